This design comes from an exercise in tuning for small area, a short achievable clock period and few clock cycles on the open sky130 flow, not from production work. At most, simulation tests tie the RTL to the original design; equivalence was not proved. Order is by start time. A run may have started before the one above it ended, and the first run may already hold edits. The series may have gaps, and a smaller design here may also do less where the tests do not look. Function not checked in runs 3 to 10, 14, 15, 19, 20, 23, 24, 27 to 31, 34, 37, 42, 43, 46 and 51: the RTL went through the layout flow alone. Power is estimated from default activity; no workload was simulated.

File: design/flow/config.mk
export PLATFORM = sky130hd
export DESIGN_NAME = t43dr_codec
export DESIGN_NICKNAME = t43dr_codec
export VERILOG_FILES = /design/flow/design.v
export SDC_FILE = /design/flow/constraint.sdc
export NUM_CORES = 4
export LEC_CHECK = 0
export CAP_MARGIN = 20
export CORE_MARGIN = 2
export CORE_UTILIZATION = 40
export SLEW_MARGIN = 20
File: design/flow/design.v
module t43dr_encoder (
    input  wire        clk,
    input  wire        rst,
    input  wire        start_valid,
    output wire        start_ready,
    input  wire [7:0]  cmd,
    input  wire [15:0] len,
    input  wire        data_valid,
    output wire        data_ready,
    input  wire [7:0]  data,
    output reg         wire_valid,
    input  wire        wire_ready,
    output reg  [7:0]  wire_data,
    output reg         size_err
);
    localparam [7:0] START = 8'h02;
    localparam [7:0] END   = 8'h03;
    localparam [7:0] ESC   = 8'h1B;
    localparam [2:0] S_IDLE  = 3'd0,
                     S_START = 3'd1,
                     S_CMD   = 3'd2,
                     S_LENH  = 3'd3,
                     S_LENL  = 3'd4,
                     S_DATA  = 3'd5,
                     S_CHK   = 3'd6,
                     S_END   = 3'd7;
    reg [2:0]  state;
    reg [7:0]  cmd_r;
    reg [15:0] len_r;
    reg [15:0] cnt;
    reg [7:0]  sum;
    reg [7:0]  hold;       
    reg        esc_pend;   
    function is_marker(input [7:0] b);
        is_marker = (b == START) || (b == END) || (b == ESC);
    endfunction
    wire can_out = !wire_valid || wire_ready;
    assign start_ready = (state == S_IDLE);
    assign data_ready  = (state == S_DATA) && can_out && !esc_pend;
    wire start_fire = start_valid && start_ready;
    wire data_fire  = data_valid && data_ready;
    reg [7:0] field;
    always @(*) begin
        case (state)
            S_CMD:   field = cmd_r;
            S_LENH:  field = len_r[15:8];
            S_LENL:  field = len_r[7:0];
            S_CHK:   field = sum;
            default: field = 8'h00;
        endcase
    end
    always @(posedge clk) begin
        if (rst) begin
            state      <= S_IDLE;
            wire_valid <= 1'b0;
            esc_pend   <= 1'b0;
            size_err   <= 1'b0;
        end else begin
            size_err <= 1'b0;
            if (wire_valid && wire_ready)
                wire_valid <= 1'b0;
            case (state)
                S_IDLE: begin
                    if (start_fire) begin
                        if (len > 16'd512) begin
                            size_err <= 1'b1;
                        end else begin
                            cmd_r    <= cmd;
                            len_r    <= len;
                            sum      <= cmd ^ len[15:8] ^ len[7:0];
                            cnt      <= 16'd0;
                            esc_pend <= 1'b0;
                            state    <= S_START;
                        end
                    end
                end
                S_START: begin
                    if (can_out) begin
                        wire_valid <= 1'b1;
                        wire_data  <= START;
                        state      <= S_CMD;
                    end
                end
                S_CMD, S_LENH, S_LENL, S_CHK: begin
                    if (can_out) begin
                        wire_valid <= 1'b1;
                        if (!esc_pend && is_marker(field)) begin
                            wire_data <= ESC;
                            esc_pend  <= 1'b1;
                        end else begin
                            wire_data <= field;
                            esc_pend  <= 1'b0;
                            case (state)
                                S_CMD:   state <= S_LENH;
                                S_LENH:  state <= S_LENL;
                                S_LENL:  state <= (len_r == 16'd0) ? S_CHK : S_DATA;
                                default: state <= S_END;
                            endcase
                        end
                    end
                end
                S_DATA: begin
                    if (esc_pend) begin
                        if (can_out) begin
                            wire_valid <= 1'b1;
                            wire_data  <= hold;
                            esc_pend   <= 1'b0;
                            if (cnt == len_r)
                                state <= S_CHK;
                        end
                    end else if (data_fire) begin
                        wire_valid <= 1'b1;
                        sum        <= sum ^ data;
                        cnt        <= cnt + 16'd1;
                        if (is_marker(data)) begin
                            wire_data <= ESC;
                            hold      <= data;
                            esc_pend  <= 1'b1;
                        end else begin
                            wire_data <= data;
                            if (cnt + 16'd1 == len_r)
                                state <= S_CHK;
                        end
                    end
                end
                S_END: begin
                    if (can_out) begin
                        wire_valid <= 1'b1;
                        wire_data  <= END;
                        state      <= S_IDLE;
                    end
                end
                default: state <= S_IDLE;
            endcase
        end
    end
endmodule
module t43dr_decoder (
    input  wire        clk,
    input  wire        rst,
    input  wire        clear,
    input  wire        in_valid,
    output wire        in_ready,
    input  wire [7:0]  in_data,
    output reg         out_valid,
    input  wire        out_ready,
    output reg         out_last,
    output reg  [7:0]  out_data,
    output reg  [2:0]  out_status,
    output wire [7:0]  out_cmd,
    output wire [15:0] out_len
);
    localparam [7:0] START = 8'h02;
    localparam [7:0] END   = 8'h03;
    localparam [7:0] ESC   = 8'h1B;
    localparam [2:0] ST_OK       = 3'd0,
                     ST_CHECKSUM = 3'd2,
                     ST_SIZE     = 3'd3,
                     ST_FRAME    = 3'd4;
    localparam [2:0] WAIT_START = 3'd0,
                     READ_CMD   = 3'd1,
                     READ_LENH  = 3'd2,
                     READ_LENL  = 3'd3,
                     READ_DATA  = 3'd4,
                     READ_CHK   = 3'd5,
                     WAIT_END   = 3'd6;
    reg [2:0]  state;
    reg        esc;
    reg [7:0]  cmd_r;
    reg [15:0] len_r;
    reg [15:0] cnt;
    reg [7:0]  sum;
    reg [7:0]  chk;
    assign out_cmd = cmd_r;
    assign out_len = len_r;
    assign in_ready = !out_valid || out_ready;
    wire in_fire = in_valid && in_ready;
    wire [2:0]  cur_state = clear ? WAIT_START : state;
    wire        cur_esc   = clear ? 1'b0 : esc;
    wire [15:0] cur_cnt   = clear ? 16'd0 : cnt;
    wire [7:0]  cur_sum   = clear ? 8'h00 : sum;
    reg [2:0]  n_state;
    reg        n_esc;
    reg [7:0]  n_cmd;
    reg [15:0] n_len;
    reg [15:0] n_cnt;
    reg [7:0]  n_sum;
    reg [7:0]  n_chk;
    reg        ev;         
    reg        ev_last;
    reg [2:0]  ev_status;
    reg        literal;
    always @(*) begin
        n_state   = cur_state;
        n_esc     = cur_esc;
        n_cmd     = cmd_r;
        n_len     = len_r;
        n_cnt     = cur_cnt;
        n_sum     = cur_sum;
        n_chk     = chk;
        ev        = 1'b0;
        ev_last   = 1'b0;
        ev_status = ST_OK;
        literal   = 1'b0;
        if (cur_esc) begin
            n_esc   = 1'b0;
            literal = 1'b1;
        end else if (in_data == ESC) begin
            n_esc = 1'b1;
        end else if (in_data == START) begin
            n_state = READ_CMD;
            n_sum   = 8'h00;
            n_cnt   = 16'd0;
        end else if (in_data == END) begin
            if (cur_state == WAIT_END) begin
                n_state   = WAIT_START;
                ev        = 1'b1;
                ev_last   = 1'b1;
                ev_status = (cur_sum == chk) ? ST_OK : ST_CHECKSUM;
            end else if (cur_state != WAIT_START) begin
                n_state   = WAIT_START;
                ev        = 1'b1;
                ev_last   = 1'b1;
                ev_status = ST_FRAME;
            end
        end else begin
            literal = 1'b1;
        end
        if (literal) begin
            case (cur_state)
                READ_CMD: begin
                    n_cmd   = in_data;
                    n_sum   = in_data;
                    n_state = READ_LENH;
                end
                READ_LENH: begin
                    n_len[15:8] = in_data;
                    n_sum       = cur_sum ^ in_data;
                    n_state     = READ_LENL;
                end
                READ_LENL: begin
                    n_len[7:0] = in_data;
                    n_sum      = cur_sum ^ in_data;
                    n_cnt      = 16'd0;
                    if ({len_r[15:8], in_data} > 16'd512) begin
                        n_state   = WAIT_START;
                        ev        = 1'b1;
                        ev_last   = 1'b1;
                        ev_status = ST_SIZE;
                    end else if ({len_r[15:8], in_data} == 16'd0) begin
                        n_state = READ_CHK;
                    end else begin
                        n_state = READ_DATA;
                    end
                end
                READ_DATA: begin
                    n_sum   = cur_sum ^ in_data;
                    n_cnt   = cur_cnt + 16'd1;
                    ev      = 1'b1;
                    ev_last = 1'b0;
                    if (cur_cnt + 16'd1 == len_r)
                        n_state = READ_CHK;
                end
                READ_CHK: begin
                    n_chk   = in_data;
                    n_state = WAIT_END;
                end
                WAIT_END: begin
                    n_state   = WAIT_START;
                    ev        = 1'b1;
                    ev_last   = 1'b1;
                    ev_status = ST_FRAME;
                end
                default: ;  
            endcase
        end
    end
    always @(posedge clk) begin
        if (rst) begin
            state     <= WAIT_START;
            esc       <= 1'b0;
            cnt       <= 16'd0;
            sum       <= 8'h00;
            out_valid <= 1'b0;
        end else begin
            if (out_valid && out_ready)
                out_valid <= 1'b0;
            if (in_fire) begin
                state <= n_state;
                esc   <= n_esc;
                cmd_r <= n_cmd;
                len_r <= n_len;
                cnt   <= n_cnt;
                sum   <= n_sum;
                chk   <= n_chk;
                if (ev) begin
                    out_valid  <= 1'b1;
                    out_last   <= ev_last;
                    out_data   <= in_data;
                    out_status <= ev_status;
                end
            end else if (clear) begin
                state <= WAIT_START;
                esc   <= 1'b0;
                cnt   <= 16'd0;
                sum   <= 8'h00;
            end
        end
    end
endmodule
module t43dr_codec (
    input  wire        clk,
    input  wire        rst,
    input  wire        tx_start_valid,
    output wire        tx_start_ready,
    input  wire [7:0]  tx_cmd,
    input  wire [15:0] tx_len,
    input  wire        tx_data_valid,
    output wire        tx_data_ready,
    input  wire [7:0]  tx_data,
    output wire        txw_valid,
    input  wire        txw_ready,
    output wire [7:0]  txw_data,
    output wire        tx_size_err,
    input  wire        rx_clear,
    input  wire        rx_valid,
    output wire        rx_ready,
    input  wire [7:0]  rx_data,
    output wire        rxo_valid,
    input  wire        rxo_ready,
    output wire        rxo_last,
    output wire [7:0]  rxo_data,
    output wire [2:0]  rxo_status,
    output wire [7:0]  rxo_cmd,
    output wire [15:0] rxo_len
);
    t43dr_encoder u_enc (
        .clk         (clk),
        .rst         (rst),
        .start_valid (tx_start_valid),
        .start_ready (tx_start_ready),
        .cmd         (tx_cmd),
        .len         (tx_len),
        .data_valid  (tx_data_valid),
        .data_ready  (tx_data_ready),
        .data        (tx_data),
        .wire_valid  (txw_valid),
        .wire_ready  (txw_ready),
        .wire_data   (txw_data),
        .size_err    (tx_size_err)
    );
    t43dr_decoder u_dec (
        .clk        (clk),
        .rst        (rst),
        .clear      (rx_clear),
        .in_valid   (rx_valid),
        .in_ready   (rx_ready),
        .in_data    (rx_data),
        .out_valid  (rxo_valid),
        .out_ready  (rxo_ready),
        .out_last   (rxo_last),
        .out_data   (rxo_data),
        .out_status (rxo_status),
        .out_cmd    (rxo_cmd),
        .out_len    (rxo_len)
    );
endmodule
File: design/flow/run.sh
#!/bin/bash
# synth_recipe.tcl (not shown) runs the flow's synth.tcl, then flattens the netlist and writes it again
# the make line also repeats each setting of config.mk as NAME=value (left out here)
make -C /OpenROAD-flow-scripts/flow DESIGN_CONFIG=/design/flow/config.mk WORK_HOME=/design/flow/orfs CLKGATE_MAP_FILE= SYNTH_SCRIPT=/design/flow/synth_recipe.tcl finish
File: design/flow/constraint.sdc
create_clock -name core_clock -period 4.0 [get_ports {clk}]
set_input_delay 0.8000 -clock core_clock [delete_from_list [all_inputs] [get_ports {clk}]]
set_output_delay 0.8000 -clock core_clock [all_outputs]
set_load 0.01 [all_outputs]
==> results of run 1 <==
-- Yosys cell counts, types with 11 or more instances --
master                     instances  area (um^2)
sky130_fd_sc_hd__a21oi_1          47        235.2
sky130_fd_sc_hd__xor2_1           23        201.4
sky130_fd_sc_hd__dfxtp_1          35        700.7
sky130_fd_sc_hd__mux2i_1          22        220.2
sky130_fd_sc_hd__nor2_1           74        277.8
sky130_fd_sc_hd__inv_1            13        48.80
sky130_fd_sc_hd__nand3_1          34        170.2
sky130_fd_sc_hd__nor3_1           29        145.1
sky130_fd_sc_hd__o21ai_0          38        190.2
sky130_fd_sc_hd__or3_1            11        68.82
sky130_fd_sc_hd__clkbuf_1         26        97.59
sky130_fd_sc_hd__nor4_1           17        106.4
sky130_fd_sc_hd__edfxtp_1        108         3243
sky130_fd_sc_hd__nand4_1          13        81.33
sky130_fd_sc_hd__nand2_1          60        225.2
sky130_fd_sc_hd__xnor2_1          65        569.3
-- flip-flops by register name (all words and copies together), names as in the netlist, 16 cells and up --
| register | flops |
|---|---|
| u_dec.cnt | 16 |
| u_dec.len_r | 16 |
| u_enc.cnt | 16 |
| u_enc.len_r | 16 |
-- through the flow --
stage	cells	hold slack (ns)	power (mW)	util, %
CTS	1165	0.4886	3.679	50.76
global placement	1133	0.4632	1.952	47.50
detailed placement	1133	0.4801	1.953	47.50
global route	1165	0.5314	3.773	50.79
finish	1165	0.4890	3.649	50.79
floorplan	787	0.4546	1.802	-
-- logic make-up (layout without fill, tap and decap cells) --
| logic type | count (synthesis) | in the layout | share of synthesized area (%) |
|---|---|---|---|
| adders and majority gates | 1 | 1 | 0.1581 |
| DFF | 143 | 143 | 49.85 |
| buffers and inverters | 56 | 169 | 2.973 |
| and+or+nand+nor | 310 | 310 | 20.24 |
| muxes | 24 | 24 | 3.068 |
| xor gates and xnor gates | 91 | 91 | 10.61 |
| AOI/OAI and AO/OA | 162 | 162 | 13.10 |
-- routing by layer --
| layer | vias up | track usage (%) |
|---|---|---|
| li1 | 3122 | - |
| met1 | 3151 | 28.12 |
| met2 | 190 | 36.04 |
| met3 | 19 | 4.007 |
| met4 | 0 | 5.825 |
| met5 | - | 0 |
-- worst min-delay path: cells and delay by family (launching register included) --
| family | cells | cell delay [ns] |
|---|---|---|
| compound gates | 2 | 0.13 |
| flops | 1 | 0.31 |
-- how the worst max path moves through the flow --
stage	startpoint	end	slack, ns	cells after the start
after detailed placement	rx_data[2]	u_dec.cnt[9]	0.35	9
after CTS	u_enc.cnt[0]	u_enc.state[0]	0.71	8
after floorplan	tx_len[14]	u_enc.cmd_r[0]	0.03	3
final	u_enc.cnt[0]	u_enc.state[0]	0.73	8
after global placement	rx_data[2]	u_dec.cnt[7]	0.40	9
after global routing	rx_data[2]	u_dec.cnt[11]	0.58	9
-- power groups by stage --
stage	Clock (mW)	Sequential (mW)	Combinational (mW)
6_report	1.73	1.64	0.286
5_1_grt	1.82	1.64	0.310
4_1_cts	1.76	1.64	0.287
3_5_place_dp	0	1.67	0.285
3_3_place_gp	0	1.67	0.283
2_1_floorplan	0	1.65	0.153
-- cell usage in the layout (no fill, tap or decap), types with 17 or more instances in the layout --
cell type,count
sky130_fd_sc_hd__edfxtp_1,108
sky130_fd_sc_hd__clkdlybuf4s50_1,97
sky130_fd_sc_hd__nor2_1,74
sky130_fd_sc_hd__xnor2_1,65
sky130_fd_sc_hd__nand2_1,60
sky130_fd_sc_hd__a21oi_1,46
sky130_fd_sc_hd__o21ai_0,38
sky130_fd_sc_hd__dfxtp_1,35
sky130_fd_sc_hd__nand3_1,34
sky130_fd_sc_hd__nor3_1,27
sky130_fd_sc_hd__buf_4,27
sky130_fd_sc_hd__xor2_1,23
sky130_fd_sc_hd__mux2i_1,22
sky130_fd_sc_hd__nor4_1,17
sky130_fd_sc_hd__clkbuf_16,17
-- layout make-up --
type	count	area (um^2)	area share [%]
inverter	13	48.80	0.4937
clock buffer	17	425.4	4.304
timing repair buffer	124	1174	11.87
tap	265	331.6	3.354
multi-input combinational	588	3751	37.95
clock inverter	15	210.2	2.127
sequential	143	3944	39.90
==> results.py, run 1 <==
metrics = {
    "final_layout": {
        "finish.instance_area_um2": 9884,
        "n_antenna_cell": 0,
        "design.final.nets": 936,
        "fill_cells": 1757,
        "final_layout_size_suffix_gt1_share_pct": 8.444,
        "area_growth_syn_to_layout_pct": 24.94,
    },
    "worst_setup_path": {
        "cells_along_the_critical_path": "ha_1, nand4_1, nor4_1, xnor3_1, nand4_1, or4b_1, a311o_1, mux2i_1",
        "critical-path-max-stage-delay_ns": 0.62,
        "setup.worst_path.end_class": "register",
        "start_kind": "register",
        "timing.critical_path.fanout_max": 7,
        "crit_type": "reg -> reg",
        "cp.arrival_ns": 3.57,
        "r2r-end": "u_enc.state[0]",
        "timing.rr.start": "u_enc.cnt[0]",
        "rr_worst_depth": 8,
        "regToRegSetupSlack_ns": 0.73,
        "timing.critical_path.required_ns": 4.30,
        "timing.critical_path.max_delay_family": "simple AND/OR/NAND/NOR gates",
        "critical_path.most_common_cell": "sky130_fd_sc_hd__nand4_1",
        "critPathSlowestCell": "sky130_fd_sc_hd__nor4_1",
        "cp_num_buf_inv": 0,
    },
    "die": {
        "initial_core_util_pct": 40.65,
        "die_area_um2": 20920,
        "fp.coreArea_um2": 19460,
        "ioPinCount": 98,
        "dieWidth_um": 144.6,
        "die_y_um": 144.6,
        "rows": 51,
    },
    "global_route": {
        "grt_max_degree": 38,
        "grt_antenna_before_repair": 0,
        "vias_in_the_first_global_route": 6340,
        "grt.overflow.total": 0,
        "grt_usage_pct": 21.32,
        "first_pass_grt_wire_length_um": 34090,
    },
    "worst_hold_path": {
        "hold_depth": 2,
        "min-delay-start": "u_dec.cnt[14]",
        "timing.hold.worst_endpoint": "u_dec.cnt[14]",
        "timing.hold.worst.class": "reg -> reg",
    },
    "sta": {
        "rsz0062_at_grt": "false",
        "maxSlewHeadroom_pct": 47.77,
        "timing.final.crit_share_pct": 81.65,
        "period_needed_ns": 3.266,
        "drv_slew": 0,
        "timing_worst_slew_pin_value_ns": 0.7823,
        "final.setup.worst_slack_ns": 0.7340,
        "report.final.setup_viol": 0,
        "finalSetupTns_ns": 0,
        "final-hold-violation-count": 0,
        "fmaxAchievable_mhz": 306.2,
        "skew_ns": 0.01243,
    },
    "pwr": {
        "p_sw_share_pct": 24.15,
        "power_per_cell_area_nw_per_um2": 369.2,
        "cell_internal_power_mw": 2.768,
        "comb_power_share_pct": 7.8,
        "switching_power_uw": 881.3,
        "vdd_ir_max_mv": 0.2990,
        "seqPwrFrac_pct": 44.8,
        "clockPowerShare_pct": 47.3,
        "power.leakage_nw": 3.215,
    },
    "job": {
        "maxCapViolCount": 0,
    },
    "synthesis": {
        "main_flop_type_after_synthesis": "sky130_fd_sc_hd__edfxtp_1",
        "synth_cell_types": 71,
        "synth-warning-count": 2,
        "postSynthRegisterBits": 143,
        "synth_edf_count": 108,
        "synth.yosys.seq_area_share_pct": 49.85,
        "synth-async-reset-ratio_pct": 0,
        "syn-mean-instance-area_um2": 10.05,
        "syn_nets": 836,
        "syn-cell-area_um2": 7911,
        "syn-instance-count": 787,
    },
    "placement": {
        "place_hpwl_um": 15020,
        "placed_area_um2": 9244,
        "preCtsSetupSlack_ns": 0.3528,
        "place.gp.congestion": 0.8882,
        "io_buffers": 97,
    },
    "cts": {
        "cts.reportedPaths.clkPinSlew_ns": 0.06,
        "cts-root-to-sink-buffers": 2,
        "cts_resized": 0,
        "post-cts-setup-buffers": 0,
        "numCtsBuffers": 17,
        "cts_sinks": 143,
        "cts_h_tree_depth": 4,
        "hold_buffers": 0,
        "tritoncts": "built",
        "cts_root_buffer": "sky130_fd_sc_hd__clkbuf_16",
        "clock_insertion_delay_worst_skew_ns": 0.43,
    },
    "route": {
        "via_count": 6482,
        "dr.pass1.iters": 5,
        "antenna_violating_nets_post_route": 0,
        "dr_wl_met3_um": 915,
        "post-route-drc-count": 0,
        "maxUsedRoutingLayer": "met4",
        "wl_met1_um": 9594,
        "post_drt_via_cell_ratio": 5.564,
        "drt-wirelength-per-cell_um": 18.24,
        "met2RoutedLength_um": 10530,
        "first_drt_iteration_drcs": 517,
        "wl_um": 21260,
    },
    "outcome": {
        "outcome": "finished clean",
    },
}
Testbench counts, summed over its fixed seeds: cycles 76,045.
==> run 2: changes to the inputs <==
==> design/flow/design.v (replaced) <==
module t43dr_encoder (
    input  wire        clk,
    input  wire        rst,
    input  wire        start_valid,
    output wire        start_ready,
    input  wire [7:0]  cmd,
    input  wire [15:0] len,
    input  wire        data_valid,
    output wire        data_ready,
    input  wire [7:0]  data,
    output wire        wire_valid,
    input  wire        wire_ready,
    output wire [7:0]  wire_data,
    output reg         size_err
);
    localparam [7:0] START = 8'h02;
    localparam [7:0] END   = 8'h03;
    localparam [7:0] ESC   = 8'h1B;
    localparam [2:0] S_IDLE = 3'd0,
                     S_REJ  = 3'd1,
                     S_CMD  = 3'd2,
                     S_LENH = 3'd3,
                     S_LENL = 3'd4,
                     S_DATA = 3'd5,
                     S_CHK  = 3'd6,
                     S_END  = 3'd7;
    reg [2:0] state;
    reg [9:0] cnt;        
    reg [7:0] sum;
    reg       wv;         
    reg       ef;         
    reg [7:0] wd;
    function is_marker(input [7:0] b);
        is_marker = (b == START) || (b == END) || (b == ESC);
    endfunction
    assign wire_valid = wv;
    assign wire_data  = ef ? ESC : wd;
    wire can_load = !wv || (wire_ready && !ef);
    assign start_ready = (state == S_REJ) || ((state == S_CMD) && can_load);
    assign data_ready  = (state == S_DATA) && can_load;
    wire too_long = (|len[15:10]) || (len[9] && (|len[8:0]));
    reg       load;
    reg       stuff;
    reg [7:0] val;
    always @(*) begin
        load  = 1'b0;
        stuff = 1'b1;
        val   = 8'h00;
        case (state)
            S_IDLE: begin load = start_valid && !too_long && can_load; stuff = 1'b0; val = START; end
            S_CMD:  begin load = can_load; val = cmd; end
            S_LENH: begin load = can_load; val = {6'd0, cnt[9:8]}; end
            S_LENL: begin load = can_load; val = cnt[7:0]; end
            S_DATA: begin load = data_valid && can_load; val = data; end
            S_CHK:  begin load = can_load; val = sum; end
            S_END:  begin load = can_load; stuff = 1'b0; val = END; end
            default: ;
        endcase
    end
    always @(posedge clk) begin
        if (load) begin
            wd <= val;
        end
        case (state)
            S_CMD:  if (load) sum <= cmd;
            S_LENH, S_LENL, S_DATA: if (load) sum <= sum ^ val;
            default: ;
        endcase
        if (load) begin
            if (state == S_CMD)
                cnt <= len[9:0];
            else if (state == S_DATA)
                cnt <= cnt - 10'd1;
        end
    end
    always @(posedge clk) begin
        if (rst) begin
            state    <= S_IDLE;
            wv       <= 1'b0;
            ef       <= 1'b0;
            size_err <= 1'b0;
        end else begin
            size_err <= (state == S_REJ);
            if (load) begin
                wv <= 1'b1;
                ef <= stuff && is_marker(val);
            end else if (wv && wire_ready) begin
                if (ef)
                    ef <= 1'b0;
                else
                    wv <= 1'b0;
            end
            case (state)
                S_IDLE: if (start_valid) begin
                            if (too_long) state <= S_REJ;
                            else if (can_load) state <= S_CMD;
                        end
                S_REJ:  state <= S_IDLE;
                S_CMD:  if (load) state <= S_LENH;
                S_LENH: if (load) state <= S_LENL;
                S_LENL: if (load) state <= (cnt == 10'd0) ? S_CHK : S_DATA;
                S_DATA: if (load && cnt == 10'd1) state <= S_CHK;
                S_CHK:  if (load) state <= S_END;
                default: if (load) state <= S_IDLE;
            endcase
        end
    end
endmodule
module t43dr_decoder (
    input  wire        clk,
    input  wire        rst,
    input  wire        clear,
    input  wire        in_valid,
    output wire        in_ready,
    input  wire [7:0]  in_data,
    output reg         out_valid,
    input  wire        out_ready,
    output reg         out_last,
    output wire [7:0]  out_data,
    output wire [2:0]  out_status,
    output wire [7:0]  out_cmd,
    output wire [15:0] out_len
);
    localparam [7:0] START = 8'h02;
    localparam [7:0] END   = 8'h03;
    localparam [7:0] ESC   = 8'h1B;
    localparam [2:0] ST_OK       = 3'd0,
                     ST_CHECKSUM = 3'd2,
                     ST_SIZE     = 3'd3,
                     ST_FRAME    = 3'd4;
    localparam [2:0] WAIT_START = 3'd0,
                     READ_CMD   = 3'd1,
                     READ_LENH  = 3'd2,
                     READ_LENL  = 3'd3,
                     READ_DATA  = 3'd4,
                     READ_CHK   = 3'd5,
                     WAIT_END   = 3'd6;
    reg [2:0]  state;
    reg        esc;
    reg [7:0]  cmd_r;
    reg [15:0] len_r;
    reg [9:0]  cnt;
    reg [7:0]  sum;
    reg [7:0]  ev_r;
    assign out_cmd    = cmd_r;
    assign out_len    = len_r;
    assign out_data   = ev_r;
    assign out_status = ev_r[2:0];
    assign in_ready = !out_valid || out_ready;
    wire in_fire = in_valid && in_ready;
    wire [2:0] cur_state = clear ? WAIT_START : state;
    wire       cur_esc   = clear ? 1'b0 : esc;
    wire is_esc   = (in_data == ESC);
    wire is_start = (in_data == START);
    wire is_end   = (in_data == END);
    wire literal  = cur_esc || !(is_esc || is_start || is_end);
    wire [15:0] len_in   = {len_r[15:8], in_data};
    wire        len_big  = (|len_r[15:10]) || (len_r[9] && (|in_data));
    wire        len_zero = (len_r[9:8] == 2'd0) && (in_data == 8'd0);
    wire [9:0]  cnt_inc  = cnt + 10'd1;
    wire        cnt_last = (cnt_inc == len_r[9:0]);
    reg [2:0] n_state;
    reg       ev;
    reg       ev_last;
    reg [2:0] ev_status;
    always @(*) begin
        n_state   = cur_state;
        ev        = 1'b0;
        ev_last   = 1'b1;
        ev_status = ST_FRAME;
        if (literal) begin
            case (cur_state)
                READ_CMD:  n_state = READ_LENH;
                READ_LENH: n_state = READ_LENL;
                READ_LENL: begin
                    if (len_big) begin
                        n_state   = WAIT_START;
                        ev        = 1'b1;
                        ev_status = ST_SIZE;
                    end else if (len_zero) begin
                        n_state = READ_CHK;
                    end else begin
                        n_state = READ_DATA;
                    end
                end
                READ_DATA: begin
                    ev      = 1'b1;
                    ev_last = 1'b0;
                    if (cnt_last)
                        n_state = READ_CHK;
                end
                READ_CHK:  n_state = WAIT_END;
                WAIT_END: begin
                    n_state = WAIT_START;
                    ev      = 1'b1;
                end
                default: ;
            endcase
        end else if (is_start) begin
            n_state = READ_CMD;
        end else if (is_end) begin
            n_state = WAIT_START;
            if (cur_state == WAIT_END) begin
                ev        = 1'b1;
                ev_status = (sum == 8'h00) ? ST_OK : ST_CHECKSUM;
            end else if (cur_state != WAIT_START) begin
                ev = 1'b1;
            end
        end
    end
    always @(posedge clk) begin
        if (in_fire && literal) begin
            case (cur_state)
                READ_CMD:  begin cmd_r <= in_data; sum <= in_data; end
                READ_LENH: begin len_r[15:8] <= in_data; sum <= sum ^ in_data; end
                READ_LENL: begin len_r[7:0] <= in_data; sum <= sum ^ in_data; cnt <= 10'd0; end
                READ_DATA: begin sum <= sum ^ in_data; cnt <= cnt_inc; end
                READ_CHK:  sum <= sum ^ in_data;
                default: ;
            endcase
        end
        if (in_ready) begin
            out_last <= ev_last;
            ev_r     <= {in_data[7:3], ev_last ? ev_status : in_data[2:0]};
        end
    end
    always @(posedge clk) begin
        if (rst) begin
            state     <= WAIT_START;
            esc       <= 1'b0;
            out_valid <= 1'b0;
        end else begin
            if (in_fire) begin
                state     <= n_state;
                esc       <= !cur_esc && is_esc;
                out_valid <= ev;
            end else begin
                if (clear) begin
                    state <= WAIT_START;
                    esc   <= 1'b0;
                end
                if (out_ready)
                    out_valid <= 1'b0;
            end
        end
    end
endmodule
module t43dr_codec (
    input  wire        clk,
    input  wire        rst,
    input  wire        tx_start_valid,
    output wire        tx_start_ready,
    input  wire [7:0]  tx_cmd,
    input  wire [15:0] tx_len,
    input  wire        tx_data_valid,
    output wire        tx_data_ready,
    input  wire [7:0]  tx_data,
    output wire        txw_valid,
    input  wire        txw_ready,
    output wire [7:0]  txw_data,
    output wire        tx_size_err,
    input  wire        rx_clear,
    input  wire        rx_valid,
    output wire        rx_ready,
    input  wire [7:0]  rx_data,
    output wire        rxo_valid,
    input  wire        rxo_ready,
    output wire        rxo_last,
    output wire [7:0]  rxo_data,
    output wire [2:0]  rxo_status,
    output wire [7:0]  rxo_cmd,
    output wire [15:0] rxo_len
);
    t43dr_encoder u_enc (
        .clk         (clk),
        .rst         (rst),
        .start_valid (tx_start_valid),
        .start_ready (tx_start_ready),
        .cmd         (tx_cmd),
        .len         (tx_len),
        .data_valid  (tx_data_valid),
        .data_ready  (tx_data_ready),
        .data        (tx_data),
        .wire_valid  (txw_valid),
        .wire_ready  (txw_ready),
        .wire_data   (txw_data),
        .size_err    (tx_size_err)
    );
    t43dr_decoder u_dec (
        .clk        (clk),
        .rst        (rst),
        .clear      (rx_clear),
        .in_valid   (rx_valid),
        .in_ready   (rx_ready),
        .in_data    (rx_data),
        .out_valid  (rxo_valid),
        .out_ready  (rxo_ready),
        .out_last   (rxo_last),
        .out_data   (rxo_data),
        .out_status (rxo_status),
        .out_cmd    (rxo_cmd),
        .out_len    (rxo_len)
    );
endmodule
==> run 2 against run 1 <==
Effect of this change: non-clock buffer count down 16; combinational power shrank 55%; synthesized cell count shrank 44%; cell area fell by 39%; largest power group is now sequential cells; cell count down 41%; global-route usage decreased by 2.6 points; still clean on timing, DRC and antenna; worst hold slack gained 0.044 ns; clock skew decreased by 0.0066 ns.
==> results.py, run 2 <==
metrics = {
    "outcome": {
        "outcome": "finished clean",
    },
    "final_layout": {
        "largest_reg_flops": 16,
        "fill_cells": 1054,
        "area_growth_syn_to_layout_pct": 31.27,
        "largestRegisters": "u_dec.len_r x16, u_dec.cnt x10, u_enc.cnt x10",
        "n_antenna_cell": 0,
        "layout.cells.most_common": "sky130_fd_sc_hd__clkdlybuf4s50_1",
        "final_layout_size_suffix_gt1_share_pct": 7.209,
        "design.final.nets": 587,
        "layout.cells.most_common_list": "97 x sky130_fd_sc_hd__clkdlybuf4s50_1, 77 x sky130_fd_sc_hd__edfxtp_1, 51 x sky130_fd_sc_hd__nor2_1",
        "regMostFlops": "u_dec.len_r",
        "final_core_utilization_pct": 53.36,
    },
    "worst_setup_path": {
        "timing.critical_path.required_ns": 3.20,
        "cp-startpoint": "txw_ready",
        "critical_path.most_common_cell": "sky130_fd_sc_hd__nand2_1",
        "critPathSlowestCell": "sky130_fd_sc_hd__clkdlybuf4s50_1",
        "start_kind": "input port",
        "crit_type": "in -> out",
        "setup.worst_path.end_class": "output pin",
        "r2r-end": "u_dec.cnt[2]",
        "cp.arrival_ns": 2.30,
        "timing.critical_path.fanout_max": 6,
        "critical-path-max-stage-delay_ns": 0.54,
        "rr_worst_depth": 3,
        "timing.rr.start": "u_dec.state[1]",
        "regToRegSetupSlack_ns": 1.56,
    },
    "job": {
        "maxCapViolCount": 0,
    },
    "placement": {
        "place_hpwl_um": 8552,
        "io_buffers": 97,
        "place.gp.congestion": 0.8647,
    },
    "sta": {
        "final-hold-violation-count": 0,
        "rsz0062_at_grt": "false",
        "timing.final.crit_share_pct": 77.60,
        "skew_ns": 0.005844,
        "period_needed_ns": 3.104,
        "timing_worst_slew_pin_value_ns": 1.013,
        "finalSetupTns_ns": 0,
        "fmaxAchievable_mhz": 322.2,
        "maxSlewHeadroom_pct": 32.45,
        "report.final.setup_viol": 0,
        "fin_hold_ws_ns": 0.5329,
        "drv_slew": 0,
    },
    "worst_hold_path": {
        "timing.hold.worst.class": "reg -> reg",
        "timing.hold.worst_endpoint": "u_dec.esc",
        "hold_depth": 2,
        "min-delay-start": "u_dec.esc",
    },
    "pwr": {
        "p_sw_share_pct": 20.86,
        "clockPowerShare_pct": 42.4,
        "power.leakage_nw": 2.012,
        "cell_internal_power_mw": 1.559,
        "seqPwrFrac_pct": 51.0,
        "vdd_ir_max_mv": 0.1975,
        "switching_power_uw": 411.0,
        "comb_power_share_pct": 6.6,
        "power_per_cell_area_nw_per_um2": 326.1,
    },
    "synthesis": {
        "post-synth-top-count-cell": "sky130_fd_sc_hd__edfxtp_1",
        "yosys.area.top_type_share_pct": 50.24,
        "synth-warning-count": 2,
        "syn-mean-instance-area_um2": 10.53,
        "synth.yosys.seq_area_share_pct": 55.03,
        "synth_edf_count": 77,
        "postSynthRegisterBits": 88,
        "synthTopCellsByArea": "sky130_fd_sc_hd__edfxtp_1 50%, sky130_fd_sc_hd__xnor2_1 7.2%, sky130_fd_sc_hd__dfxtp_1 4.8%",
        "synth_cell_types": 54,
        "yosys-top-cells-count": "77 x sky130_fd_sc_hd__edfxtp_1, 51 x sky130_fd_sc_hd__nor2_1, 48 x sky130_fd_sc_hd__nand2_1",
        "synth_area_leader_cell": "sky130_fd_sc_hd__edfxtp_1",
        "synth-async-reset-ratio_pct": 0,
        "syn-instance-count": 437,
        "main_flop_type_after_synthesis": "sky130_fd_sc_hd__edfxtp_1",
        "syn-cell-area_um2": 4602,
        "syn_nets": 488,
    },
    "cts": {
        "cts_resized": 0,
        "hold_buffers": 0,
        "post-cts-setup-buffers": 0,
        "cts-root-to-sink-buffers": 2,
        "clock_insertion_delay_worst_skew_ns": 0.34,
        "tritoncts": "built",
        "cts_root_buffer": "sky130_fd_sc_hd__clkbuf_16",
        "numCtsBuffers": 9,
        "cts.reportedPaths.clkPinSlew_ns": 0.06,
        "cts_sinks": 88,
        "cts_h_tree_depth": 3,
    },
    "route": {
        "dr.pass1.iters": 5,
        "antenna_violating_nets_post_route": 0,
        "post-route-drc-count": 0,
        "post_drt_via_cell_ratio": 5.349,
        "wl_um": 11470,
        "first_drt_iteration_drcs": 282,
        "via_count": 3659,
        "drt-wirelength-per-cell_um": 16.77,
    },
    "global_route": {
        "grt_antenna_before_repair": 0,
        "first_pass_grt_wire_length_um": 18130,
        "grt_usage_pct": 18.74,
        "vias_in_the_first_global_route": 3441,
        "grt.overflow.total": 0,
    },
    "die": {
        "dieWidth_um": 111.3,
        "fp.coreArea_um2": 11320,
        "die_area_um2": 12380,
        "die_y_um": 111.3,
        "initial_core_util_pct": 40.65,
        "ioPinCount": 98,
        "rows": 39,
    },
}
## run 2: cell types whose count changed in the layout (fill, tap and decap cells not counted), moves of 14 or more
cell,previous run,this run
sky130_fd_sc_hd__nand3_1,34,11
sky130_fd_sc_hd__nor3_1,27,8
sky130_fd_sc_hd__xor2_1,23,7
sky130_fd_sc_hd__a21oi_1,46,26
sky130_fd_sc_hd__edfxtp_1,108,77
sky130_fd_sc_hd__buf_4,27,11
sky130_fd_sc_hd__xnor2_1,65,38
sky130_fd_sc_hd__dfxtp_1,35,11
sky130_fd_sc_hd__mux2i_1,22,8
sky130_fd_sc_hd__nor2_1,74,51
sky130_fd_sc_hd__o21ai_0,38,13
## run 2: cell type report
| type | instances | area (um^2) | area share, % |
|---|---|---|---|
| multi-input combinational | 316 | 1937 | 32.06 |
| tap | 143 | 178.9 | 2.962 |
| inverter | 13 | 48.80 | 0.8078 |
| clock buffer | 12 | 236.5 | 3.915 |
| clock inverter | 4 | 53.80 | 0.8906 |
| sequential | 88 | 2532 | 41.92 |
| timing repair buffer | 108 | 1054 | 17.44 |
## run 2: metrics by stage
| step | power (mW) | setup slack (ns) | instance area, um^2 | std cells |
|---|---|---|---|---|
| floorplan | 1.070 | 0.9232 | 4602 | 437 |
| global placement | 1.152 | 0.7164 | 5747 | 668 |
| detailed placement | 1.153 | 0.6159 | 5747 | 668 |
| CTS | 1.985 | 0.8901 | 6037 | 684 |
| global route | 2.037 | 0.7513 | 6041 | 684 |
| finish | 1.970 | 0.8960 | 6041 | 684 |
## run 2: power groups by stage
stage | sequential, mW | combinational [mW] | clock [mW]
after floorplan | 1.03 | 0.0442 | 0
after global placement | 1.02 | 0.128 | 0
after detailed placement | 1.02 | 0.129 | 0
after CTS | 1.00 | 0.130 | 0.851
after global routing | 1.00 | 0.140 | 0.893
final | 1.00 | 0.130 | 0.836
## run 2: kinds of logic (layout without fill, tap and decap cells)
logic type,after synthesis,count (layout),share of synthesized area [%]
compound gates,78,78,10.77
xor+xnor,45,45,8.564
fa+ha+maj,3,3,0.8157
buf+inv,33,137,2.964
flops,88,88,55.03
mux,10,10,2.311
simple gates,180,180,19.55
## run 2: critical path, delay by kind of cell
kind,cells,cell delay [ns]
buf+inv,2,1.02
simple gates,4,0.47
## run 2: per-layer routing
layer  part of all wire, %  vias to the layer above  GRT usage, %  wire length [um]
met4                   1.5                        0         6.749               167
met2                    44                      116         27.72              5035
met1                    50                     1743         27.92              5723
met5                     0                        -             0                 0
li1                      -                     1787             -                 -
met3                   4.8                       13         2.898               545
Testbench counts for the RTL of run 2, summed over its fixed seeds: cycles 75,661.
==> run 3: changes to the inputs <==
--- a/design/flow/design.v
+++ b/design/flow/design.v
@@ -138,12 +138,12 @@
     reg [2:0]  state;
     reg        esc;
     reg [7:0]  cmd_r;
-    reg [15:0] len_r;
-    reg [9:0]  cnt;
+    reg [9:0]  P;
+    reg [9:0]  Q;
     reg [7:0]  sum;
     reg [7:0]  ev_r;
     assign out_cmd    = cmd_r;
-    assign out_len    = len_r;
+    assign out_len    = {Q[5:0], P};
     assign out_data   = ev_r;
     assign out_status = ev_r[2:0];
     assign in_ready = !out_valid || out_ready;
@@ -154,11 +154,9 @@
     wire is_start = (in_data == START);
     wire is_end   = (in_data == END);
     wire literal  = cur_esc || !(is_esc || is_start || is_end);
-    wire [15:0] len_in   = {len_r[15:8], in_data};
-    wire        len_big  = (|len_r[15:10]) || (len_r[9] && (|in_data));
-    wire        len_zero = (len_r[9:8] == 2'd0) && (in_data == 8'd0);
-    wire [9:0]  cnt_inc  = cnt + 10'd1;
-    wire        cnt_last = (cnt_inc == len_r[9:0]);
+    wire        len_big  = (|Q[5:0]) || (P[9] && (P[8] || (|in_data)));
+    wire        len_zero = (P[9:8] == 2'd0) && (in_data == 8'd0);
+    wire        cnt_last = (Q == 10'd1);
     reg [2:0] n_state;
     reg       ev;
     reg       ev_last;
@@ -212,9 +210,14 @@
         if (in_fire && literal) begin
             case (cur_state)
                 READ_CMD:  begin cmd_r <= in_data; sum <= in_data; end
-                READ_LENH: begin len_r[15:8] <= in_data; sum <= sum ^ in_data; end
-                READ_LENL: begin len_r[7:0] <= in_data; sum <= sum ^ in_data; cnt <= 10'd0; end
-                READ_DATA: begin sum <= sum ^ in_data; cnt <= cnt_inc; end
+                READ_LENH: begin P[9:8] <= in_data[1:0]; Q[5:0] <= in_data[7:2]; sum <= sum ^ in_data; end
+                READ_LENL: begin
+                    P[7:0] <= in_data;
+                    sum    <= sum ^ in_data;
+                    if (!len_big)
+                        Q <= {P[9:8], in_data};
+                end
+                READ_DATA: begin sum <= sum ^ in_data; Q <= Q - 10'd1; end
                 READ_CHK:  sum <= sum ^ in_data;
                 default: ;
             endcase
==> design/flow/flow/run.sh (new file) <==
#!/bin/bash
# Standard ORFS layout, with the port buffers made of a small, fast buffer
# instead of the default delay buffer.
set -euo pipefail
PORTBUF=${PORTBUF:-sky130_fd_sc_hd__buf_2}
bash standard.sh "BUFFER_PORTS_ARGS=-buffer_cell $PORTBUF" finish > standard.log 2>&1
==> design/flow/standard.sh (new file) <==
#!/bin/bash
# synth_recipe.tcl (not shown) runs the flow's synth.tcl, then flattens the netlist and writes it again
# the make line also repeats each setting of config.mk as NAME=value (left out here)
make -C /OpenROAD-flow-scripts/flow DESIGN_CONFIG=/design/flow/config.mk WORK_HOME=/design/flow/orfs CLKGATE_MAP_FILE= SYNTH_SCRIPT=/design/flow/synth_recipe.tcl "${@:-finish}"
removed: design/flow/run.sh
==> run 3 against run 2 <==
Effect of this change: via count down 0.57%; combinational power down 8%; largest cell class unchanged; clock power is 1% lower; still clean; largest power group unchanged; area after synthesis decreased by 0.38%; non-clock buffer count down 5; register-to-register slack worse by 0.13 ns.
==> results.py, run 3 <==
metrics = {
    "synthesis": {
        "synth_area_leader_cell": "sky130_fd_sc_hd__edfxtp_1",
        "syn-instance-count": 427,
        "synthTopCellsByArea": "sky130_fd_sc_hd__edfxtp_1 47%, sky130_fd_sc_hd__dfxtp_1 4.8%, sky130_fd_sc_hd__xnor2_1 4.2%",
        "main_flop_type_after_synthesis": "sky130_fd_sc_hd__edfxtp_1",
        "postSynthRegisterBits": 82,
        "synth-warning-count": 2,
        "synth_cell_types": 66,
        "syn-cell-area_um2": 4584,
        "yosys-top-cells-count": "71 x sky130_fd_sc_hd__edfxtp_1, 38 x sky130_fd_sc_hd__nand2_1, 36 x sky130_fd_sc_hd__nor2_1",
        "post-synth-top-count-cell": "sky130_fd_sc_hd__edfxtp_1",
        "synth_edf_count": 71,
        "synth.yosys.seq_area_share_pct": 51.31,
        "syn_nets": 480,
        "syn-mean-instance-area_um2": 10.74,
        "synth-async-reset-ratio_pct": 0,
        "yosys.area.top_type_share_pct": 46.51,
    },
    "sta": {
        "timing.final.crit_share_pct": 73.21,
        "period_needed_ns": 2.928,
        "maxSlewHeadroom_pct": 36.54,
        "report.final.setup_viol": 0,
        "fin_hold_ws_ns": 0.6247,
        "skew_ns": 0.007674,
        "rsz0062_at_grt": "false",
        "timing_worst_slew_pin_value_ns": 0.9507,
        "fmaxAchievable_mhz": 341.5,
        "final.setup.worst_slack_ns": 1.072,
        "final-hold-violation-count": 0,
        "drv_slew": 0,
        "finalSetupTns_ns": 0,
    },
    "cts": {
        "cts.reportedPaths.clkPinSlew_ns": 0.06,
        "clock_insertion_delay_worst_skew_ns": 0.35,
        "cts_resized": 0,
        "cts_root_buffer": "sky130_fd_sc_hd__clkbuf_16",
        "cts-root-to-sink-buffers": 2,
        "tritoncts": "built",
        "hold_buffers": 0,
        "cts_sinks": 82,
        "numCtsBuffers": 9,
        "post-cts-setup-buffers": 0,
        "cts_h_tree_depth": 3,
    },
    "placement": {
        "io_buffers": 97,
        "place.gp.congestion": 0.8553,
        "placedCellCount": 643,
        "place_hpwl_um": 8178,
        "preCtsSetupSlack_ns": 0.7797,
    },
    "route": {
        "wl_um": 11100,
        "first_drt_iteration_drcs": 265,
        "post_drt_via_cell_ratio": 5.520,
        "drt-wirelength-per-cell_um": 16.85,
        "antenna_violating_nets_post_route": 0,
        "post-route-drc-count": 0,
        "via_count": 3638,
        "dr.pass1.iters": 5,
    },
    "pwr": {
        "power.leakage_nw": 1.950,
        "power_per_cell_area_nw_per_um2": 348.6,
        "vdd_ir_max_mv": 0.1753,
        "report.power.total_mw": 1.894,
    },
    "worst_setup_path": {
        "cp.arrival_ns": 2.13,
        "regToRegSetupSlack_ns": 1.43,
        "timing.critical_path.fanout_max": 25,
        "r2r-end": "u_enc.cnt[8]",
        "timing.critical_path.required_ns": 3.20,
        "setup.worst_path.end_class": "output pin",
        "rr_worst_depth": 4,
        "timing.rr.start": "u_enc.state[0]",
        "crit_type": "reg -> out",
        "start_kind": "register",
    },
    "final_layout": {
        "stdcell_count": 659,
        "n_antenna_cell": 0,
        "final_layout_size_suffix_gt1_share_pct": 27.13,
        "area_growth_syn_to_layout_pct": 18.53,
        "largestRegisters": "u_dec.P x10, u_dec.Q x10, u_enc.cnt x10",
        "fill_cells": 1034,
        "design.final.nets": 564,
        "layout.cells.most_common_list": "97 x sky130_fd_sc_hd__buf_2, 71 x sky130_fd_sc_hd__edfxtp_1, 38 x sky130_fd_sc_hd__nand2_1",
        "layout.cells.most_common": "sky130_fd_sc_hd__buf_2",
    },
    "die": {
        "dieWidth_um": 111.1,
        "die_y_um": 111.1,
        "fp.coreArea_um2": 11320,
        "die_area_um2": 12330,
        "initial_core_util_pct": 40.50,
        "rows": 39,
        "ioPinCount": 98,
    },
    "global_route": {
        "grt_antenna_before_repair": 0,
        "first_pass_grt_wire_length_um": 18040,
        "grt.overflow.total": 0,
        "grt_usage_pct": 18.60,
        "grt_max_degree": 32,
        "vias_in_the_first_global_route": 3576,
    },
    "outcome": {
        "outcome": "finished clean",
    },
    "worst_hold_path": {
        "min-delay-start": "u_dec.state[1]",
        "hold_depth": 2,
        "timing.hold.worst_endpoint": "u_dec.state[1]",
        "timing.hold.worst.class": "reg -> reg",
    },
    "job": {
        "maxCapViolCount": 0,
    },
}
==> run 3: changes by cell type after synthesis, sizes merged, moves of 5 or more <==
| cell | change |
|---|---|
| nand2 | -11 |
| edfxtp | -6 |
| buf | +17 |
| nor2 | -16 |
| nor4 | -5 |
| a221o | +5 |
| clkbuf | -7 |
| xnor2 | -16 |
==> run 3: logic make-up after synthesis <==
| group | count (synthesis) | synth area share (%) |
|---|---|---|
| xor+xnor | 30 | 5.731 |
| fa+ha+maj | 5 | 1.365 |
| buf+inv | 41 | 4.421 |
| mux | 12 | 2.757 |
| flops | 82 | 51.31 |
| compound gates | 92 | 14.52 |
| simple gates | 165 | 19.90 |
==> run 3: layout make-up <==
cell class                      count  area (um^2)  area share, %
Clock buffer                       10        229.0          4.214
Clock inverter                      6        67.56          1.243
Multi-Input combinational cell    304         2034          37.44
Inverter                           11        41.29         0.7598
Sequential cell                    82         2352          43.29
Tap cell                          143        178.9          3.293
Timing Repair Buffer              103        530.5          9.763
==> run 3: worst max-delay path: stages (launching register included) <==
cell	delay, ns
sky130_fd_sc_hd__dfxtp_1	0.87
sky130_fd_sc_hd__inv_1	0.19
sky130_fd_sc_hd__or3_1	0.39
sky130_fd_sc_hd__a21oi_1	0.18
sky130_fd_sc_hd__buf_2	0.16
==> run 3: worst max path at each step <==
stage	cells after the start	to	start	slack (ns)
after floorplan	5	u_dec.cmd_r[0]	rx_data[0]	0.97
after global placement	6	u_enc.cnt[9]	tx_len[5]	0.82
after detailed placement	6	u_enc.cnt[9]	tx_len[5]	0.78
after CTS	4	tx_start_ready	u_enc.state[1]	1.07
after global routing	4	tx_start_ready	u_enc.state[1]	0.91
final	4	tx_start_ready	u_enc.state[1]	1.07
==> run 3: stage by stage <==
stage / instance area [um^2] / util [%]
floorplan: 4584 / -
global placement: 5137 / 45.38
detailed placement: 5137 / 45.38
CTS: 5434 / 48.00
global route: 5434 / 48.00
finish: 5434 / 48.00
==> run 3: power breakdown <==
| part | switching (mW) | internal, mW |
|---|---|---|
| logic | 0.0687 | 0.0502 |
| registers | 0.0142 | 0.935 |
| clock network | 0.341 | 0.485 |
==> run 3: metal layers <==
metal,up-vias,wire [um],track usage [%]
met1,1716,5125,25.12
met4,0,222,7.737
met5,-,0,0
met2,123,5078,28.75
met3,18,678,4.593
li1,1781,-,-
==> run 4: changes to the inputs <==
==> design/flow/flow/run.sh (replaced) <==
#!/bin/bash
# Standard ORFS layout, with the port buffers made of a small, fast buffer
# instead of the default delay buffer.
set -euo pipefail
PORTBUF=${PORTBUF:-sky130_fd_sc_hd__buf_1}
bash standard.sh "BUFFER_PORTS_ARGS=-buffer_cell $PORTBUF" finish > standard.log 2>&1
==> run 4 against run 3 <==
Effect of this change: synthesized cell count unchanged; critical path depth up 1; wire length down 0.55%; core utilization down 0.53 points; register-to-register slack about the same; sequential share of layout area up 0.48 points; power up 8.3%; worst setup slack better by 0.035 ns; global-route usage down 0.52 points; sequential cell count unchanged; still clean; cell count unchanged.
==> results.py, run 4 <==
metrics = {
    "sta": {
        "fmaxAchievable_mhz": 345.7,
        "finalSetupTns_ns": 0,
        "timing_worst_slew_pin_value_ns": 1.070,
        "report.final.setup_viol": 0,
        "skew_ns": 0.005039,
        "drv_slew": 0,
        "rsz0062_at_grt": "false",
        "final-hold-violation-count": 0,
        "timing.final.crit_share_pct": 72.32,
        "period_needed_ns": 2.893,
        "maxSlewHeadroom_pct": 28.54,
    },
    "route": {
        "post-route-drc-count": 0,
        "antenna_violating_nets_post_route": 0,
        "drt-wirelength-per-cell_um": 16.76,
        "first_drt_iteration_drcs": 310,
        "via_count": 3607,
        "dr.pass1.iters": 4,
        "post_drt_via_cell_ratio": 5.473,
        "wl_um": 11040,
    },
    "worst_setup_path": {
        "setup.worst_path.end_class": "register",
        "timing.rr.start": "u_enc.state[0]",
        "start_kind": "input port",
        "timing.critical_path.required_ns": 3.97,
        "cp-startpoint": "rx_data[3]",
        "regToRegSetupSlack_ns": 1.44,
        "r2r-end": "u_enc.cnt[7]",
        "critPathSlowestCell": "sky130_fd_sc_hd__nor3_1",
        "timing.critical_path.max_delay_family": "simple AND/OR/NAND/NOR gates",
        "cells_along_the_critical_path": "buf_1, nor2_1, o2111ai_2, nand3_1, nor3_1",
        "worstSetupEndpoint": "u_dec.Q[0]",
        "cp_num_buf_inv": 1,
        "timing.critical_path.fanout_max": 8,
        "rr_worst_depth": 5,
        "crit_type": "in -> reg",
        "critical-path-max-stage-delay_ns": 0.73,
        "cp.arrival_ns": 2.86,
        "cp_num_cells": 5,
    },
    "cts": {
        "cts_root_buffer": "sky130_fd_sc_hd__clkbuf_16",
        "hold_buffers": 0,
        "cts_resized": 0,
        "post-cts-setup-buffers": 0,
        "tritoncts": "built",
        "numCtsBuffers": 9,
        "clock_insertion_delay_worst_skew_ns": 0.34,
        "cts.reportedPaths.clkPinSlew_ns": 0.07,
        "cts-root-to-sink-buffers": 2,
        "cts_sinks": 82,
        "cts_h_tree_depth": 3,
    },
    "final_layout": {
        "final_core_utilization_pct": 47.47,
        "layout.cells.most_common_list": "97 x sky130_fd_sc_hd__buf_1, 71 x sky130_fd_sc_hd__edfxtp_1, 38 x sky130_fd_sc_hd__nand2_1",
        "finish.instance_area_um2": 5374,
        "n_antenna_cell": 0,
        "largestRegisters": "u_dec.P x10, u_dec.Q x10, u_enc.cnt x10",
        "final_layout_size_suffix_gt1_share_pct": 8.527,
        "design.final.nets": 564,
        "stdcell_count": 659,
        "layout.cells.most_common": "sky130_fd_sc_hd__buf_1",
        "area_growth_syn_to_layout_pct": 17.22,
    },
    "pwr": {
        "switching_power_uw": 448.2,
        "power_per_cell_area_nw_per_um2": 381.6,
        "p_sw_share_pct": 21.86,
        "vdd_ir_max_mv": 0.2212,
        "report.power.total_mw": 2.051,
        "cell_internal_power_mw": 1.602,
        "power.leakage_nw": 1.718,
        "clockPowerShare_pct": 48.3,
        "seqPwrFrac_pct": 46.3,
        "comb_power_share_pct": 5.4,
    },
    "global_route": {
        "grt_usage_pct": 18.09,
        "grt_antenna_before_repair": 0,
        "vias_in_the_first_global_route": 3384,
        "grt.overflow.total": 0,
        "first_pass_grt_wire_length_um": 17620,
        "grt_max_degree": 32,
    },
    "synthesis": {
        "syn-instance-count": 427,
        "synth_area_leader_cell": "sky130_fd_sc_hd__edfxtp_1",
        "syn-cell-area_um2": 4584,
        "main_flop_type_after_synthesis": "sky130_fd_sc_hd__edfxtp_1",
        "synth_cell_types": 66,
        "yosys-top-cells-count": "71 x sky130_fd_sc_hd__edfxtp_1, 38 x sky130_fd_sc_hd__nand2_1, 36 x sky130_fd_sc_hd__nor2_1",
        "post-synth-top-count-cell": "sky130_fd_sc_hd__edfxtp_1",
        "postSynthRegisterBits": 82,
        "synth-warning-count": 2,
        "syn_nets": 480,
        "syn-mean-instance-area_um2": 10.74,
        "synth-async-reset-ratio_pct": 0,
        "yosys.area.top_type_share_pct": 46.51,
        "synth.yosys.seq_area_share_pct": 51.31,
        "synthTopCellsByArea": "sky130_fd_sc_hd__edfxtp_1 47%, sky130_fd_sc_hd__dfxtp_1 4.8%, sky130_fd_sc_hd__xnor2_1 4.2%",
        "synth_edf_count": 71,
    },
    "job": {
        "maxCapViolCount": 0,
    },
    "placement": {
        "place_hpwl_um": 8055,
        "io_buffers": 97,
        "placedCellCount": 643,
        "place.gp.congestion": 0.8725,
        "placed_area_um2": 5016,
    },
    "die": {
        "die_area_um2": 12330,
        "die_y_um": 111.1,
        "initial_core_util_pct": 40.50,
        "ioPinCount": 98,
        "fp.coreArea_um2": 11320,
        "rows": 39,
        "dieWidth_um": 111.1,
    },
    "outcome": {
        "outcome": "finished clean",
    },
    "worst_hold_path": {
        "timing.hold.worst.class": "reg -> reg",
    },
}
## run 4: cell counts after synthesis
No cell type changed its count.
## run 4: power by group through the flow
stage          Combinational [mW]  Sequential (mW)  Clock, mW
2_1_floorplan              0.0675            0.959          0
3_3_place_gp                0.109            0.967          0
3_5_place_dp                0.111            0.967          0
4_1_cts                     0.111            0.949       1.00
5_1_grt                     0.123            0.950       1.04
6_report                    0.111            0.949      0.991
## run 4: cell type report
cell class	count	area [um^2]
Fill cell	1106	5947
Sequential cell	82	2352
Tap cell	143	178.9
Timing Repair Buffer	103	409.1
Inverter	11	41.29
Multi-Input combinational cell	304	2034
Clock buffer	9	225.2
Clock inverter	7	132.6
## run 4: layer usage
metal	part of all wire [%]	wire length (um)	GRT usage [%]	vias to the layer above
li1	-	-	-	1774
met1	47	5137	25.42	1689
met2	45	4978	27.36	125
met3	6.7	739	4.046	19
met4	1.7	188	7.078	0
met5	0	0	0	-
## run 4: cell families (layout without fill, tap and decap cells)
logic type,count (synthesis),after routing,share of synthesized area (%)
simple gates,165,165,19.90
compound gates,92,92,14.52
flops,82,82,51.31
buf+inv,41,130,4.421
xor+xnor,30,30,5.731
mux,12,12,2.757
fa+ha+maj,5,5,1.365
## run 4: stage by stage
stage	worst slack [ns]	hold slack [ns]
5_1_grt	0.9424	0.6721
3_3_place_gp	0.8320	0.6215
4_1_cts	1.142	0.6190
3_5_place_dp	0.7824	0.6084
2_1_floorplan	0.9741	0.5277
6_report	1.107	0.6184
## run 4: worst min-delay path by stage
stage                         from             end  slack, ns  cells after the start
detailed placement  u_dec.state[1]  u_dec.state[1]       0.61                      2
floorplan                 u_enc.ef        u_enc.ef       0.53                      2
CTS                 u_dec.state[1]  u_dec.state[1]       0.62                      2
global route        u_dec.state[1]  u_dec.state[1]       0.67                      2
finish              u_dec.state[1]  u_dec.state[1]       0.62                      2
global placement    u_dec.state[1]  u_dec.state[1]       0.62                      2
## run 4: tightest hold or removal path: stages, from the launching register on
cell                      delay, ns
sky130_fd_sc_hd__dfxtp_1       0.41
sky130_fd_sc_hd__nand2_1       0.10
sky130_fd_sc_hd__o22ai_1       0.07
==> run 5: changes to the inputs <==
--- a/design/flow/design.v
+++ b/design/flow/design.v
@@ -35,9 +35,11 @@
     endfunction
     assign wire_valid = wv;
     assign wire_data  = ef ? ESC : wd;
-    wire can_load = !wv || (wire_ready && !ef);
-    assign start_ready = (state == S_REJ) || ((state == S_CMD) && can_load);
-    assign data_ready  = (state == S_DATA) && can_load;
+    wire can_load = wire_ready && !ef;
+    reg hdr_rdy;
+    reg dat_rdy;
+    assign start_ready = wire_ready && hdr_rdy;
+    assign data_ready  = wire_ready && dat_rdy;
     wire too_long = (|len[15:10]) || (len[9] && (|len[8:0]));
     reg       load;
     reg       stuff;
@@ -48,6 +50,7 @@
         val   = 8'h00;
         case (state)
             S_IDLE: begin load = start_valid && !too_long && can_load; stuff = 1'b0; val = START; end
+            S_REJ:  ;
             S_CMD:  begin load = can_load; val = cmd; end
             S_LENH: begin load = can_load; val = {6'd0, cnt[9:8]}; end
             S_LENL: begin load = can_load; val = cnt[7:0]; end
@@ -73,6 +76,33 @@
                 cnt <= cnt - 10'd1;
         end
     end
+    reg [2:0] n_state;
+    always @(*) begin
+        n_state = state;
+        case (state)
+            S_IDLE: if (start_valid) begin
+                        if (too_long) n_state = S_REJ;
+                        else if (can_load) n_state = S_CMD;
+                    end
+            S_REJ:  if (wire_ready) n_state = S_IDLE;
+            S_CMD:  if (load) n_state = S_LENH;
+            S_LENH: if (load) n_state = S_LENL;
+            S_LENL: if (load) n_state = (cnt == 10'd0) ? S_CHK : S_DATA;
+            S_DATA: if (load && cnt == 10'd1) n_state = S_CHK;
+            S_CHK:  if (load) n_state = S_END;
+            default: if (load) n_state = S_IDLE;
+        endcase
+    end
+    wire n_ef = load ? (stuff && is_marker(val)) : (ef && !wire_ready);
+    always @(posedge clk) begin
+        if (rst) begin
+            hdr_rdy <= 1'b0;
+            dat_rdy <= 1'b0;
+        end else begin
+            hdr_rdy <= (n_state == S_CMD) || (n_state == S_REJ);
+            dat_rdy <= (n_state == S_DATA) && !n_ef;
+        end
+    end
     always @(posedge clk) begin
         if (rst) begin
             state    <= S_IDLE;
@@ -80,29 +110,13 @@
             ef       <= 1'b0;
             size_err <= 1'b0;
         end else begin
-            size_err <= (state == S_REJ);
-            if (load) begin
+            size_err <= (state == S_REJ) && wire_ready;
+            ef <= n_ef;
+            if (load)
                 wv <= 1'b1;
-                ef <= stuff && is_marker(val);
-            end else if (wv && wire_ready) begin
-                if (ef)
-                    ef <= 1'b0;
-                else
-                    wv <= 1'b0;
-            end
-            case (state)
-                S_IDLE: if (start_valid) begin
-                            if (too_long) state <= S_REJ;
-                            else if (can_load) state <= S_CMD;
-                        end
-                S_REJ:  state <= S_IDLE;
-                S_CMD:  if (load) state <= S_LENH;
-                S_LENH: if (load) state <= S_LENL;
-                S_LENL: if (load) state <= (cnt == 10'd0) ? S_CHK : S_DATA;
-                S_DATA: if (load && cnt == 10'd1) state <= S_CHK;
-                S_CHK:  if (load) state <= S_END;
-                default: if (load) state <= S_IDLE;
-            endcase
+            else if (wire_ready && !ef)
+                wv <= 1'b0;
+            state <= n_state;
         end
     end
 endmodule
@@ -146,8 +160,8 @@
     assign out_len    = {Q[5:0], P};
     assign out_data   = ev_r;
     assign out_status = ev_r[2:0];
-    assign in_ready = !out_valid || out_ready;
-    wire in_fire = in_valid && in_ready;
+    assign in_ready = out_ready;
+    wire in_fire = in_valid && out_ready;
     wire [2:0] cur_state = clear ? WAIT_START : state;
     wire       cur_esc   = clear ? 1'b0 : esc;
     wire is_esc   = (in_data == ESC);
@@ -222,7 +236,7 @@
                 default: ;
             endcase
         end
-        if (in_ready) begin
+        if (out_ready) begin
             out_last <= ev_last;
             ev_r     <= {in_data[7:3], ev_last ? ev_status : in_data[2:0]};
         end
@@ -233,17 +247,14 @@
             esc       <= 1'b0;
             out_valid <= 1'b0;
         end else begin
+            if (out_ready)
+                out_valid <= in_valid && ev;
             if (in_fire) begin
-                state     <= n_state;
-                esc       <= !cur_esc && is_esc;
-                out_valid <= ev;
-            end else begin
-                if (clear) begin
-                    state <= WAIT_START;
-                    esc   <= 1'b0;
-                end
-                if (out_ready)
-                    out_valid <= 1'b0;
+                state <= n_state;
+                esc   <= !cur_esc && is_esc;
+            end else if (clear) begin
+                state <= WAIT_START;
+                esc   <= 1'b0;
             end
         end
     end
==> design/flow/flow/run.sh (replaced) <==
#!/bin/bash
# Standard ORFS layout, with the port buffers made of a small, fast buffer
# instead of the default delay buffer.
set -euo pipefail
PORTBUF=${PORTBUF:-sky130_fd_sc_hd__buf_2}
bash standard.sh "BUFFER_PORTS_ARGS=-buffer_cell $PORTBUF" finish > standard.log 2>&1
--- a/design/flow/config.mk
+++ b/design/flow/config.mk
@@ -5,7 +5,9 @@
 export SDC_FILE = /design/flow/constraint.sdc
 export NUM_CORES = 4
 export LEC_CHECK = 0
+export ABC_CLOCK_PERIOD_IN_PS = 1800
 export CAP_MARGIN = 20
 export CORE_MARGIN = 2
 export CORE_UTILIZATION = 40
+export SETUP_SLACK_MARGIN = 2.0
 export SLEW_MARGIN = 20
==> run 5 against run 4 <==
Effect of this change: non-clock buffer count up 46; clock skew rose by 0.0016 ns; maximum frequency up 31%; synthesized cell count grew 3.7%; critical path type unchanged; still clean; core utilization increased by 8.6 points; register-to-register slack better by 0.43 ns.
==> results.py, run 5 <==
metrics = {
    "synthesis": {
        "post-synth-top-count-cell": "sky130_fd_sc_hd__edfxtp_1",
        "synth_edf_count": 71,
        "syn-instance-count": 443,
        "syn-mean-instance-area_um2": 10.57,
        "postSynthRegisterBits": 84,
        "syn_nets": 496,
        "synth_area_leader_cell": "sky130_fd_sc_hd__edfxtp_1",
        "main_flop_type_after_synthesis": "sky130_fd_sc_hd__edfxtp_1",
        "synth.yosys.seq_area_share_pct": 51.07,
        "synth-warning-count": 2,
        "syn-cell-area_um2": 4684,
        "synth_cell_types": 68,
        "yosys-top-cells-count": "71 x sky130_fd_sc_hd__edfxtp_1, 35 x sky130_fd_sc_hd__nor2_1, 34 x sky130_fd_sc_hd__nand2_1",
        "synth-async-reset-ratio_pct": 0,
        "yosys.area.top_type_share_pct": 45.51,
        "synthTopCellsByArea": "sky130_fd_sc_hd__edfxtp_1 46%, sky130_fd_sc_hd__dfxtp_1 5.6%, sky130_fd_sc_hd__xnor2_1 4.7%",
    },
    "cts": {
        "cts_sinks": 84,
        "hold_buffers": 0,
        "numCtsBuffers": 9,
        "tritoncts": "built",
        "cts-root-to-sink-buffers": 2,
        "cts_root_buffer": "sky130_fd_sc_hd__clkbuf_16",
        "cts_h_tree_depth": 3,
        "clock_insertion_delay_worst_skew_ns": 0.33,
        "cts.reportedPaths.clkPinSlew_ns": 0.06,
    },
    "outcome": {
        "outcome": "finished clean",
    },
    "final_layout": {
        "largestRegisters": "u_dec.P x10, u_dec.Q x10, u_enc.cnt x10",
        "layout.cells.most_common_list": "86 x sky130_fd_sc_hd__buf_2, 71 x sky130_fd_sc_hd__edfxtp_1, 42 x sky130_fd_sc_hd__buf_4",
        "final_layout_size_suffix_gt1_share_pct": 40.97,
        "design.final.nets": 625,
        "n_antenna_cell": 0,
        "area_growth_syn_to_layout_pct": 36.62,
        "layout.cells.most_common": "sky130_fd_sc_hd__buf_2",
        "multi_input_area_um2": 2424,
        "sequential_cell_area_um2": 2407,
        "fill_cells": 984,
    },
    "sta": {
        "timing_worst_slew_pin_value_ns": 0.6609,
        "rsz0062_at_grt": "true",
        "fmaxAchievable_mhz": 452.5,
        "skew_ns": 0.006617,
        "finalSetupTns_ns": 0,
        "report.final.setup_viol": 0,
        "maxSlewHeadroom_pct": 55.47,
        "period_needed_ns": 2.210,
        "timing.final.crit_share_pct": 55.24,
        "final-hold-violation-count": 0,
        "drv_slew": 0,
    },
    "route": {
        "dr.pass1.iters": 4,
        "drt-wirelength-per-cell_um": 17.46,
        "first_drt_iteration_drcs": 176,
        "antenna_violating_nets_post_route": 0,
        "wl_um": 12560,
        "via_count": 3969,
        "post-route-drc-count": 0,
        "post_drt_via_cell_ratio": 5.520,
    },
    "die": {
        "initial_core_util_pct": 41.03,
        "die_area_um2": 12590,
        "dieWidth_um": 112.2,
        "rows": 39,
        "fp.coreArea_um2": 11420,
        "ioPinCount": 98,
        "die_y_um": 112.2,
    },
    "pwr": {
        "power.leakage_nw": 2.357,
        "power_per_cell_area_nw_per_um2": 308.7,
        "report.power.total_mw": 1.975,
        "vdd_ir_max_mv": 0.2236,
    },
    "worst_setup_path": {
        "regToRegSetupSlack_ns": 1.87,
        "cp-startpoint": "tx_len[3]",
        "cp.arrival_ns": 2.26,
        "timing.critical_path.required_ns": 4.05,
        "cp_num_buf_inv": 2,
        "setup.worst_path.end_class": "register",
        "critPathSlowestCell": "sky130_fd_sc_hd__or4_4",
        "timing.rr.start": "u_enc.cnt[1]",
        "crit_type": "in -> reg",
        "timing.critical_path.max_delay_family": "compound AO/OA/AOI/OAI gates",
        "timing.critical_path.fanout_max": 5,
        "start_kind": "input port",
        "critical_path.most_common_cell": "sky130_fd_sc_hd__buf_6",
        "critical-path-max-stage-delay_ns": 0.53,
        "cells_along_the_critical_path": "buf_6, or4_4, o31ai_4, a31oi_4, a21oi_4, buf_6",
    },
    "job": {
        "maxCapViolCount": 0,
    },
    "global_route": {
        "grt_usage_pct": 19.90,
        "vias_in_the_first_global_route": 3954,
        "grt.overflow.total": 0,
        "grt_max_degree": 28,
        "first_pass_grt_wire_length_um": 20190,
        "grt_antenna_before_repair": 0,
    },
    "worst_hold_path": {
        "timing.hold.worst.class": "reg -> reg",
        "min-delay-start": "u_enc.wv",
    },
    "placement": {
        "place.gp.congestion": 0.8283,
        "io_buffers": 97,
        "place_hpwl_um": 8769,
    },
}
-- run 5: cell types whose count changed after synthesis, sizes merged, moves of 4 or more --
cell	before	now
or3	4	0
a2bb2oi	0	5
a31oi	1	5
inv	11	15
nand2	38	34
o21ai	18	28
nand4	5	1
o211ai	8	2
-- run 5: cell families (layout without fill, tap and decap cells) --
| kind of cell | Yosys count | in the layout | share of synthesized area, % |
|---|---|---|---|
| compound gates | 108 | 108 | 16.21 |
| xor+xnor | 33 | 33 | 6.170 |
| fa+ha+maj | 5 | 5 | 1.335 |
| buf+inv | 46 | 179 | 4.861 |
| flops | 84 | 84 | 51.07 |
| mux | 9 | 9 | 2.003 |
| simple gates | 158 | 158 | 18.35 |
-- run 5: metrics by stage --
step                setup WS [ns]  util, %  area [um^2]  std cells  hold slack [ns]
finish                      1.790    56.05         6400        719           0.4572
CTS                         1.808    53.62         6122        700           0.4586
global placement            1.326    47.11         5379        653           0.4489
detailed placement          1.286    47.11         5379        653           0.4507
global route                1.765    56.05         6400        719           0.4959
floorplan                   1.600        -         4912        443           0.4762
-- run 5: path summary, 6_finish.rpt --
path                       end  cells past startpoint
hold / removal        u_enc.wv                      2
hold reg to reg       u_enc.wv                      2
setup reg to reg  u_enc.cnt[9]                      6
setup / recovery  u_enc.sum[6]                      6
-- run 5: what timing repair did --
action | 4_1_cts | 5_1_grt
setup buffers | 32 | 19
setup endpoints to repair | 103 | 81
pin swaps | 18 | 16
resized for setup | 53 | 30
-- run 5: cell type report --
| cell class | count | area share, % |
|---|---|---|
| Sequential cell | 84 | 37.61 |
| Tap cell | 143 | 2.796 |
| Inverter | 15 | 0.9775 |
| Clock buffer | 9 | 3.519 |
| Clock inverter | 6 | 1.251 |
| Timing Repair Buffer | 149 | 15.97 |
| Multi-Input combinational cell | 313 | 37.87 |
-- run 5: power breakdown --
part	switching (mW)	internal, mW	total (mW)
combinational	0.0778	0.0763	0.154
clock	0.319	0.538	0.857
sequential	0.0111	0.953	0.964
-- run 5: metal layers --
layer	global-route usage [%]	vias to the layer above	wire (um)
li1	-	1905	-
met1	24.83	1894	5201
met2	34.70	149	6372
met3	3.834	21	737
met4	6.748	0	244
met5	0	-	0
-- run 5: worst min-delay path, stage by stage, from the launching register on --
cell                      delay (ns)
sky130_fd_sc_hd__dfxtp_1        0.31
sky130_fd_sc_hd__nand2_1        0.05
sky130_fd_sc_hd__a21oi_1        0.05
==> run 6: changes to the inputs <==
--- a/design/flow/config.mk
+++ b/design/flow/config.mk
@@ -5,7 +5,6 @@
 export SDC_FILE = /design/flow/constraint.sdc
 export NUM_CORES = 4
 export LEC_CHECK = 0
-export ABC_CLOCK_PERIOD_IN_PS = 1800
 export CAP_MARGIN = 20
 export CORE_MARGIN = 2
 export CORE_UTILIZATION = 40
==> run 6 against run 5 <==
Effect of this change: wire length unchanged; sequential cell count unchanged; area after synthesis unchanged; worst setup slack unchanged; power unchanged; critical path depth unchanged; combinational power about the same; worst hold slack unchanged; sequential power about the same; global-route usage unchanged.
==> results.py, run 6 <==
metrics = {
    "sta": {
        "timing_worst_slew_pin_value_ns": 0.6609,
        "drv_slew": 0,
        "final-hold-violation-count": 0,
        "timing.final.crit_share_pct": 55.24,
        "report.final.setup_viol": 0,
        "rsz0062_at_grt": "true",
        "maxSlewHeadroom_pct": 55.47,
        "final.setup.worst_slack_ns": 1.790,
        "skew_ns": 0.006617,
        "finalSetupTns_ns": 0,
        "period_needed_ns": 2.210,
        "fmaxAchievable_mhz": 452.5,
    },
    "pwr": {
        "cell_internal_power_mw": 1.567,
        "clockPowerShare_pct": 43.4,
        "switching_power_uw": 408.2,
        "comb_power_share_pct": 7.8,
        "vdd_ir_max_mv": 0.2236,
        "report.power.total_mw": 1.975,
        "power_per_cell_area_nw_per_um2": 308.7,
        "seqPwrFrac_pct": 48.8,
        "p_sw_share_pct": 20.66,
        "power.leakage_nw": 2.357,
    },
    "cts": {
        "numCtsBuffers": 9,
        "hold_buffers": 0,
        "cts_root_buffer": "sky130_fd_sc_hd__clkbuf_16",
        "cts-root-to-sink-buffers": 2,
        "cts_sinks": 84,
        "cts.reportedPaths.clkPinSlew_ns": 0.06,
        "cts_h_tree_depth": 3,
        "tritoncts": "built",
        "clock_insertion_delay_worst_skew_ns": 0.33,
    },
    "worst_setup_path": {
        "rr_worst_depth": 6,
        "crit_type": "in -> reg",
        "timing.critical_path.fanout_max": 5,
        "timing.critical_path.required_ns": 4.05,
        "start_kind": "input port",
        "setup.worst_path.end_class": "register",
        "cp.arrival_ns": 2.26,
    },
    "route": {
        "antenna_violating_nets_post_route": 0,
        "dr.pass1.iters": 4,
        "post-route-drc-count": 0,
        "drt-wirelength-per-cell_um": 17.46,
        "first_drt_iteration_drcs": 176,
        "via_count": 3969,
        "wl_um": 12560,
        "post_drt_via_cell_ratio": 5.520,
    },
    "synthesis": {
        "synth_cell_types": 68,
        "yosys.area.top_type_share_pct": 45.51,
        "post-synth-top-count-cell": "sky130_fd_sc_hd__edfxtp_1",
        "syn-mean-instance-area_um2": 10.57,
        "postSynthRegisterBits": 84,
        "synth.yosys.seq_area_share_pct": 51.07,
        "syn-cell-area_um2": 4684,
        "synth_edf_count": 71,
        "synth-warning-count": 2,
        "synth-async-reset-ratio_pct": 0,
        "main_flop_type_after_synthesis": "sky130_fd_sc_hd__edfxtp_1",
        "synthTopCellsByArea": "sky130_fd_sc_hd__edfxtp_1 46%, sky130_fd_sc_hd__dfxtp_1 5.6%, sky130_fd_sc_hd__xnor2_1 4.7%",
        "yosys-top-cells-count": "71 x sky130_fd_sc_hd__edfxtp_1, 35 x sky130_fd_sc_hd__nor2_1, 34 x sky130_fd_sc_hd__nand2_1",
        "syn_nets": 496,
        "synth_area_leader_cell": "sky130_fd_sc_hd__edfxtp_1",
        "syn-instance-count": 443,
    },
    "placement": {
        "io_buffers": 97,
        "place_hpwl_um": 8769,
        "place.gp.congestion": 0.8283,
        "preCtsSetupSlack_ns": 1.286,
    },
    "final_layout": {
        "design.final.nets": 625,
        "area_growth_syn_to_layout_pct": 36.62,
        "final_layout_size_suffix_gt1_share_pct": 40.97,
        "largestRegisters": "u_dec.P x10, u_dec.Q x10, u_enc.cnt x10",
        "layout.cells.most_common_list": "86 x sky130_fd_sc_hd__buf_2, 71 x sky130_fd_sc_hd__edfxtp_1, 42 x sky130_fd_sc_hd__buf_4",
        "final_core_utilization_pct": 56.05,
        "fill_cells": 984,
        "n_antenna_cell": 0,
        "layout.cells.most_common": "sky130_fd_sc_hd__buf_2",
    },
    "worst_hold_path": {
        "hold_depth": 2,
        "timing.hold.worst.class": "reg -> reg",
    },
    "die": {
        "ioPinCount": 98,
        "initial_core_util_pct": 41.03,
        "rows": 39,
        "dieWidth_um": 112.2,
        "die_area_um2": 12590,
        "die_y_um": 112.2,
        "fp.coreArea_um2": 11420,
    },
    "global_route": {
        "vias_in_the_first_global_route": 3954,
        "grt_usage_pct": 19.90,
        "first_pass_grt_wire_length_um": 20190,
        "grt.overflow.total": 0,
        "grt_antenna_before_repair": 0,
        "grt_max_degree": 28,
    },
    "job": {
        "maxCapViolCount": 0,
    },
    "outcome": {
        "outcome": "finished clean",
    },
}
[run 6: cell counts after synthesis]
Identical to the previous run, type by type.
[run 6: cells by family (layout without fill, tap and decap cells)]
logic type / count (synthesis) / count (layout) / synth area share (%)
simple gates: 158 / 158 / 18.35
compound gates: 108 / 108 / 16.21
flops: 84 / 84 / 51.07
buf+inv: 46 / 179 / 4.861
xor+xnor: 33 / 33 / 6.170
mux: 9 / 9 / 2.003
fa+ha+maj: 5 / 5 / 1.335
[run 6: path summary, 6_finish.rpt]
kind                                    from           end  slack (ns)
worst min register to register      u_enc.wv      u_enc.wv        0.46
worst max-delay path               tx_len[3]  u_enc.sum[6]        1.79
worst min-delay path                u_enc.wv      u_enc.wv        0.46
worst max register to register  u_enc.cnt[1]  u_enc.cnt[9]        1.87
[run 6: area by class of cell]
class                   instances  area [um^2]  share of cell area [%]
multi-input cells             313         2424                   37.87
flip-flops and latches         84         2407                   37.61
repair buffers                149         1022                   15.97
clock buffers                   9        225.2                   3.519
well taps                     143        178.9                   2.796
clock inverters                 6        80.08                   1.251
inverters                      15        62.56                  0.9775
[run 6: per-stage QoR]
stage / hold slack [ns] / instance area (um^2) / cells
2_1_floorplan: 0.4762 / 4912 / 443
3_3_place_gp: 0.4489 / 5379 / 653
3_5_place_dp: 0.4507 / 5379 / 653
4_1_cts: 0.4586 / 6122 / 700
5_1_grt: 0.4959 / 6400 / 719
6_report: 0.4572 / 6400 / 719
[run 6: timing repair]
| action | CTS | global route |
|---|---|---|
| setup endpoints to repair | 103 | 81 |
| setup buffers | 32 | 19 |
| gates resized for setup | 53 | 30 |
| pin swaps | 18 | 16 |
[run 6: power groups by stage]
stage          logic [mW]  clock network [mW]  registers, mW
3_5_place_dp        0.120                   0          0.984
2_1_floorplan      0.0707                   0          0.979
5_1_grt             0.166               0.916          0.965
4_1_cts             0.144               0.873          0.964
6_report            0.154               0.857          0.964
3_3_place_gp        0.118                   0          0.984
[run 6: critical path, stage by stage]
cell                      delay [ns]
sky130_fd_sc_hd__buf_6          0.09
sky130_fd_sc_hd__or4_4          0.53
sky130_fd_sc_hd__o31ai_4        0.32
sky130_fd_sc_hd__a31oi_4        0.19
sky130_fd_sc_hd__a21oi_4        0.18
sky130_fd_sc_hd__buf_6          0.14
[run 6: per-layer routing]
metal	track usage, %	part of all wire [%]	wire length [um]
met5	0	0	0
met4	6.748	1.9	244
met3	3.834	5.9	737
met2	34.70	51	6372
met1	24.83	41	5201
==> run 7: changes to the inputs <==
--- a/design/flow/design.v
+++ b/design/flow/design.v
@@ -41,6 +41,8 @@
     assign start_ready = wire_ready && hdr_rdy;
     assign data_ready  = wire_ready && dat_rdy;
     wire too_long = (|len[15:10]) || (len[9] && (|len[8:0]));
+    reg  hdr_seen;
+    reg  hdr_long;
     reg       load;
     reg       stuff;
     reg [7:0] val;
@@ -49,7 +51,7 @@
         stuff = 1'b1;
         val   = 8'h00;
         case (state)
-            S_IDLE: begin load = start_valid && !too_long && can_load; stuff = 1'b0; val = START; end
+            S_IDLE: begin load = hdr_seen && !hdr_long && can_load; stuff = 1'b0; val = START; end
             S_REJ:  ;
             S_CMD:  begin load = can_load; val = cmd; end
             S_LENH: begin load = can_load; val = {6'd0, cnt[9:8]}; end
@@ -80,8 +82,8 @@
     always @(*) begin
         n_state = state;
         case (state)
-            S_IDLE: if (start_valid) begin
-                        if (too_long) n_state = S_REJ;
+            S_IDLE: if (hdr_seen) begin
+                        if (hdr_long) n_state = S_REJ;
                         else if (can_load) n_state = S_CMD;
                     end
             S_REJ:  if (wire_ready) n_state = S_IDLE;
@@ -95,10 +97,13 @@
     end
     wire n_ef = load ? (stuff && is_marker(val)) : (ef && !wire_ready);
     always @(posedge clk) begin
+        hdr_long <= too_long;
         if (rst) begin
-            hdr_rdy <= 1'b0;
-            dat_rdy <= 1'b0;
+            hdr_rdy  <= 1'b0;
+            dat_rdy  <= 1'b0;
+            hdr_seen <= 1'b0;
         end else begin
+            hdr_seen <= start_valid && !start_ready;
             hdr_rdy <= (n_state == S_CMD) || (n_state == S_REJ);
             dat_rdy <= (n_state == S_DATA) && !n_ef;
         end
@@ -221,20 +226,20 @@
         end
     end
     always @(posedge clk) begin
+        if (state == READ_CMD)
+            cmd_r <= in_data;
+        if (state == READ_LENH) begin
+            P[9:8] <= in_data[1:0];
+            Q      <= {4'd0, in_data[7:2]};
+        end
+        if (state == READ_LENL)
+            P[7:0] <= in_data;
         if (in_fire && literal) begin
-            case (cur_state)
-                READ_CMD:  begin cmd_r <= in_data; sum <= in_data; end
-                READ_LENH: begin P[9:8] <= in_data[1:0]; Q[5:0] <= in_data[7:2]; sum <= sum ^ in_data; end
-                READ_LENL: begin
-                    P[7:0] <= in_data;
-                    sum    <= sum ^ in_data;
-                    if (!len_big)
-                        Q <= {P[9:8], in_data};
-                end
-                READ_DATA: begin sum <= sum ^ in_data; Q <= Q - 10'd1; end
-                READ_CHK:  sum <= sum ^ in_data;
-                default: ;
-            endcase
+            sum <= (cur_state == READ_CMD) ? in_data : sum ^ in_data;
+            if (cur_state == READ_LENL && !len_big)
+                Q <= {P[9:8], in_data};
+            if (cur_state == READ_DATA)
+                Q <= Q - 10'd1;
         end
         if (out_ready) begin
             out_last <= ev_last;
--- a/design/flow/config.mk
+++ b/design/flow/config.mk
@@ -8,5 +8,4 @@
 export CAP_MARGIN = 20
 export CORE_MARGIN = 2
 export CORE_UTILIZATION = 40
-export SETUP_SLACK_MARGIN = 2.0
 export SLEW_MARGIN = 20
==> run 7 against run 6 <==
Effect of this change: still clean; power up 10%; clock-buffer cell count unchanged; maximum frequency is 21% lower; core utilization down 7.4 points; non-clock buffer count shrank 47; sequential cell count increased by 2; largest cell class is now registers.
==> results.py, run 7 <==
metrics = {
    "placement": {
        "place.gp.congestion": 0.8551,
        "placedCellCount": 668,
        "place_hpwl_um": 8625,
        "placed_area_um2": 5254,
        "io_buffers": 97,
    },
    "synthesis": {
        "yosys-top-cells-count": "61 x sky130_fd_sc_hd__edfxtp_1, 45 x sky130_fd_sc_hd__nand2_1, 27 x sky130_fd_sc_hd__o21ai_0",
        "yosys.area.top_type_share_pct": 38.66,
        "syn_nets": 508,
        "main_flop_type_after_synthesis": "sky130_fd_sc_hd__edfxtp_1",
        "synthTopCellsByArea": "sky130_fd_sc_hd__edfxtp_1 39%, sky130_fd_sc_hd__dfxtp_1 11%, sky130_fd_sc_hd__xnor2_1 4.4%",
        "synth-async-reset-ratio_pct": 0,
        "post-synth-top-count-cell": "sky130_fd_sc_hd__edfxtp_1",
        "syn-mean-instance-area_um2": 10.44,
        "synth_cell_types": 74,
        "postSynthRegisterBits": 86,
        "synth_area_leader_cell": "sky130_fd_sc_hd__edfxtp_1",
        "syn-cell-area_um2": 4738,
        "synth-warning-count": 2,
        "synth_edf_count": 61,
        "syn-instance-count": 454,
        "synth.yosys.seq_area_share_pct": 49.22,
    },
    "sta": {
        "skew_ns": 0.006618,
        "fmaxAchievable_mhz": 355.5,
        "final-hold-violation-count": 0,
        "rsz0062_at_grt": "false",
        "timing.final.crit_share_pct": 70.32,
        "report.final.setup_viol": 0,
        "drv_slew": 0,
        "finalSetupTns_ns": 0,
        "period_needed_ns": 2.813,
        "maxSlewHeadroom_pct": 32.72,
        "timing_worst_slew_pin_value_ns": 1.009,
    },
    "route": {
        "dr.pass1.iters": 5,
        "post_drt_via_cell_ratio": 5.450,
        "antenna_violating_nets_post_route": 0,
        "via_count": 3728,
        "wl_um": 11680,
        "drt-wirelength-per-cell_um": 17.08,
        "post-route-drc-count": 0,
        "first_drt_iteration_drcs": 272,
    },
    "pwr": {
        "p_sw_share_pct": 24.65,
        "seqPwrFrac_pct": 46.5,
        "comb_power_share_pct": 11.2,
        "vdd_ir_max_mv": 0.1673,
        "power.leakage_nw": 2.122,
        "power_per_cell_area_nw_per_um2": 390.5,
        "cell_internal_power_mw": 1.643,
        "clockPowerShare_pct": 42.3,
        "switching_power_uw": 537.3,
    },
    "cts": {
        "clock_insertion_delay_worst_skew_ns": 0.34,
        "cts_resized": 0,
        "tritoncts": "built",
        "post-cts-setup-buffers": 0,
        "cts_h_tree_depth": 3,
        "numCtsBuffers": 9,
        "cts.reportedPaths.clkPinSlew_ns": 0.06,
        "cts-root-to-sink-buffers": 2,
        "hold_buffers": 0,
        "cts_sinks": 86,
        "cts_root_buffer": "sky130_fd_sc_hd__clkbuf_16",
    },
    "worst_setup_path": {
        "crit_type": "in -> reg",
        "start_kind": "input port",
        "cp.arrival_ns": 3.04,
        "timing.critical_path.fanout_max": 13,
        "timing.critical_path.required_ns": 4.22,
        "setup.worst_path.end_class": "register",
    },
    "worst_hold_path": {
        "timing.hold.worst.class": "reg -> reg",
    },
    "outcome": {
        "outcome": "finished clean",
    },
    "final_layout": {
        "sequential_cell_area_um2": 2332,
        "n_antenna_cell": 0,
        "area_growth_syn_to_layout_pct": 17.82,
        "final_layout_size_suffix_gt1_share_pct": 25.88,
        "finish.instance_area_um2": 5583,
        "multi_input_area_um2": 2171,
        "layout.cells.most_common": "sky130_fd_sc_hd__buf_2",
        "layout.cells.most_common_list": "97 x sky130_fd_sc_hd__buf_2, 61 x sky130_fd_sc_hd__edfxtp_1, 45 x sky130_fd_sc_hd__nand2_1",
        "stdcell_count": 684,
        "largestRegisters": "u_dec.P x10, u_dec.Q x10, u_enc.cnt x10",
        "final_core_utilization_pct": 48.69,
        "design.final.nets": 590,
        "fill_cells": 1075,
    },
    "global_route": {
        "first_pass_grt_wire_length_um": 18710,
        "grt.overflow.total": 0,
        "grt_usage_pct": 18.54,
        "vias_in_the_first_global_route": 3589,
        "grt_max_degree": 30,
        "grt_antenna_before_repair": 0,
    },
    "die": {
        "ioPinCount": 98,
        "fp.coreArea_um2": 11470,
        "die_y_um": 112.8,
        "initial_core_util_pct": 41.32,
        "die_area_um2": 12730,
        "rows": 39,
        "dieWidth_um": 112.8,
    },
    "job": {
        "maxCapViolCount": 0,
    },
}
## run 7: cell types whose count changed after synthesis, sizes merged, moves of 5 or more
cell and change:
dfxtp +12, a21oi -9, mux2i +13, nor2 -12
o211ai +5, edfxtp -10, nand2 +11, or3 +5
xor2 -5, or4 -5
## run 7: worst paths after layout
check | from | end | slack [ns] | cells past startpoint
worst max-delay path | rx_data[6] | u_dec.state[0] | 1.19 | 7
worst min-delay path | u_enc.wv | u_enc.wv | 0.51 | 2
worst max register to register | u_enc.state[1] | u_enc.hdr_rdy | 1.44 | 6
worst min register to register | u_enc.wv | u_enc.wv | 0.51 | 2
## run 7: worst max-delay path, cell delays in order
cell                        delay [ns]
sky130_fd_sc_hd__buf_2            0.18
sky130_fd_sc_hd__nor4_1           0.57
sky130_fd_sc_hd__o2111ai_1        0.43
sky130_fd_sc_hd__nand2_1          0.24
sky130_fd_sc_hd__inv_1            0.27
sky130_fd_sc_hd__and3_1           0.24
sky130_fd_sc_hd__a2111oi_0        0.31
## run 7: cell type report
type	instances	area share, %
sequential	86	41.78
timing repair buffer	102	9.368
clock inverter	7	1.860
inverter	13	0.8740
clock buffer	9	4.034
multi-input combinational	324	38.88
tap	143	3.205
## run 7: stage by stage
step / power [mW] / setup WS (ns) / hold WS, ns
after floorplan: 1.194 / 1.275 / 0.4667
after global placement: 1.277 / 1.035 / 0.4934
after CTS: 2.192 / 1.267 / 0.5299
after global routing: 2.266 / 0.8170 / 0.5504
after detailed placement: 1.276 / 0.9208 / 0.5156
final: 2.180 / 1.187 / 0.5081
## run 7: logic make-up (layout without fill, tap and decap cells)
logic type               count (synthesis)  count (layout)  synth area share, %
buffers and inverters                   44             131                5.070
adder cells (fa/ha/maj)                  6               6                1.584
AND/OR/NAND/NOR                        167             167                19.57
multiplexers                            22              22                4.727
flip-flops                              86              86                49.22
AO/OA/AOI/OAI                          102             102                14.84
XOR/XNOR                                27              27                4.991
## run 7: per-layer routing
layer / vias up / wire [um] / global-route usage [%]
met5: - / 0 / 0
met4: 0 / 176 / 6.341
met3: 15 / 700 / 3.428
met2: 109 / 5031 / 26.79
met1: 1754 / 5773 / 27.91
li1: 1850 / - / -
## run 7: power groups by stage
stage          logic, mW  clock network (mW)  registers, mW
5_1_grt            0.271               0.977           1.02
4_1_cts            0.244               0.934           1.01
2_1_floorplan      0.165                   0           1.03
3_5_place_dp       0.242                   0           1.03
3_3_place_gp       0.244                   0           1.03
6_report           0.244               0.922           1.01
==> run 8: changes to the inputs <==
--- a/design/flow/config.mk
+++ b/design/flow/config.mk
@@ -8,4 +8,5 @@
 export CAP_MARGIN = 20
 export CORE_MARGIN = 2
 export CORE_UTILIZATION = 40
+export SETUP_SLACK_MARGIN = 2.0
 export SLEW_MARGIN = 20
==> run 8 against run 7 <==
Effect of this change: sequential power about the same; still clean on timing, DRC and antenna; die area unchanged; worst setup slack better by 0.42 ns; via count up 6.6%; clock skew up 0.0022 ns; register-to-register slack better by 0.28 ns; critical path type unchanged; worst hold slack better by 0.0090 ns; non-clock buffer count up 30; critical path depth down 1; cell area up 9.6%; cell count up 4.5%; first-iteration DRC count down 1.1%.
==> results.py, run 8 <==
metrics = {
    "pwr": {
        "power_per_cell_area_nw_per_um2": 341.5,
        "vdd_ir_max_mv": 0.1800,
        "report.power.total_mw": 2.091,
        "power.leakage_nw": 2.314,
    },
    "synthesis": {
        "synth-async-reset-ratio_pct": 0,
        "synth_area_leader_cell": "sky130_fd_sc_hd__edfxtp_1",
        "yosys-top-cells-count": "61 x sky130_fd_sc_hd__edfxtp_1, 45 x sky130_fd_sc_hd__nand2_1, 27 x sky130_fd_sc_hd__o21ai_0",
        "postSynthRegisterBits": 86,
        "post-synth-top-count-cell": "sky130_fd_sc_hd__edfxtp_1",
        "synth_edf_count": 61,
        "syn-cell-area_um2": 4738,
        "main_flop_type_after_synthesis": "sky130_fd_sc_hd__edfxtp_1",
        "synth.yosys.seq_area_share_pct": 49.22,
        "yosys.area.top_type_share_pct": 38.66,
        "synth-warning-count": 2,
        "synth_cell_types": 74,
        "synthTopCellsByArea": "sky130_fd_sc_hd__edfxtp_1 39%, sky130_fd_sc_hd__dfxtp_1 11%, sky130_fd_sc_hd__xnor2_1 4.4%",
        "syn-instance-count": 454,
        "syn-mean-instance-area_um2": 10.44,
        "syn_nets": 508,
    },
    "outcome": {
        "outcome": "finished clean",
    },
    "worst_setup_path": {
        "cp.arrival_ns": 2.65,
        "rr_worst_depth": 5,
        "setup.worst_path.end_class": "register",
        "timing.rr.start": "u_dec.state[1]",
        "timing.critical_path.required_ns": 4.27,
        "timing.critical_path.fanout_max": 5,
        "r2r-end": "u_dec.Q[1]",
        "crit_type": "in -> reg",
        "regToRegSetupSlack_ns": 1.72,
        "start_kind": "input port",
    },
    "sta": {
        "fmaxAchievable_mhz": 418.8,
        "timing.final.crit_share_pct": 59.70,
        "final-hold-violation-count": 0,
        "maxSlewHeadroom_pct": 60.95,
        "timing_worst_slew_pin_value_ns": 0.5812,
        "skew_ns": 0.008814,
        "fin_hold_ws_ns": 0.5171,
        "report.final.setup_viol": 0,
        "drv_slew": 0,
        "period_needed_ns": 2.388,
        "finalSetupTns_ns": 0,
        "final.setup.worst_slack_ns": 1.612,
        "rsz0062_at_grt": "true",
    },
    "cts": {
        "hold_buffers": 0,
        "cts-root-to-sink-buffers": 2,
        "cts_sinks": 86,
        "clock_insertion_delay_worst_skew_ns": 0.35,
        "cts_h_tree_depth": 3,
        "tritoncts": "built",
        "cts.reportedPaths.clkPinSlew_ns": 0.07,
        "numCtsBuffers": 9,
        "cts_root_buffer": "sky130_fd_sc_hd__clkbuf_16",
    },
    "global_route": {
        "grt.overflow.total": 0,
        "grt_max_degree": 28,
        "grt_antenna_before_repair": 0,
        "vias_in_the_first_global_route": 3972,
        "grt_usage_pct": 20.08,
        "first_pass_grt_wire_length_um": 20250,
    },
    "die": {
        "dieWidth_um": 112.8,
        "ioPinCount": 98,
        "die_y_um": 112.8,
        "die_area_um2": 12730,
        "fp.coreArea_um2": 11470,
        "rows": 39,
        "initial_core_util_pct": 41.32,
    },
    "route": {
        "dr.pass1.iters": 4,
        "via_count": 3975,
        "first_drt_iteration_drcs": 269,
        "wl_um": 12750,
        "post-route-drc-count": 0,
        "post_drt_via_cell_ratio": 5.559,
        "drt-wirelength-per-cell_um": 17.83,
        "antenna_violating_nets_post_route": 0,
    },
    "worst_hold_path": {
        "min-delay-start": "u_dec.Q[8]",
        "timing.hold.worst_endpoint": "u_dec.Q[8]",
        "timing.hold.worst.class": "reg -> reg",
        "hold_depth": 1,
    },
    "final_layout": {
        "stdcell_count": 715,
        "finish.instance_area_um2": 6121,
        "final_layout_size_suffix_gt1_share_pct": 35.84,
        "design.final.nets": 621,
        "largestRegisters": "u_dec.P x10, u_dec.Q x10, u_enc.cnt x10",
        "layout.cells.most_common": "sky130_fd_sc_hd__buf_2",
        "area_growth_syn_to_layout_pct": 29.18,
        "n_antenna_cell": 0,
        "final_core_utilization_pct": 53.38,
        "layout.cells.most_common_list": "90 x sky130_fd_sc_hd__buf_2, 61 x sky130_fd_sc_hd__edfxtp_1, 44 x sky130_fd_sc_hd__nand2_1",
    },
    "placement": {
        "placedCellCount": 667,
        "preCtsSetupSlack_ns": 1.171,
        "placed_area_um2": 5314,
        "io_buffers": 97,
        "place_hpwl_um": 8712,
        "place.gp.congestion": 0.8660,
    },
    "job": {
        "maxCapViolCount": 0,
    },
}
[run 8: cell counts after synthesis]
Identical to the previous run, type by type.
[run 8: how the worst max path moves through the flow]
stage,from,slack (ns),cells past startpoint,end
detailed placement,rx_data[6],1.17,6,u_dec.Q[1]
global placement,rx_data[6],1.21,6,u_dec.Q[1]
global route,rx_data[5],1.57,7,u_dec.Q[0]
CTS,rx_data[5],1.57,6,u_dec.Q[1]
floorplan,rx_data[0],1.41,7,u_dec.Q[1]
finish,rx_data[5],1.61,6,u_dec.Q[1]
[run 8: area by class of cell]
type | count | area, um^2
Tap cell | 143 | 178.9
Multi-Input combinational cell | 325 | 2394
Sequential cell | 86 | 2346
Timing Repair Buffer | 132 | 875.8
Clock buffer | 10 | 229.0
Clock inverter | 6 | 46.29
Inverter | 13 | 51.30
Fill cell | 997 | 5346
[run 8: per-layer routing]
metal	track usage, %	part of all wire [%]
met5	0	0
met4	7.724	1.5
met3	3.428	3.7
met2	30.94	47
met1	28.38	48
[run 8: cell families (layout without fill, tap and decap cells)]
kind of cell / Yosys count / in the layout / share of synthesized area, %
compound gates: 102 / 102 / 14.84
xor+xnor: 27 / 27 / 4.991
fa+ha+maj: 6 / 6 / 1.584
buf+inv: 44 / 161 / 5.070
flops: 86 / 86 / 49.22
mux: 22 / 22 / 4.727
simple gates: 167 / 168 / 19.57
[run 8: power breakdown]
part | internal (mW) | leakage [nW] | switching, mW
Sequential | 0.982 | 0.763 | 0.0332
Clock | 0.425 | 0.129 | 0.364
Combinational | 0.128 | 1.42 | 0.158
Total | 1.54 | 2.31 | 0.555
[run 8: repair_timing]
| item | 4_1_cts | 5_1_grt |
|---|---|---|
| gates cloned | 2 | 0 |
| gates resized for setup | 41 | 18 |
| setup buffers | 16 | 14 |
| pin swaps | 13 | 18 |
| setup endpoints to repair | 71 | 45 |
| endpoints found under the hold margin | 0 | 0 |
[run 8: worst max-delay path, cell delays in order]
cell and delay, ns:
sky130_fd_sc_hd__buf_12 0.10, sky130_fd_sc_hd__or4_4 0.53, sky130_fd_sc_hd__o31a_1 0.27, sky130_fd_sc_hd__or4b_4 0.59
sky130_fd_sc_hd__nor2b_4 0.17, sky130_fd_sc_hd__a221oi_2 0.19
==> run 9: changes to the inputs <==
--- a/design/flow/design.v
+++ b/design/flow/design.v
@@ -140,126 +140,107 @@
     output wire [7:0]  out_cmd,
     output wire [15:0] out_len
 );
-    localparam [7:0] START = 8'h02;
-    localparam [7:0] END   = 8'h03;
-    localparam [7:0] ESC   = 8'h1B;
-    localparam [2:0] ST_OK       = 3'd0,
-                     ST_CHECKSUM = 3'd2,
-                     ST_SIZE     = 3'd3,
-                     ST_FRAME    = 3'd4;
-    localparam [2:0] WAIT_START = 3'd0,
-                     READ_CMD   = 3'd1,
-                     READ_LENH  = 3'd2,
-                     READ_LENL  = 3'd3,
-                     READ_DATA  = 3'd4,
-                     READ_CHK   = 3'd5,
-                     WAIT_END   = 3'd6;
-    reg [2:0]  state;
-    reg        esc;
-    reg [7:0]  cmd_r;
-    reg [9:0]  P;
-    reg [9:0]  Q;
-    reg [7:0]  sum;
-    reg [7:0]  ev_r;
+    reg st_cmd;     
+    reg st_lh;      
+    reg st_ll;      
+    reg st_dat;     
+    reg st_chk;     
+    reg st_we;      
+    reg esc;
+    reg [7:0] cmd_r;
+    reg [9:0] P;
+    reg [9:0] Q;
+    reg       h_big;    
+    reg [7:0] sum;
+    reg [7:0] ev_r;
     assign out_cmd    = cmd_r;
     assign out_len    = {Q[5:0], P};
     assign out_data   = ev_r;
     assign out_status = ev_r[2:0];
     assign in_ready = out_ready;
-    wire in_fire = in_valid && out_ready;
-    wire [2:0] cur_state = clear ? WAIT_START : state;
-    wire       cur_esc   = clear ? 1'b0 : esc;
-    wire is_esc   = (in_data == ESC);
-    wire is_start = (in_data == START);
-    wire is_end   = (in_data == END);
-    wire literal  = cur_esc || !(is_esc || is_start || is_end);
-    wire        len_big  = (|Q[5:0]) || (P[9] && (P[8] || (|in_data)));
-    wire        len_zero = (P[9:8] == 2'd0) && (in_data == 8'd0);
-    wire        cnt_last = (Q == 10'd1);
-    reg [2:0] n_state;
-    reg       ev;
-    reg       ev_last;
-    reg [2:0] ev_status;
-    always @(*) begin
-        n_state   = cur_state;
-        ev        = 1'b0;
-        ev_last   = 1'b1;
-        ev_status = ST_FRAME;
-        if (literal) begin
-            case (cur_state)
-                READ_CMD:  n_state = READ_LENH;
-                READ_LENH: n_state = READ_LENL;
-                READ_LENL: begin
-                    if (len_big) begin
-                        n_state   = WAIT_START;
-                        ev        = 1'b1;
-                        ev_status = ST_SIZE;
-                    end else if (len_zero) begin
-                        n_state = READ_CHK;
-                    end else begin
-                        n_state = READ_DATA;
-                    end
-                end
-                READ_DATA: begin
-                    ev      = 1'b1;
-                    ev_last = 1'b0;
-                    if (cnt_last)
-                        n_state = READ_CHK;
-                end
-                READ_CHK:  n_state = WAIT_END;
-                WAIT_END: begin
-                    n_state = WAIT_START;
-                    ev      = 1'b1;
-                end
-                default: ;
-            endcase
-        end else if (is_start) begin
-            n_state = READ_CMD;
-        end else if (is_end) begin
-            n_state = WAIT_START;
-            if (cur_state == WAIT_END) begin
-                ev        = 1'b1;
-                ev_status = (sum == 8'h00) ? ST_OK : ST_CHECKSUM;
-            end else if (cur_state != WAIT_START) begin
-                ev = 1'b1;
-            end
-        end
-    end
+    wire fire = in_valid && out_ready;
+    wire c_cmd = st_cmd && !clear;
+    wire c_lh  = st_lh  && !clear;
+    wire c_ll  = st_ll  && !clear;
+    wire c_dat = st_dat && !clear;
+    wire c_chk = st_chk && !clear;
+    wire c_we  = st_we  && !clear;
+    wire c_esc = esc    && !clear;
+    wire c_in  = c_cmd || c_lh || c_ll || c_dat || c_chk || c_we;    
+    wire is_se   = (in_data[7:1] == 7'b0000001);    
+    wire is_esc  = (in_data == 8'h1B);
+    wire literal = c_esc || !(is_se || is_esc);
+    wire e_esc   = !c_esc && is_esc;                 
+    wire e_start = !c_esc && is_se && !in_data[0];
+    wire e_end   = !c_esc && is_se &&  in_data[0];
+    wire len_big  = h_big || (P[9] && (|in_data));
+    wire len_zero = !h_big && (P[9:8] == 2'd0) && (in_data == 8'd0);
+    wire cnt_last = (Q == 10'd1);
+    wire n_cmd = e_start || (c_cmd && e_esc);
+    wire n_lh  = (c_cmd && literal) || (c_lh && e_esc);
+    wire n_ll  = (c_lh  && literal) || (c_ll && e_esc);
+    wire n_dat = (c_ll  && literal && !len_big && !len_zero)
+              || (c_dat && literal && !cnt_last) || (c_dat && e_esc);
+    wire n_chk = (c_ll  && literal && len_zero)
+              || (c_dat && literal && cnt_last) || (c_chk && e_esc);
+    wire n_we  = (c_chk && literal) || (c_we && e_esc);
+    wire ev_size = c_ll && literal && len_big;
+    wire ev_dat  = c_dat && literal;
+    wire ev_end  = e_end && c_we;
+    wire ev      = ev_size || ev_dat || (c_we && literal) || (e_end && c_in);
+    wire [2:0] ev_status = ev_size ? 3'd3 :
+                           ev_end  ? {1'b0, (sum != 8'h00), 1'b0} : 3'd4;
     always @(posedge clk) begin
-        if (state == READ_CMD)
+        if (st_cmd)
             cmd_r <= in_data;
-        if (state == READ_LENH) begin
+        if (st_lh) begin
             P[9:8] <= in_data[1:0];
             Q      <= {4'd0, in_data[7:2]};
+            h_big  <= (|in_data[7:2]) || (&in_data[1:0]);
         end
-        if (state == READ_LENL)
+        if (st_ll) begin
             P[7:0] <= in_data;
-        if (in_fire && literal) begin
-            sum <= (cur_state == READ_CMD) ? in_data : sum ^ in_data;
-            if (cur_state == READ_LENL && !len_big)
+            if (!len_big)
                 Q <= {P[9:8], in_data};
-            if (cur_state == READ_DATA)
-                Q <= Q - 10'd1;
         end
+        if (st_dat && fire && literal && !clear)
+            Q <= Q - 10'd1;
+        if (fire && literal)
+            sum <= c_cmd ? in_data : (sum ^ in_data);
         if (out_ready) begin
-            out_last <= ev_last;
-            ev_r     <= {in_data[7:3], ev_last ? ev_status : in_data[2:0]};
+            out_last <= !ev_dat;
+            ev_r     <= {in_data[7:3], ev_dat ? in_data[2:0] : ev_status};
         end
     end
     always @(posedge clk) begin
         if (rst) begin
-            state     <= WAIT_START;
+            st_cmd    <= 1'b0;
+            st_lh     <= 1'b0;
+            st_ll     <= 1'b0;
+            st_dat    <= 1'b0;
+            st_chk    <= 1'b0;
+            st_we     <= 1'b0;
             esc       <= 1'b0;
             out_valid <= 1'b0;
         end else begin
             if (out_ready)
                 out_valid <= in_valid && ev;
-            if (in_fire) begin
-                state <= n_state;
-                esc   <= !cur_esc && is_esc;
+            if (fire) begin
+                st_cmd <= n_cmd;
+                st_lh  <= n_lh;
+                st_ll  <= n_ll;
+                st_dat <= n_dat;
+                st_chk <= n_chk;
+                st_we  <= n_we;
+                esc    <= e_esc;
             end else if (clear) begin
-                state <= WAIT_START;
-                esc   <= 1'b0;
+                st_cmd <= 1'b0;
+                st_lh  <= 1'b0;
+                st_ll  <= 1'b0;
+                st_dat <= 1'b0;
+                st_chk <= 1'b0;
+                st_we  <= 1'b0;
+                esc    <= 1'b0;
             end
         end
     end
==> run 9 against run 8 <==
Effect of this change: non-clock buffer count is 13 lower; area after synthesis is 0.85% higher; maximum frequency grew 21%; still clean on timing, DRC and antenna; wire length down 9.8%; largest power group unchanged; clock power increased by 8.6%; worst hold slack got worse by 0.028 ns; sequential share of layout area is 3.1 points higher; power fell by 5.1%; critical path depth decreased by 3; cell area is 3.8% lower.
==> results.py, run 9 <==
metrics = {
    "synthesis": {
        "main_flop_type_after_synthesis": "sky130_fd_sc_hd__edfxtp_1",
        "synth.yosys.seq_area_share_pct": 50.69,
        "synth_area_leader_cell": "sky130_fd_sc_hd__edfxtp_1",
        "yosys.area_share.adder_pct": 1.309,
        "yosys-top-cells-count": "62 x sky130_fd_sc_hd__edfxtp_1, 50 x sky130_fd_sc_hd__nand2_1, 33 x sky130_fd_sc_hd__nor2_1",
        "syn-mean-instance-area_um2": 10.25,
        "synth-warning-count": 2,
        "synthXorXnorAreaFrac_pct": 5.316,
        "synth_cell_types": 67,
        "synth_edf_count": 62,
        "synth_simple_gate_area_share_pct": 19.56,
        "synth_compound_area_share_pct": 13.14,
        "synth_comb_area_leader": "simple AND/OR/NAND/NOR gates",
        "post-synth-top-count-cell": "sky130_fd_sc_hd__edfxtp_1",
        "synthTopCellsByArea": "sky130_fd_sc_hd__edfxtp_1 39%, sky130_fd_sc_hd__dfxtp_1 12%, sky130_fd_sc_hd__nand2_1 3.9%",
        "postSynthRegisterBits": 90,
        "syn_nets": 519,
        "syn-instance-count": 466,
        "syn-cell-area_um2": 4778,
    },
    "route": {
        "maxUsedRoutingLayer": "met4",
        "post-route-drc-count": 0,
        "wl_um": 11500,
        "drt-wirelength-per-cell_um": 16.15,
        "met2RoutedLength_um": 5183,
        "antenna_violating_nets_post_route": 0,
        "wl_met1_um": 5672,
        "post_drt_via_cell_ratio": 5.355,
        "dr.pass1.iters": 5,
        "dr_wl_met3_um": 526,
        "via_count": 3813,
        "first_drt_iteration_drcs": 371,
    },
    "worst_setup_path": {
        "setup.worst_path.end_class": "output pin",
        "timing.critical_path.fanout_max": 8,
        "critical_path.most_common_cell": "sky130_fd_sc_hd__buf_6",
        "timing.rr.start": "u_dec.Q[1]",
        "r2r-end": "u_dec.Q[6]",
        "crit_type": "in -> out",
        "timing.critical_path.max_delay_family": "buffers and inverters",
        "rr_worst_depth": 7,
        "cp_num_buf_inv": 2,
        "regToRegSetupSlack_ns": 2.09,
        "timing.critical_path.required_ns": 3.20,
        "cp_num_cells": 3,
        "cells_along_the_critical_path": "buf_6, and2_4, buf_6",
        "critical-path-max-stage-delay_ns": 0.15,
        "critPathSlowestCell": "sky130_fd_sc_hd__and2_4",
        "cp.arrival_ns": 1.18,
    },
    "global_route": {
        "grt_antenna_before_repair": 0,
        "global_route.peak_usage_layer": "met1",
        "grt_max_degree": 28,
        "grt.overflow.total": 0,
        "grtUsageMet1_pct": 27.20,
        "grt_usage_pct": 18.01,
        "vias_in_the_first_global_route": 3590,
        "first_pass_grt_wire_length_um": 18420,
        "groute.layer.met3.usage_pct": 2.357,
        "use_met2_pct": 26.39,
    },
    "final_layout": {
        "n_antenna_cell": 0,
        "final_core_utilization_pct": 51.13,
        "largestRegisters": "u_dec.P x10, u_dec.Q x10, u_enc.cnt x10",
        "design.final.nets": 617,
        "layout.cells.most_common_list": "90 x sky130_fd_sc_hd__buf_2, 62 x sky130_fd_sc_hd__edfxtp_1, 49 x sky130_fd_sc_hd__nand2_1",
        "area_growth_syn_to_layout_pct": 23.23,
        "final_layout_size_suffix_gt1_share_pct": 32.69,
    },
    "worst_hold_path": {
        "timing.hold.worst.class": "reg -> reg",
        "timing.hold.worst_endpoint": "u_dec.Q[8]",
        "hold_depth": 2,
        "min-delay-start": "u_dec.Q[8]",
    },
    "cts": {
        "cts_sinks": 90,
        "cts_root_buffer": "sky130_fd_sc_hd__clkbuf_16",
        "clock_insertion_delay_worst_skew_ns": 0.35,
        "cts.reportedPaths.clkPinSlew_ns": 0.07,
        "tritoncts": "built",
        "cts_h_tree_depth": 3,
        "cts-root-to-sink-buffers": 2,
    },
    "outcome": {
        "outcome": "finished clean",
    },
    "sta": {
        "skew_ns": 0.009913,
        "maxSlewHeadroom_pct": 58.41,
        "fmaxAchievable_mhz": 505.5,
        "timing.final.crit_share_pct": 49.46,
        "fin_hold_ws_ns": 0.4892,
        "finalSetupTns_ns": 0,
        "final-hold-violation-count": 0,
        "drv_slew": 0,
        "report.final.setup_viol": 0,
        "timing_worst_slew_pin_value_ns": 0.6230,
    },
    "die": {
        "initial_core_util_pct": 41.49,
        "die_area_um2": 12840,
        "rows": 39,
        "die_y_um": 113.3,
        "fp.coreArea_um2": 11520,
        "dieWidth_um": 113.3,
        "ioPinCount": 98,
    },
    "pwr": {
        "power_per_cell_area_nw_per_um2": 337.0,
        "switching_power_uw": 483.6,
        "cell_internal_power_mw": 1.500,
        "comb_power_share_pct": 5.8,
        "vdd_ir_max_mv": 0.1526,
        "clockPowerShare_pct": 43.2,
    },
    "job": {
        "maxCapViolCount": 0,
    },
    "placement": {
        "io_buffers": 97,
        "place.gp.congestion": 0.8953,
    },
}
==> run 9: cell types whose count changed in the layout (fill, tap and decap cells not counted), moves of 4 or more <==
cell	before	now
sky130_fd_sc_hd__o211ai_1	7	2
sky130_fd_sc_hd__xor2_1	3	8
sky130_fd_sc_hd__buf_12	5	0
sky130_fd_sc_hd__o22ai_1	4	8
sky130_fd_sc_hd__a21oi_1	13	18
sky130_fd_sc_hd__dfxtp_1	20	24
sky130_fd_sc_hd__a21o_1	4	0
sky130_fd_sc_hd__nor2_1	20	31
sky130_fd_sc_hd__nor2b_1	12	8
sky130_fd_sc_hd__nand2_1	44	49
sky130_fd_sc_hd__nor3_1	8	14
sky130_fd_sc_hd__inv_8	0	4
sky130_fd_sc_hd__buf_4	30	22
==> run 9: worst max path at each step <==
| stage | startpoint | end | slack, ns |
|---|---|---|---|
| global placement | rx_data[7] | u_dec.st_chk | 1.48 |
| finish | txw_ready | tx_start_ready | 2.02 |
| global route | rx_data[2] | u_dec.ev_r[2] | 1.97 |
| CTS | u_enc.state[1] | u_enc.cnt[4] | 2.00 |
| detailed placement | rx_data[7] | u_dec.Q[8] | 1.40 |
| floorplan | rx_data[7] | u_dec.ev_r[2] | 1.81 |
==> run 9: power by group through the flow <==
stage	registers [mW]	clock network, mW	logic (mW)
3_3_place_gp	1.04	0	0.104
3_5_place_dp	1.04	0	0.104
6_report	1.01	0.857	0.115
5_1_grt	1.01	0.916	0.126
4_1_cts	1.01	0.876	0.109
2_1_floorplan	1.03	0	0.0529
==> run 9: final cells by class <==
cell class	instances	area (um^2)
flip-flops and latches	90	2437
inverters	16	60.06
multi-input cells	328	2221
well taps	143	178.9
clock buffers	9	225.2
fillers	1051	5628
repair buffers	119	686.9
clock inverters	7	78.83
==> run 9: timing repair <==
item	CTS	global route
setup buffers	5	16
hold buffers	0	0
endpoints found under the setup margin	83	52
resized for setup	19	28
gates cloned	1	0
pin swaps	4	6
==> run 9: through the flow <==
| stage | total power [mW] | setup WS [ns] | instance area (um^2) | std cells |
|---|---|---|---|---|
| 6_report | 1.984 | 2.022 | 5888 | 712 |
| 5_1_grt | 2.057 | 1.968 | 5888 | 712 |
| 4_1_cts | 1.998 | 1.995 | 5665 | 696 |
| 2_1_floorplan | 1.087 | 1.814 | 4805 | 466 |
| 3_5_place_dp | 1.140 | 1.401 | 5250 | 674 |
| 3_3_place_gp | 1.139 | 1.477 | 5250 | 674 |
==> run 10: changes to the inputs <==
--- a/design/flow/config.mk
+++ b/design/flow/config.mk
@@ -8,5 +8,4 @@
 export CAP_MARGIN = 20
 export CORE_MARGIN = 2
 export CORE_UTILIZATION = 40
-export SETUP_SLACK_MARGIN = 2.0
 export SLEW_MARGIN = 20
==> run 10 against run 9 <==
Effect of this change: synthesized cell count is the same; combinational power is 8% lower; global-route usage down 0.50 points; register-to-register slack lost 0.84 ns; maximum frequency decreased by 28%; worst setup slack got worse by 0.77 ns; via count shrank 2.5%; clock skew shrank 0.0040 ns; sequential cell count is the same; cell count is 3.1% lower; sequential power is essentially flat; core utilization down 3.2 points; largest power group unchanged.
==> results.py, run 10 <==
metrics = {
    "sta": {
        "finalSetupTns_ns": 0,
        "fmaxAchievable_mhz": 363.3,
        "drv_slew": 0,
        "skew_ns": 0.005889,
        "timing_worst_slew_pin_value_ns": 1.087,
        "rsz0062_at_grt": "false",
        "period_needed_ns": 2.752,
        "final-hold-violation-count": 0,
        "report.final.setup_viol": 0,
        "maxSlewHeadroom_pct": 27.05,
        "timing.final.crit_share_pct": 68.81,
    },
    "die": {
        "die_area_um2": 12840,
        "dieWidth_um": 113.3,
        "fp.coreArea_um2": 11520,
        "ioPinCount": 98,
        "initial_core_util_pct": 41.49,
        "rows": 39,
        "die_y_um": 113.3,
    },
    "global_route": {
        "grt_antenna_before_repair": 0,
        "grtUsageMet1_pct": 26.46,
        "vias_in_the_first_global_route": 3433,
        "grt_usage_pct": 17.51,
        "first_pass_grt_wire_length_um": 17730,
        "grt.overflow.total": 0,
        "grt_max_degree": 28,
        "use_met2_pct": 24.99,
        "global_route.peak_usage_layer": "met1",
        "groute.layer.met3.usage_pct": 2.732,
    },
    "pwr": {
        "power.leakage_nw": 2.045,
        "power_per_cell_area_nw_per_um2": 351.7,
        "vdd_ir_max_mv": 0.1651,
    },
    "final_layout": {
        "final_core_utilization_pct": 47.95,
        "layout.cells.most_common": "sky130_fd_sc_hd__buf_2",
        "fill_cells": 1105,
        "design.final.nets": 595,
        "layout.cells.most_common_list": "97 x sky130_fd_sc_hd__buf_2, 62 x sky130_fd_sc_hd__edfxtp_1, 50 x sky130_fd_sc_hd__nand2_1",
        "area_growth_syn_to_layout_pct": 15.55,
        "final_layout_size_suffix_gt1_share_pct": 25.05,
        "largestRegisters": "u_dec.P x10, u_dec.Q x10, u_enc.cnt x10",
        "n_antenna_cell": 0,
    },
    "route": {
        "drt-wirelength-per-cell_um": 15.97,
        "wl_met1_um": 5632,
        "antenna_violating_nets_post_route": 0,
        "first_drt_iteration_drcs": 268,
        "post_drt_via_cell_ratio": 5.387,
        "wl_um": 11020,
        "post-route-drc-count": 0,
        "via_count": 3717,
        "dr_wl_met3_um": 536,
        "met2RoutedLength_um": 4670,
        "maxUsedRoutingLayer": "met4",
        "dr.pass1.iters": 5,
    },
    "cts": {
        "cts_root_buffer": "sky130_fd_sc_hd__clkbuf_16",
        "hold_buffers": 0,
        "cts-root-to-sink-buffers": 2,
        "cts_h_tree_depth": 3,
        "tritoncts": "built",
        "cts_sinks": 90,
        "post-cts-setup-buffers": 0,
        "numCtsBuffers": 9,
        "cts_resized": 0,
        "clock_insertion_delay_worst_skew_ns": 0.34,
        "cts.reportedPaths.clkPinSlew_ns": 0.07,
    },
    "synthesis": {
        "syn-cell-area_um2": 4778,
        "post-synth-top-count-cell": "sky130_fd_sc_hd__edfxtp_1",
        "synth-async-reset-ratio_pct": 0,
        "postSynthRegisterBits": 90,
        "yosys.area_share.adder_pct": 1.309,
        "synth-warning-count": 2,
        "syn-mean-instance-area_um2": 10.25,
        "share_of_cell_area_taken_by_muxes_after_synthesis_pct": 4.059,
        "main_flop_type_after_synthesis": "sky130_fd_sc_hd__edfxtp_1",
        "synth_compound_area_share_pct": 13.14,
        "syn_nets": 519,
        "synth_simple_gate_area_share_pct": 19.56,
        "synth.yosys.seq_area_share_pct": 50.69,
        "synth_edf_count": 62,
        "synthXorXnorAreaFrac_pct": 5.316,
        "syn-instance-count": 466,
        "synth_area_leader_cell": "sky130_fd_sc_hd__edfxtp_1",
        "synth_comb_area_leader": "simple AND/OR/NAND/NOR gates",
        "synthTopCellsByArea": "sky130_fd_sc_hd__edfxtp_1 39%, sky130_fd_sc_hd__dfxtp_1 12%, sky130_fd_sc_hd__nand2_1 3.9%",
        "yosys.area.top_type_share_pct": 38.96,
        "synth_cell_types": 67,
        "yosys-top-cells-count": "62 x sky130_fd_sc_hd__edfxtp_1, 50 x sky130_fd_sc_hd__nand2_1, 33 x sky130_fd_sc_hd__nor2_1",
    },
    "placement": {
        "io_buffers": 97,
        "place.gp.congestion": 0.8259,
        "place_hpwl_um": 8041,
    },
    "worst_setup_path": {
        "setup.worst_path.end_class": "register",
        "start_kind": "register",
        "cp.arrival_ns": 2.72,
        "timing.critical_path.fanout_max": 27,
        "crit_type": "reg -> reg",
        "timing.critical_path.required_ns": 3.97,
    },
    "job": {
        "maxCapViolCount": 0,
    },
    "worst_hold_path": {
        "timing.hold.worst.class": "reg -> reg",
    },
    "outcome": {
        "outcome": "finished clean",
    },
}
## run 10: changes by cell type in the layout (fill, tap and decap cells not counted), moves of 3 or more
| cell | previous run | this run |
|---|---|---|
| sky130_fd_sc_hd__and2_1 | 0 | 3 |
| sky130_fd_sc_hd__and2_4 | 3 | 0 |
| sky130_fd_sc_hd__buf_2 | 90 | 97 |
| sky130_fd_sc_hd__buf_4 | 22 | 1 |
| sky130_fd_sc_hd__buf_6 | 5 | 0 |
| sky130_fd_sc_hd__dfxtp_1 | 24 | 28 |
| sky130_fd_sc_hd__dfxtp_4 | 4 | 0 |
| sky130_fd_sc_hd__inv_6 | 0 | 3 |
| sky130_fd_sc_hd__inv_8 | 4 | 1 |
## run 10: final timing paths
| check | start | to | slack, ns | depth (start not counted) |
|---|---|---|---|---|
| max | u_enc.state[2] | u_enc.cnt[4] | 1.25 | 4 |
| min | u_dec.Q[8] | u_dec.Q[8] | 0.48 | 2 |
| max reg2reg | u_enc.state[2] | u_enc.cnt[4] | 1.25 | 4 |
| min reg2reg | u_dec.Q[8] | u_dec.Q[8] | 0.48 | 2 |
## run 10: per-stage QoR
stage               power, mW  setup WS [ns]  instances  hold slack (ns)  instance area [um^2]
floorplan               1.086          1.751        466           0.4467                  4778
global placement        1.138          1.380        674           0.4669                  5228
detailed placement      1.140          1.270        674           0.4723                  5228
CTS                     1.963          1.251        690           0.4845                  5522
global route            2.012          1.053        690           0.5033                  5522
finish                  1.942          1.248        690           0.4825                  5522
## run 10: report_power, final
part	total [mW]	internal (mW)	switching, mW	leakage [nW]
Combinational	0.106	0.0446	0.0611	1.11
Sequential	1.01	1.00	0.00916	0.794
Clock	0.822	0.437	0.385	0.138
Total	1.94	1.49	0.455	2.05
## run 10: kinds of logic after synthesis
family	after synthesis
XOR/XNOR	29
flip-flops	90
AND/OR/NAND/NOR	177
AO/OA/AOI/OAI	97
adder cells (fa/ha/maj)	5
multiplexers	19
buffers and inverters	49
## run 10: critical path: stages, from the launching register on
cell	delay [ns]
sky130_fd_sc_hd__dfxtp_1	0.95
sky130_fd_sc_hd__nand2b_1	0.37
sky130_fd_sc_hd__nor2_1	0.28
sky130_fd_sc_hd__nor2_1	0.09
sky130_fd_sc_hd__nor2_1	0.67
## run 10: area by class of cell
type	count	area [um^2]	share of cell area, %
Timing Repair Buffer	98	493.0	8.928
Inverter	16	60.06	1.088
Clock inverter	7	68.82	1.246
Multi-Input combinational cell	327	2073	37.55
Sequential cell	90	2422	43.87
Clock buffer	9	225.2	4.079
Tap cell	143	178.9	3.240
==> run 11: changes to the inputs <==
--- a/design/flow/design.v
+++ b/design/flow/design.v
@@ -16,15 +16,7 @@
     localparam [7:0] START = 8'h02;
     localparam [7:0] END   = 8'h03;
     localparam [7:0] ESC   = 8'h1B;
-    localparam [2:0] S_IDLE = 3'd0,
-                     S_REJ  = 3'd1,
-                     S_CMD  = 3'd2,
-                     S_LENH = 3'd3,
-                     S_LENL = 3'd4,
-                     S_DATA = 3'd5,
-                     S_CHK  = 3'd6,
-                     S_END  = 3'd7;
-    reg [2:0] state;
+    reg s_idle, s_rej, s_cmd, s_lenh, s_lenl, s_data, s_chk, s_end;
     reg [9:0] cnt;        
     reg [7:0] sum;
     reg       wv;         
@@ -43,85 +35,80 @@
     wire too_long = (|len[15:10]) || (len[9] && (|len[8:0]));
     reg  hdr_seen;
     reg  hdr_long;
-    reg       load;
-    reg       stuff;
-    reg [7:0] val;
-    always @(*) begin
-        load  = 1'b0;
-        stuff = 1'b1;
-        val   = 8'h00;
-        case (state)
-            S_IDLE: begin load = hdr_seen && !hdr_long && can_load; stuff = 1'b0; val = START; end
-            S_REJ:  ;
-            S_CMD:  begin load = can_load; val = cmd; end
-            S_LENH: begin load = can_load; val = {6'd0, cnt[9:8]}; end
-            S_LENL: begin load = can_load; val = cnt[7:0]; end
-            S_DATA: begin load = data_valid && can_load; val = data; end
-            S_CHK:  begin load = can_load; val = sum; end
-            S_END:  begin load = can_load; stuff = 1'b0; val = END; end
-            default: ;
-        endcase
-    end
-    always @(posedge clk) begin
-        if (load) begin
+    wire go    = s_idle && hdr_seen && !hdr_long;    
+    wire d_in  = s_data && data_valid;
+    wire load  = can_load && (go || s_cmd || s_lenh || s_lenl || d_in || s_chk || s_end);
+    wire [7:0] val = ({8{s_idle}} & START)
+                   | ({8{s_cmd}}  & cmd)
+                   | ({8{s_lenh}} & {6'd0, cnt[9:8]})
+                   | ({8{s_lenl}} & cnt[7:0])
+                   | ({8{s_data}} & data)
+                   | ({8{s_chk}}  & sum)
+                   | ({8{s_end}}  & END);
+    wire mk = (s_cmd  && is_marker(cmd))
+           || (s_lenh && (cnt[9:8] == 2'd2))
+           || (s_lenl && is_marker(cnt[7:0]))
+           || (s_data && is_marker(data))
+           || (s_chk  && is_marker(sum));
+    wire cnt_zero = (cnt == 10'd0);
+    wire cnt_one  = (cnt == 10'd1);
+    wire n_idle = (s_idle && !go && !(hdr_seen && hdr_long)) || (s_idle && go && !can_load)
+               || (s_rej && wire_ready) || (s_end && can_load);
+    wire n_rej  = (s_idle && hdr_seen && hdr_long) || (s_rej && !wire_ready);
+    wire n_cmd  = (go && can_load) || (s_cmd && !can_load);
+    wire n_lenh = (s_cmd && can_load) || (s_lenh && !can_load);
+    wire n_lenl = (s_lenh && can_load) || (s_lenl && !can_load);
+    wire n_data = (s_lenl && can_load && !cnt_zero) || (s_data && !(d_in && can_load && cnt_one));
+    wire n_chk  = (s_lenl && can_load && cnt_zero) || (d_in && can_load && cnt_one) || (s_chk && !can_load);
+    wire n_end  = (s_chk && can_load) || (s_end && !can_load);
+    wire n_ef = load ? mk : (ef && !wire_ready);
+    always @(posedge clk) begin
+        if (can_load)
             wd <= val;
-        end
-        case (state)
-            S_CMD:  if (load) sum <= cmd;
-            S_LENH, S_LENL, S_DATA: if (load) sum <= sum ^ val;
-            default: ;
-        endcase
-        if (load) begin
-            if (state == S_CMD)
-                cnt <= len[9:0];
-            else if (state == S_DATA)
-                cnt <= cnt - 10'd1;
-        end
-    end
-    reg [2:0] n_state;
-    always @(*) begin
-        n_state = state;
-        case (state)
-            S_IDLE: if (hdr_seen) begin
-                        if (hdr_long) n_state = S_REJ;
-                        else if (can_load) n_state = S_CMD;
-                    end
-            S_REJ:  if (wire_ready) n_state = S_IDLE;
-            S_CMD:  if (load) n_state = S_LENH;
-            S_LENH: if (load) n_state = S_LENL;
-            S_LENL: if (load) n_state = (cnt == 10'd0) ? S_CHK : S_DATA;
-            S_DATA: if (load && cnt == 10'd1) n_state = S_CHK;
-            S_CHK:  if (load) n_state = S_END;
-            default: if (load) n_state = S_IDLE;
-        endcase
-    end
-    wire n_ef = load ? (stuff && is_marker(val)) : (ef && !wire_ready);
-    always @(posedge clk) begin
+        if (load && s_cmd)
+            sum <= cmd;
+        else if (load && (s_lenh || s_lenl || s_data))
+            sum <= sum ^ val;
+        if (load && s_cmd)
+            cnt <= len[9:0];
+        else if (load && s_data)
+            cnt <= cnt - 10'd1;
         hdr_long <= too_long;
+    end
+    always @(posedge clk) begin
         if (rst) begin
+            s_idle   <= 1'b1;
+            s_rej    <= 1'b0;
+            s_cmd    <= 1'b0;
+            s_lenh   <= 1'b0;
+            s_lenl   <= 1'b0;
+            s_data   <= 1'b0;
+            s_chk    <= 1'b0;
+            s_end    <= 1'b0;
+            wv       <= 1'b0;
+            ef       <= 1'b0;
+            size_err <= 1'b0;
             hdr_rdy  <= 1'b0;
             dat_rdy  <= 1'b0;
             hdr_seen <= 1'b0;
         end else begin
-            hdr_seen <= start_valid && !start_ready;
-            hdr_rdy <= (n_state == S_CMD) || (n_state == S_REJ);
-            dat_rdy <= (n_state == S_DATA) && !n_ef;
-        end
-    end
-    always @(posedge clk) begin
-        if (rst) begin
-            state    <= S_IDLE;
-            wv       <= 1'b0;
-            ef       <= 1'b0;
-            size_err <= 1'b0;
-        end else begin
-            size_err <= (state == S_REJ) && wire_ready;
-            ef <= n_ef;
+            s_idle   <= n_idle;
+            s_rej    <= n_rej;
+            s_cmd    <= n_cmd;
+            s_lenh   <= n_lenh;
+            s_lenl   <= n_lenl;
+            s_data   <= n_data;
+            s_chk    <= n_chk;
+            s_end    <= n_end;
+            size_err <= s_rej && wire_ready;
+            ef       <= n_ef;
             if (load)
                 wv <= 1'b1;
             else if (wire_ready && !ef)
                 wv <= 1'b0;
-            state <= n_state;
+            hdr_rdy  <= n_cmd || n_rej;
+            dat_rdy  <= n_data && !n_ef;
+            hdr_seen <= start_valid && !start_ready;
         end
     end
 endmodule
--- a/design/flow/config.mk
+++ b/design/flow/config.mk
@@ -8,4 +8,5 @@
 export CAP_MARGIN = 20
 export CORE_MARGIN = 2
 export CORE_UTILIZATION = 40
+export SETUP_SLACK_MARGIN = 2.2
 export SLEW_MARGIN = 20
==> run 11 against run 10 <==
Effect of this change: via count rose by 5.1%; critical path depth fell by 1; critical endpoint is now tx_start_ready; sequential cell count rose by 5; global-route usage rose by 1.2 points; still clean on timing, DRC and antenna; synthesized cell count fell by 2.4%; largest cell class unchanged; die area barely moved.
==> results.py, run 11 <==
metrics = {
    "worst_setup_path": {
        "cp.arrival_ns": 1.14,
        "critical-path-max-stage-delay_ns": 0.13,
        "crit_type": "in -> out",
        "setup.worst_path.end_class": "output pin",
        "critPathSlowestCell": "sky130_fd_sc_hd__and2_4",
        "cells_along_the_critical_path": "buf_8, and2_4, buf_6",
        "start_kind": "input port",
        "timing.critical_path.fanout_max": 3,
        "timing.critical_path.required_ns": 3.20,
    },
    "route": {
        "first_drt_iteration_drcs": 260,
        "post-route-drc-count": 0,
        "antenna_violating_nets_post_route": 0,
        "wl_um": 12030,
        "via_count": 3906,
        "drt-wirelength-per-cell_um": 16.89,
        "dr.pass1.iters": 5,
        "post_drt_via_cell_ratio": 5.486,
    },
    "sta": {
        "period_needed_ns": 1.941,
        "finalSetupTns_ns": 0,
        "timing_worst_slew_pin_value_ns": 0.7446,
        "rsz0062_at_grt": "true",
        "final-hold-violation-count": 0,
        "maxSlewHeadroom_pct": 50.29,
        "final.setup.worst_slack_ns": 2.059,
        "fin_hold_ws_ns": 0.4659,
        "skew_ns": 0.01015,
        "drv_slew": 0,
        "timing.final.crit_share_pct": 48.52,
        "report.final.setup_viol": 0,
        "fmaxAchievable_mhz": 515.3,
    },
    "synthesis": {
        "postSynthRegisterBits": 95,
        "synth_area_leader_cell": "sky130_fd_sc_hd__edfxtp_1",
        "yosys-top-cells-count": "62 x sky130_fd_sc_hd__edfxtp_1, 45 x sky130_fd_sc_hd__nor2_1, 43 x sky130_fd_sc_hd__nand2_1",
        "yosys.area.top_type_share_pct": 38.93,
        "synth_edf_count": 62,
        "synth-async-reset-ratio_pct": 0,
        "syn-mean-instance-area_um2": 10.51,
        "main_flop_type_after_synthesis": "sky130_fd_sc_hd__edfxtp_1",
        "syn-cell-area_um2": 4782,
        "synth_cell_types": 60,
        "syn_nets": 510,
        "synth-warning-count": 2,
        "synthTopCellsByArea": "sky130_fd_sc_hd__edfxtp_1 39%, sky130_fd_sc_hd__dfxtp_1 14%, sky130_fd_sc_hd__xnor2_1 3.8%",
        "synth.yosys.seq_area_share_pct": 52.75,
        "post-synth-top-count-cell": "sky130_fd_sc_hd__edfxtp_1",
        "syn-instance-count": 455,
    },
    "die": {
        "rows": 39,
        "initial_core_util_pct": 41.35,
        "die_area_um2": 12850,
        "ioPinCount": 98,
        "dieWidth_um": 113.3,
        "die_y_um": 113.3,
        "fp.coreArea_um2": 11560,
    },
    "global_route": {
        "vias_in_the_first_global_route": 3735,
        "grtUsageMet1_pct": 23.04,
        "first_pass_grt_wire_length_um": 18930,
        "groute.layer.met3.usage_pct": 3.642,
        "grt.overflow.total": 0,
        "global_route.peak_usage_layer": "met2",
        "use_met2_pct": 32.65,
        "grt_max_degree": 39,
        "grt_antenna_before_repair": 0,
        "grt_usage_pct": 18.74,
    },
    "cts": {
        "cts.reportedPaths.clkPinSlew_ns": 0.07,
        "hold_buffers": 0,
        "cts_root_buffer": "sky130_fd_sc_hd__clkbuf_16",
        "cts-root-to-sink-buffers": 2,
        "numCtsBuffers": 9,
        "clock_insertion_delay_worst_skew_ns": 0.35,
        "cts_h_tree_depth": 3,
        "cts_sinks": 95,
        "tritoncts": "built",
    },
    "final_layout": {
        "final_core_utilization_pct": 54.19,
        "layout.cells.most_common_list": "79 x sky130_fd_sc_hd__buf_2, 62 x sky130_fd_sc_hd__edfxtp_1, 41 x sky130_fd_sc_hd__nor2_1",
        "layout.cells.most_common": "sky130_fd_sc_hd__buf_2",
        "area_growth_syn_to_layout_pct": 31.06,
        "design.final.nets": 619,
        "multi_input_area_um2": 2312,
        "stdcell_count": 712,
        "final_layout_size_suffix_gt1_share_pct": 35.85,
        "fill_cells": 1008,
        "n_antenna_cell": 0,
        "sequential_cell_area_um2": 2534,
        "largestRegisters": "u_dec.P x10, u_dec.Q x10, u_enc.cnt x10",
        "finish.instance_area_um2": 6267,
    },
    "worst_hold_path": {
        "timing.hold.worst.class": "reg -> reg",
    },
    "placement": {
        "io_buffers": 97,
        "place.gp.congestion": 0.8877,
        "preCtsSetupSlack_ns": 1.283,
        "placedCellCount": 663,
        "place_hpwl_um": 8104,
        "placed_area_um2": 5318,
    },
    "outcome": {
        "outcome": "finished clean",
    },
    "pwr": {
        "power.leakage_nw": 2.449,
        "vdd_ir_max_mv": 0.2013,
        "report.power.total_mw": 2.079,
        "power_per_cell_area_nw_per_um2": 331.8,
    },
    "job": {
        "maxCapViolCount": 0,
    },
}
run 11: cell count changes after synthesis, sizes merged, moves of 12 or more:
cell	change
a22oi	+14
a21oi	+14
o21ai	-24
nor2	+12
run 11: worst max-delay path, delay by kind of cell:
| family | cells | cell delay, ns |
|---|---|---|
| simple gates | 1 | 0.13 |
| buf+inv | 2 | 0.21 |
run 11: area by class of cell:
| cell class | count | area share, % |
|---|---|---|
| clock inverters | 7 | 0.9583 |
| inverters | 11 | 0.8585 |
| well taps | 143 | 2.855 |
| flip-flops and latches | 95 | 40.43 |
| multi-input cells | 318 | 36.89 |
| repair buffers | 129 | 14.41 |
| clock buffers | 9 | 3.594 |
run 11: metal layers:
layer  vias to the layer above  part of all wire (%)
met1                      1868                    41
met5                         -                     0
met3                        20                   5.1
met2                       128                    52
li1                       1890                     -
met4                         0                   2.0
run 11: timing repair:
action / 4_1_cts / 5_1_grt
endpoints found under the setup margin: 63 / 54
pin swaps: 14 / 12
setup buffers: 17 / 14
gates cloned: 1 / 1
resized for setup: 60 / 35
run 11: power breakdown:
group          switching, mW  internal (mW)  leakage (nW)
clock network          0.400          0.434         0.138
logic                 0.0894         0.0800          1.47
registers             0.0136           1.06         0.846
total                  0.503           1.58          2.45
run 11: cell families (layout without fill, tap and decap cells):
logic type      Yosys count  in the layout  share of synthesized area (%)
fa+ha+maj                 7              7                          1.831
compound gates           97             97                          13.89
buf+inv                  44            156                          5.285
mux                      14             14                          3.035
simple gates            171            173                          18.26
xor+xnor                 27             27                          4.945
flops                    95             95                          52.75
run 11: worst paths after layout:
path	startpoint	endpoint	slack (ns)	cells after the start
hold reg to reg	u_enc.s_rej	u_enc.size_err	0.47	2
setup / recovery	txw_ready	tx_start_ready	2.06	3
hold / removal	u_enc.s_rej	u_enc.size_err	0.47	2
setup reg to reg	u_dec.Q[4]	u_dec.Q[9]	2.30	5
Testbench counts for the RTL of run 11, summed over its fixed seeds: cycles 75,669.
==> run 12: changes to the inputs <==
--- a/design/flow/config.mk
+++ b/design/flow/config.mk
@@ -8,5 +8,5 @@
 export CAP_MARGIN = 20
 export CORE_MARGIN = 2
 export CORE_UTILIZATION = 40
-export SETUP_SLACK_MARGIN = 2.2
+export SETUP_SLACK_MARGIN = 2.0
 export SLEW_MARGIN = 20
==> run 12 against run 11 <==
Effect of this change: clock-buffer cell count rose by 2; die area unchanged; cell count decreased by 3.1%; cell area fell by 8.1%; power down 2.9%; worst hold slack lost 0.0019 ns; worst setup slack worse by 0.026 ns; critical endpoint is now txw_data[3].
==> results.py, run 12 <==
metrics = {
    "outcome": {
        "outcome": "finished clean",
    },
    "die": {
        "rows": 39,
        "ioPinCount": 98,
        "fp.coreArea_um2": 11560,
        "initial_core_util_pct": 41.35,
        "dieWidth_um": 113.3,
        "die_y_um": 113.3,
        "die_area_um2": 12850,
    },
    "synthesis": {
        "syn_nets": 510,
        "synth-warning-count": 2,
        "postSynthRegisterBits": 95,
        "syn-mean-instance-area_um2": 10.51,
        "syn-cell-area_um2": 4782,
        "synthTopCellsByArea": "sky130_fd_sc_hd__edfxtp_1 39%, sky130_fd_sc_hd__dfxtp_1 14%, sky130_fd_sc_hd__xnor2_1 3.8%",
        "synth_cell_types": 60,
        "yosys.area.top_type_share_pct": 38.93,
        "synth_edf_count": 62,
        "synth.yosys.seq_area_share_pct": 52.75,
        "synth-async-reset-ratio_pct": 0,
        "main_flop_type_after_synthesis": "sky130_fd_sc_hd__edfxtp_1",
        "syn-instance-count": 455,
        "yosys-top-cells-count": "62 x sky130_fd_sc_hd__edfxtp_1, 45 x sky130_fd_sc_hd__nor2_1, 43 x sky130_fd_sc_hd__nand2_1",
        "synth_area_leader_cell": "sky130_fd_sc_hd__edfxtp_1",
        "post-synth-top-count-cell": "sky130_fd_sc_hd__edfxtp_1",
    },
    "route": {
        "wl_um": 11210,
        "antenna_violating_nets_post_route": 0,
        "first_drt_iteration_drcs": 236,
        "post_drt_via_cell_ratio": 5.567,
        "dr.pass1.iters": 6,
        "maxUsedRoutingLayer": "met4",
        "post-route-drc-count": 0,
        "met2RoutedLength_um": 5607,
        "via_count": 3841,
        "drt-wirelength-per-cell_um": 16.24,
        "wl_met1_um": 4630,
        "dr_wl_met3_um": 668,
    },
    "worst_setup_path": {
        "regToRegSetupSlack_ns": 2.19,
        "cells_along_the_critical_path": "or2_2, buf_2",
        "critPathSlowestCell": "sky130_fd_sc_hd__dfxtp_4",
        "rr_worst_depth": 4,
        "timing.critical_path.fanout_max": 10,
        "cp.arrival_ns": 1.17,
        "setup.worst_path.end_class": "output pin",
        "cp_num_cells": 2,
        "crit_type": "reg -> out",
        "critical-path-max-stage-delay_ns": 0.38,
        "timing.critical_path.required_ns": 3.20,
        "timing.critical_path.max_delay_family": "flip-flops",
        "start_kind": "register",
        "cp_num_buf_inv": 1,
    },
    "placement": {
        "placed_area_um2": 5271,
        "placedCellCount": 664,
        "io_buffers": 97,
        "place.gp.congestion": 0.8390,
        "preCtsSetupSlack_ns": 1.244,
        "place_hpwl_um": 8050,
    },
    "cts": {
        "cts-root-to-sink-buffers": 2,
        "cts_sinks": 95,
        "numCtsBuffers": 9,
        "cts_root_buffer": "sky130_fd_sc_hd__clkbuf_16",
        "cts_h_tree_depth": 3,
        "hold_buffers": 0,
        "clock_insertion_delay_worst_skew_ns": 0.35,
        "cts.reportedPaths.clkPinSlew_ns": 0.07,
        "tritoncts": "built",
    },
    "final_layout": {
        "stdcell_count": 690,
        "n_antenna_cell": 0,
        "layout.cells.most_common": "sky130_fd_sc_hd__buf_2",
        "largestRegisters": "u_dec.P x10, u_dec.Q x10, u_enc.cnt x10",
        "finish.instance_area_um2": 5758,
        "layout.cells.most_common_list": "91 x sky130_fd_sc_hd__buf_2, 62 x sky130_fd_sc_hd__edfxtp_1, 45 x sky130_fd_sc_hd__nor2_1",
        "final_layout_size_suffix_gt1_share_pct": 28.88,
        "sequential_cell_area_um2": 2527,
        "multi_input_area_um2": 2121,
        "fill_cells": 1059,
        "design.final.nets": 597,
        "area_growth_syn_to_layout_pct": 20.41,
    },
    "sta": {
        "fmaxAchievable_mhz": 508.4,
        "maxSlewHeadroom_pct": 50.82,
        "final-hold-violation-count": 0,
        "timing_worst_slew_pin_value_ns": 0.7366,
        "rsz0062_at_grt": "true",
        "skew_ns": 0.009044,
        "period_needed_ns": 1.967,
        "finalSetupTns_ns": 0,
        "timing.final.crit_share_pct": 49.17,
        "final.setup.worst_slack_ns": 2.033,
        "fin_hold_ws_ns": 0.4641,
        "report.final.setup_viol": 0,
        "drv_slew": 0,
    },
    "pwr": {
        "vdd_ir_max_mv": 0.2194,
        "power.leakage_nw": 2.256,
        "power_per_cell_area_nw_per_um2": 350.6,
    },
    "global_route": {
        "vias_in_the_first_global_route": 3738,
        "first_pass_grt_wire_length_um": 17990,
        "grt_max_degree": 23,
        "grt_usage_pct": 17.88,
        "grt.overflow.total": 0,
        "grt_antenna_before_repair": 0,
    },
    "worst_hold_path": {
        "hold_depth": 2,
        "timing.hold.worst.class": "reg -> reg",
    },
    "job": {
        "maxCapViolCount": 0,
    },
}
==> run 12: power by group <==
group | internal [mW] | switching (mW) | leakage [nW]
clock | 0.428 | 0.375 | 0.131
combinational | 0.0590 | 0.0811 | 1.28
sequential | 1.06 | 0.0127 | 0.843
total | 1.55 | 0.469 | 2.26
==> run 12: cell families after synthesis <==
group / count (synthesis) / share of synthesized area [%]
multiplexers: 14 / 3.035
buffers and inverters: 44 / 5.285
AND/OR/NAND/NOR: 171 / 18.26
AO/OA/AOI/OAI: 97 / 13.89
adder cells (fa/ha/maj): 7 / 1.831
XOR/XNOR: 27 / 4.945
flip-flops: 95 / 52.75
==> run 12: worst min-delay path, delay by kind of cell (launching register included) <==
kind | cells | cell delay, ns
flops | 1 | 0.33
simple gates | 2 | 0.10
==> run 12: layout make-up <==
class	instances	area share [%]
multi-input combinational	316	36.83
inverter	11	0.8040
timing repair buffer	109	10.58
sequential	95	43.89
clock buffer	11	4.042
clock inverter	5	0.7388
tap	143	3.107
==> run 12: path summary, 6_finish.rpt <==
kind | startpoint | endpoint
setup reg to reg | u_enc.ef | u_enc.sum[6]
setup / recovery | u_enc.ef | txw_data[3]
hold / removal | u_enc.s_rej | u_enc.size_err
hold reg to reg | u_enc.s_rej | u_enc.size_err
==> run 12: layer usage <==
layer,vias up,GRT usage [%]
met5,-,0
met2,132,30.78
met3,23,5.624
li1,1843,-
met1,1843,20.87
met4,0,6.829
==> run 12: per-stage QoR <==
stage	utilization [%]	total power, mW
global placement	45.58	1.225
global route	49.79	2.098
CTS	49.06	2.041
finish	49.79	2.019
detailed placement	45.58	1.227
floorplan	-	1.169
==> run 12: what timing repair did <==
action	4_1_cts	5_1_grt
pin swaps	3	7
endpoints found under the hold margin	0	0
setup buffers	7	3
gates resized for setup	19	15
endpoints found under the setup margin	67	33
==> run 13: changes to the inputs <==
--- a/design/flow/config.mk
+++ b/design/flow/config.mk
@@ -8,5 +8,6 @@
 export CAP_MARGIN = 20
 export CORE_MARGIN = 2
 export CORE_UTILIZATION = 40
+export CTS_BUF_LIST = sky130_fd_sc_hd__clkbuf_8
 export SETUP_SLACK_MARGIN = 2.0
 export SLEW_MARGIN = 20
==> run 13 against run 12 <==
Effect of this change: still clean; critical path depth unchanged; die area did not move; worst setup slack lost 0.015 ns; global-route usage increased by 0.068 points; via count is 1.0% lower; combinational power is essentially flat; synthesized cell count unchanged; sequential power hardly changed; register-to-register slack hardly changed; clock-buffer cell count decreased by 2; non-clock buffer count down 1; cell area fell by 1.8%; critical endpoint is now txw_data[1]; largest cell class unchanged; largest power group unchanged.
==> results.py, run 13 <==
metrics = {
    "outcome": {
        "outcome": "finished clean",
    },
    "route": {
        "met2RoutedLength_um": 5638,
        "first_drt_iteration_drcs": 221,
        "via_count": 3801,
        "post_drt_via_cell_ratio": 5.517,
        "wl_met1_um": 4632,
        "post-route-drc-count": 0,
        "dr_wl_met3_um": 655,
        "dr.pass1.iters": 5,
        "maxUsedRoutingLayer": "met4",
        "wl_um": 11160,
        "drt-wirelength-per-cell_um": 16.20,
        "antenna_violating_nets_post_route": 0,
    },
    "synthesis": {
        "yosys.area.top_type_share_pct": 38.93,
        "synth_area_leader_cell": "sky130_fd_sc_hd__edfxtp_1",
        "syn_nets": 510,
        "synth_cell_types": 60,
        "postSynthRegisterBits": 95,
        "syn-mean-instance-area_um2": 10.51,
        "synth_edf_count": 62,
        "synth-async-reset-ratio_pct": 0,
        "synthTopCellsByArea": "sky130_fd_sc_hd__edfxtp_1 39%, sky130_fd_sc_hd__dfxtp_1 14%, sky130_fd_sc_hd__xnor2_1 3.8%",
        "syn-instance-count": 455,
        "main_flop_type_after_synthesis": "sky130_fd_sc_hd__edfxtp_1",
        "post-synth-top-count-cell": "sky130_fd_sc_hd__edfxtp_1",
        "synth-warning-count": 2,
        "yosys-top-cells-count": "62 x sky130_fd_sc_hd__edfxtp_1, 45 x sky130_fd_sc_hd__nor2_1, 43 x sky130_fd_sc_hd__nand2_1",
        "syn-cell-area_um2": 4782,
        "synth.yosys.seq_area_share_pct": 52.75,
    },
    "sta": {
        "rsz0062_at_grt": "true",
        "timing.final.crit_share_pct": 49.55,
        "drv_slew": 0,
        "maxSlewHeadroom_pct": 54.02,
        "period_needed_ns": 1.982,
        "report.final.setup_viol": 0,
        "final.setup.worst_slack_ns": 2.018,
        "final-hold-violation-count": 0,
        "skew_ns": 0.008189,
        "finalSetupTns_ns": 0,
        "timing_worst_slew_pin_value_ns": 0.6887,
        "fmaxAchievable_mhz": 504.6,
    },
    "worst_setup_path": {
        "timing.critical_path.fanout_max": 6,
        "critical-path-max-stage-delay_ns": 0.37,
        "crit_type": "reg -> out",
        "cp.arrival_ns": 1.18,
        "critPathSlowestCell": "sky130_fd_sc_hd__dfxtp_4",
        "start_kind": "register",
        "cells_along_the_critical_path": "or2_2, buf_6",
        "timing.critical_path.required_ns": 3.20,
        "timing.critical_path.max_delay_family": "flip-flops",
        "cp_num_buf_inv": 1,
        "setup.worst_path.end_class": "output pin",
    },
    "global_route": {
        "first_pass_grt_wire_length_um": 18060,
        "grt_antenna_before_repair": 0,
        "grt.overflow.total": 0,
        "grt_max_degree": 23,
        "vias_in_the_first_global_route": 3758,
        "grt_usage_pct": 17.95,
    },
    "cts": {
        "clock_insertion_delay_worst_skew_ns": 0.38,
        "cts_sinks": 95,
        "hold_buffers": 0,
        "cts-root-to-sink-buffers": 2,
        "cts_root_buffer": "sky130_fd_sc_hd__clkbuf_8",
        "tritoncts": "built",
        "cts.reportedPaths.clkPinSlew_ns": 0.09,
        "numCtsBuffers": 9,
        "cts_h_tree_depth": 3,
    },
    "final_layout": {
        "stdcell_count": 689,
        "layout.cells.most_common": "sky130_fd_sc_hd__buf_2",
        "fill_cells": 1062,
        "largestRegisters": "u_dec.P x10, u_dec.Q x10, u_enc.cnt x10",
        "n_antenna_cell": 0,
        "area_growth_syn_to_layout_pct": 18.26,
        "design.final.nets": 596,
        "final_layout_size_suffix_gt1_share_pct": 28.75,
        "finish.instance_area_um2": 5655,
        "layout.cells.most_common_list": "88 x sky130_fd_sc_hd__buf_2, 62 x sky130_fd_sc_hd__edfxtp_1, 45 x sky130_fd_sc_hd__nor2_1",
        "final_core_utilization_pct": 48.90,
    },
    "die": {
        "dieWidth_um": 113.3,
        "die_area_um2": 12850,
        "fp.coreArea_um2": 11560,
        "rows": 39,
        "ioPinCount": 98,
        "die_y_um": 113.3,
        "initial_core_util_pct": 41.35,
    },
    "placement": {
        "preCtsSetupSlack_ns": 1.244,
        "placed_area_um2": 5271,
        "placedCellCount": 664,
        "place_hpwl_um": 8050,
        "place.gp.congestion": 0.8390,
        "io_buffers": 97,
    },
    "pwr": {
        "power.leakage_nw": 2.220,
        "power_per_cell_area_nw_per_um2": 317.1,
        "vdd_ir_max_mv": 0.2358,
    },
    "worst_hold_path": {
        "timing.hold.worst.class": "reg -> reg",
    },
    "job": {
        "maxCapViolCount": 0,
    },
}
[run 13: cell counts after synthesis]
Identical to the previous run, type by type.
[run 13: cell type report]
cell class	instances	area [um^2]	share of cell area [%]
inverters	11	46.29	0.8186
multi-input cells	316	2108	37.28
repair buffers	108	620.6	10.97
well taps	143	178.9	3.164
clock buffers	9	123.9	2.190
flip-flops and latches	95	2527	44.69
clock inverters	7	50.05	0.8850
[run 13: routing by layer]
metal  vias up  track usage [%]
li1       1841                -
met1      1799            21.25
met2       141            30.62
met3        20            5.410
met4         0            7.073
met5         -                0
[run 13: logic make-up (layout without fill, tap and decap cells)]
group / after synthesis / after routing / synth area share (%)
xor gates and xnor gates: 27 / 27 / 4.945
DFF: 95 / 95 / 52.75
adders and majority gates: 7 / 7 / 1.831
and+or+nand+nor: 171 / 171 / 18.26
buffers and inverters: 44 / 135 / 5.285
muxes: 14 / 14 / 3.035
AOI/OAI and AO/OA: 97 / 97 / 13.89
[run 13: final timing paths]
check | slack, ns | depth (start not counted) | endpoint | from
max reg2reg | 2.18 | 7 | u_enc.cnt[8] | u_enc.ef
max | 2.02 | 2 | txw_data[1] | u_enc.ef
min | 0.46 | 2 | u_enc.size_err | u_enc.s_rej
min reg2reg | 0.46 | 2 | u_enc.size_err | u_enc.s_rej
[run 13: worst reg2reg max path, stage by stage, from the launching register on]
cell,delay [ns]
sky130_fd_sc_hd__dfxtp_4,0.37
sky130_fd_sc_hd__buf_4,0.14
sky130_fd_sc_hd__nand2b_2,0.29
sky130_fd_sc_hd__clkinv_4,0.19
sky130_fd_sc_hd__nand2_4,0.16
sky130_fd_sc_hd__buf_6,0.22
sky130_fd_sc_hd__nor2_1,0.14
sky130_fd_sc_hd__a21oi_1,0.06
[run 13: timing repair]
item	4_1_cts	5_1_grt
resized for setup	22	12
setup endpoints to repair	71	42
pin swaps	3	7
setup buffers	8	1
[run 13: report_power, final]
group,total [mW],switching (mW),internal (mW)
Clock,0.580,0.352,0.228
Sequential,1.07,0.0125,1.06
Combinational,0.139,0.0798,0.0596
Total,1.79,0.444,1.35
[run 13: through the flow]
step | power [mW] | hold slack, ns
3_3_place_gp | 1.225 | 0.4619
3_5_place_dp | 1.227 | 0.4668
4_1_cts | 1.815 | 0.4660
2_1_floorplan | 1.169 | 0.4295
6_report | 1.793 | 0.4635
5_1_grt | 1.875 | 0.4865
==> run 14: changes to the inputs <==
--- a/design/flow/design.v
+++ b/design/flow/design.v
@@ -28,10 +28,8 @@
     assign wire_valid = wv;
     assign wire_data  = ef ? ESC : wd;
     wire can_load = wire_ready && !ef;
-    reg hdr_rdy;
-    reg dat_rdy;
-    assign start_ready = wire_ready && hdr_rdy;
-    assign data_ready  = wire_ready && dat_rdy;
+    assign start_ready = wire_ready && (s_cmd || s_rej);
+    assign data_ready  = wire_ready && s_data && !ef;
     wire too_long = (|len[15:10]) || (len[9] && (|len[8:0]));
     reg  hdr_seen;
     reg  hdr_long;
@@ -88,8 +86,6 @@
             wv       <= 1'b0;
             ef       <= 1'b0;
             size_err <= 1'b0;
-            hdr_rdy  <= 1'b0;
-            dat_rdy  <= 1'b0;
             hdr_seen <= 1'b0;
         end else begin
             s_idle   <= n_idle;
@@ -106,8 +102,6 @@
                 wv <= 1'b1;
             else if (wire_ready && !ef)
                 wv <= 1'b0;
-            hdr_rdy  <= n_cmd || n_rej;
-            dat_rdy  <= n_data && !n_ef;
             hdr_seen <= start_valid && !start_ready;
         end
     end
==> run 14 against run 13 <==
Effect of this change: die area fell by 1.6%; clock skew rose by 0.0036 ns; power fell by 2.6%; maximum frequency fell by 5.6%; global-route usage rose by 0.76 points; clock-buffer cell count rose by 1.
==> results.py, run 14 <==
metrics = {
    "outcome": {
        "outcome": "finished clean",
    },
    "die": {
        "die_y_um": 112.4,
        "initial_core_util_pct": 40.99,
        "fp.coreArea_um2": 11470,
        "rows": 39,
        "die_area_um2": 12630,
        "ioPinCount": 98,
        "dieWidth_um": 112.4,
    },
    "worst_setup_path": {
        "timing.critical_path.required_ns": 3.20,
        "rr_worst_depth": 7,
        "regToRegSetupSlack_ns": 2.03,
        "start_kind": "input port",
        "cp.arrival_ns": 1.30,
        "worstSetupEndpoint": "tx_data_ready",
        "crit_type": "in -> out",
        "r2r-end": "u_dec.Q[6]",
        "timing.critical_path.fanout_max": 7,
        "setup.worst_path.end_class": "output pin",
        "timing.rr.start": "u_dec.Q[0]",
        "cp-startpoint": "txw_ready",
    },
    "route": {
        "post_drt_via_cell_ratio": 5.517,
        "antenna_violating_nets_post_route": 0,
        "dr.pass1.iters": 5,
        "post-route-drc-count": 0,
        "via_count": 3895,
        "wl_um": 11710,
        "drt-wirelength-per-cell_um": 16.59,
        "first_drt_iteration_drcs": 223,
    },
    "global_route": {
        "grt.overflow.total": 0,
        "first_pass_grt_wire_length_um": 18890,
        "vias_in_the_first_global_route": 3720,
        "grt_antenna_before_repair": 1,
        "grt_max_degree": 29,
        "grt_usage_pct": 18.71,
    },
    "pwr": {
        "power.leakage_nw": 2.168,
        "vdd_ir_max_mv": 0.1629,
        "power_per_cell_area_nw_per_um2": 300.3,
        "report.power.total_mw": 1.747,
    },
    "synthesis": {
        "synth_edf_count": 62,
        "yosys-top-cells-count": "62 x sky130_fd_sc_hd__edfxtp_1, 55 x sky130_fd_sc_hd__nand2_1, 39 x sky130_fd_sc_hd__nor2_1",
        "syn-instance-count": 456,
        "synth-warning-count": 2,
        "synth.yosys.seq_area_share_pct": 52.81,
        "post-synth-top-count-cell": "sky130_fd_sc_hd__edfxtp_1",
        "synthTopCellsByArea": "sky130_fd_sc_hd__edfxtp_1 40%, sky130_fd_sc_hd__dfxtp_1 13%, sky130_fd_sc_hd__nand2_1 4.4%",
        "postSynthRegisterBits": 93,
        "synth_cell_types": 65,
        "syn-cell-area_um2": 4701,
        "syn-mean-instance-area_um2": 10.31,
        "synth-async-reset-ratio_pct": 0,
        "syn_nets": 511,
        "main_flop_type_after_synthesis": "sky130_fd_sc_hd__edfxtp_1",
        "synth_area_leader_cell": "sky130_fd_sc_hd__edfxtp_1",
        "yosys.area.top_type_share_pct": 39.61,
    },
    "final_layout": {
        "layout.cells.most_common_list": "85 x sky130_fd_sc_hd__buf_2, 62 x sky130_fd_sc_hd__edfxtp_1, 55 x sky130_fd_sc_hd__nand2_1",
        "fill_cells": 1056,
        "area_growth_syn_to_layout_pct": 23.77,
        "largestRegisters": "u_dec.P x10, u_dec.Q x10, u_enc.cnt x10",
        "layout.cells.most_common": "sky130_fd_sc_hd__buf_2",
        "final_layout_size_suffix_gt1_share_pct": 30.96,
        "design.final.nets": 612,
    },
    "worst_hold_path": {
        "timing.hold.worst.class": "reg -> reg",
        "hold_depth": 2,
    },
    "sta": {
        "final-hold-violation-count": 0,
        "report.final.setup_viol": 0,
        "fmaxAchievable_mhz": 476.4,
        "timing.final.crit_share_pct": 52.48,
        "period_needed_ns": 2.099,
        "finalSetupTns_ns": 0,
        "drv_slew": 0,
        "maxSlewHeadroom_pct": 53.38,
        "skew_ns": 0.01181,
        "fin_hold_ws_ns": 0.4728,
        "timing_worst_slew_pin_value_ns": 0.6984,
        "rsz0062_at_grt": "true",
    },
    "cts": {
        "numCtsBuffers": 9,
        "cts-root-to-sink-buffers": 2,
        "cts_h_tree_depth": 3,
        "cts_sinks": 93,
        "cts.reportedPaths.clkPinSlew_ns": 0.08,
        "tritoncts": "built",
        "cts_root_buffer": "sky130_fd_sc_hd__clkbuf_8",
        "clock_insertion_delay_worst_skew_ns": 0.37,
        "hold_buffers": 0,
    },
    "placement": {
        "io_buffers": 97,
        "place.gp.congestion": 0.8960,
        "place_hpwl_um": 8217,
    },
    "job": {
        "maxCapViolCount": 0,
    },
}
[run 14: how the worst min path moves through the flow]
| stage | start | endpoint |
|---|---|---|
| CTS | u_enc.s_rej | u_enc.size_err |
| floorplan | u_enc.s_rej | u_enc.size_err |
| finish | u_enc.s_rej | u_enc.size_err |
| global route | u_enc.s_rej | u_enc.size_err |
| detailed placement | u_enc.s_rej | u_enc.size_err |
| global placement | u_enc.s_rej | u_enc.size_err |
[run 14: final cells by class]
type                    instances  area [um^2]  area share (%)
diodes                          1        2.502         0.04301
clock buffers                  10        137.6           2.366
clock inverters                 6        23.77          0.4086
inverters                       6        32.53          0.5591
multi-input cells             327         2188           37.61
flip-flops and latches         93         2497           42.92
well taps                     143        178.9           3.075
repair buffers                120        757.0           13.01
[run 14: repair_timing]
item,in CTS,in global routing
setup buffers,9,13
hold endpoints to repair,0,0
gates cloned,0,0
gates resized for setup,31,32
pin swaps,5,8
setup endpoints to repair,66,24
[run 14: worst max-delay path, stage by stage]
cell,delay (ns)
sky130_fd_sc_hd__buf_6,0.11
sky130_fd_sc_hd__nand2b_4,0.09
sky130_fd_sc_hd__inv_8,0.03
sky130_fd_sc_hd__and2_4,0.15
sky130_fd_sc_hd__buf_6,0.11
[run 14: logic make-up after synthesis]
kind of cell / share of synthesized area [%]
compound gates: 15.60
xor+xnor: 4.285
fa+ha+maj: 1.863
buf+inv: 4.125
flops: 52.81
mux: 1.278
simple gates: 20.04
[run 14: per-stage QoR]
stage / util, % / area (um^2) / setup WS [ns] / cells
3_5_place_dp: 45.72 / 5243 / 1.344 / 667
2_1_floorplan: - / 4765 / 1.846 / 456
6_report: 50.74 / 5818 / 1.901 / 706
3_3_place_gp: 45.72 / 5243 / 1.396 / 667
5_1_grt: 50.71 / 5816 / 1.872 / 705
4_1_cts: 48.73 / 5588 / 1.861 / 692
[run 14: layer usage]
metal	GRT usage [%]	vias up	wire [um]
li1	-	1896	-
met5	0	-	0
met1	24.24	1858	5255
met2	31.89	127	5640
met3	3.186	14	647
met4	6.341	0	167
[run 14: power by group]
part	leakage, nW	switching [mW]	internal (mW)
Sequential	0.830	0.0133	1.04
Combinational	1.24	0.0833	0.0652
Clock	0.0949	0.314	0.231
Total	2.17	0.410	1.34
==> run 15: changes to the inputs <==
==> design/flow/flow/run.sh (replaced) <==
#!/bin/bash
# Standard ORFS layout, with the port buffers made of a small, fast buffer
# instead of the default delay buffer.
set -euo pipefail
PORTBUF=${PORTBUF:-sky130_fd_sc_hd__buf_1}
bash standard.sh "BUFFER_PORTS_ARGS=-buffer_cell $PORTBUF" finish > standard.log 2>&1
==> run 15 against run 14 <==
Effect of this change: sequential share of layout area grew 1.1 points; maximum frequency rose by 1.3%; clock power increased by 4.0%; cell count increased by 0.42%; clock skew is 0.0030 ns lower; non-clock buffer count increased by 4; cell area fell by 2.5%; combinational power about the same; sequential cell count unchanged; first-iteration DRC count grew 13%; area after synthesis is the same; worst hold slack gained 0.016 ns; highest routed layer unchanged.
==> results.py, run 15 <==
metrics = {
    "worst_hold_path": {
        "hold_depth": 2,
        "min-delay-start": "u_enc.s_rej",
        "timing.hold.worst.class": "reg -> reg",
        "timing.hold.worst_endpoint": "u_enc.size_err",
    },
    "die": {
        "die_y_um": 112.4,
        "die_area_um2": 12630,
        "rows": 39,
        "ioPinCount": 98,
        "dieWidth_um": 112.4,
        "fp.coreArea_um2": 11470,
    },
    "synthesis": {
        "syn_nets": 511,
        "synth-async-reset-ratio_pct": 0,
        "synth-warning-count": 2,
        "syn-cell-area_um2": 4701,
        "syn-instance-count": 456,
        "synth_edf_count": 62,
        "main_flop_type_after_synthesis": "sky130_fd_sc_hd__edfxtp_1",
        "yosys.area.top_type_share_pct": 39.61,
        "syn-mean-instance-area_um2": 10.31,
        "postSynthRegisterBits": 93,
        "synthTopCellsByArea": "sky130_fd_sc_hd__edfxtp_1 40%, sky130_fd_sc_hd__dfxtp_1 13%, sky130_fd_sc_hd__nand2_1 4.4%",
        "yosys-top-cells-count": "62 x sky130_fd_sc_hd__edfxtp_1, 55 x sky130_fd_sc_hd__nand2_1, 39 x sky130_fd_sc_hd__nor2_1",
        "synth_cell_types": 65,
        "synth.yosys.seq_area_share_pct": 52.81,
        "synth_area_leader_cell": "sky130_fd_sc_hd__edfxtp_1",
    },
    "sta": {
        "maxSlewHeadroom_pct": 39.25,
        "skew_ns": 0.008766,
        "final-hold-violation-count": 0,
        "fmaxAchievable_mhz": 482.4,
        "rsz0062_at_grt": "true",
        "drv_slew": 0,
        "timing_worst_slew_pin_value_ns": 0.9112,
        "finalSetupTns_ns": 0,
        "final.setup.worst_slack_ns": 1.927,
        "period_needed_ns": 2.073,
        "fin_hold_ws_ns": 0.4884,
        "timing.final.crit_share_pct": 51.82,
        "report.final.setup_viol": 0,
    },
    "worst_setup_path": {
        "crit_type": "in -> out",
        "timing.critical_path.max_delay_family": "buffers and inverters",
        "cells_along_the_critical_path": "buf_8, nand2b_4, inv_4, and2_4, buf_6",
        "r2r-end": "u_dec.Q[6]",
        "cp_num_buf_inv": 3,
        "cp.arrival_ns": 1.27,
        "timing.critical_path.fanout_max": 2,
        "timing.rr.start": "u_dec.Q[0]",
        "rr_worst_depth": 7,
        "setup.worst_path.end_class": "output pin",
        "timing.critical_path.required_ns": 3.20,
        "start_kind": "input port",
        "regToRegSetupSlack_ns": 2.07,
        "critPathSlowestCell": "sky130_fd_sc_hd__and2_4",
    },
    "placement": {
        "io_buffers": 97,
        "place.gp.congestion": 0.8965,
        "place_hpwl_um": 8176,
        "placed_area_um2": 5136,
        "placedCellCount": 669,
    },
    "pwr": {
        "seqPwrFrac_pct": 59.7,
        "power_per_cell_area_nw_per_um2": 311.4,
        "report.power.total_mw": 1.767,
        "switching_power_uw": 442.8,
        "cell_internal_power_mw": 1.324,
        "power.leakage_nw": 1.929,
        "p_sw_share_pct": 25.07,
        "clockPowerShare_pct": 32.1,
        "comb_power_share_pct": 8.2,
    },
    "final_layout": {
        "final_layout_size_suffix_gt1_share_pct": 17.49,
        "finish.instance_area_um2": 5673,
        "final_core_utilization_pct": 49.47,
        "stdcell_count": 709,
        "n_antenna_cell": 0,
        "design.final.nets": 616,
        "multi_input_area_um2": 2157,
        "sequential_cell_area_um2": 2495,
        "largestRegisters": "u_dec.P x10, u_dec.Q x10, u_enc.cnt x10",
        "area_growth_syn_to_layout_pct": 20.68,
        "fill_cells": 1066,
        "layout.cells.most_common_list": "83 x sky130_fd_sc_hd__buf_1, 62 x sky130_fd_sc_hd__edfxtp_1, 53 x sky130_fd_sc_hd__nand2_1",
    },
    "route": {
        "drt-wirelength-per-cell_um": 16.67,
        "dr.pass1.iters": 6,
        "first_drt_iteration_drcs": 251,
        "post_drt_via_cell_ratio": 5.495,
        "post-route-drc-count": 0,
        "wl_um": 11820,
        "via_count": 3896,
    },
    "cts": {
        "tritoncts": "built",
        "cts-root-to-sink-buffers": 2,
        "hold_buffers": 0,
        "cts.reportedPaths.clkPinSlew_ns": 0.09,
        "clock_insertion_delay_worst_skew_ns": 0.38,
        "cts_h_tree_depth": 3,
        "cts_sinks": 93,
        "numCtsBuffers": 9,
        "cts_root_buffer": "sky130_fd_sc_hd__clkbuf_8",
    },
    "global_route": {
        "grt.overflow.total": 0,
        "grt_usage_pct": 18.83,
        "grt_antenna_before_repair": 0,
        "vias_in_the_first_global_route": 3681,
        "first_pass_grt_wire_length_um": 18790,
        "grt_max_degree": 21,
    },
    "job": {
        "maxCapViolCount": 0,
    },
    "outcome": {
        "outcome": "finished clean",
    },
}
-- run 15: how the worst max path moves through the flow --
stage,startpoint,endpoint,slack (ns),cells after the start
after floorplan,rx_data[7],u_dec.ev_r[2],1.85,5
after global placement,txw_ready,u_enc.cnt[3],1.18,7
after detailed placement,txw_ready,u_enc.cnt[7],1.09,7
after CTS,txw_ready,tx_data_ready,1.92,5
after global routing,txw_ready,tx_data_ready,1.91,5
final,txw_ready,tx_data_ready,1.93,5
-- run 15: power by group through the flow --
stage / sequential, mW / combinational, mW / clock, mW
3_5_place_dp: 1.08 / 0.121 / 0
2_1_floorplan: 1.08 / 0.0698 / 0
5_1_grt: 1.06 / 0.158 / 0.625
3_3_place_gp: 1.08 / 0.120 / 0
4_1_cts: 1.05 / 0.134 / 0.585
6_report: 1.05 / 0.145 / 0.567
-- run 15: repair_timing --
item                                   CTS  global route
setup endpoints to repair               73            37
resized for setup                       31            34
setup buffers                           10            14
endpoints found under the hold margin    0             0
pin swaps                                2            12
-- run 15: cell families (layout without fill, tap and decap cells) --
kind of cell,Yosys count,count (layout),synth area share [%]
simple gates,184,184,20.04
compound gates,107,107,15.60
mux,6,6,1.278
fa+ha+maj,7,7,1.863
flops,93,93,52.81
buf+inv,36,146,4.125
xor+xnor,23,23,4.285
-- run 15: metal layers --
| metal | GRT usage [%] | share of wire [%] | vias to the layer above | wire [um] |
|---|---|---|---|---|
| met5 | 0 | 0 | - | 0 |
| li1 | - | - | 1891 | - |
| met1 | 24.76 | 45 | 1840 | 5299 |
| met3 | 3.942 | 5.9 | 15 | 702 |
| met4 | 6.504 | 1.6 | 0 | 187 |
| met2 | 31.08 | 48 | 150 | 5632 |
-- run 15: layout make-up --
cell class	instances	share of cell area [%]
Sequential cell	93	43.98
Multi-Input combinational cell	327	38.02
Timing Repair Buffer	124	11.47
Tap cell	143	3.154
Clock buffer	9	2.184
Clock inverter	7	0.7499
Inverter	6	0.4411
-- run 15: worst register-to-register path: stages, from the launching register on --
cell and delay (ns):
sky130_fd_sc_hd__dfxtp_2 0.35, sky130_fd_sc_hd__inv_2 0.07, sky130_fd_sc_hd__ha_2 0.17, sky130_fd_sc_hd__or3b_4 0.38, sky130_fd_sc_hd__or3_1 0.32, sky130_fd_sc_hd__o31ai_1 0.21
sky130_fd_sc_hd__a21oi_1 0.07, sky130_fd_sc_hd__a221o_1 0.26
==> run 16: changes to the inputs <==
--- a/design/flow/design.v
+++ b/design/flow/design.v
@@ -28,8 +28,10 @@
     assign wire_valid = wv;
     assign wire_data  = ef ? ESC : wd;
     wire can_load = wire_ready && !ef;
-    assign start_ready = wire_ready && (s_cmd || s_rej);
-    assign data_ready  = wire_ready && s_data && !ef;
+    reg hdr_rdy;
+    reg dat_rdy;
+    assign start_ready = wire_ready && hdr_rdy;
+    assign data_ready  = wire_ready && dat_rdy;
     wire too_long = (|len[15:10]) || (len[9] && (|len[8:0]));
     reg  hdr_seen;
     reg  hdr_long;
@@ -86,6 +88,8 @@
             wv       <= 1'b0;
             ef       <= 1'b0;
             size_err <= 1'b0;
+            hdr_rdy  <= 1'b0;
+            dat_rdy  <= 1'b0;
             hdr_seen <= 1'b0;
         end else begin
             s_idle   <= n_idle;
@@ -102,6 +106,8 @@
                 wv <= 1'b1;
             else if (wire_ready && !ef)
                 wv <= 1'b0;
+            hdr_rdy  <= n_cmd || n_rej;
+            dat_rdy  <= n_data && !n_ef;
             hdr_seen <= start_valid && !start_ready;
         end
     end
--- a/design/flow/config.mk
+++ b/design/flow/config.mk
@@ -5,6 +5,7 @@
 export SDC_FILE = /design/flow/constraint.sdc
 export NUM_CORES = 4
 export LEC_CHECK = 0
+export ABC_AREA = 1
 export CAP_MARGIN = 20
 export CORE_MARGIN = 2
 export CORE_UTILIZATION = 40
==> run 16 against run 15 <==
Effect of this change: still clean; combinational power grew 43%; critical path depth shrank 1; via count grew 12%; clock skew grew 0.0066 ns; clock-buffer cell count is the same; synthesized cell count grew 36%; clock power grew about 10%; power grew 9.1%; worst setup slack gained 0.095 ns; largest cell class unchanged; highest routed layer unchanged.
==> results.py, run 16 <==
metrics = {
    "outcome": {
        "outcome": "finished clean",
    },
    "placement": {
        "place.gp.congestion": 0.8490,
        "io_buffers": 97,
        "place_hpwl_um": 9501,
    },
    "route": {
        "drt-wirelength-per-cell_um": 14.30,
        "via_count": 4361,
        "post-route-drc-count": 0,
        "dr.pass1.iters": 5,
        "post_drt_via_cell_ratio": 4.922,
        "first_drt_iteration_drcs": 269,
        "wl_um": 12670,
        "antenna_violating_nets_post_route": 0,
    },
    "synthesis": {
        "main_flop_type_after_synthesis": "sky130_fd_sc_hd__edfxtp_1",
        "syn-mean-instance-area_um2": 8.206,
        "syn-cell-area_um2": 5071,
        "share_of_cell_area_taken_by_muxes_after_synthesis_pct": 0,
        "post-synth-top-count-cell": "sky130_fd_sc_hd__nand2_1",
        "synth_area_leader_cell": "sky130_fd_sc_hd__edfxtp_1",
        "synthXorXnorAreaFrac_pct": 3.454,
        "synth_cell_types": 37,
        "synth.yosys.seq_area_share_pct": 49.74,
        "yosys.area.top_type_share_pct": 36.71,
        "synth_comb_area_leader": "simple AND/OR/NAND/NOR gates",
        "synth_simple_gate_area_share_pct": 26.15,
        "synth-warning-count": 2,
        "synth-async-reset-ratio_pct": 0,
        "yosys.area_share.adder_pct": 1.727,
        "postSynthRegisterBits": 95,
        "synthTopCellsByArea": "sky130_fd_sc_hd__edfxtp_1 37%, sky130_fd_sc_hd__dfxtp_1 13%, sky130_fd_sc_hd__nand2_1 11%",
        "yosys-top-cells-count": "153 x sky130_fd_sc_hd__nand2_1, 81 x sky130_fd_sc_hd__inv_1, 64 x sky130_fd_sc_hd__nor2_1",
        "synth_compound_area_share_pct": 9.598,
        "synth_edf_count": 62,
        "syn-instance-count": 618,
        "syn_nets": 673,
    },
    "cts": {
        "hold_buffers": 0,
        "cts.reportedPaths.clkPinSlew_ns": 0.08,
        "cts-root-to-sink-buffers": 2,
        "tritoncts": "built",
        "numCtsBuffers": 9,
        "cts_h_tree_depth": 3,
        "cts_root_buffer": "sky130_fd_sc_hd__clkbuf_8",
        "cts_sinks": 95,
        "clock_insertion_delay_worst_skew_ns": 0.37,
    },
    "sta": {
        "skew_ns": 0.01538,
        "report.final.setup_viol": 0,
        "final-hold-violation-count": 0,
        "maxSlewHeadroom_pct": 51.42,
        "fmaxAchievable_mhz": 505.5,
        "period_needed_ns": 1.978,
        "rsz0062_at_grt": "true",
        "timing_worst_slew_pin_value_ns": 0.7277,
        "drv_slew": 0,
        "finalSetupTns_ns": 0,
        "timing.final.crit_share_pct": 49.45,
    },
    "final_layout": {
        "largestRegisters": "u_dec.P x10, u_dec.Q x10, u_enc.cnt x10",
        "area_growth_syn_to_layout_pct": 15.27,
        "final_layout_size_suffix_gt1_share_pct": 9.524,
        "layout.cells.most_common": "sky130_fd_sc_hd__nand2_1",
        "fill_cells": 1250,
        "n_antenna_cell": 0,
        "design.final.nets": 765,
        "final_core_utilization_pct": 46.70,
        "layout.cells.most_common_list": "153 x sky130_fd_sc_hd__nand2_1, 82 x sky130_fd_sc_hd__buf_1, 79 x sky130_fd_sc_hd__inv_1",
    },
    "worst_setup_path": {
        "critical-path-max-stage-delay_ns": 0.12,
        "timing.critical_path.max_delay_family": "buffers and inverters",
        "timing.rr.start": "u_enc.s_cmd",
        "crit_type": "in -> out",
        "timing.critical_path.fanout_max": 4,
        "cp_num_buf_inv": 3,
        "critPathSlowestCell": "sky130_fd_sc_hd__buf_6",
        "start_kind": "input port",
        "r2r-end": "u_enc.sum[1]",
        "cells_along_the_critical_path": "buf_6, nand2_1, inv_1, buf_6",
        "timing.critical_path.required_ns": 3.20,
        "cp.arrival_ns": 1.18,
        "regToRegSetupSlack_ns": 2.21,
        "setup.worst_path.end_class": "output pin",
        "critical_path.most_common_cell": "sky130_fd_sc_hd__buf_6",
        "rr_worst_depth": 5,
    },
    "global_route": {
        "grt.overflow.total": 0,
        "vias_in_the_first_global_route": 4045,
        "grt_antenna_before_repair": 0,
        "grt_max_degree": 21,
        "grt_usage_pct": 18.95,
        "first_pass_grt_wire_length_um": 20020,
    },
    "die": {
        "rows": 41,
        "initial_core_util_pct": 40.51,
        "die_area_um2": 13590,
        "die_y_um": 116.6,
        "fp.coreArea_um2": 12520,
        "ioPinCount": 98,
        "dieWidth_um": 116.6,
    },
    "pwr": {
        "report.power.total_mw": 1.927,
        "clockPowerShare_pct": 32.4,
        "power_per_cell_area_nw_per_um2": 329.7,
        "seqPwrFrac_pct": 56.9,
        "switching_power_uw": 495.8,
        "comb_power_share_pct": 10.7,
        "p_sw_share_pct": 25.72,
        "cell_internal_power_mw": 1.432,
        "power.leakage_nw": 2.400,
        "vdd_ir_max_mv": 0.2224,
    },
    "worst_hold_path": {
        "timing.hold.worst_endpoint": "u_dec.out_valid",
        "min-delay-start": "u_dec.out_valid",
        "hold_depth": 2,
        "timing.hold.worst.class": "reg -> reg",
    },
    "job": {
        "maxCapViolCount": 0,
    },
}
## run 16: routing by layer
layer  part of all wire (%)  vias up  track usage (%)  wire, um
met5                      0        -                0         0
met4                   0.82        0            4.314       104
met3                    5.6        8            3.217       704
met2                     45      136            30.31      5750
met1                     48     2014            27.11      6111
li1                       -     2203                -         -
## run 16: worst max-delay path by stage
stage,from,cells after the start,slack [ns],to
finish,txw_ready,4,2.02,tx_start_ready
global route,u_enc.ef,2,1.99,txw_data[0]
CTS,u_enc.ef,2,2.00,txw_data[0]
detailed placement,txw_ready,7,1.30,u_enc.cnt[2]
global placement,txw_ready,7,1.34,u_enc.cnt[8]
floorplan,txw_ready,6,1.94,u_enc.cnt[0]
## run 16: cell type report
type / count / area, um^2 / area share (%)
Clock buffer: 9 / 123.9 / 2.119
Clock inverter: 6 / 62.56 / 1.070
Inverter: 87 / 346.6 / 5.929
Multi-Input combinational cell: 416 / 2142 / 36.64
Sequential cell: 95 / 2526 / 43.21
Tap cell: 172 / 215.2 / 3.681
Timing Repair Buffer: 101 / 429.2 / 7.342
## run 16: metrics by stage
step	instances	setup slack [ns]	hold slack [ns]	cell area, um^2
final	886	2.022	0.4740	5846
after global routing	886	1.994	0.5163	5846
after CTS	884	2.001	0.4785	5801
after detailed placement	867	1.298	0.4634	5572
after global placement	867	1.344	0.4663	5572
after floorplan	618	1.940	0.4385	5124
## run 16: logic make-up after synthesis
kind of cell | Yosys count
flops | 95
buf+inv | 108
compound gates | 89
xor+xnor | 20
fa+ha+maj | 7
simple gates | 299
## run 16: worst reg2reg max path, delay by kind of cell (launching register included)
kind / cells / cell delay (ns)
AOI/OAI and AO/OA: 1 / 0.09
buffers and inverters: 2 / 0.46
DFF: 1 / 0.59
and+or+nand+nor: 2 / 0.40
## run 16: timing repair
item                                    4_1_cts  5_1_grt
setup buffers                                 2        1
pin swaps                                     1        1
cloned                                        0        1
resized for setup                             9       15
endpoints found under the setup margin       50       20
endpoints found under the hold margin         0        0
## run 16: power by group through the flow
stage	Combinational, mW	Clock [mW]	Sequential (mW)
2_1_floorplan	0.134	0	1.12
3_3_place_gp	0.196	0	1.12
3_5_place_dp	0.200	0	1.12
4_1_cts	0.205	0.637	1.10
5_1_grt	0.237	0.676	1.10
6_report	0.207	0.624	1.10
Testbench counts for the RTL of run 16, summed over its fixed seeds: cycles 75,669.
==> run 17: changes to the inputs <==
--- a/design/flow/config.mk
+++ b/design/flow/config.mk
@@ -5,7 +5,6 @@
 export SDC_FILE = /design/flow/constraint.sdc
 export NUM_CORES = 4
 export LEC_CHECK = 0
-export ABC_AREA = 1
 export CAP_MARGIN = 20
 export CORE_MARGIN = 2
 export CORE_UTILIZATION = 40
==> run 17 against run 16 <==
Effect of this change: largest cell class unchanged; synthesized cell count down 26%; combinational power down 34%; non-clock buffer count up 11; clock-buffer cell count unchanged; highest routed layer unchanged; global-route usage down 1.0 points; register-to-register slack worse by 0.06 ns; largest power group unchanged; core utilization up 1.8 points; power down 7.1%; critical path type unchanged; cell area down 4.1%; worst hold slack worse by 0.017 ns.
==> results.py, run 17 <==
metrics = {
    "placement": {
        "preCtsSetupSlack_ns": 1.141,
        "placed_area_um2": 5157,
        "placedCellCount": 665,
        "place.gp.congestion": 0.8571,
        "place_hpwl_um": 8033,
        "io_buffers": 97,
    },
    "final_layout": {
        "stdcell_count": 693,
        "layout.cells.most_common": "sky130_fd_sc_hd__buf_1",
        "largestRegisters": "u_dec.P x10, u_dec.Q x10, u_enc.cnt x10",
        "n_antenna_cell": 0,
        "finish.instance_area_um2": 5607,
        "design.final.nets": 600,
        "layout.cells.most_common_list": "77 x sky130_fd_sc_hd__buf_1, 62 x sky130_fd_sc_hd__edfxtp_1, 45 x sky130_fd_sc_hd__nor2_1",
        "area_growth_syn_to_layout_pct": 17.24,
        "final_layout_size_suffix_gt1_share_pct": 14.73,
    },
    "pwr": {
        "seqPwrFrac_pct": 60.0,
        "cell_internal_power_mw": 1.345,
        "p_sw_share_pct": 24.83,
        "report.power.total_mw": 1.790,
        "power.leakage_nw": 2.034,
        "vdd_ir_max_mv": 0.3186,
        "clockPowerShare_pct": 32.3,
        "switching_power_uw": 444.4,
        "power_per_cell_area_nw_per_um2": 319.2,
        "comb_power_share_pct": 7.7,
    },
    "sta": {
        "finalSetupTns_ns": 0,
        "report.final.setup_viol": 0,
        "timing.final.crit_share_pct": 49.06,
        "skew_ns": 0.01148,
        "drv_slew": 0,
        "timing_worst_slew_pin_value_ns": 1.011,
        "final-hold-violation-count": 0,
        "fmaxAchievable_mhz": 509.6,
        "period_needed_ns": 1.962,
        "maxSlewHeadroom_pct": 32.60,
        "rsz0062_at_grt": "true",
        "final.setup.worst_slack_ns": 2.038,
    },
    "die": {
        "ioPinCount": 98,
        "die_y_um": 113.3,
        "dieWidth_um": 113.3,
        "initial_core_util_pct": 41.35,
        "rows": 39,
        "fp.coreArea_um2": 11560,
        "die_area_um2": 12850,
    },
    "worst_setup_path": {
        "critical-path-max-stage-delay_ns": 0.13,
        "timing.critical_path.fanout_max": 6,
        "cells_along_the_critical_path": "buf_6, and2_1, buf_2",
        "crit_type": "in -> out",
        "start_kind": "input port",
        "timing.critical_path.required_ns": 3.20,
        "cp.arrival_ns": 1.16,
        "setup.worst_path.end_class": "output pin",
        "critPathSlowestCell": "sky130_fd_sc_hd__buf_2",
    },
    "cts": {
        "clock_insertion_delay_worst_skew_ns": 0.38,
        "cts_root_buffer": "sky130_fd_sc_hd__clkbuf_8",
        "cts_h_tree_depth": 3,
        "cts.reportedPaths.clkPinSlew_ns": 0.09,
        "numCtsBuffers": 9,
        "cts_sinks": 95,
        "hold_buffers": 0,
        "tritoncts": "built",
        "cts-root-to-sink-buffers": 2,
    },
    "synthesis": {
        "yosys.area.top_type_share_pct": 38.93,
        "synth_area_leader_cell": "sky130_fd_sc_hd__edfxtp_1",
        "synthTopCellsByArea": "sky130_fd_sc_hd__edfxtp_1 39%, sky130_fd_sc_hd__dfxtp_1 14%, sky130_fd_sc_hd__xnor2_1 3.8%",
        "synth-async-reset-ratio_pct": 0,
        "synth_edf_count": 62,
        "synth-warning-count": 2,
        "syn_nets": 510,
        "syn-cell-area_um2": 4782,
        "yosys-top-cells-count": "62 x sky130_fd_sc_hd__edfxtp_1, 45 x sky130_fd_sc_hd__nor2_1, 43 x sky130_fd_sc_hd__nand2_1",
        "synth_cell_types": 60,
        "post-synth-top-count-cell": "sky130_fd_sc_hd__edfxtp_1",
        "main_flop_type_after_synthesis": "sky130_fd_sc_hd__edfxtp_1",
        "syn-mean-instance-area_um2": 10.51,
        "syn-instance-count": 455,
        "synth.yosys.seq_area_share_pct": 52.75,
        "postSynthRegisterBits": 95,
    },
    "global_route": {
        "grt.overflow.total": 0,
        "grt_antenna_before_repair": 0,
        "grt_max_degree": 23,
        "vias_in_the_first_global_route": 3731,
        "grt_usage_pct": 17.92,
        "first_pass_grt_wire_length_um": 18210,
    },
    "outcome": {
        "outcome": "finished clean",
    },
    "route": {
        "post-route-drc-count": 0,
        "first_drt_iteration_drcs": 213,
        "via_count": 3798,
        "antenna_violating_nets_post_route": 0,
        "wl_um": 11190,
        "drt-wirelength-per-cell_um": 16.15,
        "dr.pass1.iters": 5,
        "post_drt_via_cell_ratio": 5.481,
    },
    "worst_hold_path": {
        "timing.hold.worst.class": "reg -> reg",
    },
    "job": {
        "maxCapViolCount": 0,
    },
}
-- run 17: worst max-delay path, delay by kind of cell --
kind                   cells  cell delay, ns
buffers and inverters      2            0.24
AND/OR/NAND/NOR            1            0.12
-- run 17: per-stage QoR --
stage          util (%)  hold WS, ns
2_1_floorplan         -       0.4295
3_3_place_gp      44.60       0.4598
5_1_grt           48.48       0.4826
4_1_cts           47.85       0.4591
6_report          48.48       0.4567
3_5_place_dp      44.60       0.4552
-- run 17: cell type report --
class                           instances  area (um^2)
Multi-Input combinational cell        316         2111
Clock inverter                          7        51.30
Inverter                               11        46.29
Tap cell                              143        178.9
Timing Repair Buffer                  112        568.0
Fill cell                            1091         5958
Clock buffer                            9        123.9
Sequential cell                        95         2527
-- run 17: metal layers --
layer	vias to the layer above	GRT usage (%)	part of all wire (%)
met4	0	6.585	2.1
li1	1850	-	-
met2	129	30.50	50
met1	1798	21.29	41
met3	21	5.678	6.3
met5	-	0	0
-- run 17: worst paths after layout --
| kind | startpoint | to | slack (ns) | depth (start not counted) |
|---|---|---|---|---|
| max | txw_ready | tx_data_ready | 2.04 | 3 |
| min | u_enc.s_rej | u_enc.size_err | 0.46 | 2 |
| max reg2reg | register | u_enc.sum[7] | 2.15 | 4 |
| min reg2reg | u_enc.s_rej | u_enc.size_err | 0.46 | 2 |
-- run 17: logic make-up (layout without fill, tap and decap cells) --
logic type	Yosys count	after routing	share of synthesized area [%]
fa+ha+maj	7	7	1.831
mux	14	14	3.035
compound gates	97	97	13.89
xor+xnor	27	27	4.945
simple gates	171	171	18.26
buf+inv	44	139	5.285
flops	95	95	52.75
-- run 17: power by group through the flow --
| stage | Clock, mW | Combinational [mW] | Sequential (mW) |
|---|---|---|---|
| 2_1_floorplan | 0 | 0.0719 | 1.10 |
| 3_3_place_gp | 0 | 0.119 | 1.10 |
| 5_1_grt | 0.646 | 0.150 | 1.08 |
| 4_1_cts | 0.602 | 0.134 | 1.07 |
| 6_report | 0.578 | 0.137 | 1.07 |
| 3_5_place_dp | 0 | 0.121 | 1.10 |
-- run 17: repair_timing --
item / 4_1_cts / 5_1_grt
cloned: 0 / 0
hold endpoints to repair: 0 / 0
gates resized for setup: 41 / 20
setup buffers: 8 / 4
setup endpoints to repair: 72 / 41
pin swaps: 3 / 3
==> run 18: changes to the inputs <==
--- a/design/flow/config.mk
+++ b/design/flow/config.mk
@@ -9,5 +9,5 @@
 export CORE_MARGIN = 2
 export CORE_UTILIZATION = 40
 export CTS_BUF_LIST = sky130_fd_sc_hd__clkbuf_8
-export SETUP_SLACK_MARGIN = 2.0
+export SETUP_SLACK_MARGIN = 2.1
 export SLEW_MARGIN = 20
==> run 18 against run 17 <==
Effect of this change: register-to-register slack improved by 0.07 ns; worst hold slack better by 0.023 ns; cell area grew 6.1%; clock skew decreased by 0.0022 ns; sequential power about the same; critical path depth unchanged; area after synthesis stayed put; clock-buffer cell count did not move; clock power is 3% higher; critical endpoint is now tx_start_ready.
==> results.py, run 18 <==
metrics = {
    "outcome": {
        "outcome": "finished clean",
    },
    "worst_hold_path": {
        "min-delay-start": "u_enc.s_rej",
        "timing.hold.worst.class": "reg -> reg",
        "timing.hold.worst_endpoint": "u_enc.size_err",
        "hold_depth": 2,
    },
    "global_route": {
        "grt.overflow.total": 0,
        "global_route.peak_usage_layer": "met2",
        "grt_usage_pct": 18.29,
        "use_met2_pct": 31.46,
        "grt_antenna_before_repair": 0,
        "vias_in_the_first_global_route": 3805,
        "grtUsageMet1_pct": 21.29,
        "groute.layer.met3.usage_pct": 4.660,
        "grt_max_degree": 23,
        "first_pass_grt_wire_length_um": 18490,
    },
    "die": {
        "initial_core_util_pct": 41.35,
        "dieWidth_um": 113.3,
        "rows": 39,
        "die_area_um2": 12850,
        "ioPinCount": 98,
        "die_y_um": 113.3,
        "fp.coreArea_um2": 11560,
    },
    "placement": {
        "preCtsSetupSlack_ns": 1.068,
        "placed_area_um2": 5175,
        "place.gp.congestion": 0.8589,
        "place_hpwl_um": 7959,
        "placedCellCount": 664,
        "io_buffers": 97,
    },
    "cts": {
        "cts_h_tree_depth": 3,
        "cts-root-to-sink-buffers": 2,
        "clock_insertion_delay_worst_skew_ns": 0.39,
        "cts.reportedPaths.clkPinSlew_ns": 0.10,
        "cts_root_buffer": "sky130_fd_sc_hd__clkbuf_8",
        "hold_buffers": 0,
        "numCtsBuffers": 9,
        "cts_sinks": 95,
        "tritoncts": "built",
    },
    "synthesis": {
        "yosys.area_share.adder_pct": 1.832,
        "yosys.area.top_type_share_pct": 38.93,
        "synth.yosys.seq_area_share_pct": 52.75,
        "synth_simple_gate_area_share_pct": 18.26,
        "synth_cell_types": 60,
        "yosys-top-cells-count": "62 x sky130_fd_sc_hd__edfxtp_1, 45 x sky130_fd_sc_hd__nor2_1, 43 x sky130_fd_sc_hd__nand2_1",
        "syn_nets": 510,
        "syn-cell-area_um2": 4782,
        "post-synth-top-count-cell": "sky130_fd_sc_hd__edfxtp_1",
        "synth-async-reset-ratio_pct": 0,
        "synth_edf_count": 62,
        "synthXorXnorAreaFrac_pct": 4.945,
        "share_of_cell_area_taken_by_muxes_after_synthesis_pct": 3.035,
        "synth_comb_area_leader": "simple AND/OR/NAND/NOR gates",
        "synth_compound_area_share_pct": 13.89,
        "postSynthRegisterBits": 95,
        "main_flop_type_after_synthesis": "sky130_fd_sc_hd__edfxtp_1",
        "synth-warning-count": 2,
        "syn-instance-count": 455,
        "synthTopCellsByArea": "sky130_fd_sc_hd__edfxtp_1 39%, sky130_fd_sc_hd__dfxtp_1 14%, sky130_fd_sc_hd__xnor2_1 3.8%",
        "syn-mean-instance-area_um2": 10.51,
        "synth_area_leader_cell": "sky130_fd_sc_hd__edfxtp_1",
    },
    "sta": {
        "timing.final.crit_share_pct": 48.52,
        "maxSlewHeadroom_pct": 31.42,
        "skew_ns": 0.009239,
        "finalSetupTns_ns": 0,
        "period_needed_ns": 1.941,
        "final-hold-violation-count": 0,
        "drv_slew": 0,
        "final.setup.worst_slack_ns": 2.059,
        "fmaxAchievable_mhz": 515.2,
        "rsz0062_at_grt": "true",
        "report.final.setup_viol": 0,
        "timing_worst_slew_pin_value_ns": 1.029,
    },
    "route": {
        "drt-wirelength-per-cell_um": 16.35,
        "antenna_violating_nets_post_route": 0,
        "dr.pass1.iters": 5,
        "first_drt_iteration_drcs": 196,
        "post-route-drc-count": 0,
        "wl_um": 11560,
        "via_count": 3848,
        "post_drt_via_cell_ratio": 5.443,
    },
    "final_layout": {
        "final_core_utilization_pct": 51.42,
        "multi_input_area_um2": 2235,
        "n_antenna_cell": 0,
        "largestRegisters": "u_dec.P x10, u_dec.Q x10, u_enc.cnt x10",
        "final_layout_size_suffix_gt1_share_pct": 19.33,
        "design.final.nets": 614,
        "layout.cells.most_common_list": "76 x sky130_fd_sc_hd__buf_1, 62 x sky130_fd_sc_hd__edfxtp_1, 44 x sky130_fd_sc_hd__nor2_1",
        "stdcell_count": 707,
        "area_growth_syn_to_layout_pct": 24.36,
        "sequential_cell_area_um2": 2529,
        "fill_cells": 1041,
        "layout.cells.most_common": "sky130_fd_sc_hd__buf_1",
        "finish.instance_area_um2": 5947,
    },
    "worst_setup_path": {
        "rr_worst_depth": 7,
        "timing.critical_path.fanout_max": 3,
        "setup.worst_path.end_class": "output pin",
        "cells_along_the_critical_path": "buf_8, and2_4, buf_6",
        "start_kind": "input port",
        "critPathSlowestCell": "sky130_fd_sc_hd__and2_4",
        "timing.critical_path.required_ns": 3.20,
        "critical-path-max-stage-delay_ns": 0.13,
        "r2r-end": "u_enc.ef",
        "timing.rr.start": "u_enc.cnt[0]",
        "regToRegSetupSlack_ns": 2.22,
        "cp.arrival_ns": 1.14,
        "crit_type": "in -> out",
    },
    "pwr": {
        "comb_power_share_pct": 8.7,
        "cell_internal_power_mw": 1.367,
        "seqPwrFrac_pct": 58.8,
        "power.leakage_nw": 2.163,
        "p_sw_share_pct": 25.25,
        "vdd_ir_max_mv": 0.2824,
        "clockPowerShare_pct": 32.6,
        "switching_power_uw": 461.8,
        "power_per_cell_area_nw_per_um2": 307.5,
    },
    "job": {
        "maxCapViolCount": 0,
    },
}
-- run 18: critical path, delay by kind of cell --
family,cells,cell delay (ns)
buffers and inverters,2,0.21
AND/OR/NAND/NOR,1,0.13
-- run 18: worst max path at each step --
stage	start	to	cells past startpoint
after global routing	u_enc.ef	txw_data[5]	3
after CTS	u_enc.ef	txw_data[0]	2
after detailed placement	rx_data[5]	u_dec.Q[1]	6
after global placement	rx_data[3]	u_dec.Q[9]	6
final	txw_ready	tx_start_ready	3
after floorplan	rx_data[7]	u_dec.st_lh	6
-- run 18: logic make-up after synthesis --
| group | Yosys count |
|---|---|
| XOR/XNOR | 27 |
| multiplexers | 14 |
| adder cells (fa/ha/maj) | 7 |
| AND/OR/NAND/NOR | 171 |
| AO/OA/AOI/OAI | 97 |
| flip-flops | 95 |
| buffers and inverters | 44 |
-- run 18: cell type report --
class | instances | share of cell area, %
Tap cell | 143 | 3.009
Clock buffer | 9 | 2.083
Clock inverter | 7 | 0.9047
Sequential cell | 95 | 42.52
Inverter | 11 | 0.9047
Multi-Input combinational cell | 317 | 37.58
Timing Repair Buffer | 125 | 13.00
-- run 18: what timing repair did --
item	CTS	global route
setup endpoints to repair	78	57
cloned	1	1
setup buffers	10	15
pin swaps	6	14
resized for setup	52	50
-- run 18: per-layer routing --
| layer | part of all wire, % | wire [um] | vias to the layer above |
|---|---|---|---|
| li1 | - | - | 1887 |
| met1 | 42 | 4860 | 1836 |
| met2 | 51 | 5898 | 104 |
| met3 | 4.1 | 479 | 21 |
| met4 | 2.8 | 323 | 0 |
| met5 | 0 | 0 | - |
-- run 18: metrics by stage --
step	total power, mW	hold slack, ns
final	1.829	0.4794
after global routing	1.901	0.5011
after CTS	1.823	0.4812
after detailed placement	1.219	0.4631
after global placement	1.216	0.4719
after floorplan	1.170	0.4295
-- run 18: power by group through the flow --
stage	sequential [mW]	clock [mW]	combinational, mW
after floorplan	1.10	0	0.0727
after global placement	1.10	0	0.119
after detailed placement	1.10	0	0.121
after CTS	1.07	0.612	0.136
after global routing	1.08	0.651	0.173
final	1.07	0.595	0.159
==> run 19: changes to the inputs <==
--- a/design/flow/design.v
+++ b/design/flow/design.v
@@ -2,15 +2,15 @@
     input  wire        clk,
     input  wire        rst,
     input  wire        start_valid,
-    output wire        start_ready,
+    output reg         start_ready,
     input  wire [7:0]  cmd,
     input  wire [15:0] len,
     input  wire        data_valid,
-    output wire        data_ready,
+    output reg         data_ready,
     input  wire [7:0]  data,
-    output wire        wire_valid,
+    output reg         wire_valid,
     input  wire        wire_ready,
-    output wire [7:0]  wire_data,
+    output reg  [7:0]  wire_data,
     output reg         size_err
 );
     localparam [7:0] START = 8'h02;
@@ -19,25 +19,22 @@
     reg s_idle, s_rej, s_cmd, s_lenh, s_lenl, s_data, s_chk, s_end;
     reg [9:0] cnt;        
     reg [7:0] sum;
-    reg       wv;         
-    reg       ef;         
-    reg [7:0] wd;
+    reg [7:0] hb;         
+    reg       hv;         
+    reg       hm;         
     function is_marker(input [7:0] b);
         is_marker = (b == START) || (b == END) || (b == ESC);
     endfunction
-    assign wire_valid = wv;
-    assign wire_data  = ef ? ESC : wd;
-    wire can_load = wire_ready && !ef;
-    reg hdr_rdy;
-    reg dat_rdy;
-    assign start_ready = wire_ready && hdr_rdy;
-    assign data_ready  = wire_ready && dat_rdy;
     wire too_long = (|len[15:10]) || (len[9] && (|len[8:0]));
     reg  hdr_seen;
     reg  hdr_long;
+    wire or_free = !wire_valid || wire_ready;
+    wire room = !hv || (!hm && or_free);
     wire go    = s_idle && hdr_seen && !hdr_long;    
-    wire d_in  = s_data && data_valid;
-    wire load  = can_load && (go || s_cmd || s_lenh || s_lenl || d_in || s_chk || s_end);
+    wire take_hdr = start_ready && start_valid;      
+    wire take_dat = data_ready && data_valid;        
+    wire nb_int = room && (go || s_lenh || s_lenl || s_chk || s_end);
+    wire nb = nb_int || (s_cmd && take_hdr) || take_dat;    
     wire [7:0] val = ({8{s_idle}} & START)
                    | ({8{s_cmd}}  & cmd)
                    | ({8{s_lenh}} & {6'd0, cnt[9:8]})
@@ -52,63 +49,89 @@
            || (s_chk  && is_marker(sum));
     wire cnt_zero = (cnt == 10'd0);
     wire cnt_one  = (cnt == 10'd1);
-    wire n_idle = (s_idle && !go && !(hdr_seen && hdr_long)) || (s_idle && go && !can_load)
-               || (s_rej && wire_ready) || (s_end && can_load);
-    wire n_rej  = (s_idle && hdr_seen && hdr_long) || (s_rej && !wire_ready);
-    wire n_cmd  = (go && can_load) || (s_cmd && !can_load);
-    wire n_lenh = (s_cmd && can_load) || (s_lenh && !can_load);
-    wire n_lenl = (s_lenh && can_load) || (s_lenl && !can_load);
-    wire n_data = (s_lenl && can_load && !cnt_zero) || (s_data && !(d_in && can_load && cnt_one));
-    wire n_chk  = (s_lenl && can_load && cnt_zero) || (d_in && can_load && cnt_one) || (s_chk && !can_load);
-    wire n_end  = (s_chk && can_load) || (s_end && !can_load);
-    wire n_ef = load ? mk : (ef && !wire_ready);
+    reg n_hv, n_hm, ld_hb;
+    always @(*) begin
+        case ({hv, or_free})
+            2'b11: begin                  
+                n_hv  = hm || nb;
+                n_hm  = !hm && nb && mk;
+                ld_hb = !hm && nb;
+            end
+            2'b10: begin                  
+                n_hv  = 1'b1;
+                n_hm  = hm;
+                ld_hb = 1'b0;
+            end
+            2'b01: begin                  
+                n_hv  = nb && mk;
+                n_hm  = 1'b0;
+                ld_hb = nb && mk;
+            end
+            default: begin                
+                n_hv  = nb;
+                n_hm  = nb && mk;
+                ld_hb = nb;
+            end
+        endcase
+    end
+    wire n_idle = (s_idle && !go && !(hdr_seen && hdr_long)) || (go && !room)
+               || (s_rej && take_hdr) || (s_end && room);
+    wire n_rej  = (s_idle && hdr_seen && hdr_long) || (s_rej && !take_hdr);
+    wire n_cmd  = (go && room) || (s_cmd && !take_hdr);
+    wire n_lenh = (s_cmd && take_hdr) || (s_lenh && !room);
+    wire n_lenl = (s_lenh && room) || (s_lenl && !room);
+    wire n_data = (s_lenl && room && !cnt_zero) || (s_data && !(take_dat && cnt_one));
+    wire n_chk  = (s_lenl && room && cnt_zero) || (take_dat && cnt_one) || (s_chk && !room);
+    wire n_end  = (s_chk && room) || (s_end && !room);
     always @(posedge clk) begin
-        if (can_load)
-            wd <= val;
-        if (load && s_cmd)
+        if (or_free)
+            wire_data <= hv ? (hm ? ESC : hb) : (mk ? ESC : val);
+        if (ld_hb)
+            hb <= val;
+        if (nb && s_cmd)
             sum <= cmd;
-        else if (load && (s_lenh || s_lenl || s_data))
+        else if (nb && (s_lenh || s_lenl || s_data))
             sum <= sum ^ val;
-        if (load && s_cmd)
+        if (nb && s_cmd)
             cnt <= len[9:0];
-        else if (load && s_data)
+        else if (take_dat)
             cnt <= cnt - 10'd1;
         hdr_long <= too_long;
     end
     always @(posedge clk) begin
         if (rst) begin
-            s_idle   <= 1'b1;
-            s_rej    <= 1'b0;
-            s_cmd    <= 1'b0;
-            s_lenh   <= 1'b0;
-            s_lenl   <= 1'b0;
-            s_data   <= 1'b0;
-            s_chk    <= 1'b0;
-            s_end    <= 1'b0;
-            wv       <= 1'b0;
-            ef       <= 1'b0;
-            size_err <= 1'b0;
-            hdr_rdy  <= 1'b0;
-            dat_rdy  <= 1'b0;
-            hdr_seen <= 1'b0;
+            s_idle      <= 1'b1;
+            s_rej       <= 1'b0;
+            s_cmd       <= 1'b0;
+            s_lenh      <= 1'b0;
+            s_lenl      <= 1'b0;
+            s_data      <= 1'b0;
+            s_chk       <= 1'b0;
+            s_end       <= 1'b0;
+            wire_valid  <= 1'b0;
+            hv          <= 1'b0;
+            hm          <= 1'b0;
+            size_err    <= 1'b0;
+            start_ready <= 1'b0;
+            data_ready  <= 1'b0;
+            hdr_seen    <= 1'b0;
         end else begin
-            s_idle   <= n_idle;
-            s_rej    <= n_rej;
-            s_cmd    <= n_cmd;
-            s_lenh   <= n_lenh;
-            s_lenl   <= n_lenl;
-            s_data   <= n_data;
-            s_chk    <= n_chk;
-            s_end    <= n_end;
-            size_err <= s_rej && wire_ready;
-            ef       <= n_ef;
-            if (load)
-                wv <= 1'b1;
-            else if (wire_ready && !ef)
-                wv <= 1'b0;
-            hdr_rdy  <= n_cmd || n_rej;
-            dat_rdy  <= n_data && !n_ef;
-            hdr_seen <= start_valid && !start_ready;
+            s_idle      <= n_idle;
+            s_rej       <= n_rej;
+            s_cmd       <= n_cmd;
+            s_lenh      <= n_lenh;
+            s_lenl      <= n_lenl;
+            s_data      <= n_data;
+            s_chk       <= n_chk;
+            s_end       <= n_end;
+            size_err    <= s_rej && take_hdr;
+            if (or_free)
+                wire_valid <= hv || nb;
+            hv          <= n_hv;
+            hm          <= n_hm;
+            start_ready <= (n_cmd && !n_hv) || n_rej;
+            data_ready  <= n_data && !n_hv;
+            hdr_seen    <= start_valid && !take_hdr;
         end
     end
 endmodule
@@ -117,7 +140,7 @@
     input  wire        rst,
     input  wire        clear,
     input  wire        in_valid,
-    output wire        in_ready,
+    output reg         in_ready,
     input  wire [7:0]  in_data,
     output reg         out_valid,
     input  wire        out_ready,
@@ -140,12 +163,15 @@
     reg       h_big;    
     reg [7:0] sum;
     reg [7:0] ev_r;
+    reg       v1;       
+    reg       l1;
+    reg [7:0] d1;
+    reg       xo;       
     assign out_cmd    = cmd_r;
     assign out_len    = {Q[5:0], P};
     assign out_data   = ev_r;
     assign out_status = ev_r[2:0];
-    assign in_ready = out_ready;
-    wire fire = in_valid && out_ready;
+    wire fire = in_valid && in_ready;
     wire c_cmd = st_cmd && !clear;
     wire c_lh  = st_lh  && !clear;
     wire c_ll  = st_ll  && !clear;
@@ -177,15 +203,21 @@
     wire ev      = ev_size || ev_dat || (c_we && literal) || (e_end && c_in);
     wire [2:0] ev_status = ev_size ? 3'd3 :
                            ev_end  ? {1'b0, (sum != 8'h00), 1'b0} : 3'd4;
+    wire e0_free = !out_valid || out_ready;
+    wire new_ev  = fire && ev;
+    wire n_ov  = e0_free ? (v1 || new_ev) : 1'b1;
+    wire n_ol  = e0_free ? (v1 ? l1 : !ev_dat) : out_last;
+    wire n_v1  = e0_free ? 1'b0 : (v1 || new_ev);
+    wire n_xo  = n_ov && n_ol && (xo || (fire && !(new_ev && !ev_dat)));
     always @(posedge clk) begin
-        if (st_cmd)
+        if (st_cmd && fire)
             cmd_r <= in_data;
-        if (st_lh) begin
+        if (st_lh && fire) begin
             P[9:8] <= in_data[1:0];
             Q      <= {4'd0, in_data[7:2]};
             h_big  <= (|in_data[7:2]) || (&in_data[1:0]);
         end
-        if (st_ll) begin
+        if (st_ll && fire) begin
             P[7:0] <= in_data;
             if (!len_big)
                 Q <= {P[9:8], in_data};
@@ -194,9 +226,13 @@
             Q <= Q - 10'd1;
         if (fire && literal)
             sum <= c_cmd ? in_data : (sum ^ in_data);
-        if (out_ready) begin
-            out_last <= !ev_dat;
-            ev_r     <= {in_data[7:3], ev_dat ? in_data[2:0] : ev_status};
+        if (e0_free) begin
+            out_last <= v1 ? l1 : !ev_dat;
+            ev_r     <= v1 ? d1 : {in_data[7:3], ev_dat ? in_data[2:0] : ev_status};
+        end
+        if (!e0_free && !v1) begin
+            l1 <= !ev_dat;
+            d1 <= {in_data[7:3], ev_dat ? in_data[2:0] : ev_status};
         end
     end
     always @(posedge clk) begin
@@ -209,9 +245,14 @@
             st_we     <= 1'b0;
             esc       <= 1'b0;
             out_valid <= 1'b0;
+            v1        <= 1'b0;
+            xo        <= 1'b0;
+            in_ready  <= 1'b0;
         end else begin
-            if (out_ready)
-                out_valid <= in_valid && ev;
+            out_valid <= n_ov;
+            v1        <= n_v1;
+            xo        <= n_xo;
+            in_ready  <= !n_v1 && !(n_ov && n_ol && n_xo);
             if (fire) begin
                 st_cmd <= n_cmd;
                 st_lh  <= n_lh;
--- a/design/flow/config.mk
+++ b/design/flow/config.mk
@@ -9,5 +9,5 @@
 export CORE_MARGIN = 2
 export CORE_UTILIZATION = 40
 export CTS_BUF_LIST = sky130_fd_sc_hd__clkbuf_8
-export SETUP_SLACK_MARGIN = 2.1
+export SETUP_SLACK_MARGIN = 2.3
 export SLEW_MARGIN = 20
==> run 19 against run 18 <==
Effect of this change: cell area rose by 38%; highest routed layer unchanged; die area rose by 17%; global-route usage rose by 2.6 points; sequential power rose by 21%; first-iteration DRC count rose by 130%; core utilization rose by 8.2 points.
==> results.py, run 19 <==
metrics = {
    "sta": {
        "skew_ns": 0.01784,
        "final.setup.worst_slack_ns": 1.818,
        "final-hold-violation-count": 0,
        "period_needed_ns": 2.182,
        "maxSlewHeadroom_pct": 58.17,
        "timing.final.crit_share_pct": 54.54,
        "finalSetupTns_ns": 0,
        "rsz0062_at_grt": "true",
        "report.final.setup_viol": 0,
        "fmaxAchievable_mhz": 458.4,
        "timing_worst_slew_pin_value_ns": 0.6266,
        "drv_slew": 0,
    },
    "route": {
        "wl_met1_um": 7100,
        "post-route-drc-count": 0,
        "drt-wirelength-per-cell_um": 17.92,
        "dr.pass1.iters": 5,
        "wl_um": 16110,
        "via_count": 4961,
        "maxUsedRoutingLayer": "met4",
        "first_drt_iteration_drcs": 453,
        "dr_wl_met3_um": 927,
        "antenna_violating_nets_post_route": 0,
        "post_drt_via_cell_ratio": 5.518,
        "met2RoutedLength_um": 7727,
    },
    "worst_setup_path": {
        "cp_num_buf_inv": 3,
        "cells_along_the_critical_path": "buf_12, nor4_4, buf_4, nand4_1, nor4b_4, a2111oi_4, buf_4, a22o_1, a22o_1",
        "critPathSlowestCell": "sky130_fd_sc_hd__nor4b_4",
        "critical-path-max-stage-delay_ns": 0.31,
        "timing.critical_path.fanout_max": 4,
        "regToRegSetupSlack_ns": 1.93,
        "start_kind": "input port",
        "timing.critical_path.max_delay_family": "simple AND/OR/NAND/NOR gates",
        "timing.critical_path.required_ns": 4.35,
        "setup.worst_path.end_class": "register",
        "cp.arrival_ns": 2.53,
        "crit_type": "in -> reg",
    },
    "cts": {
        "cts_sinks": 116,
        "cts.reportedPaths.clkPinSlew_ns": 0.07,
        "cts_root_buffer": "sky130_fd_sc_hd__clkbuf_8",
        "cts_h_tree_depth": 4,
        "cts-root-to-sink-buffers": 2,
        "tritoncts": "built",
        "numCtsBuffers": 17,
        "clock_insertion_delay_worst_skew_ns": 0.47,
    },
    "final_layout": {
        "layout.cells.most_common": "sky130_fd_sc_hd__edfxtp_1",
        "largestRegisters": "u_dec.P x10, u_dec.Q x10, u_enc.cnt x10",
        "layout.cells.most_common_list": "78 x sky130_fd_sc_hd__edfxtp_1, 63 x sky130_fd_sc_hd__buf_4, 50 x sky130_fd_sc_hd__nand2_1",
        "n_antenna_cell": 0,
        "area_growth_syn_to_layout_pct": 46.29,
        "final_layout_size_suffix_gt1_share_pct": 42.14,
        "design.final.nets": 762,
    },
    "synthesis": {
        "yosys-top-cells-count": "78 x sky130_fd_sc_hd__edfxtp_1, 54 x sky130_fd_sc_hd__nand2_1, 51 x sky130_fd_sc_hd__nor2_1",
        "postSynthRegisterBits": 116,
        "yosys.area.top_type_share_pct": 41.72,
        "synth.yosys.seq_area_share_pct": 55.27,
        "syn-instance-count": 529,
        "synth-async-reset-ratio_pct": 0,
        "synthTopCellsByArea": "sky130_fd_sc_hd__edfxtp_1 42%, sky130_fd_sc_hd__dfxtp_1 14%, sky130_fd_sc_hd__nand2_1 3.6%",
        "post-synth-top-count-cell": "sky130_fd_sc_hd__edfxtp_1",
        "syn_nets": 584,
        "syn-cell-area_um2": 5614,
        "synth_edf_count": 78,
        "synth_area_leader_cell": "sky130_fd_sc_hd__edfxtp_1",
        "syn-mean-instance-area_um2": 10.61,
        "synth_cell_types": 59,
        "synth-warning-count": 2,
        "main_flop_type_after_synthesis": "sky130_fd_sc_hd__edfxtp_1",
    },
    "global_route": {
        "grtUsageMet1_pct": 28.02,
        "use_met2_pct": 32.40,
        "groute.layer.met3.usage_pct": 6.227,
        "grt.overflow.total": 0,
        "vias_in_the_first_global_route": 4611,
        "grt_max_degree": 28,
        "global_route.peak_usage_layer": "met2",
        "first_pass_grt_wire_length_um": 23750,
        "grt_antenna_before_repair": 0,
        "grt_usage_pct": 20.90,
    },
    "placement": {
        "place.gp.congestion": 0.7930,
        "place_hpwl_um": 9609,
        "preCtsSetupSlack_ns": 0.9166,
        "io_buffers": 97,
    },
    "die": {
        "die_area_um2": 15000,
        "dieWidth_um": 122.5,
        "ioPinCount": 98,
        "rows": 43,
        "initial_core_util_pct": 40.76,
        "fp.coreArea_um2": 13770,
        "die_y_um": 122.5,
    },
    "pwr": {
        "vdd_ir_max_mv": 0.1943,
        "power_per_cell_area_nw_per_um2": 306.2,
        "power.leakage_nw": 3.137,
    },
    "worst_hold_path": {
        "timing.hold.worst.class": "reg -> reg",
    },
    "job": {
        "maxCapViolCount": 0,
    },
    "outcome": {
        "outcome": "finished clean",
    },
}
==> run 19: changes by cell type after synthesis, moves of 5 or more <==
cell	delta
sky130_fd_sc_hd__dfxtp_1	+5
sky130_fd_sc_hd__a22o_1	+7
sky130_fd_sc_hd__edfxtp_1	+16
sky130_fd_sc_hd__nand2_1	+11
sky130_fd_sc_hd__or4_1	+6
sky130_fd_sc_hd__a31oi_1	+5
sky130_fd_sc_hd__o21ai_0	+5
sky130_fd_sc_hd__nand3_1	+12
sky130_fd_sc_hd__nor2_1	+6
sky130_fd_sc_hd__clkbuf_1	+5
sky130_fd_sc_hd__mux2i_1	-6
==> run 19: layout make-up <==
cell class | count | area (um^2)
fill | 1125 | 5560
sequential | 116 | 3141
multi-input combinational | 366 | 2879
timing repair buffer | 192 | 1533
clock buffer | 17 | 234.0
tap | 180 | 225.2
clock inverter | 14 | 143.9
inverter | 14 | 57.56
==> run 19: final timing paths <==
check	from	to	depth (start not counted)
worst max register to register	u_enc.cnt[4]	u_enc.data_ready	6
worst min register to register	u_dec.Q[8]	u_dec.Q[8]	1
worst min-delay path	u_dec.Q[8]	u_dec.Q[8]	1
worst max-delay path	rx_data[6]	u_dec.in_ready	9
==> run 19: through the flow <==
stage	util [%]	cells	hold slack (ns)	area, um^2	power (mW)
5_1_grt	59.63	899	0.5141	8213	2.596
3_5_place_dp	45.64	774	0.4824	6286	1.425
3_3_place_gp	45.64	774	0.4735	6286	1.423
6_report	59.63	899	0.5004	8213	2.515
4_1_cts	55.70	870	0.4953	7672	2.508
2_1_floorplan	-	529	0.4580	5933	1.377
==> run 19: worst reg2reg max path: cells and delay by family, from the launching register on <==
kind               cells  cell delay (ns)
AOI/OAI and AO/OA      1             0.22
and+or+nand+nor        5             1.34
DFF                    1             0.39
==> run 19: timing repair <==
action / 4_1_cts / 5_1_grt
setup buffers: 63 / 29
hold buffers: 0 / 0
cloned: 2 / 0
gates resized for setup: 130 / 101
endpoints found under the hold margin: 0 / 0
setup endpoints to repair: 146 / 140
pin swaps: 36 / 45
==> run 19: kinds of logic after synthesis <==
family / count (synthesis) / synth area share, %
buf+inv: 48 / 4.011
fa+ha+maj: 7 / 1.560
simple gates: 196 / 17.43
flops: 116 / 55.27
mux: 11 / 2.117
compound gates: 125 / 15.56
xor+xnor: 26 / 4.056
==> run 19: power by group <==
part,switching (mW),internal [mW]
clock network,0.486,0.595
logic,0.0772,0.0643
registers,0.00921,1.28
total,0.572,1.94
==> run 20: changes to the inputs <==
--- a/design/flow/config.mk
+++ b/design/flow/config.mk
@@ -9,5 +9,5 @@
 export CORE_MARGIN = 2
 export CORE_UTILIZATION = 40
 export CTS_BUF_LIST = sky130_fd_sc_hd__clkbuf_8
-export SETUP_SLACK_MARGIN = 2.3
+export SETUP_SLACK_MARGIN = 2.0
 export SLEW_MARGIN = 20
==> run 20 against run 19 <==
Effect of this change: cell count is 4.7% lower; still clean; clock skew fell by 0.0087 ns; first-iteration DRC count is 22% lower; synthesized cell count stayed put; global-route usage fell by 1.9 points; non-clock buffer count decreased by 44; via count fell by 5.9%.
==> results.py, run 20 <==
metrics = {
    "worst_hold_path": {
        "timing.hold.worst.class": "reg -> reg",
        "hold_depth": 2,
    },
    "die": {
        "fp.coreArea_um2": 13770,
        "initial_core_util_pct": 40.76,
        "die_y_um": 122.5,
        "die_area_um2": 15000,
        "dieWidth_um": 122.5,
        "ioPinCount": 98,
        "rows": 43,
    },
    "worst_setup_path": {
        "setup.worst_path.end_class": "register",
        "timing.critical_path.required_ns": 4.33,
        "worstSetupEndpoint": "u_dec.in_ready",
        "cp-startpoint": "rx_data[7]",
        "crit_type": "in -> reg",
        "r2r-end": "u_dec.in_ready",
        "regToRegSetupSlack_ns": 1.99,
        "rr_worst_depth": 7,
        "cp.arrival_ns": 2.56,
        "start_kind": "input port",
        "timing.critical_path.fanout_max": 5,
        "timing.rr.start": "u_dec.out_valid",
    },
    "route": {
        "antenna_violating_nets_post_route": 0,
        "wl_um": 14060,
        "post_drt_via_cell_ratio": 5.447,
        "first_drt_iteration_drcs": 352,
        "drt-wirelength-per-cell_um": 16.40,
        "via_count": 4668,
        "post-route-drc-count": 0,
        "dr.pass1.iters": 4,
    },
    "cts": {
        "cts_h_tree_depth": 4,
        "cts_sinks": 116,
        "cts.reportedPaths.clkPinSlew_ns": 0.07,
        "hold_buffers": 0,
        "tritoncts": "built",
        "cts_root_buffer": "sky130_fd_sc_hd__clkbuf_8",
        "cts-root-to-sink-buffers": 2,
        "numCtsBuffers": 17,
        "clock_insertion_delay_worst_skew_ns": 0.44,
    },
    "pwr": {
        "clockPowerShare_pct": 44.6,
        "power.leakage_nw": 2.624,
        "p_sw_share_pct": 22.90,
        "power_per_cell_area_nw_per_um2": 346.8,
        "seqPwrFrac_pct": 50.6,
        "comb_power_share_pct": 4.8,
        "seq_cell_power_mw": 1.30,
        "switching_power_uw": 586.5,
        "power_in_combinational_cells_uw": 122,
        "cell_internal_power_mw": 1.975,
        "report.power.total_mw": 2.561,
        "power.group.top": "sequential cells",
        "vdd_ir_max_mv": 0.1806,
        "clk-power_mw": 1.14,
    },
    "placement": {
        "place.gp.congestion": 0.8411,
        "place_hpwl_um": 9272,
        "placed_area_um2": 6248,
        "io_buffers": 97,
        "preCtsSetupSlack_ns": 0.8355,
    },
    "synthesis": {
        "synth_area_leader_cell": "sky130_fd_sc_hd__edfxtp_1",
        "synth-async-reset-ratio_pct": 0,
        "synth_cell_types": 59,
        "yosys.area.top_type_share_pct": 41.72,
        "syn_nets": 584,
        "synth_edf_count": 78,
        "synth-warning-count": 2,
        "yosys-top-cells-count": "78 x sky130_fd_sc_hd__edfxtp_1, 54 x sky130_fd_sc_hd__nand2_1, 51 x sky130_fd_sc_hd__nor2_1",
        "syn-cell-area_um2": 5614,
        "syn-mean-instance-area_um2": 10.61,
        "post-synth-top-count-cell": "sky130_fd_sc_hd__edfxtp_1",
        "synth.yosys.seq_area_share_pct": 55.27,
        "main_flop_type_after_synthesis": "sky130_fd_sc_hd__edfxtp_1",
        "syn-instance-count": 529,
        "synthTopCellsByArea": "sky130_fd_sc_hd__edfxtp_1 42%, sky130_fd_sc_hd__dfxtp_1 14%, sky130_fd_sc_hd__nand2_1 3.6%",
        "postSynthRegisterBits": 116,
    },
    "global_route": {
        "grt_antenna_before_repair": 0,
        "grt_usage_pct": 19.04,
        "grt_max_degree": 28,
        "first_pass_grt_wire_length_um": 22000,
        "vias_in_the_first_global_route": 4352,
        "grt.overflow.total": 0,
    },
    "sta": {
        "finalSetupTns_ns": 0,
        "drv_slew": 0,
        "final-hold-violation-count": 0,
        "timing.final.crit_share_pct": 55.72,
        "rsz0062_at_grt": "true",
        "report.final.setup_viol": 0,
        "timing_worst_slew_pin_value_ns": 0.5588,
        "period_needed_ns": 2.229,
        "maxSlewHeadroom_pct": 62.69,
        "final.setup.worst_slack_ns": 1.771,
        "skew_ns": 0.009188,
        "fmaxAchievable_mhz": 448.7,
    },
    "final_layout": {
        "area_growth_syn_to_layout_pct": 31.54,
        "final_layout_size_suffix_gt1_share_pct": 25.70,
        "layout.cells.most_common_list": "89 x sky130_fd_sc_hd__buf_1, 78 x sky130_fd_sc_hd__edfxtp_1, 51 x sky130_fd_sc_hd__nand2_1",
        "layout.cells.most_common": "sky130_fd_sc_hd__buf_1",
        "fill_cells": 1238,
        "n_antenna_cell": 0,
        "largestRegisters": "u_dec.P x10, u_dec.Q x10, u_enc.cnt x10",
        "finish.instance_area_um2": 7385,
        "design.final.nets": 719,
    },
    "outcome": {
        "outcome": "finished clean",
    },
    "job": {
        "maxCapViolCount": 0,
    },
}
[run 20: area by class of cell]
type / count / area (um^2) / share of cell area [%]
clock buffers: 18 / 247.7 / 3.355
clock inverters: 14 / 175.2 / 2.372
inverters: 14 / 53.80 / 0.7286
multi-input cells: 367 / 2688 / 36.39
flip-flops and latches: 116 / 3104 / 42.04
well taps: 180 / 225.2 / 3.050
repair buffers: 148 / 890.9 / 12.06
[run 20: metal layers]
layer  vias up  part of all wire (%)  wire, um  global-route usage (%)
met1      2262                    46      6435                   26.78
met2       145                    47      6605                   28.40
met5         -                     0         0                       0
met3        22                   5.3       748                   3.857
met4         0                   1.9       266                   8.405
li1       2239                     -         -                       -
[run 20: worst min path at each step]
stage,from,endpoint,slack (ns)
floorplan,u_dec.Q[8],u_dec.Q[8],0.46
detailed placement,u_dec.st_chk,u_dec.st_chk,0.49
global route,u_dec.st_chk,u_dec.st_chk,0.54
global placement,u_dec.Q[8],u_dec.Q[8],0.48
CTS,u_dec.st_chk,u_dec.st_chk,0.50
finish,u_dec.st_chk,u_dec.st_chk,0.50
[run 20: repair_timing]
action	CTS	global route
setup endpoints to repair	79	70
pin swaps	15	20
setup buffers	29	20
resized for setup	46	29
gates cloned	2	0
[run 20: critical path: stages]
cell and delay (ns):
sky130_fd_sc_hd__buf_12 0.10, sky130_fd_sc_hd__nor4_4 0.33, sky130_fd_sc_hd__buf_4 0.20, sky130_fd_sc_hd__nand4_1 0.19
sky130_fd_sc_hd__nor4b_4 0.31, sky130_fd_sc_hd__a2111oi_4 0.06, sky130_fd_sc_hd__buf_4 0.16, sky130_fd_sc_hd__a22o_1 0.21
sky130_fd_sc_hd__a22o_1 0.20
[run 20: kinds of logic after synthesis]
| family | count (synthesis) | share of synthesized area [%] |
|---|---|---|
| compound gates | 125 | 15.56 |
| xor+xnor | 26 | 4.056 |
| fa+ha+maj | 7 | 1.560 |
| buf+inv | 48 | 4.011 |
| flops | 116 | 55.27 |
| mux | 11 | 2.117 |
| simple gates | 196 | 17.43 |
[run 20: per-stage QoR]
step | instances | hold slack [ns] | utilization [%]
detailed placement | 774 | 0.4907 | 45.37
finish | 857 | 0.5004 | 53.62
global placement | 774 | 0.4785 | 45.37
global route | 857 | 0.5390 | 53.62
CTS | 837 | 0.5018 | 51.74
floorplan | 529 | 0.4580 | -
==> run 21: changes to the inputs <==
==> design/flow/design.v: back to that of run 11 <==
--- a/design/flow/config.mk
+++ b/design/flow/config.mk
@@ -7,7 +7,7 @@
 export LEC_CHECK = 0
 export CAP_MARGIN = 20
 export CORE_MARGIN = 2
-export CORE_UTILIZATION = 40
+export CORE_UTILIZATION = 60
 export CTS_BUF_LIST = sky130_fd_sc_hd__clkbuf_8
 export SETUP_SLACK_MARGIN = 2.0
 export SLEW_MARGIN = 20
==> run 21 against run 20 <==
Effect of this change: combinational power rose by 8%; core utilization up 18 points; via count fell by 18%; wire length is 25% lower; worst setup slack gained 0.24 ns; first-iteration DRC count shrank 34%; synthesized cell count down 14%; die area fell by 42%; highest routed layer unchanged.
==> results.py, run 21 <==
metrics = {
    "outcome": {
        "outcome": "finished clean",
    },
    "sta": {
        "maxSlewHeadroom_pct": 30.36,
        "skew_ns": 0.009953,
        "period_needed_ns": 1.988,
        "timing_worst_slew_pin_value_ns": 1.045,
        "finalSetupTns_ns": 0,
        "fmaxAchievable_mhz": 502.9,
        "report.final.setup_viol": 0,
        "timing.final.crit_share_pct": 49.71,
        "final.setup.worst_slack_ns": 2.012,
        "rsz0062_at_grt": "true",
        "final-hold-violation-count": 0,
        "drv_slew": 0,
    },
    "route": {
        "first_drt_iteration_drcs": 231,
        "wl_met1_um": 4451,
        "drt-wirelength-per-cell_um": 16.27,
        "dr_wl_met3_um": 572,
        "met2RoutedLength_um": 5371,
        "dr.pass1.iters": 5,
        "post-route-drc-count": 0,
        "post_drt_via_cell_ratio": 5.872,
        "wl_um": 10580,
        "antenna_violating_nets_post_route": 0,
        "via_count": 3817,
        "maxUsedRoutingLayer": "met4",
    },
    "worst_hold_path": {
        "timing.hold.worst.class": "reg -> reg",
        "hold_depth": 2,
    },
    "placement": {
        "preCtsSetupSlack_ns": 1.178,
        "place.gp.congestion": 0.8578,
        "place_hpwl_um": 7533,
        "io_buffers": 97,
    },
    "die": {
        "fp.coreArea_um2": 7727,
        "rows": 32,
        "dieWidth_um": 93.28,
        "die_area_um2": 8700,
        "ioPinCount": 98,
        "initial_core_util_pct": 61.88,
        "die_y_um": 93.28,
    },
    "synthesis": {
        "main_flop_type_after_synthesis": "sky130_fd_sc_hd__edfxtp_1",
        "postSynthRegisterBits": 95,
        "synthTopCellsByArea": "sky130_fd_sc_hd__edfxtp_1 39%, sky130_fd_sc_hd__dfxtp_1 14%, sky130_fd_sc_hd__xnor2_1 3.8%",
        "synth-async-reset-ratio_pct": 0,
        "synth_cell_types": 60,
        "synth-warning-count": 2,
        "syn-instance-count": 455,
        "syn_nets": 510,
        "yosys-top-cells-count": "62 x sky130_fd_sc_hd__edfxtp_1, 45 x sky130_fd_sc_hd__nor2_1, 43 x sky130_fd_sc_hd__nand2_1",
        "synth.yosys.seq_area_share_pct": 52.75,
        "post-synth-top-count-cell": "sky130_fd_sc_hd__edfxtp_1",
        "yosys.area.top_type_share_pct": 38.93,
        "synth_edf_count": 62,
        "syn-cell-area_um2": 4782,
        "synth_area_leader_cell": "sky130_fd_sc_hd__edfxtp_1",
        "syn-mean-instance-area_um2": 10.51,
    },
    "worst_setup_path": {
        "timing.critical_path.required_ns": 3.20,
        "timing.critical_path.fanout_max": 6,
        "crit_type": "in -> out",
        "setup.worst_path.end_class": "output pin",
        "start_kind": "input port",
        "cp.arrival_ns": 1.19,
        "rr_worst_depth": 5,
    },
    "global_route": {
        "first_pass_grt_wire_length_um": 16920,
        "grt.overflow.total": 0,
        "grt_antenna_before_repair": 0,
        "grt_max_degree": 23,
        "vias_in_the_first_global_route": 3493,
        "grt_usage_pct": 24.91,
    },
    "cts": {
        "cts_root_buffer": "sky130_fd_sc_hd__clkbuf_8",
        "cts_sinks": 95,
        "tritoncts": "built",
        "cts_h_tree_depth": 3,
        "clock_insertion_delay_worst_skew_ns": 0.36,
        "cts-root-to-sink-buffers": 2,
        "hold_buffers": 0,
        "numCtsBuffers": 9,
        "cts.reportedPaths.clkPinSlew_ns": 0.10,
    },
    "final_layout": {
        "layout.cells.most_common": "sky130_fd_sc_hd__buf_1",
        "final_core_utilization_pct": 71.96,
        "n_antenna_cell": 0,
        "fill_cells": 592,
        "layout.cells.most_common_list": "82 x sky130_fd_sc_hd__buf_1, 62 x sky130_fd_sc_hd__edfxtp_1, 44 x sky130_fd_sc_hd__nor2_1",
        "final_layout_size_suffix_gt1_share_pct": 14.05,
        "area_growth_syn_to_layout_pct": 16.27,
        "design.final.nets": 598,
        "largestRegisters": "u_dec.P x10, u_dec.Q x10, u_enc.cnt x10",
    },
    "pwr": {
        "power_per_cell_area_nw_per_um2": 337.8,
        "power.leakage_nw": 2.013,
        "vdd_ir_max_mv": 0.1536,
    },
    "job": {
        "maxCapViolCount": 0,
    },
}
run 21: changes by cell type in the layout (fill, tap and decap cells not counted), sizes merged, moves of 8 or more:
| cell | previous run | this run |
|---|---|---|
| clkbuf | 19 | 10 |
| nand2 | 54 | 43 |
| buf | 147 | 109 |
| o21ai | 15 | 7 |
| nand3 | 22 | 9 |
| edfxtp | 78 | 62 |
run 21: worst paths after layout:
check                   start              to  slack, ns
setup / recovery    txw_ready   tx_data_ready       2.01
hold / removal    u_enc.s_rej  u_enc.size_err       0.47
setup reg to reg   u_dec.Q[2]      u_dec.Q[9]       2.19
hold reg to reg   u_enc.s_rej  u_enc.size_err       0.47
run 21: per-stage QoR:
stage                     total power [mW]  cells  hold WS, ns  instance area [um^2]
after floorplan                      1.169    455       0.4295                  4811
after global placement               1.213    623       0.4636                  5099
after detailed placement             1.217    623       0.4585                  5099
after CTS                            1.879    647       0.4701                  5455
after global routing                 1.940    650       0.5034                  5560
final                                1.878    650       0.4663                  5560
run 21: cell families (layout without fill, tap and decap cells):
group	after synthesis	in the layout	share of synthesized area, %
mux	14	14	3.035
compound gates	97	97	13.89
flops	95	95	52.75
xor+xnor	27	27	4.945
fa+ha+maj	7	7	1.831
simple gates	171	171	18.26
buf+inv	44	137	5.285
run 21: routing by layer:
layer	global-route usage [%]	vias to the layer above
li1	-	1851
met1	32.27	1798
met2	42.69	148
met3	2.901	20
met4	10.05	0
met5	0	-
run 21: cell type report:
cell class	count	area (um^2)	area share (%)
repair buffers	110	541.8	9.743
clock buffers	9	123.9	2.228
clock inverters	7	85.08	1.530
inverters	11	46.29	0.8326
multi-input cells	316	2108	37.92
well taps	102	127.6	2.295
flip-flops and latches	95	2527	45.45
run 21: power by group:
part	leakage [nW]	switching (mW)	internal, mW
registers	0.843	0.0129	1.06
logic	1.06	0.0800	0.0521
clock network	0.107	0.368	0.304
run 21: repair_timing:
item / 4_1_cts / 5_1_grt
pin swaps: 2 / 4
endpoints found under the setup margin: 72 / 26
setup buffers: 8 / 3
gates resized for setup: 26 / 24
run 21: worst max-delay path, stage by stage:
cell and delay [ns]:
sky130_fd_sc_hd__buf_4 0.14, sky130_fd_sc_hd__and2_1 0.13, sky130_fd_sc_hd__clkbuf_2 0.12
Testbench counts for the RTL of run 21, summed over its fixed seeds: cycles 75,669.
==> run 22: changes to the inputs <==
--- a/design/flow/config.mk
+++ b/design/flow/config.mk
@@ -7,7 +7,8 @@
 export LEC_CHECK = 0
 export CAP_MARGIN = 20
 export CORE_MARGIN = 2
-export CORE_UTILIZATION = 60
+export CORE_UTILIZATION = 40
 export CTS_BUF_LIST = sky130_fd_sc_hd__clkbuf_8
+export PLACE_DENSITY = 0.8
 export SETUP_SLACK_MARGIN = 2.0
 export SLEW_MARGIN = 20
==> run 22 against run 21 <==
Effect of this change: still clean; power is 5.2% lower; cell area rose by 1.0%; die area rose by 48%; area after synthesis unchanged; largest power group unchanged.
==> results.py, run 22 <==
metrics = {
    "synthesis": {
        "post-synth-top-count-cell": "sky130_fd_sc_hd__edfxtp_1",
        "synthTopCellsByArea": "sky130_fd_sc_hd__edfxtp_1 39%, sky130_fd_sc_hd__dfxtp_1 14%, sky130_fd_sc_hd__xnor2_1 3.8%",
        "postSynthRegisterBits": 95,
        "synth-warning-count": 2,
        "synth-async-reset-ratio_pct": 0,
        "synth_simple_gate_area_share_pct": 18.26,
        "yosys-top-cells-count": "62 x sky130_fd_sc_hd__edfxtp_1, 45 x sky130_fd_sc_hd__nor2_1, 43 x sky130_fd_sc_hd__nand2_1",
        "yosys.area_share.adder_pct": 1.832,
        "synth_compound_area_share_pct": 13.89,
        "synth.yosys.seq_area_share_pct": 52.75,
        "syn_nets": 510,
        "synth_cell_types": 60,
        "syn-mean-instance-area_um2": 10.51,
        "synth_edf_count": 62,
        "main_flop_type_after_synthesis": "sky130_fd_sc_hd__edfxtp_1",
        "yosys.area.top_type_share_pct": 38.93,
        "syn-instance-count": 455,
        "share_of_cell_area_taken_by_muxes_after_synthesis_pct": 3.035,
        "synth_area_leader_cell": "sky130_fd_sc_hd__edfxtp_1",
        "synthXorXnorAreaFrac_pct": 4.945,
        "syn-cell-area_um2": 4782,
        "synth_comb_area_leader": "simple AND/OR/NAND/NOR gates",
    },
    "route": {
        "met2RoutedLength_um": 5695,
        "wl_met1_um": 4807,
        "post_drt_via_cell_ratio": 5.601,
        "drt-wirelength-per-cell_um": 16.47,
        "dr_wl_met3_um": 712,
        "first_drt_iteration_drcs": 255,
        "antenna_violating_nets_post_route": 0,
        "via_count": 3865,
        "maxUsedRoutingLayer": "met4",
        "wl_um": 11370,
        "post-route-drc-count": 0,
        "dr.pass1.iters": 5,
    },
    "outcome": {
        "outcome": "finished clean",
    },
    "sta": {
        "maxSlewHeadroom_pct": 31.57,
        "finalSetupTns_ns": 0,
        "fmaxAchievable_mhz": 506.3,
        "skew_ns": 0.01658,
        "drv_slew": 0,
        "rsz0062_at_grt": "true",
        "final-hold-violation-count": 0,
        "period_needed_ns": 1.975,
        "timing.final.crit_share_pct": 49.38,
        "report.final.setup_viol": 0,
        "final.setup.worst_slack_ns": 2.025,
        "timing_worst_slew_pin_value_ns": 1.026,
    },
    "die": {
        "die_y_um": 113.3,
        "initial_core_util_pct": 41.35,
        "fp.coreArea_um2": 11560,
        "rows": 39,
        "dieWidth_um": 113.3,
        "ioPinCount": 98,
        "die_area_um2": 12850,
    },
    "global_route": {
        "grt_max_degree": 31,
        "grt.overflow.total": 0,
        "grt_antenna_before_repair": 0,
        "grt_usage_pct": 17.71,
        "first_pass_grt_wire_length_um": 18060,
        "vias_in_the_first_global_route": 3679,
    },
    "pwr": {
        "cell_internal_power_mw": 1.344,
        "comb_power_share_pct": 7.6,
        "seqPwrFrac_pct": 60.4,
        "power_per_cell_area_nw_per_um2": 317.1,
        "power.leakage_nw": 2.017,
        "switching_power_uw": 437.4,
        "vdd_ir_max_mv": 0.2041,
        "clockPowerShare_pct": 32.0,
        "p_sw_share_pct": 24.55,
    },
    "placement": {
        "place.gp.congestion": 0.9011,
        "placedCellCount": 665,
        "io_buffers": 97,
        "place_hpwl_um": 8118,
        "preCtsSetupSlack_ns": 1.125,
    },
    "worst_setup_path": {
        "cp.arrival_ns": 2.27,
        "cp_num_cells": 7,
        "rr_worst_depth": 5,
        "setup.worst_path.end_class": "register",
        "timing.critical_path.required_ns": 4.30,
        "start_kind": "input port",
        "crit_type": "in -> reg",
        "critical-path-max-stage-delay_ns": 0.41,
        "regToRegSetupSlack_ns": 2.03,
        "cells_along_the_critical_path": "buf_2, and3_2, o2111ai_4, buf_6, nand4_4, or3_4, o211ai_1",
        "timing.critical_path.fanout_max": 11,
        "timing.critical_path.max_delay_family": "simple AND/OR/NAND/NOR gates",
        "critPathSlowestCell": "sky130_fd_sc_hd__or3_4",
        "cp_num_buf_inv": 2,
    },
    "cts": {
        "numCtsBuffers": 9,
        "cts-root-to-sink-buffers": 2,
        "cts_root_buffer": "sky130_fd_sc_hd__clkbuf_8",
        "clock_insertion_delay_worst_skew_ns": 0.38,
        "cts.reportedPaths.clkPinSlew_ns": 0.09,
        "cts_h_tree_depth": 3,
        "cts_sinks": 95,
        "tritoncts": "built",
        "hold_buffers": 0,
    },
    "worst_hold_path": {
        "hold_depth": 2,
        "timing.hold.worst.class": "reg -> reg",
    },
    "job": {
        "maxCapViolCount": 0,
    },
    "final_layout": {
        "final_layout_size_suffix_gt1_share_pct": 14.81,
        "n_antenna_cell": 0,
        "layout.cells.most_common_list": "77 x sky130_fd_sc_hd__buf_1, 62 x sky130_fd_sc_hd__edfxtp_1, 45 x sky130_fd_sc_hd__nor2_1",
        "multi_input_area_um2": 2130,
        "fill_cells": 1043,
        "largestRegisters": "u_dec.P x10, u_dec.Q x10, u_enc.cnt x10",
        "design.final.nets": 597,
        "stdcell_count": 690,
        "sequential_cell_area_um2": 2526,
        "layout.cells.most_common": "sky130_fd_sc_hd__buf_1",
        "area_growth_syn_to_layout_pct": 17.48,
        "final_core_utilization_pct": 48.58,
    },
}
-- run 22: cell counts after synthesis --
Identical to the previous run, type by type.
-- run 22: final timing paths --
| check | from | endpoint |
|---|---|---|
| max reg2reg | u_enc.ef | u_enc.sum[3] |
| min reg2reg | u_enc.s_rej | u_enc.size_err |
| min | u_enc.s_rej | u_enc.size_err |
| max | rx_data[4] | u_dec.Q[9] |
-- run 22: timing repair --
item	in CTS	in global routing
resized for setup	28	45
pin swaps	3	2
setup buffers	9	0
setup endpoints to repair	67	37
-- run 22: cells by family (layout without fill, tap and decap cells) --
| kind of cell | Yosys count | count (layout) |
|---|---|---|
| XOR/XNOR | 27 | 27 |
| multiplexers | 14 | 14 |
| buffers and inverters | 44 | 136 |
| AND/OR/NAND/NOR | 171 | 171 |
| flip-flops | 95 | 95 |
| adder cells (fa/ha/maj) | 7 | 7 |
| AO/OA/AOI/OAI | 97 | 97 |
-- run 22: layout make-up --
class	instances	area share, %
repair buffers	109	9.978
flip-flops and latches	95	44.97
multi-input cells	316	37.91
inverters	11	0.8686
clock inverters	7	0.8909
clock buffers	9	2.205
well taps	143	3.185
-- run 22: power by group through the flow --
stage          combinational [mW]  sequential [mW]  clock, mW
3_5_place_dp                0.120             1.10          0
2_1_floorplan              0.0719             1.10          0
4_1_cts                     0.128             1.08      0.581
5_1_grt                     0.149             1.08      0.616
3_3_place_gp                0.118             1.10          0
6_report                    0.136             1.08      0.570
-- run 22: metal layers --
metal / up-vias / global-route usage [%]
met2: 160 / 30.30
met3: 18 / 4.874
li1: 1843 / -
met5: - / 0
met4: 0 / 4.959
met1: 1844 / 22.04
-- run 22: worst reg2reg max path, cell delays in order (launching register included) --
cell and delay, ns:
sky130_fd_sc_hd__dfxtp_4 0.38, sky130_fd_sc_hd__buf_4 0.14, sky130_fd_sc_hd__nand2b_2 0.31, sky130_fd_sc_hd__a31oi_1 0.34, sky130_fd_sc_hd__nand2_1 0.18, sky130_fd_sc_hd__o21ai_2 0.26
-- run 22: per-stage QoR --
step / power (mW) / hold WS [ns] / instance area, um^2
after detailed placement: 1.219 / 0.4530 / 5157
after floorplan: 1.169 / 0.4295 / 4811
after CTS: 1.784 / 0.4619 / 5484
after global routing: 1.844 / 0.5037 / 5618
after global placement: 1.215 / 0.4540 / 5157
final: 1.781 / 0.4605 / 5618
==> run 23: changes to the inputs <==
--- a/design/flow/design.v
+++ b/design/flow/design.v
@@ -45,11 +45,7 @@
                    | ({8{s_data}} & data)
                    | ({8{s_chk}}  & sum)
                    | ({8{s_end}}  & END);
-    wire mk = (s_cmd  && is_marker(cmd))
-           || (s_lenh && (cnt[9:8] == 2'd2))
-           || (s_lenl && is_marker(cnt[7:0]))
-           || (s_data && is_marker(data))
-           || (s_chk  && is_marker(sum));
+    wire mk = !(s_idle || s_end) && is_marker(val);
     wire cnt_zero = (cnt == 10'd0);
     wire cnt_one  = (cnt == 10'd1);
     wire n_idle = (s_idle && !go && !(hdr_seen && hdr_long)) || (s_idle && go && !can_load)
@@ -65,10 +61,8 @@
     always @(posedge clk) begin
         if (can_load)
             wd <= val;
-        if (load && s_cmd)
-            sum <= cmd;
-        else if (load && (s_lenh || s_lenl || s_data))
-            sum <= sum ^ val;
+        if (load && (s_idle || s_cmd || s_lenh || s_lenl || s_data))
+            sum <= s_idle ? 8'h00 : (sum ^ val);
         if (load && s_cmd)
             cnt <= len[9:0];
         else if (load && s_data)
--- a/design/flow/config.mk
+++ b/design/flow/config.mk
@@ -7,8 +7,7 @@
 export LEC_CHECK = 0
 export CAP_MARGIN = 20
 export CORE_MARGIN = 2
-export CORE_UTILIZATION = 40
+export CORE_UTILIZATION = 50
 export CTS_BUF_LIST = sky130_fd_sc_hd__clkbuf_8
-export PLACE_DENSITY = 0.8
-export SETUP_SLACK_MARGIN = 2.0
+export SETUP_SLACK_MARGIN = 2.05
 export SLEW_MARGIN = 20
==> run 23 against run 22 <==
Effect of this change: worst setup slack worse by 0.085 ns; core utilization up 19 points; sequential power hardly changed; maximum frequency shrank 4.1%; wire length up 1.8%.
==> results.py, run 23 <==
metrics = {
    "outcome": {
        "outcome": "finished clean",
    },
    "synthesis": {
        "synth_area_leader_cell": "sky130_fd_sc_hd__edfxtp_1",
        "yosys.area.top_type_share_pct": 40.87,
        "synth-warning-count": 2,
        "synthTopCellsByArea": "sky130_fd_sc_hd__edfxtp_1 41%, sky130_fd_sc_hd__dfxtp_1 15%, sky130_fd_sc_hd__nand2_1 4.2%",
        "syn_nets": 483,
        "synth_cell_types": 59,
        "post-synth-top-count-cell": "sky130_fd_sc_hd__edfxtp_1",
        "syn-cell-area_um2": 4556,
        "yosys-top-cells-count": "62 x sky130_fd_sc_hd__edfxtp_1, 51 x sky130_fd_sc_hd__nand2_1, 47 x sky130_fd_sc_hd__nor2_1",
        "postSynthRegisterBits": 95,
        "syn-mean-instance-area_um2": 10.57,
        "synth_edf_count": 62,
        "main_flop_type_after_synthesis": "sky130_fd_sc_hd__edfxtp_1",
        "syn-instance-count": 431,
        "synth-async-reset-ratio_pct": 0,
        "synth.yosys.seq_area_share_pct": 55.37,
    },
    "final_layout": {
        "layout.cells.most_common_list": "78 x sky130_fd_sc_hd__buf_1, 62 x sky130_fd_sc_hd__edfxtp_1, 48 x sky130_fd_sc_hd__nand2_1",
        "sequential_cell_area_um2": 2531,
        "design.final.nets": 617,
        "area_growth_syn_to_layout_pct": 30.90,
        "multi_input_area_um2": 2034,
        "n_antenna_cell": 0,
        "stdcell_count": 678,
        "layout.cells.most_common": "sky130_fd_sc_hd__buf_1",
        "largestRegisters": "u_dec.P x10, u_dec.Q x10, u_enc.cnt x10",
        "final_layout_size_suffix_gt1_share_pct": 23.68,
        "fill_cells": 688,
        "finish.instance_area_um2": 5963,
    },
    "cts": {
        "tritoncts": "built",
        "hold_buffers": 0,
        "cts-root-to-sink-buffers": 2,
        "numCtsBuffers": 9,
        "clock_insertion_delay_worst_skew_ns": 0.37,
        "cts_sinks": 95,
        "cts_root_buffer": "sky130_fd_sc_hd__clkbuf_8",
        "cts.reportedPaths.clkPinSlew_ns": 0.09,
        "cts_h_tree_depth": 3,
    },
    "worst_setup_path": {
        "rr_worst_depth": 5,
        "cp_num_buf_inv": 2,
        "r2r-end": "u_enc.cnt[7]",
        "critical-path-max-stage-delay_ns": 0.30,
        "timing.critical_path.required_ns": 4.26,
        "cp.arrival_ns": 2.32,
        "timing.critical_path.max_delay_family": "compound AO/OA/AOI/OAI gates",
        "critPathSlowestCell": "sky130_fd_sc_hd__mux2_4",
        "timing.critical_path.fanout_max": 5,
        "crit_type": "in -> reg",
        "timing.rr.start": "u_enc.cnt[2]",
        "setup.worst_path.end_class": "register",
        "start_kind": "input port",
        "regToRegSetupSlack_ns": 1.99,
        "cells_along_the_critical_path": "buf_12, nor4_4, buf_4, o2111a_2, or3_4, mux2_4, a211o_1",
    },
    "sta": {
        "drv_slew": 0,
        "period_needed_ns": 2.060,
        "timing_worst_slew_pin_value_ns": 0.9055,
        "rsz0062_at_grt": "true",
        "skew_ns": 0.008721,
        "timing.final.crit_share_pct": 51.49,
        "finalSetupTns_ns": 0,
        "final-hold-violation-count": 0,
        "report.final.setup_viol": 0,
        "fin_hold_ws_ns": 0.4688,
        "fmaxAchievable_mhz": 485.5,
        "maxSlewHeadroom_pct": 39.63,
    },
    "job": {
        "maxCapViolCount": 0,
    },
    "global_route": {
        "grt_antenna_before_repair": 0,
        "grt.overflow.total": 0,
        "first_pass_grt_wire_length_um": 17930,
        "grt_usage_pct": 23.08,
        "vias_in_the_first_global_route": 3443,
        "grt_max_degree": 22,
    },
    "worst_hold_path": {
        "hold_depth": 2,
        "timing.hold.worst_endpoint": "u_enc.size_err",
        "timing.hold.worst.class": "reg -> reg",
        "min-delay-start": "u_enc.s_rej",
    },
    "die": {
        "rows": 34,
        "ioPinCount": 98,
        "dieWidth_um": 99.45,
        "fp.coreArea_um2": 8763,
        "initial_core_util_pct": 51.98,
        "die_y_um": 99.45,
        "die_area_um2": 9890,
    },
    "route": {
        "dr.pass1.iters": 5,
        "via_count": 3773,
        "post_drt_via_cell_ratio": 5.565,
        "wl_um": 11570,
        "drt-wirelength-per-cell_um": 17.06,
        "post-route-drc-count": 0,
        "first_drt_iteration_drcs": 313,
        "antenna_violating_nets_post_route": 0,
    },
    "pwr": {
        "power_per_cell_area_nw_per_um2": 348.0,
        "power.leakage_nw": 2.167,
        "report.power.total_mw": 2.075,
        "vdd_ir_max_mv": 0.1708,
    },
    "placement": {
        "place.gp.congestion": 0.8443,
        "place_hpwl_um": 7593,
        "placed_area_um2": 4975,
        "io_buffers": 97,
        "placedCellCount": 614,
    },
}
run 23: worst max path at each step:
stage	startpoint	to	slack [ns]	cells after the start
4_1_cts	rx_data[0]	u_dec.Q[9]	1.95	6
3_3_place_gp	rx_data[6]	u_dec.Q[9]	1.01	6
6_report	rx_data[7]	u_dec.Q[9]	1.94	7
3_5_place_dp	rx_data[4]	u_dec.Q[9]	0.94	6
5_1_grt	rx_data[7]	u_dec.Q[9]	1.91	7
2_1_floorplan	rx_data[0]	u_dec.Q[9]	1.53	7
run 23: metrics by stage:
stage,util [%],worst slack [ns]
finish,68.05,1.940
global route,68.05,1.906
CTS,65.02,1.946
detailed placement,56.77,0.9356
global placement,56.77,1.008
floorplan,-,1.525
run 23: worst register-to-register path, cell delays in order (launching register included):
cell	delay [ns]
sky130_fd_sc_hd__edfxtp_1	0.41
sky130_fd_sc_hd__or3_4	0.41
sky130_fd_sc_hd__or3_4	0.36
sky130_fd_sc_hd__or3_1	0.33
sky130_fd_sc_hd__xor2_1	0.14
sky130_fd_sc_hd__a21oi_1	0.09
run 23: logic make-up (layout without fill, tap and decap cells):
kind of cell / Yosys count / after routing / synth area share (%)
AND/OR/NAND/NOR: 174 / 174 / 18.84
flip-flops: 95 / 95 / 55.37
AO/OA/AOI/OAI: 85 / 85 / 12.80
buffers and inverters: 35 / 174 / 3.982
XOR/XNOR: 24 / 24 / 4.614
multiplexers: 14 / 14 / 3.296
adder cells (fa/ha/maj): 4 / 4 / 1.099
run 23: routing by layer:
metal / share of wire [%] / up-vias / track usage (%)
li1: - / 1842 / -
met1: 49 / 1807 / 36.53
met2: 44 / 115 / 32.85
met3: 5.9 / 9 / 4.357
met4: 0.93 / 0 / 5.269
met5: 0 / - / 0
run 23: power breakdown:
group	leakage, nW	internal (mW)	switching (mW)
Clock	0.132	0.481	0.361
Sequential	0.848	1.06	0.0164
Combinational	1.19	0.0750	0.0795
Total	2.17	1.62	0.457
run 23: cell type report:
class                           count  share of cell area (%)
Clock inverter                      7                   2.371
Tap cell                          108                   2.266
Inverter                            9                  0.6924
Clock buffer                        9                   2.077
Sequential cell                    95                   42.45
Multi-Input combinational cell    301                   34.12
Timing Repair Buffer              149                   16.03
run 23: what timing repair did:
action	in CTS	in global routing
pin swaps	15	13
gates resized for setup	74	34
setup buffers	26	22
endpoints found under the setup margin	47	32
==> run 24: changes to the inputs <==
--- a/design/flow/config.mk
+++ b/design/flow/config.mk
@@ -7,7 +7,7 @@
 export LEC_CHECK = 0
 export CAP_MARGIN = 20
 export CORE_MARGIN = 2
-export CORE_UTILIZATION = 50
+export CORE_UTILIZATION = 40
 export CTS_BUF_LIST = sky130_fd_sc_hd__clkbuf_8
-export SETUP_SLACK_MARGIN = 2.05
+export SETUP_SLACK_MARGIN = 2.0
 export SLEW_MARGIN = 20
==> run 24 against run 23 <==
Effect of this change: still clean on timing, DRC and antenna; first-iteration DRC count shrank 21%; power shrank 11%; global-route usage shrank 5.1 points; area after synthesis is the same; die area grew 24%; via count shrank 0.66%; sequential power is essentially flat; wire length shrank 1.6%; largest power group unchanged; highest routed layer unchanged.
==> results.py, run 24 <==
metrics = {
    "final_layout": {
        "n_antenna_cell": 0,
        "multi_input_area_um2": 2044,
        "final_layout_size_suffix_gt1_share_pct": 21.33,
        "area_growth_syn_to_layout_pct": 26.20,
        "fill_cells": 1008,
        "sequential_cell_area_um2": 2532,
        "largestRegisters": "u_dec.P x10, u_dec.Q x10, u_enc.cnt x10",
        "design.final.nets": 605,
        "layout.cells.most_common": "sky130_fd_sc_hd__buf_1",
        "layout.cells.most_common_list": "87 x sky130_fd_sc_hd__buf_1, 62 x sky130_fd_sc_hd__edfxtp_1, 47 x sky130_fd_sc_hd__nand2_1",
    },
    "die": {
        "die_y_um": 110.7,
        "rows": 38,
        "die_area_um2": 12260,
        "ioPinCount": 98,
        "initial_core_util_pct": 41.48,
        "fp.coreArea_um2": 10980,
        "dieWidth_um": 110.7,
    },
    "cts": {
        "clock_insertion_delay_worst_skew_ns": 0.36,
        "tritoncts": "built",
        "cts.reportedPaths.clkPinSlew_ns": 0.09,
        "hold_buffers": 0,
        "cts_root_buffer": "sky130_fd_sc_hd__clkbuf_8",
        "cts-root-to-sink-buffers": 2,
        "numCtsBuffers": 9,
        "cts_sinks": 95,
        "cts_h_tree_depth": 3,
    },
    "sta": {
        "drv_slew": 0,
        "final-hold-violation-count": 0,
        "rsz0062_at_grt": "true",
        "finalSetupTns_ns": 0,
        "timing_worst_slew_pin_value_ns": 0.9166,
        "skew_ns": 0.005185,
        "timing.final.crit_share_pct": 53.15,
        "report.final.setup_viol": 0,
        "fmaxAchievable_mhz": 470.3,
        "fin_hold_ws_ns": 0.4693,
        "period_needed_ns": 2.126,
        "maxSlewHeadroom_pct": 38.89,
    },
    "synthesis": {
        "synth-warning-count": 2,
        "synthTopCellsByArea": "sky130_fd_sc_hd__edfxtp_1 41%, sky130_fd_sc_hd__dfxtp_1 15%, sky130_fd_sc_hd__nand2_1 4.2%",
        "synth_compound_area_share_pct": 12.80,
        "syn-cell-area_um2": 4556,
        "synth_simple_gate_area_share_pct": 18.84,
        "syn-instance-count": 431,
        "yosys-top-cells-count": "62 x sky130_fd_sc_hd__edfxtp_1, 51 x sky130_fd_sc_hd__nand2_1, 47 x sky130_fd_sc_hd__nor2_1",
        "syn_nets": 483,
        "synth_area_leader_cell": "sky130_fd_sc_hd__edfxtp_1",
        "synth_cell_types": 59,
        "synthXorXnorAreaFrac_pct": 4.614,
        "share_of_cell_area_taken_by_muxes_after_synthesis_pct": 3.296,
        "synth_comb_area_leader": "simple AND/OR/NAND/NOR gates",
        "syn-mean-instance-area_um2": 10.57,
        "synth-async-reset-ratio_pct": 0,
        "yosys.area.top_type_share_pct": 40.87,
        "synth_edf_count": 62,
        "yosys.area_share.adder_pct": 1.099,
        "main_flop_type_after_synthesis": "sky130_fd_sc_hd__edfxtp_1",
        "postSynthRegisterBits": 95,
        "synth.yosys.seq_area_share_pct": 55.37,
        "post-synth-top-count-cell": "sky130_fd_sc_hd__edfxtp_1",
    },
    "outcome": {
        "outcome": "finished clean",
    },
    "global_route": {
        "groute.layer.met3.usage_pct": 3.663,
        "grt_antenna_before_repair": 0,
        "use_met2_pct": 25.52,
        "first_pass_grt_wire_length_um": 17730,
        "grt_max_degree": 22,
        "grtUsageMet1_pct": 26.81,
        "grt_usage_pct": 17.94,
        "grt.overflow.total": 0,
        "global_route.peak_usage_layer": "met1",
        "vias_in_the_first_global_route": 3420,
    },
    "route": {
        "wl_um": 11380,
        "via_count": 3748,
        "dr.pass1.iters": 5,
        "post-route-drc-count": 0,
        "antenna_violating_nets_post_route": 0,
        "post_drt_via_cell_ratio": 5.370,
        "first_drt_iteration_drcs": 247,
        "drt-wirelength-per-cell_um": 16.31,
    },
    "worst_setup_path": {
        "timing.critical_path.required_ns": 4.25,
        "cells_along_the_critical_path": "buf_1, buf_6, and3_4, o2111a_2, or3_4, mux2_4, a211o_1",
        "timing.critical_path.max_delay_family": "simple AND/OR/NAND/NOR gates",
        "timing.critical_path.fanout_max": 4,
        "cp_num_buf_inv": 2,
        "cp.arrival_ns": 2.38,
        "critical-path-max-stage-delay_ns": 0.42,
        "regToRegSetupSlack_ns": 2.02,
        "critPathSlowestCell": "sky130_fd_sc_hd__or3_4",
        "setup.worst_path.end_class": "register",
        "start_kind": "input port",
        "crit_type": "in -> reg",
    },
    "placement": {
        "io_buffers": 97,
        "place_hpwl_um": 7625,
        "place.gp.congestion": 0.8113,
    },
    "pwr": {
        "power_per_cell_area_nw_per_um2": 319.6,
        "vdd_ir_max_mv": 0.1743,
        "power.leakage_nw": 2.036,
        "report.power.total_mw": 1.838,
    },
    "worst_hold_path": {
        "timing.hold.worst.class": "reg -> reg",
    },
    "job": {
        "maxCapViolCount": 0,
    },
}
run 24: worst min-delay path, delay by kind of cell (launching register included):
kind,cells,cell delay (ns)
flip-flops,1,0.34
AND/OR/NAND/NOR,2,0.10
run 24: cell type report:
cell class	instances	share of cell area, %
sequential	95	44.05
multi-input combinational	301	35.56
timing repair buffer	137	13.32
tap	140	3.047
clock buffer	9	2.155
clock inverter	7	1.240
inverter	9	0.6311
run 24: per-layer routing:
metal,part of all wire [%],vias up
met5,0,-
met4,1.5,0
met3,6.1,19
met2,44,134
met1,48,1780
li1,-,1815
run 24: worst paths after layout:
| kind | depth (start not counted) | endpoint | startpoint |
|---|---|---|---|
| setup / recovery | 7 | u_dec.Q[9] | rx_data[0] |
| setup reg to reg | 5 | u_enc.cnt[7] | u_enc.cnt[1] |
| hold reg to reg | 2 | u_enc.size_err | u_enc.s_rej |
| hold / removal | 2 | u_enc.size_err | u_enc.s_rej |
run 24: per-stage QoR:
step / area [um^2] / instances / util, % / setup slack (ns)
2_1_floorplan: 4587 / 431 / - / 1.525
3_3_place_gp: 5009 / 646 / 45.60 / 0.9830
3_5_place_dp: 5009 / 646 / 45.60 / 0.9114
4_1_cts: 5505 / 682 / 50.13 / 1.870
5_1_grt: 5749 / 698 / 52.35 / 1.864
6_report: 5749 / 698 / 52.35 / 1.874
run 24: cell families (layout without fill, tap and decap cells):
family,count (synthesis),count (layout)
XOR/XNOR,24,24
AO/OA/AOI/OAI,85,85
flip-flops,95,95
adder cells (fa/ha/maj),4,4
buffers and inverters,35,162
multiplexers,14,14
AND/OR/NAND/NOR,174,174
run 24: timing repair:
action                     CTS  global route
setup endpoints to repair   53            41
cloned                       1             0
pin swaps                   12            15
resized for setup           42            35
setup buffers               19            16
run 24: power breakdown:
part / switching, mW / internal (mW)
clock: 0.334 / 0.289
sequential: 0.0162 / 1.06
combinational: 0.0777 / 0.0590
total: 0.428 / 1.41
==> run 25: changes to the inputs <==
--- a/design/flow/design.v
+++ b/design/flow/design.v
@@ -45,7 +45,11 @@
                    | ({8{s_data}} & data)
                    | ({8{s_chk}}  & sum)
                    | ({8{s_end}}  & END);
-    wire mk = !(s_idle || s_end) && is_marker(val);
+    wire mk = (s_cmd  && is_marker(cmd))
+           || (s_lenh && (cnt[9:8] == 2'd2))
+           || (s_lenl && is_marker(cnt[7:0]))
+           || (s_data && is_marker(data))
+           || (s_chk  && is_marker(sum));
     wire cnt_zero = (cnt == 10'd0);
     wire cnt_one  = (cnt == 10'd1);
     wire n_idle = (s_idle && !go && !(hdr_seen && hdr_long)) || (s_idle && go && !can_load)
@@ -61,8 +65,10 @@
     always @(posedge clk) begin
         if (can_load)
             wd <= val;
-        if (load && (s_idle || s_cmd || s_lenh || s_lenl || s_data))
-            sum <= s_idle ? 8'h00 : (sum ^ val);
+        if (load && s_cmd)
+            sum <= cmd;
+        else if (load && (s_lenh || s_lenl || s_data))
+            sum <= sum ^ val;
         if (load && s_cmd)
             cnt <= len[9:0];
         else if (load && s_data)
@@ -184,9 +190,9 @@
             if (!len_big)
                 Q <= {P[9:8], in_data};
         end
-        if (st_dat && fire && literal && !clear)
+        if (st_dat && fire && !clear && !e_esc)
             Q <= Q - 10'd1;
-        if (fire && literal)
+        if (fire && !e_esc)
             sum <= c_cmd ? in_data : (sum ^ in_data);
         if (out_ready) begin
             out_last <= !ev_dat;
==> run 25 against run 24 <==
Effect of this change: still clean on timing, DRC and antenna; sequential power barely moved; clock-buffer cell count did not move; global-route usage rose by 0.51 points; area after synthesis rose by 3.6%; register-to-register slack improved by 0.16 ns; highest routed layer unchanged.
==> results.py, run 25 <==
metrics = {
    "outcome": {
        "outcome": "finished clean",
    },
    "sta": {
        "timing_worst_slew_pin_value_ns": 0.7046,
        "final.setup.worst_slack_ns": 1.995,
        "maxSlewHeadroom_pct": 52.60,
        "skew_ns": 0.01041,
        "report.final.setup_viol": 0,
        "finalSetupTns_ns": 0,
        "period_needed_ns": 2.005,
        "fin_hold_ws_ns": 0.4770,
        "final-hold-violation-count": 0,
        "drv_slew": 0,
        "rsz0062_at_grt": "true",
        "fmaxAchievable_mhz": 498.8,
        "timing.final.crit_share_pct": 50.12,
    },
    "global_route": {
        "grt_usage_pct": 18.45,
        "first_pass_grt_wire_length_um": 18350,
        "vias_in_the_first_global_route": 3605,
        "grt.overflow.total": 0,
        "grt_max_degree": 22,
        "grt_antenna_before_repair": 0,
    },
    "final_layout": {
        "sequential_cell_area_um2": 2530,
        "stdcell_count": 696,
        "design.final.nets": 603,
        "multi_input_area_um2": 2061,
        "final_core_utilization_pct": 48.45,
        "n_antenna_cell": 0,
        "finish.instance_area_um2": 5555,
        "fill_cells": 1072,
        "final_layout_size_suffix_gt1_share_pct": 14.10,
        "layout.cells.most_common_list": "84 x sky130_fd_sc_hd__buf_1, 62 x sky130_fd_sc_hd__edfxtp_1, 49 x sky130_fd_sc_hd__nor2_1",
        "layout.cells.most_common": "sky130_fd_sc_hd__buf_1",
        "largestRegisters": "u_dec.P x10, u_dec.Q x10, u_enc.cnt x10",
        "area_growth_syn_to_layout_pct": 17.68,
    },
    "cts": {
        "cts_root_buffer": "sky130_fd_sc_hd__clkbuf_8",
        "cts-root-to-sink-buffers": 2,
        "cts.reportedPaths.clkPinSlew_ns": 0.10,
        "cts_h_tree_depth": 3,
        "numCtsBuffers": 9,
        "cts_sinks": 95,
        "clock_insertion_delay_worst_skew_ns": 0.39,
        "tritoncts": "built",
        "hold_buffers": 0,
    },
    "synthesis": {
        "synth_cell_types": 56,
        "synth_edf_count": 62,
        "synth_area_leader_cell": "sky130_fd_sc_hd__edfxtp_1",
        "main_flop_type_after_synthesis": "sky130_fd_sc_hd__edfxtp_1",
        "syn_nets": 506,
        "syn-instance-count": 451,
        "synth.yosys.seq_area_share_pct": 53.43,
        "postSynthRegisterBits": 95,
        "post-synth-top-count-cell": "sky130_fd_sc_hd__edfxtp_1",
        "yosys-top-cells-count": "62 x sky130_fd_sc_hd__edfxtp_1, 50 x sky130_fd_sc_hd__nor2_1, 44 x sky130_fd_sc_hd__nand2_1",
        "synthTopCellsByArea": "sky130_fd_sc_hd__edfxtp_1 39%, sky130_fd_sc_hd__dfxtp_1 14%, sky130_fd_sc_hd__nor2_1 4.0%",
        "synth-async-reset-ratio_pct": 0,
        "syn-mean-instance-area_um2": 10.47,
        "yosys.area.top_type_share_pct": 39.44,
        "synth-warning-count": 2,
        "syn-cell-area_um2": 4721,
    },
    "pwr": {
        "power_per_cell_area_nw_per_um2": 334.1,
        "power.leakage_nw": 1.914,
        "report.power.total_mw": 1.856,
        "vdd_ir_max_mv": 0.2959,
    },
    "placement": {
        "placedCellCount": 665,
        "place_hpwl_um": 8008,
        "place.gp.congestion": 0.8637,
        "preCtsSetupSlack_ns": 1.179,
        "io_buffers": 97,
        "placed_area_um2": 5169,
    },
    "worst_setup_path": {
        "start_kind": "register",
        "cp.arrival_ns": 1.20,
        "rr_worst_depth": 4,
        "r2r-end": "u_enc.sum[1]",
        "crit_type": "reg -> out",
        "timing.critical_path.fanout_max": 10,
        "worstSetupEndpoint": "txw_data[4]",
        "timing.critical_path.required_ns": 3.20,
        "setup.worst_path.end_class": "output pin",
        "regToRegSetupSlack_ns": 2.18,
        "timing.rr.start": "u_enc.s_chk",
        "cp-startpoint": "u_enc.ef",
    },
    "route": {
        "antenna_violating_nets_post_route": 0,
        "first_drt_iteration_drcs": 243,
        "wl_um": 11360,
        "post-route-drc-count": 0,
        "post_drt_via_cell_ratio": 5.463,
        "via_count": 3802,
        "drt-wirelength-per-cell_um": 16.32,
        "dr.pass1.iters": 4,
    },
    "die": {
        "die_y_um": 112.6,
        "initial_core_util_pct": 41.17,
        "ioPinCount": 98,
        "dieWidth_um": 112.6,
        "rows": 39,
        "die_area_um2": 12690,
        "fp.coreArea_um2": 11470,
    },
    "worst_hold_path": {
        "timing.hold.worst.class": "reg -> reg",
        "hold_depth": 2,
    },
    "job": {
        "maxCapViolCount": 0,
    },
}
-- run 25: cell types whose count changed after synthesis, moves of 3 or more --
cell | before | now
sky130_fd_sc_hd__and3_1 | 7 | 4
sky130_fd_sc_hd__and4_1 | 0 | 3
sky130_fd_sc_hd__ha_1 | 4 | 7
sky130_fd_sc_hd__a221o_1 | 1 | 4
sky130_fd_sc_hd__or3_1 | 5 | 0
sky130_fd_sc_hd__nor4_1 | 9 | 13
sky130_fd_sc_hd__nor2_1 | 47 | 50
sky130_fd_sc_hd__nand3b_1 | 2 | 5
sky130_fd_sc_hd__o2111ai_1 | 1 | 5
sky130_fd_sc_hd__a22oi_1 | 11 | 15
sky130_fd_sc_hd__nand2_1 | 51 | 44
-- run 25: worst max-delay path: stages, from the launching register on --
cell and delay (ns):
sky130_fd_sc_hd__dfxtp_4 0.39, sky130_fd_sc_hd__or2_2 0.30, sky130_fd_sc_hd__buf_1 0.13
-- run 25: how the worst min path moves through the flow --
stage,startpoint,to,slack (ns)
global route,u_dec.out_valid,u_dec.out_valid,0.51
floorplan,u_enc.s_rej,u_enc.size_err,0.43
detailed placement,u_enc.s_rej,u_enc.size_err,0.46
finish,u_enc.s_rej,u_enc.size_err,0.48
CTS,u_enc.s_rej,u_enc.size_err,0.48
global placement,u_enc.s_rej,u_enc.size_err,0.47
-- run 25: routing by layer --
| layer | share of wire [%] | GRT usage (%) |
|---|---|---|
| met1 | 47 | 25.71 |
| met2 | 45 | 27.86 |
| met3 | 7.0 | 5.670 |
| met4 | 1.3 | 5.285 |
| met5 | 0 | 0 |
-- run 25: kinds of logic (layout without fill, tap and decap cells) --
kind of cell	count (synthesis)	after routing	share of synthesized area [%]
buffers and inverters	39	141	4.108
and+or+nand+nor	176	176	18.82
adders and majority gates	7	7	1.855
xor gates and xnor gates	24	24	4.453
AOI/OAI and AO/OA	96	96	14.26
DFF	95	95	53.43
muxes	14	14	3.074
-- run 25: power by group --
group / internal (mW) / switching (mW)
Sequential: 1.06 / 0.0133
Clock: 0.252 / 0.401
Combinational: 0.0503 / 0.0798
Total: 1.36 / 0.494
-- run 25: area by class of cell --
type	count	area share, %
clock buffer	9	2.230
timing repair buffer	115	9.685
multi-input combinational	317	37.09
sequential	95	45.54
clock inverter	7	1.464
inverter	10	0.7658
tap	143	3.221
-- run 25: what timing repair did --
item                       in CTS  in global routing
setup buffers                   9                  6
setup endpoints to repair      62                 31
gates resized for setup        22                  9
pin swaps                       2                  2
Testbench counts for the RTL of run 25, summed over its fixed seeds: cycles 75,669.
==> run 26: changes to the inputs <==
--- a/design/flow/config.mk
+++ b/design/flow/config.mk
@@ -9,5 +9,7 @@
 export CORE_MARGIN = 2
 export CORE_UTILIZATION = 40
 export CTS_BUF_LIST = sky130_fd_sc_hd__clkbuf_8
+export CTS_CLUSTER_DIAMETER = 100
+export CTS_CLUSTER_SIZE = 40
 export SETUP_SLACK_MARGIN = 2.0
 export SLEW_MARGIN = 20
==> run 26 against run 25 <==
Effect of this change: die area unchanged; clock power is essentially flat; sequential share of layout area is the same; combinational power about the same; sequential cell count did not move; area after synthesis did not move; clock skew is the same; global-route usage unchanged; maximum frequency stayed put; sequential power is essentially flat; highest routed layer unchanged.
==> results.py, run 26 <==
metrics = {
    "cts": {
        "cts_sinks": 95,
        "cts_h_tree_depth": 3,
        "tritoncts": "built",
        "cts-root-to-sink-buffers": 2,
        "clock_insertion_delay_worst_skew_ns": 0.39,
        "cts.reportedPaths.clkPinSlew_ns": 0.10,
        "numCtsBuffers": 9,
        "cts_root_buffer": "sky130_fd_sc_hd__clkbuf_8",
        "hold_buffers": 0,
    },
    "synthesis": {
        "syn-mean-instance-area_um2": 10.47,
        "yosys-top-cells-count": "62 x sky130_fd_sc_hd__edfxtp_1, 50 x sky130_fd_sc_hd__nor2_1, 44 x sky130_fd_sc_hd__nand2_1",
        "synth_edf_count": 62,
        "main_flop_type_after_synthesis": "sky130_fd_sc_hd__edfxtp_1",
        "synthTopCellsByArea": "sky130_fd_sc_hd__edfxtp_1 39%, sky130_fd_sc_hd__dfxtp_1 14%, sky130_fd_sc_hd__nor2_1 4.0%",
        "syn_nets": 506,
        "synth-async-reset-ratio_pct": 0,
        "syn-instance-count": 451,
        "synth.yosys.seq_area_share_pct": 53.43,
        "synth_area_leader_cell": "sky130_fd_sc_hd__edfxtp_1",
        "postSynthRegisterBits": 95,
        "synth-warning-count": 2,
        "yosys.area.top_type_share_pct": 39.44,
        "synth_cell_types": 56,
        "post-synth-top-count-cell": "sky130_fd_sc_hd__edfxtp_1",
        "syn-cell-area_um2": 4721,
    },
    "die": {
        "ioPinCount": 98,
        "die_y_um": 112.6,
        "rows": 39,
        "dieWidth_um": 112.6,
        "die_area_um2": 12690,
        "initial_core_util_pct": 41.17,
        "fp.coreArea_um2": 11470,
    },
    "route": {
        "post_drt_via_cell_ratio": 5.463,
        "wl_um": 11360,
        "first_drt_iteration_drcs": 243,
        "via_count": 3802,
        "dr.pass1.iters": 4,
        "drt-wirelength-per-cell_um": 16.32,
        "antenna_violating_nets_post_route": 0,
        "post-route-drc-count": 0,
    },
    "final_layout": {
        "layout.cells.most_common_list": "84 x sky130_fd_sc_hd__buf_1, 62 x sky130_fd_sc_hd__edfxtp_1, 49 x sky130_fd_sc_hd__nor2_1",
        "stdcell_count": 696,
        "largestRegisters": "u_dec.P x10, u_dec.Q x10, u_enc.cnt x10",
        "n_antenna_cell": 0,
        "design.final.nets": 603,
        "layout.cells.most_common": "sky130_fd_sc_hd__buf_1",
        "final_core_utilization_pct": 48.45,
        "final_layout_size_suffix_gt1_share_pct": 14.10,
        "area_growth_syn_to_layout_pct": 17.68,
    },
    "worst_setup_path": {
        "crit_type": "reg -> out",
        "start_kind": "register",
        "cp.arrival_ns": 1.20,
        "critical-path-max-stage-delay_ns": 0.39,
        "critPathSlowestCell": "sky130_fd_sc_hd__dfxtp_4",
        "timing.critical_path.required_ns": 3.20,
        "cells_along_the_critical_path": "or2_2, buf_1",
        "setup.worst_path.end_class": "output pin",
        "timing.critical_path.fanout_max": 10,
    },
    "global_route": {
        "vias_in_the_first_global_route": 3605,
        "grt_max_degree": 22,
        "grt.overflow.total": 0,
        "use_met2_pct": 27.86,
        "grtUsageMet1_pct": 25.71,
        "groute.layer.met3.usage_pct": 5.670,
        "first_pass_grt_wire_length_um": 18350,
        "global_route.peak_usage_layer": "met2",
        "grt_antenna_before_repair": 0,
        "grt_usage_pct": 18.45,
    },
    "placement": {
        "place.gp.congestion": 0.8637,
        "place_hpwl_um": 8008,
        "placedCellCount": 665,
        "io_buffers": 97,
    },
    "outcome": {
        "outcome": "finished clean",
    },
    "sta": {
        "fin_hold_ws_ns": 0.4770,
        "final-hold-violation-count": 0,
        "period_needed_ns": 2.005,
        "timing_worst_slew_pin_value_ns": 0.7046,
        "report.final.setup_viol": 0,
        "timing.final.crit_share_pct": 50.12,
        "drv_slew": 0,
        "fmaxAchievable_mhz": 498.8,
        "finalSetupTns_ns": 0,
        "rsz0062_at_grt": "true",
        "maxSlewHeadroom_pct": 52.60,
        "skew_ns": 0.01041,
    },
    "job": {
        "maxCapViolCount": 0,
    },
    "pwr": {
        "power.leakage_nw": 1.914,
        "report.power.total_mw": 1.856,
        "vdd_ir_max_mv": 0.2959,
        "power_per_cell_area_nw_per_um2": 334.1,
    },
    "worst_hold_path": {
        "timing.hold.worst.class": "reg -> reg",
    },
}
## run 26: layout make-up
type                    count  area [um^2]
flip-flops and latches     95         2530
multi-input cells         317         2061
fillers                  1072         5912
well taps                 143        178.9
inverters                  10        42.54
repair buffers            115        538.0
clock inverters             7        81.33
clock buffers               9        123.9
## run 26: worst paths after layout
check,to,slack [ns],from,cells after the start
worst max register to register,u_enc.sum[1],2.18,u_enc.s_chk,4
worst min register to register,u_enc.size_err,0.48,u_enc.s_rej,2
worst max-delay path,txw_data[4],2.00,u_enc.ef,2
worst min-delay path,u_enc.size_err,0.48,u_enc.s_rej,2
## run 26: worst max-delay path, delay by kind of cell, from the launching register on
kind | cells | cell delay (ns)
simple gates | 1 | 0.30
buf+inv | 1 | 0.13
flops | 1 | 0.39
## run 26: timing repair
| action | CTS | global route |
|---|---|---|
| endpoints found under the setup margin | 62 | 31 |
| hold endpoints to repair | 0 | 0 |
| gates resized for setup | 22 | 9 |
| pin swaps | 2 | 2 |
| cloned | 0 | 0 |
| setup buffers | 9 | 6 |
## run 26: cells by family after synthesis
group                    synth area share, %
adder cells (fa/ha/maj)                1.855
AND/OR/NAND/NOR                        18.82
AO/OA/AOI/OAI                          14.26
multiplexers                           3.074
flip-flops                             53.43
buffers and inverters                  4.108
XOR/XNOR                               4.453
## run 26: power breakdown
part	internal (mW)	total (mW)	leakage [nW]	switching, mW
registers	1.06	1.07	0.848	0.0133
logic	0.0503	0.130	0.962	0.0798
clock network	0.252	0.652	0.104	0.401
## run 26: per-layer routing
layer	up-vias	routed length [um]
met5	-	0
met4	0	148
met3	9	792
met2	142	5112
met1	1784	5303
li1	1867	-
## run 26: stage by stage
stage	setup WS, ns	instance area (um^2)
floorplan	1.829	4772
finish	1.995	5555
global route	1.939	5555
global placement	1.263	5169
CTS	1.972	5488
detailed placement	1.179	5169
==> run 27: changes to the inputs <==
--- a/design/flow/design.v
+++ b/design/flow/design.v
@@ -65,11 +65,11 @@
     always @(posedge clk) begin
         if (can_load)
             wd <= val;
-        if (load && s_cmd)
+        if (s_cmd)
             sum <= cmd;
         else if (load && (s_lenh || s_lenl || s_data))
             sum <= sum ^ val;
-        if (load && s_cmd)
+        if (s_cmd)
             cnt <= len[9:0];
         else if (load && s_data)
             cnt <= cnt - 10'd1;
--- a/design/flow/config.mk
+++ b/design/flow/config.mk
@@ -9,7 +9,5 @@
 export CORE_MARGIN = 2
 export CORE_UTILIZATION = 40
 export CTS_BUF_LIST = sky130_fd_sc_hd__clkbuf_8
-export CTS_CLUSTER_DIAMETER = 100
-export CTS_CLUSTER_SIZE = 40
 export SETUP_SLACK_MARGIN = 2.0
 export SLEW_MARGIN = 20
==> run 27 against run 26 <==
Effect of this change: largest power group unchanged; critical path depth up 4; die area down 0.99%; clock power down 6.7%; largest cell class unchanged; cell area up 1.8%; clock skew down 0.0019 ns; sequential power about the same; critical endpoint is now u_dec.Q[8]; cell count down 0.29%; maximum frequency down 1.3%; critical path type is now in -> reg.
==> results.py, run 27 <==
metrics = {
    "sta": {
        "period_needed_ns": 2.032,
        "fin_hold_ws_ns": 0.4686,
        "final.setup.worst_slack_ns": 1.968,
        "timing.final.crit_share_pct": 50.80,
        "report.final.setup_viol": 0,
        "timing_worst_slew_pin_value_ns": 0.5994,
        "drv_slew": 0,
        "fmaxAchievable_mhz": 492.1,
        "skew_ns": 0.008558,
        "finalSetupTns_ns": 0,
        "maxSlewHeadroom_pct": 59.99,
        "final-hold-violation-count": 0,
        "rsz0062_at_grt": "true",
    },
    "pwr": {
        "comb_power_share_pct": 7.3,
        "switching_power_uw": 459.7,
        "clockPowerShare_pct": 33.5,
        "cell_internal_power_mw": 1.356,
        "vdd_ir_max_mv": 0.1490,
        "p_sw_share_pct": 25.32,
        "power_per_cell_area_nw_per_um2": 321.2,
        "seqPwrFrac_pct": 59.2,
        "power.leakage_nw": 1.924,
        "report.power.total_mw": 1.815,
    },
    "cts": {
        "cts_root_buffer": "sky130_fd_sc_hd__clkbuf_8",
        "tritoncts": "built",
        "cts_sinks": 95,
        "cts_h_tree_depth": 3,
        "cts.reportedPaths.clkPinSlew_ns": 0.10,
        "cts-root-to-sink-buffers": 2,
        "hold_buffers": 0,
        "clock_insertion_delay_worst_skew_ns": 0.37,
        "numCtsBuffers": 9,
    },
    "final_layout": {
        "largestRegisters": "u_dec.P x10, u_dec.Q x10, u_enc.cnt x10",
        "area_growth_syn_to_layout_pct": 21.00,
        "layout.cells.most_common": "sky130_fd_sc_hd__buf_1",
        "design.final.nets": 601,
        "layout.cells.most_common_list": "82 x sky130_fd_sc_hd__buf_1, 62 x sky130_fd_sc_hd__edfxtp_1, 61 x sky130_fd_sc_hd__nand2_1",
        "n_antenna_cell": 0,
        "final_layout_size_suffix_gt1_share_pct": 18.87,
        "finish.instance_area_um2": 5653,
        "stdcell_count": 694,
        "final_core_utilization_pct": 49.51,
    },
    "worst_setup_path": {
        "critPathSlowestCell": "sky130_fd_sc_hd__mux2_4",
        "timing.critical_path.required_ns": 4.26,
        "critical-path-max-stage-delay_ns": 0.29,
        "crit_type": "in -> reg",
        "cp_num_buf_inv": 1,
        "timing.critical_path.fanout_max": 9,
        "cells_along_the_critical_path": "buf_2, and3_1, nand4_2, and2_4, mux2_4, a221o_1",
        "cp.arrival_ns": 2.30,
        "start_kind": "input port",
        "setup.worst_path.end_class": "register",
        "timing.critical_path.max_delay_family": "simple AND/OR/NAND/NOR gates",
    },
    "synthesis": {
        "synth_cell_types": 55,
        "synth_area_leader_cell": "sky130_fd_sc_hd__edfxtp_1",
        "synth.yosys.seq_area_share_pct": 53.99,
        "yosys.area.top_type_share_pct": 39.85,
        "synth-warning-count": 2,
        "main_flop_type_after_synthesis": "sky130_fd_sc_hd__edfxtp_1",
        "syn-mean-instance-area_um2": 10.52,
        "syn-instance-count": 444,
        "postSynthRegisterBits": 95,
        "synth_edf_count": 62,
        "syn_nets": 499,
        "synth-async-reset-ratio_pct": 0,
        "syn-cell-area_um2": 4672,
        "yosys-top-cells-count": "62 x sky130_fd_sc_hd__edfxtp_1, 62 x sky130_fd_sc_hd__nand2_1, 33 x sky130_fd_sc_hd__dfxtp_1",
        "synthTopCellsByArea": "sky130_fd_sc_hd__edfxtp_1 40%, sky130_fd_sc_hd__dfxtp_1 14%, sky130_fd_sc_hd__nand2_1 5.0%",
    },
    "route": {
        "wl_um": 11230,
        "post_drt_via_cell_ratio": 5.445,
        "first_drt_iteration_drcs": 228,
        "via_count": 3779,
        "post-route-drc-count": 0,
        "antenna_violating_nets_post_route": 0,
        "dr.pass1.iters": 7,
        "drt-wirelength-per-cell_um": 16.19,
    },
    "die": {
        "die_area_um2": 12560,
        "dieWidth_um": 112.1,
        "die_y_um": 112.1,
        "initial_core_util_pct": 40.92,
        "ioPinCount": 98,
        "rows": 39,
        "fp.coreArea_um2": 11420,
    },
    "placement": {
        "place_hpwl_um": 7886,
        "placedCellCount": 659,
        "preCtsSetupSlack_ns": 1.335,
        "placed_area_um2": 5135,
        "io_buffers": 97,
        "place.gp.congestion": 0.8690,
    },
    "global_route": {
        "grtUsageMet1_pct": 26.47,
        "grt_antenna_before_repair": 0,
        "grt_usage_pct": 17.53,
        "vias_in_the_first_global_route": 3517,
        "grt.overflow.total": 0,
        "groute.layer.met3.usage_pct": 4.374,
        "grt_max_degree": 42,
        "use_met2_pct": 24.93,
        "global_route.peak_usage_layer": "met1",
        "first_pass_grt_wire_length_um": 17600,
    },
    "job": {
        "maxCapViolCount": 0,
    },
    "outcome": {
        "outcome": "finished clean",
    },
    "worst_hold_path": {
        "timing.hold.worst.class": "reg -> reg",
    },
}
-- run 27: final timing paths --
| path | endpoint | slack (ns) | cells past startpoint | startpoint |
|---|---|---|---|---|
| hold reg to reg | u_enc.size_err | 0.47 | 2 | u_enc.s_rej |
| setup reg to reg | u_dec.Q[7] | 2.01 | 4 | u_dec.Q[1] |
| hold / removal | u_enc.size_err | 0.47 | 2 | u_enc.s_rej |
| setup / recovery | u_dec.Q[8] | 1.97 | 6 | rx_data[3] |
-- run 27: layer usage --
layer | vias up | share of wire (%)
met4 | 0 | 1.0
met1 | 1825 | 48
li1 | 1835 | -
met5 | - | 0
met2 | 108 | 45
met3 | 11 | 5.4
-- run 27: cell families (layout without fill, tap and decap cells) --
kind of cell             after synthesis  count (layout)  synth area share, %
AO/OA/AOI/OAI                         89              89                12.72
AND/OR/NAND/NOR                      177             177                19.36
XOR/XNOR                              27              27                5.061
buffers and inverters                 36             143                3.883
multiplexers                          13              13                3.107
adder cells (fa/ha/maj)                7               7                1.875
flip-flops                            95              95                53.99
-- run 27: worst reg2reg max path, cell delays in order, from the launching register on --
cell                      delay (ns)
sky130_fd_sc_hd__dfxtp_2        0.35
sky130_fd_sc_hd__or4_4          0.56
sky130_fd_sc_hd__or4_4          0.43
sky130_fd_sc_hd__mux2_4         0.26
sky130_fd_sc_hd__a221o_1        0.28
-- run 27: what timing repair did --
item,in CTS,in global routing
endpoints found under the setup margin,48,33
pin swaps,5,8
setup buffers,9,9
gates resized for setup,40,27
gates cloned,0,0
hold endpoints to repair,0,0
-- run 27: area by class of cell --
cell class	instances	area, um^2
timing repair buffer	118	596.8
fill	1082	5766
clock inverter	7	61.31
clock buffer	9	123.9
sequential	95	2534
tap	143	178.9
multi-input combinational	313	2123
inverter	9	35.03
-- run 27: power groups by stage --
stage	sequential [mW]	clock, mW	combinational [mW]
finish	1.08	0.608	0.133
global route	1.08	0.659	0.147
CTS	1.08	0.625	0.125
detailed placement	1.10	0	0.114
global placement	1.10	0	0.112
floorplan	1.10	0	0.0662
==> run 28: changes to the inputs <==
==> design/flow/flow/run.sh (replaced) <==
#!/bin/bash
# Standard ORFS layout, with two changes: the port buffers are a small, fast
# buffer instead of the default delay buffer, and clock tree synthesis adds
# no dummy loads.
set -euo pipefail
PORTBUF=sky130_fd_sc_hd__buf_1
CTS="-sink_clustering_enable -repair_clock_nets -buf_list sky130_fd_sc_hd__clkbuf_8 -dont_use_dummy_load"
bash standard.sh "BUFFER_PORTS_ARGS=-buffer_cell $PORTBUF" "CTS_ARGS=$CTS" finish > standard.log 2>&1
--- a/design/flow/config.mk
+++ b/design/flow/config.mk
@@ -8,6 +8,5 @@
 export CAP_MARGIN = 20
 export CORE_MARGIN = 2
 export CORE_UTILIZATION = 40
-export CTS_BUF_LIST = sky130_fd_sc_hd__clkbuf_8
 export SETUP_SLACK_MARGIN = 2.0
 export SLEW_MARGIN = 20
==> run 28 against run 27 <==
Effect of this change: still clean on timing, DRC and antenna; clock-buffer cell count did not move; sequential cell count did not move; wire length fell by 0.32%; non-clock buffer count fell by 2; maximum frequency fell by 1.2%; worst hold slack got worse by 0.0062 ns; die area did not move; via count fell by 0.87%; first-iteration DRC count fell by 16%; area after synthesis did not move; critical path type unchanged; largest power group unchanged.
==> results.py, run 28 <==
metrics = {
    "final_layout": {
        "fill_cells": 1098,
        "n_antenna_cell": 0,
        "stdcell_count": 685,
        "final_layout_size_suffix_gt1_share_pct": 16.61,
        "layout.cells.most_common": "sky130_fd_sc_hd__buf_1",
        "design.final.nets": 599,
        "largestRegisters": "u_dec.P x10, u_dec.Q x10, u_enc.cnt x10",
        "multi_input_area_um2": 2096,
        "area_growth_syn_to_layout_pct": 18.75,
        "layout.cells.most_common_list": "84 x sky130_fd_sc_hd__buf_1, 62 x sky130_fd_sc_hd__edfxtp_1, 61 x sky130_fd_sc_hd__nand2_1",
        "sequential_cell_area_um2": 2530,
    },
    "route": {
        "dr.pass1.iters": 5,
        "drt-wirelength-per-cell_um": 16.35,
        "wl_um": 11200,
        "via_count": 3746,
        "first_drt_iteration_drcs": 192,
        "post_drt_via_cell_ratio": 5.469,
        "post-route-drc-count": 0,
        "antenna_violating_nets_post_route": 0,
    },
    "die": {
        "rows": 39,
        "die_y_um": 112.1,
        "dieWidth_um": 112.1,
        "fp.coreArea_um2": 11420,
        "ioPinCount": 98,
        "die_area_um2": 12560,
        "initial_core_util_pct": 40.92,
    },
    "sta": {
        "skew_ns": 0.02258,
        "timing_worst_slew_pin_value_ns": 0.6471,
        "final-hold-violation-count": 0,
        "timing.final.crit_share_pct": 51.43,
        "period_needed_ns": 2.057,
        "fmaxAchievable_mhz": 486.1,
        "rsz0062_at_grt": "true",
        "finalSetupTns_ns": 0,
        "report.final.setup_viol": 0,
        "maxSlewHeadroom_pct": 56.80,
        "drv_slew": 0,
    },
    "worst_setup_path": {
        "setup.worst_path.end_class": "register",
        "regToRegSetupSlack_ns": 1.98,
        "rr_worst_depth": 6,
        "crit_type": "in -> reg",
        "timing.critical_path.fanout_max": 12,
        "timing.rr.start": "u_dec.Q[1]",
        "r2r-end": "u_dec.Q[8]",
        "timing.critical_path.required_ns": 4.24,
        "cp.arrival_ns": 2.29,
        "start_kind": "input port",
    },
    "worst_hold_path": {
        "hold_depth": 2,
        "timing.hold.worst_endpoint": "u_enc.size_err",
        "timing.hold.worst.class": "reg -> reg",
        "min-delay-start": "u_enc.s_rej",
    },
    "cts": {
        "clock_insertion_delay_worst_skew_ns": 0.37,
        "cts_sinks": 95,
        "numCtsBuffers": 9,
        "cts_h_tree_depth": 3,
        "tritoncts": "built",
        "cts-root-to-sink-buffers": 2,
        "cts.reportedPaths.clkPinSlew_ns": 0.08,
        "cts_root_buffer": "sky130_fd_sc_hd__clkbuf_8",
        "hold_buffers": 0,
    },
    "synthesis": {
        "syn-cell-area_um2": 4672,
        "yosys.area.top_type_share_pct": 39.85,
        "synth-async-reset-ratio_pct": 0,
        "synth.yosys.seq_area_share_pct": 53.99,
        "postSynthRegisterBits": 95,
        "synth_cell_types": 55,
        "syn-mean-instance-area_um2": 10.52,
        "syn_nets": 499,
        "main_flop_type_after_synthesis": "sky130_fd_sc_hd__edfxtp_1",
        "yosys-top-cells-count": "62 x sky130_fd_sc_hd__edfxtp_1, 62 x sky130_fd_sc_hd__nand2_1, 33 x sky130_fd_sc_hd__dfxtp_1",
        "synth-warning-count": 2,
        "synth_area_leader_cell": "sky130_fd_sc_hd__edfxtp_1",
        "synth_edf_count": 62,
        "synthTopCellsByArea": "sky130_fd_sc_hd__edfxtp_1 40%, sky130_fd_sc_hd__dfxtp_1 14%, sky130_fd_sc_hd__nand2_1 5.0%",
        "syn-instance-count": 444,
    },
    "pwr": {
        "vdd_ir_max_mv": 0.1737,
        "power_per_cell_area_nw_per_um2": 307.5,
        "power.leakage_nw": 1.886,
    },
    "placement": {
        "io_buffers": 97,
        "placedCellCount": 659,
        "place.gp.congestion": 0.8690,
        "place_hpwl_um": 7886,
    },
    "global_route": {
        "grt_max_degree": 42,
        "grt_antenna_before_repair": 0,
        "vias_in_the_first_global_route": 3497,
        "grt_usage_pct": 17.50,
        "first_pass_grt_wire_length_um": 17550,
        "grt.overflow.total": 0,
    },
    "job": {
        "maxCapViolCount": 0,
    },
    "outcome": {
        "outcome": "finished clean",
    },
}
## run 28: worst max-delay path by stage
stage,startpoint,to,cells past startpoint
floorplan,rx_data[7],u_dec.Q[8],6
global placement,rx_data[0],u_dec.Q[7],6
detailed placement,rx_data[0],u_dec.Q[7],6
CTS,u_dec.Q[0],u_dec.Q[8],6
global route,rx_data[0],u_dec.Q[8],6
finish,rx_data[0],u_dec.Q[8],6
## run 28: layer usage
metal	GRT usage (%)	vias to the layer above	share of wire, %
li1	-	1827	-
met2	24.61	105	45
met3	4.374	10	5.3
met4	5.366	0	0.97
met1	26.65	1804	49
met5	0	-	0
## run 28: through the flow
| step | area (um^2) | power [mW] | setup WS (ns) | utilization (%) | hold WS, ns |
|---|---|---|---|---|---|
| 2_1_floorplan | 4757 | 1.163 | 1.696 | - | 0.4295 |
| 3_3_place_gp | 5135 | 1.209 | 1.388 | 44.97 | 0.4529 |
| 3_5_place_dp | 5135 | 1.212 | 1.335 | 44.97 | 0.4568 |
| 4_1_cts | 5430 | 1.713 | 1.942 | 47.56 | 0.4650 |
| 5_1_grt | 5548 | 1.769 | 1.892 | 48.59 | 0.4942 |
| 6_report | 5548 | 1.706 | 1.943 | 48.59 | 0.4625 |
## run 28: final cells by class
type,count,share of cell area (%)
Sequential cell,95,45.60
Inverter,9,0.6315
Tap cell,143,3.225
Multi-Input combinational cell,313,37.78
Clock buffer,9,2.233
Timing Repair Buffer,116,10.53
## run 28: where the power goes
group | internal (mW) | switching [mW]
clock | 0.202 | 0.298
sequential | 1.06 | 0.0140
combinational | 0.0541 | 0.0758
total | 1.32 | 0.388
## run 28: what timing repair did
item                       in CTS  in global routing
resized for setup              39                 22
setup endpoints to repair      48                 24
setup buffers                   9                  7
pin swaps                       6                  8
## run 28: cells by family (layout without fill, tap and decap cells)
group	count (synthesis)	after routing	share of synthesized area, %
adders and majority gates	7	7	1.875
AOI/OAI and AO/OA	89	89	12.72
DFF	95	95	53.99
and+or+nand+nor	177	177	19.36
muxes	13	13	3.107
buffers and inverters	36	134	3.883
xor gates and xnor gates	27	27	5.061
## run 28: worst max-delay path, stage by stage
cell and delay [ns]:
sky130_fd_sc_hd__buf_2 0.19, sky130_fd_sc_hd__nor4_4 0.35, sky130_fd_sc_hd__and2_4 0.21, sky130_fd_sc_hd__o21ai_1 0.14
sky130_fd_sc_hd__mux2_4 0.29, sky130_fd_sc_hd__a221o_1 0.31
==> run 29: changes to the inputs <==
--- a/design/flow/design.v
+++ b/design/flow/design.v
@@ -65,11 +65,11 @@
     always @(posedge clk) begin
         if (can_load)
             wd <= val;
-        if (s_cmd)
+        if (load && s_cmd)
             sum <= cmd;
         else if (load && (s_lenh || s_lenl || s_data))
             sum <= sum ^ val;
-        if (s_cmd)
+        if (load && s_cmd)
             cnt <= len[9:0];
         else if (load && s_data)
             cnt <= cnt - 10'd1;
@@ -162,7 +162,8 @@
     wire e_end   = !c_esc && is_se &&  in_data[0];
     wire len_big  = h_big || (P[9] && (|in_data));
     wire len_zero = !h_big && (P[9:8] == 2'd0) && (in_data == 8'd0);
-    wire cnt_last = (Q == 10'd1);
+    reg  dq;
+    wire cnt_last = dq ? (Q == 10'd2) : (Q == 10'd1);
     wire n_cmd = e_start || (c_cmd && e_esc);
     wire n_lh  = (c_cmd && literal) || (c_lh && e_esc);
     wire n_ll  = (c_lh  && literal) || (c_ll && e_esc);
@@ -182,16 +183,17 @@
             cmd_r <= in_data;
         if (st_lh) begin
             P[9:8] <= in_data[1:0];
-            Q      <= {4'd0, in_data[7:2]};
             h_big  <= (|in_data[7:2]) || (&in_data[1:0]);
         end
-        if (st_ll) begin
+        if (st_ll)
             P[7:0] <= in_data;
-            if (!len_big)
-                Q <= {P[9:8], in_data};
-        end
-        if (st_dat && fire && !clear && !e_esc)
+        if (st_lh)
+            Q <= {4'd0, in_data[7:2]};
+        else if (st_ll && !len_big)
+            Q <= {P[9:8], in_data};
+        else if (dq)
             Q <= Q - 10'd1;
+        dq <= !rst && st_dat && fire && !clear && !e_esc;
         if (fire && !e_esc)
             sum <= c_cmd ? in_data : (sum ^ in_data);
         if (out_ready) begin
==> design/flow/flow/run.sh (replaced) <==
#!/bin/bash
# Standard ORFS layout, with the port buffers made of a small, fast buffer
# instead of the default delay buffer.
set -euo pipefail
PORTBUF=${PORTBUF:-sky130_fd_sc_hd__buf_1}
bash standard.sh "BUFFER_PORTS_ARGS=-buffer_cell $PORTBUF" finish > standard.log 2>&1
--- a/design/flow/config.mk
+++ b/design/flow/config.mk
@@ -8,5 +8,6 @@
 export CAP_MARGIN = 20
 export CORE_MARGIN = 2
 export CORE_UTILIZATION = 40
+export CTS_BUF_LIST = sky130_fd_sc_hd__clkbuf_8
 export SETUP_SLACK_MARGIN = 2.0
 export SLEW_MARGIN = 20
==> run 29 against run 28 <==
Effect of this change: worst setup slack improved by 0.087 ns; global-route usage increased by 0.13 points; area after synthesis is 1.2% higher; cell area increased by 1.2%; first-iteration DRC count increased by 82%; wire length fell by 0.63%; power grew 8.3%; largest cell class unchanged; highest routed layer unchanged.
==> results.py, run 29 <==
metrics = {
    "worst_setup_path": {
        "r2r-end": "u_enc.dat_rdy",
        "cp-startpoint": "txw_ready",
        "start_kind": "input port",
        "setup.worst_path.end_class": "output pin",
        "rr_worst_depth": 4,
        "cp.arrival_ns": 1.17,
        "crit_type": "in -> out",
        "regToRegSetupSlack_ns": 2.14,
        "timing.critical_path.fanout_max": 6,
        "timing.critical_path.required_ns": 3.20,
        "timing.rr.start": "u_enc.cnt[5]",
    },
    "worst_hold_path": {
        "min-delay-start": "u_enc.s_rej",
        "timing.hold.worst.class": "reg -> reg",
        "hold_depth": 2,
        "timing.hold.worst_endpoint": "u_enc.size_err",
    },
    "global_route": {
        "grt_antenna_before_repair": 0,
        "vias_in_the_first_global_route": 3588,
        "grt_usage_pct": 17.62,
        "grt_max_degree": 30,
        "grt.overflow.total": 0,
        "first_pass_grt_wire_length_um": 17880,
    },
    "placement": {
        "place_hpwl_um": 7864,
        "placedCellCount": 660,
        "place.gp.congestion": 0.8463,
        "io_buffers": 97,
    },
    "synthesis": {
        "synth-warning-count": 2,
        "post-synth-top-count-cell": "sky130_fd_sc_hd__edfxtp_1",
        "yosys-top-cells-count": "68 x sky130_fd_sc_hd__edfxtp_1, 50 x sky130_fd_sc_hd__nor2_1, 49 x sky130_fd_sc_hd__nand2_1",
        "synth_edf_count": 68,
        "main_flop_type_after_synthesis": "sky130_fd_sc_hd__edfxtp_1",
        "synthTopCellsByArea": "sky130_fd_sc_hd__edfxtp_1 43%, sky130_fd_sc_hd__dfxtp_1 12%, sky130_fd_sc_hd__nor2_1 4.0%",
        "synth_cell_types": 56,
        "syn_nets": 506,
        "syn-cell-area_um2": 4728,
        "syn-instance-count": 450,
        "synth-async-reset-ratio_pct": 0,
        "synth_area_leader_cell": "sky130_fd_sc_hd__edfxtp_1",
        "synth.yosys.seq_area_share_pct": 55.04,
        "postSynthRegisterBits": 96,
        "syn-mean-instance-area_um2": 10.51,
        "yosys.area.top_type_share_pct": 43.19,
    },
    "final_layout": {
        "multi_input_area_um2": 2036,
        "area_growth_syn_to_layout_pct": 18.68,
        "layout.cells.most_common": "sky130_fd_sc_hd__buf_1",
        "fill_cells": 1035,
        "design.final.nets": 596,
        "sequential_cell_area_um2": 2609,
        "largestRegisters": "u_dec.P x10, u_dec.Q x10, u_enc.cnt x10",
        "n_antenna_cell": 0,
        "final_layout_size_suffix_gt1_share_pct": 15.41,
        "stdcell_count": 688,
        "layout.cells.most_common_list": "76 x sky130_fd_sc_hd__buf_1, 68 x sky130_fd_sc_hd__edfxtp_1, 49 x sky130_fd_sc_hd__nor2_1",
    },
    "sta": {
        "final-hold-violation-count": 0,
        "timing_worst_slew_pin_value_ns": 0.9135,
        "fmaxAchievable_mhz": 507.7,
        "report.final.setup_viol": 0,
        "timing.final.crit_share_pct": 49.24,
        "maxSlewHeadroom_pct": 39.10,
        "rsz0062_at_grt": "true",
        "finalSetupTns_ns": 0,
        "drv_slew": 0,
        "period_needed_ns": 1.970,
        "skew_ns": 0.01523,
    },
    "route": {
        "drt-wirelength-per-cell_um": 16.17,
        "antenna_violating_nets_post_route": 0,
        "post_drt_via_cell_ratio": 5.427,
        "wl_um": 11130,
        "via_count": 3734,
        "first_drt_iteration_drcs": 350,
        "post-route-drc-count": 0,
        "dr.pass1.iters": 7,
    },
    "cts": {
        "cts_sinks": 96,
        "cts_h_tree_depth": 3,
        "tritoncts": "built",
        "numCtsBuffers": 9,
        "clock_insertion_delay_worst_skew_ns": 0.38,
        "cts-root-to-sink-buffers": 2,
        "cts_root_buffer": "sky130_fd_sc_hd__clkbuf_8",
        "cts.reportedPaths.clkPinSlew_ns": 0.10,
    },
    "die": {
        "dieWidth_um": 112.7,
        "fp.coreArea_um2": 11470,
        "die_y_um": 112.7,
        "rows": 39,
        "ioPinCount": 98,
        "die_area_um2": 12710,
        "initial_core_util_pct": 41.23,
    },
    "pwr": {
        "seq_cell_power_mw": 1.09,
        "clockPowerShare_pct": 33.8,
        "p_sw_share_pct": 25.24,
        "comb_power_share_pct": 7.1,
        "switching_power_uw": 466.2,
        "cell_internal_power_mw": 1.381,
        "power.group.top": "sequential cells",
        "vdd_ir_max_mv": 0.1795,
        "seqPwrFrac_pct": 59.1,
        "power_per_cell_area_nw_per_um2": 329.2,
        "power.leakage_nw": 1.960,
        "clk-power_uw": 624,
        "power_in_combinational_cells_uw": 131,
    },
    "job": {
        "maxCapViolCount": 0,
    },
    "outcome": {
        "outcome": "finished clean",
    },
}
==> run 29: changes by cell type after synthesis, sizes merged, moves of 4 or more <==
cell,delta
xor2,+4
nand3b,+4
dfxtp,-5
buf,+7
or4,-5
nand3,-5
nor2,+25
edfxtp,+6
mux2,-6
o21ai,-15
nor2b,-5
nand2,-13
a21oi,+12
==> run 29: per-layer routing <==
layer | global-route usage (%) | routed length, um | vias up
met5 | 0 | 0 | -
met4 | 8.293 | 235 | 0
met3 | 4.071 | 714 | 20
met2 | 26.87 | 5211 | 147
met1 | 23.93 | 4966 | 1741
li1 | - | - | 1826
==> run 29: cells by family after synthesis <==
group                    share of synthesized area (%)
AO/OA/AOI/OAI                                    13.47
XOR/XNOR                                         5.372
adder cells (fa/ha/maj)                          2.117
buffers and inverters                            4.816
flip-flops                                       55.04
multiplexers                                     1.059
AND/OR/NAND/NOR                                  18.13
==> run 29: per-stage QoR <==
step / worst slack (ns) / cell area [um^2] / power [mW] / hold WS (ns) / utilization, %
2_1_floorplan: 1.835 / 4772 / 1.176 / 0.4295 / -
3_3_place_gp: 1.273 / 5142 / 1.228 / 0.4628 / 44.84
3_5_place_dp: 1.264 / 5142 / 1.230 / 0.4579 / 44.84
4_1_cts: 1.989 / 5550 / 1.863 / 0.4757 / 48.40
5_1_grt: 1.989 / 5612 / 1.922 / 0.5015 / 48.94
6_report: 2.030 / 5612 / 1.847 / 0.4691 / 48.94
==> run 29: how the worst max path moves through the flow <==
stage | end | slack [ns] | cells after the start
detailed placement | u_dec.Q[5] | 1.26 | 6
floorplan | u_dec.Q[1] | 1.83 | 6
global placement | u_enc.cnt[6] | 1.27 | 6
CTS | u_dec.Q[3] | 1.99 | 7
global route | u_dec.ev_r[2] | 1.99 | 6
finish | tx_data_ready | 2.03 | 3
==> run 29: area by class of cell <==
type                       instances  share of cell area, %
clock buffer                       9                  2.207
clock inverter                     7                  1.249
inverter                          12                 0.8919
multi-input combinational        311                  36.28
sequential                        96                  46.49
tap                              143                  3.188
timing repair buffer             110                  9.699
==> run 29: critical path: stages <==
cell	delay [ns]
sky130_fd_sc_hd__buf_6	0.11
sky130_fd_sc_hd__and2_1	0.13
sky130_fd_sc_hd__buf_2	0.14
==> run 29: what timing repair did <==
| action | 4_1_cts | 5_1_grt |
|---|---|---|
| hold buffers | 0 | 0 |
| cloned | 1 | 0 |
| pin swaps | 3 | 2 |
| gates resized for setup | 38 | 22 |
| setup buffers | 11 | 0 |
| endpoints found under the setup margin | 69 | 41 |
==> run 30: changes to the inputs <==
--- a/design/flow/design.v
+++ b/design/flow/design.v
@@ -21,12 +21,14 @@
     reg [7:0] sum;
     reg       wv;         
     reg       ef;         
+    reg       em0;        
+    reg       em3;        
     reg [7:0] wd;
     function is_marker(input [7:0] b);
         is_marker = (b == START) || (b == END) || (b == ESC);
     endfunction
     assign wire_valid = wv;
-    assign wire_data  = ef ? ESC : wd;
+    assign wire_data  = wd;
     wire can_load = wire_ready && !ef;
     reg hdr_rdy;
     reg dat_rdy;
@@ -45,11 +47,7 @@
                    | ({8{s_data}} & data)
                    | ({8{s_chk}}  & sum)
                    | ({8{s_end}}  & END);
-    wire mk = (s_cmd  && is_marker(cmd))
-           || (s_lenh && (cnt[9:8] == 2'd2))
-           || (s_lenl && is_marker(cnt[7:0]))
-           || (s_data && is_marker(data))
-           || (s_chk  && is_marker(sum));
+    wire mk = !(s_idle || s_end) && is_marker(val);
     wire cnt_zero = (cnt == 10'd0);
     wire cnt_one  = (cnt == 10'd1);
     wire n_idle = (s_idle && !go && !(hdr_seen && hdr_long)) || (s_idle && go && !can_load)
@@ -63,12 +61,14 @@
     wire n_end  = (s_chk && can_load) || (s_end && !can_load);
     wire n_ef = load ? mk : (ef && !wire_ready);
     always @(posedge clk) begin
-        if (can_load)
-            wd <= val;
-        if (load && s_cmd)
-            sum <= cmd;
-        else if (load && (s_lenh || s_lenl || s_data))
-            sum <= sum ^ val;
+        if (wire_ready)
+            wd <= ef ? (em3 ? ESC : {7'd1, em0}) : (mk ? ESC : val);
+        if (can_load) begin
+            em0 <= val[0];
+            em3 <= val[3];
+        end
+        if (load && (s_idle || s_cmd || s_lenh || s_lenl || s_data))
+            sum <= s_idle ? 8'h00 : (sum ^ val);
         if (load && s_cmd)
             cnt <= len[9:0];
         else if (load && s_data)
==> design/flow/flow/run.sh (replaced) <==
#!/bin/bash
# Standard ORFS layout, with two changes: the port buffers are a small, fast
# buffer instead of the default delay buffer, and clock tree synthesis adds
# no dummy loads.
set -euo pipefail
PORTBUF=sky130_fd_sc_hd__buf_1
CTS="-sink_clustering_enable -repair_clock_nets -buf_list sky130_fd_sc_hd__clkbuf_8 -dont_use_dummy_load"
bash standard.sh "BUFFER_PORTS_ARGS=-buffer_cell $PORTBUF" "CTS_ARGS=$CTS" finish > standard.log 2>&1
--- a/design/flow/config.mk
+++ b/design/flow/config.mk
@@ -8,6 +8,5 @@
 export CAP_MARGIN = 20
 export CORE_MARGIN = 2
 export CORE_UTILIZATION = 40
-export CTS_BUF_LIST = sky130_fd_sc_hd__clkbuf_8
 export SETUP_SLACK_MARGIN = 2.0
 export SLEW_MARGIN = 20
==> run 30 against run 29 <==
Effect of this change: worst hold slack better by 0.042 ns; combinational power hardly changed; still clean on timing, DRC and antenna; global-route usage is 0.67 points higher.
==> results.py, run 30 <==
metrics = {
    "die": {
        "initial_core_util_pct": 40.82,
        "fp.coreArea_um2": 11370,
        "dieWidth_um": 111.7,
        "rows": 39,
        "ioPinCount": 98,
        "die_area_um2": 12480,
        "die_y_um": 111.7,
    },
    "synthesis": {
        "synth_simple_gate_area_share_pct": 17.47,
        "synthTopCellsByArea": "sky130_fd_sc_hd__edfxtp_1 45%, sky130_fd_sc_hd__dfxtp_1 12%, sky130_fd_sc_hd__nor2_1 4.2%",
        "synth_edf_count": 70,
        "synth_comb_area_leader": "simple AND/OR/NAND/NOR gates",
        "synth.yosys.seq_area_share_pct": 57.37,
        "postSynthRegisterBits": 98,
        "post-synth-top-count-cell": "sky130_fd_sc_hd__edfxtp_1",
        "synth_compound_area_share_pct": 12.64,
        "share_of_cell_area_taken_by_muxes_after_synthesis_pct": 1.779,
        "syn-instance-count": 430,
        "synth_cell_types": 56,
        "synth-async-reset-ratio_pct": 0,
        "yosys.area.top_type_share_pct": 45.30,
        "syn_nets": 483,
        "syn-mean-instance-area_um2": 10.79,
        "yosys.area_share.adder_pct": 1.348,
        "syn-cell-area_um2": 4641,
        "synthXorXnorAreaFrac_pct": 4.907,
        "synth_area_leader_cell": "sky130_fd_sc_hd__edfxtp_1",
        "synth-warning-count": 2,
        "yosys-top-cells-count": "70 x sky130_fd_sc_hd__edfxtp_1, 52 x sky130_fd_sc_hd__nor2_1, 38 x sky130_fd_sc_hd__nand2_1",
        "main_flop_type_after_synthesis": "sky130_fd_sc_hd__edfxtp_1",
    },
    "job": {
        "maxCapViolCount": 0,
    },
    "final_layout": {
        "final_layout_size_suffix_gt1_share_pct": 14.12,
        "design.final.nets": 586,
        "layout.cells.most_common": "sky130_fd_sc_hd__buf_1",
        "largestRegisters": "u_dec.P x10, u_dec.Q x10, u_enc.cnt x10",
        "multi_input_area_um2": 1927,
        "area_growth_syn_to_layout_pct": 20.52,
        "stdcell_count": 674,
        "fill_cells": 1040,
        "n_antenna_cell": 0,
        "final_core_utilization_pct": 49.19,
        "layout.cells.most_common_list": "86 x sky130_fd_sc_hd__buf_1, 70 x sky130_fd_sc_hd__edfxtp_1, 51 x sky130_fd_sc_hd__nor2_1",
        "finish.instance_area_um2": 5593,
        "sequential_cell_area_um2": 2668,
    },
    "global_route": {
        "global_route.peak_usage_layer": "met2",
        "grt.overflow.total": 0,
        "grt_antenna_before_repair": 0,
        "grt_max_degree": 24,
        "grt_usage_pct": 18.29,
        "vias_in_the_first_global_route": 3554,
        "first_pass_grt_wire_length_um": 18090,
        "groute.layer.met3.usage_pct": 4.518,
        "grtUsageMet1_pct": 23.20,
        "use_met2_pct": 30.67,
    },
    "sta": {
        "final.setup.worst_slack_ns": 1.884,
        "timing.final.crit_share_pct": 52.89,
        "rsz0062_at_grt": "true",
        "report.final.setup_viol": 0,
        "maxSlewHeadroom_pct": 31.96,
        "period_needed_ns": 2.116,
        "timing_worst_slew_pin_value_ns": 1.021,
        "drv_slew": 0,
        "skew_ns": 0.02712,
        "fmaxAchievable_mhz": 472.7,
        "finalSetupTns_ns": 0,
        "final-hold-violation-count": 0,
    },
    "worst_setup_path": {
        "timing.critical_path.required_ns": 4.09,
        "timing.critical_path.max_delay_family": "simple AND/OR/NAND/NOR gates",
        "cells_along_the_critical_path": "buf_12, or4_4, o21ai_4, nand3_4, mux2i_1, o21ai_1",
        "crit_type": "in -> reg",
        "regToRegSetupSlack_ns": 2.08,
        "critical-path-max-stage-delay_ns": 0.56,
        "cp_num_buf_inv": 1,
        "critPathSlowestCell": "sky130_fd_sc_hd__or4_4",
        "timing.rr.start": "u_dec.st_ll",
        "timing.critical_path.fanout_max": 7,
        "start_kind": "input port",
        "cp-startpoint": "rx_data[0]",
        "setup.worst_path.end_class": "register",
        "cp.arrival_ns": 2.20,
    },
    "pwr": {
        "vdd_ir_max_mv": 0.1825,
        "power.leakage_nw": 1.945,
        "power_per_cell_area_nw_per_um2": 316.0,
    },
    "cts": {
        "cts.reportedPaths.clkPinSlew_ns": 0.08,
        "clock_insertion_delay_worst_skew_ns": 0.37,
        "tritoncts": "built",
        "numCtsBuffers": 9,
        "cts-root-to-sink-buffers": 2,
        "cts_root_buffer": "sky130_fd_sc_hd__clkbuf_8",
        "cts_sinks": 98,
        "cts_h_tree_depth": 3,
    },
    "route": {
        "wl_um": 11120,
        "first_drt_iteration_drcs": 215,
        "drt-wirelength-per-cell_um": 16.50,
        "post_drt_via_cell_ratio": 5.362,
        "post-route-drc-count": 0,
        "antenna_violating_nets_post_route": 0,
        "dr.pass1.iters": 5,
        "via_count": 3614,
    },
    "placement": {
        "placed_area_um2": 5102,
        "io_buffers": 97,
        "placedCellCount": 644,
        "preCtsSetupSlack_ns": 1.286,
        "place.gp.congestion": 0.8023,
        "place_hpwl_um": 7752,
    },
    "outcome": {
        "outcome": "finished clean",
    },
    "worst_hold_path": {
        "min-delay-start": "u_enc.wv",
        "timing.hold.worst.class": "reg -> reg",
    },
}
run 30: cell count changes in the layout (fill, tap and decap cells not counted), moves of 5 or more:
cell,previous run,this run
sky130_fd_sc_hd__buf_2,11,2
sky130_fd_sc_hd__a22oi_1,13,8
sky130_fd_sc_hd__buf_4,9,18
sky130_fd_sc_hd__nand2_1,46,36
sky130_fd_sc_hd__nand4_1,3,8
sky130_fd_sc_hd__nor2b_1,3,8
sky130_fd_sc_hd__buf_1,76,86
sky130_fd_sc_hd__xnor2_1,21,15
sky130_fd_sc_hd__a21oi_1,25,30
run 30: kinds of logic (layout without fill, tap and decap cells):
group	count (synthesis)	count (layout)
compound gates	86	86
fa+ha+maj	5	5
simple gates	163	164
flops	98	98
mux	8	8
buf+inv	44	144
xor+xnor	26	26
run 30: final timing paths:
kind,to,depth (start not counted)
hold reg to reg,u_enc.wv,2
setup / recovery,u_dec.Q[1],6
setup reg to reg,u_dec.ev_r[2],4
hold / removal,u_enc.wv,2
run 30: per-stage QoR:
step | hold WS [ns] | power (mW)
2_1_floorplan | 0.4732 | 1.206
3_3_place_gp | 0.4776 | 1.258
3_5_place_dp | 0.4928 | 1.261
4_1_cts | 0.5065 | 1.779
5_1_grt | 0.5352 | 1.840
6_report | 0.5112 | 1.767
run 30: area by class of cell:
class,instances,share of cell area [%]
well taps,143,3.199
flip-flops and latches,98,47.70
clock buffers,9,2.215
multi-input cells,289,34.45
inverters,16,1.096
repair buffers,119,11.34
run 30: worst register-to-register path, cell delays in order, from the launching register on:
cell and delay (ns):
sky130_fd_sc_hd__dfxtp_1 0.83, sky130_fd_sc_hd__o21bai_1 0.20, sky130_fd_sc_hd__a311oi_2 0.34, sky130_fd_sc_hd__a31oi_1 0.11, sky130_fd_sc_hd__a21o_1 0.18
run 30: what timing repair did:
item	4_1_cts	5_1_grt
hold buffers	0	0
setup endpoints to repair	67	58
pin swaps	10	6
setup buffers	16	4
resized for setup	43	18
cloned	1	0
run 30: metal layers:
layer	share of wire [%]	vias to the layer above
li1	-	1779
met1	43	1695
met2	49	122
met4	1.8	0
met3	5.9	18
met5	0	-
run 30: report_power, final:
| group | total [mW] | switching [mW] | internal [mW] |
|---|---|---|---|
| logic | 0.132 | 0.0757 | 0.0568 |
| clock network | 0.510 | 0.308 | 0.202 |
| registers | 1.12 | 0.0158 | 1.11 |
==> run 31: changes to the inputs <==
==> design/flow/flow/run.sh (replaced) <==
#!/bin/bash
# Standard ORFS layout, with three changes: the port buffers are a small, fast
# buffer instead of the default delay buffer; clock tree synthesis adds no
# dummy loads; and each ready output is placed beside the input it follows.
set -euo pipefail
PORTBUF=sky130_fd_sc_hd__buf_1
CTS="-sink_clustering_enable -repair_clock_nets -buf_list sky130_fd_sc_hd__clkbuf_8 -dont_use_dummy_load"
bash standard.sh "BUFFER_PORTS_ARGS=-buffer_cell $PORTBUF" "CTS_ARGS=$CTS" "IO_CONSTRAINTS=$(pwd)/flow/io.tcl" finish > standard.log 2>&1
==> design/flow/flow/io.tcl (new file) <==
# Keep each ready output next to the input it follows, so that the path
# between them stays short.
set_io_pin_constraint -group -order -pin_names {rxo_ready rx_ready}
set_io_pin_constraint -group -order -pin_names {tx_start_ready txw_ready tx_data_ready}
==> run 31 against run 30 <==
Effect of this change: worst hold slack got worse by 0.0071 ns; register-to-register slack lost 0.07 ns; critical path depth unchanged; still clean on timing, DRC and antenna; core utilization up 0.055 points.
==> results.py, run 31 <==
metrics = {
    "synthesis": {
        "yosys.area.top_type_share_pct": 45.30,
        "main_flop_type_after_synthesis": "sky130_fd_sc_hd__edfxtp_1",
        "postSynthRegisterBits": 98,
        "syn-mean-instance-area_um2": 10.79,
        "synthTopCellsByArea": "sky130_fd_sc_hd__edfxtp_1 45%, sky130_fd_sc_hd__dfxtp_1 12%, sky130_fd_sc_hd__nor2_1 4.2%",
        "synth_area_leader_cell": "sky130_fd_sc_hd__edfxtp_1",
        "syn-instance-count": 430,
        "synth-warning-count": 2,
        "syn-cell-area_um2": 4641,
        "synth.yosys.seq_area_share_pct": 57.37,
        "synth-async-reset-ratio_pct": 0,
        "synth_edf_count": 70,
        "post-synth-top-count-cell": "sky130_fd_sc_hd__edfxtp_1",
        "yosys-top-cells-count": "70 x sky130_fd_sc_hd__edfxtp_1, 52 x sky130_fd_sc_hd__nor2_1, 38 x sky130_fd_sc_hd__nand2_1",
        "syn_nets": 483,
        "synth_cell_types": 56,
    },
    "pwr": {
        "power.leakage_nw": 1.936,
        "clockPowerShare_pct": 28.6,
        "switching_power_uw": 395.0,
        "vdd_ir_max_mv": 0.2075,
        "p_sw_share_pct": 22.39,
        "seqPwrFrac_pct": 63.8,
        "cell_internal_power_mw": 1.369,
        "comb_power_share_pct": 7.6,
        "power_per_cell_area_nw_per_um2": 315.0,
    },
    "worst_setup_path": {
        "crit_type": "in -> reg",
        "start_kind": "input port",
        "critical-path-max-stage-delay_ns": 0.55,
        "critical_path.most_common_cell": "sky130_fd_sc_hd__or4_4",
        "timing.critical_path.max_delay_family": "simple AND/OR/NAND/NOR gates",
        "cp.arrival_ns": 2.40,
        "timing.critical_path.required_ns": 4.28,
        "cells_along_the_critical_path": "buf_12, or4_4, or4_4, o32ai_4, a22oi_2, nor3_2",
        "cp_num_buf_inv": 1,
        "setup.worst_path.end_class": "register",
        "timing.rr.start": "u_dec.st_ll",
        "cp-startpoint": "rx_data[0]",
        "timing.critical_path.fanout_max": 4,
        "critPathSlowestCell": "sky130_fd_sc_hd__or4_4",
    },
    "final_layout": {
        "design.final.nets": 582,
        "stdcell_count": 670,
        "final_layout_size_suffix_gt1_share_pct": 14.61,
        "layout.cells.most_common": "sky130_fd_sc_hd__buf_1",
        "n_antenna_cell": 0,
        "layout.cells.most_common_list": "83 x sky130_fd_sc_hd__buf_1, 70 x sky130_fd_sc_hd__edfxtp_1, 50 x sky130_fd_sc_hd__nor2_1",
        "largestRegisters": "u_dec.P x10, u_dec.Q x10, u_enc.cnt x10",
        "area_growth_syn_to_layout_pct": 20.65,
    },
    "sta": {
        "fmaxAchievable_mhz": 472.4,
        "timing_worst_slew_pin_value_ns": 1.101,
        "skew_ns": 0.03113,
        "final-hold-violation-count": 0,
        "fin_hold_ws_ns": 0.5041,
        "rsz0062_at_grt": "true",
        "maxSlewHeadroom_pct": 26.60,
        "period_needed_ns": 2.117,
        "report.final.setup_viol": 0,
        "finalSetupTns_ns": 0,
        "timing.final.crit_share_pct": 52.93,
        "drv_slew": 0,
    },
    "placement": {
        "io_buffers": 97,
        "place.gp.congestion": 0.8027,
        "placedCellCount": 643,
        "place_hpwl_um": 7783,
    },
    "worst_hold_path": {
        "timing.hold.worst.class": "reg -> reg",
        "min-delay-start": "u_enc.wv",
    },
    "route": {
        "drt-wirelength-per-cell_um": 16.88,
        "wl_um": 11310,
        "first_drt_iteration_drcs": 181,
        "post_drt_via_cell_ratio": 5.390,
        "post-route-drc-count": 0,
        "via_count": 3611,
        "dr.pass1.iters": 4,
        "antenna_violating_nets_post_route": 0,
    },
    "cts": {
        "cts.reportedPaths.clkPinSlew_ns": 0.09,
        "clock_insertion_delay_worst_skew_ns": 0.37,
        "cts_root_buffer": "sky130_fd_sc_hd__clkbuf_8",
        "cts_h_tree_depth": 3,
        "hold_buffers": 0,
        "cts_sinks": 98,
        "cts-root-to-sink-buffers": 2,
        "numCtsBuffers": 9,
        "tritoncts": "built",
    },
    "global_route": {
        "grt.overflow.total": 0,
        "vias_in_the_first_global_route": 3667,
        "grt_antenna_before_repair": 0,
        "grt_max_degree": 24,
        "grt_usage_pct": 18.41,
        "first_pass_grt_wire_length_um": 18330,
    },
    "die": {
        "die_area_um2": 12480,
        "ioPinCount": 98,
        "initial_core_util_pct": 40.82,
        "fp.coreArea_um2": 11370,
        "rows": 39,
        "die_y_um": 111.7,
        "dieWidth_um": 111.7,
    },
    "job": {
        "maxCapViolCount": 0,
    },
    "outcome": {
        "outcome": "finished clean",
    },
}
[run 31: power groups by stage]
stage | clock, mW | combinational (mW) | sequential (mW)
6_report | 0.504 | 0.135 | 1.12
3_3_place_gp | 0 | 0.110 | 1.15
5_1_grt | 0.566 | 0.148 | 1.13
4_1_cts | 0.526 | 0.126 | 1.12
2_1_floorplan | 0 | 0.0593 | 1.15
3_5_place_dp | 0 | 0.113 | 1.15
[run 31: cells by family after synthesis]
family	share of synthesized area [%]
flops	57.37
compound gates	12.65
mux	1.779
simple gates	17.47
fa+ha+maj	1.348
xor+xnor	4.907
buf+inv	4.475
[run 31: final timing paths]
check                   to  depth (start not counted)  slack, ns
max           u_dec.st_chk                          6       1.88
min               u_enc.wv                          2       0.50
max reg2reg  u_dec.ev_r[2]                          4       2.01
min reg2reg       u_enc.wv                          2       0.50
[run 31: final cells by class]
| class | count | area, um^2 |
|---|---|---|
| Clock buffer | 9 | 123.9 |
| Timing Repair Buffer | 115 | 620.6 |
| Inverter | 16 | 61.31 |
| Sequential cell | 98 | 2666 |
| Tap cell | 143 | 178.9 |
| Fill cell | 1079 | 5771 |
| Multi-Input combinational cell | 289 | 1948 |
[run 31: per-stage QoR]
| stage | total power, mW | instance area, um^2 | utilization, % | worst slack [ns] |
|---|---|---|---|---|
| finish | 1.764 | 5599 | 49.25 | 1.883 |
| global route | 1.841 | 5599 | 49.25 | 1.857 |
| CTS | 1.776 | 5455 | 47.98 | 1.905 |
| detailed placement | 1.260 | 5095 | 44.81 | 1.273 |
| global placement | 1.257 | 5095 | 44.81 | 1.322 |
| floorplan | 1.206 | 4708 | - | 1.594 |
[run 31: timing repair]
action                     CTS  global route
setup endpoints to repair   66            61
gates resized for setup     44            28
gates cloned                 1             0
pin swaps                    8             7
setup buffers               14             3
[run 31: worst reg2reg max path: stages, from the launching register on]
cell and delay (ns):
sky130_fd_sc_hd__dfxtp_1 0.84, sky130_fd_sc_hd__o21bai_1 0.21, sky130_fd_sc_hd__a311oi_2 0.39, sky130_fd_sc_hd__a31oi_1 0.12, sky130_fd_sc_hd__a21o_1 0.18
[run 31: layer usage]
metal	vias to the layer above	routed length, um	global-route usage [%]
met5	-	0	0
met4	0	182	5.432
met3	15	598	4.083
met2	118	5654	31.56
met1	1713	4875	23.41
li1	1765	-	-
==> run 32: changes to the inputs <==
==> design/flow/design.v: back to that of run 25 <==
==> design/flow/flow/run.sh (replaced) <==
#!/bin/bash
# Standard ORFS layout, with two changes: the port buffers are a small, fast
# buffer instead of the default delay buffer, and clock tree synthesis adds
# no dummy loads.
set -euo pipefail
PORTBUF=sky130_fd_sc_hd__buf_1
CTS="-sink_clustering_enable -repair_clock_nets -buf_list sky130_fd_sc_hd__clkbuf_8 -dont_use_dummy_load"
bash standard.sh "BUFFER_PORTS_ARGS=-buffer_cell $PORTBUF" "CTS_ARGS=$CTS" finish > standard.log 2>&1
removed: design/flow/flow/io.tcl
==> run 32 against run 31 <==
Effect of this change: still clean on timing, DRC and antenna; sequential power fell by 4%; area after synthesis rose by 1.7%; maximum frequency rose by 6.7%; sequential share of layout area fell by 1.3 points; critical path depth rose by 2; first-iteration DRC count rose by 28%.
==> results.py, run 32 <==
metrics = {
    "outcome": {
        "outcome": "finished clean",
    },
    "sta": {
        "fmaxAchievable_mhz": 503.9,
        "timing_worst_slew_pin_value_ns": 0.7378,
        "final-hold-violation-count": 0,
        "drv_slew": 0,
        "skew_ns": 0.03019,
        "report.final.setup_viol": 0,
        "period_needed_ns": 1.985,
        "finalSetupTns_ns": 0,
        "fin_hold_ws_ns": 0.4724,
        "rsz0062_at_grt": "true",
        "timing.final.crit_share_pct": 49.61,
        "final.setup.worst_slack_ns": 2.015,
        "maxSlewHeadroom_pct": 50.36,
    },
    "placement": {
        "placedCellCount": 665,
        "preCtsSetupSlack_ns": 1.179,
        "place_hpwl_um": 8008,
        "place.gp.congestion": 0.8637,
        "io_buffers": 97,
    },
    "final_layout": {
        "layout.cells.most_common": "sky130_fd_sc_hd__buf_1",
        "final_core_utilization_pct": 47.55,
        "largestRegisters": "u_dec.P x10, u_dec.Q x10, u_enc.cnt x10",
        "layout.cells.most_common_list": "84 x sky130_fd_sc_hd__buf_1, 62 x sky130_fd_sc_hd__edfxtp_1, 49 x sky130_fd_sc_hd__nor2_1",
        "stdcell_count": 684,
        "final_layout_size_suffix_gt1_share_pct": 12.01,
        "n_antenna_cell": 0,
        "area_growth_syn_to_layout_pct": 15.50,
        "fill_cells": 1083,
        "design.final.nets": 598,
    },
    "cts": {
        "hold_buffers": 0,
        "numCtsBuffers": 9,
        "cts_sinks": 95,
        "cts-root-to-sink-buffers": 2,
        "clock_insertion_delay_worst_skew_ns": 0.39,
        "cts_h_tree_depth": 3,
        "cts_root_buffer": "sky130_fd_sc_hd__clkbuf_8",
        "cts.reportedPaths.clkPinSlew_ns": 0.09,
        "tritoncts": "built",
    },
    "synthesis": {
        "synthTopCellsByArea": "sky130_fd_sc_hd__edfxtp_1 39%, sky130_fd_sc_hd__dfxtp_1 14%, sky130_fd_sc_hd__nor2_1 4.0%",
        "syn-cell-area_um2": 4721,
        "main_flop_type_after_synthesis": "sky130_fd_sc_hd__edfxtp_1",
        "syn-instance-count": 451,
        "syn_nets": 506,
        "synth.yosys.seq_area_share_pct": 53.43,
        "post-synth-top-count-cell": "sky130_fd_sc_hd__edfxtp_1",
        "synth_edf_count": 62,
        "synth_area_leader_cell": "sky130_fd_sc_hd__edfxtp_1",
        "yosys.area.top_type_share_pct": 39.44,
        "postSynthRegisterBits": 95,
        "synth-async-reset-ratio_pct": 0,
        "synth_cell_types": 56,
        "yosys-top-cells-count": "62 x sky130_fd_sc_hd__edfxtp_1, 50 x sky130_fd_sc_hd__nor2_1, 44 x sky130_fd_sc_hd__nand2_1",
        "synth-warning-count": 2,
        "syn-mean-instance-area_um2": 10.47,
    },
    "worst_setup_path": {
        "timing.rr.start": "u_enc.ef",
        "critical-path-max-stage-delay_ns": 0.30,
        "regToRegSetupSlack_ns": 2.10,
        "timing.critical_path.required_ns": 4.14,
        "r2r-end": "u_enc.cnt[3]",
        "cells_along_the_critical_path": "buf_2, nor4_4, buf_4, buf_4, o2111a_1, a211oi_1, a21oi_1, nor2_1",
        "timing.critical_path.fanout_max": 7,
        "critical_path.most_common_cell": "sky130_fd_sc_hd__buf_4",
        "rr_worst_depth": 7,
        "worstSetupEndpoint": "u_dec.ev_r[1]",
        "setup.worst_path.end_class": "register",
        "cp-startpoint": "rx_data[2]",
        "crit_type": "in -> reg",
        "critPathSlowestCell": "sky130_fd_sc_hd__nor4_4",
        "start_kind": "input port",
        "cp.arrival_ns": 2.13,
    },
    "route": {
        "via_count": 3743,
        "first_drt_iteration_drcs": 232,
        "drt-wirelength-per-cell_um": 16.56,
        "post_drt_via_cell_ratio": 5.472,
        "dr.pass1.iters": 5,
        "antenna_violating_nets_post_route": 0,
        "wl_um": 11330,
        "post-route-drc-count": 0,
    },
    "job": {
        "maxCapViolCount": 0,
    },
    "global_route": {
        "grt_antenna_before_repair": 0,
        "grt.overflow.total": 0,
        "vias_in_the_first_global_route": 3604,
        "first_pass_grt_wire_length_um": 18240,
        "grt_usage_pct": 18.35,
        "grt_max_degree": 22,
    },
    "die": {
        "ioPinCount": 98,
        "die_area_um2": 12690,
        "die_y_um": 112.6,
        "rows": 39,
        "dieWidth_um": 112.6,
        "initial_core_util_pct": 41.17,
        "fp.coreArea_um2": 11470,
    },
    "pwr": {
        "power_per_cell_area_nw_per_um2": 312.7,
        "switching_power_uw": 392.1,
        "clockPowerShare_pct": 29.4,
        "p_sw_share_pct": 23.00,
        "power.leakage_nw": 1.853,
        "comb_power_share_pct": 7.6,
        "cell_internal_power_mw": 1.313,
        "seqPwrFrac_pct": 63.0,
        "vdd_ir_max_mv": 0.2847,
    },
    "worst_hold_path": {
        "timing.hold.worst.class": "reg -> reg",
    },
}
## run 32: power groups by stage
| stage | combinational [mW] | clock (mW) | sequential (mW) |
|---|---|---|---|
| final | 0.130 | 0.501 | 1.07 |
| after global routing | 0.145 | 0.555 | 1.08 |
| after floorplan | 0.0680 | 0 | 1.10 |
| after detailed placement | 0.122 | 0 | 1.10 |
| after CTS | 0.130 | 0.520 | 1.07 |
| after global placement | 0.121 | 0 | 1.10 |
## run 32: timing repair
action	CTS	global route
pin swaps	2	2
resized for setup	23	7
setup endpoints to repair	67	29
setup buffers	9	1
## run 32: final cells by class
cell class                      instances  area [um^2]  share of cell area, %
Clock buffer                            9        123.9                  2.272
Inverter                               10        42.54                 0.7802
Multi-Input combinational cell        317         2067                  37.91
Sequential cell                        95         2527                  46.35
Tap cell                              143        178.9                  3.281
Timing Repair Buffer                  110        513.0                  9.408
## run 32: kinds of logic (layout without fill, tap and decap cells)
family,after synthesis,count (layout),synth area share [%]
simple gates,176,176,18.82
compound gates,96,96,14.26
flops,95,95,53.43
buf+inv,39,129,4.108
xor+xnor,24,24,4.453
mux,14,14,3.074
fa+ha+maj,7,7,1.855
## run 32: stage by stage
step | area, um^2 | power (mW)
2_1_floorplan | 4772 | 1.164
3_3_place_gp | 5169 | 1.217
3_5_place_dp | 5169 | 1.219
4_1_cts | 5424 | 1.724
5_1_grt | 5453 | 1.776
6_report | 5453 | 1.705
## run 32: critical path: cells and delay by family
kind	cells	cell delay, ns
compound gates	3	0.49
buf+inv	3	0.48
simple gates	2	0.35
## run 32: worst min path at each step
stage | start | slack (ns) | depth (start not counted) | end
finish | u_enc.s_rej | 0.47 | 2 | u_enc.size_err
global route | u_dec.out_valid | 0.51 | 2 | u_dec.out_valid
CTS | u_enc.s_rej | 0.47 | 2 | u_enc.size_err
detailed placement | u_enc.s_rej | 0.46 | 2 | u_enc.size_err
global placement | u_enc.s_rej | 0.47 | 2 | u_enc.size_err
floorplan | u_enc.s_rej | 0.43 | 2 | u_enc.size_err
## run 32: layer usage
| metal | global-route usage, % | vias up | wire (um) | part of all wire [%] |
|---|---|---|---|---|
| met5 | 0 | - | 0 | 0 |
| met4 | 5.691 | 0 | 123 | 1.1 |
| met3 | 6.048 | 10 | 789 | 7.0 |
| met2 | 27.31 | 143 | 5099 | 45 |
| met1 | 25.50 | 1743 | 5317 | 47 |
| li1 | - | 1847 | - | - |
Testbench counts for the RTL of run 32, summed over its fixed seeds: cycles 75,669.
==> run 33: changes to the inputs <==
--- a/design/flow/config.mk
+++ b/design/flow/config.mk
@@ -8,5 +8,5 @@
 export CAP_MARGIN = 20
 export CORE_MARGIN = 2
 export CORE_UTILIZATION = 40
-export SETUP_SLACK_MARGIN = 2.0
+export SETUP_SLACK_MARGIN = 1.9
 export SLEW_MARGIN = 20
==> run 33 against run 32 <==
Effect of this change: clock power about the same; worst hold slack improved by 0.014 ns; largest cell class unchanged; sequential share of layout area increased by 0.47 points; clock skew decreased by 0.0068 ns; global-route usage decreased by 0.18 points; maximum frequency decreased by 3.1%.
==> results.py, run 33 <==
metrics = {
    "route": {
        "wl_um": 11280,
        "post_drt_via_cell_ratio": 5.499,
        "dr.pass1.iters": 5,
        "first_drt_iteration_drcs": 258,
        "post-route-drc-count": 0,
        "antenna_violating_nets_post_route": 0,
        "via_count": 3745,
        "drt-wirelength-per-cell_um": 16.56,
    },
    "die": {
        "fp.coreArea_um2": 11470,
        "die_y_um": 112.6,
        "die_area_um2": 12690,
        "rows": 39,
        "initial_core_util_pct": 41.17,
        "ioPinCount": 98,
        "dieWidth_um": 112.6,
    },
    "synthesis": {
        "syn-cell-area_um2": 4721,
        "postSynthRegisterBits": 95,
        "synth_area_leader_cell": "sky130_fd_sc_hd__edfxtp_1",
        "synth-warning-count": 2,
        "yosys.area.top_type_share_pct": 39.44,
        "synth_edf_count": 62,
        "yosys-top-cells-count": "62 x sky130_fd_sc_hd__edfxtp_1, 50 x sky130_fd_sc_hd__nor2_1, 44 x sky130_fd_sc_hd__nand2_1",
        "syn-mean-instance-area_um2": 10.47,
        "synthTopCellsByArea": "sky130_fd_sc_hd__edfxtp_1 39%, sky130_fd_sc_hd__dfxtp_1 14%, sky130_fd_sc_hd__nor2_1 4.0%",
        "post-synth-top-count-cell": "sky130_fd_sc_hd__edfxtp_1",
        "synth.yosys.seq_area_share_pct": 53.43,
        "syn_nets": 506,
        "main_flop_type_after_synthesis": "sky130_fd_sc_hd__edfxtp_1",
        "syn-instance-count": 451,
        "synth-async-reset-ratio_pct": 0,
        "synth_cell_types": 56,
    },
    "cts": {
        "cts.reportedPaths.clkPinSlew_ns": 0.09,
        "clock_insertion_delay_worst_skew_ns": 0.38,
        "cts_sinks": 95,
        "cts_root_buffer": "sky130_fd_sc_hd__clkbuf_8",
        "numCtsBuffers": 9,
        "cts-root-to-sink-buffers": 2,
        "tritoncts": "built",
        "cts_h_tree_depth": 3,
    },
    "final_layout": {
        "fill_cells": 1098,
        "final_layout_size_suffix_gt1_share_pct": 10.22,
        "layout.cells.most_common": "sky130_fd_sc_hd__buf_1",
        "area_growth_syn_to_layout_pct": 14.18,
        "design.final.nets": 595,
        "layout.cells.most_common_list": "86 x sky130_fd_sc_hd__buf_1, 62 x sky130_fd_sc_hd__edfxtp_1, 50 x sky130_fd_sc_hd__nor2_1",
        "n_antenna_cell": 0,
        "largestRegisters": "u_dec.P x10, u_dec.Q x10, u_enc.cnt x10",
    },
    "sta": {
        "timing.final.crit_share_pct": 51.19,
        "finalSetupTns_ns": 0,
        "report.final.setup_viol": 0,
        "maxSlewHeadroom_pct": 56.69,
        "period_needed_ns": 2.047,
        "skew_ns": 0.02343,
        "fmaxAchievable_mhz": 488.4,
        "fin_hold_ws_ns": 0.4864,
        "rsz0062_at_grt": "false",
        "drv_slew": 0,
        "final-hold-violation-count": 0,
        "timing_worst_slew_pin_value_ns": 0.6412,
    },
    "job": {
        "maxCapViolCount": 0,
    },
    "global_route": {
        "first_pass_grt_wire_length_um": 18080,
        "grt_usage_pct": 18.17,
        "grt.overflow.total": 0,
        "grt_antenna_before_repair": 0,
        "vias_in_the_first_global_route": 3491,
        "grt_max_degree": 22,
    },
    "worst_setup_path": {
        "timing.critical_path.required_ns": 4.26,
        "timing.rr.start": "u_enc.s_cmd",
        "cp-startpoint": "rx_clear",
        "regToRegSetupSlack_ns": 2.03,
        "timing.critical_path.fanout_max": 17,
        "crit_type": "in -> reg",
        "setup.worst_path.end_class": "register",
        "critical-path-max-stage-delay_ns": 0.39,
        "start_kind": "input port",
        "cells_along_the_critical_path": "clkbuf_2, nand4b_1, a41o_4, o41a_1, a221o_1",
        "critPathSlowestCell": "sky130_fd_sc_hd__o41a_1",
        "rr_worst_depth": 5,
        "worstSetupEndpoint": "u_dec.Q[6]",
        "cp.arrival_ns": 2.31,
        "r2r-end": "u_enc.sum[5]",
    },
    "placement": {
        "place_hpwl_um": 8213,
        "place.gp.congestion": 0.8389,
        "io_buffers": 97,
    },
    "pwr": {
        "report.power.total_mw": 1.705,
        "p_sw_share_pct": 23.06,
        "switching_power_uw": 393.0,
        "vdd_ir_max_mv": 0.1860,
        "comb_power_share_pct": 7.4,
        "power_per_cell_area_nw_per_um2": 316.2,
        "cell_internal_power_mw": 1.311,
        "power.leakage_nw": 1.825,
        "seqPwrFrac_pct": 63.0,
        "clockPowerShare_pct": 29.6,
    },
    "worst_hold_path": {
        "timing.hold.worst.class": "reg -> reg",
    },
    "outcome": {
        "outcome": "finished clean",
    },
}
run 33: cells by family after synthesis:
| group | after synthesis | synth area share [%] |
|---|---|---|
| compound gates | 96 | 14.26 |
| xor+xnor | 24 | 4.453 |
| fa+ha+maj | 7 | 1.855 |
| buf+inv | 39 | 4.108 |
| flops | 95 | 53.43 |
| mux | 14 | 3.074 |
| simple gates | 176 | 18.82 |
run 33: layout make-up:
class                      instances  area, um^2  share of cell area (%)
sequential                        95        2524                   46.82
clock buffer                       9       123.9                   2.298
multi-input combinational        317        2052                   38.07
inverter                          10       42.54                  0.7892
tap                              143       178.9                   3.319
timing repair buffer             107       469.2                   8.705
run 33: power by group through the flow:
stage | registers, mW | clock network [mW] | logic (mW)
floorplan | 1.10 | 0 | 0.0673
CTS | 1.07 | 0.521 | 0.126
global route | 1.08 | 0.560 | 0.140
detailed placement | 1.10 | 0 | 0.123
finish | 1.07 | 0.504 | 0.126
global placement | 1.10 | 0 | 0.121
run 33: worst min path at each step:
stage / cells after the start / to / slack [ns] / start
floorplan: 2 / u_enc.size_err / 0.43 / u_enc.s_rej
global placement: 2 / u_enc.size_err / 0.46 / u_enc.s_rej
detailed placement: 2 / u_enc.size_err / 0.47 / u_enc.s_rej
CTS: 2 / u_enc.size_err / 0.48 / u_enc.s_rej
global route: 1 / u_dec.Q[9] / 0.53 / u_dec.Q[9]
finish: 2 / u_enc.size_err / 0.49 / u_enc.s_rej
run 33: repair_timing:
item / 4_1_cts / 5_1_grt
pin swaps: 2 / 0
gates resized for setup: 12 / 7
endpoints found under the setup margin: 43 / 38
setup buffers: 6 / 0
hold buffers: 0 / 0
run 33: metrics by stage:
stage / util (%) / worst slack [ns] / cells / instance area, um^2
detailed placement: 45.08 / 1.214 / 666 / 5170
global placement: 45.08 / 1.287 / 666 / 5170
global route: 47.00 / 1.911 / 681 / 5390
CTS: 46.86 / 1.904 / 681 / 5374
finish: 47.00 / 1.953 / 681 / 5390
floorplan: - / 1.829 / 451 / 4761
run 33: worst max-delay path, delay by kind of cell:
kind | cells | cell delay, ns
buffers and inverters | 1 | 0.20
AOI/OAI and AO/OA | 3 | 1.05
and+or+nand+nor | 1 | 0.25
run 33: routing by layer:
metal | vias to the layer above | track usage (%) | share of wire, %
met2 | 120 | 26.79 | 45
met5 | - | 0 | 0
met1 | 1781 | 26.47 | 48
met4 | 0 | 6.992 | 1.2
met3 | 9 | 3.510 | 5.6
li1 | 1835 | - | -
==> run 34: changes to the inputs <==
--- a/design/flow/design.v
+++ b/design/flow/design.v
@@ -45,11 +45,7 @@
                    | ({8{s_data}} & data)
                    | ({8{s_chk}}  & sum)
                    | ({8{s_end}}  & END);
-    wire mk = (s_cmd  && is_marker(cmd))
-           || (s_lenh && (cnt[9:8] == 2'd2))
-           || (s_lenl && is_marker(cnt[7:0]))
-           || (s_data && is_marker(data))
-           || (s_chk  && is_marker(sum));
+    wire mk = !(s_idle || s_end) && is_marker(val);
     wire cnt_zero = (cnt == 10'd0);
     wire cnt_one  = (cnt == 10'd1);
     wire n_idle = (s_idle && !go && !(hdr_seen && hdr_long)) || (s_idle && go && !can_load)
@@ -65,10 +61,8 @@
     always @(posedge clk) begin
         if (can_load)
             wd <= val;
-        if (load && s_cmd)
-            sum <= cmd;
-        else if (load && (s_lenh || s_lenl || s_data))
-            sum <= sum ^ val;
+        if (load && (s_idle || s_cmd || s_lenh || s_lenl || s_data))
+            sum <= s_idle ? 8'h00 : (sum ^ val);
         if (load && s_cmd)
             cnt <= len[9:0];
         else if (load && s_data)
--- a/design/flow/config.mk
+++ b/design/flow/config.mk
@@ -8,5 +8,5 @@
 export CAP_MARGIN = 20
 export CORE_MARGIN = 2
 export CORE_UTILIZATION = 40
-export SETUP_SLACK_MARGIN = 1.9
+export SETUP_SLACK_MARGIN = 2.0
 export SLEW_MARGIN = 20
==> run 34 against run 33 <==
Effect of this change: sequential power hardly changed; synthesized cell count unchanged; highest routed layer unchanged; worst hold slack lost 0.0069 ns; still clean on timing, DRC and antenna; critical path type unchanged; first-iteration DRC count shrank 3.9%; critical endpoint is now u_dec.ev_r[1]; cell count up 4.0%; cell area grew 5.8%.
==> results.py, run 34 <==
metrics = {
    "outcome": {
        "outcome": "finished clean",
    },
    "synthesis": {
        "postSynthRegisterBits": 95,
        "synth_edf_count": 62,
        "synth-async-reset-ratio_pct": 0,
        "synthTopCellsByArea": "sky130_fd_sc_hd__edfxtp_1 40%, sky130_fd_sc_hd__dfxtp_1 14%, sky130_fd_sc_hd__nand2_1 4.7%",
        "main_flop_type_after_synthesis": "sky130_fd_sc_hd__edfxtp_1",
        "synth_cell_types": 64,
        "yosys-top-cells-count": "62 x sky130_fd_sc_hd__edfxtp_1, 58 x sky130_fd_sc_hd__nand2_1, 52 x sky130_fd_sc_hd__nor2_1",
        "syn-cell-area_um2": 4603,
        "syn-instance-count": 451,
        "synth-warning-count": 2,
        "syn_nets": 503,
        "synth.yosys.seq_area_share_pct": 54.80,
        "syn-mean-instance-area_um2": 10.21,
        "post-synth-top-count-cell": "sky130_fd_sc_hd__edfxtp_1",
        "yosys.area.top_type_share_pct": 40.45,
        "synth_area_leader_cell": "sky130_fd_sc_hd__edfxtp_1",
    },
    "die": {
        "fp.coreArea_um2": 11320,
        "dieWidth_um": 111.3,
        "rows": 39,
        "die_area_um2": 12380,
        "die_y_um": 111.3,
        "initial_core_util_pct": 40.66,
        "ioPinCount": 98,
    },
    "worst_setup_path": {
        "setup.worst_path.end_class": "register",
        "timing.critical_path.required_ns": 4.12,
        "timing.critical_path.fanout_max": 3,
        "crit_type": "in -> reg",
        "cp.arrival_ns": 2.24,
        "start_kind": "input port",
    },
    "cts": {
        "cts_root_buffer": "sky130_fd_sc_hd__clkbuf_8",
        "cts_sinks": 95,
        "cts.reportedPaths.clkPinSlew_ns": 0.10,
        "clock_insertion_delay_worst_skew_ns": 0.36,
        "cts-root-to-sink-buffers": 2,
        "cts_h_tree_depth": 3,
        "tritoncts": "built",
        "numCtsBuffers": 9,
    },
    "global_route": {
        "first_pass_grt_wire_length_um": 18280,
        "vias_in_the_first_global_route": 3644,
        "grt_max_degree": 24,
        "grt.overflow.total": 0,
        "grt_antenna_before_repair": 0,
        "grt_usage_pct": 18.20,
    },
    "route": {
        "dr.pass1.iters": 5,
        "drt-wirelength-per-cell_um": 16.03,
        "antenna_violating_nets_post_route": 0,
        "post-route-drc-count": 0,
        "first_drt_iteration_drcs": 248,
        "post_drt_via_cell_ratio": 5.417,
        "wl_um": 11350,
        "via_count": 3835,
    },
    "pwr": {
        "vdd_ir_max_mv": 0.1239,
        "power.leakage_nw": 2.017,
        "power_per_cell_area_nw_per_um2": 301.3,
        "report.power.total_mw": 1.718,
    },
    "final_layout": {
        "design.final.nets": 619,
        "largestRegisters": "u_dec.P x10, u_dec.Q x10, u_enc.cnt x10",
        "final_layout_size_suffix_gt1_share_pct": 18.23,
        "area_growth_syn_to_layout_pct": 23.84,
        "layout.cells.most_common_list": "84 x sky130_fd_sc_hd__buf_1, 62 x sky130_fd_sc_hd__edfxtp_1, 56 x sky130_fd_sc_hd__nand2_1",
        "stdcell_count": 708,
        "final_core_utilization_pct": 50.35,
        "n_antenna_cell": 0,
        "layout.cells.most_common": "sky130_fd_sc_hd__buf_1",
    },
    "sta": {
        "finalSetupTns_ns": 0,
        "drv_slew": 0,
        "final.setup.worst_slack_ns": 1.880,
        "rsz0062_at_grt": "true",
        "report.final.setup_viol": 0,
        "skew_ns": 0.02616,
        "maxSlewHeadroom_pct": 29.78,
        "timing.final.crit_share_pct": 53.01,
        "timing_worst_slew_pin_value_ns": 1.053,
        "period_needed_ns": 2.120,
        "fmaxAchievable_mhz": 471.6,
        "final-hold-violation-count": 0,
    },
    "placement": {
        "preCtsSetupSlack_ns": 1.330,
        "io_buffers": 97,
        "place_hpwl_um": 7770,
        "placedCellCount": 663,
        "place.gp.congestion": 0.8294,
    },
    "worst_hold_path": {
        "timing.hold.worst.class": "reg -> reg",
    },
    "job": {
        "maxCapViolCount": 0,
    },
}
[run 34: changes by cell type after synthesis, sizes merged, moves of 4 or more]
cell / before / now
nand2: 45 / 58
o2111ai: 5 / 1
a31oi: 3 / 7
nor3: 7 / 11
mux2i: 10 / 5
clkbuf: 13 / 17
nor2b: 8 / 12
a21oi: 33 / 29
or3: 0 / 6
nor4: 15 / 8
buf: 16 / 12
[run 34: final timing paths]
check,start,endpoint,slack [ns],cells after the start
setup reg to reg,u_enc.cnt[2],u_enc.cnt[7],2.06,5
hold reg to reg,u_enc.wv,u_enc.wv,0.48,2
setup / recovery,rx_data[7],u_dec.ev_r[1],1.88,6
hold / removal,u_enc.wv,u_enc.wv,0.48,2
[run 34: kinds of logic after synthesis]
group | Yosys count | share of synthesized area (%)
AO/OA/AOI/OAI | 85 | 12.61
XOR/XNOR | 24 | 4.566
adder cells (fa/ha/maj) | 4 | 1.087
buffers and inverters | 40 | 4.104
flip-flops | 95 | 54.80
multiplexers | 9 | 2.066
AND/OR/NAND/NOR | 194 | 20.77
[run 34: repair_timing]
| item | CTS | global route |
|---|---|---|
| endpoints found under the setup margin | 67 | 52 |
| pin swaps | 17 | 14 |
| gates resized for setup | 40 | 24 |
| hold buffers | 0 | 0 |
| endpoints found under the hold margin | 0 | 0 |
| setup buffers | 18 | 18 |
[run 34: area by class of cell]
class / count / area (um^2)
Clock buffer: 9 / 123.9
Fill cell: 1066 / 5620
Inverter: 11 / 50.05
Multi-Input combinational cell: 316 / 2077
Sequential cell: 95 / 2525
Tap cell: 143 / 178.9
Timing Repair Buffer: 134 / 745.7
[run 34: layer usage]
layer	global-route usage, %	routed length, um	vias up
met5	0	0	-
met2	26.87	5056	131
met3	2.843	585	22
li1	-	-	1859
met1	26.73	5460	1823
met4	7.407	248	0
[run 34: metrics by stage]
step | area [um^2] | hold WS, ns
global route | 5700 | 0.5149
finish | 5700 | 0.4795
CTS | 5466 | 0.4746
floorplan | 4697 | 0.4295
detailed placement | 5067 | 0.4575
global placement | 5067 | 0.4569
[run 34: critical path, cell delays in order]
cell,delay (ns)
sky130_fd_sc_hd__buf_12,0.10
sky130_fd_sc_hd__or4_4,0.56
sky130_fd_sc_hd__o31ai_4,0.26
sky130_fd_sc_hd__a21oi_2,0.09
sky130_fd_sc_hd__and3b_2,0.23
sky130_fd_sc_hd__o22a_1,0.19
[run 34: power breakdown]
part / switching, mW / total (mW) / internal [mW]
registers: 0.0157 / 1.08 / 1.06
clock network: 0.294 / 0.497 / 0.202
logic: 0.0803 / 0.142 / 0.0621
==> run 35: changes to the inputs <==
--- a/design/flow/design.v
+++ b/design/flow/design.v
@@ -45,7 +45,11 @@
                    | ({8{s_data}} & data)
                    | ({8{s_chk}}  & sum)
                    | ({8{s_end}}  & END);
-    wire mk = !(s_idle || s_end) && is_marker(val);
+    wire mk = (s_cmd  && is_marker(cmd))
+           || (s_lenh && (cnt[9:8] == 2'd2))
+           || (s_lenl && is_marker(cnt[7:0]))
+           || (s_data && is_marker(data))
+           || (s_chk  && is_marker(sum));
     wire cnt_zero = (cnt == 10'd0);
     wire cnt_one  = (cnt == 10'd1);
     wire n_idle = (s_idle && !go && !(hdr_seen && hdr_long)) || (s_idle && go && !can_load)
@@ -61,8 +65,10 @@
     always @(posedge clk) begin
         if (can_load)
             wd <= val;
-        if (load && (s_idle || s_cmd || s_lenh || s_lenl || s_data))
-            sum <= s_idle ? 8'h00 : (sum ^ val);
+        if (load && s_cmd)
+            sum <= cmd;
+        else if (load && (s_lenh || s_lenl || s_data))
+            sum <= sum ^ val;
         if (load && s_cmd)
             cnt <= len[9:0];
         else if (load && s_data)
==> design/flow/flow/run.sh (replaced) <==
#!/bin/bash
# Standard ORFS layout, with three changes: the port buffers are a small, fast
# buffer instead of the default delay buffer; clock tree synthesis adds no
# dummy loads; and each ready output is placed beside the input it follows.
set -euo pipefail
PORTBUF=sky130_fd_sc_hd__buf_1
CTS="-sink_clustering_enable -repair_clock_nets -buf_list sky130_fd_sc_hd__clkbuf_8 -dont_use_dummy_load"
bash standard.sh "BUFFER_PORTS_ARGS=-buffer_cell $PORTBUF" "CTS_ARGS=$CTS" "IO_CONSTRAINTS=$(pwd)/flow/io.tcl" finish > standard.log 2>&1
==> design/flow/flow/io.tcl (new file) <==
# Keep each ready output next to the input it follows, so that the path
# between them stays short.
set_io_pin_constraint -group -order -pin_names {rxo_ready rx_ready}
set_io_pin_constraint -group -order -pin_names {tx_start_ready txw_ready tx_data_ready}
==> run 35 against run 34 <==
Effect of this change: still clean; sequential cell count unchanged; sequential share of layout area is 2.2 points higher; synthesized cell count unchanged; critical endpoint is now u_dec.Q[6]; largest cell class unchanged.
==> results.py, run 35 <==
metrics = {
    "placement": {
        "place.gp.congestion": 0.8489,
        "placed_area_um2": 5169,
        "io_buffers": 97,
        "place_hpwl_um": 8156,
    },
    "pwr": {
        "power_per_cell_area_nw_per_um2": 314.4,
        "switching_power_uw": 396.9,
        "seq_cell_power_mw": 1.07,
        "p_sw_share_pct": 23.21,
        "clockPowerShare_pct": 29.5,
        "power.group.top": "sequential cells",
        "seqPwrFrac_pct": 62.8,
        "clk-power_uw": 505,
        "comb_power_share_pct": 7.7,
        "power.leakage_nw": 1.851,
        "vdd_ir_max_mv": 0.2151,
        "cell_internal_power_mw": 1.313,
        "power_in_combinational_cells_uw": 131,
        "report.power.total_mw": 1.710,
    },
    "route": {
        "dr.pass1.iters": 6,
        "first_drt_iteration_drcs": 312,
        "antenna_violating_nets_post_route": 0,
        "wl_um": 11530,
        "post_drt_via_cell_ratio": 5.566,
        "drt-wirelength-per-cell_um": 16.86,
        "via_count": 3807,
        "post-route-drc-count": 0,
    },
    "cts": {
        "cts_h_tree_depth": 3,
        "cts_root_buffer": "sky130_fd_sc_hd__clkbuf_8",
        "cts.reportedPaths.clkPinSlew_ns": 0.08,
        "clock_insertion_delay_worst_skew_ns": 0.38,
        "cts_sinks": 95,
        "cts-root-to-sink-buffers": 2,
        "numCtsBuffers": 9,
        "tritoncts": "built",
    },
    "synthesis": {
        "yosys-top-cells-count": "62 x sky130_fd_sc_hd__edfxtp_1, 50 x sky130_fd_sc_hd__nor2_1, 44 x sky130_fd_sc_hd__nand2_1",
        "postSynthRegisterBits": 95,
        "syn-instance-count": 451,
        "syn-cell-area_um2": 4721,
        "synth_cell_types": 56,
        "main_flop_type_after_synthesis": "sky130_fd_sc_hd__edfxtp_1",
        "synth-async-reset-ratio_pct": 0,
        "syn_nets": 506,
        "yosys.area.top_type_share_pct": 39.44,
        "post-synth-top-count-cell": "sky130_fd_sc_hd__edfxtp_1",
        "synth_edf_count": 62,
        "synthTopCellsByArea": "sky130_fd_sc_hd__edfxtp_1 39%, sky130_fd_sc_hd__dfxtp_1 14%, sky130_fd_sc_hd__nor2_1 4.0%",
        "synth-warning-count": 2,
        "synth_area_leader_cell": "sky130_fd_sc_hd__edfxtp_1",
        "syn-mean-instance-area_um2": 10.47,
        "synth.yosys.seq_area_share_pct": 53.43,
    },
    "sta": {
        "timing_worst_slew_pin_value_ns": 0.7433,
        "rsz0062_at_grt": "true",
        "fmaxAchievable_mhz": 503.7,
        "report.final.setup_viol": 0,
        "skew_ns": 0.02587,
        "final-hold-violation-count": 0,
        "period_needed_ns": 1.985,
        "fin_hold_ws_ns": 0.4868,
        "timing.final.crit_share_pct": 49.63,
        "drv_slew": 0,
        "finalSetupTns_ns": 0,
        "maxSlewHeadroom_pct": 49.80,
    },
    "global_route": {
        "first_pass_grt_wire_length_um": 18640,
        "vias_in_the_first_global_route": 3623,
        "grt.overflow.total": 0,
        "grt_antenna_before_repair": 0,
        "grt_usage_pct": 18.63,
        "grt_max_degree": 22,
    },
    "worst_setup_path": {
        "timing.rr.start": "u_enc.cnt[6]",
        "start_kind": "input port",
        "regToRegSetupSlack_ns": 2.16,
        "cp.arrival_ns": 2.25,
        "timing.critical_path.required_ns": 4.26,
        "crit_type": "in -> reg",
        "r2r-end": "u_enc.cnt[9]",
        "setup.worst_path.end_class": "register",
        "timing.critical_path.fanout_max": 14,
        "rr_worst_depth": 4,
    },
    "final_layout": {
        "largestRegisters": "u_dec.P x10, u_dec.Q x10, u_enc.cnt x10",
        "area_growth_syn_to_layout_pct": 15.21,
        "final_layout_size_suffix_gt1_share_pct": 12.20,
        "design.final.nets": 598,
        "finish.instance_area_um2": 5439,
        "layout.cells.most_common_list": "84 x sky130_fd_sc_hd__buf_1, 62 x sky130_fd_sc_hd__edfxtp_1, 49 x sky130_fd_sc_hd__nor2_1",
        "n_antenna_cell": 0,
        "layout.cells.most_common": "sky130_fd_sc_hd__buf_1",
    },
    "worst_hold_path": {
        "hold_depth": 2,
        "min-delay-start": "u_enc.s_rej",
        "timing.hold.worst_endpoint": "u_enc.size_err",
        "timing.hold.worst.class": "reg -> reg",
    },
    "die": {
        "initial_core_util_pct": 41.17,
        "rows": 39,
        "die_y_um": 112.6,
        "ioPinCount": 98,
        "dieWidth_um": 112.6,
        "die_area_um2": 12690,
        "fp.coreArea_um2": 11470,
    },
    "job": {
        "maxCapViolCount": 0,
    },
    "outcome": {
        "outcome": "finished clean",
    },
}
## run 35: changes by cell type in the layout (fill, tap and decap cells not counted), sizes merged, moves of 4 or more
cell | previous run | this run
buf | 134 | 110
nand2 | 58 | 45
nor4 | 8 | 15
or3 | 6 | 0
mux2i | 5 | 10
a21oi | 29 | 33
a31oi | 7 | 3
nor2b | 12 | 8
nor3 | 11 | 7
o2111ai | 1 | 5
## run 35: metrics by stage
stage	std cells	utilization, %	worst slack, ns
6_report	684	47.43	2.015
5_1_grt	684	47.43	1.978
4_1_cts	684	47.26	2.003
3_5_place_dp	665	45.07	1.160
3_3_place_gp	665	45.07	1.257
2_1_floorplan	451	-	1.829
## run 35: critical path, stage by stage
cell                       delay, ns
sky130_fd_sc_hd__buf_2          0.18
sky130_fd_sc_hd__nand4b_1       0.25
sky130_fd_sc_hd__a41o_4         0.32
sky130_fd_sc_hd__o41a_1         0.38
sky130_fd_sc_hd__a221o_1        0.32
## run 35: worst max-delay path by stage
stage | start | endpoint | slack [ns]
2_1_floorplan | rx_data[2] | u_dec.Q[6] | 1.83
3_5_place_dp | txw_ready | u_enc.cnt[3] | 1.16
4_1_cts | u_enc.ef | txw_data[1] | 2.00
5_1_grt | u_enc.ef | txw_data[1] | 1.98
3_3_place_gp | txw_ready | u_enc.cnt[3] | 1.26
6_report | rx_clear | u_dec.Q[6] | 2.01
## run 35: layout make-up
class,count,area (um^2)
tap,143,178.9
fill,1120,6028
clock buffer,9,123.9
multi-input combinational,317,2069
sequential,95,2530
inverter,10,42.54
timing repair buffer,110,494.2
## run 35: timing repair
item | CTS | global route
resized for setup | 23 | 7
setup endpoints to repair | 71 | 29
pin swaps | 2 | 1
setup buffers | 10 | 0
hold buffers | 0 | 0
## run 35: cell families (layout without fill, tap and decap cells)
| group | Yosys count | count (layout) | share of synthesized area (%) |
|---|---|---|---|
| xor+xnor | 24 | 24 | 4.453 |
| compound gates | 96 | 96 | 14.26 |
| flops | 95 | 95 | 53.43 |
| simple gates | 176 | 176 | 18.82 |
| fa+ha+maj | 7 | 7 | 1.855 |
| mux | 14 | 14 | 3.074 |
| buf+inv | 39 | 129 | 4.108 |
## run 35: routing by layer
layer	GRT usage, %	vias to the layer above	wire [um]
li1	-	1835	-
met2	27.82	125	5138
met3	4.536	22	610
met5	0	-	0
met1	25.99	1825	5552
met4	7.724	0	227
Testbench counts for the RTL of run 35, summed over its fixed seeds: cycles 75,669.
==> run 36: changes to the inputs <==
--- a/design/flow/config.mk
+++ b/design/flow/config.mk
@@ -7,6 +7,6 @@
 export LEC_CHECK = 0
 export CAP_MARGIN = 20
 export CORE_MARGIN = 2
-export CORE_UTILIZATION = 40
+export CORE_UTILIZATION = 55
 export SETUP_SLACK_MARGIN = 2.0
 export SLEW_MARGIN = 20
==> run 36 against run 35 <==
Effect of this change: worst hold slack got worse by 0.037 ns; critical path depth decreased by 2; clock-buffer cell count unchanged; sequential cell count unchanged; power decreased by 0.15%; core utilization increased by 19 points; critical endpoint is now tx_start_ready.
==> results.py, run 36 <==
metrics = {
    "pwr": {
        "power_per_cell_area_nw_per_um2": 313.3,
        "power.leakage_nw": 1.871,
        "vdd_ir_max_mv": 0.1468,
        "report.power.total_mw": 1.707,
    },
    "placement": {
        "placedCellCount": 627,
        "place_hpwl_um": 7894,
        "place.gp.congestion": 0.8663,
        "preCtsSetupSlack_ns": 1.190,
        "io_buffers": 97,
        "placed_area_um2": 5121,
    },
    "worst_setup_path": {
        "setup.worst_path.end_class": "output pin",
        "timing.critical_path.required_ns": 3.20,
        "start_kind": "input port",
        "crit_type": "in -> out",
        "cp.arrival_ns": 1.17,
        "timing.critical_path.fanout_max": 6,
        "rr_worst_depth": 4,
    },
    "synthesis": {
        "postSynthRegisterBits": 95,
        "yosys.area.top_type_share_pct": 39.44,
        "syn-mean-instance-area_um2": 10.47,
        "syn_nets": 506,
        "main_flop_type_after_synthesis": "sky130_fd_sc_hd__edfxtp_1",
        "syn-cell-area_um2": 4721,
        "post-synth-top-count-cell": "sky130_fd_sc_hd__edfxtp_1",
        "synth_cell_types": 56,
        "synth-warning-count": 2,
        "synthTopCellsByArea": "sky130_fd_sc_hd__edfxtp_1 39%, sky130_fd_sc_hd__dfxtp_1 14%, sky130_fd_sc_hd__nor2_1 4.0%",
        "synth-async-reset-ratio_pct": 0,
        "synth_edf_count": 62,
        "syn-instance-count": 451,
        "synth.yosys.seq_area_share_pct": 53.43,
        "synth_area_leader_cell": "sky130_fd_sc_hd__edfxtp_1",
        "yosys-top-cells-count": "62 x sky130_fd_sc_hd__edfxtp_1, 50 x sky130_fd_sc_hd__nor2_1, 44 x sky130_fd_sc_hd__nand2_1",
    },
    "die": {
        "fp.coreArea_um2": 8258,
        "rows": 33,
        "ioPinCount": 98,
        "die_y_um": 96.65,
        "die_area_um2": 9340,
        "initial_core_util_pct": 57.17,
        "dieWidth_um": 96.65,
    },
    "sta": {
        "final.setup.worst_slack_ns": 2.025,
        "drv_slew": 0,
        "rsz0062_at_grt": "true",
        "fmaxAchievable_mhz": 506.4,
        "maxSlewHeadroom_pct": 47.58,
        "skew_ns": 0.03394,
        "final-hold-violation-count": 0,
        "fin_hold_ws_ns": 0.4494,
        "period_needed_ns": 1.975,
        "report.final.setup_viol": 0,
        "timing_worst_slew_pin_value_ns": 0.7792,
        "finalSetupTns_ns": 0,
        "timing.final.crit_share_pct": 49.37,
    },
    "cts": {
        "numCtsBuffers": 9,
        "cts.reportedPaths.clkPinSlew_ns": 0.10,
        "clock_insertion_delay_worst_skew_ns": 0.36,
        "cts_h_tree_depth": 3,
        "tritoncts": "built",
        "cts_sinks": 95,
        "cts-root-to-sink-buffers": 2,
        "cts_root_buffer": "sky130_fd_sc_hd__clkbuf_8",
        "hold_buffers": 0,
    },
    "global_route": {
        "groute.layer.met3.usage_pct": 3.324,
        "grt_usage_pct": 24.21,
        "global_route.peak_usage_layer": "met2",
        "grt_max_degree": 24,
        "grt_antenna_before_repair": 0,
        "vias_in_the_first_global_route": 3736,
        "grtUsageMet1_pct": 30.37,
        "grt.overflow.total": 0,
        "use_met2_pct": 42.52,
        "first_pass_grt_wire_length_um": 18420,
    },
    "final_layout": {
        "final_layout_size_suffix_gt1_share_pct": 12.68,
        "area_growth_syn_to_layout_pct": 15.45,
        "n_antenna_cell": 0,
        "layout.cells.most_common_list": "85 x sky130_fd_sc_hd__buf_1, 62 x sky130_fd_sc_hd__edfxtp_1, 49 x sky130_fd_sc_hd__nor2_1",
        "largestRegisters": "u_dec.P x10, u_dec.Q x10, u_enc.cnt x10",
        "finish.instance_area_um2": 5450,
        "design.final.nets": 601,
        "final_core_utilization_pct": 66.00,
        "multi_input_area_um2": 2074,
        "fill_cells": 676,
        "stdcell_count": 649,
        "sequential_cell_area_um2": 2531,
        "layout.cells.most_common": "sky130_fd_sc_hd__buf_1",
    },
    "job": {
        "maxCapViolCount": 0,
    },
    "route": {
        "first_drt_iteration_drcs": 203,
        "via_count": 3856,
        "post-route-drc-count": 0,
        "antenna_violating_nets_post_route": 0,
        "post_drt_via_cell_ratio": 5.941,
        "wl_um": 11130,
        "dr.pass1.iters": 5,
        "drt-wirelength-per-cell_um": 17.15,
    },
    "outcome": {
        "outcome": "finished clean",
    },
    "worst_hold_path": {
        "timing.hold.worst.class": "reg -> reg",
        "hold_depth": 2,
    },
}
==> run 36: cell counts after synthesis <==
No cell type changed its count.
==> run 36: worst max-delay path, stage by stage <==
cell and delay, ns:
sky130_fd_sc_hd__buf_6 0.11, sky130_fd_sc_hd__and2_4 0.15, sky130_fd_sc_hd__buf_6 0.11
==> run 36: report_power, final <==
| group | internal, mW | total [mW] | switching [mW] |
|---|---|---|---|
| Sequential | 1.06 | 1.07 | 0.0131 |
| Clock | 0.203 | 0.503 | 0.301 |
| Combinational | 0.0516 | 0.130 | 0.0786 |
| Total | 1.31 | 1.71 | 0.392 |
==> run 36: layout make-up <==
class                      instances  share of cell area [%]
timing repair buffer             113                   10.03
tap                              105                   2.410
sequential                        95                   46.44
multi-input combinational        317                   38.06
inverter                          10                  0.7805
clock buffer                       9                   2.273
==> run 36: cell families (layout without fill, tap and decap cells) <==
kind of cell	Yosys count	in the layout	synth area share, %
flip-flops	95	95	53.43
XOR/XNOR	24	24	4.453
AND/OR/NAND/NOR	176	176	18.82
adder cells (fa/ha/maj)	7	7	1.855
buffers and inverters	39	132	4.108
multiplexers	14	14	3.074
AO/OA/AOI/OAI	96	96	14.26
==> run 36: what timing repair did <==
action                                 CTS  global route
setup buffers                           11             2
setup endpoints to repair               70            33
endpoints found under the hold margin    0             0
resized for setup                       21            11
pin swaps                                3             3
==> run 36: path summary, 6_finish.rpt <==
path,startpoint,endpoint,slack (ns)
worst max-delay path,txw_ready,tx_start_ready,2.03
worst min-delay path,u_enc.s_rej,u_enc.size_err,0.45
worst max register to register,u_dec.Q[2],u_dec.Q[7],2.16
worst min register to register,u_enc.s_rej,u_enc.size_err,0.45
==> run 36: per-layer routing <==
metal / wire (um) / part of all wire [%] / up-vias
met5: 0 / 0 / -
met4: 250 / 2.2 / 0
met3: 592 / 5.3 / 23
met2: 5657 / 51 / 145
met1: 4628 / 42 / 1842
li1: - / - / 1846
==> run 37: changes to the inputs <==
--- a/design/flow/design.v
+++ b/design/flow/design.v
@@ -16,7 +16,21 @@
     localparam [7:0] START = 8'h02;
     localparam [7:0] END   = 8'h03;
     localparam [7:0] ESC   = 8'h1B;
-    reg s_idle, s_rej, s_cmd, s_lenh, s_lenl, s_data, s_chk, s_end;
+    localparam [2:0] S_IDLE = 3'd0,
+                     S_CMD  = 3'd1,
+                     S_LENH = 3'd2,
+                     S_LENL = 3'd3,
+                     S_DATA = 3'd4,
+                     S_CHK  = 3'd5,
+                     S_END  = 3'd6;
+    reg  [2:0] state;
+    wire s_idle = (state == S_IDLE);
+    wire s_cmd  = (state == S_CMD);
+    wire s_lenh = (state == S_LENH);
+    wire s_lenl = (state == S_LENL);
+    wire s_data = (state == S_DATA);
+    wire s_chk  = (state == S_CHK);
+    wire s_end  = (state == S_END);
     reg [9:0] cnt;        
     reg [7:0] sum;
     reg       wv;         
@@ -52,15 +66,20 @@
            || (s_chk  && is_marker(sum));
     wire cnt_zero = (cnt == 10'd0);
     wire cnt_one  = (cnt == 10'd1);
-    wire n_idle = (s_idle && !go && !(hdr_seen && hdr_long)) || (s_idle && go && !can_load)
-               || (s_rej && wire_ready) || (s_end && can_load);
-    wire n_rej  = (s_idle && hdr_seen && hdr_long) || (s_rej && !wire_ready);
-    wire n_cmd  = (go && can_load) || (s_cmd && !can_load);
-    wire n_lenh = (s_cmd && can_load) || (s_lenh && !can_load);
-    wire n_lenl = (s_lenh && can_load) || (s_lenl && !can_load);
-    wire n_data = (s_lenl && can_load && !cnt_zero) || (s_data && !(d_in && can_load && cnt_one));
-    wire n_chk  = (s_lenl && can_load && cnt_zero) || (d_in && can_load && cnt_one) || (s_chk && !can_load);
-    wire n_end  = (s_chk && can_load) || (s_end && !can_load);
+    reg [2:0] n_state;
+    always @(*) begin
+        n_state = state;
+        case (state)
+            S_IDLE: if (go && can_load) n_state = S_CMD;
+            S_CMD:  if (can_load) n_state = S_LENH;
+            S_LENH: if (can_load) n_state = S_LENL;
+            S_LENL: if (can_load) n_state = cnt_zero ? S_CHK : S_DATA;
+            S_DATA: if (d_in && can_load && cnt_one) n_state = S_CHK;
+            S_CHK:  if (can_load) n_state = S_END;
+            default: if (can_load) n_state = S_IDLE;
+        endcase
+    end
+    wire take_long = s_idle && hdr_rdy && wire_ready;    
     wire n_ef = load ? mk : (ef && !wire_ready);
     always @(posedge clk) begin
         if (can_load)
@@ -77,14 +96,7 @@
     end
     always @(posedge clk) begin
         if (rst) begin
-            s_idle   <= 1'b1;
-            s_rej    <= 1'b0;
-            s_cmd    <= 1'b0;
-            s_lenh   <= 1'b0;
-            s_lenl   <= 1'b0;
-            s_data   <= 1'b0;
-            s_chk    <= 1'b0;
-            s_end    <= 1'b0;
+            state    <= S_IDLE;
             wv       <= 1'b0;
             ef       <= 1'b0;
             size_err <= 1'b0;
@@ -92,22 +104,16 @@
             dat_rdy  <= 1'b0;
             hdr_seen <= 1'b0;
         end else begin
-            s_idle   <= n_idle;
-            s_rej    <= n_rej;
-            s_cmd    <= n_cmd;
-            s_lenh   <= n_lenh;
-            s_lenl   <= n_lenl;
-            s_data   <= n_data;
-            s_chk    <= n_chk;
-            s_end    <= n_end;
-            size_err <= s_rej && wire_ready;
+            state    <= n_state;
+            size_err <= take_long;
             ef       <= n_ef;
             if (load)
                 wv <= 1'b1;
             else if (wire_ready && !ef)
                 wv <= 1'b0;
-            hdr_rdy  <= n_cmd || n_rej;
-            dat_rdy  <= n_data && !n_ef;
+            hdr_rdy  <= (n_state == S_CMD)
+                     || ((n_state == S_IDLE) && start_valid && too_long && !take_long);
+            dat_rdy  <= (n_state == S_DATA) && !n_ef;
             hdr_seen <= start_valid && !start_ready;
         end
     end
--- a/design/flow/config.mk
+++ b/design/flow/config.mk
@@ -7,6 +7,6 @@
 export LEC_CHECK = 0
 export CAP_MARGIN = 20
 export CORE_MARGIN = 2
-export CORE_UTILIZATION = 55
+export CORE_UTILIZATION = 30
 export SETUP_SLACK_MARGIN = 2.0
 export SLEW_MARGIN = 20
==> run 37 against run 36 <==
Effect of this change: power shrank 5.1%; synthesized cell count grew 6.2%; cell count grew 23%; core utilization shrank 28 points; maximum frequency shrank 3.2%; via count grew 3.8%; clock-buffer cell count is the same; register-to-register slack lost 0.05 ns; wire length grew 15%; largest cell class unchanged.
==> results.py, run 37 <==
metrics = {
    "outcome": {
        "outcome": "finished clean",
    },
    "worst_hold_path": {
        "timing.hold.worst.class": "reg -> reg",
    },
    "synthesis": {
        "synth_area_leader_cell": "sky130_fd_sc_hd__edfxtp_1",
        "main_flop_type_after_synthesis": "sky130_fd_sc_hd__edfxtp_1",
        "synth-async-reset-ratio_pct": 0,
        "postSynthRegisterBits": 90,
        "post-synth-top-count-cell": "sky130_fd_sc_hd__edfxtp_1",
        "syn_nets": 534,
        "synth_edf_count": 62,
        "syn-instance-count": 479,
        "yosys-top-cells-count": "62 x sky130_fd_sc_hd__edfxtp_1, 58 x sky130_fd_sc_hd__nand2_1, 38 x sky130_fd_sc_hd__nor2_1",
        "syn-mean-instance-area_um2": 10.14,
        "synth.yosys.seq_area_share_pct": 49.87,
        "synth-warning-count": 2,
        "syn-cell-area_um2": 4857,
        "synthTopCellsByArea": "sky130_fd_sc_hd__edfxtp_1 38%, sky130_fd_sc_hd__dfxtp_1 12%, sky130_fd_sc_hd__nand2_1 4.5%",
        "synth_cell_types": 68,
        "yosys.area.top_type_share_pct": 38.33,
    },
    "sta": {
        "period_needed_ns": 2.040,
        "timing.final.crit_share_pct": 51.01,
        "fmaxAchievable_mhz": 490.1,
        "report.final.setup_viol": 0,
        "drv_slew": 0,
        "timing_worst_slew_pin_value_ns": 0.8074,
        "rsz0062_at_grt": "true",
        "maxSlewHeadroom_pct": 46.17,
        "skew_ns": 0.03115,
        "finalSetupTns_ns": 0,
        "final-hold-violation-count": 0,
    },
    "die": {
        "initial_core_util_pct": 30.69,
        "die_y_um": 131.2,
        "dieWidth_um": 131.2,
        "ioPinCount": 98,
        "fp.coreArea_um2": 15830,
        "die_area_um2": 17220,
        "rows": 46,
    },
    "placement": {
        "io_buffers": 97,
        "place_hpwl_um": 9003,
        "place.gp.congestion": 0.8817,
    },
    "pwr": {
        "report.power.total_mw": 1.620,
        "switching_power_uw": 361.0,
        "vdd_ir_max_mv": 0.1053,
        "power_per_cell_area_nw_per_um2": 270.7,
        "seqPwrFrac_pct": 62.3,
        "cell_internal_power_mw": 1.259,
        "p_sw_share_pct": 22.28,
        "power.leakage_nw": 2.087,
        "comb_power_share_pct": 7.8,
        "clockPowerShare_pct": 29.9,
    },
    "final_layout": {
        "area_growth_syn_to_layout_pct": 23.21,
        "largestRegisters": "u_dec.P x10, u_dec.Q x10, u_enc.cnt x10",
        "layout.cells.most_common_list": "84 x sky130_fd_sc_hd__buf_1, 62 x sky130_fd_sc_hd__edfxtp_1, 56 x sky130_fd_sc_hd__nand2_1",
        "final_core_utilization_pct": 37.81,
        "multi_input_area_um2": 2346,
        "design.final.nets": 642,
        "n_antenna_cell": 0,
        "layout.cells.most_common": "sky130_fd_sc_hd__buf_1",
        "final_layout_size_suffix_gt1_share_pct": 18.12,
        "fill_cells": 1576,
        "sequential_cell_area_um2": 2437,
    },
    "worst_setup_path": {
        "timing.critical_path.max_delay_family": "simple AND/OR/NAND/NOR gates",
        "critical-path-max-stage-delay_ns": 0.55,
        "cp.arrival_ns": 2.29,
        "critPathSlowestCell": "sky130_fd_sc_hd__or4_4",
        "timing.critical_path.required_ns": 4.25,
        "cells_along_the_critical_path": "buf_12, or4_4, nor4_1, nand4_1, a311oi_1",
        "timing.critical_path.fanout_max": 6,
        "start_kind": "input port",
        "cp_num_buf_inv": 1,
        "crit_type": "in -> reg",
        "setup.worst_path.end_class": "register",
    },
    "cts": {
        "clock_insertion_delay_worst_skew_ns": 0.37,
        "cts_root_buffer": "sky130_fd_sc_hd__clkbuf_8",
        "cts.reportedPaths.clkPinSlew_ns": 0.08,
        "cts-root-to-sink-buffers": 2,
        "tritoncts": "built",
        "numCtsBuffers": 9,
        "cts_sinks": 90,
        "cts_h_tree_depth": 3,
    },
    "global_route": {
        "grt_usage_pct": 14.47,
        "vias_in_the_first_global_route": 3980,
        "grt.overflow.total": 0,
        "grt_antenna_before_repair": 0,
        "first_pass_grt_wire_length_um": 20300,
        "grt_max_degree": 34,
    },
    "route": {
        "post_drt_via_cell_ratio": 4.995,
        "dr.pass1.iters": 4,
        "via_count": 4001,
        "wl_um": 12750,
        "first_drt_iteration_drcs": 333,
        "post-route-drc-count": 0,
        "drt-wirelength-per-cell_um": 15.92,
        "antenna_violating_nets_post_route": 0,
    },
    "job": {
        "maxCapViolCount": 0,
    },
}
[run 37: kinds of logic after synthesis]
kind of cell             synth area share, %
AND/OR/NAND/NOR                        19.42
buffers and inverters                  5.307
XOR/XNOR                               4.147
adder cells (fa/ha/maj)                1.803
flip-flops                             49.87
AO/OA/AOI/OAI                          13.91
multiplexers                           5.538
[run 37: routing by layer]
| metal | up-vias | routed length (um) | GRT usage, % |
|---|---|---|---|
| met3 | 19 | 503 | 1.698 |
| met2 | 104 | 6058 | 23.51 |
| met4 | 0 | 252 | 6.099 |
| met5 | - | 0 | 0 |
| li1 | 1954 | - | - |
| met1 | 1924 | 5939 | 19.55 |
[run 37: power by group through the flow]
stage                     clock [mW]  combinational [mW]  sequential [mW]
after floorplan                    0              0.0498             1.03
after global placement             0              0.0989             1.03
after detailed placement           0               0.101             1.03
after CTS                      0.497               0.120             1.01
after global routing           0.524               0.137             1.01
final                          0.484               0.127             1.01
[run 37: path summary, 6_finish.rpt]
path,slack [ns],depth (start not counted),to,startpoint
worst max-delay path,1.96,5,u_dec.st_chk,rx_data[6]
worst min register to register,0.46,2,u_enc.wv,u_enc.wv
worst min-delay path,0.46,2,u_enc.wv,u_enc.wv
worst max register to register,2.11,6,u_enc.sum[1],u_enc.state[1]
[run 37: metrics by stage]
stage	setup WS, ns	instances	instance area (um^2)	hold WS (ns)
after floorplan	1.737	479	4974	0.4514
after global placement	1.138	762	5404	0.4703
after detailed placement	1.076	762	5404	0.4570
after CTS	1.985	788	5799	0.4680
after global routing	1.890	801	5984	0.4986
final	1.960	801	5984	0.4623
[run 37: worst min-delay path, delay by kind of cell (launching register included)]
kind	cells	cell delay (ns)
AO/OA/AOI/OAI	1	0.06
flip-flops	1	0.31
AND/OR/NAND/NOR	1	0.05
[run 37: repair_timing]
item	in CTS	in global routing
setup buffers	17	12
pin swaps	7	9
hold buffers	0	0
resized for setup	47	21
gates cloned	0	1
setup endpoints to repair	71	35
[run 37: layout make-up]
type | instances | area share (%)
clock buffers | 9 | 2.070
inverters | 12 | 1.004
multi-input cells | 344 | 39.20
flip-flops and latches | 90 | 40.73
well taps | 216 | 4.516
repair buffers | 130 | 12.48
==> run 38: changes to the inputs <==
==> design/flow/design.v: back to that of run 25 <==
--- a/design/flow/config.mk
+++ b/design/flow/config.mk
@@ -7,6 +7,6 @@
 export LEC_CHECK = 0
 export CAP_MARGIN = 20
 export CORE_MARGIN = 2
-export CORE_UTILIZATION = 30
+export CORE_UTILIZATION = 20
 export SETUP_SLACK_MARGIN = 2.0
 export SLEW_MARGIN = 20
==> run 38 against run 37 <==
Effect of this change: first-iteration DRC count up 13%; wire length down 2.0%; sequential cell count up 5; die area up 44%; maximum frequency up 2.8%; largest power group unchanged; clock power up 5.4%; area after synthesis down 2.8%; cell area down 4.5%.
==> results.py, run 38 <==
metrics = {
    "cts": {
        "tritoncts": "built",
        "cts-root-to-sink-buffers": 2,
        "cts_root_buffer": "sky130_fd_sc_hd__clkbuf_8",
        "clock_insertion_delay_worst_skew_ns": 0.37,
        "numCtsBuffers": 9,
        "cts_sinks": 95,
        "cts_h_tree_depth": 3,
        "cts.reportedPaths.clkPinSlew_ns": 0.07,
    },
    "route": {
        "via_count": 3801,
        "first_drt_iteration_drcs": 376,
        "post_drt_via_cell_ratio": 4.410,
        "dr.pass1.iters": 5,
        "post-route-drc-count": 0,
        "antenna_violating_nets_post_route": 0,
        "drt-wirelength-per-cell_um": 14.50,
        "wl_um": 12500,
    },
    "worst_setup_path": {
        "timing.critical_path.fanout_max": 6,
        "critical_path.most_common_cell": "sky130_fd_sc_hd__buf_6",
        "cp.arrival_ns": 1.19,
        "start_kind": "input port",
        "crit_type": "in -> out",
        "cp_num_cells": 3,
        "setup.worst_path.end_class": "output pin",
        "timing.critical_path.max_delay_family": "buffers and inverters",
        "critical-path-max-stage-delay_ns": 0.16,
        "critPathSlowestCell": "sky130_fd_sc_hd__and2_4",
        "rr_worst_depth": 4,
        "cells_along_the_critical_path": "buf_6, and2_4, buf_6",
        "timing.critical_path.required_ns": 3.20,
        "cp_num_buf_inv": 2,
    },
    "die": {
        "fp.coreArea_um2": 23330,
        "die_area_um2": 24850,
        "rows": 56,
        "dieWidth_um": 157.6,
        "ioPinCount": 98,
        "die_y_um": 157.6,
        "initial_core_util_pct": 20.23,
    },
    "sta": {
        "rsz0062_at_grt": "true",
        "timing.final.crit_share_pct": 49.63,
        "maxSlewHeadroom_pct": 44.44,
        "drv_slew": 0,
        "timing_worst_slew_pin_value_ns": 0.8258,
        "final-hold-violation-count": 0,
        "fmaxAchievable_mhz": 503.7,
        "period_needed_ns": 1.985,
        "report.final.setup_viol": 0,
        "finalSetupTns_ns": 0,
        "skew_ns": 0.01566,
    },
    "synthesis": {
        "post-synth-top-count-cell": "sky130_fd_sc_hd__edfxtp_1",
        "synthTopCellsByArea": "sky130_fd_sc_hd__edfxtp_1 39%, sky130_fd_sc_hd__dfxtp_1 14%, sky130_fd_sc_hd__nor2_1 4.0%",
        "syn-mean-instance-area_um2": 10.47,
        "yosys-top-cells-count": "62 x sky130_fd_sc_hd__edfxtp_1, 50 x sky130_fd_sc_hd__nor2_1, 44 x sky130_fd_sc_hd__nand2_1",
        "synth-warning-count": 2,
        "syn-instance-count": 451,
        "synth_area_leader_cell": "sky130_fd_sc_hd__edfxtp_1",
        "yosys.area_share.adder_pct": 1.855,
        "main_flop_type_after_synthesis": "sky130_fd_sc_hd__edfxtp_1",
        "syn_nets": 506,
        "syn-cell-area_um2": 4721,
        "yosys.area.top_type_share_pct": 39.44,
        "synth_comb_area_leader": "simple AND/OR/NAND/NOR gates",
        "synthXorXnorAreaFrac_pct": 4.453,
        "synth.yosys.seq_area_share_pct": 53.43,
        "synth_compound_area_share_pct": 14.26,
        "synth-async-reset-ratio_pct": 0,
        "synth_cell_types": 56,
        "synth_edf_count": 62,
        "postSynthRegisterBits": 95,
        "share_of_cell_area_taken_by_muxes_after_synthesis_pct": 3.074,
        "synth_simple_gate_area_share_pct": 18.82,
    },
    "global_route": {
        "first_pass_grt_wire_length_um": 19580,
        "grt_max_degree": 22,
        "vias_in_the_first_global_route": 3592,
        "grt_antenna_before_repair": 0,
        "grt.overflow.total": 0,
        "grt_usage_pct": 10.07,
    },
    "pwr": {
        "switching_power_uw": 404.7,
        "power.leakage_nw": 1.888,
        "power_per_cell_area_nw_per_um2": 301.1,
        "cell_internal_power_mw": 1.316,
        "p_sw_share_pct": 23.52,
        "seqPwrFrac_pct": 62.5,
        "report.power.total_mw": 1.720,
        "comb_power_share_pct": 7.9,
        "vdd_ir_max_mv": 0.1193,
        "clockPowerShare_pct": 29.6,
    },
    "final_layout": {
        "final_layout_size_suffix_gt1_share_pct": 13.81,
        "n_antenna_cell": 0,
        "design.final.nets": 600,
        "layout.cells.most_common_list": "77 x sky130_fd_sc_hd__buf_1, 62 x sky130_fd_sc_hd__edfxtp_1, 49 x sky130_fd_sc_hd__nor2_1",
        "fill_cells": 2490,
        "area_growth_syn_to_layout_pct": 21.02,
        "layout.cells.most_common": "sky130_fd_sc_hd__buf_1",
        "largestRegisters": "u_dec.P x10, u_dec.Q x10, u_enc.cnt x10",
    },
    "placement": {
        "place.gp.congestion": 0.8238,
        "io_buffers": 97,
        "place_hpwl_um": 9078,
    },
    "worst_hold_path": {
        "hold_depth": 2,
        "timing.hold.worst.class": "reg -> reg",
    },
    "outcome": {
        "outcome": "finished clean",
    },
    "job": {
        "maxCapViolCount": 0,
    },
}
[run 38: power by group through the flow]
| stage | clock [mW] | combinational, mW | sequential [mW] |
|---|---|---|---|
| after floorplan | 0 | 0.0680 | 1.10 |
| after global placement | 0 | 0.126 | 1.10 |
| after detailed placement | 0 | 0.126 | 1.10 |
| after CTS | 0.533 | 0.134 | 1.07 |
| after global routing | 0.567 | 0.150 | 1.08 |
| final | 0.510 | 0.136 | 1.07 |
[run 38: cell type report]
class                   instances  area (um^2)  area share [%]
well taps                     319        399.1           6.986
repair buffers                112        540.5           9.461
flip-flops and latches         95         2527           44.24
clock buffers                   9        123.9           2.168
inverters                      10        45.04          0.7884
multi-input cells             317         2077           36.36
[run 38: cells by family (layout without fill, tap and decap cells)]
group / Yosys count / count (layout)
AOI/OAI and AO/OA: 96 / 96
buffers and inverters: 39 / 131
DFF: 95 / 95
adders and majority gates: 7 / 7
xor gates and xnor gates: 24 / 24
and+or+nand+nor: 176 / 176
muxes: 14 / 14
[run 38: what timing repair did]
item                                    4_1_cts  5_1_grt
setup buffers                                 8        4
hold buffers                                  0        0
endpoints found under the setup margin       65       36
pin swaps                                     3        4
gates resized for setup                      25       22
[run 38: worst reg2reg max path, stage by stage (launching register included)]
cell and delay (ns):
sky130_fd_sc_hd__dfxtp_1 0.37, sky130_fd_sc_hd__nor4_1 0.74, sky130_fd_sc_hd__nand3b_1 0.17, sky130_fd_sc_hd__and2_1 0.20
sky130_fd_sc_hd__a221o_1 0.31
[run 38: final timing paths]
check | startpoint | end | slack, ns
worst max-delay path | txw_ready | tx_start_ready | 2.01
worst max register to register | u_dec.Q[0] | u_dec.Q[7] | 2.12
worst min-delay path | u_enc.s_rej | u_enc.size_err | 0.48
worst min register to register | u_enc.s_rej | u_enc.size_err | 0.48
[run 38: stage by stage]
step	std cells	hold WS, ns	utilization, %	cell area [um^2]	setup WS, ns
6_report	862	0.4803	24.49	5713	2.015
5_1_grt	862	0.5050	24.49	5713	1.977
4_1_cts	858	0.4749	24.21	5648	2.006
3_5_place_dp	841	0.4628	23.10	5389	1.140
3_3_place_gp	841	0.4662	23.10	5389	1.238
2_1_floorplan	451	0.4298	-	4772	1.829
[run 38: routing by layer]
layer	global-route usage, %	part of all wire, %	vias to the layer above
met5	0	0	-
met4	1.688	0.57	0
met3	2.272	7.2	9
met2	16.50	47	168
met1	13.74	46	1776
li1	-	-	1848
Testbench counts for the RTL of run 38, summed over its fixed seeds: cycles 75,669.
==> run 39: changes to the inputs <==
--- a/design/flow/config.mk
+++ b/design/flow/config.mk
@@ -7,6 +7,6 @@
 export LEC_CHECK = 0
 export CAP_MARGIN = 20
 export CORE_MARGIN = 2
-export CORE_UTILIZATION = 20
+export CORE_UTILIZATION = 30
 export SETUP_SLACK_MARGIN = 2.0
 export SLEW_MARGIN = 20
==> run 39 against run 38 <==
Effect of this change: largest cell class unchanged; critical path depth unchanged; worst setup slack improved by 0.00074 ns; still clean on timing, DRC and antenna; sequential power about the same; worst hold slack got worse by 0.022 ns; non-clock buffer count decreased by 3; clock-buffer cell count unchanged; sequential cell count unchanged; via count about the same; first-iteration DRC count decreased by 17%; area after synthesis unchanged; die area decreased by 33%; cell area decreased by 3.2%.
==> results.py, run 39 <==
metrics = {
    "pwr": {
        "clockPowerShare_pct": 29.3,
        "p_sw_share_pct": 22.86,
        "vdd_ir_max_mv": 0.1307,
        "cell_internal_power_mw": 1.313,
        "power_per_cell_area_nw_per_um2": 307.9,
        "seqPwrFrac_pct": 63.1,
        "report.power.total_mw": 1.703,
        "power.leakage_nw": 1.849,
        "comb_power_share_pct": 7.6,
        "switching_power_uw": 389.2,
    },
    "sta": {
        "timing_worst_slew_pin_value_ns": 0.7148,
        "fin_hold_ws_ns": 0.4579,
        "timing.final.crit_share_pct": 49.61,
        "drv_slew": 0,
        "report.final.setup_viol": 0,
        "final-hold-violation-count": 0,
        "finalSetupTns_ns": 0,
        "fmaxAchievable_mhz": 503.9,
        "maxSlewHeadroom_pct": 51.91,
        "period_needed_ns": 1.985,
        "skew_ns": 0.02361,
        "rsz0062_at_grt": "true",
    },
    "worst_setup_path": {
        "crit_type": "in -> out",
        "timing.critical_path.required_ns": 3.20,
        "timing.critical_path.fanout_max": 6,
        "setup.worst_path.end_class": "output pin",
        "cp.arrival_ns": 1.18,
        "cp_num_buf_inv": 2,
        "start_kind": "input port",
        "critical-path-max-stage-delay_ns": 0.14,
        "critPathSlowestCell": "sky130_fd_sc_hd__and2_4",
        "regToRegSetupSlack_ns": 2.18,
        "timing.critical_path.max_delay_family": "buffers and inverters",
        "cells_along_the_critical_path": "buf_4, and2_4, buf_6",
    },
    "placement": {
        "io_buffers": 97,
        "place.gp.congestion": 0.8921,
        "place_hpwl_um": 8217,
        "placedCellCount": 733,
    },
    "route": {
        "wl_um": 11170,
        "via_count": 3803,
        "antenna_violating_nets_post_route": 0,
        "dr.pass1.iters": 5,
        "post-route-drc-count": 0,
        "drt-wirelength-per-cell_um": 14.88,
        "post_drt_via_cell_ratio": 5.064,
        "first_drt_iteration_drcs": 312,
    },
    "die": {
        "rows": 45,
        "die_y_um": 129.4,
        "fp.coreArea_um2": 15310,
        "dieWidth_um": 129.4,
        "ioPinCount": 98,
        "initial_core_util_pct": 30.83,
        "die_area_um2": 16750,
    },
    "global_route": {
        "grt_antenna_before_repair": 0,
        "grt.overflow.total": 0,
        "grt_max_degree": 28,
        "first_pass_grt_wire_length_um": 18140,
        "grt_usage_pct": 13.77,
        "vias_in_the_first_global_route": 3588,
    },
    "synthesis": {
        "syn-cell-area_um2": 4721,
        "syn-instance-count": 451,
        "syn-mean-instance-area_um2": 10.47,
        "synth_area_leader_cell": "sky130_fd_sc_hd__edfxtp_1",
        "synth-async-reset-ratio_pct": 0,
        "yosys.area.top_type_share_pct": 39.44,
        "synth_edf_count": 62,
        "main_flop_type_after_synthesis": "sky130_fd_sc_hd__edfxtp_1",
        "post-synth-top-count-cell": "sky130_fd_sc_hd__edfxtp_1",
        "synth.yosys.seq_area_share_pct": 53.43,
        "synth-warning-count": 2,
        "synthTopCellsByArea": "sky130_fd_sc_hd__edfxtp_1 39%, sky130_fd_sc_hd__dfxtp_1 14%, sky130_fd_sc_hd__nor2_1 4.0%",
        "postSynthRegisterBits": 95,
        "synth_cell_types": 56,
        "syn_nets": 506,
        "yosys-top-cells-count": "62 x sky130_fd_sc_hd__edfxtp_1, 50 x sky130_fd_sc_hd__nor2_1, 44 x sky130_fd_sc_hd__nand2_1",
    },
    "job": {
        "maxCapViolCount": 0,
    },
    "final_layout": {
        "layout.cells.most_common_list": "84 x sky130_fd_sc_hd__buf_1, 62 x sky130_fd_sc_hd__edfxtp_1, 49 x sky130_fd_sc_hd__nor2_1",
        "largestRegisters": "u_dec.P x10, u_dec.Q x10, u_enc.cnt x10",
        "layout.cells.most_common": "sky130_fd_sc_hd__buf_1",
        "stdcell_count": 751,
        "n_antenna_cell": 0,
        "area_growth_syn_to_layout_pct": 17.15,
        "final_layout_size_suffix_gt1_share_pct": 11.85,
        "design.final.nets": 597,
    },
    "outcome": {
        "outcome": "finished clean",
    },
    "cts": {
        "cts_h_tree_depth": 3,
        "cts.reportedPaths.clkPinSlew_ns": 0.07,
        "cts_sinks": 95,
        "tritoncts": "built",
        "cts_root_buffer": "sky130_fd_sc_hd__clkbuf_8",
        "cts-root-to-sink-buffers": 2,
        "clock_insertion_delay_worst_skew_ns": 0.38,
        "numCtsBuffers": 9,
    },
    "worst_hold_path": {
        "timing.hold.worst.class": "reg -> reg",
    },
}
-- run 39: through the flow --
step                area (um^2)  util [%]  worst slack (ns)
floorplan                  4772         -             1.829
global placement           5254     34.31             1.194
detailed placement         5254     34.31             1.089
finish                     5530     36.11             2.015
global route               5530     36.11             1.984
CTS                        5487     35.83             2.001
-- run 39: final timing paths --
| check | startpoint | end | cells after the start |
|---|---|---|---|
| worst max register to register | register | u_enc.sum[1] | 4 |
| worst max-delay path | txw_ready | tx_start_ready | 3 |
| worst min register to register | u_enc.s_rej | u_enc.size_err | 2 |
| worst min-delay path | u_enc.s_rej | u_enc.size_err | 2 |
-- run 39: cell families (layout without fill, tap and decap cells) --
| group | after synthesis | count (layout) | share of synthesized area, % |
|---|---|---|---|
| compound gates | 96 | 96 | 14.26 |
| xor+xnor | 24 | 24 | 4.453 |
| fa+ha+maj | 7 | 7 | 1.855 |
| buf+inv | 39 | 128 | 4.108 |
| flops | 95 | 95 | 53.43 |
| mux | 14 | 14 | 3.074 |
| simple gates | 176 | 176 | 18.82 |
-- run 39: power groups by stage --
stage          Clock, mW  Sequential, mW  Combinational, mW
5_1_grt            0.552            1.08              0.145
6_report           0.499            1.07              0.129
2_1_floorplan          0            1.10             0.0680
4_1_cts            0.522            1.07              0.128
3_3_place_gp           0            1.10              0.119
3_5_place_dp           0            1.10              0.122
-- run 39: timing repair --
item | CTS | global route
hold buffers | 0 | 0
pin swaps | 3 | 2
endpoints found under the setup margin | 71 | 35
gates resized for setup | 22 | 14
setup buffers | 8 | 1
-- run 39: final cells by class --
type                            count  area (um^2)
Clock buffer                        9        123.9
Timing Repair Buffer              109        505.5
Fill cell                        1589         9784
Tap cell                          211        264.0
Sequential cell                    95         2527
Multi-Input combinational cell    317         2067
Inverter                           10        42.54
-- run 39: metal layers --
layer	vias to the layer above	wire length, um	global-route usage [%]
met2	142	5211	21.86
met1	1810	5095	18.52
met4	0	145	5.060
met3	12	721	3.055
li1	1839	-	-
met5	-	0	0
-- run 39: worst register-to-register path, cell delays in order, from the launching register on --
cell	delay, ns
sky130_fd_sc_hd__dfxtp_1	0.59
sky130_fd_sc_hd__nor3_1	0.15
sky130_fd_sc_hd__a31oi_2	0.31
sky130_fd_sc_hd__nand2_1	0.18
sky130_fd_sc_hd__o21ai_2	0.25
==> run 40: changes to the inputs <==
--- a/design/flow/config.mk
+++ b/design/flow/config.mk
@@ -7,6 +7,6 @@
 export LEC_CHECK = 0
 export CAP_MARGIN = 20
 export CORE_MARGIN = 2
-export CORE_UTILIZATION = 30
+export CORE_UTILIZATION = 35
 export SETUP_SLACK_MARGIN = 2.0
 export SLEW_MARGIN = 20
==> run 40 against run 39 <==
Effect of this change: still clean; first-iteration DRC count increased by 21%; clock-buffer cell count unchanged; clock power barely moved; register-to-register slack worse by 0.03 ns; worst hold slack better by 0.041 ns; clock skew up 0.0088 ns; cell count decreased by 3.9%; via count decreased by 0.16%; maximum frequency rose by 0.13%; critical path type unchanged; critical endpoint unchanged; highest routed layer unchanged.
==> results.py, run 40 <==
metrics = {
    "pwr": {
        "power_per_cell_area_nw_per_um2": 307.7,
        "comb_power_share_pct": 7.7,
        "vdd_ir_max_mv": 0.1224,
        "seqPwrFrac_pct": 63.2,
        "p_sw_share_pct": 22.77,
        "cell_internal_power_mw": 1.314,
        "clockPowerShare_pct": 29.1,
        "switching_power_uw": 387.2,
        "power.leakage_nw": 1.866,
    },
    "placement": {
        "io_buffers": 97,
        "place.gp.congestion": 0.8738,
        "placedCellCount": 698,
        "placed_area_um2": 5210,
        "place_hpwl_um": 8448,
    },
    "final_layout": {
        "final_layout_size_suffix_gt1_share_pct": 12.82,
        "finish.instance_area_um2": 5528,
        "n_antenna_cell": 0,
        "stdcell_count": 722,
        "design.final.nets": 603,
        "area_growth_syn_to_layout_pct": 17.10,
        "final_core_utilization_pct": 41.91,
        "largestRegisters": "u_dec.P x10, u_dec.Q x10, u_enc.cnt x10",
        "layout.cells.most_common": "sky130_fd_sc_hd__buf_1",
        "layout.cells.most_common_list": "84 x sky130_fd_sc_hd__buf_1, 62 x sky130_fd_sc_hd__edfxtp_1, 49 x sky130_fd_sc_hd__nor2_1",
    },
    "synthesis": {
        "postSynthRegisterBits": 95,
        "synth.yosys.seq_area_share_pct": 53.43,
        "post-synth-top-count-cell": "sky130_fd_sc_hd__edfxtp_1",
        "synth_cell_types": 56,
        "yosys-top-cells-count": "62 x sky130_fd_sc_hd__edfxtp_1, 50 x sky130_fd_sc_hd__nor2_1, 44 x sky130_fd_sc_hd__nand2_1",
        "share_of_cell_area_taken_by_muxes_after_synthesis_pct": 3.074,
        "main_flop_type_after_synthesis": "sky130_fd_sc_hd__edfxtp_1",
        "yosys.area_share.adder_pct": 1.855,
        "synth_area_leader_cell": "sky130_fd_sc_hd__edfxtp_1",
        "synth-warning-count": 2,
        "synth-async-reset-ratio_pct": 0,
        "syn-instance-count": 451,
        "synth_compound_area_share_pct": 14.26,
        "synth_simple_gate_area_share_pct": 18.82,
        "synthXorXnorAreaFrac_pct": 4.453,
        "syn_nets": 506,
        "yosys.area.top_type_share_pct": 39.44,
        "syn-cell-area_um2": 4721,
        "synth_comb_area_leader": "simple AND/OR/NAND/NOR gates",
        "syn-mean-instance-area_um2": 10.47,
        "synthTopCellsByArea": "sky130_fd_sc_hd__edfxtp_1 39%, sky130_fd_sc_hd__dfxtp_1 14%, sky130_fd_sc_hd__nor2_1 4.0%",
        "synth_edf_count": 62,
    },
    "die": {
        "initial_core_util_pct": 35.79,
        "die_y_um": 120.1,
        "dieWidth_um": 120.1,
        "ioPinCount": 98,
        "fp.coreArea_um2": 13190,
        "die_area_um2": 14430,
        "rows": 42,
    },
    "worst_setup_path": {
        "timing.critical_path.required_ns": 3.20,
        "r2r-end": "u_enc.sum[0]",
        "critPathSlowestCell": "sky130_fd_sc_hd__and2_4",
        "timing.rr.start": "u_enc.s_data",
        "start_kind": "input port",
        "regToRegSetupSlack_ns": 2.15,
        "setup.worst_path.end_class": "output pin",
        "cp-startpoint": "txw_ready",
        "critical-path-max-stage-delay_ns": 0.14,
        "rr_worst_depth": 4,
        "cells_along_the_critical_path": "buf_4, and2_4, buf_6",
        "crit_type": "in -> out",
        "cp.arrival_ns": 1.18,
        "timing.critical_path.fanout_max": 6,
    },
    "route": {
        "first_drt_iteration_drcs": 376,
        "post_drt_via_cell_ratio": 5.259,
        "via_count": 3797,
        "antenna_violating_nets_post_route": 0,
        "drt-wirelength-per-cell_um": 16.10,
        "wl_um": 11630,
        "dr.pass1.iters": 5,
        "post-route-drc-count": 0,
    },
    "global_route": {
        "grt_max_degree": 26,
        "grt_usage_pct": 16.17,
        "first_pass_grt_wire_length_um": 18310,
        "vias_in_the_first_global_route": 3610,
        "grt_antenna_before_repair": 0,
        "grt.overflow.total": 0,
    },
    "cts": {
        "tritoncts": "built",
        "cts-root-to-sink-buffers": 2,
        "cts_h_tree_depth": 3,
        "clock_insertion_delay_worst_skew_ns": 0.38,
        "cts_sinks": 95,
        "hold_buffers": 0,
        "cts_root_buffer": "sky130_fd_sc_hd__clkbuf_8",
        "numCtsBuffers": 9,
        "cts.reportedPaths.clkPinSlew_ns": 0.09,
    },
    "sta": {
        "period_needed_ns": 1.982,
        "report.final.setup_viol": 0,
        "fmaxAchievable_mhz": 504.5,
        "timing.final.crit_share_pct": 49.55,
        "drv_slew": 0,
        "rsz0062_at_grt": "true",
        "maxSlewHeadroom_pct": 58.88,
        "finalSetupTns_ns": 0,
        "final-hold-violation-count": 0,
        "timing_worst_slew_pin_value_ns": 0.6160,
        "skew_ns": 0.03244,
    },
    "worst_hold_path": {
        "timing.hold.worst_endpoint": "u_dec.out_valid",
        "min-delay-start": "u_dec.out_valid",
        "timing.hold.worst.class": "reg -> reg",
        "hold_depth": 2,
    },
    "job": {
        "maxCapViolCount": 0,
    },
    "outcome": {
        "outcome": "finished clean",
    },
}
run 40: cell counts after synthesis:
Identical to the previous run, type by type.
run 40: worst max path at each step:
stage,endpoint,slack [ns],depth (start not counted)
2_1_floorplan,u_dec.Q[6],1.83,5
6_report,tx_start_ready,2.02,3
4_1_cts,tx_start_ready,2.00,3
5_1_grt,u_dec.Q[0],1.99,8
3_5_place_dp,u_enc.cnt[4],1.31,6
3_3_place_gp,u_dec.Q[6],1.40,5
run 40: per-layer routing:
layer	global-route usage (%)	part of all wire [%]	vias to the layer above	wire, um
li1	-	-	1849	-
met1	22.17	46	1807	5357
met2	25.14	47	127	5433
met3	3.517	5.8	14	674
met4	5.882	1.4	0	160
met5	0	0	-	0
run 40: kinds of logic after synthesis:
group / Yosys count
muxes: 14
AOI/OAI and AO/OA: 96
and+or+nand+nor: 176
buffers and inverters: 39
adders and majority gates: 7
xor gates and xnor gates: 24
DFF: 95
run 40: worst max-delay path, delay by kind of cell:
family	cells	cell delay, ns
buffers and inverters	2	0.24
and+or+nand+nor	1	0.14
run 40: power groups by stage:
stage / clock network (mW) / registers [mW] / logic, mW
final: 0.496 / 1.07 / 0.130
after floorplan: 0 / 1.10 / 0.0680
after detailed placement: 0 / 1.10 / 0.123
after global routing: 0.551 / 1.08 / 0.144
after CTS: 0.516 / 1.08 / 0.130
after global placement: 0 / 1.10 / 0.120
run 40: final cells by class:
cell class,instances,area [um^2]
flip-flops and latches,95,2529
clock buffers,9,123.9
fillers,1327,7662
well taps,176,220.2
repair buffers,114,541.8
inverters,10,42.54
multi-input cells,318,2071
run 40: per-stage QoR:
| step | total power, mW | hold slack [ns] | worst slack, ns |
|---|---|---|---|
| after global placement | 1.216 | 0.4810 | 1.401 |
| final | 1.701 | 0.4992 | 2.018 |
| after floorplan | 1.164 | 0.4298 | 1.829 |
| after CTS | 1.722 | 0.5036 | 2.002 |
| after global routing | 1.773 | 0.5407 | 1.989 |
| after detailed placement | 1.220 | 0.4850 | 1.307 |
run 40: what timing repair did:
item | 4_1_cts | 5_1_grt
setup endpoints to repair | 70 | 33
pin swaps | 2 | 0
gates resized for setup | 21 | 9
gates cloned | 0 | 1
hold endpoints to repair | 0 | 0
setup buffers | 11 | 3
==> run 41: changes to the inputs <==
--- a/design/flow/config.mk
+++ b/design/flow/config.mk
@@ -7,6 +7,7 @@
 export LEC_CHECK = 0
 export CAP_MARGIN = 20
 export CORE_MARGIN = 2
-export CORE_UTILIZATION = 35
+export CORE_UTILIZATION = 30
+export PLACE_DENSITY = 0.45
 export SETUP_SLACK_MARGIN = 2.0
 export SLEW_MARGIN = 20
==> run 41 against run 40 <==
Effect of this change: cell count increased by 4.2%; worst hold slack got worse by 0.023 ns; area after synthesis unchanged; highest routed layer unchanged; die area increased by 16%; largest cell class unchanged; sequential cell count unchanged; wire length increased by 8.2%.
==> results.py, run 41 <==
metrics = {
    "sta": {
        "skew_ns": 0.03420,
        "maxSlewHeadroom_pct": 52.00,
        "fin_hold_ws_ns": 0.4767,
        "final.setup.worst_slack_ns": 2.034,
        "report.final.setup_viol": 0,
        "drv_slew": 0,
        "final-hold-violation-count": 0,
        "timing.final.crit_share_pct": 49.14,
        "fmaxAchievable_mhz": 508.7,
        "rsz0062_at_grt": "true",
        "period_needed_ns": 1.966,
        "timing_worst_slew_pin_value_ns": 0.7134,
        "finalSetupTns_ns": 0,
    },
    "synthesis": {
        "main_flop_type_after_synthesis": "sky130_fd_sc_hd__edfxtp_1",
        "syn_nets": 506,
        "synth_edf_count": 62,
        "yosys.area.top_type_share_pct": 39.44,
        "synth-async-reset-ratio_pct": 0,
        "synth_cell_types": 56,
        "synth.yosys.seq_area_share_pct": 53.43,
        "yosys-top-cells-count": "62 x sky130_fd_sc_hd__edfxtp_1, 50 x sky130_fd_sc_hd__nor2_1, 44 x sky130_fd_sc_hd__nand2_1",
        "postSynthRegisterBits": 95,
        "post-synth-top-count-cell": "sky130_fd_sc_hd__edfxtp_1",
        "syn-mean-instance-area_um2": 10.47,
        "synthTopCellsByArea": "sky130_fd_sc_hd__edfxtp_1 39%, sky130_fd_sc_hd__dfxtp_1 14%, sky130_fd_sc_hd__nor2_1 4.0%",
        "syn-cell-area_um2": 4721,
        "syn-instance-count": 451,
        "synth-warning-count": 2,
        "synth_area_leader_cell": "sky130_fd_sc_hd__edfxtp_1",
    },
    "final_layout": {
        "area_growth_syn_to_layout_pct": 17.94,
        "layout.cells.most_common_list": "84 x sky130_fd_sc_hd__buf_1, 62 x sky130_fd_sc_hd__edfxtp_1, 49 x sky130_fd_sc_hd__nor2_1",
        "largestRegisters": "u_dec.P x10, u_dec.Q x10, u_enc.cnt x10",
        "design.final.nets": 598,
        "final_layout_size_suffix_gt1_share_pct": 13.12,
        "fill_cells": 1627,
        "stdcell_count": 752,
        "n_antenna_cell": 0,
        "layout.cells.most_common": "sky130_fd_sc_hd__buf_1",
    },
    "global_route": {
        "first_pass_grt_wire_length_um": 20010,
        "grt.overflow.total": 0,
        "grt_max_degree": 22,
        "grt_usage_pct": 15.49,
        "grt_antenna_before_repair": 0,
        "vias_in_the_first_global_route": 3640,
    },
    "cts": {
        "hold_buffers": 0,
        "numCtsBuffers": 9,
        "cts_root_buffer": "sky130_fd_sc_hd__clkbuf_8",
        "cts-root-to-sink-buffers": 2,
        "clock_insertion_delay_worst_skew_ns": 0.38,
        "cts_h_tree_depth": 3,
        "cts_sinks": 95,
        "cts.reportedPaths.clkPinSlew_ns": 0.09,
        "tritoncts": "built",
    },
    "route": {
        "antenna_violating_nets_post_route": 0,
        "post-route-drc-count": 0,
        "maxUsedRoutingLayer": "met4",
        "wl_um": 12570,
        "dr_wl_met3_um": 665,
        "dr.pass1.iters": 5,
        "first_drt_iteration_drcs": 273,
        "via_count": 3741,
        "post_drt_via_cell_ratio": 4.975,
        "drt-wirelength-per-cell_um": 16.72,
        "met2RoutedLength_um": 5516,
        "wl_met1_um": 6264,
    },
    "outcome": {
        "outcome": "finished clean",
    },
    "worst_setup_path": {
        "cp.arrival_ns": 1.17,
        "rr_worst_depth": 4,
        "cp-startpoint": "u_enc.ef",
        "timing.critical_path.fanout_max": 11,
        "setup.worst_path.end_class": "output pin",
        "timing.rr.start": "u_enc.s_chk",
        "crit_type": "reg -> out",
        "r2r-end": "u_enc.sum[7]",
        "regToRegSetupSlack_ns": 2.16,
        "start_kind": "register",
        "worstSetupEndpoint": "txw_data[4]",
        "timing.critical_path.required_ns": 3.20,
    },
    "placement": {
        "place_hpwl_um": 9052,
        "io_buffers": 97,
        "place.gp.congestion": 0.7981,
        "preCtsSetupSlack_ns": 1.180,
        "placedCellCount": 733,
    },
    "die": {
        "dieWidth_um": 129.4,
        "rows": 45,
        "die_y_um": 129.4,
        "fp.coreArea_um2": 15310,
        "initial_core_util_pct": 30.83,
        "ioPinCount": 98,
        "die_area_um2": 16750,
    },
    "pwr": {
        "vdd_ir_max_mv": 0.1309,
        "power_per_cell_area_nw_per_um2": 308.0,
        "power.leakage_nw": 1.862,
    },
    "worst_hold_path": {
        "timing.hold.worst.class": "reg -> reg",
    },
    "job": {
        "maxCapViolCount": 0,
    },
}
run 41: cell counts after synthesis:
Identical to the previous run, type by type.
run 41: worst min-delay path by stage:
| stage | startpoint | cells past startpoint | slack (ns) | end |
|---|---|---|---|---|
| floorplan | u_enc.s_rej | 2 | 0.43 | u_enc.size_err |
| global placement | u_enc.s_rej | 2 | 0.47 | u_enc.size_err |
| detailed placement | u_enc.s_rej | 2 | 0.47 | u_enc.size_err |
| CTS | u_enc.s_rej | 2 | 0.49 | u_enc.size_err |
| global route | u_dec.out_valid | 2 | 0.53 | u_dec.out_valid |
| finish | u_enc.s_rej | 2 | 0.48 | u_enc.size_err |
run 41: what timing repair did:
| item | CTS | global route |
|---|---|---|
| endpoints found under the setup margin | 72 | 37 |
| pin swaps | 3 | 2 |
| setup buffers | 9 | 1 |
| hold endpoints to repair | 0 | 0 |
| gates resized for setup | 23 | 22 |
run 41: logic make-up (layout without fill, tap and decap cells):
logic type / after synthesis / count (layout) / synth area share, %
compound gates: 96 / 96 / 14.26
xor+xnor: 24 / 24 / 4.453
fa+ha+maj: 7 / 7 / 1.855
buf+inv: 39 / 129 / 4.108
flops: 95 / 95 / 53.43
mux: 14 / 14 / 3.074
simple gates: 176 / 176 / 18.82
run 41: worst max-delay path: stages (launching register included):
cell and delay (ns):
sky130_fd_sc_hd__dfxtp_4 0.38, sky130_fd_sc_hd__or2_2 0.30, sky130_fd_sc_hd__buf_1 0.13
run 41: area by class of cell:
cell class	instances	area (um^2)	area share, %
flip-flops and latches	95	2530	45.44
multi-input cells	317	2092	37.57
repair buffers	110	513.0	9.213
well taps	211	264.0	4.742
clock buffers	9	123.9	2.225
inverters	10	45.04	0.8090
run 41: stage by stage:
step	power, mW	cell area [um^2]	util (%)
2_1_floorplan	1.164	4772	-
3_3_place_gp	1.221	5254	34.31
3_5_place_dp	1.223	5254	34.31
4_1_cts	1.743	5499	35.91
5_1_grt	1.793	5568	36.36
6_report	1.715	5568	36.36
run 41: layer usage:
metal / vias to the layer above / global-route usage (%)
met5: - / 0
met4: 0 / 3.922
met3: 8 / 3.799
met2: 113 / 22.82
met1: 1774 / 22.80
li1: 1846 / -
run 41: power breakdown:
part           switching, mW  leakage (nW)  total [mW]  internal, mW
combinational         0.0829         0.949       0.135        0.0524
clock                  0.303        0.0647       0.506         0.202
sequential            0.0134         0.848        1.07          1.06
total                  0.400          1.86        1.72          1.32
==> run 42: changes to the inputs <==
--- a/design/flow/design.v
+++ b/design/flow/design.v
@@ -21,12 +21,14 @@
     reg [7:0] sum;
     reg       wv;         
     reg       ef;         
+    reg       em0;        
+    reg       em3;        
     reg [7:0] wd;
     function is_marker(input [7:0] b);
         is_marker = (b == START) || (b == END) || (b == ESC);
     endfunction
     assign wire_valid = wv;
-    assign wire_data  = ef ? ESC : wd;
+    assign wire_data  = wd;
     wire can_load = wire_ready && !ef;
     reg hdr_rdy;
     reg dat_rdy;
@@ -63,8 +65,12 @@
     wire n_end  = (s_chk && can_load) || (s_end && !can_load);
     wire n_ef = load ? mk : (ef && !wire_ready);
     always @(posedge clk) begin
-        if (can_load)
-            wd <= val;
+        if (wire_ready)
+            wd <= ef ? (em3 ? ESC : {7'd1, em0}) : (mk ? ESC : val);
+        if (can_load) begin
+            em0 <= val[0];
+            em3 <= val[3];
+        end
         if (load && s_cmd)
             sum <= cmd;
         else if (load && (s_lenh || s_lenl || s_data))
--- a/design/flow/config.mk
+++ b/design/flow/config.mk
@@ -8,6 +8,5 @@
 export CAP_MARGIN = 20
 export CORE_MARGIN = 2
 export CORE_UTILIZATION = 30
-export PLACE_DENSITY = 0.45
 export SETUP_SLACK_MARGIN = 2.0
 export SLEW_MARGIN = 20
==> run 42 against run 41 <==
Effect of this change: highest routed layer unchanged; maximum frequency decreased by 4.8%; largest cell class unchanged; sequential power increased by 4%; clock-buffer cell count unchanged; non-clock buffer count increased by 6; cell count increased by 3.1%; clock skew decreased by 0.0057 ns; largest power group unchanged; via count increased by 5.9%.
==> results.py, run 42 <==
metrics = {
    "die": {
        "fp.coreArea_um2": 15830,
        "die_area_um2": 17170,
        "initial_core_util_pct": 30.59,
        "ioPinCount": 98,
        "dieWidth_um": 131.0,
        "rows": 46,
        "die_y_um": 131.0,
    },
    "synthesis": {
        "yosys-top-cells-count": "64 x sky130_fd_sc_hd__edfxtp_1, 50 x sky130_fd_sc_hd__nand2_1, 46 x sky130_fd_sc_hd__nor2_1",
        "synth.yosys.seq_area_share_pct": 53.33,
        "synth_area_leader_cell": "sky130_fd_sc_hd__edfxtp_1",
        "postSynthRegisterBits": 97,
        "synth_edf_count": 64,
        "syn-cell-area_um2": 4842,
        "post-synth-top-count-cell": "sky130_fd_sc_hd__edfxtp_1",
        "synth_cell_types": 71,
        "syn-instance-count": 466,
        "syn-mean-instance-area_um2": 10.39,
        "main_flop_type_after_synthesis": "sky130_fd_sc_hd__edfxtp_1",
        "synth-async-reset-ratio_pct": 0,
        "synthTopCellsByArea": "sky130_fd_sc_hd__edfxtp_1 40%, sky130_fd_sc_hd__dfxtp_1 14%, sky130_fd_sc_hd__nand2_1 3.9%",
        "synth-warning-count": 2,
        "syn_nets": 521,
        "yosys.area.top_type_share_pct": 39.69,
    },
    "sta": {
        "rsz0062_at_grt": "true",
        "skew_ns": 0.02849,
        "timing_worst_slew_pin_value_ns": 0.9948,
        "period_needed_ns": 2.064,
        "finalSetupTns_ns": 0,
        "fin_hold_ws_ns": 0.4995,
        "drv_slew": 0,
        "final.setup.worst_slack_ns": 1.936,
        "timing.final.crit_share_pct": 51.60,
        "maxSlewHeadroom_pct": 33.68,
        "fmaxAchievable_mhz": 484.5,
        "final-hold-violation-count": 0,
        "report.final.setup_viol": 0,
    },
    "placement": {
        "placedCellCount": 751,
        "io_buffers": 97,
        "place_hpwl_um": 8566,
        "placed_area_um2": 5379,
        "preCtsSetupSlack_ns": 1.258,
        "place.gp.congestion": 0.8266,
    },
    "global_route": {
        "grt_antenna_before_repair": 0,
        "grt_usage_pct": 14.52,
        "grt_max_degree": 23,
        "vias_in_the_first_global_route": 3682,
        "grt.overflow.total": 0,
        "first_pass_grt_wire_length_um": 19000,
    },
    "final_layout": {
        "fill_cells": 1597,
        "largestRegisters": "u_dec.P x10, u_dec.Q x10, u_enc.cnt x10",
        "layout.cells.most_common_list": "85 x sky130_fd_sc_hd__buf_1, 64 x sky130_fd_sc_hd__edfxtp_1, 47 x sky130_fd_sc_hd__nand2_1",
        "n_antenna_cell": 0,
        "design.final.nets": 616,
        "area_growth_syn_to_layout_pct": 18.76,
        "final_layout_size_suffix_gt1_share_pct": 13.77,
        "sequential_cell_area_um2": 2584,
        "layout.cells.most_common": "sky130_fd_sc_hd__buf_1",
        "multi_input_area_um2": 2141,
        "finish.instance_area_um2": 5751,
        "final_core_utilization_pct": 36.33,
        "stdcell_count": 775,
    },
    "route": {
        "post-route-drc-count": 0,
        "first_drt_iteration_drcs": 297,
        "drt-wirelength-per-cell_um": 15.47,
        "dr.pass1.iters": 5,
        "post_drt_via_cell_ratio": 5.114,
        "via_count": 3963,
        "wl_um": 11990,
        "antenna_violating_nets_post_route": 0,
    },
    "worst_setup_path": {
        "r2r-end": "u_enc.wd[1]",
        "timing.rr.start": "u_enc.sum[0]",
        "regToRegSetupSlack_ns": 1.96,
        "cp_num_buf_inv": 1,
        "critical-path-max-stage-delay_ns": 0.36,
        "timing.critical_path.required_ns": 4.12,
        "cp.arrival_ns": 2.18,
        "start_kind": "input port",
        "setup.worst_path.end_class": "register",
        "timing.critical_path.max_delay_family": "simple AND/OR/NAND/NOR gates",
        "cells_along_the_critical_path": "buf_2, and3_4, o2111a_1, a311o_1, or3_4, or2_1",
        "rr_worst_depth": 5,
        "timing.critical_path.fanout_max": 4,
        "crit_type": "in -> reg",
        "critPathSlowestCell": "sky130_fd_sc_hd__or3_4",
    },
    "pwr": {
        "comb_power_share_pct": 8.4,
        "power.leakage_nw": 1.942,
        "switching_power_uw": 419.2,
        "power_per_cell_area_nw_per_um2": 308.0,
        "clockPowerShare_pct": 29.1,
        "report.power.total_mw": 1.771,
        "vdd_ir_max_mv": 0.1883,
        "cell_internal_power_mw": 1.352,
        "seqPwrFrac_pct": 62.5,
        "p_sw_share_pct": 23.67,
    },
    "cts": {
        "cts_root_buffer": "sky130_fd_sc_hd__clkbuf_8",
        "hold_buffers": 0,
        "cts_h_tree_depth": 3,
        "numCtsBuffers": 9,
        "clock_insertion_delay_worst_skew_ns": 0.39,
        "cts_sinks": 97,
        "tritoncts": "built",
        "cts.reportedPaths.clkPinSlew_ns": 0.09,
        "cts-root-to-sink-buffers": 2,
    },
    "worst_hold_path": {
        "timing.hold.worst.class": "reg -> reg",
        "timing.hold.worst_endpoint": "u_enc.size_err",
        "hold_depth": 2,
        "min-delay-start": "u_enc.s_rej",
    },
    "outcome": {
        "outcome": "finished clean",
    },
    "job": {
        "maxCapViolCount": 0,
    },
}
## run 42: cell types whose count changed after synthesis, moves of 5 or more
cell	before	now
sky130_fd_sc_hd__nor2b_1	8	2
sky130_fd_sc_hd__or3_1	0	5
sky130_fd_sc_hd__nand2_1	44	50
sky130_fd_sc_hd__nor3_1	7	12
sky130_fd_sc_hd__a22oi_1	15	8
sky130_fd_sc_hd__or2_2	6	1
sky130_fd_sc_hd__inv_1	8	14
sky130_fd_sc_hd__o21ai_0	5	22
sky130_fd_sc_hd__mux2i_1	10	5
## run 42: power by group through the flow
stage          clock network, mW  registers (mW)  logic, mW
6_report                   0.516            1.11      0.149
5_1_grt                    0.570            1.11      0.165
4_1_cts                    0.532            1.11      0.148
3_5_place_dp                   0            1.13      0.135
3_3_place_gp                   0            1.13      0.133
2_1_floorplan                  0            1.13     0.0745
## run 42: area by class of cell
class | count | area share (%)
well taps | 216 | 4.700
multi-input cells | 322 | 37.23
clock buffers | 9 | 2.154
repair buffers | 116 | 9.922
inverters | 15 | 1.066
flip-flops and latches | 97 | 44.93
## run 42: per-layer routing
| metal | part of all wire, % | global-route usage (%) | vias up | wire, um |
|---|---|---|---|---|
| met5 | 0 | 0 | - | 0 |
| li1 | - | - | 1906 | - |
| met4 | 1.6 | 6.070 | 0 | 186 |
| met1 | 44 | 18.59 | 1909 | 5270 |
| met2 | 48 | 23.26 | 133 | 5798 |
| met3 | 6.1 | 3.909 | 15 | 735 |
## run 42: cells by family after synthesis
logic type,after synthesis,share of synthesized area (%)
XOR/XNOR,24,4.341
buffers and inverters,47,4.780
flip-flops,97,53.33
multiplexers,5,1.034
adder cells (fa/ha/maj),7,1.809
AND/OR/NAND/NOR,171,18.22
AO/OA/AOI/OAI,115,16.49
## run 42: worst max path at each step
stage	to	depth (start not counted)	start	slack, ns
2_1_floorplan	u_enc.wd[1]	6	tx_data[4]	1.59
3_3_place_gp	u_enc.cnt[4]	7	txw_ready	1.29
3_5_place_dp	u_enc.cnt[4]	7	txw_ready	1.26
4_1_cts	tx_start_ready	4	txw_ready	1.94
5_1_grt	u_enc.wd[1]	5	u_enc.sum[0]	1.90
6_report	u_enc.wd[1]	6	tx_data[3]	1.94
## run 42: repair_timing
item                                    in CTS  in global routing
pin swaps                                    2                  0
endpoints found under the setup margin      68                 34
setup buffers                               13                  2
resized for setup                           31                 10
==> run 43: changes to the inputs <==
--- a/design/flow/design.v
+++ b/design/flow/design.v
@@ -16,19 +16,17 @@
     localparam [7:0] START = 8'h02;
     localparam [7:0] END   = 8'h03;
     localparam [7:0] ESC   = 8'h1B;
-    reg s_idle, s_rej, s_cmd, s_lenh, s_lenl, s_data, s_chk, s_end;
+    reg s_idle, s_cmd, s_lenh, s_lenl, s_data, s_chk, s_end;
     reg [9:0] cnt;        
     reg [7:0] sum;
     reg       wv;         
     reg       ef;         
-    reg       em0;        
-    reg       em3;        
     reg [7:0] wd;
     function is_marker(input [7:0] b);
         is_marker = (b == START) || (b == END) || (b == ESC);
     endfunction
     assign wire_valid = wv;
-    assign wire_data  = wd;
+    assign wire_data  = ef ? ESC : wd;
     wire can_load = wire_ready && !ef;
     reg hdr_rdy;
     reg dat_rdy;
@@ -54,9 +52,8 @@
            || (s_chk  && is_marker(sum));
     wire cnt_zero = (cnt == 10'd0);
     wire cnt_one  = (cnt == 10'd1);
-    wire n_idle = (s_idle && !go && !(hdr_seen && hdr_long)) || (s_idle && go && !can_load)
-               || (s_rej && wire_ready) || (s_end && can_load);
-    wire n_rej  = (s_idle && hdr_seen && hdr_long) || (s_rej && !wire_ready);
+    wire n_idle = (s_idle && !(go && can_load)) || (s_end && can_load);
+    wire take_long = s_idle && hdr_rdy && wire_ready;    
     wire n_cmd  = (go && can_load) || (s_cmd && !can_load);
     wire n_lenh = (s_cmd && can_load) || (s_lenh && !can_load);
     wire n_lenl = (s_lenh && can_load) || (s_lenl && !can_load);
@@ -65,12 +62,8 @@
     wire n_end  = (s_chk && can_load) || (s_end && !can_load);
     wire n_ef = load ? mk : (ef && !wire_ready);
     always @(posedge clk) begin
-        if (wire_ready)
-            wd <= ef ? (em3 ? ESC : {7'd1, em0}) : (mk ? ESC : val);
-        if (can_load) begin
-            em0 <= val[0];
-            em3 <= val[3];
-        end
+        if (can_load)
+            wd <= val;
         if (load && s_cmd)
             sum <= cmd;
         else if (load && (s_lenh || s_lenl || s_data))
@@ -84,7 +77,6 @@
     always @(posedge clk) begin
         if (rst) begin
             s_idle   <= 1'b1;
-            s_rej    <= 1'b0;
             s_cmd    <= 1'b0;
             s_lenh   <= 1'b0;
             s_lenl   <= 1'b0;
@@ -99,20 +91,19 @@
             hdr_seen <= 1'b0;
         end else begin
             s_idle   <= n_idle;
-            s_rej    <= n_rej;
             s_cmd    <= n_cmd;
             s_lenh   <= n_lenh;
             s_lenl   <= n_lenl;
             s_data   <= n_data;
             s_chk    <= n_chk;
             s_end    <= n_end;
-            size_err <= s_rej && wire_ready;
+            size_err <= take_long;
             ef       <= n_ef;
             if (load)
                 wv <= 1'b1;
             else if (wire_ready && !ef)
                 wv <= 1'b0;
-            hdr_rdy  <= n_cmd || n_rej;
+            hdr_rdy  <= n_cmd || (n_idle && start_valid && too_long && !take_long);
             dat_rdy  <= n_data && !n_ef;
             hdr_seen <= start_valid && !start_ready;
         end
==> run 43 against run 42 <==
Effect of this change: worst setup slack improved by 0.084 ns; clock power decreased by 3%; maximum frequency increased by 4.2%; synthesized cell count decreased by 5.8%; clock-buffer cell count unchanged; still clean; combinational power decreased by 15%; critical path type is now in -> out; highest routed layer unchanged.
==> results.py, run 43 <==
metrics = {
    "outcome": {
        "outcome": "finished clean",
    },
    "synthesis": {
        "syn-mean-instance-area_um2": 10.75,
        "synth-warning-count": 2,
        "synth_area_leader_cell": "sky130_fd_sc_hd__edfxtp_1",
        "main_flop_type_after_synthesis": "sky130_fd_sc_hd__edfxtp_1",
        "synth.yosys.seq_area_share_pct": 53.04,
        "synth_cell_types": 69,
        "postSynthRegisterBits": 94,
        "syn-cell-area_um2": 4718,
        "synth_edf_count": 62,
        "yosys-top-cells-count": "62 x sky130_fd_sc_hd__edfxtp_1, 43 x sky130_fd_sc_hd__nand2_1, 38 x sky130_fd_sc_hd__nor2_1",
        "post-synth-top-count-cell": "sky130_fd_sc_hd__edfxtp_1",
        "synthTopCellsByArea": "sky130_fd_sc_hd__edfxtp_1 39%, sky130_fd_sc_hd__dfxtp_1 14%, sky130_fd_sc_hd__xnor2_1 3.7%",
        "yosys.area.top_type_share_pct": 39.46,
        "synth-async-reset-ratio_pct": 0,
        "syn_nets": 494,
        "syn-instance-count": 439,
    },
    "cts": {
        "cts.reportedPaths.clkPinSlew_ns": 0.06,
        "tritoncts": "built",
        "cts_h_tree_depth": 3,
        "cts-root-to-sink-buffers": 2,
        "cts_sinks": 94,
        "cts_root_buffer": "sky130_fd_sc_hd__clkbuf_8",
        "clock_insertion_delay_worst_skew_ns": 0.38,
        "numCtsBuffers": 9,
    },
    "worst_setup_path": {
        "setup.worst_path.end_class": "output pin",
        "r2r-end": "u_dec.out_valid",
        "cells_along_the_critical_path": "buf_6, and2_4, buf_6",
        "regToRegSetupSlack_ns": 2.14,
        "start_kind": "input port",
        "crit_type": "in -> out",
        "critical_path.most_common_cell": "sky130_fd_sc_hd__buf_6",
        "critPathSlowestCell": "sky130_fd_sc_hd__and2_4",
        "critical-path-max-stage-delay_ns": 0.16,
        "timing.critical_path.fanout_max": 4,
        "timing.rr.start": "u_dec.st_ll",
        "rr_worst_depth": 5,
        "timing.critical_path.required_ns": 3.20,
        "cp.arrival_ns": 1.18,
    },
    "route": {
        "wl_um": 11330,
        "first_drt_iteration_drcs": 273,
        "via_count": 3645,
        "dr.pass1.iters": 5,
        "post_drt_via_cell_ratio": 4.939,
        "drt-wirelength-per-cell_um": 15.35,
        "post-route-drc-count": 0,
        "antenna_violating_nets_post_route": 0,
    },
    "final_layout": {
        "largestRegisters": "u_dec.P x10, u_dec.Q x10, u_enc.cnt x10",
        "design.final.nets": 584,
        "finish.instance_area_um2": 5553,
        "area_growth_syn_to_layout_pct": 17.69,
        "layout.cells.most_common_list": "84 x sky130_fd_sc_hd__buf_1, 62 x sky130_fd_sc_hd__edfxtp_1, 41 x sky130_fd_sc_hd__nand2_1",
        "final_layout_size_suffix_gt1_share_pct": 13.47,
        "stdcell_count": 738,
        "layout.cells.most_common": "sky130_fd_sc_hd__buf_1",
        "n_antenna_cell": 0,
        "final_core_utilization_pct": 36.39,
        "fill_cells": 1497,
    },
    "placement": {
        "place.gp.congestion": 0.8053,
        "placedCellCount": 721,
        "placed_area_um2": 5235,
        "preCtsSetupSlack_ns": 1.269,
        "place_hpwl_um": 8331,
        "io_buffers": 97,
    },
    "pwr": {
        "power.leakage_nw": 1.889,
        "power_per_cell_area_nw_per_um2": 304.0,
        "report.power.total_mw": 1.688,
        "vdd_ir_max_mv": 0.1260,
    },
    "worst_hold_path": {
        "timing.hold.worst_endpoint": "u_enc.wv",
        "min-delay-start": "u_enc.wv",
        "timing.hold.worst.class": "reg -> reg",
        "hold_depth": 2,
    },
    "die": {
        "rows": 45,
        "die_y_um": 129.4,
        "initial_core_util_pct": 30.92,
        "die_area_um2": 16750,
        "ioPinCount": 98,
        "dieWidth_um": 129.4,
        "fp.coreArea_um2": 15260,
    },
    "global_route": {
        "grt.overflow.total": 0,
        "vias_in_the_first_global_route": 3448,
        "grt_usage_pct": 13.73,
        "first_pass_grt_wire_length_um": 18060,
        "grt_max_degree": 22,
        "grt_antenna_before_repair": 0,
    },
    "sta": {
        "timing_worst_slew_pin_value_ns": 0.9013,
        "report.final.setup_viol": 0,
        "drv_slew": 0,
        "finalSetupTns_ns": 0,
        "fin_hold_ws_ns": 0.4593,
        "rsz0062_at_grt": "true",
        "final-hold-violation-count": 0,
        "fmaxAchievable_mhz": 505.0,
        "final.setup.worst_slack_ns": 2.020,
        "timing.final.crit_share_pct": 49.50,
        "skew_ns": 0.02455,
        "period_needed_ns": 1.980,
        "maxSlewHeadroom_pct": 39.91,
    },
    "job": {
        "maxCapViolCount": 0,
    },
}
run 43: cell types whose count changed after synthesis, moves of 5 or more:
cell and change:
sky130_fd_sc_hd__or2_2 +5, sky130_fd_sc_hd__o21ai_0 -19, sky130_fd_sc_hd__o31ai_1 +6, sky130_fd_sc_hd__nand2_1 -7, sky130_fd_sc_hd__a22oi_1 +7, sky130_fd_sc_hd__a21oi_1 -8
sky130_fd_sc_hd__nor2b_1 +6, sky130_fd_sc_hd__mux2i_1 +5, sky130_fd_sc_hd__nor2_1 -8
run 43: report_power, final:
part | internal [mW] | switching [mW]
sequential | 1.05 | 0.0121
combinational | 0.0511 | 0.0756
clock | 0.202 | 0.298
total | 1.30 | 0.385
run 43: what timing repair did:
action	CTS	global route
setup buffers	6	2
gates resized for setup	27	15
hold buffers	0	0
setup endpoints to repair	48	22
pin swaps	4	7
run 43: layer usage:
metal,GRT usage (%),part of all wire (%),vias up
met3,2.230,3.6,17
met1,19.45,49,1753
li1,-,-,1794
met2,21.21,46,81
met5,0,0,-
met4,5.060,1.6,0
run 43: worst max path at each step:
stage | slack, ns | to | startpoint | depth (start not counted)
2_1_floorplan | 1.92 | u_dec.ev_r[1] | rx_data[2] | 5
3_3_place_gp | 1.35 | u_dec.Q[5] | rx_data[2] | 6
3_5_place_dp | 1.27 | u_dec.Q[3] | rx_data[2] | 6
4_1_cts | 1.98 | u_dec.ev_r[1] | rx_data[5] | 7
5_1_grt | 1.98 | u_dec.ev_r[1] | rx_data[5] | 7
6_report | 2.02 | tx_start_ready | txw_ready | 3
run 43: critical path: cells and delay by family:
kind                   cells  cell delay (ns)
buffers and inverters      2             0.22
AND/OR/NAND/NOR            1             0.16
run 43: cells by family after synthesis:
logic type	synth area share (%)
compound gates	14.45
xor+xnor	4.455
fa+ha+maj	1.856
buf+inv	4.641
flops	53.04
mux	3.076
simple gates	18.48
run 43: area by class of cell:
cell class | instances | area (um^2) | area share (%)
tap | 211 | 264.0 | 4.754
timing repair buffer | 108 | 534.3 | 9.621
inverter | 12 | 45.04 | 0.8112
multi-input combinational | 304 | 2082 | 37.49
sequential | 94 | 2504 | 45.09
clock buffer | 9 | 123.9 | 2.231
==> run 44: changes to the inputs <==
--- a/design/flow/design.v
+++ b/design/flow/design.v
@@ -16,7 +16,7 @@
     localparam [7:0] START = 8'h02;
     localparam [7:0] END   = 8'h03;
     localparam [7:0] ESC   = 8'h1B;
-    reg s_idle, s_cmd, s_lenh, s_lenl, s_data, s_chk, s_end;
+    reg s_idle, s_rej, s_cmd, s_lenh, s_lenl, s_data, s_chk, s_end;
     reg [9:0] cnt;        
     reg [7:0] sum;
     reg       wv;         
@@ -52,8 +52,9 @@
            || (s_chk  && is_marker(sum));
     wire cnt_zero = (cnt == 10'd0);
     wire cnt_one  = (cnt == 10'd1);
-    wire n_idle = (s_idle && !(go && can_load)) || (s_end && can_load);
-    wire take_long = s_idle && hdr_rdy && wire_ready;    
+    wire n_idle = (s_idle && !go && !(hdr_seen && hdr_long)) || (s_idle && go && !can_load)
+               || (s_rej && wire_ready) || (s_end && can_load);
+    wire n_rej  = (s_idle && hdr_seen && hdr_long) || (s_rej && !wire_ready);
     wire n_cmd  = (go && can_load) || (s_cmd && !can_load);
     wire n_lenh = (s_cmd && can_load) || (s_lenh && !can_load);
     wire n_lenl = (s_lenh && can_load) || (s_lenl && !can_load);
@@ -77,6 +78,7 @@
     always @(posedge clk) begin
         if (rst) begin
             s_idle   <= 1'b1;
+            s_rej    <= 1'b0;
             s_cmd    <= 1'b0;
             s_lenh   <= 1'b0;
             s_lenl   <= 1'b0;
@@ -91,19 +93,20 @@
             hdr_seen <= 1'b0;
         end else begin
             s_idle   <= n_idle;
+            s_rej    <= n_rej;
             s_cmd    <= n_cmd;
             s_lenh   <= n_lenh;
             s_lenl   <= n_lenl;
             s_data   <= n_data;
             s_chk    <= n_chk;
             s_end    <= n_end;
-            size_err <= take_long;
+            size_err <= s_rej && wire_ready;
             ef       <= n_ef;
             if (load)
                 wv <= 1'b1;
             else if (wire_ready && !ef)
                 wv <= 1'b0;
-            hdr_rdy  <= n_cmd || (n_idle && start_valid && too_long && !take_long);
+            hdr_rdy  <= n_cmd || n_rej;
             dat_rdy  <= n_data && !n_ef;
             hdr_seen <= start_valid && !start_ready;
         end
--- a/design/flow/config.mk
+++ b/design/flow/config.mk
@@ -6,6 +6,8 @@
 export NUM_CORES = 4
 export LEC_CHECK = 0
 export CAP_MARGIN = 20
+export CELL_PAD_IN_SITES_DETAIL_PLACEMENT = 0
+export CELL_PAD_IN_SITES_GLOBAL_PLACEMENT = 0
 export CORE_MARGIN = 2
 export CORE_UTILIZATION = 30
 export SETUP_SLACK_MARGIN = 2.0
==> run 44 against run 43 <==
Effect of this change: critical path depth unchanged; non-clock buffer count increased by 1; combinational power barely moved; clock-buffer cell count unchanged; cell area shrank 0.41%; sequential share of layout area grew 0.61 points; highest routed layer unchanged; first-iteration DRC count up 14%; critical endpoint unchanged; worst hold slack got worse by 0.0015 ns.
==> results.py, run 44 <==
metrics = {
    "final_layout": {
        "final_core_utilization_pct": 36.11,
        "layout.cells.most_common": "sky130_fd_sc_hd__buf_1",
        "area_growth_syn_to_layout_pct": 17.15,
        "fill_cells": 1589,
        "layout.cells.most_common_list": "84 x sky130_fd_sc_hd__buf_1, 62 x sky130_fd_sc_hd__edfxtp_1, 49 x sky130_fd_sc_hd__nor2_1",
        "final_layout_size_suffix_gt1_share_pct": 11.85,
        "design.final.nets": 597,
        "largestRegisters": "u_dec.P x10, u_dec.Q x10, u_enc.cnt x10",
        "n_antenna_cell": 0,
        "multi_input_area_um2": 2067,
        "stdcell_count": 751,
        "sequential_cell_area_um2": 2527,
    },
    "sta": {
        "maxSlewHeadroom_pct": 51.91,
        "report.final.setup_viol": 0,
        "finalSetupTns_ns": 0,
        "period_needed_ns": 1.985,
        "final-hold-violation-count": 0,
        "rsz0062_at_grt": "true",
        "timing_worst_slew_pin_value_ns": 0.7148,
        "drv_slew": 0,
        "timing.final.crit_share_pct": 49.61,
        "final.setup.worst_slack_ns": 2.015,
        "fmaxAchievable_mhz": 503.9,
        "skew_ns": 0.02361,
    },
    "synthesis": {
        "main_flop_type_after_synthesis": "sky130_fd_sc_hd__edfxtp_1",
        "yosys.area.top_type_share_pct": 39.44,
        "synth_edf_count": 62,
        "synthTopCellsByArea": "sky130_fd_sc_hd__edfxtp_1 39%, sky130_fd_sc_hd__dfxtp_1 14%, sky130_fd_sc_hd__nor2_1 4.0%",
        "synth-warning-count": 2,
        "syn-mean-instance-area_um2": 10.47,
        "postSynthRegisterBits": 95,
        "post-synth-top-count-cell": "sky130_fd_sc_hd__edfxtp_1",
        "synth_area_leader_cell": "sky130_fd_sc_hd__edfxtp_1",
        "yosys-top-cells-count": "62 x sky130_fd_sc_hd__edfxtp_1, 50 x sky130_fd_sc_hd__nor2_1, 44 x sky130_fd_sc_hd__nand2_1",
        "syn-instance-count": 451,
        "syn-cell-area_um2": 4721,
        "synth_cell_types": 56,
        "syn_nets": 506,
        "synth-async-reset-ratio_pct": 0,
        "synth.yosys.seq_area_share_pct": 53.43,
    },
    "cts": {
        "cts_sinks": 95,
        "clock_insertion_delay_worst_skew_ns": 0.38,
        "numCtsBuffers": 9,
        "cts-root-to-sink-buffers": 2,
        "cts_h_tree_depth": 3,
        "cts.reportedPaths.clkPinSlew_ns": 0.07,
        "cts_root_buffer": "sky130_fd_sc_hd__clkbuf_8",
        "tritoncts": "built",
    },
    "placement": {
        "place.gp.congestion": 0.8921,
        "place_hpwl_um": 8217,
        "placedCellCount": 733,
        "io_buffers": 97,
        "preCtsSetupSlack_ns": 1.089,
    },
    "pwr": {
        "vdd_ir_max_mv": 0.1307,
        "power.leakage_nw": 1.849,
        "power_per_cell_area_nw_per_um2": 307.9,
        "report.power.total_mw": 1.703,
    },
    "worst_hold_path": {
        "timing.hold.worst.class": "reg -> reg",
    },
    "route": {
        "first_drt_iteration_drcs": 312,
        "antenna_violating_nets_post_route": 0,
        "dr.pass1.iters": 5,
        "wl_um": 11170,
        "drt-wirelength-per-cell_um": 14.88,
        "post-route-drc-count": 0,
        "via_count": 3803,
        "post_drt_via_cell_ratio": 5.064,
    },
    "die": {
        "ioPinCount": 98,
        "die_area_um2": 16750,
        "die_y_um": 129.4,
        "dieWidth_um": 129.4,
        "rows": 45,
        "fp.coreArea_um2": 15310,
        "initial_core_util_pct": 30.83,
    },
    "worst_setup_path": {
        "setup.worst_path.end_class": "output pin",
        "timing.critical_path.fanout_max": 6,
        "cp.arrival_ns": 1.18,
        "timing.critical_path.required_ns": 3.20,
        "crit_type": "in -> out",
        "start_kind": "input port",
    },
    "job": {
        "maxCapViolCount": 0,
    },
    "global_route": {
        "grt_usage_pct": 13.77,
        "grt.overflow.total": 0,
        "first_pass_grt_wire_length_um": 18140,
        "grt_max_degree": 28,
        "grt_antenna_before_repair": 0,
        "vias_in_the_first_global_route": 3588,
    },
    "outcome": {
        "outcome": "finished clean",
    },
}
-- run 44: cells by family after synthesis --
group	Yosys count	synth area share, %
adder cells (fa/ha/maj)	7	1.855
XOR/XNOR	24	4.453
multiplexers	14	3.074
buffers and inverters	39	4.108
AO/OA/AOI/OAI	96	14.26
flip-flops	95	53.43
AND/OR/NAND/NOR	176	18.82
-- run 44: power by group --
group | total (mW) | switching, mW | internal, mW
clock | 0.499 | 0.297 | 0.202
sequential | 1.07 | 0.0133 | 1.06
combinational | 0.129 | 0.0788 | 0.0506
total | 1.70 | 0.389 | 1.31
-- run 44: final cells by class --
cell class	instances	share of cell area, %
tap	211	4.774
clock buffer	9	2.240
inverter	10	0.7692
multi-input combinational	317	37.38
timing repair buffer	109	9.140
sequential	95	45.70
-- run 44: timing repair --
item / CTS / global route
setup buffers: 8 / 1
gates resized for setup: 22 / 14
pin swaps: 3 / 2
setup endpoints to repair: 71 / 35
hold endpoints to repair: 0 / 0
hold buffers: 0 / 0
-- run 44: worst paths after layout --
path	startpoint	endpoint	slack, ns	cells past startpoint
worst min-delay path	u_enc.s_rej	u_enc.size_err	0.46	2
worst max-delay path	txw_ready	tx_start_ready	2.02	3
worst min register to register	u_enc.s_rej	u_enc.size_err	0.46	2
worst max register to register	register	u_enc.sum[1]	2.18	4
-- run 44: stage by stage --
step | hold slack (ns) | area [um^2]
after floorplan | 0.4298 | 4772
after global placement | 0.4539 | 5254
after detailed placement | 0.4538 | 5254
after CTS | 0.4616 | 5487
after global routing | 0.4892 | 5530
final | 0.4579 | 5530
-- run 44: per-layer routing --
metal | vias to the layer above | routed length, um | track usage (%)
li1 | 1839 | - | -
met1 | 1810 | 5095 | 18.52
met2 | 142 | 5211 | 21.86
met3 | 12 | 721 | 3.055
met4 | 0 | 145 | 5.060
met5 | - | 0 | 0
-- run 44: critical path, cell delays in order --
cell                     delay [ns]
sky130_fd_sc_hd__buf_4         0.13
sky130_fd_sc_hd__and2_4        0.14
sky130_fd_sc_hd__buf_6         0.11
Testbench counts for the RTL of run 44, summed over its fixed seeds: cycles 75,669.
==> run 45: changes to the inputs <==
==> design/flow/config.mk (replaced) <==
export PLATFORM = sky130hd
export DESIGN_NAME = t43dr_codec
export DESIGN_NICKNAME = t43dr_codec
export VERILOG_FILES = /design/flow/design.v
export SDC_FILE = /design/flow/constraint.sdc
export NUM_CORES = 4
export LEC_CHECK = 0
export CAP_MARGIN = 10
export CORE_MARGIN = 2
export CORE_UTILIZATION = 30
export SETUP_SLACK_MARGIN = 2.0
export SLEW_MARGIN = 10
==> run 45 against run 44 <==
Effect of this change: via count unchanged; non-clock buffer count is the same; largest power group unchanged; core utilization stayed put; wire length is the same; largest cell class unchanged; clock power about the same.
==> results.py, run 45 <==
metrics = {
    "die": {
        "die_area_um2": 16750,
        "ioPinCount": 98,
        "fp.coreArea_um2": 15310,
        "dieWidth_um": 129.4,
        "initial_core_util_pct": 30.83,
        "rows": 45,
        "die_y_um": 129.4,
    },
    "global_route": {
        "grt_usage_pct": 13.77,
        "first_pass_grt_wire_length_um": 18140,
        "vias_in_the_first_global_route": 3588,
        "grt_max_degree": 28,
        "grt_antenna_before_repair": 0,
        "grt.overflow.total": 0,
    },
    "cts": {
        "cts_root_buffer": "sky130_fd_sc_hd__clkbuf_8",
        "numCtsBuffers": 9,
        "cts.reportedPaths.clkPinSlew_ns": 0.07,
        "clock_insertion_delay_worst_skew_ns": 0.38,
        "cts_h_tree_depth": 3,
        "tritoncts": "built",
        "cts-root-to-sink-buffers": 2,
        "cts_sinks": 95,
        "hold_buffers": 0,
    },
    "worst_setup_path": {
        "setup.worst_path.end_class": "output pin",
        "crit_type": "in -> out",
        "timing.critical_path.fanout_max": 6,
        "start_kind": "input port",
        "regToRegSetupSlack_ns": 2.18,
        "cp.arrival_ns": 1.18,
        "timing.critical_path.required_ns": 3.20,
    },
    "sta": {
        "timing_worst_slew_pin_value_ns": 0.7148,
        "fmaxAchievable_mhz": 503.9,
        "period_needed_ns": 1.985,
        "rsz0062_at_grt": "true",
        "report.final.setup_viol": 0,
        "finalSetupTns_ns": 0,
        "skew_ns": 0.02361,
        "drv_slew": 0,
        "timing.final.crit_share_pct": 49.61,
        "final-hold-violation-count": 0,
        "maxSlewHeadroom_pct": 51.91,
    },
    "synthesis": {
        "syn-instance-count": 451,
        "main_flop_type_after_synthesis": "sky130_fd_sc_hd__edfxtp_1",
        "synth_edf_count": 62,
        "syn-mean-instance-area_um2": 10.47,
        "syn-cell-area_um2": 4721,
        "syn_nets": 506,
        "yosys-top-cells-count": "62 x sky130_fd_sc_hd__edfxtp_1, 50 x sky130_fd_sc_hd__nor2_1, 44 x sky130_fd_sc_hd__nand2_1",
        "synth-async-reset-ratio_pct": 0,
        "synth.yosys.seq_area_share_pct": 53.43,
        "yosys.area.top_type_share_pct": 39.44,
        "synth_area_leader_cell": "sky130_fd_sc_hd__edfxtp_1",
        "post-synth-top-count-cell": "sky130_fd_sc_hd__edfxtp_1",
        "synth_cell_types": 56,
        "postSynthRegisterBits": 95,
        "synthTopCellsByArea": "sky130_fd_sc_hd__edfxtp_1 39%, sky130_fd_sc_hd__dfxtp_1 14%, sky130_fd_sc_hd__nor2_1 4.0%",
        "synth-warning-count": 2,
    },
    "pwr": {
        "clockPowerShare_pct": 29.3,
        "vdd_ir_max_mv": 0.1307,
        "switching_power_uw": 389.2,
        "power_per_cell_area_nw_per_um2": 307.9,
        "cell_internal_power_mw": 1.313,
        "seqPwrFrac_pct": 63.1,
        "p_sw_share_pct": 22.86,
        "comb_power_share_pct": 7.6,
        "report.power.total_mw": 1.703,
        "power.leakage_nw": 1.849,
    },
    "route": {
        "drt-wirelength-per-cell_um": 14.88,
        "first_drt_iteration_drcs": 312,
        "wl_um": 11170,
        "via_count": 3803,
        "post-route-drc-count": 0,
        "antenna_violating_nets_post_route": 0,
        "dr.pass1.iters": 5,
        "post_drt_via_cell_ratio": 5.064,
    },
    "outcome": {
        "outcome": "finished clean",
    },
    "final_layout": {
        "n_antenna_cell": 0,
        "layout.cells.most_common": "sky130_fd_sc_hd__buf_1",
        "sequential_cell_area_um2": 2527,
        "fill_cells": 1589,
        "design.final.nets": 597,
        "multi_input_area_um2": 2067,
        "area_growth_syn_to_layout_pct": 17.15,
        "final_layout_size_suffix_gt1_share_pct": 11.85,
        "largestRegisters": "u_dec.P x10, u_dec.Q x10, u_enc.cnt x10",
        "layout.cells.most_common_list": "84 x sky130_fd_sc_hd__buf_1, 62 x sky130_fd_sc_hd__edfxtp_1, 49 x sky130_fd_sc_hd__nor2_1",
    },
    "worst_hold_path": {
        "timing.hold.worst.class": "reg -> reg",
    },
    "placement": {
        "place.gp.congestion": 0.8921,
        "io_buffers": 97,
        "place_hpwl_um": 8217,
    },
    "job": {
        "maxCapViolCount": 0,
    },
}
## run 45: per-stage QoR
step                      hold WS [ns]  cells  setup slack, ns  util [%]  cell area, um^2
after global routing            0.4892    751            1.984     36.11             5530
final                           0.4579    751            2.015     36.11             5530
after global placement          0.4539    733            1.194     34.31             5254
after floorplan                 0.4298    451            1.829         -             4772
after detailed placement        0.4538    733            1.089     34.31             5254
after CTS                       0.4616    750            2.001     35.83             5487
## run 45: critical path: stages
cell                     delay [ns]
sky130_fd_sc_hd__buf_4         0.13
sky130_fd_sc_hd__and2_4        0.14
sky130_fd_sc_hd__buf_6         0.11
## run 45: routing by layer
metal	wire length, um	vias to the layer above	track usage (%)
li1	-	1839	-
met1	5095	1810	18.52
met2	5211	142	21.86
met3	721	12	3.055
met4	145	0	5.060
met5	0	-	0
## run 45: kinds of logic (layout without fill, tap and decap cells)
family | count (synthesis) | after routing | share of synthesized area (%)
AO/OA/AOI/OAI | 96 | 96 | 14.26
AND/OR/NAND/NOR | 176 | 176 | 18.82
XOR/XNOR | 24 | 24 | 4.453
buffers and inverters | 39 | 128 | 4.108
adder cells (fa/ha/maj) | 7 | 7 | 1.855
multiplexers | 14 | 14 | 3.074
flip-flops | 95 | 95 | 53.43
## run 45: power by group through the flow
stage          Clock, mW  Sequential (mW)  Combinational (mW)
2_1_floorplan          0             1.10              0.0680
3_3_place_gp           0             1.10               0.119
3_5_place_dp           0             1.10               0.122
4_1_cts            0.522             1.07               0.128
5_1_grt            0.552             1.08               0.145
6_report           0.499             1.07               0.129
## run 45: final timing paths
check               from        endpoint  cells after the start
max            txw_ready  tx_start_ready                      3
max reg2reg     register    u_enc.sum[1]                      4
min          u_enc.s_rej  u_enc.size_err                      2
min reg2reg  u_enc.s_rej  u_enc.size_err                      2
## run 45: area by class of cell
cell class / instances / area share (%)
Inverter: 10 / 0.7692
Multi-Input combinational cell: 317 / 37.38
Tap cell: 211 / 4.774
Timing Repair Buffer: 109 / 9.140
Sequential cell: 95 / 45.70
Clock buffer: 9 / 2.240
## run 45: timing repair
item                       CTS  global route
resized for setup           22            14
pin swaps                    3             2
cloned                       0             0
setup buffers                8             1
setup endpoints to repair   71            35
==> run 46: changes to the inputs <==
--- a/design/flow/design.v
+++ b/design/flow/design.v
@@ -2,7 +2,7 @@
     input  wire        clk,
     input  wire        rst,
     input  wire        start_valid,
-    output wire        start_ready,
+    output reg         start_ready,
     input  wire [7:0]  cmd,
     input  wire [15:0] len,
     input  wire        data_valid,
@@ -16,7 +16,8 @@
     localparam [7:0] START = 8'h02;
     localparam [7:0] END   = 8'h03;
     localparam [7:0] ESC   = 8'h1B;
-    reg s_idle, s_rej, s_cmd, s_lenh, s_lenl, s_data, s_chk, s_end;
+    reg s_idle, s_start, s_cmd, s_lenh, s_lenl, s_data, s_chk, s_end;
+    reg hp;               
     reg [9:0] cnt;        
     reg [7:0] sum;
     reg       wv;         
@@ -28,87 +29,82 @@
     assign wire_valid = wv;
     assign wire_data  = ef ? ESC : wd;
     wire can_load = wire_ready && !ef;
-    reg hdr_rdy;
     reg dat_rdy;
-    assign start_ready = wire_ready && hdr_rdy;
-    assign data_ready  = wire_ready && dat_rdy;
+    assign data_ready = wire_ready && dat_rdy;
     wire too_long = (|len[15:10]) || (len[9] && (|len[8:0]));
-    reg  hdr_seen;
-    reg  hdr_long;
-    wire go    = s_idle && hdr_seen && !hdr_long;    
-    wire d_in  = s_data && data_valid;
-    wire load  = can_load && (go || s_cmd || s_lenh || s_lenl || d_in || s_chk || s_end);
-    wire [7:0] val = ({8{s_idle}} & START)
-                   | ({8{s_cmd}}  & cmd)
-                   | ({8{s_lenh}} & {6'd0, cnt[9:8]})
-                   | ({8{s_lenl}} & cnt[7:0])
-                   | ({8{s_data}} & data)
-                   | ({8{s_chk}}  & sum)
-                   | ({8{s_end}}  & END);
-    wire mk = (s_cmd  && is_marker(cmd))
+    wire take     = start_ready && start_valid;     
+    wire take_ok  = take && !too_long;              
+    wire d_in = s_data && data_valid;
+    wire load = can_load && (s_start || s_cmd || s_lenh || s_lenl || d_in || s_chk || s_end);
+    wire [7:0] val = ({8{s_start}}        & START)
+                   | ({8{s_cmd || s_chk}} & sum)
+                   | ({8{s_lenh}}         & {6'd0, cnt[9:8]})
+                   | ({8{s_lenl}}         & cnt[7:0])
+                   | ({8{s_data}}         & data)
+                   | ({8{s_end}}          & END);
+    wire mk = ((s_cmd || s_chk) && is_marker(sum))
            || (s_lenh && (cnt[9:8] == 2'd2))
            || (s_lenl && is_marker(cnt[7:0]))
-           || (s_data && is_marker(data))
-           || (s_chk  && is_marker(sum));
+           || (s_data && is_marker(data));
     wire cnt_zero = (cnt == 10'd0);
     wire cnt_one  = (cnt == 10'd1);
-    wire n_idle = (s_idle && !go && !(hdr_seen && hdr_long)) || (s_idle && go && !can_load)
-               || (s_rej && wire_ready) || (s_end && can_load);
-    wire n_rej  = (s_idle && hdr_seen && hdr_long) || (s_rej && !wire_ready);
-    wire n_cmd  = (go && can_load) || (s_cmd && !can_load);
-    wire n_lenh = (s_cmd && can_load) || (s_lenh && !can_load);
-    wire n_lenl = (s_lenh && can_load) || (s_lenl && !can_load);
-    wire n_data = (s_lenl && can_load && !cnt_zero) || (s_data && !(d_in && can_load && cnt_one));
-    wire n_chk  = (s_lenl && can_load && cnt_zero) || (d_in && can_load && cnt_one) || (s_chk && !can_load);
-    wire n_end  = (s_chk && can_load) || (s_end && !can_load);
+    wire end_go  = s_end && can_load;                    
+    wire n_idle  = (s_idle && !take_ok) || (end_go && !hp && !take_ok);
+    wire n_start = (s_idle && take_ok) || (end_go && (hp || take_ok)) || (s_start && !can_load);
+    wire n_cmd   = (s_start && can_load) || (s_cmd && !can_load);
+    wire n_lenh  = (s_cmd && can_load) || (s_lenh && !can_load);
+    wire n_lenl  = (s_lenh && can_load) || (s_lenl && !can_load);
+    wire n_data  = (s_lenl && can_load && !cnt_zero) || (s_data && !(d_in && can_load && cnt_one));
+    wire n_chk   = (s_lenl && can_load && cnt_zero) || (d_in && can_load && cnt_one) || (s_chk && !can_load);
+    wire n_end   = (s_chk && can_load) || (s_end && !can_load);
+    wire n_hp    = s_end && !can_load && (hp || take_ok);
     wire n_ef = load ? mk : (ef && !wire_ready);
     always @(posedge clk) begin
         if (can_load)
             wd <= val;
-        if (load && s_cmd)
+        if (take_ok)
             sum <= cmd;
         else if (load && (s_lenh || s_lenl || s_data))
             sum <= sum ^ val;
-        if (load && s_cmd)
+        if (take_ok)
             cnt <= len[9:0];
         else if (load && s_data)
             cnt <= cnt - 10'd1;
-        hdr_long <= too_long;
     end
     always @(posedge clk) begin
         if (rst) begin
-            s_idle   <= 1'b1;
-            s_rej    <= 1'b0;
-            s_cmd    <= 1'b0;
-            s_lenh   <= 1'b0;
-            s_lenl   <= 1'b0;
-            s_data   <= 1'b0;
-            s_chk    <= 1'b0;
-            s_end    <= 1'b0;
-            wv       <= 1'b0;
-            ef       <= 1'b0;
-            size_err <= 1'b0;
-            hdr_rdy  <= 1'b0;
-            dat_rdy  <= 1'b0;
-            hdr_seen <= 1'b0;
+            s_idle      <= 1'b1;
+            s_start     <= 1'b0;
+            s_cmd       <= 1'b0;
+            s_lenh      <= 1'b0;
+            s_lenl      <= 1'b0;
+            s_data      <= 1'b0;
+            s_chk       <= 1'b0;
+            s_end       <= 1'b0;
+            hp          <= 1'b0;
+            wv          <= 1'b0;
+            ef          <= 1'b0;
+            size_err    <= 1'b0;
+            start_ready <= 1'b0;
+            dat_rdy     <= 1'b0;
         end else begin
-            s_idle   <= n_idle;
-            s_rej    <= n_rej;
-            s_cmd    <= n_cmd;
-            s_lenh   <= n_lenh;
-            s_lenl   <= n_lenl;
-            s_data   <= n_data;
-            s_chk    <= n_chk;
-            s_end    <= n_end;
-            size_err <= s_rej && wire_ready;
-            ef       <= n_ef;
+            s_idle      <= n_idle;
+            s_start     <= n_start;
+            s_cmd       <= n_cmd;
+            s_lenh      <= n_lenh;
+            s_lenl      <= n_lenl;
+            s_data      <= n_data;
+            s_chk       <= n_chk;
+            s_end       <= n_end;
+            hp          <= n_hp;
+            size_err    <= take && too_long;
+            ef          <= n_ef;
             if (load)
                 wv <= 1'b1;
             else if (wire_ready && !ef)
                 wv <= 1'b0;
-            hdr_rdy  <= n_cmd || n_rej;
-            dat_rdy  <= n_data && !n_ef;
-            hdr_seen <= start_valid && !start_ready;
+            start_ready <= n_idle || (n_end && !n_hp);
+            dat_rdy     <= n_data && !n_ef;
         end
     end
 endmodule
--- a/design/flow/config.mk
+++ b/design/flow/config.mk
@@ -5,8 +5,8 @@
 export SDC_FILE = /design/flow/constraint.sdc
 export NUM_CORES = 4
 export LEC_CHECK = 0
-export CAP_MARGIN = 10
+export CAP_MARGIN = 20
 export CORE_MARGIN = 2
 export CORE_UTILIZATION = 30
 export SETUP_SLACK_MARGIN = 2.0
-export SLEW_MARGIN = 10
+export SLEW_MARGIN = 20
==> run 46 against run 45 <==
Effect of this change: clock-buffer cell count did not move; sequential cell count fell by 1; largest cell class unchanged; maximum frequency fell by 3.1%; global-route usage rose by 1.6 points; clock skew fell by 0.0084 ns; cell area rose by 4.1%.
==> results.py, run 46 <==
metrics = {
    "sta": {
        "fin_hold_ws_ns": 0.4798,
        "rsz0062_at_grt": "true",
        "finalSetupTns_ns": 0,
        "skew_ns": 0.01520,
        "fmaxAchievable_mhz": 488.4,
        "period_needed_ns": 2.047,
        "timing.final.crit_share_pct": 51.19,
        "final-hold-violation-count": 0,
        "maxSlewHeadroom_pct": 26.24,
        "final.setup.worst_slack_ns": 1.953,
        "drv_slew": 0,
        "report.final.setup_viol": 0,
        "timing_worst_slew_pin_value_ns": 1.106,
    },
    "final_layout": {
        "n_antenna_cell": 0,
        "final_layout_size_suffix_gt1_share_pct": 16.85,
        "finish.instance_area_um2": 5759,
        "design.final.nets": 609,
        "stdcell_count": 763,
        "fill_cells": 1541,
        "largestRegisters": "u_dec.P x10, u_dec.Q x10, u_enc.cnt x10",
        "final_core_utilization_pct": 37.75,
        "layout.cells.most_common": "sky130_fd_sc_hd__buf_1",
        "area_growth_syn_to_layout_pct": 22.32,
        "layout.cells.most_common_list": "81 x sky130_fd_sc_hd__buf_1, 62 x sky130_fd_sc_hd__edfxtp_1, 54 x sky130_fd_sc_hd__nand2_1",
    },
    "global_route": {
        "grt_max_degree": 24,
        "first_pass_grt_wire_length_um": 19400,
        "groute.layer.met3.usage_pct": 4.872,
        "grt.overflow.total": 0,
        "vias_in_the_first_global_route": 3716,
        "use_met2_pct": 27.43,
        "grtUsageMet1_pct": 16.89,
        "global_route.peak_usage_layer": "met2",
        "grt_antenna_before_repair": 0,
        "grt_usage_pct": 15.34,
    },
    "synthesis": {
        "synth.yosys.seq_area_share_pct": 53.15,
        "synth_edf_count": 62,
        "syn_nets": 509,
        "syn-mean-instance-area_um2": 10.37,
        "synth-warning-count": 2,
        "yosys-top-cells-count": "62 x sky130_fd_sc_hd__edfxtp_1, 57 x sky130_fd_sc_hd__nand2_1, 32 x sky130_fd_sc_hd__dfxtp_1, 32 x sky130_fd_sc_hd__nor2_1, 21 x sky130_fd_sc_hd__a21oi_1",
        "syn-cell-area_um2": 4708,
        "synthTopCellsByArea": "sky130_fd_sc_hd__edfxtp_1 40%, sky130_fd_sc_hd__dfxtp_1 14%, sky130_fd_sc_hd__nand2_1 4.5%",
        "yosys.area.top_type_share_pct": 39.54,
        "postSynthRegisterBits": 94,
        "synth_cell_types": 64,
        "syn-instance-count": 454,
        "main_flop_type_after_synthesis": "sky130_fd_sc_hd__edfxtp_1",
        "post-synth-top-count-cell": "sky130_fd_sc_hd__edfxtp_1",
        "synth-async-reset-ratio_pct": 0,
        "synth_area_leader_cell": "sky130_fd_sc_hd__edfxtp_1",
    },
    "route": {
        "antenna_violating_nets_post_route": 0,
        "drt-wirelength-per-cell_um": 16.72,
        "dr.pass1.iters": 5,
        "via_count": 3859,
        "post-route-drc-count": 0,
        "wl_um": 12760,
        "first_drt_iteration_drcs": 262,
        "post_drt_via_cell_ratio": 5.058,
    },
    "worst_setup_path": {
        "r2r-end": "u_enc.sum[5]",
        "cp-startpoint": "rx_data[7]",
        "timing.rr.start": "u_enc.s_data",
        "cp_num_buf_inv": 3,
        "cp_num_cells": 8,
        "timing.critical_path.max_delay_family": "simple AND/OR/NAND/NOR gates",
        "rr_worst_depth": 4,
        "cells_along_the_critical_path": "buf_1, buf_6, nor4_4, buf_4, nand4_1, nor4_1, a311oi_2, o31ai_1",
        "crit_type": "in -> reg",
        "worstSetupEndpoint": "u_dec.out_valid",
        "critPathSlowestCell": "sky130_fd_sc_hd__nor4_1",
        "timing.critical_path.required_ns": 4.28,
        "timing.critical_path.fanout_max": 6,
        "regToRegSetupSlack_ns": 2.05,
        "cp.arrival_ns": 2.32,
        "setup.worst_path.end_class": "register",
        "critical-path-max-stage-delay_ns": 0.40,
        "start_kind": "input port",
    },
    "worst_hold_path": {
        "min-delay-start": "u_enc.s_start",
        "timing.hold.worst.class": "reg -> reg",
    },
    "placement": {
        "place_hpwl_um": 9004,
        "io_buffers": 97,
        "placedCellCount": 739,
        "preCtsSetupSlack_ns": 1.125,
        "placed_area_um2": 5293,
        "place.gp.congestion": 0.8544,
    },
    "pwr": {
        "report.power.total_mw": 1.704,
        "vdd_ir_max_mv": 0.1417,
        "power_per_cell_area_nw_per_um2": 295.9,
        "power.leakage_nw": 1.998,
    },
    "cts": {
        "cts_root_buffer": "sky130_fd_sc_hd__clkbuf_8",
        "hold_buffers": 0,
        "tritoncts": "built",
        "cts_h_tree_depth": 3,
        "cts-root-to-sink-buffers": 2,
        "cts_sinks": 94,
        "clock_insertion_delay_worst_skew_ns": 0.36,
        "numCtsBuffers": 9,
        "cts.reportedPaths.clkPinSlew_ns": 0.08,
    },
    "die": {
        "die_y_um": 129.3,
        "dieWidth_um": 129.3,
        "die_area_um2": 16710,
        "ioPinCount": 98,
        "rows": 45,
        "initial_core_util_pct": 30.86,
        "fp.coreArea_um2": 15260,
    },
    "job": {
        "maxCapViolCount": 0,
    },
    "outcome": {
        "outcome": "finished clean",
    },
}
[run 46: cell types whose count changed in the layout (fill, tap and decap cells not counted), moves of 7 or more]
| cell | before | now |
|---|---|---|
| sky130_fd_sc_hd__buf_2 | 8 | 1 |
| sky130_fd_sc_hd__nand2_1 | 42 | 54 |
| sky130_fd_sc_hd__nor2_1 | 49 | 30 |
| sky130_fd_sc_hd__a21oi_1 | 32 | 20 |
| sky130_fd_sc_hd__o21ai_0 | 4 | 17 |
[run 46: area by class of cell]
cell class / instances / area [um^2] / area share, %
Timing Repair Buffer: 113 / 589.3 / 10.23
Tap cell: 211 / 264.0 / 4.584
Inverter: 16 / 63.81 / 1.108
Clock buffer: 9 / 123.9 / 2.151
Sequential cell: 94 / 2506 / 43.52
Multi-Input combinational cell: 320 / 2212 / 38.41
[run 46: kinds of logic after synthesis]
| group | count (synthesis) | synth area share, % |
|---|---|---|
| compound gates | 95 | 13.69 |
| xor+xnor | 20 | 3.720 |
| fa+ha+maj | 7 | 1.860 |
| buf+inv | 42 | 4.757 |
| flops | 94 | 53.15 |
| mux | 14 | 3.083 |
| simple gates | 182 | 19.75 |
[run 46: how the worst min path moves through the flow]
stage	end	slack, ns	cells past startpoint
2_1_floorplan	register	0.45	2
3_3_place_gp	register	0.47	2
3_5_place_dp	register	0.47	2
4_1_cts	register	0.49	2
5_1_grt	register	0.50	2
6_report	register	0.48	2
[run 46: tightest hold or removal path: stages (launching register included)]
cell and delay (ns):
sky130_fd_sc_hd__dfxtp_1 0.32, sky130_fd_sc_hd__nand2_1 0.05, sky130_fd_sc_hd__a21oi_1 0.05
[run 46: metal layers]
layer  vias to the layer above  routed length (um)
met5                         -                   0
met4                         0                 233
met3                        21                 745
met2                       136                6715
met1                      1838                5060
li1                       1864                   -
[run 46: what timing repair did]
| action | 4_1_cts | 5_1_grt |
|---|---|---|
| gates resized for setup | 35 | 41 |
| pin swaps | 3 | 8 |
| gates cloned | 2 | 0 |
| setup buffers | 5 | 8 |
| endpoints found under the setup margin | 74 | 39 |
[run 46: power by group]
group | switching (mW) | internal (mW)
logic | 0.0870 | 0.0591
clock network | 0.294 | 0.202
registers | 0.0133 | 1.05
==> run 47: changes to the inputs <==
--- a/design/flow/design.v
+++ b/design/flow/design.v
@@ -62,11 +62,11 @@
     always @(posedge clk) begin
         if (can_load)
             wd <= val;
-        if (take_ok)
+        if (take)
             sum <= cmd;
         else if (load && (s_lenh || s_lenl || s_data))
             sum <= sum ^ val;
-        if (take_ok)
+        if (take)
             cnt <= len[9:0];
         else if (load && s_data)
             cnt <= cnt - 10'd1;
==> run 47 against run 46 <==
Effect of this change: still clean; worst setup slack gained 0.060 ns; cell count shrank 1.6%; sequential power is essentially flat; sequential share of layout area grew 2.5 points; area after synthesis shrank 0.45%; via count shrank 0.93%; sequential cell count is the same; non-clock buffer count shrank 5; largest power group unchanged.
==> results.py, run 47 <==
metrics = {
    "die": {
        "die_y_um": 129.0,
        "dieWidth_um": 129.0,
        "fp.coreArea_um2": 15260,
        "ioPinCount": 98,
        "die_area_um2": 16640,
        "rows": 45,
        "initial_core_util_pct": 30.72,
    },
    "worst_setup_path": {
        "critical-path-max-stage-delay_ns": 0.14,
        "timing.critical_path.fanout_max": 3,
        "cp_num_buf_inv": 2,
        "timing.critical_path.max_delay_family": "buffers and inverters",
        "crit_type": "in -> out",
        "cells_along_the_critical_path": "buf_2, and2_1, buf_2",
        "timing.critical_path.required_ns": 3.20,
        "regToRegSetupSlack_ns": 2.12,
        "critical_path.most_common_cell": "sky130_fd_sc_hd__buf_2",
        "start_kind": "input port",
        "cp.arrival_ns": 1.19,
        "critPathSlowestCell": "sky130_fd_sc_hd__buf_2",
        "setup.worst_path.end_class": "output pin",
    },
    "route": {
        "antenna_violating_nets_post_route": 0,
        "post_drt_via_cell_ratio": 5.091,
        "first_drt_iteration_drcs": 273,
        "via_count": 3823,
        "post-route-drc-count": 0,
        "wl_um": 11530,
        "dr.pass1.iters": 5,
        "drt-wirelength-per-cell_um": 15.35,
    },
    "sta": {
        "skew_ns": 0.02310,
        "drv_slew": 0,
        "final-hold-violation-count": 0,
        "final.setup.worst_slack_ns": 2.013,
        "timing_worst_slew_pin_value_ns": 0.7077,
        "timing.final.crit_share_pct": 49.68,
        "finalSetupTns_ns": 0,
        "period_needed_ns": 1.987,
        "fmaxAchievable_mhz": 503.2,
        "report.final.setup_viol": 0,
        "maxSlewHeadroom_pct": 52.75,
        "rsz0062_at_grt": "true",
    },
    "synthesis": {
        "syn-cell-area_um2": 4687,
        "post-synth-top-count-cell": "sky130_fd_sc_hd__edfxtp_1",
        "synth.yosys.seq_area_share_pct": 53.39,
        "postSynthRegisterBits": 94,
        "synth_cell_types": 65,
        "synth-async-reset-ratio_pct": 0,
        "syn-mean-instance-area_um2": 10.32,
        "synthTopCellsByArea": "sky130_fd_sc_hd__edfxtp_1 40%, sky130_fd_sc_hd__dfxtp_1 14%, sky130_fd_sc_hd__nand2_1 3.8%",
        "synth-warning-count": 2,
        "synth_area_leader_cell": "sky130_fd_sc_hd__edfxtp_1",
        "yosys.area.top_type_share_pct": 39.72,
        "main_flop_type_after_synthesis": "sky130_fd_sc_hd__edfxtp_1",
        "yosys-top-cells-count": "62 x sky130_fd_sc_hd__edfxtp_1, 48 x sky130_fd_sc_hd__nand2_1, 44 x sky130_fd_sc_hd__nor2_1",
        "syn-instance-count": 454,
        "synth_edf_count": 62,
        "syn_nets": 509,
    },
    "final_layout": {
        "n_antenna_cell": 0,
        "final_layout_size_suffix_gt1_share_pct": 11.85,
        "largestRegisters": "u_dec.P x10, u_dec.Q x10, u_enc.cnt x10",
        "fill_cells": 1547,
        "layout.cells.most_common": "sky130_fd_sc_hd__buf_1",
        "design.final.nets": 597,
        "layout.cells.most_common_list": "84 x sky130_fd_sc_hd__buf_1, 62 x sky130_fd_sc_hd__edfxtp_1, 47 x sky130_fd_sc_hd__nand2_1",
        "area_growth_syn_to_layout_pct": 16.10,
    },
    "global_route": {
        "grt_antenna_before_repair": 0,
        "vias_in_the_first_global_route": 3661,
        "first_pass_grt_wire_length_um": 18450,
        "use_met2_pct": 23.69,
        "grt_max_degree": 22,
        "grt.overflow.total": 0,
        "grt_usage_pct": 14.17,
        "groute.layer.met3.usage_pct": 2.994,
        "grtUsageMet1_pct": 18.29,
        "global_route.peak_usage_layer": "met2",
    },
    "pwr": {
        "vdd_ir_max_mv": 0.1763,
        "cell_internal_power_mw": 1.332,
        "switching_power_uw": 420.3,
        "comb_power_share_pct": 9.1,
        "power.leakage_nw": 1.814,
        "p_sw_share_pct": 23.99,
        "seqPwrFrac_pct": 62.4,
        "clockPowerShare_pct": 28.5,
        "power_per_cell_area_nw_per_um2": 322.0,
        "report.power.total_mw": 1.752,
    },
    "cts": {
        "cts-root-to-sink-buffers": 2,
        "post-cts-setup-buffers": 5,
        "cts_sinks": 94,
        "cts_root_buffer": "sky130_fd_sc_hd__clkbuf_8",
        "numCtsBuffers": 9,
        "clock_insertion_delay_worst_skew_ns": 0.37,
        "hold_buffers": 0,
        "tritoncts": "built",
        "cts.reportedPaths.clkPinSlew_ns": 0.07,
        "cts_h_tree_depth": 3,
        "cts_resized": 20,
    },
    "placement": {
        "preCtsSetupSlack_ns": 1.331,
        "io_buffers": 97,
        "place_hpwl_um": 8481,
        "place.gp.congestion": 0.8284,
    },
    "worst_hold_path": {
        "timing.hold.worst.class": "reg -> reg",
    },
    "job": {
        "maxCapViolCount": 0,
    },
    "outcome": {
        "outcome": "finished clean",
    },
}
-- run 47: cell count changes after synthesis, sizes merged, moves of 4 or more --
cell    change
mux2        -4
mux2i       -5
inv         -5
nand2       -8
nor2       +12
a21oi       +5
or2         +4
o211ai      +5
-- run 47: stage by stage --
step           util [%]  hold slack [ns]  std cells  instance area [um^2]
6_report          35.66           0.4830        751                  5441
3_3_place_gp      33.98           0.4703        735                  5185
5_1_grt           35.66           0.5200        751                  5441
2_1_floorplan         -           0.4457        454                  4720
4_1_cts           35.29           0.4891        749                  5385
3_5_place_dp      33.98           0.4876        735                  5185
-- run 47: area by class of cell --
| type | instances | area (um^2) | share of cell area, % |
|---|---|---|---|
| clock buffer | 9 | 123.9 | 2.276 |
| multi-input combinational | 318 | 2037 | 37.43 |
| timing repair buffer | 108 | 470.5 | 8.646 |
| sequential | 94 | 2504 | 46.01 |
| inverter | 11 | 42.54 | 0.7818 |
| tap | 211 | 264.0 | 4.852 |
-- run 47: path summary, 6_finish.rpt --
| check | startpoint | endpoint | depth (start not counted) |
|---|---|---|---|
| setup reg to reg | u_enc.cnt[3] | u_enc.cnt[9] | 4 |
| hold / removal | u_enc.s_start | register | 2 |
| setup / recovery | txw_ready | tx_data_ready | 3 |
| hold reg to reg | u_enc.s_start | register | 2 |
-- run 47: kinds of logic after synthesis --
logic type      Yosys count  synth area share [%]
compound gates          108                 15.64
xor+xnor                 19                 3.550
fa+ha+maj                 7                 1.869
buf+inv                  42                 4.965
flops                    94                 53.39
mux                       5                 1.068
simple gates            179                 19.51
-- run 47: power by group through the flow --
stage / sequential, mW / combinational [mW] / clock, mW
CTS: 1.09 / 0.160 / 0.516
global route: 1.10 / 0.178 / 0.553
floorplan: 1.11 / 0.0972 / 0
global placement: 1.11 / 0.149 / 0
detailed placement: 1.12 / 0.153 / 0
finish: 1.09 / 0.160 / 0.499
-- run 47: layer usage --
metal | vias to the layer above | part of all wire, %
li1 | 1837 | -
met1 | 1852 | 45
met2 | 117 | 49
met3 | 17 | 4.2
met4 | 0 | 1.6
met5 | - | 0
-- run 47: worst register-to-register path: stages (launching register included) --
cell and delay [ns]:
sky130_fd_sc_hd__edfxtp_1 0.51, sky130_fd_sc_hd__or4_1 0.64, sky130_fd_sc_hd__nor3b_1 0.26, sky130_fd_sc_hd__xnor2_1 0.14, sky130_fd_sc_hd__a21oi_1 0.08
Testbench counts for the RTL of run 47, summed over its fixed seeds: cycles 75,669.
==> run 48: changes to the inputs <==
--- a/design/flow/config.mk
+++ b/design/flow/config.mk
@@ -8,5 +8,5 @@
 export CAP_MARGIN = 20
 export CORE_MARGIN = 2
 export CORE_UTILIZATION = 30
-export SETUP_SLACK_MARGIN = 2.0
+export SETUP_SLACK_MARGIN = 2.05
 export SLEW_MARGIN = 20
==> run 48 against run 47 <==
Effect of this change: synthesized cell count stayed put; wire length up 1.8%; still clean on timing, DRC and antenna; die area unchanged; global-route usage down 0.12 points; largest cell class unchanged; area after synthesis stayed put; sequential cell count stayed put; register-to-register slack better by 0.02 ns.
==> results.py, run 48 <==
metrics = {
    "worst_hold_path": {
        "timing.hold.worst.class": "reg -> reg",
        "hold_depth": 2,
    },
    "die": {
        "fp.coreArea_um2": 15260,
        "die_y_um": 129.0,
        "rows": 45,
        "dieWidth_um": 129.0,
        "die_area_um2": 16640,
        "initial_core_util_pct": 30.72,
        "ioPinCount": 98,
    },
    "worst_setup_path": {
        "timing.critical_path.max_delay_family": "compound AO/OA/AOI/OAI gates",
        "regToRegSetupSlack_ns": 2.14,
        "r2r-end": "u_dec.Q[2]",
        "critPathSlowestCell": "sky130_fd_sc_hd__o31a_1",
        "cp.arrival_ns": 2.22,
        "rr_worst_depth": 4,
        "cells_along_the_critical_path": "buf_2, nand2b_2, nor2_4, nand2_8, o31a_1, a221o_1",
        "crit_type": "in -> reg",
        "critical-path-max-stage-delay_ns": 0.31,
        "setup.worst_path.end_class": "register",
        "worstSetupEndpoint": "u_dec.Q[8]",
        "cp_num_buf_inv": 1,
        "cp_num_cells": 6,
        "timing.rr.start": "u_dec.st_ll",
        "timing.critical_path.required_ns": 4.25,
        "timing.critical_path.fanout_max": 12,
        "start_kind": "input port",
        "cp-startpoint": "rx_clear",
    },
    "synthesis": {
        "share_of_cell_area_taken_by_muxes_after_synthesis_pct": 1.068,
        "synth_area_leader_cell": "sky130_fd_sc_hd__edfxtp_1",
        "synthTopCellsByArea": "sky130_fd_sc_hd__edfxtp_1 40%, sky130_fd_sc_hd__dfxtp_1 14%, sky130_fd_sc_hd__nand2_1 3.8%",
        "yosys.area_share.adder_pct": 1.869,
        "yosys.area.top_type_share_pct": 39.72,
        "synth.yosys.seq_area_share_pct": 53.39,
        "synth-warning-count": 2,
        "synth_edf_count": 62,
        "yosys-top-cells-count": "62 x sky130_fd_sc_hd__edfxtp_1, 48 x sky130_fd_sc_hd__nand2_1, 44 x sky130_fd_sc_hd__nor2_1",
        "synth_compound_area_share_pct": 15.64,
        "synth_simple_gate_area_share_pct": 19.51,
        "main_flop_type_after_synthesis": "sky130_fd_sc_hd__edfxtp_1",
        "synth_cell_types": 65,
        "synth-async-reset-ratio_pct": 0,
        "synthXorXnorAreaFrac_pct": 3.550,
        "syn_nets": 509,
        "syn-mean-instance-area_um2": 10.32,
        "postSynthRegisterBits": 94,
        "synth_comb_area_leader": "simple AND/OR/NAND/NOR gates",
        "syn-cell-area_um2": 4687,
        "syn-instance-count": 454,
        "post-synth-top-count-cell": "sky130_fd_sc_hd__edfxtp_1",
    },
    "cts": {
        "numCtsBuffers": 9,
        "clock_insertion_delay_worst_skew_ns": 0.37,
        "cts_h_tree_depth": 3,
        "cts_sinks": 94,
        "hold_buffers": 0,
        "cts_root_buffer": "sky130_fd_sc_hd__clkbuf_8",
        "cts-root-to-sink-buffers": 2,
        "cts.reportedPaths.clkPinSlew_ns": 0.07,
        "tritoncts": "built",
    },
    "outcome": {
        "outcome": "finished clean",
    },
    "sta": {
        "rsz0062_at_grt": "true",
        "fin_hold_ws_ns": 0.4806,
        "fmaxAchievable_mhz": 507.8,
        "final-hold-violation-count": 0,
        "skew_ns": 0.02444,
        "report.final.setup_viol": 0,
        "period_needed_ns": 1.969,
        "maxSlewHeadroom_pct": 49.58,
        "timing_worst_slew_pin_value_ns": 0.7553,
        "drv_slew": 0,
        "timing.final.crit_share_pct": 49.23,
        "finalSetupTns_ns": 0,
    },
    "global_route": {
        "first_pass_grt_wire_length_um": 18180,
        "grt_usage_pct": 14.05,
        "vias_in_the_first_global_route": 3676,
        "grt.overflow.total": 0,
        "grt_max_degree": 22,
        "grt_antenna_before_repair": 0,
    },
    "route": {
        "dr.pass1.iters": 4,
        "antenna_violating_nets_post_route": 0,
        "wl_um": 11740,
        "drt-wirelength-per-cell_um": 15.28,
        "post_drt_via_cell_ratio": 5.000,
        "via_count": 3840,
        "post-route-drc-count": 0,
        "first_drt_iteration_drcs": 254,
    },
    "pwr": {
        "power.leakage_nw": 1.948,
        "power_per_cell_area_nw_per_um2": 308.6,
        "vdd_ir_max_mv": 0.1285,
    },
    "job": {
        "maxCapViolCount": 0,
    },
    "placement": {
        "io_buffers": 97,
        "place_hpwl_um": 8446,
        "place.gp.congestion": 0.8498,
    },
    "final_layout": {
        "layout.cells.most_common_list": "78 x sky130_fd_sc_hd__buf_1, 62 x sky130_fd_sc_hd__edfxtp_1, 47 x sky130_fd_sc_hd__nand2_1",
        "design.final.nets": 614,
        "layout.cells.most_common": "sky130_fd_sc_hd__buf_1",
        "final_core_utilization_pct": 37.38,
        "n_antenna_cell": 0,
        "area_growth_syn_to_layout_pct": 21.70,
        "fill_cells": 1524,
        "largestRegisters": "u_dec.P x10, u_dec.Q x10, u_enc.cnt x10",
        "final_layout_size_suffix_gt1_share_pct": 16.52,
    },
}
## run 48: through the flow
| stage | worst slack (ns) | cell area [um^2] | total power [mW] | cells |
|---|---|---|---|---|
| global route | 1.988 | 5704 | 1.838 | 768 |
| finish | 2.031 | 5704 | 1.761 | 768 |
| CTS | 2.004 | 5488 | 1.771 | 753 |
| global placement | 1.405 | 5185 | 1.263 | 735 |
| detailed placement | 1.289 | 5185 | 1.267 | 735 |
| floorplan | 1.873 | 4722 | 1.206 | 454 |
## run 48: cell type report
type	instances	area [um^2]	area share (%)
timing repair buffer	125	691.9	12.13
clock buffer	9	123.9	2.172
multi-input combinational	318	2074	36.37
sequential	94	2507	43.96
tap	211	264.0	4.628
inverter	11	42.54	0.7458
## run 48: worst min-delay path, stage by stage (launching register included)
cell                      delay (ns)
sky130_fd_sc_hd__dfxtp_1        0.33
sky130_fd_sc_hd__nand2_1        0.06
sky130_fd_sc_hd__a21oi_1        0.05
## run 48: worst min-delay path by stage
stage	end	start	slack [ns]
4_1_cts	register	u_enc.s_start	0.48
2_1_floorplan	register	u_enc.s_start	0.45
5_1_grt	register	u_enc.s_start	0.50
3_5_place_dp	register	u_enc.s_start	0.47
6_report	register	u_enc.s_start	0.48
3_3_place_gp	register	u_enc.s_start	0.47
## run 48: timing repair
| item | 4_1_cts | 5_1_grt |
|---|---|---|
| setup endpoints to repair | 57 | 29 |
| setup buffers | 9 | 15 |
| pin swaps | 3 | 11 |
| resized for setup | 41 | 35 |
## run 48: logic make-up after synthesis
group           Yosys count
simple gates            179
buf+inv                  42
compound gates          108
xor+xnor                 19
flops                    94
fa+ha+maj                 7
mux                       5
## run 48: where the power goes
part / leakage, nW / switching [mW] / internal, mW
registers: 0.844 / 0.0261 / 1.07
clock network: 0.0647 / 0.289 / 0.202
logic: 1.04 / 0.100 / 0.0766
total: 1.95 / 0.416 / 1.34
## run 48: per-layer routing
layer | global-route usage, % | part of all wire [%] | up-vias
li1 | - | - | 1872
met1 | 17.35 | 44 | 1812
met2 | 23.53 | 48 | 134
met3 | 3.326 | 5.7 | 22
met4 | 6.010 | 2.5 | 0
met5 | 0 | 0 | -
==> run 49: changes to the inputs <==
--- a/design/flow/config.mk
+++ b/design/flow/config.mk
@@ -7,6 +7,6 @@
 export LEC_CHECK = 0
 export CAP_MARGIN = 20
 export CORE_MARGIN = 2
-export CORE_UTILIZATION = 30
-export SETUP_SLACK_MARGIN = 2.05
+export CORE_UTILIZATION = 25
+export SETUP_SLACK_MARGIN = 2.0
 export SLEW_MARGIN = 20
==> run 49 against run 48 <==
Effect of this change: largest power group unchanged; non-clock buffer count fell by 15; highest routed layer unchanged; critical path type is now in -> out; worst hold slack better by 0.0078 ns; cell area shrank 2.4%.
==> results.py, run 49 <==
metrics = {
    "outcome": {
        "outcome": "finished clean",
    },
    "worst_setup_path": {
        "setup.worst_path.end_class": "output pin",
        "cp.arrival_ns": 1.18,
        "crit_type": "in -> out",
        "regToRegSetupSlack_ns": 2.10,
        "critical_path.most_common_cell": "sky130_fd_sc_hd__buf_2",
        "timing.critical_path.max_delay_family": "buffers and inverters",
        "critPathSlowestCell": "sky130_fd_sc_hd__and2_4",
        "critical-path-max-stage-delay_ns": 0.13,
        "start_kind": "input port",
        "timing.critical_path.fanout_max": 3,
        "rr_worst_depth": 4,
        "timing.critical_path.required_ns": 3.20,
        "cells_along_the_critical_path": "buf_2, and2_4, buf_2",
        "timing.rr.start": "u_enc.cnt[1]",
        "cp_num_buf_inv": 2,
        "r2r-end": "u_enc.cnt[9]",
    },
    "worst_hold_path": {
        "timing.hold.worst.class": "reg -> reg",
        "hold_depth": 2,
    },
    "synthesis": {
        "synthTopCellsByArea": "sky130_fd_sc_hd__edfxtp_1 40%, sky130_fd_sc_hd__dfxtp_1 14%, sky130_fd_sc_hd__nand2_1 3.8%",
        "yosys-top-cells-count": "62 x sky130_fd_sc_hd__edfxtp_1, 48 x sky130_fd_sc_hd__nand2_1, 44 x sky130_fd_sc_hd__nor2_1",
        "synth_cell_types": 65,
        "synth-async-reset-ratio_pct": 0,
        "syn-cell-area_um2": 4687,
        "synth_area_leader_cell": "sky130_fd_sc_hd__edfxtp_1",
        "synth_edf_count": 62,
        "synth.yosys.seq_area_share_pct": 53.39,
        "postSynthRegisterBits": 94,
        "post-synth-top-count-cell": "sky130_fd_sc_hd__edfxtp_1",
        "main_flop_type_after_synthesis": "sky130_fd_sc_hd__edfxtp_1",
        "yosys.area.top_type_share_pct": 39.72,
        "synth-warning-count": 2,
        "syn-instance-count": 454,
        "syn_nets": 509,
        "syn-mean-instance-area_um2": 10.32,
    },
    "route": {
        "wl_um": 11660,
        "via_count": 3760,
        "post-route-drc-count": 0,
        "drt-wirelength-per-cell_um": 15.03,
        "dr.pass1.iters": 4,
        "wl_met1_um": 5462,
        "maxUsedRoutingLayer": "met4",
        "antenna_violating_nets_post_route": 0,
        "dr_wl_met3_um": 633,
        "met2RoutedLength_um": 5250,
        "post_drt_via_cell_ratio": 4.845,
        "first_drt_iteration_drcs": 189,
    },
    "die": {
        "rows": 50,
        "initial_core_util_pct": 25.23,
        "ioPinCount": 98,
        "die_y_um": 140.9,
        "dieWidth_um": 140.9,
        "die_area_um2": 19860,
        "fp.coreArea_um2": 18580,
    },
    "final_layout": {
        "final_core_utilization_pct": 29.95,
        "design.final.nets": 599,
        "layout.cells.most_common": "sky130_fd_sc_hd__buf_1",
        "layout.cells.most_common_list": "81 x sky130_fd_sc_hd__buf_1, 62 x sky130_fd_sc_hd__edfxtp_1, 47 x sky130_fd_sc_hd__nand2_1",
        "largestRegisters": "u_dec.P x10, u_dec.Q x10, u_enc.cnt x10",
        "n_antenna_cell": 0,
        "final_layout_size_suffix_gt1_share_pct": 13.10,
        "area_growth_syn_to_layout_pct": 18.74,
        "fill_cells": 1915,
    },
    "sta": {
        "timing_worst_slew_pin_value_ns": 1.032,
        "skew_ns": 0.02804,
        "fmaxAchievable_mhz": 504.5,
        "final-hold-violation-count": 0,
        "timing.final.crit_share_pct": 49.56,
        "rsz0062_at_grt": "true",
        "finalSetupTns_ns": 0,
        "report.final.setup_viol": 0,
        "drv_slew": 0,
        "maxSlewHeadroom_pct": 31.23,
        "period_needed_ns": 1.982,
    },
    "placement": {
        "place.gp.congestion": 0.8632,
        "io_buffers": 97,
        "place_hpwl_um": 8325,
    },
    "cts": {
        "cts_h_tree_depth": 3,
        "cts.reportedPaths.clkPinSlew_ns": 0.10,
        "clock_insertion_delay_worst_skew_ns": 0.39,
        "cts_root_buffer": "sky130_fd_sc_hd__clkbuf_8",
        "cts-root-to-sink-buffers": 2,
        "cts_sinks": 94,
        "numCtsBuffers": 9,
        "tritoncts": "built",
    },
    "global_route": {
        "vias_in_the_first_global_route": 3549,
        "grt_antenna_before_repair": 0,
        "grt_usage_pct": 11.77,
        "grt.overflow.total": 0,
        "grt_max_degree": 28,
        "first_pass_grt_wire_length_um": 18130,
    },
    "pwr": {
        "report.power.total_mw": 1.770,
        "power_per_cell_area_nw_per_um2": 318.0,
        "vdd_ir_max_mv": 0.1612,
        "power.leakage_nw": 1.849,
    },
    "job": {
        "maxCapViolCount": 0,
    },
}
run 49: cell types whose count changed in the layout (fill, tap and decap cells not counted), moves of 2 or more:
cell	previous run	this run
sky130_fd_sc_hd__buf_1	78	81
sky130_fd_sc_hd__buf_4	24	10
sky130_fd_sc_hd__buf_6	11	8
sky130_fd_sc_hd__buf_8	2	0
run 49: cells by family (layout without fill, tap and decap cells):
family          after synthesis  after routing  synth area share, %
simple gates                179            179                19.51
compound gates              108            108                15.64
flops                        94             94                53.39
buf+inv                      42            130                4.965
xor+xnor                     19             19                3.550
fa+ha+maj                     7              7                1.869
mux                           5              5                1.068
run 49: timing repair:
item                       in CTS  in global routing
setup buffers                   4                  6
setup endpoints to repair      54                 43
gates resized for setup        19                 36
hold buffers                    0                  0
pin swaps                       1                  4
run 49: area by class of cell:
type,instances,area [um^2],share of cell area [%]
Multi-Input combinational cell,318,2057,36.96
Tap cell,234,292.8,5.261
Sequential cell,94,2507,45.05
Inverter,11,42.54,0.7644
Timing Repair Buffer,110,541.8,9.735
Clock buffer,9,123.9,2.226
run 49: power breakdown:
part / switching, mW / internal (mW)
Combinational: 0.0967 / 0.0668
Sequential: 0.0261 / 1.07
Clock: 0.312 / 0.202
run 49: per-stage QoR:
step | cell area [um^2] | setup WS (ns) | hold WS, ns | instances
floorplan | 4720 | 1.873 | 0.4457 | 454
global placement | 5206 | 1.316 | 0.4712 | 757
detailed placement | 5206 | 1.281 | 0.4675 | 757
CTS | 5406 | 1.922 | 0.4862 | 770
global route | 5565 | 1.993 | 0.5108 | 776
finish | 5565 | 2.018 | 0.4884 | 776
run 49: worst max path at each step:
stage                         end  cells after the start  slack [ns]  startpoint
floorplan           u_dec.ev_r[2]                      4        1.87  rx_data[7]
global placement       u_dec.Q[8]                      6        1.32  rx_data[7]
detailed placement     u_dec.Q[8]                      6        1.28  rx_data[7]
CTS                    u_dec.Q[8]                      6        1.92    rx_clear
global route           u_dec.Q[9]                      7        1.99  rx_data[5]
finish              tx_data_ready                      3        2.02   txw_ready
run 49: routing by layer:
metal / vias to the layer above / GRT usage (%)
met2: 130 / 18.15
met5: - / 0
met3: 23 / 3.023
met4: 0 / 5.632
met1: 1765 / 15.45
li1: 1842 / -
run 49: tightest hold or removal path, delay by kind of cell, from the launching register on:
kind | cells | cell delay (ns)
DFF | 1 | 0.35
and+or+nand+nor | 1 | 0.07
AOI/OAI and AO/OA | 1 | 0.05
==> run 50: changes to the inputs <==
--- a/design/flow/config.mk
+++ b/design/flow/config.mk
@@ -7,6 +7,6 @@
 export LEC_CHECK = 0
 export CAP_MARGIN = 20
 export CORE_MARGIN = 2
-export CORE_UTILIZATION = 25
+export CORE_UTILIZATION = 40
 export SETUP_SLACK_MARGIN = 2.0
 export SLEW_MARGIN = 20
==> run 50 against run 49 <==
Effect of this change: power decreased by 0.71%; worst setup slack gained 0.0032 ns; clock-buffer cell count did not move; cell area shrank 2.0%; first-iteration DRC count is 31% higher; sequential share of layout area increased by 0.92 points; area after synthesis unchanged; global-route usage increased by 6.5 points; synthesized cell count unchanged; clock power down 3%; maximum frequency grew 0.16%; worst hold slack got worse by 0.013 ns; largest cell class unchanged.
==> results.py, run 50 <==
metrics = {
    "die": {
        "ioPinCount": 98,
        "rows": 39,
        "fp.coreArea_um2": 11420,
        "die_y_um": 112.2,
        "die_area_um2": 12600,
        "initial_core_util_pct": 41.05,
        "dieWidth_um": 112.2,
    },
    "route": {
        "wl_um": 11310,
        "first_drt_iteration_drcs": 248,
        "post_drt_via_cell_ratio": 5.457,
        "via_count": 3738,
        "post-route-drc-count": 0,
        "dr.pass1.iters": 5,
        "antenna_violating_nets_post_route": 0,
        "drt-wirelength-per-cell_um": 16.51,
    },
    "placement": {
        "preCtsSetupSlack_ns": 1.303,
        "place_hpwl_um": 8085,
        "place.gp.congestion": 0.8602,
        "placedCellCount": 666,
        "io_buffers": 97,
    },
    "sta": {
        "rsz0062_at_grt": "true",
        "period_needed_ns": 1.979,
        "report.final.setup_viol": 0,
        "drv_slew": 0,
        "finalSetupTns_ns": 0,
        "timing_worst_slew_pin_value_ns": 0.7593,
        "timing.final.crit_share_pct": 49.48,
        "skew_ns": 0.02436,
        "final.setup.worst_slack_ns": 2.021,
        "maxSlewHeadroom_pct": 49.31,
        "final-hold-violation-count": 0,
        "fmaxAchievable_mhz": 505.3,
    },
    "worst_hold_path": {
        "timing.hold.worst.class": "reg -> reg",
        "min-delay-start": "u_dec.out_valid",
    },
    "pwr": {
        "vdd_ir_max_mv": 0.2082,
        "power.leakage_nw": 1.859,
        "report.power.total_mw": 1.757,
        "power_per_cell_area_nw_per_um2": 322.3,
    },
    "global_route": {
        "grt_antenna_before_repair": 0,
        "grt_max_degree": 23,
        "vias_in_the_first_global_route": 3594,
        "grt.overflow.total": 0,
        "grt_usage_pct": 18.28,
        "first_pass_grt_wire_length_um": 18350,
    },
    "worst_setup_path": {
        "cp.arrival_ns": 1.18,
        "r2r-end": "u_enc.cnt[9]",
        "crit_type": "reg -> out",
        "worstSetupEndpoint": "txw_data[1]",
        "cp-startpoint": "u_enc.ef",
        "start_kind": "register",
        "timing.critical_path.fanout_max": 7,
        "critPathSlowestCell": "sky130_fd_sc_hd__dfxtp_4",
        "cells_along_the_critical_path": "or2_2, clkbuf_2",
        "timing.rr.start": "u_enc.cnt[1]",
        "critical-path-max-stage-delay_ns": 0.38,
        "setup.worst_path.end_class": "output pin",
        "timing.critical_path.required_ns": 3.20,
        "rr_worst_depth": 4,
        "regToRegSetupSlack_ns": 2.10,
    },
    "synthesis": {
        "synth_area_leader_cell": "sky130_fd_sc_hd__edfxtp_1",
        "yosys-top-cells-count": "62 x sky130_fd_sc_hd__edfxtp_1, 48 x sky130_fd_sc_hd__nand2_1, 44 x sky130_fd_sc_hd__nor2_1",
        "postSynthRegisterBits": 94,
        "syn_nets": 509,
        "syn-mean-instance-area_um2": 10.32,
        "yosys.area.top_type_share_pct": 39.72,
        "synth.yosys.seq_area_share_pct": 53.39,
        "synth_edf_count": 62,
        "synth-warning-count": 2,
        "synthTopCellsByArea": "sky130_fd_sc_hd__edfxtp_1 40%, sky130_fd_sc_hd__dfxtp_1 14%, sky130_fd_sc_hd__nand2_1 3.8%",
        "synth_cell_types": 65,
        "syn-cell-area_um2": 4687,
        "post-synth-top-count-cell": "sky130_fd_sc_hd__edfxtp_1",
        "syn-instance-count": 454,
        "synth-async-reset-ratio_pct": 0,
        "main_flop_type_after_synthesis": "sky130_fd_sc_hd__edfxtp_1",
    },
    "job": {
        "maxCapViolCount": 0,
    },
    "cts": {
        "tritoncts": "built",
        "cts_sinks": 94,
        "clock_insertion_delay_worst_skew_ns": 0.38,
        "cts-root-to-sink-buffers": 2,
        "cts_root_buffer": "sky130_fd_sc_hd__clkbuf_8",
        "numCtsBuffers": 9,
        "cts_h_tree_depth": 3,
        "cts.reportedPaths.clkPinSlew_ns": 0.07,
    },
    "final_layout": {
        "sequential_cell_area_um2": 2506,
        "design.final.nets": 599,
        "area_growth_syn_to_layout_pct": 16.31,
        "largestRegisters": "u_dec.P x10, u_dec.Q x10, u_enc.cnt x10",
        "n_antenna_cell": 0,
        "layout.cells.most_common": "sky130_fd_sc_hd__buf_1",
        "final_layout_size_suffix_gt1_share_pct": 14.21,
        "fill_cells": 1088,
        "layout.cells.most_common_list": "78 x sky130_fd_sc_hd__buf_1, 62 x sky130_fd_sc_hd__edfxtp_1, 47 x sky130_fd_sc_hd__nand2_1",
        "multi_input_area_um2": 2059,
        "stdcell_count": 685,
    },
    "outcome": {
        "outcome": "finished clean",
    },
}
[run 50: worst min path at each step]
| stage | end | slack, ns | cells after the start |
|---|---|---|---|
| final | u_dec.out_valid | 0.48 | 2 |
| after CTS | u_dec.out_valid | 0.48 | 2 |
| after global placement | register | 0.46 | 2 |
| after floorplan | register | 0.45 | 2 |
| after detailed placement | u_dec.out_valid | 0.47 | 2 |
| after global routing | u_dec.out_valid | 0.52 | 2 |
[run 50: cells by family after synthesis]
kind of cell	share of synthesized area, %
adders and majority gates	1.869
AOI/OAI and AO/OA	15.64
buffers and inverters	4.965
and+or+nand+nor	19.51
muxes	1.068
xor gates and xnor gates	3.550
DFF	53.39
[run 50: layout make-up]
class,count,area share (%)
clock buffers,9,2.272
inverters,11,0.7804
multi-input cells,318,37.78
flip-flops and latches,94,45.97
well taps,143,3.282
repair buffers,110,9.915
[run 50: critical path: cells and delay by family (launching register included)]
family / cells / cell delay, ns
buf+inv: 1 / 0.13
flops: 1 / 0.38
simple gates: 1 / 0.31
[run 50: routing by layer]
layer  up-vias  part of all wire, %  GRT usage (%)
li1       1837                    -              -
met1      1774                   45          24.56
met2       116                   48          29.36
met3        11                  5.3          4.050
met4         0                  1.3          6.423
met5         -                    0              0
[run 50: timing repair]
item | CTS | global route
pin swaps | 1 | 5
resized for setup | 25 | 29
setup endpoints to repair | 55 | 31
hold buffers | 0 | 0
setup buffers | 6 | 4
[run 50: where the power goes]
group | switching, mW | internal, mW
clock network | 0.298 | 0.202
logic | 0.0974 | 0.0671
registers | 0.0258 | 1.07
[run 50: through the flow]
| step | cell area, um^2 | util (%) | hold WS (ns) |
|---|---|---|---|
| 2_1_floorplan | 4720 | - | 0.4457 |
| 3_3_place_gp | 5092 | 44.60 | 0.4619 |
| 3_5_place_dp | 5092 | 44.60 | 0.4687 |
| 4_1_cts | 5343 | 46.79 | 0.4805 |
| 5_1_grt | 5451 | 47.74 | 0.5163 |
| 6_report | 5451 | 47.74 | 0.4755 |
==> run 51: changes to the inputs <==
--- a/design/flow/design.v
+++ b/design/flow/design.v
@@ -133,7 +133,6 @@
     reg [7:0] cmd_r;
     reg [9:0] P;
     reg [9:0] Q;
-    reg       h_big;    
     reg [7:0] sum;
     reg [7:0] ev_r;
     assign out_cmd    = cmd_r;
@@ -156,6 +155,7 @@
     wire e_esc   = !c_esc && is_esc;                 
     wire e_start = !c_esc && is_se && !in_data[0];
     wire e_end   = !c_esc && is_se &&  in_data[0];
+    wire h_big    = (|Q[5:0]) || (&P[9:8]);             
     wire len_big  = h_big || (P[9] && (|in_data));
     wire len_zero = !h_big && (P[9:8] == 2'd0) && (in_data == 8'd0);
     wire cnt_last = (Q == 10'd1);
@@ -179,11 +179,10 @@
         if (st_lh) begin
             P[9:8] <= in_data[1:0];
             Q      <= {4'd0, in_data[7:2]};
-            h_big  <= (|in_data[7:2]) || (&in_data[1:0]);
         end
         if (st_ll) begin
             P[7:0] <= in_data;
-            if (!len_big)
+            if (fire && !e_esc && !len_big)
                 Q <= {P[9:8], in_data};
         end
         if (st_dat && fire && !clear && !e_esc)
--- a/design/flow/config.mk
+++ b/design/flow/config.mk
@@ -7,6 +7,6 @@
 export LEC_CHECK = 0
 export CAP_MARGIN = 20
 export CORE_MARGIN = 2
-export CORE_UTILIZATION = 40
+export CORE_UTILIZATION = 30
 export SETUP_SLACK_MARGIN = 2.0
 export SLEW_MARGIN = 20
==> run 51 against run 50 <==
Effect of this change: non-clock buffer count up 9; wire length up 3.8%; area after synthesis up 1.5%; power down 1.1%; cell count up 14%; worst setup slack worse by 0.027 ns; still clean on timing, DRC and antenna; sequential cell count down 1.
==> results.py, run 51 <==
metrics = {
    "synthesis": {
        "syn-cell-area_um2": 4760,
        "synth-warning-count": 2,
        "post-synth-top-count-cell": "sky130_fd_sc_hd__edfxtp_1",
        "yosys.area.top_type_share_pct": 38.49,
        "synth_area_leader_cell": "sky130_fd_sc_hd__edfxtp_1",
        "syn_nets": 520,
        "share_of_cell_area_taken_by_muxes_after_synthesis_pct": 1.919,
        "syn-instance-count": 464,
        "synth_edf_count": 61,
        "synthXorXnorAreaFrac_pct": 3.680,
        "synth.yosys.seq_area_share_pct": 51.95,
        "synth-async-reset-ratio_pct": 0,
        "synth_cell_types": 68,
        "synth_comb_area_leader": "simple AND/OR/NAND/NOR gates",
        "syn-mean-instance-area_um2": 10.26,
        "main_flop_type_after_synthesis": "sky130_fd_sc_hd__edfxtp_1",
        "synth_compound_area_share_pct": 14.67,
        "yosys-top-cells-count": "61 x sky130_fd_sc_hd__edfxtp_1, 58 x sky130_fd_sc_hd__nand2_1, 46 x sky130_fd_sc_hd__nor2_1",
        "synth_simple_gate_area_share_pct": 20.87,
        "postSynthRegisterBits": 93,
        "synthTopCellsByArea": "sky130_fd_sc_hd__edfxtp_1 38%, sky130_fd_sc_hd__dfxtp_1 13%, sky130_fd_sc_hd__nand2_1 4.6%",
        "yosys.area_share.adder_pct": 2.103,
    },
    "route": {
        "drt-wirelength-per-cell_um": 15.05,
        "antenna_violating_nets_post_route": 0,
        "dr.pass1.iters": 5,
        "first_drt_iteration_drcs": 295,
        "post-route-drc-count": 0,
        "post_drt_via_cell_ratio": 5.001,
        "wl_um": 11740,
        "via_count": 3901,
    },
    "pwr": {
        "clockPowerShare_pct": 28.5,
        "p_sw_share_pct": 23.80,
        "seqPwrFrac_pct": 61.9,
        "power_per_cell_area_nw_per_um2": 304.8,
        "comb_power_share_pct": 9.6,
        "vdd_ir_max_mv": 0.1173,
        "power.leakage_nw": 2.017,
        "switching_power_uw": 413.4,
        "cell_internal_power_mw": 1.324,
    },
    "cts": {
        "cts_sinks": 93,
        "hold_buffers": 0,
        "tritoncts": "built",
        "cts_root_buffer": "sky130_fd_sc_hd__clkbuf_8",
        "numCtsBuffers": 9,
        "clock_insertion_delay_worst_skew_ns": 0.37,
        "cts_h_tree_depth": 3,
        "cts-root-to-sink-buffers": 2,
        "cts.reportedPaths.clkPinSlew_ns": 0.07,
    },
    "sta": {
        "fin_hold_ws_ns": 0.4829,
        "period_needed_ns": 2.006,
        "timing.final.crit_share_pct": 50.14,
        "report.final.setup_viol": 0,
        "maxSlewHeadroom_pct": 49.38,
        "timing_worst_slew_pin_value_ns": 0.7566,
        "skew_ns": 0.03947,
        "rsz0062_at_grt": "true",
        "fmaxAchievable_mhz": 498.6,
        "final-hold-violation-count": 0,
        "drv_slew": 0,
        "finalSetupTns_ns": 0,
    },
    "final_layout": {
        "area_growth_syn_to_layout_pct": 19.77,
        "largestRegisters": "u_dec.P x10, u_dec.Q x10, u_enc.cnt x10",
        "n_antenna_cell": 0,
        "fill_cells": 1608,
        "final_layout_size_suffix_gt1_share_pct": 14.36,
        "design.final.nets": 622,
        "layout.cells.most_common": "sky130_fd_sc_hd__buf_1",
        "layout.cells.most_common_list": "83 x sky130_fd_sc_hd__buf_1, 61 x sky130_fd_sc_hd__edfxtp_1, 56 x sky130_fd_sc_hd__nand2_1",
        "final_core_utilization_pct": 36.28,
    },
    "global_route": {
        "grt.overflow.total": 0,
        "grt_max_degree": 24,
        "grt_antenna_before_repair": 0,
        "grt_usage_pct": 13.97,
        "first_pass_grt_wire_length_um": 18720,
        "vias_in_the_first_global_route": 3713,
    },
    "die": {
        "initial_core_util_pct": 30.29,
        "dieWidth_um": 130.0,
        "die_y_um": 130.0,
        "ioPinCount": 98,
        "rows": 46,
        "fp.coreArea_um2": 15710,
        "die_area_um2": 16890,
    },
    "worst_setup_path": {
        "start_kind": "input port",
        "timing.critical_path.max_delay_family": "buffers and inverters",
        "critical-path-max-stage-delay_ns": 0.14,
        "timing.critical_path.fanout_max": 3,
        "cp.arrival_ns": 1.21,
        "critical_path.most_common_cell": "sky130_fd_sc_hd__buf_2",
        "critPathSlowestCell": "sky130_fd_sc_hd__and2_1",
        "cp_num_buf_inv": 2,
        "setup.worst_path.end_class": "output pin",
        "cells_along_the_critical_path": "buf_2, and2_1, buf_2",
        "timing.critical_path.required_ns": 3.20,
        "crit_type": "in -> out",
    },
    "job": {
        "maxCapViolCount": 0,
    },
    "placement": {
        "place.gp.congestion": 0.8865,
        "io_buffers": 97,
        "place_hpwl_um": 8491,
    },
    "worst_hold_path": {
        "timing.hold.worst.class": "reg -> reg",
    },
    "outcome": {
        "outcome": "finished clean",
    },
}
run 51: logic make-up after synthesis:
kind of cell    after synthesis
fa+ha+maj                     8
mux                           9
compound gates               99
simple gates                192
flops                        93
buf+inv                      43
xor+xnor                     20
run 51: metal layers:
layer,wire (um),GRT usage [%],vias to the layer above,share of wire (%)
met1,5394,18.17,1840,46
met2,5501,22.61,143,47
met3,706,3.608,10,6.0
li1,-,-,1908,-
met5,0,0,-,0
met4,137,4.870,0,1.2
run 51: final cells by class:
| class | count | area, um^2 | share of cell area [%] |
|---|---|---|---|
| Sequential cell | 93 | 2476 | 43.44 |
| Multi-Input combinational cell | 328 | 2166 | 37.99 |
| Timing Repair Buffer | 119 | 598.1 | 10.49 |
| Tap cell | 216 | 270.3 | 4.741 |
| Clock buffer | 9 | 123.9 | 2.173 |
| Inverter | 15 | 66.31 | 1.163 |
run 51: repair_timing:
item                                    CTS  global route
endpoints found under the setup margin   45            41
setup buffers                             2            17
gates resized for setup                  17            26
pin swaps                                 1             2
run 51: worst register-to-register path, delay by kind of cell, from the launching register on:
family	cells	cell delay, ns
and+or+nand+nor	3	0.98
DFF	1	0.49
xor gates and xnor gates	1	0.15
AOI/OAI and AO/OA	1	0.08
run 51: worst paths after layout:
path | from | end | slack, ns | cells past startpoint
hold reg to reg | u_enc.s_start | register | 0.48 | 2
hold / removal | u_enc.s_start | register | 0.48 | 2
setup / recovery | txw_ready | tx_data_ready | 1.99 | 3
setup reg to reg | u_enc.cnt[4] | u_enc.cnt[7] | 2.06 | 5
run 51: through the flow:
step | std cells | area [um^2] | power, mW | worst slack (ns)
after global placement | 752 | 5321 | 1.239 | 1.423
after detailed placement | 752 | 5321 | 1.242 | 1.367
after floorplan | 464 | 4843 | 1.180 | 1.925
final | 780 | 5700 | 1.737 | 1.994
after global routing | 780 | 5700 | 1.810 | 1.962
after CTS | 763 | 5502 | 1.750 | 2.004
run 51: power groups by stage:
stage                     Combinational (mW)  Sequential, mW  Clock (mW)
final                                  0.168            1.07       0.495
after global routing                   0.186            1.08       0.547
after CTS                              0.152            1.07       0.524
after detailed placement               0.145            1.10           0
after global placement                 0.143            1.10           0
after floorplan                       0.0876            1.09           0

-- afterwards: timing with drivers on the ports --
The flow's constraints put no driver on any port. The routed layouts listed below were extracted and timed again, unchanged, in two steps. Step 1: set_driving_cell puts a clkbuf_16 on clk and a buf_2 on each other input, an assumption about the parent block. Step 2, shift: input delay + t, output delay - t, t = (earliest + latest rising clock arrival at the registers) / 2. This alone moves slack from input paths to output paths. Three values: ideal ports, drivers, drivers and shift; two values: the first two.
run | t, ns | setup WS [ns] | worst setup path at the end
run 1 | 0.465 | 0.734 / 0.734 / 0.344 | input to register
run 2 | 0.375 | 0.896 / 0.861 / 0.640 | input to register
run 3 | 0.384 | 1.072 / 1.031 / 0.811 | input to register
run 4 | 0.378 | 1.107 / 1.120 / 0.742 | input to register
run 5 | 0.365 | 1.790 / 1.797 / 1.431 | input to register
run 6 | 0.365 | 1.790 / 1.797 / 1.431 | input to register
run 7 | 0.374 | 1.187 / 1.206 / 0.832 | input to register
run 8 | 0.383 | 1.612 / 1.604 / 1.221 | input to register
run 9 | 0.380 | 2.022 / 1.986 / 1.658 | input to register
run 10 | 0.378 | 1.248 / 1.248 / 1.248 | register to register
run 11 | 0.383 | 2.059 / 2.022 / 1.685 | input to register
run 12 | 0.383 | 2.033 / 1.997 / 1.668 | input to register
run 13 | 0.412 | 2.018 / 1.984 / 1.623 | input to register
run 14 | 0.394 | 1.901 / 1.869 / 1.671 | input to register
run 15 | 0.404 | 1.927 / 1.888 / 1.634 | input to register
run 16 | 0.393 | 2.022 / 1.974 / 1.732 | input to register
run 17 | 0.405 | 2.038 / 2.007 / 1.641 | input to register
run 18 | 0.411 | 2.059 / 2.022 / 1.644 | input to register
run 19 | 0.494 | 1.818 / 1.803 / 1.309 | input to register
run 20 | 0.473 | 1.771 / 1.748 / 1.275 | input to register
run 21 | 0.391 | 2.012 / 1.990 / 1.686 | input to register
run 22 | 0.400 | 2.025 / 2.002 / 1.628 | input to register
run 23 | 0.396 | 1.940 / 1.924 / 1.528 | input to register
run 24 | 0.384 | 1.874 / 1.883 / 1.499 | input to register
run 25 | 0.422 | 1.995 / 1.961 / 1.619 | input to register
run 26 | 0.422 | 1.995 / 1.961 / 1.619 | input to register
run 27 | 0.398 | 1.968 / 1.974 / 1.576 | input to register
run 28 | 0.389 | 1.943 / 1.938 / 1.549 | input to register
run 29 | 0.401 | 2.030 / 2.000 / 1.633 | input to register
run 30 | 0.392 | 1.884 / 1.873 / 1.480 | input to register
run 31 | 0.385 | 1.883 / 1.871 / 1.486 | input to register
run 32 | 0.409 | 2.015 / 1.989 / 1.620 | input to register
run 33 | 0.397 | 1.953 / 1.950 / 1.565 | input to register
run 34 | 0.380 | 1.880 / 1.855 / 1.475 | input to register
run 35 | 0.404 | 2.015 / 1.996 / 1.622 | input to register
run 36 | 0.378 | 2.025 / 1.988 / 1.660 | input to register
run 37 | 0.387 | 1.960 / 1.945 / 1.558 | input to register
run 38 | 0.390 | 2.015 / 1.979 / 1.660 | input to register
run 39 | 0.402 | 2.015 / 1.990 / 1.672 | input to register
run 40 | 0.402 | 2.018 / 1.993 / 1.654 | input to register
run 41 | 0.398 | 2.034 / 1.998 / 1.657 | input to register
run 42 | 0.415 | 1.936 / 1.921 / 1.529 | input to register
run 43 | 0.393 | 2.020 / 1.986 / 1.638 | input to register
run 44 | 0.402 | 2.015 / 1.990 / 1.672 | input to register
run 45 | 0.402 | 2.015 / 1.990 / 1.672 | input to register
run 46 | 0.393 | 1.953 / 1.958 / 1.565 | input to register
run 47 | 0.390 | 2.013 / 1.992 / 1.628 | input to register
run 48 | 0.392 | 2.031 / 2.016 / 1.632 | input to register
run 49 | 0.412 | 2.018 / 1.998 / 1.606 | input to register
run 50 | 0.399 | 2.021 / 1.988 / 1.625 | input to register
run 51 | 0.381 | 1.994 / 1.975 / 1.645 | input to register
After both steps setup and hold are still met in every run listed. For run 19, which loses most, drivers alone change the setup slack by -0.015 ns; drivers and shift together by -0.509 ns.
